Background: an optimization exercise with open tools, aiming at small area, a short achievable clock period and few clock cycles. Do not read the settings as production practice. RTL that was checked went through simulation tests only; none was proved equivalent to the original. Order is by start time. A run may have started before the one above it ended, and the first run may already hold edits. The series may have gaps, and a smaller design here may also do less where the tests do not look. The RTL of runs 2 to 16, 19 to 27, 30 and 34 was laid out without a check of its function.

$ cat design/flow/design.v
module kbd_scan_react #(
    parameter ROWS            = 8,
    parameter COLS            = 8,
    parameter NUM_LEDS        = 12,
    parameter DEBOUNCE_N      = 15,
    parameter SETTLE_CYCLES   = 4,
    parameter K_RAINBOW       = 10,
    parameter K_LIGHTNING     = 10,
    parameter K_CHASE         = 10,
    parameter K_CHASE2        = 100,
    parameter LIGHTNING_ODDS  = 20,
    parameter DIM_THRESH      = 100,
    parameter LFADE           = 10,
    parameter CFADE           = 10,
    parameter CSTEP           = 1,
    parameter [23:0] FLASH_A  = 24'hFFFFFF,
    parameter [23:0] FLASH_B  = 24'h8080FF,
    parameter [23:0] KFLASH_A = 24'hFFFFFF,
    parameter [23:0] KFLASH_B = 24'h8080FF,
    parameter [31:0] DISPLAY_TIMEOUT = 400
) (
    input  wire        clk,
    input  wire        rst,
    input  wire        cmd_valid,
    input  wire [7:0]  cmd,
    output wire        cmd_ready,
    output reg  [ROWS-1:0] row_n,
    input  wire [COLS-1:0] col_n,
    input  wire [31:0] rnd_data,
    output wire        rnd_take,
    output reg  [17:0] ev,
    output reg         led_valid,
    output reg  [23:0] led_data,
    output reg         draw_valid,
    output reg  [1:0]  draw_sprite,
    output reg  [2:0]  fault
);
    localparam NKEYS = ROWS * COLS;
    localparam [1:0] M_RAINBOW = 2'd0, M_LIGHTNING = 2'd1, M_CHASE = 2'd2, M_CHASE2 = 2'd3;
    localparam [1:0] SP_IDLE = 2'd0, SP_TAP1 = 2'd1, SP_TAP2 = 2'd2;
    localparam [3:0] S_IDLE    = 4'd0,
                     S_ROW     = 4'd1,    
                     S_SETTLE  = 4'd2,    
                     S_LT_D0   = 4'd3,    
                     S_LT_D1   = 4'd4,    
                     S_LT_D2   = 4'd5,    
                     S_LK_D0   = 4'd6,    
                     S_LK_D1   = 4'd7,    
                     S_LFRAME  = 4'd8;    
    function [23:0] wheel;
        input [7:0] p;
        reg   [7:0] q;
        begin
            if (p < 8'd85) begin
                q = p;
                wheel = {8'd255 - 8'd3 * q, 8'd0, 8'd3 * q};
            end else if (p < 8'd170) begin
                q = p - 8'd85;
                wheel = {8'd0, 8'd3 * q, 8'd255 - 8'd3 * q};
            end else begin
                q = p - 8'd170;
                wheel = {8'd3 * q, 8'd255 - 8'd3 * q, 8'd0};
            end
        end
    endfunction
    function [7:0] sat_sub;
        input [7:0] a;
        input [7:0] d;
        begin
            sat_sub = (a >= d) ? a - d : 8'd0;
        end
    endfunction
    function [23:0] fade;
        input [23:0] t;
        input [7:0]  d;
        begin
            fade = {sat_sub(t[23:16], d), sat_sub(t[15:8], d), sat_sub(t[7:0], d)};
        end
    endfunction
    reg [3:0]  st;
    reg [7:0]  scan_row;
    reg [7:0]  settle_cnt;
    reg [NKEYS-1:0] scan_tmp;
    reg [NKEYS-1:0] snap;
    reg [NKEYS-1:0] stable;
    reg [NKEYS-1:0] prev_raw;
    reg [16*NKEYS-1:0] cnt;
    reg [NKEYS-1:0] evq;           
    reg [24*NUM_LEDS-1:0] frame;
    reg [8*NUM_LEDS-1:0]  wpos;
    reg [15:0] lcnt;
    reg [15:0] cidx;
    reg [7:0]  cphase;
    reg [1:0]  mode;
    reg [15:0] led_j;
    reg [15:0] lf_idx;
    reg [1:0]  sprite;
    reg [31:0] dcnt;
    reg [31:0] dlast;
    wire halted = |fault;
    wire accept = cmd_valid && cmd_ready;
    assign cmd_ready = (st == S_IDLE);
    assign rnd_take  = (st == S_LT_D0) || (st == S_LT_D1) || (st == S_LT_D2) ||
                       (st == S_LK_D0) || (st == S_LK_D1);
    reg [NKEYS-1:0]    db_stable;
    reg [16*NKEYS-1:0] db_cnt;
    reg [NKEYS-1:0]    db_fired;
    reg [15:0]         c_new;
    integer k;
    always @* begin
        db_stable = stable;
        db_cnt    = cnt;
        db_fired  = {NKEYS{1'b0}};
        for (k = 0; k < NKEYS; k = k + 1) begin
            if (snap[k] == stable[k]) begin
                db_cnt[16*k +: 16] = 16'd0;
            end else begin
                if (snap[k] == prev_raw[k])
                    c_new = cnt[16*k +: 16] + 16'd1;
                else
                    c_new = 16'd1;
                if (c_new >= DEBOUNCE_N) begin
                    db_stable[k]       = snap[k];
                    db_cnt[16*k +: 16] = 16'd0;
                    db_fired[k]        = 1'b1;
                end else begin
                    db_cnt[16*k +: 16] = c_new;
                end
            end
        end
    end
    reg [7:0] evq_head;
    reg       evq_any;
    integer h;
    always @* begin
        evq_head = 8'd0;
        evq_any  = 1'b0;
        for (h = NKEYS - 1; h >= 0; h = h - 1) begin
            if (evq[h]) begin
                evq_head = h;
                evq_any  = 1'b1;
            end
        end
    end
    wire [7:0] head_row  = evq_head / COLS;
    wire [7:0] head_col  = evq_head % COLS;
    wire       head_kind = stable[evq_head];
    reg [15:0] k_of_mode;
    always @* begin
        case (mode)
            M_RAINBOW:   k_of_mode = K_RAINBOW;
            M_LIGHTNING: k_of_mode = K_LIGHTNING;
            M_CHASE:     k_of_mode = K_CHASE;
            default:     k_of_mode = K_CHASE2;
        endcase
    end
    wire [15:0] cidx_next  = (cidx + 16'd1 >= NUM_LEDS) ? 16'd0 : cidx + 16'd1;
    wire [15:0] cidx_twin  = (cidx_next + NUM_LEDS / 2) % NUM_LEDS;
    wire [23:0] chase_col  = wheel(cphase);
    wire [31:0] rnd_mod_leds = rnd_data % NUM_LEDS;
    wire        rnd_trigger  = (rnd_data % LIGHTNING_ODDS) == 32'd0;
    reg [24*NUM_LEDS-1:0] rainbow_frame;
    reg [8*NUM_LEDS-1:0]  rainbow_wpos;
    reg [24*NUM_LEDS-1:0] chase_frame;
    reg [24*NUM_LEDS-1:0] light_fade_frame;
    reg [24*NUM_LEDS-1:0] chase_key_frame;
    reg [8*NUM_LEDS-1:0]  seed_wpos;
    integer i;
    always @* begin
        for (i = 0; i < NUM_LEDS; i = i + 1) begin
            rainbow_frame[24*i +: 24] = wheel(wpos[8*i +: 8]);
            rainbow_wpos[8*i +: 8]    = wpos[8*i +: 8] + 8'd1;
            seed_wpos[8*i +: 8]       = (256 * i) / NUM_LEDS;
            if (i == cidx_next || (mode == M_CHASE2 && i == cidx_twin))
                chase_frame[24*i +: 24] = fade(chase_col, CFADE);
            else
                chase_frame[24*i +: 24] = fade(frame[24*i +: 24], CFADE);
            if (i == cidx_next)
                chase_key_frame[24*i +: 24] = chase_col;
            else
                chase_key_frame[24*i +: 24] = frame[24*i +: 24];
            if (st == S_LT_D2 && i == led_j)
                light_fade_frame[24*i +: 24] = fade(rnd_data[0] ? FLASH_B : FLASH_A, LFADE);
            else
                light_fade_frame[24*i +: 24] = fade(frame[24*i +: 24], LFADE);
        end
    end
    wire [7:0] red_of_rnd_led = frame[24*rnd_mod_leds + 16 +: 8];
    always @(posedge clk) begin
        if (rst) begin
            st          <= S_IDLE;
            row_n       <= {ROWS{1'b1}};
            scan_row    <= 8'd0;
            settle_cnt  <= 8'd0;
            scan_tmp    <= {NKEYS{1'b0}};
            snap        <= {NKEYS{1'b0}};
            stable      <= {NKEYS{1'b0}};
            prev_raw    <= {NKEYS{1'b0}};
            cnt         <= {16*NKEYS{1'b0}};
            evq         <= {NKEYS{1'b0}};
            frame       <= {24*NUM_LEDS{1'b0}};
            wpos        <= {8*NUM_LEDS{1'b0}};
            lcnt        <= 16'd0;
            cidx        <= 16'd0;
            cphase      <= 8'd0;
            mode        <= M_RAINBOW;
            led_j       <= 16'd0;
            lf_idx      <= 16'd0;
            sprite      <= SP_IDLE;
            dcnt        <= 32'd0;
            dlast       <= 32'd0;
            fault       <= 3'd0;
            ev          <= 18'd0;
            led_valid   <= 1'b0;
            led_data    <= 24'd0;
            draw_valid  <= 1'b0;
            draw_sprite <= SP_IDLE;
        end else begin
            led_valid  <= 1'b0;
            draw_valid <= 1'b0;
            case (st)
            S_IDLE: begin
                if (accept && !halted) begin
                    case (cmd)
                    8'h10: begin  
                        scan_row <= 8'd0;
                        row_n    <= ~({{ROWS-1{1'b0}}, 1'b1});
                        st       <= S_ROW;
                    end
                    8'h20: begin  
                        if (evq_any) begin
                            fault[2] <= 1'b1;
                        end else begin
                            stable   <= db_stable;
                            prev_raw <= snap;
                            cnt      <= db_cnt;
                            evq      <= db_fired;
                        end
                    end
                    8'h21: begin  
                        if (!evq_any) begin
                            ev <= 18'd0;
                        end else begin
                            evq[evq_head] <= 1'b0;
                            ev <= {1'b1, head_kind, head_row, head_col};
                            if (head_kind) begin
                                sprite      <= (sprite == SP_TAP1) ? SP_TAP2 : SP_TAP1;
                                draw_sprite <= (sprite == SP_TAP1) ? SP_TAP2 : SP_TAP1;
                                draw_valid  <= 1'b1;
                                dlast       <= dcnt;
                                if (mode == M_LIGHTNING) begin
                                    st <= S_LK_D0;
                                end else if (mode == M_CHASE) begin
                                    frame  <= chase_key_frame;
                                    cidx   <= cidx_next;
                                    cphase <= cphase + CSTEP;
                                end
                            end
                        end
                    end
                    8'h30: begin  
                        if (lcnt + 16'd1 >= k_of_mode) begin
                            lcnt <= 16'd0;
                            case (mode)
                            M_RAINBOW: begin
                                frame <= rainbow_frame;
                                wpos  <= rainbow_wpos;
                            end
                            M_LIGHTNING: begin
                                st <= S_LT_D0;
                            end
                            default: begin  
                                frame  <= chase_frame;
                                cidx   <= cidx_next;
                                cphase <= cphase + CSTEP;
                            end
                            endcase
                        end else begin
                            lcnt <= lcnt + 16'd1;
                        end
                    end
                    8'h31: begin  
                        if (mode == M_LIGHTNING) begin
                            st <= S_LK_D0;
                        end else if (mode == M_CHASE) begin
                            frame  <= chase_key_frame;
                            cidx   <= cidx_next;
                            cphase <= cphase + CSTEP;
                        end
                    end
                    8'h32: begin  
                        lf_idx <= 16'd0;
                        st     <= S_LFRAME;
                    end
                    8'h34, 8'h35, 8'h36, 8'h37: begin  
                        mode   <= cmd[1:0];
                        lcnt   <= 16'd0;
                        cidx   <= 16'd0;
                        cphase <= 8'd0;
                        if (cmd[1:0] == M_RAINBOW)
                            wpos <= seed_wpos;
                        else
                            frame <= {24*NUM_LEDS{1'b0}};
                    end
                    8'h40: begin  
                        dcnt <= dcnt + 32'd1;
                        if (dcnt + 32'd1 - dlast == DISPLAY_TIMEOUT) begin
                            sprite      <= SP_IDLE;
                            draw_sprite <= SP_IDLE;
                            draw_valid  <= 1'b1;
                        end
                    end
                    8'h41: begin  
                        sprite      <= (sprite == SP_TAP1) ? SP_TAP2 : SP_TAP1;
                        draw_sprite <= (sprite == SP_TAP1) ? SP_TAP2 : SP_TAP1;
                        draw_valid  <= 1'b1;
                        dlast       <= dcnt;
                    end
                    default: begin
                        fault[1] <= 1'b1;
                    end
                    endcase
                end
            end
            S_ROW: begin
                scan_tmp[COLS*scan_row +: COLS] <= ~col_n;
                row_n      <= {ROWS{1'b1}};
                settle_cnt <= 8'd0;
                st         <= S_SETTLE;
            end
            S_SETTLE: begin
                if (settle_cnt + 8'd1 >= SETTLE_CYCLES) begin
                    if (scan_row + 8'd1 >= ROWS) begin
                        snap <= scan_tmp;
                        st   <= S_IDLE;
                    end else begin
                        scan_row <= scan_row + 8'd1;
                        row_n    <= ~({{ROWS-1{1'b0}}, 1'b1} << (scan_row + 8'd1));
                        st       <= S_ROW;
                    end
                end else begin
                    settle_cnt <= settle_cnt + 8'd1;
                end
            end
            S_LT_D0: begin
                if (rnd_trigger)
                    st <= S_LT_D1;
                else begin
                    frame <= light_fade_frame;
                    st    <= S_IDLE;
                end
            end
            S_LT_D1: begin
                if (red_of_rnd_led < DIM_THRESH) begin
                    led_j <= rnd_mod_leds[15:0];
                    st    <= S_LT_D2;
                end else begin
                    frame <= light_fade_frame;
                    st    <= S_IDLE;
                end
            end
            S_LT_D2: begin
                frame <= light_fade_frame;
                st    <= S_IDLE;
            end
            S_LK_D0: begin
                led_j <= rnd_mod_leds[15:0];
                st    <= S_LK_D1;
            end
            S_LK_D1: begin
                frame[24*led_j +: 24] <= rnd_data[0] ? KFLASH_B : KFLASH_A;
                st <= S_IDLE;
            end
            S_LFRAME: begin
                led_valid <= 1'b1;
                led_data  <= {frame[24*lf_idx + 8 +: 8], frame[24*lf_idx + 16 +: 8],
                              frame[24*lf_idx +: 8]};
                if (lf_idx + 16'd1 >= NUM_LEDS)
                    st <= S_IDLE;
                else
                    lf_idx <= lf_idx + 16'd1;
            end
            default: st <= S_IDLE;
            endcase
        end
    end
endmodule
$ cat design/flow/run.sh
#!/bin/bash
# synth_recipe.tcl (not shown) runs the flow's synth.tcl, then flattens the netlist and writes it again
# the make line also repeats each setting of config.mk as NAME=value (left out here)
make -C /OpenROAD-flow-scripts/flow DESIGN_CONFIG=/design/flow/config.mk WORK_HOME=/design/flow/orfs CLKGATE_MAP_FILE= SYNTH_SCRIPT=/design/flow/synth_recipe.tcl finish
$ cat design/flow/config.mk
export PLATFORM = sky130hd
export DESIGN_NAME = kbd_scan_react
export DESIGN_NICKNAME = kbd_scan_react
export VERILOG_FILES = /design/flow/design.v
export SDC_FILE = /design/flow/constraint.sdc
export NUM_CORES = 8
export LEC_CHECK = 0
export CAP_MARGIN = 20
export CORE_MARGIN = 2
export CORE_UTILIZATION = 40
export PLACE_DENSITY = 0.6
export SLEW_MARGIN = 20
$ cat design/flow/constraint.sdc
create_clock -name core_clock -period 14.0 [get_ports {clk}]
set_input_delay 2.8000 -clock core_clock [delete_from_list [all_inputs] [get_ports {clk}]]
set_output_delay 2.8000 -clock core_clock [all_outputs]
set_load 0.01 [all_outputs]
==> flow_summary.ini, run 1 <==
[die]
ios = 110
initial_core_util = 0.402
fp.dieH_um = 581
rows = 211
die_w_um = 581
dieArea_sq_um = 337000
core-area_sq_um = 331000

[critical_path]
crit_path_frequent_cell = o21ai_0
end_kind = flip-flop
slowest_stage = clkdlybuf4s50_1
worstSetupStartpointType = input pin
critPathMaxFanout = 17
critPathKind = input pin to flip-flop
required_ns = 14.73
cp_slowest_stage_delay_ns = 0.61
crit_arrival_ns = 13.87

[logic_synthesis]
postSynthCellCount = 17400
syn_area_per_cell_sq_um = 7.66
synth_edf_count = 0
synthArstFlopShare = 0
syn-cell-area_sq_um = 133000
yosys_warnings = 1
synth_cell_types = 129
synth_seq_cells = 1932
synth_ff_type = dfxtp_1
ys_seq_area_frac = 0.291

[clock_tree]
clkSlewWorstSetupHoldPaths_ns = 0.06
worstSkewPairLatency_ns = 1.00
cts_buffers = 225
cts_tree = built
clockBufferDepth = 4
root_buffer = clkbuf_16
htree_levels = 4
clock_sinks = 1932
post-cts-setup-buffer-count = 0

[routing]
drt_first_iter_violations = 14000
avgViaCountPerCell = 6.12
routed_wl_um = 501000
wl_per_cell_um = 23.3
ant_nets = 0
num_vias = 132000
drc = 0
drt-pass1-iter-count = 9

[sta]
final.setup_skew_ns = 0.134
max_freq_ghz = 0.0761
finalSetupViolations = 0
period_needed_ns = 13.14
rsz0062_at_grt = no
slew_headroom = 0.106
hold_viol_final = 0
finalWorstSetupSlack_ns = 0.856
slew_violations = 0
tightestPinTransition_ns = 1.34
hold_ws_ns = 0.387
fin_crit_sh = 0.939

[final_layout]
multi_input_area_sq_um = 88300
fin_util = 0.443
seqCellArea_sq_um = 38700
stdcell_count = 21500
layout_commonest_cell = dfxtp_1
final_cell_mix = 1930 x dfxtp_1, 1711 x nor2_1, 1628 x nand2_1
syn_to_final_growth_pct = 10.2
n_fill_cell = 33100
drive_above_1_share = 0.0714
finalNetCount = 17600

[global_routing]
antenna_found_initial = 47
grt_usage = 0.282
grt_max_degree = 237
overflow = 0
grt_first_pass_wirelength_um = 750000
grt_pass1_vias = 118000

[placed_design]
port-buffer-count = 98
hpwl_um = 347000
place_ws_ns = -0.240
gp_congestion = 1.05
dp_cells = 21100

[run_status]
status = complete, no violations

[flow_run]
timing.max_cap.violations = 0

[worst_hold_path]
hp-class = flip-flop to flip-flop
-- sequential cells by signal (all words and copies together), names as in the netlist, 16 cells and up --
signal / count
cnt: 1024
frame: 288
wpos: 96
evq: 64
prev_raw: 64
scan_tmp: 64
snap: 64
stable: 64
dcnt: 32
dlast: 32
led_data: 24
cidx: 16
lcnt: 16
led_j: 16
lf_idx: 16
-- cell usage after synthesis, drive strengths merged (279+ instances only) --
| library cell | instances | area (sq um) |
|---|---|---|
| a211oi | 279 | 2390 |
| a21oi | 1637 | 8280 |
| a31oi | 381 | 2400 |
| and3 | 981 | 6140 |
| clkbuf | 955 | 3590 |
| dfxtp | 1932 | 38700 |
| ha | 590 | 7380 |
| inv | 587 | 2200 |
| nand2 | 1642 | 6170 |
| nand3 | 570 | 2850 |
| nor2 | 1747 | 6580 |
| nor3 | 606 | 3070 |
| o21ai | 890 | 4460 |
| xnor2 | 710 | 6220 |
| xor2 | 374 | 3280 |
-- area by class of cell --
cell class	count	share of cell area
Sequential cell	1932	0.264
Timing Repair Buffer	449	0.0273
Clock buffer	302	0.0433
Multi-Input combinational cell	13700	0.602
Tap cell	4366	0.0373
Clock inverter	111	0.00990
Inverter	591	0.0152
Antenna cell	57	0.000973
-- metrics by stage --
stage	cell area (sq um)	setup TNS, ns
3_3_place_gp	139000	-3.18
2_1_floorplan	133000	0
5_1_grt	146000	0
3_5_place_dp	139000	-3.05
4_1_cts	146000	0
6_report	147000	0
-- worst max-delay path, delay by kind of cell --
family | cells | cell delay [ns]
AOI/OAI and AO/OA | 21 | 4.39
adders and majority gates | 2 | 0.84
buffers and inverters | 7 | 1.51
muxes | 6 | 1.57
and+or+nand+nor | 10 | 2.73
-- worst paths after layout --
path	depth (start not counted)	to	slack, ns	startpoint
worst min-delay path	2	snap[21]$_SDFFE_PP0P_	0.39	scan_tmp[21]$_SDFFE_PP0P_
worst max register to register	17	frame[97]$_SDFFE_PP0P_	6.20	led_j[0]$_SDFFE_PP0P_
worst max-delay path	46	frame[13]$_SDFFE_PP0P_	0.86	rnd_data[27]
worst min register to register	2	snap[21]$_SDFFE_PP0P_	0.39	scan_tmp[21]$_SDFFE_PP0P_
-- cell families after synthesis --
| kind of cell | count (synthesis) | synth area share |
|---|---|---|
| AND/OR/NAND/NOR | 6843 | 0.252 |
| AO/OA/AOI/OAI | 4733 | 0.228 |
| flip-flops | 1932 | 0.291 |
| buffers and inverters | 1732 | 0.0510 |
| XOR/XNOR | 1085 | 0.0716 |
| adder cells (fa/ha/maj) | 620 | 0.0599 |
| multiplexers | 429 | 0.0467 |
| other | 1 | 0.0000282 |
-- routing by layer --
metal | track usage | up-vias | part of all wire
met5 | 0 | - | 0.00059
met4 | 0.150 | 34 | 0.057
met3 | 0.0677 | 1359 | 0.099
met2 | 0.411 | 5849 | 0.41
met1 | 0.383 | 62200 | 0.43
li1 | - | 62400 | -
-- timing repair --
| item | 4_1_cts | 5_1_grt |
|---|---|---|
| endpoints found under the setup margin | 0 | 280 |
| gates resized for setup | 0 | 7 |
| hold buffers | 0 | 0 |
Testbench counts, summed over its fixed seeds: cycles 1,104,865.
Power of run 1 is not shown: the default activity estimate is doubtful for this run.
==> run 2: changes to the inputs <==
==> design/flow/design.v (replaced) <==
module kbd_scan_react (
    input  wire        clk,
    input  wire        rst,
    input  wire        cmd_valid,
    input  wire [7:0]  cmd,
    output wire        cmd_ready,
    output reg  [7:0]  row_n,
    input  wire [7:0]  col_n,
    input  wire [31:0] rnd_data,
    output reg         rnd_take,
    output wire [17:0] ev,
    output reg         led_valid,
    output reg  [23:0] led_data,
    output reg         draw_valid,
    output reg  [1:0]  draw_sprite,
    output wire [2:0]  fault
);
    localparam [1:0] M_RAINBOW = 2'd0, M_LIGHTNING = 2'd1, M_CHASE = 2'd2, M_CHASE2 = 2'd3;
    localparam [3:0] S_IDLE = 4'd0,
                     S_SCAN = 4'd1,    
                     S_POP  = 4'd2,    
                     S_DBW  = 4'd3,    
                     S_LFW  = 4'd4,    
                     S_LF   = 4'd5,    
                     S_LW0  = 4'd6,    
                     S_LT0  = 4'd7,    
                     S_LW1  = 4'd8,    
                     S_LT1  = 4'd9,    
                     S_LR   = 4'd10,   
                     S_LT2  = 4'd11,   
                     S_KW0  = 4'd12,   
                     S_KT0  = 4'd13,   
                     S_KT1  = 4'd14;   
    reg [3:0]  st;
    reg        rdy;
    reg        f_proto, f_ill;
    reg [2:0]  sc_row;
    reg        row_on;
    reg [2:0]  ic;           
    reg [2:0]   phi;
    reg [63:0]  rs;          
    reg [255:0] rc;          
    reg [7:0]   rv;          
    reg [63:0]  rsn;         
    reg [7:0]   sv;          
    reg [3:0]   pass;        
    reg [7:0]   bvalid;
    reg [7:0]   bkind;
    reg [2:0]   brow;
    reg [7:0]   evrow;
    reg [7:0]   ev_r;        
    reg [59:0] lk;           
    reg [11:0] lt;           
    reg [1:0]  fk;           
    reg        fws;          
    reg [7:0]  ft;
    reg        fpend;        
    reg [6:0]  lcnt;
    reg [3:0]  cidx;
    reg [7:0]  cph;          
    reg [1:0]  mode;
    reg [3:0]  rsel;         
    reg [3:0]  jsel;         
    reg        lb;           
    reg        ltrig;
    reg [7:0]  a_p;
    reg [4:0]  a_k;
    reg        a_fl;
    reg        a_ty;
    reg [1:0]  sprite;
    reg [31:0] dd;           
    reg x_ltf, x_lk, x_lm, x_dt, x_dk, x_lfin, x_lw;
    reg [7:0]  mbyte;
    reg [3:0]  macc;
    reg [2:0]  mcnt;
    reg        mvalid;
    assign cmd_ready = rdy;
    assign fault     = {f_proto, f_ill, 1'b0};
    assign ev        = {ev_r[7:6], 5'd0, ev_r[5:3], 5'd0, ev_r[2:0]};
    wire halted = f_proto | f_ill;
    wire ok     = cmd_valid & rdy & ~halted;
    wire d_scan = (cmd == 8'h10);
    wire d_db   = (cmd == 8'h20);
    wire d_pop  = (cmd == 8'h21);
    wire d_lt   = (cmd == 8'h30);
    wire d_lk   = (cmd == 8'h31);
    wire d_lf   = (cmd == 8'h32);
    wire d_lm   = (cmd[7:2] == 6'b001101);
    wire d_dt   = (cmd == 8'h40);
    wire d_dk   = (cmd == 8'h41);
    wire d_ill  = ~(d_scan | d_db | d_pop | d_lt | d_lk | d_lf | d_lm | d_dt | d_dk);
    wire [7:0]  u_s   = rv[0] ? rs[7:0]  : 8'd0;
    wire [31:0] u_c   = rv[0] ? rc[31:0] : 32'd0;
    wire [7:0]  u_sn  = sv[0] ? rsn[7:0] : 8'd0;
    wire        in_pass = (pass != 4'd0);
    reg  [7:0]  u_s2, u_fire, u_pend;
    reg  [31:0] u_c2;
    reg  [3:0]  uc;
    reg         udif;
    integer k;
    always @* begin
        for (k = 0; k < 8; k = k + 1) begin
            uc   = u_c[4*k +: 4];
            udif = u_sn[k] ^ u_s[k];
            u_fire[k] = udif & (uc == 4'd14);
            u_pend[k] = &uc;
            u_s2[k]   = u_s[k] ^ u_fire[k];
            u_c2[4*k +: 4] = udif ? ((&uc) ? 4'd1 : uc + 4'd1) : 4'd0;
        end
    end
    wire        u_fany   = |u_fire;
    wire [7:0]  lowmask  = (8'd1 << phi) - 8'd1;
    wire        ld_now   = !in_pass && (bvalid == 8'd0) && evrow[phi] && ((evrow & lowmask) == 8'd0);
    wire        q_any    = (bvalid != 8'd0) || (evrow != 8'd0);
    wire        pop_wait = in_pass || ((bvalid == 8'd0) && (evrow != 8'd0));
    reg [2:0] b_col;
    integer n;
    always @* begin
        b_col = 3'd0;
        for (n = 7; n >= 0; n = n - 1)
            if (bvalid[n]) b_col = n;
    end
    wire b_kind = bkind[b_col];
    wire [2:0] sn_wp = sc_row - phi - 3'd1;
    wire       sample = (st == S_SCAN) && row_on;
    wire [4:0] dsub  = {1'b0, cidx} - {1'b0, rsel};
    wire [3:0] d12   = dsub[4] ? dsub[3:0] + 4'd12 : dsub[3:0];
    wire [3:0] d6    = (d12 >= 4'd6) ? d12 - 4'd6 : d12;
    wire [9:0] seedx = {rsel, 6'd0} / 10'd3;            
    wire [7:0] pa    = (fk == 2'd0) ? ft  : cph;
    wire [7:0] pb    = (fk == 2'd0) ? (fws ? seedx[7:0] : 8'd0)
                                    : -{4'd0, (fk == 2'd3) ? d6 : d12};
    wire [7:0] s_p   = pa + pb;
    wire [4:0] s_k   = (fk == 2'd0) ? 5'd0 : lk[5*rsel +: 5];
    wire       s_fl  = (fk == 2'd1);
    wire       s_ty  = lt[rsel];
    wire       b_r0  = (a_p < 8'd85);
    wire       b_r1  = !b_r0 && (a_p < 8'd170);
    wire [9:0] p3    = {2'd0, a_p} + {1'd0, a_p, 1'b0};
    wire [7:0] lo    = b_r0 ? p3[7:0] : b_r1 ? (p3 - 10'd255) : (p3 - 10'd510);   
    wire [8:0] fd    = {a_k, 3'd0} + {2'd0, a_k, 1'b0};                          
    wire [7:0] lo_v  = a_fl ? (a_ty ? 8'd128 : 8'd255) : lo;
    wire [7:0] hi_v  = a_fl ? 8'd255 : ~lo;
    wire [9:0] lo_d  = {2'd0, lo_v} - {1'b0, fd};
    wire [9:0] hi_d  = {2'd0, hi_v} - {1'b0, fd};
    wire [7:0] lo_f  = lo_d[9] ? 8'd0 : lo_d[7:0];
    wire [7:0] hi_f  = hi_d[9] ? 8'd0 : hi_d[7:0];
    wire [7:0] c_r   = a_fl ? lo_f : b_r0 ? hi_f : b_r1 ? 8'd0 : lo_f;
    wire [7:0] c_g   = a_fl ? lo_f : b_r0 ? 8'd0 : b_r1 ? lo_f : hi_f;
    wire [7:0] c_b   = a_fl ? hi_f : b_r0 ? lo_f : b_r1 ? hi_f : 8'd0;
    wire       c_dim = c_r < 8'd100;
    wire [2:0] m5    = macc % 4'd5;
    wire [1:0] m3    = macc % 4'd3;
    wire       r_trig = (mbyte[1:0] == 2'd0) && (m5 == 3'd0);
    wire [1:0] m43   = (mbyte[1:0] == 2'd3) ? 2'd0 : mbyte[1:0];
    wire [2:0] jt    = {1'b0, m3} + 3'd3 - {1'b0, m43};
    wire [1:0] jq    = (jt >= 3'd3) ? jt[1:0] - 2'd3 : jt[1:0];
    wire [3:0] r_j   = {jq, mbyte[1:0]};
    wire [3:0] cidx_next = (cidx == 4'd11) ? 4'd0 : cidx + 4'd1;
    wire [3:0] cidx_twin = (cidx_next >= 4'd6) ? cidx_next - 4'd6 : cidx_next + 4'd6;
    wire [6:0] k_last    = (mode == M_CHASE2) ? 7'd99 : 7'd9;
    wire       lt_fire   = (lcnt == k_last);
    wire dd_hit = x_dk ? 1'b0 : x_dt ? (dd == 32'd398) : (dd == 32'd399);
    wire frame_x = x_ltf | x_lk | x_lm | x_lfin | x_lw;
    wire chase_upd = x_ltf & mode[1];
    wire l_clear   = x_lm & (mode != M_RAINBOW);
    wire l_fade    = chase_upd | x_lfin;
    reg [59:0] lk_n;
    reg [11:0] lt_n;
    reg        wr;
    integer i;
    always @* begin
        for (i = 0; i < 12; i = i + 1) begin
            wr = ((chase_upd | x_lk) & ((i == cidx_next) || (mode == M_CHASE2 && i == cidx_twin))) |
                 (x_lw & (i == jsel));
            lt_n[i] = (x_lw & (i == jsel)) ? lb : lt[i];
            if (l_clear)
                lk_n[5*i +: 5] = 5'd31;
            else if (wr)
                lk_n[5*i +: 5] = l_fade ? 5'd1 : 5'd0;
            else if (l_fade && lk[5*i +: 5] != 5'd31)
                lk_n[5*i +: 5] = lk[5*i +: 5] + 5'd1;
            else
                lk_n[5*i +: 5] = lk[5*i +: 5];
        end
    end
    always @(posedge clk) begin
        led_data <= {c_g, c_r, c_b};
        a_p <= s_p; a_k <= s_k; a_fl <= s_fl; a_ty <= s_ty;
        lt <= lt_n;
        rs  <= {in_pass ? u_s2 : u_s, rs[63:8]};
        rc  <= {in_pass ? u_c2 : u_c, rc[255:32]};
        rsn <= {rsn[7:0], rsn[63:8]};
        if (sample)
            rsn[8*sn_wp +: 8] <= ~col_n;
        if (rst) begin
            st <= S_IDLE; rdy <= 1'b1;
            f_proto <= 1'b0; f_ill <= 1'b0;
            sc_row <= 3'd0; row_on <= 1'b0; ic <= 3'd0; row_n <= 8'hFF;
            phi <= 3'd0; rv <= 8'd0; sv <= 8'd0; pass <= 4'd0;
            bvalid <= 8'd0; evrow <= 8'd0; ev_r <= 8'd0;
            lk <= {12{5'd31}}; fk <= 2'd1; fws <= 1'b0; ft <= 8'd255; fpend <= 1'b0;
            lcnt <= 7'd0; cidx <= 4'd0; cph <= 8'd255; mode <= M_RAINBOW;
            rsel <= 4'd0;
            sprite <= 2'd0; dd <= 32'd0;
            x_ltf <= 1'b0; x_lk <= 1'b0; x_lm <= 1'b0;
            x_dt <= 1'b0; x_dk <= 1'b0; x_lfin <= 1'b0; x_lw <= 1'b0;
            rnd_take <= 1'b0; led_valid <= 1'b0; draw_valid <= 1'b0;
            mcnt <= 3'd0; macc <= 4'd0; mvalid <= 1'b0;
        end else begin
            x_ltf <= 1'b0; x_lk <= 1'b0; x_lm <= 1'b0;
            x_dt <= 1'b0; x_dk <= 1'b0; x_lfin <= 1'b0; x_lw <= 1'b0;
            rnd_take   <= 1'b0;
            led_valid  <= 1'b0;
            draw_valid <= 1'b0;
            if (rnd_take) begin
                mcnt <= 3'd0; macc <= 4'd0; mvalid <= 1'b0;
            end else if (!mvalid) begin
                case (mcnt)
                3'd0: mbyte <= rnd_data[31:24];
                3'd1: mbyte <= rnd_data[23:16];
                3'd2: mbyte <= rnd_data[15:8];
                default: mbyte <= rnd_data[7:0];
                endcase
                if (mcnt != 3'd0)
                    macc <= ({2'd0, macc} + mbyte[7:4] + mbyte[3:0]) % 6'd15;
                if (mcnt == 3'd4)
                    mvalid <= 1'b1;
                else
                    mcnt <= mcnt + 3'd1;
            end
            ic <= row_on ? 3'd0 : (ic[2] ? 3'd4 : ic + 3'd1);
            phi <= phi + 3'd1;
            rv  <= {1'b1, rv[7:1]};
            sv  <= {sv[0], sv[7:1]};
            if (sample)
                sv[sn_wp] <= 1'b1;
            if (in_pass) begin
                pass <= pass - 4'd1;
                if (u_fany) begin
                    if (bvalid == 8'd0 || phi < brow) begin
                        if (bvalid != 8'd0) evrow[brow] <= 1'b1;
                        brow <= phi; bvalid <= u_fire; bkind <= u_sn;
                    end else
                        evrow[phi] <= 1'b1;
                end
            end else if (ld_now) begin
                brow <= phi; bvalid <= u_pend; bkind <= u_s;
                evrow[phi] <= 1'b0;
            end
            lk <= lk_n;
            if (x_lm) begin
                if (mode == M_RAINBOW)
                    fpend <= 1'b1;
                else begin
                    fk <= mode; cidx <= 4'd0; cph <= 8'd255;
                end
            end else if (chase_upd | x_lk) begin
                cidx <= cidx_next;
                cph  <= cph + 8'd1;
            end
            if (x_ltf && mode == M_RAINBOW) begin
                fk <= 2'd0;
                if (fpend) begin
                    fws <= 1'b1; ft <= 8'd0; fpend <= 1'b0;
                end else
                    ft <= ft + 8'd1;
            end
            if (x_dk)
                dd <= 32'd0;
            else if (x_dt)
                dd <= dd + 32'd1;
            case (st)
            S_IDLE: begin
                if (ok) begin
                    if (d_scan) begin
                        st <= S_SCAN; rdy <= 1'b0; sc_row <= 3'd0;
                        if (ic >= 3'd3 && !in_pass) begin
                            row_n <= 8'hFE; row_on <= 1'b1;
                        end
                    end
                    if (d_db) begin
                        if (in_pass) begin
                            st <= S_DBW; rdy <= 1'b0;
                        end else if (q_any)
                            f_proto <= 1'b1;
                        else
                            pass <= 4'd8;
                    end
                    if (d_pop) begin
                        st <= S_POP; rdy <= 1'b0;
                    end
                    if (d_lt) begin
                        if (lt_fire) begin
                            lcnt <= 7'd0;
                            if (mode == M_LIGHTNING) begin
                                rdy <= 1'b0;
                                if (mvalid) begin
                                    st <= S_LT0; rnd_take <= 1'b1; ltrig <= r_trig;
                                end else
                                    st <= S_LW0;
                            end else
                                x_ltf <= 1'b1;
                        end else
                            lcnt <= lcnt + 7'd1;
                    end
                    if (d_lk) begin
                        if (mode == M_LIGHTNING) begin
                            rdy <= 1'b0;
                            if (mvalid) begin
                                st <= S_KT0; rnd_take <= 1'b1; jsel <= r_j;
                            end else
                                st <= S_KW0;
                        end else if (mode == M_CHASE)
                            x_lk <= 1'b1;
                    end
                    if (d_lf) begin
                        rdy <= 1'b0;
                        if (frame_x)
                            st <= S_LFW;
                        else begin
                            st <= S_LF; rsel <= 4'd1;
                        end
                    end
                    if (d_lm) begin
                        mode <= cmd[1:0]; lcnt <= 7'd0; x_lm <= 1'b1;
                    end
                    if (d_dt) begin
                        x_dt <= 1'b1;
                        if (dd_hit) begin
                            sprite <= 2'd0; draw_sprite <= 2'd0; draw_valid <= 1'b1;
                        end
                    end
                    if (d_dk) begin
                        x_dk <= 1'b1;
                        sprite      <= (sprite == 2'd1) ? 2'd2 : 2'd1;
                        draw_sprite <= (sprite == 2'd1) ? 2'd2 : 2'd1;
                        draw_valid  <= 1'b1;
                    end
                    if (d_ill)
                        f_ill <= 1'b1;
                end
            end
            S_SCAN: begin
                if (row_on) begin
                    row_n  <= 8'hFF;
                    row_on <= 1'b0;
                    sc_row <= sc_row + 3'd1;
                    if (sc_row == 3'd7) begin
                        st <= S_IDLE; rdy <= 1'b1;
                    end
                end else if (ic >= 3'd3 && !in_pass) begin
                    row_n  <= ~(8'd1 << sc_row);
                    row_on <= 1'b1;
                end
            end
            S_DBW: begin
                if (!in_pass) begin
                    st <= S_IDLE; rdy <= 1'b1;
                    if (q_any)
                        f_proto <= 1'b1;
                    else
                        pass <= 4'd8;
                end
            end
            S_POP: if (!pop_wait) begin
                st <= S_IDLE; rdy <= 1'b1;
                if (bvalid == 8'd0)
                    ev_r <= 8'd0;
                else begin
                    ev_r <= {1'b1, b_kind, brow, b_col};
                    bvalid[b_col] <= 1'b0;
                    if (b_kind) begin
                        x_dk <= 1'b1;
                        sprite      <= (sprite == 2'd1) ? 2'd2 : 2'd1;
                        draw_sprite <= (sprite == 2'd1) ? 2'd2 : 2'd1;
                        draw_valid  <= 1'b1;
                        if (mode == M_LIGHTNING) begin
                            rdy <= 1'b0;
                            if (mvalid) begin
                                st <= S_KT0; rnd_take <= 1'b1; jsel <= r_j;
                            end else
                                st <= S_KW0;
                        end else if (mode == M_CHASE)
                            x_lk <= 1'b1;
                    end
                end
            end
            S_LFW: begin
                if (!frame_x) begin
                    st <= S_LF; rsel <= 4'd1;
                end
            end
            S_LF: begin
                led_valid <= 1'b1;
                if (rsel == 4'd12) begin
                    st <= S_IDLE; rdy <= 1'b1; rsel <= 4'd0;
                end else
                    rsel <= rsel + 4'd1;
            end
            S_LW0: begin
                if (mvalid) begin
                    st <= S_LT0; rnd_take <= 1'b1; ltrig <= r_trig;
                end
            end
            S_LT0: begin
                if (ltrig)
                    st <= S_LW1;
                else begin
                    st <= S_IDLE; rdy <= 1'b1; x_lfin <= 1'b1;
                end
            end
            S_LW1: begin
                if (mvalid) begin
                    st <= S_LT1; rnd_take <= 1'b1; jsel <= r_j; rsel <= r_j;
                end
            end
            S_LT1: begin
                st <= S_LR; rsel <= 4'd0;
            end
            S_LR: begin
                if (c_dim) begin
                    st <= S_LT2; rnd_take <= 1'b1;
                end else begin
                    st <= S_IDLE; rdy <= 1'b1; x_lfin <= 1'b1;
                end
            end
            S_LT2: begin
                lb <= rnd_data[0];
                st <= S_IDLE; rdy <= 1'b1; x_lfin <= 1'b1; x_lw <= 1'b1;
            end
            S_KW0: begin
                if (mvalid) begin
                    st <= S_KT0; rnd_take <= 1'b1; jsel <= r_j;
                end
            end
            S_KT0: begin
                st <= S_KT1; rnd_take <= 1'b1;
            end
            S_KT1: begin
                lb <= rnd_data[0];
                st <= S_IDLE; rdy <= 1'b1; x_lw <= 1'b1;
            end
            default: begin
                st <= S_IDLE; rdy <= 1'b1;
            end
            endcase
        end
    end
endmodule
==> design/flow/flow/run.sh (new file) <==
#!/bin/bash
# Standard ORFS layout (standard synthesis), with timing repair aimed at a
# larger setup slack than the default so that the achieved period is short.
set -euo pipefail
bash standard.sh SETUP_SLACK_MARGIN=10 finish > standard.log 2>&1
==> design/flow/standard.sh (new file) <==
#!/bin/bash
# synth_recipe.tcl (not shown) runs the flow's synth.tcl, then flattens the netlist and writes it again
# the make line also repeats each setting of config.mk as NAME=value (left out here)
make -C /OpenROAD-flow-scripts/flow DESIGN_CONFIG=/design/flow/config.mk WORK_HOME=/design/flow/orfs CLKGATE_MAP_FILE= SYNTH_SCRIPT=/design/flow/synth_recipe.tcl "${@:-finish}"
removed: design/flow/run.sh
==> run 2 against run 1 <==
Critical endpoint is now a_p[6]$_DFF_P_. Register-to-register slack better by 1.2 ns. Global-route usage down 10 points. Synthesized cell count down 83%. Core utilization up 5.2 points. Area after synthesis down 79%. Worst setup slack better by 6.5 ns.
==> flow_summary.ini, run 2 <==
[critical_path]
worstSetupStartpointType = flip-flop
slowest_stage = or4_4
critPathMaxFanout = 6
end_kind = flip-flop
reg2regPathDepth = 37
r2r_end = a_p[6]$_DFF_P_
cp_slowest_stage_delay_ns = 0.50
crit_path_frequent_cell = ha_4
critPathKind = flip-flop to flip-flop
crit_buf_inv = 4
crit_arrival_ns = 7.19
reg2reg_setup_slack_ns = 7.35
rr_startpoint = rsel[0]$_SDFFE_PP0P_
crit_family = compound AO/OA/AOI/OAI gates
required_ns = 14.54

[routing]
avgViaCountPerCell = 5.31
routed_wl_um = 67500
drt-pass1-iter-count = 6
wl_per_cell_um = 16.3
ant_nets = 0
drt_first_iter_violations = 1460
num_vias = 22000
drc = 0

[clock_tree]
clock_sinks = 680
worstSkewPairLatency_ns = 0.63
clkSlewWorstSetupHoldPaths_ns = 0.06
clockBufferDepth = 3
cts_buffers = 71
root_buffer = clkbuf_16
htree_levels = 3
cts_tree = built

[final_layout]
reg_top3 = rc: 256 flops, rs: 64 flops, rsn: 64 flops
syn_to_final_growth_pct = 22.1
largest_reg_flops = 256
finalNetCount = 3363
final_cell_mix = 615 x dfxtp_1, 294 x nand2_1, 232 x nor2_1
seqCellArea_sq_um = 14100
layout_commonest_cell = dfxtp_1
n_fill_cell = 6279
antenna_cells = 0
multi_input_area_sq_um = 14800
regMostFlops = rc
drive_above_1_share = 0.178

[placed_design]
port-buffer-count = 98
hpwl_um = 46300
gp_congestion = 0.867

[die]
ios = 110
rows = 97
dieArea_sq_um = 73400
initial_core_util = 0.406
fp.dieH_um = 271
core-area_sq_um = 70300
die_w_um = 271

[worst_hold_path]
hp-class = flip-flop to flip-flop
hp-start = rc[78]$_DFF_P_
min_to = rc[46]$_DFF_P_
min_path_cells = 0

[sta]
max_freq_ghz = 0.150
finalSetupViolations = 0
period_needed_ns = 6.65
tightestPinTransition_ns = 1.05
rsz0062_at_grt = yes
final.setup.tns_ns = 0
hold_viol_final = 0
final.setup_skew_ns = 0.0329
slew_headroom = 0.301
slew_violations = 0
fin_crit_sh = 0.475

[logic_synthesis]
synth_edf_count = 39
synth_top_cell_by_area = dfxtp_1
synthArstFlopShare = 0
synth_compound_area_frac = 0.144
synthTopCellsByArea = dfxtp_1 45%, ha_1 6.8%, edfxtp_1 4.1%
yosysMostFrequentCell = dfxtp_1
synth.top_cell.area_share = 0.450
synthSimpleGateAreaFrac = 0.171
synth_ff_type = dfxtp_1
postSynthCellCount = 2950
synth_comb_area_leader = simple AND/OR/NAND/NOR gates
synth_cell_types = 102
yosys_warnings = 1
synth_fa_ha_area_frac = 0.0776
ys_top_cells_by_count = 641 x dfxtp_1, 312 x nand2_1, 241 x nor2_1
synth_mux_area_frac = 0.0437
ys_seq_area_frac = 0.491
syn-cell-area_sq_um = 28500
synth_seq_cells = 680
synthXorXnorAreaFrac = 0.0402
syn_area_per_cell_sq_um = 9.67

[global_routing]
grt_pass1_vias = 21700
grt_first_pass_wirelength_um = 111000
antenna_found_initial = 0
grt_max_degree = 75
grt_usage = 0.181
overflow = 0

[run_status]
status = complete, no violations

[flow_run]
timing.max_cap.violations = 0
==> run 2: changes by cell type in the layout (fill, tap and decap cells not counted), sizes merged, moves of 267 or more <==
cell    before  now
dfxtp     1932  641
xnor2      710   55
nor3       606   56
a21oi     1637  140
and3       981   39
a211oi     279   12
o21ai      890  227
a31oi      381   15
xor2       374   75
nor2      1747  242
ha         590  156
inv        602  102
nand3      570   87
nand2     1642  312
==> run 2: area by class of cell <==
| class | count | share of cell area |
|---|---|---|
| Multi-Input combinational cell | 2055 | 0.425 |
| Sequential cell | 680 | 0.404 |
| Clock buffer | 98 | 0.0601 |
| Timing Repair Buffer | 233 | 0.0555 |
| Tap cell | 940 | 0.0338 |
| Inverter | 102 | 0.0111 |
| Clock inverter | 30 | 0.0101 |
==> run 2: per-stage QoR <==
stage          worst slack [ns]   util  std cells  area, sq um  hold slack [ns]
6_report                   7.35  0.495       4138        34800            0.312
5_1_grt                    7.04  0.495       4138        34800            0.325
4_1_cts                    7.47  0.488       4107        34300            0.317
3_5_place_dp               5.88  0.437       3887        30700            0.312
3_3_place_gp               6.00  0.437       3887        30700            0.310
2_1_floorplan              7.19      -       2960        29100            0.310
==> run 2: layer usage <==
layer / GRT usage / vias up / routed length (um)
met2: 0.312 / 462 / 32600
li1: - / 10800 / -
met4: 0.0536 / 0 / 1550
met3: 0.0279 / 112 / 2580
met5: 0 / - / 0
met1: 0.235 / 10600 / 30700
==> run 2: logic make-up (layout without fill, tap and decap cells) <==
family / count (synthesis) / in the layout
xor gates and xnor gates: 130 / 130
adders and majority gates: 169 / 169
muxes: 97 / 97
buffers and inverters: 225 / 463
other: 1 / 11
DFF: 680 / 680
AOI/OAI and AO/OA: 646 / 646
and+or+nand+nor: 1002 / 1002
==> run 2: how the worst max path moves through the flow <==
stage	depth (start not counted)	end	start	slack, ns
floorplan	39	a_p[6]$_DFF_P_	rsel[0]$_SDFFE_PP0P_	7.19
global placement	38	a_p[6]$_DFF_P_	rsel[0]$_SDFFE_PP0P_	6.00
detailed placement	38	a_p[6]$_DFF_P_	rsel[0]$_SDFFE_PP0P_	5.88
CTS	38	a_p[6]$_DFF_P_	rsel[0]$_SDFFE_PP0P_	7.47
global route	37	a_p[6]$_DFF_P_	rsel[0]$_SDFFE_PP0P_	7.04
finish	37	a_p[6]$_DFF_P_	rsel[0]$_SDFFE_PP0P_	7.35
==> run 2: timing repair <==
action / in CTS / in global routing
resized for setup: 306 / 94
pin swaps: 91 / 111
hold buffers: 0 / 0
endpoints found under the setup margin: 152 / 84
setup buffers: 92 / 31
Power of run 2 is not shown: the default activity estimate is doubtful for this run.
==> run 3: changes to the inputs <==
==> design/flow/run.sh (new file) <==
#!/bin/bash
# synth_recipe.tcl (not shown) runs the flow's synth.tcl, then flattens the netlist and writes it again
# the make line also repeats each setting of config.mk as NAME=value (left out here)
make -C /OpenROAD-flow-scripts/flow DESIGN_CONFIG=/design/flow/config.mk WORK_HOME=/design/flow/orfs CLKGATE_MAP_FILE= SYNTH_SCRIPT=/design/flow/synth_recipe.tcl finish
removed: design/flow/flow/run.sh
removed: design/flow/standard.sh
==> run 3 against run 2 <==
Critical path depth grew 2. Via count shrank 2.4%. Hold slack gained 0.0026 ns. Global-route usage shrank 0.12 points. First-iteration DRC count grew 4.7%. Critical path type unchanged.
==> flow_summary.ini, run 3 <==
[logic_synthesis]
synth_fa_ha_area_frac = 0.0776
yosysMostFrequentCell = dfxtp_1
synth_edf_count = 39
synth_ff_type = dfxtp_1
syn_area_per_cell_sq_um = 9.67
ys_top_cells_by_count = 641 x dfxtp_1, 312 x nand2_1, 241 x nor2_1
synth.top_cell.area_share = 0.450
synth_comb_area_leader = simple AND/OR/NAND/NOR gates
synth_seq_cells = 680
synthArstFlopShare = 0
synth_cell_types = 102
synthTopCellsByArea = dfxtp_1 45%, ha_1 6.8%, edfxtp_1 4.1%
synthSimpleGateAreaFrac = 0.171
synth_compound_area_frac = 0.144
ys_seq_area_frac = 0.491
syn-cell-area_sq_um = 28500
synth_top_cell_by_area = dfxtp_1
synth_mux_area_frac = 0.0437
postSynthCellCount = 2950
yosys_warnings = 1
synthXorXnorAreaFrac = 0.0402

[clock_tree]
root_buffer = clkbuf_16
clockBufferDepth = 3
clock_sinks = 680
cts_buffers = 70
cts_tree = built
cts_resized = 0
htree_levels = 3
hold_buffers = 0
worstSkewPairLatency_ns = 0.63
clkSlewWorstSetupHoldPaths_ns = 0.06
post-cts-setup-buffer-count = 0

[critical_path]
end_kind = flip-flop
worstSetupStartpointType = flip-flop
cp_slowest_stage_delay_ns = 0.62
reg2regPathDepth = 39
crit_arrival_ns = 9.81
slowest_stage = nor3_1
critPathMaxFanout = 31
crit_path_frequent_cell = ha_1
critPathKind = flip-flop to flip-flop
required_ns = 14.54

[worst_hold_path]
hp-class = flip-flop to flip-flop
min_path_cells = 0

[sta]
final.setup.tns_ns = 0
slew_headroom = 0.231
period_needed_ns = 9.27
finalWorstSetupSlack_ns = 4.73
tightestPinTransition_ns = 1.14
final.setup_skew_ns = 0.0349
fin_crit_sh = 0.662
finalSetupViolations = 0
max_freq_ghz = 0.108
rsz0062_at_grt = no
slew_violations = 0
hold_viol_final = 0

[final_layout]
syn_to_final_growth_pct = 15.0
regMostFlops = rc
antenna_cells = 0
drive_above_1_share = 0.0696
final_cell_mix = 640 x dfxtp_1, 312 x nand2_1, 240 x nor2_1
largest_reg_flops = 256
layout_commonest_cell = dfxtp_1
finalNetCount = 3241
reg_top3 = rc: 256 flops, rs: 64 flops, rsn: 64 flops

[routing]
drt-pass1-iter-count = 6
met2_wirelength_um = 32700
drc = 0
routed_wl_um = 66700
topRoutingLayerUsed = met4
wl_per_cell_um = 16.6
drt_first_iter_violations = 1528
met1_length_um = 30300
wl_met3_um = 2570
ant_nets = 0
num_vias = 21500
avgViaCountPerCell = 5.35

[global_routing]
grt_usage = 0.180
grt_first_pass_wirelength_um = 110000
antenna_found_initial = 0
grt_pass1_vias = 21200
grt_max_degree = 76
overflow = 0

[placed_design]
place_ws_ns = 4.95
port-buffer-count = 98
gp_congestion = 0.867
hpwl_um = 47000

[die]
dieArea_sq_um = 73400
die_w_um = 271
rows = 97
core-area_sq_um = 70300
initial_core_util = 0.406
fp.dieH_um = 271
ios = 110

[run_status]
status = complete, no violations

[flow_run]
timing.max_cap.violations = 0
[run 3: stage by stage]
stage | area (sq um) | std cells | hold WS, ns | util
floorplan | 28600 | 2960 | 0.310 | -
global placement | 30300 | 3889 | 0.310 | 0.431
finish | 32800 | 4013 | 0.315 | 0.467
global route | 32800 | 4013 | 0.319 | 0.467
CTS | 32800 | 4013 | 0.315 | 0.467
detailed placement | 30300 | 3889 | 0.312 | 0.431
[run 3: path summary, 6_finish.rpt]
kind | end | start | slack, ns
setup / recovery | a_p[6]$_DFF_P_ | rsel[1]$_SDFFE_PP0P_ | 4.73
hold / removal | rc[84]$_DFF_P_ | rc[116]$_DFF_P_ | 0.31
setup reg to reg | a_p[6]$_DFF_P_ | rsel[1]$_SDFFE_PP0P_ | 4.73
hold reg to reg | rc[84]$_DFF_P_ | rc[116]$_DFF_P_ | 0.31
[run 3: logic make-up after synthesis]
family	Yosys count
AO/OA/AOI/OAI	646
XOR/XNOR	130
adder cells (fa/ha/maj)	169
buffers and inverters	225
flip-flops	680
multiplexers	97
other	1
AND/OR/NAND/NOR	1002
[run 3: critical path: cells and delay by family (launching register included)]
kind	cells	cell delay, ns
buffers and inverters	4	0.77
adders and majority gates	8	2.07
DFF	1	0.30
AOI/OAI and AO/OA	16	3.16
xor gates and xnor gates	5	0.94
and+or+nand+nor	6	1.91
[run 3: layout make-up]
| class | instances | area, sq um |
|---|---|---|
| sequential | 680 | 14000 |
| multi-input combinational | 2055 | 13600 |
| clock inverter | 30 | 474 |
| clock buffer | 94 | 2030 |
| fill | 6515 | 37500 |
| tap | 940 | 1180 |
| inverter | 102 | 383 |
| timing repair buffer | 112 | 1080 |
[run 3: metal layers]
metal  track usage  vias up
li1              -    10600
met3        0.0306      100
met4        0.0446        0
met2         0.315      419
met1         0.230    10300
met5             0        -
Power of run 3 is not shown: the default activity estimate is doubtful for this run.
==> run 4: changes to the inputs <==
==> design/flow/design.v (replaced) <==
module kbd_scan_react (
    input  wire        clk,
    input  wire        rst,
    input  wire        cmd_valid,
    input  wire [7:0]  cmd,
    output wire        cmd_ready,
    output reg  [7:0]  row_n,
    input  wire [7:0]  col_n,
    input  wire [31:0] rnd_data,
    output reg         rnd_take,
    output wire [17:0] ev,
    output reg         led_valid,
    output reg  [23:0] led_data,
    output reg         draw_valid,
    output reg  [1:0]  draw_sprite,
    output wire [2:0]  fault
);
    localparam [1:0] M_RAINBOW = 2'd0, M_LIGHTNING = 2'd1, M_CHASE = 2'd2, M_CHASE2 = 2'd3;
    localparam [3:0] S_IDLE = 4'd0,
                     S_SCAN = 4'd1,    
                     S_POP  = 4'd2,    
                     S_DBW  = 4'd3,    
                     S_LFW  = 4'd4,    
                     S_LF   = 4'd5,    
                     S_LW0  = 4'd6,    
                     S_LT0  = 4'd7,    
                     S_LW1  = 4'd8,    
                     S_LT1  = 4'd9,    
                     S_LR   = 4'd10,   
                     S_LR2  = 4'd11,   
                     S_LT2  = 4'd12,   
                     S_KW0  = 4'd13,   
                     S_KT0  = 4'd14,   
                     S_KT1  = 4'd15;   
    reg [3:0]  st;
    reg        rdy;
    reg        rdy_ok;       
    reg        f_proto, f_ill;
    reg [2:0]  sc_row;
    reg        row_on;
    reg [2:0]  ic;           
    reg [2:0]   phi;
    reg [63:0]  rs;          
    reg [255:0] rc;          
    reg [63:0]  rsn;         
    reg         lap0;        
    reg [3:0]   pass;        
    reg [7:0]   bvalid;
    reg [7:0]   bkind;
    reg [2:0]   brow;
    reg [7:0]   evrow;
    reg [7:0]   ev_r;        
    reg [59:0] lk;           
    reg [11:0] lt;           
    reg [1:0]  fk;           
    reg        fws;          
    reg [7:0]  ft;
    reg        fpend;        
    reg [6:0]  lcnt;
    reg [3:0]  cidx;
    reg [7:0]  cph;          
    reg [1:0]  mode;
    reg [3:0]  rsel;         
    reg [3:0]  jsel;         
    reg        lb;           
    reg        ltrig;
    reg        ldim;
    reg [7:0]  a_p;          
    reg [4:0]  a_k;          
    reg        a_fl;         
    reg        a_ty;         
    reg [3:0]  a_d;          
    reg [1:0]  a_m3;         
    reg [1:0]  sprite;
    reg [31:0] dd;           
    reg x_ltf, x_lk, x_lm, x_dt, x_dk, x_lfin, x_lw;
    reg x_prev;              
    reg [7:0]  mbyte;
    reg [3:0]  macc;         
    reg [2:0]  mcnt;
    reg        mvalid;
    assign cmd_ready = rdy;
    assign fault     = {f_proto, f_ill, 1'b0};
    assign ev        = {ev_r[7:6], 5'd0, ev_r[5:3], 5'd0, ev_r[2:0]};
    wire ok     = cmd_valid & rdy_ok;
    wire hi1    = (cmd[7:4] == 4'h1);
    wire hi2    = (cmd[7:4] == 4'h2);
    wire hi3    = (cmd[7:4] == 4'h3);
    wire hi4    = (cmd[7:4] == 4'h4);
    wire lo0    = (cmd[3:0] == 4'h0);
    wire lo1    = (cmd[3:0] == 4'h1);
    wire lo2    = (cmd[3:0] == 4'h2);
    wire a_scan = ok & hi1 & lo0;
    wire a_db   = ok & hi2 & lo0;
    wire a_pop  = ok & hi2 & lo1;
    wire a_lt   = ok & hi3 & lo0;
    wire a_lk   = ok & hi3 & lo1;
    wire a_lf   = ok & hi3 & lo2;
    wire a_lm   = ok & hi3 & (cmd[3:2] == 2'b01);
    wire a_dt   = ok & hi4 & lo0;
    wire a_dk   = ok & hi4 & lo1;
    wire a_ill  = ok & ~((hi1 & lo0) | (hi2 & (lo0 | lo1)) | (hi3 & (lo0 | lo1 | lo2 | (cmd[3:2] == 2'b01))) |
                         (hi4 & (lo0 | lo1)));
    wire [7:0]  u_s   = lap0 ? 8'd0  : rs[7:0];
    wire [31:0] u_c   = lap0 ? 32'd0 : rc[31:0];
    wire [7:0]  u_sn  = lap0 ? 8'd0  : rsn[7:0];
    wire        in_pass = (pass != 4'd0);
    reg  [7:0]  u_s2, u_fire, u_pend;
    reg  [31:0] u_c2;
    reg  [3:0]  uc;
    reg         udif;
    integer k;
    always @* begin
        for (k = 0; k < 8; k = k + 1) begin
            uc   = u_c[4*k +: 4];
            udif = u_sn[k] ^ u_s[k];
            u_fire[k] = udif & (uc == 4'd14);
            u_pend[k] = &uc;
            u_s2[k]   = u_s[k] ^ u_fire[k];
            u_c2[4*k +: 4] = udif ? ((&uc) ? 4'd1 : uc + 4'd1) : 4'd0;
        end
    end
    wire        u_fany   = |u_fire;
    wire [7:0]  lowmask  = (8'd1 << phi) - 8'd1;
    wire        ld_now   = !in_pass && (bvalid == 8'd0) && evrow[phi] && ((evrow & lowmask) == 8'd0);
    wire        q_any    = (bvalid != 8'd0) || (evrow != 8'd0);
    wire [3:0]  p_last   = {1'b0, phi} + pass - 4'd1;
    wire        p_early  = (bvalid != 8'd0) && !p_last[3] && (brow < phi);
    wire        pop_wait = (in_pass && !p_early) || ((bvalid == 8'd0) && (evrow != 8'd0));
    reg [2:0] b_col;
    integer n;
    always @* begin
        b_col = 3'd0;
        for (n = 7; n >= 0; n = n - 1)
            if (bvalid[n]) b_col = n;
    end
    wire b_kind = bkind[b_col];
    wire [2:0] sn_wp = sc_row - phi - 3'd1;
    wire       sample = (st == S_SCAN) && row_on;
    wire       f_rb  = (fk == 2'd0);
    wire       f_c2  = (fk == 2'd3);
    wire [3:0] d0    = (f_c2 && cidx >= 4'd6) ? cidx - 4'd6 : cidx;
    wire [7:0] a0_p  = f_rb ? ft : cph - {4'd0, d0};
    wire [7:0] a_dp  = f_rb ? (fws ? ((a_m3 == 2'd2) ? 8'd22 : 8'd21) : 8'd0)
                            : (a_d == 4'd0) ? (f_c2 ? 8'd251 : 8'd245) : 8'd1;
    wire [3:0] a_dn  = (a_d == 4'd0) ? (f_c2 ? 4'd5 : 4'd11) : a_d - 4'd1;
    wire [1:0] a_m3n = (a_m3 == 2'd2) ? 2'd0 : a_m3 + 2'd1;
    wire       b_r0  = (a_p < 8'd85);
    wire       b_r2  = (a_p >= 8'd170);
    wire [7:0] lo    = {a_p[6:0], 1'b0} + a_p + {6'd0, b_r2, !b_r0 && !b_r2};   
    wire [8:0] fd    = {a_k, 3'd0} + {2'd0, a_k, 1'b0};                       
    wire [7:0] lo_v  = a_fl ? (a_ty ? 8'd128 : 8'd255) : lo;
    wire [7:0] hi_v  = a_fl ? 8'd255 : ~lo;
    wire [9:0] lo_d  = {2'd0, lo_v} - {1'b0, fd};
    wire [9:0] hi_d  = {2'd0, hi_v} - {1'b0, fd};
    wire [7:0] lo_f  = lo_d[9] ? 8'd0 : lo_d[7:0];
    wire [7:0] hi_f  = hi_d[9] ? 8'd0 : hi_d[7:0];
    wire [7:0] c_r   = (a_fl | b_r2) ? lo_f : b_r0 ? hi_f : 8'd0;
    wire [7:0] c_g   = a_fl ? lo_f : b_r0 ? 8'd0 : b_r2 ? hi_f : lo_f;
    wire [7:0] c_b   = (a_fl | !(b_r0 | b_r2)) ? hi_f : b_r0 ? lo_f : 8'd0;
    wire       c_dim = c_r < 8'd100;
    wire [3:0] m15   = (macc == 4'd15) ? 4'd0 : macc;
    wire [2:0] m5    = (m15 >= 4'd10) ? m15 - 4'd10 : (m15 >= 4'd5) ? m15 - 4'd5 : m15;
    wire [1:0] m3    = (m15 >= 4'd12) ? m15 - 4'd12 : (m15 >= 4'd9) ? m15 - 4'd9 :
                       (m15 >= 4'd6) ? m15 - 4'd6 : (m15 >= 4'd3) ? m15 - 4'd3 : m15;
    wire       r_trig = (mbyte[1:0] == 2'd0) && (m5 == 3'd0);
    wire [1:0] m43   = (mbyte[1:0] == 2'd3) ? 2'd0 : mbyte[1:0];
    wire [2:0] jt    = {1'b0, m3} + 3'd3 - {1'b0, m43};
    wire [1:0] jq    = (jt >= 3'd3) ? jt[1:0] - 2'd3 : jt[1:0];
    wire [3:0] r_j   = {jq, mbyte[1:0]};
    wire [5:0] ms1   = {2'd0, macc} + {2'd0, mbyte[7:4]} + {2'd0, mbyte[3:0]};
    wire [4:0] ms2   = {1'b0, ms1[3:0]} + {3'd0, ms1[5:4]};
    wire [3:0] ms3   = ms2[3:0] + {3'd0, ms2[4]};
    wire [3:0] cidx_next = (cidx == 4'd11) ? 4'd0 : cidx + 4'd1;
    wire [3:0] cidx_twin = (cidx_next >= 4'd6) ? cidx_next - 4'd6 : cidx_next + 4'd6;
    wire [6:0] k_last    = (mode == M_CHASE2) ? 7'd99 : 7'd9;
    wire       lt_fire   = (lcnt == k_last);
    wire dd_hit = x_dk ? 1'b0 : x_dt ? (dd == 32'd398) : (dd == 32'd399);
    wire frame_x = x_ltf | x_lk | x_lm | x_lfin | x_lw;
    wire lf_go   = (st == S_IDLE) ? (a_lf && !frame_x && !x_prev)
                                  : (st == S_LFW && !frame_x && !x_prev);
    wire a_step  = lf_go || (st == S_LF && rsel != 4'd12) || (st == S_LT1);
    wire do_pop = !pop_wait && ((st == S_POP) || (st == S_IDLE && a_pop));
    wire chase_upd = x_ltf & mode[1];
    wire l_clear   = x_lm & (mode != M_RAINBOW);
    wire l_fade    = chase_upd | x_lfin;
    reg [59:0] lk_n;
    reg [11:0] lt_n;
    reg        wr;
    integer i;
    always @* begin
        for (i = 0; i < 12; i = i + 1) begin
            wr = ((chase_upd | x_lk) & ((i == cidx_next) || (mode == M_CHASE2 && i == cidx_twin))) |
                 (x_lw & (i == jsel));
            lt_n[i] = (x_lw & (i == jsel)) ? lb : lt[i];
            if (l_clear)
                lk_n[5*i +: 5] = 5'd31;
            else if (wr)
                lk_n[5*i +: 5] = l_fade ? 5'd1 : 5'd0;
            else if (l_fade && lk[5*i +: 5] != 5'd31)
                lk_n[5*i +: 5] = lk[5*i +: 5] + 5'd1;
            else
                lk_n[5*i +: 5] = lk[5*i +: 5];
        end
    end
    always @(posedge clk) begin
        led_data <= {c_g, c_r, c_b};
        if (a_step) begin
            a_p  <= a_p + a_dp;
            a_k  <= f_rb ? 5'd0 : lk[5*rsel +: 5];
            a_ty <= lt[rsel];
            a_d  <= a_dn;
            a_m3 <= a_m3n;
        end else begin
            a_p  <= a0_p;
            a_k  <= f_rb ? 5'd0 : lk[4:0];
            a_ty <= lt[0];
            a_d  <= d0;
            a_m3 <= 2'd0;
        end
        a_fl <= (fk == 2'd1);
        lt <= lt_n;
        rs  <= {in_pass ? u_s2 : u_s, rs[63:8]};
        rc  <= {in_pass ? u_c2 : u_c, rc[255:32]};
        rsn <= {u_sn, rsn[63:8]};
        if (sample)
            rsn[8*sn_wp +: 8] <= ~col_n;
        if (rst) begin
            st <= S_IDLE; rdy <= 1'b1; rdy_ok <= 1'b1;
            f_proto <= 1'b0; f_ill <= 1'b0;
            sc_row <= 3'd0; row_on <= 1'b0; ic <= 3'd0; row_n <= 8'hFF;
            phi <= 3'd0; lap0 <= 1'b1; pass <= 4'd0;
            bvalid <= 8'd0; evrow <= 8'd0; ev_r <= 8'd0;
            lk <= {12{5'd31}}; fk <= 2'd1; fws <= 1'b0; ft <= 8'd255; fpend <= 1'b0;
            lcnt <= 7'd0; cidx <= 4'd0; cph <= 8'd255; mode <= M_RAINBOW;
            rsel <= 4'd1;
            sprite <= 2'd0; dd <= 32'd0;
            x_ltf <= 1'b0; x_lk <= 1'b0; x_lm <= 1'b0;
            x_dt <= 1'b0; x_dk <= 1'b0; x_lfin <= 1'b0; x_lw <= 1'b0; x_prev <= 1'b0;
            rnd_take <= 1'b0; led_valid <= 1'b0; draw_valid <= 1'b0;
            mcnt <= 3'd0; macc <= 4'd0; mvalid <= 1'b0;
        end else begin
            x_ltf <= 1'b0; x_lk <= 1'b0; x_lm <= 1'b0;
            x_dt <= 1'b0; x_dk <= 1'b0; x_lfin <= 1'b0; x_lw <= 1'b0;
            x_prev     <= frame_x;
            rnd_take   <= 1'b0;
            led_valid  <= 1'b0;
            draw_valid <= 1'b0;
            if (rnd_take) begin
                mcnt <= 3'd0; macc <= 4'd0; mvalid <= 1'b0;
            end else if (!mvalid) begin
                case (mcnt)
                3'd0: mbyte <= rnd_data[31:24];
                3'd1: mbyte <= rnd_data[23:16];
                3'd2: mbyte <= rnd_data[15:8];
                default: mbyte <= rnd_data[7:0];
                endcase
                if (mcnt != 3'd0)
                    macc <= ms3;
                if (mcnt == 3'd4)
                    mvalid <= 1'b1;
                else
                    mcnt <= mcnt + 3'd1;
            end
            ic <= row_on ? 3'd0 : (ic[2] ? 3'd4 : ic + 3'd1);
            phi <= phi + 3'd1;
            if (phi == 3'd7) lap0 <= 1'b0;
            if (in_pass) begin
                pass <= pass - 4'd1;
                if (u_fany) begin
                    if ((bvalid == 8'd0 && evrow == 8'd0) || (bvalid != 8'd0 && phi < brow)) begin
                        if (bvalid != 8'd0) evrow[brow] <= 1'b1;
                        brow <= phi; bvalid <= u_fire; bkind <= u_sn;
                    end else
                        evrow[phi] <= 1'b1;
                end
            end else if (ld_now) begin
                brow <= phi; bvalid <= u_pend; bkind <= u_s;
                evrow[phi] <= 1'b0;
            end
            lk <= lk_n;
            if (x_lm) begin
                if (mode == M_RAINBOW)
                    fpend <= 1'b1;
                else begin
                    fk <= mode; cidx <= 4'd0; cph <= 8'd255;
                end
            end else if (chase_upd | x_lk) begin
                cidx <= cidx_next;
                cph  <= cph + 8'd1;
            end
            if (x_ltf && mode == M_RAINBOW) begin
                fk <= 2'd0;
                if (fpend) begin
                    fws <= 1'b1; ft <= 8'd0; fpend <= 1'b0;
                end else
                    ft <= ft + 8'd1;
            end
            if (x_dk)
                dd <= 32'd0;
            else if (x_dt)
                dd <= dd + 32'd1;
            if (lf_go) begin
                st <= S_LF; rdy <= 1'b0; rdy_ok <= 1'b0;
                led_valid <= 1'b1; rsel <= 4'd2;
            end
            case (st)
            S_IDLE: begin
                if (a_scan) begin
                    st <= S_SCAN; rdy <= 1'b0; rdy_ok <= 1'b0; sc_row <= 3'd0;
                    if (ic >= 3'd3 && !in_pass) begin
                        row_n <= 8'hFE; row_on <= 1'b1;
                    end
                end
                if (a_db) begin
                    if (in_pass) begin
                        st <= S_DBW; rdy <= 1'b0; rdy_ok <= 1'b0;
                    end else if (q_any) begin
                        f_proto <= 1'b1; rdy_ok <= 1'b0;
                    end else
                        pass <= 4'd8;
                end
                if (a_pop && pop_wait) begin
                    st <= S_POP; rdy <= 1'b0; rdy_ok <= 1'b0;
                end
                if (a_lt) begin
                    if (lt_fire) begin
                        lcnt <= 7'd0;
                        if (mode == M_LIGHTNING) begin
                            rdy <= 1'b0; rdy_ok <= 1'b0;
                            if (mvalid) begin
                                st <= S_LT0; rnd_take <= 1'b1; ltrig <= r_trig;
                            end else
                                st <= S_LW0;
                        end else
                            x_ltf <= 1'b1;
                    end else
                        lcnt <= lcnt + 7'd1;
                end
                if (a_lk) begin
                    if (mode == M_LIGHTNING) begin
                        rdy <= 1'b0; rdy_ok <= 1'b0;
                        if (mvalid) begin
                            st <= S_KT0; rnd_take <= 1'b1; jsel <= r_j;
                        end else
                            st <= S_KW0;
                    end else if (mode == M_CHASE)
                        x_lk <= 1'b1;
                end
                if (a_lf && !lf_go) begin
                    st <= S_LFW; rdy <= 1'b0; rdy_ok <= 1'b0;
                end
                if (a_lm) begin
                    mode <= cmd[1:0]; lcnt <= 7'd0; x_lm <= 1'b1;
                end
                if (a_dt) begin
                    x_dt <= 1'b1;
                    if (dd_hit) begin
                        sprite <= 2'd0; draw_sprite <= 2'd0; draw_valid <= 1'b1;
                    end
                end
                if (a_dk) begin
                    x_dk <= 1'b1;
                    sprite      <= (sprite == 2'd1) ? 2'd2 : 2'd1;
                    draw_sprite <= (sprite == 2'd1) ? 2'd2 : 2'd1;
                    draw_valid  <= 1'b1;
                end
                if (a_ill) begin
                    f_ill <= 1'b1; rdy_ok <= 1'b0;
                end
            end
            S_SCAN: begin
                if (row_on) begin
                    row_n  <= 8'hFF;
                    row_on <= 1'b0;
                    sc_row <= sc_row + 3'd1;
                    if (sc_row == 3'd7) begin
                        st <= S_IDLE; rdy <= 1'b1; rdy_ok <= 1'b1;
                    end
                end else if (ic >= 3'd3 && !in_pass) begin
                    row_n  <= ~(8'd1 << sc_row);
                    row_on <= 1'b1;
                end
            end
            S_DBW: begin
                if (!in_pass) begin
                    st <= S_IDLE; rdy <= 1'b1;
                    if (q_any)
                        f_proto <= 1'b1;
                    else begin
                        pass <= 4'd8; rdy_ok <= 1'b1;
                    end
                end
            end
            S_POP: if (!pop_wait) begin
                st <= S_IDLE; rdy <= 1'b1; rdy_ok <= 1'b1;
            end
            S_LF: begin
                led_valid <= 1'b1;
                if (rsel == 4'd12) begin
                    st <= S_IDLE; rdy <= 1'b1; rdy_ok <= 1'b1; rsel <= 4'd1;
                end else
                    rsel <= rsel + 4'd1;
            end
            S_LW0: begin
                if (mvalid) begin
                    st <= S_LT0; rnd_take <= 1'b1; ltrig <= r_trig;
                end
            end
            S_LT0: begin
                if (ltrig)
                    st <= S_LW1;
                else begin
                    st <= S_IDLE; rdy <= 1'b1; rdy_ok <= 1'b1; x_lfin <= 1'b1;
                end
            end
            S_LW1: begin
                if (mvalid) begin
                    st <= S_LT1; rnd_take <= 1'b1; jsel <= r_j; rsel <= r_j;
                end
            end
            S_LT1: begin
                st <= S_LR; rsel <= 4'd1;
            end
            S_LR: begin
                ldim <= c_dim;
                st <= S_LR2;
            end
            S_LR2: begin
                if (ldim) begin
                    st <= S_LT2; rnd_take <= 1'b1;
                end else begin
                    st <= S_IDLE; rdy <= 1'b1; rdy_ok <= 1'b1; x_lfin <= 1'b1;
                end
            end
            S_LT2: begin
                lb <= rnd_data[0];
                st <= S_IDLE; rdy <= 1'b1; rdy_ok <= 1'b1; x_lfin <= 1'b1; x_lw <= 1'b1;
            end
            S_KW0: begin
                if (mvalid) begin
                    st <= S_KT0; rnd_take <= 1'b1; jsel <= r_j;
                end
            end
            S_KT0: begin
                st <= S_KT1; rnd_take <= 1'b1;
            end
            S_KT1: begin
                lb <= rnd_data[0];
                st <= S_IDLE; rdy <= 1'b1; rdy_ok <= 1'b1; x_lw <= 1'b1;
            end
            default: ;
            endcase
            if (do_pop) begin
                if (bvalid == 8'd0)
                    ev_r <= 8'd0;
                else begin
                    ev_r <= {1'b1, b_kind, brow, b_col};
                    bvalid[b_col] <= 1'b0;
                    if (b_kind) begin
                        x_dk <= 1'b1;
                        sprite      <= (sprite == 2'd1) ? 2'd2 : 2'd1;
                        draw_sprite <= (sprite == 2'd1) ? 2'd2 : 2'd1;
                        draw_valid  <= 1'b1;
                        if (mode == M_LIGHTNING) begin
                            rdy <= 1'b0; rdy_ok <= 1'b0;
                            if (mvalid) begin
                                st <= S_KT0; rnd_take <= 1'b1; jsel <= r_j;
                            end else
                                st <= S_KW0;
                        end else if (mode == M_CHASE)
                            x_lk <= 1'b1;
                    end
                end
            end
        end
    end
endmodule
==> design/flow/flow/run.sh (new file) <==
#!/bin/bash
# Standard ORFS layout (standard synthesis), with timing repair aimed at a
# larger setup slack than the default so that the achieved period is short.
set -euo pipefail
bash standard.sh SETUP_SLACK_MARGIN=10 finish > standard.log 2>&1
==> design/flow/standard.sh (new file) <==
#!/bin/bash
# synth_recipe.tcl (not shown) runs the flow's synth.tcl, then flattens the netlist and writes it again
# the make line also repeats each setting of config.mk as NAME=value (left out here)
make -C /OpenROAD-flow-scripts/flow DESIGN_CONFIG=/design/flow/config.mk WORK_HOME=/design/flow/orfs CLKGATE_MAP_FILE= SYNTH_SCRIPT=/design/flow/synth_recipe.tcl "${@:-finish}"
removed: design/flow/run.sh
==> run 4 against run 3 <==
Still clean. Area after synthesis is 1.2% lower. Wire length is 4.1% higher. Critical path depth is 14 lower. Synthesized cell count is 1.8% lower. Sequential share of layout area is 1.1 points lower. Highest routed layer is now met5. Worst setup slack better by 4.5 ns. Global-route usage is 0.59 points higher. Critical path type unchanged. Sequential cell count is 6 lower.
==> flow_summary.ini, run 4 <==
[run_status]
status = complete, no violations

[global_routing]
antenna_found_initial = 7
grt_max_degree = 86
grt_first_pass_wirelength_um = 112000
grt_pass1_vias = 21600
grt_usage = 0.186
overflow = 0

[critical_path]
crit_arrival_ns = 5.11
reg2reg_setup_slack_ns = 9.22
rr_startpoint = a_p[0]$_DFF_P_
required_ns = 14.34
startpoint = a_p[0]$_DFF_P_
end_kind = flip-flop
critPathMaxFanout = 3
critPathKind = flip-flop to flip-flop
worstSetupStartpointType = flip-flop

[final_layout]
syn_to_final_growth_pct = 19.2
drive_above_1_share = 0.149
largest_reg_flops = 256
regMostFlops = rc
finalNetCount = 3246
reg_top3 = rc: 256 flops, rs: 64 flops, rsn: 64 flops
seqCellArea_sq_um = 14000
layout_commonest_cell = dfxtp_1
final_area_sq_um = 33600
n_fill_cell = 6459
fin_util = 0.480
final_cell_mix = 610 x dfxtp_1, 254 x nand2_1, 231 x nor2_1
multi_input_area_sq_um = 14300

[clock_tree]
cts_tree = built
clockBufferDepth = 3
worstSkewPairLatency_ns = 0.62
cts_buffers = 69
root_buffer = clkbuf_16
htree_levels = 3
clkSlewWorstSetupHoldPaths_ns = 0.06
clock_sinks = 674
hold_buffers = 0

[logic_synthesis]
synth_ff_type = dfxtp_1
synth_edf_count = 40
synth.top_cell.area_share = 0.451
syn-cell-area_sq_um = 28200
synth_seq_cells = 674
ys_seq_area_frac = 0.493
synth_cell_types = 96
yosysMostFrequentCell = dfxtp_1
synthArstFlopShare = 0
postSynthCellCount = 2896
syn_area_per_cell_sq_um = 9.73
yosys_warnings = 1
ys_top_cells_by_count = 634 x dfxtp_1, 265 x nand2_1, 243 x nor2_1
synth_top_cell_by_area = dfxtp_1
synthTopCellsByArea = dfxtp_1 45%, ha_1 7.0%, edfxtp_1 4.3%

[routing]
routed_wl_um = 69500
num_vias = 21900
wl_per_cell_um = 17.3
drt_first_iter_violations = 1643
avgViaCountPerCell = 5.45
drc = 0
drt-pass1-iter-count = 7
ant_nets = 0

[placed_design]
place_area_sq_um = 30200
port-buffer-count = 98
gp_congestion = 0.865
hpwl_um = 47700
place_ws_ns = 8.25

[sta]
final.setup.tns_ns = 0
slew_headroom = 0.258
final.setup_skew_ns = 0.0290
slew_violations = 0
rsz0062_at_grt = yes
period_needed_ns = 4.78
max_freq_ghz = 0.209
hold_viol_final = 0
fin_crit_sh = 0.341
tightestPinTransition_ns = 1.10
finalSetupViolations = 0
finalWorstSetupSlack_ns = 9.22

[die]
fp.dieH_um = 269
initial_core_util = 0.403
ios = 110
core-area_sq_um = 69900
dieArea_sq_um = 72600
die_w_um = 269
rows = 97

[worst_hold_path]
hp-class = flip-flop to flip-flop
hp-start = rs[41]$_DFF_P_

[flow_run]
timing.max_cap.violations = 0
==> run 4: timing repair <==
item,CTS,global route
pin swaps,34,38
setup endpoints to repair,161,97
cloned,6,3
setup buffers,40,13
gates resized for setup,311,74
==> run 4: layout make-up <==
type / count / area share
Clock buffer: 93 / 0.0571
Inverter: 108 / 0.0122
Multi-Input combinational cell: 2006 / 0.425
Tap cell: 940 / 0.0350
Sequential cell: 674 / 0.416
Antenna cell: 2 / 0.000149
Timing Repair Buffer: 164 / 0.0427
Clock inverter: 31 / 0.0125
==> run 4: logic make-up (layout without fill, tap and decap cells) <==
kind of cell / after synthesis / in the layout / share of synthesized area
flops: 674 / 674 / 0.493
simple gates: 961 / 961 / 0.168
compound gates: 640 / 648 / 0.142
buf+inv: 234 / 396 / 0.0369
xor+xnor: 118 / 118 / 0.0367
fa+ha+maj: 172 / 172 / 0.0804
mux: 96 / 96 / 0.0429
other cells: 1 / 13 / 0.000133
==> run 4: stage by stage <==
stage | std cells | hold WS [ns]
CTS | 4000 | 0.321
detailed placement | 3830 | 0.312
floorplan | 2906 | 0.310
global placement | 3830 | 0.310
finish | 4018 | 0.317
global route | 4016 | 0.325
==> run 4: worst max-delay path, stage by stage (launching register included) <==
cell	delay, ns
dfxtp_4	0.36
inv_4	0.07
ha_4	0.13
o21ai_4	0.06
a211oi_4	0.25
inv_1	0.08
fa_1	0.45
inv_1	0.07
ha_2	0.18
inv_2	0.04
fa_2	0.33
nor2b_2	0.14
o21ai_1	0.08
nor2b_4	0.14
o21bai_1	0.17
a21o_1	0.18
xnor2_2	0.13
nand2b_1	0.13
ha_4	0.30
nor2_2	0.04
nor2_2	0.12
o41ai_4	0.11
or2_4	0.24
or3b_4	0.40
o22ai_4	0.23
a31oi_4	0.08
==> run 4: final timing paths <==
| path | end | depth (start not counted) |
|---|---|---|
| min | rs[33]$_DFF_P_ | 0 |
| min reg2reg | rs[33]$_DFF_P_ | 0 |
| max | ldim$_DFFE_PP_ | 25 |
| max reg2reg | ldim$_DFFE_PP_ | 25 |
==> run 4: routing by layer <==
metal / routed length (um) / global-route usage
met1: 30100 / 0.236
met2: 33300 / 0.316
met3: 3910 / 0.0368
met4: 2020 / 0.0630
met5: 55 / 0
Power of run 4 is not shown: the default activity estimate is doubtful for this run.
==> run 5: changes to the inputs <==
--- a/design/flow/design.v
+++ b/design/flow/design.v
@@ -12,7 +12,7 @@
     output reg         led_valid,
     output reg  [23:0] led_data,
     output reg         draw_valid,
-    output reg  [1:0]  draw_sprite,
+    output wire [1:0]  draw_sprite,
     output wire [2:0]  fault
 );
     localparam [1:0] M_RAINBOW = 2'd0, M_LIGHTNING = 2'd1, M_CHASE = 2'd2, M_CHASE2 = 2'd3;
@@ -65,7 +65,7 @@
     reg        lb;           
     reg        ltrig;
     reg        ldim;
-    reg [7:0]  a_p;          
+    reg [9:0]  a_p3;         
     reg [4:0]  a_k;          
     reg        a_fl;         
     reg        a_ty;         
@@ -79,7 +79,10 @@
     reg [3:0]  macc;         
     reg [2:0]  mcnt;
     reg        mvalid;
-    assign cmd_ready = rdy;
+    reg [3:0]  rj_q;         
+    reg        rtrig_q;      
+    assign cmd_ready   = rdy;
+    assign draw_sprite = sprite;
     assign fault     = {f_proto, f_ill, 1'b0};
     assign ev        = {ev_r[7:6], 5'd0, ev_r[5:3], 5'd0, ev_r[2:0]};
     wire ok     = cmd_valid & rdy_ok;
@@ -141,13 +144,16 @@
     wire       f_c2  = (fk == 2'd3);
     wire [3:0] d0    = (f_c2 && cidx >= 4'd6) ? cidx - 4'd6 : cidx;
     wire [7:0] a0_p  = f_rb ? ft : cph - {4'd0, d0};
-    wire [7:0] a_dp  = f_rb ? (fws ? ((a_m3 == 2'd2) ? 8'd22 : 8'd21) : 8'd0)
-                            : (a_d == 4'd0) ? (f_c2 ? 8'd251 : 8'd245) : 8'd1;
+    wire [9:0] a0_p3 = {2'd0, a0_p} + {1'd0, a0_p, 1'b0};
+    wire [10:0] a_dp3 = f_rb ? (fws ? ((a_m3 == 2'd2) ? 11'd66 : 11'd63) : 11'd0)
+                             : (a_d == 4'd0) ? (f_c2 ? -11'd15 : -11'd33) : 11'd3;
+    wire [10:0] a_s3  = {1'b0, a_p3} + a_dp3;
+    wire [9:0]  a_p3n = {a_s3[10] ? 2'b10 : (a_s3[9:8] == 2'b11) ? 2'b00 : a_s3[9:8], a_s3[7:0]};
     wire [3:0] a_dn  = (a_d == 4'd0) ? (f_c2 ? 4'd5 : 4'd11) : a_d - 4'd1;
     wire [1:0] a_m3n = (a_m3 == 2'd2) ? 2'd0 : a_m3 + 2'd1;
-    wire       b_r0  = (a_p < 8'd85);
-    wire       b_r2  = (a_p >= 8'd170);
-    wire [7:0] lo    = {a_p[6:0], 1'b0} + a_p + {6'd0, b_r2, !b_r0 && !b_r2};   
+    wire       b_r0  = (a_p3 < 10'd255);
+    wire       b_r2  = (a_p3 >= 10'd510);
+    wire [7:0] lo    = a_p3[7:0] + {6'd0, b_r2, !b_r0 && !b_r2};   
     wire [8:0] fd    = {a_k, 3'd0} + {2'd0, a_k, 1'b0};                       
     wire [7:0] lo_v  = a_fl ? (a_ty ? 8'd128 : 8'd255) : lo;
     wire [7:0] hi_v  = a_fl ? 8'd255 : ~lo;
@@ -206,13 +212,13 @@
     always @(posedge clk) begin
         led_data <= {c_g, c_r, c_b};
         if (a_step) begin
-            a_p  <= a_p + a_dp;
+            a_p3 <= a_p3n;
             a_k  <= f_rb ? 5'd0 : lk[5*rsel +: 5];
             a_ty <= lt[rsel];
             a_d  <= a_dn;
             a_m3 <= a_m3n;
         end else begin
-            a_p  <= a0_p;
+            a_p3 <= a0_p3;
             a_k  <= f_rb ? 5'd0 : lk[4:0];
             a_ty <= lt[0];
             a_d  <= d0;
@@ -255,11 +261,11 @@
                 3'd2: mbyte <= rnd_data[15:8];
                 default: mbyte <= rnd_data[7:0];
                 endcase
-                if (mcnt != 3'd0)
+                if (mcnt != 3'd0 && mcnt != 3'd5)
                     macc <= ms3;
-                if (mcnt == 3'd4)
-                    mvalid <= 1'b1;
-                else
+                if (mcnt == 3'd5) begin
+                    mvalid <= 1'b1; rj_q <= r_j; rtrig_q <= r_trig;
+                end else
                     mcnt <= mcnt + 3'd1;
             end
             ic <= row_on ? 3'd0 : (ic[2] ? 3'd4 : ic + 3'd1);
@@ -329,7 +335,7 @@
                         if (mode == M_LIGHTNING) begin
                             rdy <= 1'b0; rdy_ok <= 1'b0;
                             if (mvalid) begin
-                                st <= S_LT0; rnd_take <= 1'b1; ltrig <= r_trig;
+                                st <= S_LT0; rnd_take <= 1'b1; ltrig <= rtrig_q;
                             end else
                                 st <= S_LW0;
                         end else
@@ -341,7 +347,7 @@
                     if (mode == M_LIGHTNING) begin
                         rdy <= 1'b0; rdy_ok <= 1'b0;
                         if (mvalid) begin
-                            st <= S_KT0; rnd_take <= 1'b1; jsel <= r_j;
+                            st <= S_KT0; rnd_take <= 1'b1; jsel <= rj_q;
                         end else
                             st <= S_KW0;
                     end else if (mode == M_CHASE)
@@ -356,13 +362,12 @@
                 if (a_dt) begin
                     x_dt <= 1'b1;
                     if (dd_hit) begin
-                        sprite <= 2'd0; draw_sprite <= 2'd0; draw_valid <= 1'b1;
+                        sprite <= 2'd0; draw_valid <= 1'b1;
                     end
                 end
                 if (a_dk) begin
                     x_dk <= 1'b1;
                     sprite      <= (sprite == 2'd1) ? 2'd2 : 2'd1;
-                    draw_sprite <= (sprite == 2'd1) ? 2'd2 : 2'd1;
                     draw_valid  <= 1'b1;
                 end
                 if (a_ill) begin
@@ -404,7 +409,7 @@
             end
             S_LW0: begin
                 if (mvalid) begin
-                    st <= S_LT0; rnd_take <= 1'b1; ltrig <= r_trig;
+                    st <= S_LT0; rnd_take <= 1'b1; ltrig <= rtrig_q;
                 end
             end
             S_LT0: begin
@@ -416,7 +421,7 @@
             end
             S_LW1: begin
                 if (mvalid) begin
-                    st <= S_LT1; rnd_take <= 1'b1; jsel <= r_j; rsel <= r_j;
+                    st <= S_LT1; rnd_take <= 1'b1; jsel <= rj_q; rsel <= rj_q;
                 end
             end
             S_LT1: begin
@@ -439,7 +444,7 @@
             end
             S_KW0: begin
                 if (mvalid) begin
-                    st <= S_KT0; rnd_take <= 1'b1; jsel <= r_j;
+                    st <= S_KT0; rnd_take <= 1'b1; jsel <= rj_q;
                 end
             end
             S_KT0: begin
@@ -460,12 +465,11 @@
                     if (b_kind) begin
                         x_dk <= 1'b1;
                         sprite      <= (sprite == 2'd1) ? 2'd2 : 2'd1;
-                        draw_sprite <= (sprite == 2'd1) ? 2'd2 : 2'd1;
-                        draw_valid  <= 1'b1;
+                            draw_valid  <= 1'b1;
                         if (mode == M_LIGHTNING) begin
                             rdy <= 1'b0; rdy_ok <= 1'b0;
                             if (mvalid) begin
-                                st <= S_KT0; rnd_take <= 1'b1; jsel <= r_j;
+                                st <= S_KT0; rnd_take <= 1'b1; jsel <= rj_q;
                             end else
                                 st <= S_KW0;
                         end else if (mode == M_CHASE)
==> design/flow/flow/run.sh (replaced) <==
#!/bin/bash
# Standard ORFS layout (standard synthesis, unchanged). Timing repair aims at a
# larger setup slack than the default so that the achieved period is short.
set -euo pipefail
bash standard.sh SETUP_SLACK_MARGIN=10.5 finish > standard.log 2>&1
==> run 5 against run 4 <==
Still clean. Core utilization is 3.1 points higher. Synthesized cell count is 0.62% higher. Worst setup slack better by 0.22 ns. Critical path depth rose by 3. Clock skew up 0.0096 ns. Maximum frequency grew 4.8%. Via count up 1.6%. Non-clock buffer count is 97 higher. Cell count rose by 3.2%. Critical endpoint unchanged.
==> flow_summary.ini, run 5 <==
[logic_synthesis]
synth_edf_count = 43
synth_cell_types = 85
synth_mux_area_frac = 0.0434
synth_ff_type = dfxtp_1
synth_fa_ha_area_frac = 0.0781
postSynthCellCount = 2914
ys_top_cells_by_count = 636 x dfxtp_1, 283 x nand2_1, 279 x nor2_1
syn_area_per_cell_sq_um = 9.68
synthArstFlopShare = 0
yosysMostFrequentCell = dfxtp_1
synth_comb_area_leader = simple AND/OR/NAND/NOR gates
syn-cell-area_sq_um = 28200
synth_top_cell_by_area = dfxtp_1
synthSimpleGateAreaFrac = 0.174
synth_compound_area_frac = 0.138
synth.top_cell.area_share = 0.451
yosys_warnings = 1
synthXorXnorAreaFrac = 0.0400
ys_seq_area_frac = 0.497
synth_seq_cells = 679
synthTopCellsByArea = dfxtp_1 45%, ha_1 6.7%, edfxtp_1 4.6%

[critical_path]
reg2regPathDepth = 28
rr_startpoint = a_p3[6]$_DFF_P_
critPathMaxFanout = 10
required_ns = 14.44
critPathKind = flip-flop to flip-flop
r2r_end = ldim$_DFFE_PP_
slowest_stage = or3_4
cp_slowest_stage_delay_ns = 0.41
end_kind = flip-flop
crit_path_frequent_cell = buf_4
worstSetupStartpointType = flip-flop
crit_arrival_ns = 4.99
reg2reg_setup_slack_ns = 9.44

[clock_tree]
cts_tree = built
root_buffer = clkbuf_16
worstSkewPairLatency_ns = 0.64
clock_sinks = 679
hold_buffers = 0
clockBufferDepth = 3
cts_buffers = 73
htree_levels = 3
clkSlewWorstSetupHoldPaths_ns = 0.06

[final_layout]
antenna_cells = 0
syn_to_final_growth_pct = 26.8
largest_reg_flops = 256
multi_input_area_sq_um = 14900
regMostFlops = rc
n_fill_cell = 6249
final_cell_mix = 576 x dfxtp_1, 262 x nand2_1, 260 x nor2_1
drive_above_1_share = 0.219
finalNetCount = 3365
layout_commonest_cell = dfxtp_1
reg_top3 = rc: 256 flops, rs: 64 flops, rsn: 64 flops
seqCellArea_sq_um = 14100

[routing]
drt-pass1-iter-count = 6
ant_nets = 0
num_vias = 22200
drt_first_iter_violations = 1498
drc = 0
routed_wl_um = 74000
avgViaCountPerCell = 5.37
wl_per_cell_um = 17.9

[run_status]
status = complete, no violations

[flow_run]
timing.max_cap.violations = 0

[die]
die_w_um = 270
core-area_sq_um = 69900
rows = 97
dieArea_sq_um = 72700
ios = 110
initial_core_util = 0.404
fp.dieH_um = 270

[placed_design]
hpwl_um = 48600
port-buffer-count = 98
gp_congestion = 0.904

[global_routing]
grt_first_pass_wirelength_um = 118000
antenna_found_initial = 2
grt_pass1_vias = 21900
overflow = 0
grt_usage = 0.198
grt_max_degree = 83

[sta]
tightestPinTransition_ns = 0.996
fin_crit_sh = 0.325
finalSetupViolations = 0
slew_headroom = 0.335
slew_violations = 0
final.setup.tns_ns = 0
final.setup_skew_ns = 0.0386
hold_viol_final = 0
max_freq_ghz = 0.219
rsz0062_at_grt = yes
period_needed_ns = 4.56

[worst_hold_path]
hp-start = rc[92]$_DFF_P_
min_to = rc[60]$_DFF_P_
min_path_cells = 0
hp-class = flip-flop to flip-flop
run 5: cell count changes in the layout (fill, tap and decap cells not counted), sizes merged, moves of 15 or more:
cell     change
buf        +119
mux2i       -23
nor2        +35
o21ai       -15
or3         -16
inv         -19
o2bb2ai     -17
nand2       +18
a22o        +22
mux2        +20
or2         -15
run 5: timing repair:
item,CTS,global route
setup buffers,109,39
pin swaps,79,73
gates cloned,9,0
endpoints found under the setup margin,312,237
gates resized for setup,515,159
run 5: worst max path at each step:
stage | from | end | slack, ns | cells past startpoint
6_report | a_p3[6]$_DFF_P_ | ldim$_DFFE_PP_ | 9.44 | 28
5_1_grt | a_p3[6]$_DFF_P_ | ldim$_DFFE_PP_ | 9.30 | 28
4_1_cts | a_p3[3]$_DFF_P_ | ldim$_DFFE_PP_ | 9.55 | 20
3_5_place_dp | cmd[5] | jsel[3]$_DFFE_PN_ | 7.95 | 8
3_3_place_gp | cmd[5] | jsel[3]$_DFFE_PN_ | 8.05 | 8
2_1_floorplan | cmd[1] | jsel[0]$_DFFE_PN_ | 9.31 | 8
run 5: area by class of cell:
cell class	count	share of cell area
Multi-Input combinational cell	2042	0.416
Sequential cell	679	0.396
Timing Repair Buffer	261	0.0702
Clock buffer	97	0.0570
Tap cell	940	0.0329
Clock inverter	37	0.0184
Inverter	90	0.00976
run 5: kinds of logic after synthesis:
family,after synthesis
simple gates,1012
flops,679
compound gates,622
buf+inv,210
fa+ha+maj,167
xor+xnor,129
mux,94
other cells,1
run 5: stage by stage:
stage	instances	cell area, sq um	hold slack [ns]	utilization	setup WS (ns)
2_1_floorplan	2924	28800	0.310	-	9.31
3_5_place_dp	3854	30300	0.312	0.433	7.95
4_1_cts	4106	34800	0.309	0.497	9.55
3_3_place_gp	3854	30300	0.310	0.433	8.05
5_1_grt	4146	35800	0.320	0.512	9.30
6_report	4146	35800	0.311	0.512	9.44
run 5: worst max-delay path, delay by kind of cell (launching register included):
family          cells  cell delay [ns]
flops               1             0.35
buf+inv            20             2.44
simple gates        6             1.19
compound gates      2             0.40
run 5: metal layers:
| metal | wire, um | vias up | global-route usage |
|---|---|---|---|
| met5 | 26 | - | 0 |
| met4 | 1950 | 4 | 0.0591 |
| met3 | 3840 | 164 | 0.0395 |
| met2 | 34800 | 533 | 0.330 |
| met1 | 33400 | 10700 | 0.260 |
| li1 | - | 10800 | - |
Power of run 5 is not shown: the default activity estimate is doubtful for this run.
==> run 6: changes to the inputs <==
==> design/flow/flow/run.sh (replaced) <==
#!/bin/bash
# Standard ORFS layout (standard synthesis, unchanged). Timing repair aims at a
# larger setup slack than the default so that the achieved period is short.
set -euo pipefail
bash standard.sh SETUP_SLACK_MARGIN=10 finish > standard.log 2>&1
==> run 6 against run 5 <==
Still clean. Critical path depth is 8 lower. Cell area is 5.2% lower. Area after synthesis stayed put. Non-clock buffer count is 78 lower. Global-route usage is 1.2 points lower. Sequential cell count stayed put. Core utilization is 2.6 points lower. Cell count is 2.1% lower. Maximum frequency is 2.2% higher. Die area stayed put. Critical endpoint unchanged. Highest routed layer unchanged.
==> flow_summary.ini, run 6 <==
[logic_synthesis]
syn_area_per_cell_sq_um = 9.68
syn-cell-area_sq_um = 28200
synth_edf_count = 43
yosysMostFrequentCell = dfxtp_1
ys_seq_area_frac = 0.497
synthTopCellsByArea = dfxtp_1 45%, ha_1 6.7%, edfxtp_1 4.6%
synth.top_cell.area_share = 0.451
synth_ff_type = dfxtp_1
synth_top_cell_by_area = dfxtp_1
synth_seq_cells = 679
ys_top_cells_by_count = 636 x dfxtp_1, 283 x nand2_1, 279 x nor2_1
synthArstFlopShare = 0
postSynthCellCount = 2914
yosys_warnings = 1
synth_cell_types = 85

[die]
die_w_um = 270
dieArea_sq_um = 72700
initial_core_util = 0.404
ios = 110
core-area_sq_um = 69900
fp.dieH_um = 270
rows = 97

[sta]
hold_viol_final = 0
slew_headroom = 0.108
finalSetupViolations = 0
final.setup.tns_ns = 0
tightestPinTransition_ns = 1.34
max_freq_ghz = 0.224
slew_violations = 0
period_needed_ns = 4.46
final.setup_skew_ns = 0.0247
fin_crit_sh = 0.318
rsz0062_at_grt = yes

[global_routing]
grt_busiest_layer = met2
grt_max_degree = 81
use_met1 = 0.238
grt_use_met2 = 0.316
grt_first_pass_wirelength_um = 111000
gr-usage-met3 = 0.0383
overflow = 0
grt_usage = 0.187
grt_pass1_vias = 21200
antenna_found_initial = 7

[worst_hold_path]
hp-class = flip-flop to flip-flop

[final_layout]
finalNetCount = 3283
syn_to_final_growth_pct = 20.2
regMostFlops = rc
final_cell_mix = 609 x dfxtp_1, 272 x nand2_1, 269 x nor2_1
drive_above_1_share = 0.151
n_fill_cell = 6435
antenna_cells = 0
reg_top3 = rc: 256 flops, rs: 64 flops, rsn: 64 flops
layout_commonest_cell = dfxtp_1
largest_reg_flops = 256

[routing]
wl_per_cell_um = 17.2
ant_nets = 0
drc = 0
drt_first_iter_violations = 1497
drt-pass1-iter-count = 6
num_vias = 21800
avgViaCountPerCell = 5.37
routed_wl_um = 69900

[clock_tree]
htree_levels = 3
cts_buffers = 72
clkSlewWorstSetupHoldPaths_ns = 0.06
worstSkewPairLatency_ns = 0.62
clock_sinks = 679
clockBufferDepth = 3
cts_tree = built
root_buffer = clkbuf_16

[placed_design]
hpwl_um = 47400
port-buffer-count = 98
gp_congestion = 0.891

[critical_path]
worstSetupStartpointType = flip-flop
crit_arrival_ns = 4.80
end_kind = flip-flop
critPathMaxFanout = 5
required_ns = 14.34
critPathKind = flip-flop to flip-flop

[run_status]
status = complete, no violations

[flow_run]
timing.max_cap.violations = 0
[run 6: kinds of logic after synthesis]
| kind of cell | count (synthesis) | share of synthesized area |
|---|---|---|
| xor gates and xnor gates | 129 | 0.0400 |
| muxes | 94 | 0.0434 |
| adders and majority gates | 167 | 0.0781 |
| DFF | 679 | 0.497 |
| buffers and inverters | 210 | 0.0298 |
| other | 1 | 0.000133 |
| AOI/OAI and AO/OA | 622 | 0.138 |
| and+or+nand+nor | 1012 | 0.174 |
[run 6: layout make-up]
type	count	area [sq um]	share of cell area
sequential	679	14100	0.415
tap	940	1180	0.0347
inverter	90	338	0.00996
clock inverter	26	427	0.0126
clock buffer	101	2090	0.0617
multi-input combinational	2039	14200	0.420
timing repair buffer	183	1560	0.0460
[run 6: critical path: stages, from the launching register on]
cell	delay, ns
dfxtp_4	0.35
nand4_1	0.13
nor2_2	0.14
nand2_1	0.08
mux2_4	0.29
nor2_4	0.12
ha_4	0.16
inv_2	0.04
fa_2	0.41
mux2_2	0.28
ha_1	0.26
fa_2	0.40
nor2b_1	0.13
o21a_1	0.21
o21ai_4	0.09
a2111oi_4	0.35
buf_6	0.19
o31a_1	0.17
nand2_2	0.09
o22ai_4	0.22
a31oi_4	0.09
[run 6: final timing paths]
kind                   start             end  slack, ns  cells past startpoint
min           rs[14]$_DFF_P_   rs[6]$_DFF_P_       0.32                      0
max          a_p3[3]$_DFF_P_  ldim$_DFFE_PP_       9.54                     20
max reg2reg  a_p3[3]$_DFF_P_  ldim$_DFFE_PP_       9.54                     20
min reg2reg   rs[14]$_DFF_P_   rs[6]$_DFF_P_       0.32                      0
[run 6: routing by layer]
metal	up-vias	part of all wire	routed length (um)
met5	-	0.00070	49
li1	10600	-	-
met1	10500	0.45	31200
met3	133	0.053	3720
met4	8	0.026	1820
met2	557	0.47	33200
[run 6: timing repair]
action                                  in CTS  in global routing
cloned                                       4                  2
pin swaps                                   27                 41
resized for setup                          276                110
setup buffers                               36                 34
endpoints found under the setup margin     288                197
hold buffers                                 0                  0
[run 6: through the flow]
step	area, sq um	hold WS, ns	setup slack (ns)	utilization	cells
after floorplan	28500	0.310	9.31	-	2924
after global placement	30200	0.310	8.29	0.432	3855
after detailed placement	30200	0.312	8.20	0.432	3855
after CTS	33300	0.321	9.59	0.476	4022
after global routing	33900	0.327	9.36	0.485	4058
final	33900	0.317	9.54	0.485	4058
Power of run 6 is not shown: the default activity estimate is doubtful for this run.
==> run 7: changes to the inputs <==
--- a/design/flow/design.v
+++ b/design/flow/design.v
@@ -65,16 +65,18 @@
     reg        lb;           
     reg        ltrig;
     reg        ldim;
+    reg [7:0]  p0r;          
     reg [9:0]  a_p3;         
-    reg [4:0]  a_k;          
+    reg [7:0]  a_lo;         
+    reg        a_r0, a_r2;   
+    reg [8:0]  a_fd;         
     reg        a_fl;         
-    reg        a_ty;         
     reg [3:0]  a_d;          
     reg [1:0]  a_m3;         
     reg [1:0]  sprite;
     reg [31:0] dd;           
     reg x_ltf, x_lk, x_lm, x_dt, x_dk, x_lfin, x_lw;
-    reg x_prev;              
+    reg x_prev, x_prev2;     
     reg [7:0]  mbyte;
     reg [3:0]  macc;         
     reg [2:0]  mcnt;
@@ -140,25 +142,34 @@
     wire b_kind = bkind[b_col];
     wire [2:0] sn_wp = sc_row - phi - 3'd1;
     wire       sample = (st == S_SCAN) && row_on;
+    wire frame_x = x_ltf | x_lk | x_lm | x_lfin | x_lw;
+    wire lf_ok   = !frame_x && !x_prev && !x_prev2;
+    wire lf_go   = (st == S_IDLE) ? (a_lf && lf_ok) : (st == S_LFW && lf_ok);
+    wire a_step  = lf_go || (st == S_LF && rsel != 4'd12) || (st == S_LT1);
     wire       f_rb  = (fk == 2'd0);
     wire       f_c2  = (fk == 2'd3);
     wire [3:0] d0    = (f_c2 && cidx >= 4'd6) ? cidx - 4'd6 : cidx;
     wire [7:0] a0_p  = f_rb ? ft : cph - {4'd0, d0};
-    wire [9:0] a0_p3 = {2'd0, a0_p} + {1'd0, a0_p, 1'b0};
+    wire [9:0] a0_p3 = {2'd0, p0r} + {1'd0, p0r, 1'b0};
     wire [10:0] a_dp3 = f_rb ? (fws ? ((a_m3 == 2'd2) ? 11'd66 : 11'd63) : 11'd0)
                              : (a_d == 4'd0) ? (f_c2 ? -11'd15 : -11'd33) : 11'd3;
     wire [10:0] a_s3  = {1'b0, a_p3} + a_dp3;
     wire [9:0]  a_p3n = {a_s3[10] ? 2'b10 : (a_s3[9:8] == 2'b11) ? 2'b00 : a_s3[9:8], a_s3[7:0]};
+    wire [9:0]  n_p3  = a_step ? a_p3n : a0_p3;
+    wire        n_r0  = (n_p3 < 10'd255);
+    wire        n_r2  = (n_p3 >= 10'd510);
+    wire [7:0]  n_lo  = n_p3[7:0] + {6'd0, n_r2, !n_r0 && !n_r2};    
+    wire [3:0]  n_sel = a_step ? rsel : 4'd0;
+    wire [4:0]  n_k   = f_rb ? 5'd0 : lk[5*n_sel +: 5];
+    wire        n_ty  = lt[n_sel];
+    wire        n_fl  = (fk == 2'd1);
     wire [3:0] a_dn  = (a_d == 4'd0) ? (f_c2 ? 4'd5 : 4'd11) : a_d - 4'd1;
     wire [1:0] a_m3n = (a_m3 == 2'd2) ? 2'd0 : a_m3 + 2'd1;
-    wire       b_r0  = (a_p3 < 10'd255);
-    wire       b_r2  = (a_p3 >= 10'd510);
-    wire [7:0] lo    = a_p3[7:0] + {6'd0, b_r2, !b_r0 && !b_r2};   
-    wire [8:0] fd    = {a_k, 3'd0} + {2'd0, a_k, 1'b0};                       
-    wire [7:0] lo_v  = a_fl ? (a_ty ? 8'd128 : 8'd255) : lo;
-    wire [7:0] hi_v  = a_fl ? 8'd255 : ~lo;
-    wire [9:0] lo_d  = {2'd0, lo_v} - {1'b0, fd};
-    wire [9:0] hi_d  = {2'd0, hi_v} - {1'b0, fd};
+    wire       b_r0  = a_r0;
+    wire       b_r2  = a_r2;
+    wire [7:0] hi_v  = a_fl ? 8'd255 : ~a_lo;
+    wire [9:0] lo_d  = {2'd0, a_lo} - {1'b0, a_fd};
+    wire [9:0] hi_d  = {2'd0, hi_v} - {1'b0, a_fd};
     wire [7:0] lo_f  = lo_d[9] ? 8'd0 : lo_d[7:0];
     wire [7:0] hi_f  = hi_d[9] ? 8'd0 : hi_d[7:0];
     wire [7:0] c_r   = (a_fl | b_r2) ? lo_f : b_r0 ? hi_f : 8'd0;
@@ -182,10 +193,6 @@
     wire [6:0] k_last    = (mode == M_CHASE2) ? 7'd99 : 7'd9;
     wire       lt_fire   = (lcnt == k_last);
     wire dd_hit = x_dk ? 1'b0 : x_dt ? (dd == 32'd398) : (dd == 32'd399);
-    wire frame_x = x_ltf | x_lk | x_lm | x_lfin | x_lw;
-    wire lf_go   = (st == S_IDLE) ? (a_lf && !frame_x && !x_prev)
-                                  : (st == S_LFW && !frame_x && !x_prev);
-    wire a_step  = lf_go || (st == S_LF && rsel != 4'd12) || (st == S_LT1);
     wire do_pop = !pop_wait && ((st == S_POP) || (st == S_IDLE && a_pop));
     wire chase_upd = x_ltf & mode[1];
     wire l_clear   = x_lm & (mode != M_RAINBOW);
@@ -211,20 +218,15 @@
     end
     always @(posedge clk) begin
         led_data <= {c_g, c_r, c_b};
-        if (a_step) begin
-            a_p3 <= a_p3n;
-            a_k  <= f_rb ? 5'd0 : lk[5*rsel +: 5];
-            a_ty <= lt[rsel];
-            a_d  <= a_dn;
-            a_m3 <= a_m3n;
-        end else begin
-            a_p3 <= a0_p3;
-            a_k  <= f_rb ? 5'd0 : lk[4:0];
-            a_ty <= lt[0];
-            a_d  <= d0;
-            a_m3 <= 2'd0;
-        end
-        a_fl <= (fk == 2'd1);
+        p0r  <= a0_p;
+        a_p3 <= n_p3;
+        a_r0 <= n_r0;
+        a_r2 <= n_r2;
+        a_lo <= n_fl ? (n_ty ? 8'd128 : 8'd255) : n_lo;
+        a_fd <= {n_k, 3'd0} + {2'd0, n_k, 1'b0};
+        a_fl <= n_fl;
+        a_d  <= a_step ? a_dn  : d0;
+        a_m3 <= a_step ? a_m3n : 2'd0;
         lt <= lt_n;
         rs  <= {in_pass ? u_s2 : u_s, rs[63:8]};
         rc  <= {in_pass ? u_c2 : u_c, rc[255:32]};
@@ -242,13 +244,14 @@
             rsel <= 4'd1;
             sprite <= 2'd0; dd <= 32'd0;
             x_ltf <= 1'b0; x_lk <= 1'b0; x_lm <= 1'b0;
-            x_dt <= 1'b0; x_dk <= 1'b0; x_lfin <= 1'b0; x_lw <= 1'b0; x_prev <= 1'b0;
+            x_dt <= 1'b0; x_dk <= 1'b0; x_lfin <= 1'b0; x_lw <= 1'b0; x_prev <= 1'b0; x_prev2 <= 1'b0;
             rnd_take <= 1'b0; led_valid <= 1'b0; draw_valid <= 1'b0;
             mcnt <= 3'd0; macc <= 4'd0; mvalid <= 1'b0;
         end else begin
             x_ltf <= 1'b0; x_lk <= 1'b0; x_lm <= 1'b0;
             x_dt <= 1'b0; x_dk <= 1'b0; x_lfin <= 1'b0; x_lw <= 1'b0;
             x_prev     <= frame_x;
+            x_prev2    <= x_prev;
             rnd_take   <= 1'b0;
             led_valid  <= 1'b0;
             draw_valid <= 1'b0;
@@ -347,7 +350,7 @@
                     if (mode == M_LIGHTNING) begin
                         rdy <= 1'b0; rdy_ok <= 1'b0;
                         if (mvalid) begin
-                            st <= S_KT0; rnd_take <= 1'b1; jsel <= rj_q;
+                            st <= S_KT0; rnd_take <= 1'b1;
                         end else
                             st <= S_KW0;
                     end else if (mode == M_CHASE)
@@ -421,11 +424,11 @@
             end
             S_LW1: begin
                 if (mvalid) begin
-                    st <= S_LT1; rnd_take <= 1'b1; jsel <= rj_q; rsel <= rj_q;
+                    st <= S_LT1; rnd_take <= 1'b1; rsel <= rj_q;
                 end
             end
             S_LT1: begin
-                st <= S_LR; rsel <= 4'd1;
+                st <= S_LR; rsel <= 4'd1; jsel <= rj_q;
             end
             S_LR: begin
                 ldim <= c_dim;
@@ -444,11 +447,11 @@
             end
             S_KW0: begin
                 if (mvalid) begin
-                    st <= S_KT0; rnd_take <= 1'b1; jsel <= rj_q;
+                    st <= S_KT0; rnd_take <= 1'b1;
                 end
             end
             S_KT0: begin
-                st <= S_KT1; rnd_take <= 1'b1;
+                st <= S_KT1; rnd_take <= 1'b1; jsel <= rj_q;
             end
             S_KT1: begin
                 lb <= rnd_data[0];
@@ -469,7 +472,7 @@
                         if (mode == M_LIGHTNING) begin
                             rdy <= 1'b0; rdy_ok <= 1'b0;
                             if (mvalid) begin
-                                st <= S_KT0; rnd_take <= 1'b1; jsel <= rj_q;
+                                st <= S_KT0; rnd_take <= 1'b1;
                             end else
                                 st <= S_KW0;
                         end else if (mode == M_CHASE)
==> design/flow/flow/run.sh (replaced) <==
#!/bin/bash
# Standard ORFS layout (standard synthesis, unchanged). Timing repair aims at a
# larger setup slack than the default so that the achieved period is short.
set -euo pipefail
bash standard.sh SETUP_SLACK_MARGIN=10.3 finish > standard.log 2>&1
==> run 7 against run 6 <==
Hold slack lost 0.012 ns. Global-route usage down 0.084 points. Synthesized cell count increased by 7.2%. Highest routed layer is now met4. Largest cell class unchanged. Critical endpoint is now a_lo[6]$_DFF_P_. Cell area grew 4.6%. Register-to-register slack lost 1.1 ns. Non-clock buffer count grew 2. Via count is 5.3% higher.
==> flow_summary.ini, run 7 <==
[run_status]
status = complete, no violations

[sta]
hold_viol_final = 0
period_needed_ns = 5.79
rsz0062_at_grt = yes
final.setup_skew_ns = 0.0413
slew_violations = 0
tightestPinTransition_ns = 1.11
slew_headroom = 0.260
finalSetupViolations = 0
fin_crit_sh = 0.413
final.setup.tns_ns = 0
max_freq_ghz = 0.173

[critical_path]
required_ns = 14.45
reg2reg_setup_slack_ns = 8.43
critPathMaxFanout = 4
end_kind = flip-flop
reg2regPathDepth = 20
crit_arrival_ns = 6.23
cp.depth = 16
crit_buf_inv = 3
cp_slowest_stage_delay_ns = 0.55
slowest_stage = or4b_4
worstSetupStartpointType = input pin
crit_family = simple AND/OR/NAND/NOR gates
cp_cell_sequence = buf_12 -> nor4b_4 -> nand4_1 -> a21o_1 -> buf_12 -> a221oi_4 -> a32oi_2 -> or4b_4 -> a21oi_4 -> ha_4 -> inv_2 -> fa_2 -> nand4b_1 -> a22oi_2 -> xnor2_1 -> o22ai_1
critPathKind = input pin to flip-flop
crit_path_frequent_cell = buf_12

[routing]
routed_wl_um = 71600
drc = 0
num_vias = 22900
ant_nets = 0
drt_first_iter_violations = 1638
drt-pass1-iter-count = 16
avgViaCountPerCell = 5.37
wl_per_cell_um = 16.8

[final_layout]
finalNetCount = 3473
drive_above_1_share = 0.147
n_fill_cell = 6798
syn_to_final_growth_pct = 19.9
reg_top3 = rc: 256 flops, rs: 64 flops, rsn: 64 flops
largest_reg_flops = 256
regMostFlops = rc
layout_commonest_cell = dfxtp_1
final_cell_mix = 614 x dfxtp_1, 297 x nand2_1, 228 x nor2_1
antenna_cells = 0

[clock_tree]
clkSlewWorstSetupHoldPaths_ns = 0.06
worstSkewPairLatency_ns = 0.63
cts_buffers = 75
cts_tree = built
hold_buffers = 0
clock_sinks = 700
htree_levels = 3
root_buffer = clkbuf_16
clockBufferDepth = 3

[die]
ios = 110
core-area_sq_um = 73100
die_w_um = 276
rows = 99
fp.dieH_um = 276
initial_core_util = 0.405
dieArea_sq_um = 76200

[logic_synthesis]
syn_area_per_cell_sq_um = 9.48
synth_cell_types = 103
synth.top_cell.area_share = 0.444
yosysMostFrequentCell = dfxtp_1
synth_seq_cells = 700
synth_top_cell_by_area = dfxtp_1
postSynthCellCount = 3123
yosys_warnings = 1
ys_seq_area_frac = 0.488
synthArstFlopShare = 0
synth_edf_count = 43
synth_ff_type = dfxtp_1
syn-cell-area_sq_um = 29600
synthTopCellsByArea = dfxtp_1 44%, ha_1 6.4%, edfxtp_1 4.4%
ys_top_cells_by_count = 657 x dfxtp_1, 303 x nand2_1, 244 x nor2_1

[global_routing]
overflow = 0
grt_usage = 0.186
grt_pass1_vias = 21300
antenna_found_initial = 1
grt_max_degree = 87
grt_first_pass_wirelength_um = 114000

[worst_hold_path]
min_path_cells = 0
hp-class = flip-flop to flip-flop

[placed_design]
port-buffer-count = 98
gp_congestion = 0.874
hpwl_um = 48700

[flow_run]
timing.max_cap.violations = 0
-- run 7: path summary, 6_finish.rpt --
kind,to,start
setup / recovery,a_lo[6]$_DFF_P_,cmd[0]
hold / removal,rc[25]$_DFF_P_,rc[57]$_DFF_P_
setup reg to reg,a_lo[6]$_DFF_P_,a_d[0]$_DFF_P_
hold reg to reg,rc[25]$_DFF_P_,rc[57]$_DFF_P_
-- run 7: cells by family (layout without fill, tap and decap cells) --
logic type | count (synthesis) | count (layout) | synth area share
and+or+nand+nor | 1026 | 1028 | 0.170
AOI/OAI and AO/OA | 776 | 777 | 0.165
DFF | 700 | 700 | 0.488
buffers and inverters | 251 | 430 | 0.0351
adders and majority gates | 167 | 167 | 0.0744
xor gates and xnor gates | 114 | 114 | 0.0337
muxes | 88 | 88 | 0.0332
other | 1 | 11 | 0.000127
-- run 7: per-stage QoR --
step                      setup slack (ns)  hold slack, ns  cells   util  area, sq um
after floorplan                       8.02           0.310   3133      -        30000
after global placement                6.60           0.310   4062  0.432        31600
after detailed placement              6.59           0.312   4062  0.432        31600
after CTS                             8.33           0.305   4249  0.478        34900
after global routing                  8.09           0.316   4274  0.485        35500
final                                 8.21           0.305   4274  0.485        35500
-- run 7: layer usage --
layer,wire (um),track usage,part of all wire
met5,0,0,0
met4,1800,0.0569,0.025
met3,3710,0.0302,0.052
met2,31700,0.291,0.44
met1,34400,0.262,0.48
-- run 7: repair_timing --
action | 4_1_cts | 5_1_grt
gates resized for setup | 394 | 89
cloned | 2 | 1
hold endpoints to repair | 0 | 0
pin swaps | 41 | 40
endpoints found under the setup margin | 203 | 260
setup buffers | 48 | 24
-- run 7: layout make-up --
class                      count  area, sq um  share of cell area
inverter                     108          409              0.0115
multi-input combinational   2185        15000               0.422
tap                          959         1200              0.0338
clock inverter                28          368              0.0104
sequential                   700        14500               0.410
clock buffer                 109         2230              0.0628
timing repair buffer         185         1750              0.0495
Power of run 7 is not shown: the default activity estimate is doubtful for this run.
==> run 8: changes to the inputs <==
==> design/flow/flow/run.sh (replaced) <==
#!/bin/bash
# Standard ORFS layout (standard synthesis, unchanged). Timing repair aims at a
# larger setup slack than the default so that the achieved period is short.
set -euo pipefail
bash standard.sh SETUP_SLACK_MARGIN=10 finish > standard.log 2>&1
==> run 8 against run 7 <==
Largest cell class unchanged. Critical path depth unchanged. Clock skew up 0.0061 ns. Critical endpoint unchanged. Sequential cell count unchanged. Critical path type unchanged. Sequential share of layout area about the same. Die area unchanged. Hold slack better by 0.017 ns. Maximum frequency down 0.98%. Global-route usage about the same.
==> flow_summary.ini, run 8 <==
[run_status]
status = complete, no violations

[flow_run]
timing.max_cap.violations = 0

[die]
fp.dieH_um = 276
core-area_sq_um = 73100
die_w_um = 276
rows = 99
initial_core_util = 0.405
ios = 110
dieArea_sq_um = 76200

[sta]
slew_headroom = 0.116
period_needed_ns = 5.84
fin_crit_sh = 0.417
slew_violations = 0
finalWorstSetupSlack_ns = 8.16
max_freq_ghz = 0.171
rsz0062_at_grt = yes
hold_viol_final = 0
tightestPinTransition_ns = 1.29
final.setup_skew_ns = 0.0473
finalSetupViolations = 0
final.setup.tns_ns = 0

[final_layout]
finalNetCount = 3469
largest_reg_flops = 256
drive_above_1_share = 0.129
antenna_cells = 0
n_fill_cell = 6851
final_cell_mix = 635 x dfxtp_1, 299 x nand2_1, 230 x nor2_1
syn_to_final_growth_pct = 19.4
reg_top3 = rc: 256 flops, rs: 64 flops, rsn: 64 flops
layout_commonest_cell = dfxtp_1
regMostFlops = rc

[worst_hold_path]
hp-class = flip-flop to flip-flop
hp-start = rc[167]$_DFF_P_

[clock_tree]
clkSlewWorstSetupHoldPaths_ns = 0.06
root_buffer = clkbuf_16
worstSkewPairLatency_ns = 0.64
clockBufferDepth = 3
htree_levels = 3
cts_tree = built
hold_buffers = 0
clock_sinks = 700
cts_buffers = 75

[critical_path]
critPathMaxFanout = 5
critPathKind = input pin to flip-flop
crit_arrival_ns = 6.27
worstSetupEndpoint = a_lo[6]$_DFF_P_
startpoint = cmd[0]
end_kind = flip-flop
rr_startpoint = a_d[0]$_DFF_P_
reg2regPathDepth = 21
reg2reg_setup_slack_ns = 8.40
required_ns = 14.43
worstSetupStartpointType = input pin
r2r_end = a_lo[6]$_DFF_P_

[logic_synthesis]
ys_seq_area_frac = 0.488
synthTopCellsByArea = dfxtp_1 44%, ha_1 6.4%, edfxtp_1 4.4%
ys_top_cells_by_count = 657 x dfxtp_1, 303 x nand2_1, 244 x nor2_1
syn-cell-area_sq_um = 29600
synth_edf_count = 43
yosys_warnings = 1
synth_seq_cells = 700
synthArstFlopShare = 0
synth_top_cell_by_area = dfxtp_1
synth_cell_types = 103
synth_ff_type = dfxtp_1
syn_area_per_cell_sq_um = 9.48
synth.top_cell.area_share = 0.444
postSynthCellCount = 3123
yosysMostFrequentCell = dfxtp_1

[routing]
routed_wl_um = 72000
avgViaCountPerCell = 5.39
wl_per_cell_um = 16.9
num_vias = 23000
drt_first_iter_violations = 1626
drt-pass1-iter-count = 17
drc = 0
ant_nets = 0

[placed_design]
port-buffer-count = 98
place_ws_ns = 6.63
gp_congestion = 0.895
hpwl_um = 49100

[global_routing]
antenna_found_initial = 3
grt_first_pass_wirelength_um = 115000
overflow = 0
grt_usage = 0.186
grt_pass1_vias = 21500
grt_max_degree = 87
run 8: changes by cell type in the layout (fill, tap and decap cells not counted), sizes merged:
cell	delta
inv	-5
clkbuf	-1
nand2	-1
bufinv	+5
buf	-26
dlygate4sd2	+3
clkdlybuf4s15	+15
clkinv	+11
clkinvlp	-3
a21o	-1
run 8: critical path, cell delays in order:
cell and delay, ns:
buf_12 0.10, nor4b_4 0.31, nand4_1 0.19, a21o_1 0.25, buf_12 0.15, a221oi_4 0.29
a32oi_2 0.15, or4b_4 0.54, a21oi_4 0.17, ha_4 0.16, inv_2 0.04, fa_2 0.36
nand4b_1 0.26, a22oi_2 0.28, xnor2_1 0.14, o22ai_1 0.07
run 8: how the worst min path moves through the flow:
stage,cells after the start,slack (ns),endpoint
2_1_floorplan,0,0.31,rc[0]$_DFF_P_
3_3_place_gp,0,0.31,rs[10]$_DFF_P_
3_5_place_dp,0,0.31,rc[0]$_DFF_P_
4_1_cts,0,0.32,rc[8]$_DFF_P_
5_1_grt,0,0.33,rc[48]$_DFF_P_
6_report,0,0.32,rc[135]$_DFF_P_
run 8: final cells by class:
| cell class | instances | area (sq um) | area share |
|---|---|---|---|
| clock buffers | 102 | 2130 | 0.0603 |
| well taps | 959 | 1200 | 0.0340 |
| inverters | 108 | 405 | 0.0115 |
| repair buffers | 183 | 1650 | 0.0468 |
| multi-input cells | 2183 | 14900 | 0.421 |
| flip-flops and latches | 700 | 14500 | 0.410 |
| clock inverters | 36 | 594 | 0.0168 |
run 8: per-layer routing:
metal	vias up	global-route usage	routed length [um]
met1	10900	0.254	33700
met3	137	0.0350	3790
li1	11400	-	-
met5	-	0	25
met2	550	0.297	32600
met4	4	0.0572	1890
run 8: cell families after synthesis:
group | share of synthesized area
xor+xnor | 0.0337
buf+inv | 0.0351
other cells | 0.000127
mux | 0.0332
fa+ha+maj | 0.0744
flops | 0.488
compound gates | 0.165
simple gates | 0.170
run 8: stage by stage:
stage	area (sq um)	util	std cells	hold WS (ns)
after floorplan	29900	-	3133	0.310
after global placement	31500	0.432	4064	0.310
after detailed placement	31500	0.432	4064	0.312
after CTS	34700	0.475	4238	0.323
after global routing	35300	0.483	4271	0.326
final	35300	0.483	4271	0.322
run 8: timing repair:
action | in CTS | in global routing
setup buffers | 35 | 32
gates resized for setup | 250 | 109
endpoints found under the setup margin | 171 | 97
pin swaps | 32 | 29
cloned | 1 | 1
hold endpoints to repair | 0 | 0
Power of run 8 is not shown: the default activity estimate is doubtful for this run.
==> run 9: changes to the inputs <==
--- a/design/flow/design.v
+++ b/design/flow/design.v
@@ -69,7 +69,7 @@
     reg [9:0]  a_p3;         
     reg [7:0]  a_lo;         
     reg        a_r0, a_r2;   
-    reg [8:0]  a_fd;         
+    reg [4:0]  a_k;          
     reg        a_fl;         
     reg [3:0]  a_d;          
     reg [1:0]  a_m3;         
@@ -155,21 +155,25 @@
                              : (a_d == 4'd0) ? (f_c2 ? -11'd15 : -11'd33) : 11'd3;
     wire [10:0] a_s3  = {1'b0, a_p3} + a_dp3;
     wire [9:0]  a_p3n = {a_s3[10] ? 2'b10 : (a_s3[9:8] == 2'b11) ? 2'b00 : a_s3[9:8], a_s3[7:0]};
-    wire [9:0]  n_p3  = a_step ? a_p3n : a0_p3;
-    wire        n_r0  = (n_p3 < 10'd255);
-    wire        n_r2  = (n_p3 >= 10'd510);
-    wire [7:0]  n_lo  = n_p3[7:0] + {6'd0, n_r2, !n_r0 && !n_r2};    
-    wire [3:0]  n_sel = a_step ? rsel : 4'd0;
-    wire [4:0]  n_k   = f_rb ? 5'd0 : lk[5*n_sel +: 5];
-    wire        n_ty  = lt[n_sel];
     wire        n_fl  = (fk == 2'd1);
+    wire        s_r0  = (a_p3n < 10'd255);
+    wire        s_r2  = (a_p3n >= 10'd510);
+    wire [7:0]  s_3q  = a_p3n[7:0] + {6'd0, s_r2, !s_r0 && !s_r2};
+    wire [7:0]  s_lo  = n_fl ? (lt[rsel] ? 8'd128 : 8'd255) : s_3q;
+    wire [4:0]  s_k   = f_rb ? 5'd0 : lk[5*rsel +: 5];
+    wire        z_r0  = (a0_p3 < 10'd255);
+    wire        z_r2  = (a0_p3 >= 10'd510);
+    wire [7:0]  z_3q  = a0_p3[7:0] + {6'd0, z_r2, !z_r0 && !z_r2};
+    wire [7:0]  z_lo  = n_fl ? (lt[0] ? 8'd128 : 8'd255) : z_3q;
+    wire [4:0]  z_k   = f_rb ? 5'd0 : lk[4:0];
     wire [3:0] a_dn  = (a_d == 4'd0) ? (f_c2 ? 4'd5 : 4'd11) : a_d - 4'd1;
     wire [1:0] a_m3n = (a_m3 == 2'd2) ? 2'd0 : a_m3 + 2'd1;
     wire       b_r0  = a_r0;
     wire       b_r2  = a_r2;
     wire [7:0] hi_v  = a_fl ? 8'd255 : ~a_lo;
-    wire [9:0] lo_d  = {2'd0, a_lo} - {1'b0, a_fd};
-    wire [9:0] hi_d  = {2'd0, hi_v} - {1'b0, a_fd};
+    wire [8:0] fd    = {a_k, 3'd0} + {2'd0, a_k, 1'b0};    
+    wire [9:0] lo_d  = {2'd0, a_lo} - {1'b0, fd};
+    wire [9:0] hi_d  = {2'd0, hi_v} - {1'b0, fd};
     wire [7:0] lo_f  = lo_d[9] ? 8'd0 : lo_d[7:0];
     wire [7:0] hi_f  = hi_d[9] ? 8'd0 : hi_d[7:0];
     wire [7:0] c_r   = (a_fl | b_r2) ? lo_f : b_r0 ? hi_f : 8'd0;
@@ -219,11 +223,11 @@
     always @(posedge clk) begin
         led_data <= {c_g, c_r, c_b};
         p0r  <= a0_p;
-        a_p3 <= n_p3;
-        a_r0 <= n_r0;
-        a_r2 <= n_r2;
-        a_lo <= n_fl ? (n_ty ? 8'd128 : 8'd255) : n_lo;
-        a_fd <= {n_k, 3'd0} + {2'd0, n_k, 1'b0};
+        a_p3 <= a_step ? a_p3n : a0_p3;
+        a_r0 <= a_step ? s_r0  : z_r0;
+        a_r2 <= a_step ? s_r2  : z_r2;
+        a_lo <= a_step ? s_lo  : z_lo;
+        a_k  <= a_step ? s_k   : z_k;
         a_fl <= n_fl;
         a_d  <= a_step ? a_dn  : d0;
         a_m3 <= a_step ? a_m3n : 2'd0;
==> run 9 against run 8 <==
Critical path type unchanged. Hold slack lost 0.0061 ns. First-iteration DRC count grew 4.6%. Maximum frequency grew 33%. Count of clock-buffer cells in the layout shrank 2. Largest cell class unchanged.
==> flow_summary.ini, run 9 <==
[critical_path]
critPathKind = input pin to flip-flop
critPathMaxFanout = 6
worstSetupStartpointType = input pin
required_ns = 14.55
end_kind = flip-flop
crit_arrival_ns = 4.95

[routing]
num_vias = 22800
routed_wl_um = 73600
wl_per_cell_um = 17.6
drc = 0
avgViaCountPerCell = 5.45
ant_nets = 0
drt-pass1-iter-count = 7
drt_first_iter_violations = 1701

[clock_tree]
worstSkewPairLatency_ns = 0.63
cts_buffers = 75
clkSlewWorstSetupHoldPaths_ns = 0.06
htree_levels = 3
root_buffer = clkbuf_16
clockBufferDepth = 3
cts_tree = built
clock_sinks = 697
hold_buffers = 0

[placed_design]
port-buffer-count = 98
dp_cells = 3981
hpwl_um = 51000
gp_congestion = 0.888
place_ws_ns = 8.38

[logic_synthesis]
synth_top_cell_by_area = dfxtp_1
yosys_warnings = 1
ys_seq_area_frac = 0.488
ys_top_cells_by_count = 654 x dfxtp_1, 279 x nand2_1, 263 x nor2_1
synthTopCellsByArea = dfxtp_1 44%, ha_1 6.6%, edfxtp_1 4.4%
synthArstFlopShare = 0
synth.top_cell.area_share = 0.445
yosysMostFrequentCell = dfxtp_1
synth_seq_cells = 697
postSynthCellCount = 3035
synth_cell_types = 97
synth_edf_count = 43
synth_ff_type = dfxtp_1
syn_area_per_cell_sq_um = 9.70
syn-cell-area_sq_um = 29400

[sta]
final.setup.tns_ns = 0
slew_violations = 0
hold_viol_final = 0
slew_headroom = 0.234
final.setup_skew_ns = 0.0245
finalWorstSetupSlack_ns = 9.59
period_needed_ns = 4.41
finalSetupViolations = 0
fin_crit_sh = 0.315
max_freq_ghz = 0.227
rsz0062_at_grt = yes
tightestPinTransition_ns = 1.15

[worst_hold_path]
hp-class = flip-flop to flip-flop

[final_layout]
syn_to_final_growth_pct = 19.1
antenna_cells = 0
regMostFlops = rc
drive_above_1_share = 0.140
n_fill_cell = 6579
layout_commonest_cell = dfxtp_1
largest_reg_flops = 256
final_cell_mix = 626 x dfxtp_1, 278 x nand2_1, 252 x nor2_1
stdcell_count = 4174
reg_top3 = rc: 256 flops, rs: 64 flops, rsn: 64 flops
finalNetCount = 3380

[global_routing]
grt_first_pass_wirelength_um = 118000
grt_pass1_vias = 22400
overflow = 0
grt_max_degree = 86
grt_usage = 0.192
antenna_found_initial = 0

[die]
initial_core_util = 0.404
dieArea_sq_um = 75800
ios = 110
rows = 99
core-area_sq_um = 73000
fp.dieH_um = 275
die_w_um = 275

[flow_run]
timing.max_cap.violations = 0

[run_status]
status = complete, no violations
run 9: cell types whose count changed in the layout (fill, tap and decap cells not counted), sizes merged, moves of 14 or more:
cell,previous run,this run
a22o,26,61
o21ai,238,188
xor2,61,79
a32o,1,16
nor2,244,268
nand2,304,279
o22ai,30,15
a21oi,214,189
buf,115,101
run 9: routing by layer:
layer | vias to the layer above | track usage | wire (um)
li1 | 11100 | - | -
met1 | 11000 | 0.244 | 32700
met2 | 490 | 0.330 | 35300
met3 | 153 | 0.0311 | 3010
met4 | 0 | 0.0670 | 2620
met5 | - | 0 | 0
run 9: cells by family (layout without fill, tap and decap cells):
family,Yosys count,after routing,share of synthesized area
muxes,92,92,0.0402
adders and majority gates,172,172,0.0772
buffers and inverters,240,405,0.0330
DFF,697,697,0.488
and+or+nand+nor,997,998,0.164
other,1,11,0.000127
AOI/OAI and AO/OA,702,706,0.157
xor gates and xnor gates,134,134,0.0399
run 9: cell type report:
type / count / area [sq um] / share of cell area
Multi-Input combinational cell: 2113 / 15000 / 0.426
Sequential cell: 697 / 14500 / 0.412
Clock buffer: 100 / 2150 / 0.0614
Timing Repair Buffer: 169 / 1430 / 0.0406
Tap cell: 959 / 1200 / 0.0342
Clock inverter: 35 / 503 / 0.0143
Inverter: 101 / 383 / 0.0109
run 9: final timing paths:
path / startpoint / end / slack [ns] / cells after the start
worst min-delay path: rc[138]$_DFF_P_ / rc[106]$_DFF_P_ / 0.32 / 0
worst max register to register: a_d[0]$_DFF_P_ / a_lo[4]$_DFF_P_ / 9.66 / 21
worst min register to register: rc[138]$_DFF_P_ / rc[106]$_DFF_P_ / 0.32 / 0
worst max-delay path: cmd[6] / st[1]$_SDFF_PP0_ / 9.59 / 8
run 9: critical path: stages:
cell and delay [ns]:
buf_8 0.10, and4bb_4 0.34, nand3b_1 0.22, nor2_8 0.20
o21bai_4 0.07, or3_4 0.42, or4_4 0.57, o311ai_4 0.22
run 9: per-stage QoR:
step           hold WS (ns)  cell area, sq um  utilization
5_1_grt               0.325             35100        0.481
6_report              0.316             35100        0.481
3_3_place_gp          0.310             31400        0.431
2_1_floorplan         0.310             29800            -
3_5_place_dp          0.312             31400        0.431
4_1_cts               0.318             34800        0.476
run 9: repair_timing:
action,in CTS,in global routing
pin swaps,45,28
setup buffers,38,13
gates cloned,3,3
gates resized for setup,283,73
endpoints found under the setup margin,186,170
Power of run 9 is not shown: the default activity estimate is doubtful for this run.
==> run 10: changes to the inputs <==
==> design/flow/flow/run.sh (replaced) <==
#!/bin/bash
# Standard ORFS layout (standard synthesis, unchanged). Timing repair aims at a
# larger setup slack than the default so that the achieved period is short.
set -euo pipefail
bash standard.sh SETUP_SLACK_MARGIN=10 CORE_UTILIZATION=65 PLACE_DENSITY=0.8 finish > standard.log 2>&1
==> run 10 against run 9 <==
Still clean. Cell area fell by 0.53%. First-iteration DRC count increased by 51%. Register-to-register slack worse by 0.36 ns. Synthesized cell count unchanged. Count of clock-buffer cells in the layout is 3 lower. Clock skew is 0.012 ns lower. Worst setup slack worse by 0.29 ns. Cell count fell by 8.3%. Area after synthesis did not move. Maximum frequency down 6.3%. Core utilization grew 30 points. Largest cell class unchanged.
==> flow_summary.ini, run 10 <==
[run_status]
status = complete, no violations

[placed_design]
port-buffer-count = 98
dp_cells = 3614
hpwl_um = 49700
gp_congestion = 0.951
place_ws_ns = 8.32

[logic_synthesis]
synth_cell_types = 97
synth.top_cell.area_share = 0.445
synthTopCellsByArea = dfxtp_1 44%, ha_1 6.6%, edfxtp_1 4.4%
syn-cell-area_sq_um = 29400
synth_ff_type = dfxtp_1
postSynthCellCount = 3035
syn_area_per_cell_sq_um = 9.70
ys_seq_area_frac = 0.488
yosys_warnings = 1
ys_top_cells_by_count = 654 x dfxtp_1, 279 x nand2_1, 263 x nor2_1
synth_top_cell_by_area = dfxtp_1
yosysMostFrequentCell = dfxtp_1
synth_edf_count = 43
synth_seq_cells = 697
synthArstFlopShare = 0

[sta]
finalWorstSetupSlack_ns = 9.30
period_needed_ns = 4.70
slew_headroom = 0.0526
max_freq_ghz = 0.213
hold_viol_final = 0
final.setup_skew_ns = 0.0128
tightestPinTransition_ns = 1.42
final.setup.tns_ns = 0
fin_crit_sh = 0.336
slew_violations = 0
finalSetupViolations = 0
rsz0062_at_grt = yes

[clock_tree]
worstSkewPairLatency_ns = 0.62
hold_buffers = 0
root_buffer = clkbuf_16
cts_buffers = 70
htree_levels = 3
clockBufferDepth = 3
clkSlewWorstSetupHoldPaths_ns = 0.06
clock_sinks = 697
cts_tree = built

[critical_path]
end_kind = flip-flop
reg2reg_setup_slack_ns = 9.30
critPathKind = flip-flop to flip-flop
slowest_stage = fa_2
crit_arrival_ns = 5.23
r2r_end = a_lo[5]$_DFF_P_
critPathMaxFanout = 4
startpoint = a_m3[0]$_SDFF_PP0_
worstSetupStartpointType = flip-flop
rr_startpoint = a_m3[0]$_SDFF_PP0_
worstSetupEndpoint = a_lo[5]$_DFF_P_
required_ns = 14.53
cp_slowest_stage_delay_ns = 0.49
cp_cell_sequence = inv_1 -> ha_2 -> inv_1 -> a21oi_4 -> inv_1 -> ha_2 -> fa_2 -> a21oi_4 -> a211oi_2 -> o211ai_1 -> o31ai_4 -> o31ai_4 -> buf_4 -> nor2_2 -> or2_4 -> ha_4 -> a21oi_4 -> nor2_1 -> xnor2_1 -> a211oi_2 -> a21oi_1
reg2regPathDepth = 21

[final_layout]
stdcell_count = 3827
reg_top3 = rc: 256 flops, rs: 64 flops, rsn: 64 flops
seqCellArea_sq_um = 14400
syn_to_final_growth_pct = 18.5
finalNetCount = 3399
drive_above_1_share = 0.150
largest_reg_flops = 256
n_fill_cell = 2828
final_cell_mix = 629 x dfxtp_1, 272 x nand2_1, 248 x nor2_1
layout_commonest_cell = dfxtp_1
multi_input_area_sq_um = 15100
regMostFlops = rc
fin_util = 0.784

[die]
dieArea_sq_um = 47000
core-area_sq_um = 44500
rows = 77
initial_core_util = 0.662
ios = 110
fp.dieH_um = 217
die_w_um = 217

[global_routing]
overflow = 0
grt_first_pass_wirelength_um = 121000
antenna_found_initial = 1
grt_pass1_vias = 23300
grt_max_degree = 85
grt_usage = 0.318

[routing]
ant_nets = 0
num_vias = 24100
drc = 0
drt_first_iter_violations = 2568
wl_per_cell_um = 20.5
drt-pass1-iter-count = 7
routed_wl_um = 78400
avgViaCountPerCell = 6.29

[flow_run]
timing.max_cap.violations = 0

[worst_hold_path]
hp-class = flip-flop to flip-flop
[run 10: changes by cell type in the layout (fill, tap and decap cells not counted), sizes merged, moves of 2 or more]
| cell | change |
|---|---|
| buf | +19 |
| clkbuf | -17 |
| dlygate4sd2 | +10 |
| clkdlybuf4s15 | +8 |
| clkinvlp | -6 |
| inv | +5 |
| bufinv | -2 |
[run 10: through the flow]
stage	area, sq um	hold WS [ns]
CTS	34100	0.322
global route	34900	0.326
finish	34900	0.319
global placement	31000	0.310
detailed placement	31000	0.312
floorplan	29800	0.310
[run 10: what timing repair did]
| item | 4_1_cts | 5_1_grt |
|---|---|---|
| pin swaps | 46 | 63 |
| resized for setup | 252 | 123 |
| setup buffers | 40 | 35 |
| setup endpoints to repair | 152 | 124 |
| gates cloned | 4 | 3 |
[run 10: worst min-delay path by stage]
stage,slack [ns],start,end,cells after the start
6_report,0.32,rc[57]$_DFF_P_,rc[25]$_DFF_P_,0
5_1_grt,0.33,rs[32]$_DFF_P_,rs[24]$_DFF_P_,0
4_1_cts,0.32,rc[57]$_DFF_P_,rc[25]$_DFF_P_,0
3_5_place_dp,0.31,rc[133]$_DFF_P_,rc[101]$_DFF_P_,0
3_3_place_gp,0.31,rc[230]$_DFF_P_,rc[198]$_DFF_P_,0
2_1_floorplan,0.31,rc[32]$_DFF_P_,rc[0]$_DFF_P_,0
[run 10: logic make-up (layout without fill, tap and decap cells)]
family / Yosys count / in the layout / share of synthesized area
other cells: 1 / 12 / 0.000127
buf+inv: 240 / 423 / 0.0330
simple gates: 997 / 999 / 0.164
compound gates: 702 / 706 / 0.157
fa+ha+maj: 172 / 172 / 0.0772
flops: 697 / 697 / 0.488
mux: 92 / 92 / 0.0402
xor+xnor: 134 / 134 / 0.0399
[run 10: worst max-delay path: cells and delay by family (launching register included)]
family / cells / cell delay (ns)
XOR/XNOR: 1 / 0.39
buffers and inverters: 4 / 0.48
adder cells (fa/ha/maj): 4 / 1.20
flip-flops: 1 / 0.32
AND/OR/NAND/NOR: 3 / 0.39
AO/OA/AOI/OAI: 9 / 1.84
[run 10: area by class of cell]
class | count | share of cell area
sequential | 697 | 0.414
antenna | 1 | 0.0000717
inverter | 101 | 0.0111
timing repair buffer | 192 | 0.0498
multi-input combinational | 2114 | 0.434
clock inverter | 33 | 0.0107
tap | 592 | 0.0212
clock buffer | 97 | 0.0593
[run 10: routing by layer]
layer / share of wire / GRT usage / up-vias
met2: 0.47 / 0.531 / 1037
met5: 0 / 0 / -
met4: 0.038 / 0.115 / 0
met3: 0.074 / 0.0608 / 250
li1: - / - / 11200
met1: 0.41 / 0.413 / 11600
Power of run 10 is not shown: the default activity estimate is doubtful for this run.
==> run 11: changes to the inputs <==
--- a/design/flow/design.v
+++ b/design/flow/design.v
@@ -63,14 +63,13 @@
     reg [3:0]  rsel;         
     reg [3:0]  jsel;         
     reg        lb;           
-    reg        ltrig;
     reg        ldim;
     reg [7:0]  p0r;          
     reg [9:0]  a_p3;         
-    reg [7:0]  a_lo;         
     reg        a_r0, a_r2;   
-    reg [4:0]  a_k;          
+    reg [8:0]  a_fd;         
     reg        a_fl;         
+    reg        a_ty;         
     reg [3:0]  a_d;          
     reg [1:0]  a_m3;         
     reg [1:0]  sprite;
@@ -85,27 +84,8 @@
     reg        rtrig_q;      
     assign cmd_ready   = rdy;
     assign draw_sprite = sprite;
-    assign fault     = {f_proto, f_ill, 1'b0};
-    assign ev        = {ev_r[7:6], 5'd0, ev_r[5:3], 5'd0, ev_r[2:0]};
-    wire ok     = cmd_valid & rdy_ok;
-    wire hi1    = (cmd[7:4] == 4'h1);
-    wire hi2    = (cmd[7:4] == 4'h2);
-    wire hi3    = (cmd[7:4] == 4'h3);
-    wire hi4    = (cmd[7:4] == 4'h4);
-    wire lo0    = (cmd[3:0] == 4'h0);
-    wire lo1    = (cmd[3:0] == 4'h1);
-    wire lo2    = (cmd[3:0] == 4'h2);
-    wire a_scan = ok & hi1 & lo0;
-    wire a_db   = ok & hi2 & lo0;
-    wire a_pop  = ok & hi2 & lo1;
-    wire a_lt   = ok & hi3 & lo0;
-    wire a_lk   = ok & hi3 & lo1;
-    wire a_lf   = ok & hi3 & lo2;
-    wire a_lm   = ok & hi3 & (cmd[3:2] == 2'b01);
-    wire a_dt   = ok & hi4 & lo0;
-    wire a_dk   = ok & hi4 & lo1;
-    wire a_ill  = ok & ~((hi1 & lo0) | (hi2 & (lo0 | lo1)) | (hi3 & (lo0 | lo1 | lo2 | (cmd[3:2] == 2'b01))) |
-                         (hi4 & (lo0 | lo1)));
+    assign fault       = {f_proto, f_ill, 1'b0};
+    assign ev          = {ev_r[7:6], 5'd0, ev_r[5:3], 5'd0, ev_r[2:0]};
     wire [7:0]  u_s   = lap0 ? 8'd0  : rs[7:0];
     wire [31:0] u_c   = lap0 ? 32'd0 : rc[31:0];
     wire [7:0]  u_sn  = lap0 ? 8'd0  : rsn[7:0];
@@ -139,12 +119,58 @@
         for (n = 7; n >= 0; n = n - 1)
             if (bvalid[n]) b_col = n;
     end
-    wire b_kind = bkind[b_col];
+    wire b_kind  = bkind[b_col];
+    wire b_press = (bvalid != 8'd0) && b_kind;
     wire [2:0] sn_wp = sc_row - phi - 3'd1;
     wire       sample = (st == S_SCAN) && row_on;
+    wire ok     = cmd_valid & rdy_ok;
+    wire is_L   = (mode == M_LIGHTNING);
+    wire is_C   = (mode == M_CHASE);
+    wire [6:0] k_last  = (mode == M_CHASE2) ? 7'd99 : 7'd9;
+    wire       lt_fire = (lcnt == k_last);
+    wire       scan_go = (ic >= 3'd3) && !in_pass;
     wire frame_x = x_ltf | x_lk | x_lm | x_lfin | x_lw;
     wire lf_ok   = !frame_x && !x_prev && !x_prev2;
-    wire lf_go   = (st == S_IDLE) ? (a_lf && lf_ok) : (st == S_LFW && lf_ok);
+    wire dd_hit = x_dk ? 1'b0 : x_dt ? (dd == 32'd398) : (dd == 32'd399);
+    wire [3:0] t_lk  = mvalid ? S_KT0 : S_KW0;
+    wire [3:0] t_db  = in_pass ? S_DBW : S_IDLE;
+    wire [3:0] t_pop = pop_wait ? S_POP : (b_press && is_L) ? t_lk : S_IDLE;
+    wire [3:0] t_lt  = (lt_fire && is_L) ? (mvalid ? S_LT0 : S_LW0) : S_IDLE;
+    wire [3:0] t_lkc = is_L ? t_lk : S_IDLE;
+    wire [3:0] t_lf  = lf_ok ? S_LF : S_LFW;
+    wire [1:0] spr_t = (sprite == 2'd1) ? 2'd2 : 2'd1;
+    reg [3:0] n_st;
+    reg       n_ill, n_proto, n_scan, n_pass, n_lfgo, n_pop, n_ltf, n_lk, n_lm, n_dt, n_dk;
+    reg       n_take, n_draw, n_sprclr, n_sprtog, n_lcnt_inc, n_lcnt_clr;
+    always @* begin
+        n_st = S_IDLE; n_ill = 1'b0; n_proto = 1'b0; n_scan = 1'b0; n_pass = 1'b0;
+        n_lfgo = 1'b0; n_pop = 1'b0; n_ltf = 1'b0; n_lk = 1'b0; n_lm = 1'b0;
+        n_dt = 1'b0; n_dk = 1'b0; n_take = 1'b0; n_draw = 1'b0; n_sprclr = 1'b0;
+        n_sprtog = 1'b0; n_lcnt_inc = 1'b0; n_lcnt_clr = 1'b0;
+        case (cmd)
+        8'h10: begin n_st = S_SCAN; n_scan = 1'b1; end
+        8'h20: begin n_st = t_db; n_proto = !in_pass && q_any; n_pass = !in_pass && !q_any; end
+        8'h21: begin
+            n_st = t_pop; n_pop = !pop_wait;
+            n_take = !pop_wait && b_press && is_L && mvalid;
+            n_draw = !pop_wait && b_press; n_sprtog = !pop_wait && b_press;
+            n_dk = !pop_wait && b_press; n_lk = !pop_wait && b_press && is_C;
+        end
+        8'h30: begin
+            n_st = t_lt; n_lcnt_inc = !lt_fire; n_lcnt_clr = lt_fire;
+            n_ltf = lt_fire && !is_L; n_take = lt_fire && is_L && mvalid;
+        end
+        8'h31: begin n_st = t_lkc; n_lk = is_C; n_take = is_L && mvalid; end
+        8'h32: begin n_st = t_lf; n_lfgo = lf_ok; end
+        8'h34, 8'h35, 8'h36, 8'h37: begin n_lm = 1'b1; n_lcnt_clr = 1'b1; end
+        8'h40: begin n_dt = 1'b1; n_draw = dd_hit; n_sprclr = dd_hit; end
+        8'h41: begin n_dk = 1'b1; n_draw = 1'b1; n_sprtog = 1'b1; end
+        default: n_ill = 1'b1;
+        endcase
+    end
+    wire acc = (st == S_IDLE) && ok;
+    wire lf_go   = (acc && n_lfgo) || (st == S_LFW && lf_ok);
+    wire pop_go  = (acc && n_pop)  || (st == S_POP && !pop_wait);
     wire a_step  = lf_go || (st == S_LF && rsel != 4'd12) || (st == S_LT1);
     wire       f_rb  = (fk == 2'd0);
     wire       f_c2  = (fk == 2'd3);
@@ -155,25 +181,19 @@
                              : (a_d == 4'd0) ? (f_c2 ? -11'd15 : -11'd33) : 11'd3;
     wire [10:0] a_s3  = {1'b0, a_p3} + a_dp3;
     wire [9:0]  a_p3n = {a_s3[10] ? 2'b10 : (a_s3[9:8] == 2'b11) ? 2'b00 : a_s3[9:8], a_s3[7:0]};
-    wire        n_fl  = (fk == 2'd1);
-    wire        s_r0  = (a_p3n < 10'd255);
-    wire        s_r2  = (a_p3n >= 10'd510);
-    wire [7:0]  s_3q  = a_p3n[7:0] + {6'd0, s_r2, !s_r0 && !s_r2};
-    wire [7:0]  s_lo  = n_fl ? (lt[rsel] ? 8'd128 : 8'd255) : s_3q;
+    wire [3:0]  a_dn  = (a_d == 4'd0) ? (f_c2 ? 4'd5 : 4'd11) : a_d - 4'd1;
+    wire [1:0]  a_m3n = (a_m3 == 2'd2) ? 2'd0 : a_m3 + 2'd1;
     wire [4:0]  s_k   = f_rb ? 5'd0 : lk[5*rsel +: 5];
-    wire        z_r0  = (a0_p3 < 10'd255);
-    wire        z_r2  = (a0_p3 >= 10'd510);
-    wire [7:0]  z_3q  = a0_p3[7:0] + {6'd0, z_r2, !z_r0 && !z_r2};
-    wire [7:0]  z_lo  = n_fl ? (lt[0] ? 8'd128 : 8'd255) : z_3q;
     wire [4:0]  z_k   = f_rb ? 5'd0 : lk[4:0];
-    wire [3:0] a_dn  = (a_d == 4'd0) ? (f_c2 ? 4'd5 : 4'd11) : a_d - 4'd1;
-    wire [1:0] a_m3n = (a_m3 == 2'd2) ? 2'd0 : a_m3 + 2'd1;
+    wire [8:0]  s_fd  = {s_k, 3'd0} + {2'd0, s_k, 1'b0};
+    wire [8:0]  z_fd  = {z_k, 3'd0} + {2'd0, z_k, 1'b0};
     wire       b_r0  = a_r0;
     wire       b_r2  = a_r2;
-    wire [7:0] hi_v  = a_fl ? 8'd255 : ~a_lo;
-    wire [8:0] fd    = {a_k, 3'd0} + {2'd0, a_k, 1'b0};    
-    wire [9:0] lo_d  = {2'd0, a_lo} - {1'b0, fd};
-    wire [9:0] hi_d  = {2'd0, hi_v} - {1'b0, fd};
+    wire [7:0] b_3q  = a_p3[7:0] + {6'd0, b_r2, !b_r0 && !b_r2};
+    wire [7:0] lo_v  = a_fl ? (a_ty ? 8'd128 : 8'd255) : b_3q;
+    wire [7:0] hi_v  = a_fl ? 8'd255 : ~b_3q;
+    wire [9:0] lo_d  = {2'd0, lo_v} - {1'b0, a_fd};
+    wire [9:0] hi_d  = {2'd0, hi_v} - {1'b0, a_fd};
     wire [7:0] lo_f  = lo_d[9] ? 8'd0 : lo_d[7:0];
     wire [7:0] hi_f  = hi_d[9] ? 8'd0 : hi_d[7:0];
     wire [7:0] c_r   = (a_fl | b_r2) ? lo_f : b_r0 ? hi_f : 8'd0;
@@ -194,10 +214,6 @@
     wire [3:0] ms3   = ms2[3:0] + {3'd0, ms2[4]};
     wire [3:0] cidx_next = (cidx == 4'd11) ? 4'd0 : cidx + 4'd1;
     wire [3:0] cidx_twin = (cidx_next >= 4'd6) ? cidx_next - 4'd6 : cidx_next + 4'd6;
-    wire [6:0] k_last    = (mode == M_CHASE2) ? 7'd99 : 7'd9;
-    wire       lt_fire   = (lcnt == k_last);
-    wire dd_hit = x_dk ? 1'b0 : x_dt ? (dd == 32'd398) : (dd == 32'd399);
-    wire do_pop = !pop_wait && ((st == S_POP) || (st == S_IDLE && a_pop));
     wire chase_upd = x_ltf & mode[1];
     wire l_clear   = x_lm & (mode != M_RAINBOW);
     wire l_fade    = chase_upd | x_lfin;
@@ -224,11 +240,11 @@
         led_data <= {c_g, c_r, c_b};
         p0r  <= a0_p;
         a_p3 <= a_step ? a_p3n : a0_p3;
-        a_r0 <= a_step ? s_r0  : z_r0;
-        a_r2 <= a_step ? s_r2  : z_r2;
-        a_lo <= a_step ? s_lo  : z_lo;
-        a_k  <= a_step ? s_k   : z_k;
-        a_fl <= n_fl;
+        a_r0 <= a_step ? (a_p3n < 10'd255) : (a0_p3 < 10'd255);
+        a_r2 <= a_step ? (a_p3n >= 10'd510) : (a0_p3 >= 10'd510);
+        a_fd <= a_step ? s_fd : z_fd;
+        a_ty <= a_step ? lt[rsel] : lt[0];
+        a_fl <= (fk == 2'd1);
         a_d  <= a_step ? a_dn  : d0;
         a_m3 <= a_step ? a_m3n : 2'd0;
         lt <= lt_n;
@@ -252,13 +268,6 @@
             rnd_take <= 1'b0; led_valid <= 1'b0; draw_valid <= 1'b0;
             mcnt <= 3'd0; macc <= 4'd0; mvalid <= 1'b0;
         end else begin
-            x_ltf <= 1'b0; x_lk <= 1'b0; x_lm <= 1'b0;
-            x_dt <= 1'b0; x_dk <= 1'b0; x_lfin <= 1'b0; x_lw <= 1'b0;
-            x_prev     <= frame_x;
-            x_prev2    <= x_prev;
-            rnd_take   <= 1'b0;
-            led_valid  <= 1'b0;
-            draw_valid <= 1'b0;
             if (rnd_take) begin
                 mcnt <= 3'd0; macc <= 4'd0; mvalid <= 1'b0;
             end else if (!mvalid) begin
@@ -313,73 +322,57 @@
                 dd <= 32'd0;
             else if (x_dt)
                 dd <= dd + 32'd1;
-            if (lf_go) begin
-                st <= S_LF; rdy <= 1'b0; rdy_ok <= 1'b0;
-                led_valid <= 1'b1; rsel <= 4'd2;
+            x_prev  <= frame_x;
+            x_prev2 <= x_prev;
+            x_ltf      <= acc && n_ltf;
+            x_lk       <= (acc && n_lk) || (st == S_POP && !pop_wait && b_press && is_C);
+            x_lm       <= acc && n_lm;
+            x_dt       <= acc && n_dt;
+            x_dk       <= (acc && n_dk) || (st == S_POP && !pop_wait && b_press);
+            draw_valid <= (acc && n_draw) || (st == S_POP && !pop_wait && b_press);
+            if ((acc && n_sprtog) || (st == S_POP && !pop_wait && b_press))
+                sprite <= spr_t;
+            else if (acc && n_sprclr)
+                sprite <= 2'd0;
+            if (acc && n_lm)
+                mode <= cmd[1:0];
+            if (acc && n_lcnt_clr)
+                lcnt <= 7'd0;
+            else if (acc && n_lcnt_inc)
+                lcnt <= lcnt + 7'd1;
+            if (acc && n_ill)
+                f_ill <= 1'b1;
+            if ((acc && n_proto) || (st == S_DBW && !in_pass && q_any))
+                f_proto <= 1'b1;
+            if ((acc && n_pass) || (st == S_DBW && !in_pass && !q_any))
+                pass <= 4'd8;
+            if (pop_go) begin
+                if (bvalid == 8'd0)
+                    ev_r <= 8'd0;
+                else begin
+                    ev_r <= {1'b1, b_kind, brow, b_col};
+                    bvalid[b_col] <= 1'b0;
+                end
             end
+            led_valid <= lf_go || (st == S_LF);
+            rnd_take <= 1'b0;
+            x_lfin   <= 1'b0;
+            x_lw     <= 1'b0;
             case (st)
             S_IDLE: begin
-                if (a_scan) begin
-                    st <= S_SCAN; rdy <= 1'b0; rdy_ok <= 1'b0; sc_row <= 3'd0;
-                    if (ic >= 3'd3 && !in_pass) begin
-                        row_n <= 8'hFE; row_on <= 1'b1;
-                    end
-                end
-                if (a_db) begin
-                    if (in_pass) begin
-                        st <= S_DBW; rdy <= 1'b0; rdy_ok <= 1'b0;
-                    end else if (q_any) begin
-                        f_proto <= 1'b1; rdy_ok <= 1'b0;
-                    end else
-                        pass <= 4'd8;
-                end
-                if (a_pop && pop_wait) begin
-                    st <= S_POP; rdy <= 1'b0; rdy_ok <= 1'b0;
-                end
-                if (a_lt) begin
-                    if (lt_fire) begin
-                        lcnt <= 7'd0;
-                        if (mode == M_LIGHTNING) begin
-                            rdy <= 1'b0; rdy_ok <= 1'b0;
-                            if (mvalid) begin
-                                st <= S_LT0; rnd_take <= 1'b1; ltrig <= rtrig_q;
-                            end else
-                                st <= S_LW0;
-                        end else
-                            x_ltf <= 1'b1;
-                    end else
-                        lcnt <= lcnt + 7'd1;
-                end
-                if (a_lk) begin
-                    if (mode == M_LIGHTNING) begin
-                        rdy <= 1'b0; rdy_ok <= 1'b0;
-                        if (mvalid) begin
-                            st <= S_KT0; rnd_take <= 1'b1;
-                        end else
-                            st <= S_KW0;
-                    end else if (mode == M_CHASE)
-                        x_lk <= 1'b1;
-                end
-                if (a_lf && !lf_go) begin
-                    st <= S_LFW; rdy <= 1'b0; rdy_ok <= 1'b0;
-                end
-                if (a_lm) begin
-                    mode <= cmd[1:0]; lcnt <= 7'd0; x_lm <= 1'b1;
-                end
-                if (a_dt) begin
-                    x_dt <= 1'b1;
-                    if (dd_hit) begin
-                        sprite <= 2'd0; draw_valid <= 1'b1;
+                if (ok) begin
+                    st  <= n_st;
+                    rdy <= (n_st == S_IDLE);
+                    rdy_ok <= (n_st == S_IDLE) && !n_ill && !n_proto;
+                    rnd_take <= n_take;
+                    if (n_lfgo) rsel <= 4'd2;
+                    if (n_scan) begin
+                        sc_row <= 3'd0;
+                        if (scan_go) begin
+                            row_n <= 8'hFE; row_on <= 1'b1;
+                        end
                     end
                 end
-                if (a_dk) begin
-                    x_dk <= 1'b1;
-                    sprite      <= (sprite == 2'd1) ? 2'd2 : 2'd1;
-                    draw_valid  <= 1'b1;
-                end
-                if (a_ill) begin
-                    f_ill <= 1'b1; rdy_ok <= 1'b0;
-                end
             end
             S_SCAN: begin
                 if (row_on) begin
@@ -389,26 +382,28 @@
                     if (sc_row == 3'd7) begin
                         st <= S_IDLE; rdy <= 1'b1; rdy_ok <= 1'b1;
                     end
-                end else if (ic >= 3'd3 && !in_pass) begin
+                end else if (scan_go) begin
                     row_n  <= ~(8'd1 << sc_row);
                     row_on <= 1'b1;
                 end
             end
             S_DBW: begin
                 if (!in_pass) begin
-                    st <= S_IDLE; rdy <= 1'b1;
-                    if (q_any)
-                        f_proto <= 1'b1;
-                    else begin
-                        pass <= 4'd8; rdy_ok <= 1'b1;
-                    end
+                    st <= S_IDLE; rdy <= 1'b1; rdy_ok <= !q_any;
+                end
+            end
+            S_POP: begin
+                if (!pop_wait) begin
+                    st <= t_pop; rdy <= (t_pop == S_IDLE); rdy_ok <= (t_pop == S_IDLE);
+                    rnd_take <= b_press && is_L && mvalid;
                 end
             end
-            S_POP: if (!pop_wait) begin
-                st <= S_IDLE; rdy <= 1'b1; rdy_ok <= 1'b1;
+            S_LFW: begin
+                if (lf_ok) begin
+                    st <= S_LF; rsel <= 4'd2;
+                end
             end
             S_LF: begin
-                led_valid <= 1'b1;
                 if (rsel == 4'd12) begin
                     st <= S_IDLE; rdy <= 1'b1; rdy_ok <= 1'b1; rsel <= 4'd1;
                 end else
@@ -416,11 +411,11 @@
             end
             S_LW0: begin
                 if (mvalid) begin
-                    st <= S_LT0; rnd_take <= 1'b1; ltrig <= rtrig_q;
+                    st <= S_LT0; rnd_take <= 1'b1;
                 end
             end
             S_LT0: begin
-                if (ltrig)
+                if (rtrig_q)
                     st <= S_LW1;
                 else begin
                     st <= S_IDLE; rdy <= 1'b1; rdy_ok <= 1'b1; x_lfin <= 1'b1;
@@ -463,27 +458,6 @@
             end
             default: ;
             endcase
-            if (do_pop) begin
-                if (bvalid == 8'd0)
-                    ev_r <= 8'd0;
-                else begin
-                    ev_r <= {1'b1, b_kind, brow, b_col};
-                    bvalid[b_col] <= 1'b0;
-                    if (b_kind) begin
-                        x_dk <= 1'b1;
-                        sprite      <= (sprite == 2'd1) ? 2'd2 : 2'd1;
-                            draw_valid  <= 1'b1;
-                        if (mode == M_LIGHTNING) begin
-                            rdy <= 1'b0; rdy_ok <= 1'b0;
-                            if (mvalid) begin
-                                st <= S_KT0; rnd_take <= 1'b1;
-                            end else
-                                st <= S_KW0;
-                        end else if (mode == M_CHASE)
-                            x_lk <= 1'b1;
-                    end
-                end
-            end
         end
     end
 endmodule
==> design/flow/flow/run.sh (replaced) <==
#!/bin/bash
# Standard ORFS layout (standard synthesis, unchanged). Timing repair aims at a
# larger setup slack than the default so that the achieved period is short.
set -euo pipefail
bash standard.sh SETUP_SLACK_MARGIN=10 CTS_CLUSTER_SIZE=24 CTS_CLUSTER_DIAMETER=70 finish > standard.log 2>&1
==> run 11 against run 10 <==
Via count shrank 8.9%. First-iteration DRC count fell by 43%. Largest cell class unchanged. Synthesized cell count decreased by 1.8%. Still clean on timing, DRC and antenna.
==> flow_summary.ini, run 11 <==
[global_routing]
overflow = 0
grt_first_pass_wirelength_um = 110000
grt_usage = 0.179
grt_max_degree = 81
antenna_found_initial = 0
grt_pass1_vias = 21100

[logic_synthesis]
synth.top_cell.area_share = 0.451
syn-cell-area_sq_um = 28900
syn_area_per_cell_sq_um = 9.69
synthArstFlopShare = 0
synth_ff_type = dfxtp_1
synthTopCellsByArea = dfxtp_1 45%, ha_1 6.8%, edfxtp_1 4.4%
synth_top_cell_by_area = dfxtp_1
ys_seq_area_frac = 0.494
yosysMostFrequentCell = dfxtp_1
synth_seq_cells = 692
postSynthCellCount = 2980
yosys_warnings = 1
ys_top_cells_by_count = 650 x dfxtp_1, 285 x nor2_1, 275 x nand2_1
synth_edf_count = 42
synth_cell_types = 91

[worst_hold_path]
min_path_cells = 0
hp-start = rc[73]$_DFF_P_
min_to = rc[41]$_DFF_P_
hp-class = flip-flop to flip-flop

[run_status]
status = complete, no violations

[routing]
routed_wl_um = 69000
drt_first_iter_violations = 1463
drt-pass1-iter-count = 9
drc = 0
avgViaCountPerCell = 5.38
ant_nets = 0
num_vias = 21900
wl_per_cell_um = 16.9

[placed_design]
gp_congestion = 0.882
port-buffer-count = 98
hpwl_um = 47900
place_ws_ns = 8.21

[final_layout]
regMostFlops = rc
multi_input_area_sq_um = 14400
finalNetCount = 3324
layout_commonest_cell = dfxtp_1
antenna_cells = 0
syn_to_final_growth_pct = 15.9
seqCellArea_sq_um = 14300
n_fill_cell = 6630
largest_reg_flops = 256
final_cell_mix = 620 x dfxtp_1, 270 x nor2_1, 259 x nand2_1
reg_top3 = rc: 256 flops, rs: 64 flops, rsn: 64 flops
drive_above_1_share = 0.137

[clock_tree]
root_buffer = clkbuf_16
cts_tree = built
clkSlewWorstSetupHoldPaths_ns = 0.09
worstSkewPairLatency_ns = 0.63
hold_buffers = 0
clockBufferDepth = 3
clock_sinks = 692
cts_buffers = 43
htree_levels = 2

[sta]
hold_viol_final = 0
fin_crit_sh = 0.302
final.setup.tns_ns = 0
slew_violations = 0
finalWorstSetupSlack_ns = 9.77
max_freq_ghz = 0.236
period_needed_ns = 4.23
tightestPinTransition_ns = 1.12
finalSetupViolations = 0
final.setup_skew_ns = 0.0432
rsz0062_at_grt = yes
slew_headroom = 0.255

[critical_path]
critPathMaxFanout = 6
cp_cell_sequence = buf_12 -> or4_4 -> nor2_4 -> and4_4 -> mux2i_1 -> o21ai_1 -> nand4b_1 -> a2111oi_0 -> o32a_1
crit_buf_inv = 1
startpoint = cmd[2]
required_ns = 14.51
worstSetupStartpointType = input pin
critPathKind = input pin to flip-flop
end_kind = flip-flop
rr_startpoint = a_r0$_DFF_P_
crit_arrival_ns = 4.74
reg2regPathDepth = 17
cp_slowest_stage_delay_ns = 0.61
crit_family = simple AND/OR/NAND/NOR gates
r2r_end = ldim$_DFFE_PP_
slowest_stage = or4_4
reg2reg_setup_slack_ns = 9.83

[die]
fp.dieH_um = 273
core-area_sq_um = 71500
dieArea_sq_um = 74300
die_w_um = 273
ios = 110
rows = 98
initial_core_util = 0.404

[flow_run]
timing.max_cap.violations = 0
==> run 11: cell types whose count changed after synthesis, moves of 10 or more <==
| cell | delta |
|---|---|
| nor2_1 | +22 |
| o211ai_1 | -16 |
| and3_1 | +10 |
| o22ai_1 | +17 |
| a21oi_1 | -27 |
| a22o_1 | -18 |
| mux2i_1 | -12 |
| o21ai_0 | +22 |
| nor3_1 | -12 |
| clkbuf_1 | -20 |
==> run 11: cell families after synthesis <==
kind of cell | Yosys count | synth area share
AND/OR/NAND/NOR | 1002 | 0.167
buffers and inverters | 235 | 0.0328
multiplexers | 83 | 0.0381
adder cells (fa/ha/maj) | 173 | 0.0792
other | 1 | 0.000130
XOR/XNOR | 132 | 0.0401
AO/OA/AOI/OAI | 662 | 0.149
flip-flops | 692 | 0.494
==> run 11: stage by stage <==
stage                     hold WS [ns]   util  instance area [sq um]  std cells
after global routing             0.327  0.468                  33500       4074
after global placement           0.310  0.432                  30800       3929
after detailed placement         0.312  0.432                  30800       3929
after floorplan                  0.310      -                  29100       2990
final                            0.309  0.468                  33500       4074
after CTS                        0.321  0.459                  32800       4047
==> run 11: worst max path at each step <==
stage | end | cells after the start
global placement | a_r2$_DFF_P_ | 10
CTS | sprite[1]$_SDFFE_PP0P_ | 9
global route | rdy_ok$_SDFFE_PP1P_ | 9
finish | rdy_ok$_SDFFE_PP1P_ | 9
floorplan | rdy_ok$_SDFFE_PP1P_ | 9
detailed placement | a_r2$_DFF_P_ | 10
==> run 11: metal layers <==
metal / routed length (um) / part of all wire / global-route usage / up-vias
li1: - / - / - / 10800
met1: 31200 / 0.45 / 0.229 / 10600
met2: 32700 / 0.47 / 0.306 / 452
met3: 3310 / 0.048 / 0.0315 / 108
met4: 1750 / 0.025 / 0.0571 / 0
met5: 0 / 0 / 0 / -
==> run 11: repair_timing <==
item / CTS / global route
pin swaps: 37 / 30
resized for setup: 341 / 119
setup buffers: 46 / 23
setup endpoints to repair: 158 / 115
gates cloned: 3 / 4
hold endpoints to repair: 0 / 0
==> run 11: area by class of cell <==
class | instances | share of cell area
Multi-Input combinational cell | 2064 | 0.431
Inverter | 110 | 0.0123
Clock inverter | 21 | 0.00897
Sequential cell | 692 | 0.428
Timing Repair Buffer | 189 | 0.0511
Clock buffer | 48 | 0.0330
Tap cell | 950 | 0.0355
Power of run 11 is not shown: the default activity estimate is doubtful for this run.
==> run 12: changes to the inputs <==
==> design/flow/flow/run.sh (replaced) <==
#!/bin/bash
# Standard ORFS layout (standard synthesis, unchanged). Timing repair aims at a
# larger setup slack than the default so that the achieved period is short.
set -euo pipefail
bash standard.sh SETUP_SLACK_MARGIN=10 finish > standard.log 2>&1
==> run 12 against run 11 <==
Count of clock-buffer cells in the layout grew 51. Sequential share of layout area shrank 1.6 points. Sequential cell count stayed put. Hold slack lost 0.0027 ns. Largest cell class unchanged.
==> flow_summary.ini, run 12 <==
[run_status]
status = complete, no violations

[placed_design]
gp_congestion = 0.882
dp_cells = 3929
port-buffer-count = 98
place_ws_ns = 8.21
hpwl_um = 47900

[die]
dieArea_sq_um = 74300
ios = 110
core-area_sq_um = 71500
rows = 98
fp.dieH_um = 273
initial_core_util = 0.404
die_w_um = 273

[logic_synthesis]
synth_cell_types = 91
synthArstFlopShare = 0
ys_seq_area_frac = 0.494
yosysMostFrequentCell = dfxtp_1
syn_area_per_cell_sq_um = 9.69
ys_top_cells_by_count = 650 x dfxtp_1, 285 x nor2_1, 275 x nand2_1
yosys_warnings = 1
synth_top_cell_by_area = dfxtp_1
postSynthCellCount = 2980
synth_seq_cells = 692
synth_ff_type = dfxtp_1
synthTopCellsByArea = dfxtp_1 45%, ha_1 6.8%, edfxtp_1 4.4%
synth.top_cell.area_share = 0.451
syn-cell-area_sq_um = 28900
synth_edf_count = 42

[worst_hold_path]
hp-class = flip-flop to flip-flop

[global_routing]
overflow = 0
grt_usage = 0.183
grt_max_degree = 81
grt_first_pass_wirelength_um = 112000
antenna_found_initial = 0
grt_pass1_vias = 21700

[clock_tree]
worstSkewPairLatency_ns = 0.65
clkSlewWorstSetupHoldPaths_ns = 0.06
htree_levels = 3
clockBufferDepth = 3
cts_buffers = 74
clock_sinks = 692
root_buffer = clkbuf_16
cts_tree = built

[final_layout]
stdcell_count = 4135
reg_top3 = rc: 256 flops, rs: 64 flops, rsn: 64 flops
largest_reg_flops = 256
layout_commonest_cell = dfxtp_1
antenna_cells = 0
final_cell_mix = 621 x dfxtp_1, 273 x nor2_1, 265 x nand2_1
syn_to_final_growth_pct = 20.3
regMostFlops = rc
drive_above_1_share = 0.147
finalNetCount = 3347
n_fill_cell = 6544

[sta]
tightestPinTransition_ns = 1.13
final.setup_skew_ns = 0.0440
final.setup.tns_ns = 0
period_needed_ns = 4.19
rsz0062_at_grt = yes
max_freq_ghz = 0.239
finalSetupViolations = 0
slew_headroom = 0.247
finalWorstSetupSlack_ns = 9.81
fin_crit_sh = 0.299
hold_ws_ns = 0.306
slew_violations = 0
hold_viol_final = 0

[flow_run]
timing.max_cap.violations = 0

[routing]
drt_first_iter_violations = 1482
wl_per_cell_um = 16.9
routed_wl_um = 69800
ant_nets = 0
avgViaCountPerCell = 5.37
drt-pass1-iter-count = 6
num_vias = 22200
drc = 0

[critical_path]
end_kind = flip-flop
worstSetupStartpointType = flip-flop
crit_arrival_ns = 4.55
critPathKind = flip-flop to flip-flop
required_ns = 14.36
critPathMaxFanout = 6
==> run 12: cell counts after synthesis <==
No cell type changed its count.
==> run 12: timing repair <==
| action | CTS | global route |
|---|---|---|
| cloned | 3 | 5 |
| hold buffers | 0 | 0 |
| hold endpoints to repair | 0 | 0 |
| endpoints found under the setup margin | 157 | 114 |
| gates resized for setup | 300 | 119 |
| pin swaps | 41 | 40 |
| setup buffers | 41 | 19 |
==> run 12: kinds of logic (layout without fill, tap and decap cells) <==
family / after synthesis / count (layout) / synth area share
other cells: 1 / 11 / 0.000130
mux: 83 / 83 / 0.0381
flops: 692 / 692 / 0.494
buf+inv: 235 / 429 / 0.0328
xor+xnor: 132 / 132 / 0.0401
fa+ha+maj: 173 / 173 / 0.0792
compound gates: 662 / 663 / 0.149
simple gates: 1002 / 1002 / 0.167
==> run 12: cell type report <==
cell class	count	area [sq um]	area share
sequential	692	14300	0.413
multi-input combinational	2064	14400	0.414
tap	950	1190	0.0342
inverter	110	413	0.0119
clock inverter	39	573	0.0165
timing repair buffer	181	1730	0.0499
clock buffer	99	2100	0.0603
==> run 12: worst max-delay path, cell delays in order, from the launching register on <==
cell,delay (ns)
dfxtp_4,0.36
nor2_4,0.15
ha_2,0.21
fa_2,0.44
nor2b_2,0.16
ha_2,0.20
fa_2,0.35
nand2b_1,0.17
a21oi_2,0.18
o21ai_2,0.11
a2111oi_4,0.37
buf_4,0.20
buf_4,0.14
nand2_1,0.08
or3_1,0.33
o31ai_1,0.08
a222oi_1,0.16
buf_4,0.20
==> run 12: routing by layer <==
layer / share of wire / vias to the layer above / global-route usage / wire [um]
met2: 0.47 / 529 / 0.306 / 33000
met3: 0.051 / 141 / 0.0363 / 3570
met1: 0.44 / 10600 / 0.232 / 31000
met5: 0 / - / 0 / 0
li1: - / 10900 / - / -
met4: 0.032 / 0 / 0.0717 / 2220
==> run 12: final timing paths <==
check	startpoint	end	slack, ns	cells after the start
worst min register to register	rc[124]$_DFF_P_	rc[92]$_DFF_P_	0.31	0
worst min-delay path	rc[124]$_DFF_P_	rc[92]$_DFF_P_	0.31	0
worst max-delay path	a_r2$_DFF_P_	ldim$_DFFE_PP_	9.81	17
worst max register to register	a_r2$_DFF_P_	ldim$_DFFE_PP_	9.81	17
==> run 12: per-stage QoR <==
step,util,instance area (sq um)
after floorplan,-,29100
after global placement,0.432,30800
after detailed placement,0.432,30800
after CTS,0.477,34100
after global routing,0.486,34700
final,0.486,34700
Power of run 12 is not shown: the default activity estimate is doubtful for this run.
==> run 13: changes to the inputs <==
--- a/design/flow/design.v
+++ b/design/flow/design.v
@@ -139,6 +139,10 @@
     wire [3:0] t_lkc = is_L ? t_lk : S_IDLE;
     wire [3:0] t_lf  = lf_ok ? S_LF : S_LFW;
     wire [1:0] spr_t = (sprite == 2'd1) ? 2'd2 : 2'd1;
+    wire c_scan, c_db, c_pop, c_lt, c_lk, c_lf, c_lm, c_dt, c_dk, c_ill;
+    kbd_scan_react_dec u_dec (
+        .cmd(cmd), .c_scan(c_scan), .c_db(c_db), .c_pop(c_pop), .c_lt(c_lt), .c_lk(c_lk),
+        .c_lf(c_lf), .c_lm(c_lm), .c_dt(c_dt), .c_dk(c_dk), .c_ill(c_ill));
     reg [3:0] n_st;
     reg       n_ill, n_proto, n_scan, n_pass, n_lfgo, n_pop, n_ltf, n_lk, n_lm, n_dt, n_dk;
     reg       n_take, n_draw, n_sprclr, n_sprtog, n_lcnt_inc, n_lcnt_clr;
@@ -147,24 +151,24 @@
         n_lfgo = 1'b0; n_pop = 1'b0; n_ltf = 1'b0; n_lk = 1'b0; n_lm = 1'b0;
         n_dt = 1'b0; n_dk = 1'b0; n_take = 1'b0; n_draw = 1'b0; n_sprclr = 1'b0;
         n_sprtog = 1'b0; n_lcnt_inc = 1'b0; n_lcnt_clr = 1'b0;
-        case (cmd)
-        8'h10: begin n_st = S_SCAN; n_scan = 1'b1; end
-        8'h20: begin n_st = t_db; n_proto = !in_pass && q_any; n_pass = !in_pass && !q_any; end
-        8'h21: begin
+        case (1'b1)
+        c_scan: begin n_st = S_SCAN; n_scan = 1'b1; end
+        c_db: begin n_st = t_db; n_proto = !in_pass && q_any; n_pass = !in_pass && !q_any; end
+        c_pop: begin
             n_st = t_pop; n_pop = !pop_wait;
             n_take = !pop_wait && b_press && is_L && mvalid;
             n_draw = !pop_wait && b_press; n_sprtog = !pop_wait && b_press;
             n_dk = !pop_wait && b_press; n_lk = !pop_wait && b_press && is_C;
         end
-        8'h30: begin
+        c_lt: begin
             n_st = t_lt; n_lcnt_inc = !lt_fire; n_lcnt_clr = lt_fire;
             n_ltf = lt_fire && !is_L; n_take = lt_fire && is_L && mvalid;
         end
-        8'h31: begin n_st = t_lkc; n_lk = is_C; n_take = is_L && mvalid; end
-        8'h32: begin n_st = t_lf; n_lfgo = lf_ok; end
-        8'h34, 8'h35, 8'h36, 8'h37: begin n_lm = 1'b1; n_lcnt_clr = 1'b1; end
-        8'h40: begin n_dt = 1'b1; n_draw = dd_hit; n_sprclr = dd_hit; end
-        8'h41: begin n_dk = 1'b1; n_draw = 1'b1; n_sprtog = 1'b1; end
+        c_lk: begin n_st = t_lkc; n_lk = is_C; n_take = is_L && mvalid; end
+        c_lf: begin n_st = t_lf; n_lfgo = lf_ok; end
+        c_lm: begin n_lm = 1'b1; n_lcnt_clr = 1'b1; end
+        c_dt: begin n_dt = 1'b1; n_draw = dd_hit; n_sprclr = dd_hit; end
+        c_dk: begin n_dk = 1'b1; n_draw = 1'b1; n_sprtog = 1'b1; end
         default: n_ill = 1'b1;
         endcase
     end
@@ -461,3 +465,18 @@
         end
     end
 endmodule
+module kbd_scan_react_dec (
+    input  wire [7:0] cmd,
+    output wire       c_scan, c_db, c_pop, c_lt, c_lk, c_lf, c_lm, c_dt, c_dk, c_ill
+);
+    assign c_scan = (cmd == 8'h10);
+    assign c_db   = (cmd == 8'h20);
+    assign c_pop  = (cmd == 8'h21);
+    assign c_lt   = (cmd == 8'h30);
+    assign c_lk   = (cmd == 8'h31);
+    assign c_lf   = (cmd == 8'h32);
+    assign c_lm   = (cmd[7:2] == 6'b001101);
+    assign c_dt   = (cmd == 8'h40);
+    assign c_dk   = (cmd == 8'h41);
+    assign c_ill  = ~(c_scan | c_db | c_pop | c_lt | c_lk | c_lf | c_lm | c_dt | c_dk);
+endmodule
==> design/flow/flow/run.sh (replaced) <==
#!/bin/bash
# Standard ORFS layout (standard synthesis, unchanged). Timing repair aims at a
# larger setup slack than the default so that the achieved period is short.
set -euo pipefail
bash standard.sh SETUP_SLACK_MARGIN=10.5 CTS_CLUSTER_SIZE=24 CTS_CLUSTER_DIAMETER=70 finish > standard.log 2>&1
--- a/design/flow/config.mk
+++ b/design/flow/config.mk
@@ -10,3 +10,4 @@
 export CORE_UTILIZATION = 40
 export PLACE_DENSITY = 0.6
 export SLEW_MARGIN = 20
+export SYNTH_HIERARCHICAL = 1
==> run 13 against run 12 <==
Sequential share of layout area rose by 0.34 points. Synthesized cell count did not move. Sequential cell count did not move. Clock skew fell by 0.017 ns. Area after synthesis fell by 0.31%. Hold slack improved by 0.0059 ns. Maximum frequency fell by 3.6%. Via count fell by 0.40%. Global-route usage rose by 0.31 points.
==> flow_summary.ini, run 13 <==
[flow_run]
timing.max_cap.violations = 0

[final_layout]
syn_to_final_growth_pct = 20.3
finalNetCount = 3366
layout_commonest_cell = dfxtp_1
largest_reg_flops = 256
drive_above_1_share = 0.189
reg_top3 = rc: 256 flops, rs: 64 flops, rsn: 64 flops
final_cell_mix = 600 x dfxtp_1, 272 x nand2_1, 246 x nor2_1
n_fill_cell = 6470
regMostFlops = rc

[sta]
finalWorstSetupSlack_ns = 9.66
fin_crit_sh = 0.310
final.setup_skew_ns = 0.0272
period_needed_ns = 4.34
hold_viol_final = 0
slew_headroom = 0.162
tightestPinTransition_ns = 1.23
slew_violations = 0
max_freq_ghz = 0.230
finalSetupViolations = 0
rsz0062_at_grt = yes
final.setup.tns_ns = 0

[critical_path]
end_kind = flip-flop
crit_arrival_ns = 4.83
critPathKind = input pin to flip-flop
critPathMaxFanout = 7
worstSetupStartpointType = input pin
required_ns = 14.49

[global_routing]
grt_pass1_vias = 21600
grt_first_pass_wirelength_um = 113000
grt_usage = 0.186
overflow = 0
antenna_found_initial = 0
grt_max_degree = 78

[die]
dieArea_sq_um = 74100
initial_core_util = 0.403
die_w_um = 272
rows = 98
core-area_sq_um = 71400
ios = 110
fp.dieH_um = 272

[clock_tree]
hold_buffers = 0
worstSkewPairLatency_ns = 0.62
cts_tree = built
cts_buffers = 41
clock_sinks = 692
clkSlewWorstSetupHoldPaths_ns = 0.09
htree_levels = 2
root_buffer = clkbuf_16
clockBufferDepth = 3

[placed_design]
port-buffer-count = 98
hpwl_um = 49300
gp_congestion = 0.854
place_ws_ns = 7.91

[routing]
wl_per_cell_um = 17.3
drc = 0
num_vias = 22100
ant_nets = 0
drt_first_iter_violations = 1562
drt-pass1-iter-count = 5
routed_wl_um = 71300
avgViaCountPerCell = 5.38

[logic_synthesis]
syn_area_per_cell_sq_um = 9.66
syn-cell-area_sq_um = 28800
yosys_warnings = 7
postSynthCellCount = 2980

[worst_hold_path]
hp-class = flip-flop to flip-flop

[run_status]
status = complete, no violations
-- run 13: cell types whose count changed in the layout (fill, tap and decap cells not counted), moves of 14 or more --
cell / delta
clkbuf_16: -36
nor2_1: -27
nand2b_1: +15
nor3_1: -14
buf_4: +32
dfxtp_4: +19
buf_6: +53
dfxtp_1: -21
clkbuf_8: -15
-- run 13: repair_timing --
action	in CTS	in global routing
endpoints found under the setup margin	361	226
gates resized for setup	455	193
endpoints found under the hold margin	0	0
setup buffers	59	53
pin swaps	48	84
cloned	8	0
-- run 13: critical path, cell delays in order --
cell	delay [ns]
buf_8	0.10
nor3_4	0.23
nand2b_4	0.10
buf_4	0.15
nor2_4	0.09
buf_4	0.12
buf_6	0.12
inv_1	0.06
nor4_1	0.33
a211oi_2	0.10
o22ai_2	0.22
and3b_1	0.20
a22o_1	0.19
-- run 13: cell type report --
type	count	area (sq um)	share of cell area
multi-input combinational	2076	14900	0.431
inverter	98	380	0.0110
antenna	1	2.50	0.0000723
clock buffer	44	1060	0.0306
timing repair buffer	233	2360	0.0682
clock inverter	20	303	0.00874
sequential	692	14400	0.416
tap	950	1190	0.0343
-- run 13: layer usage --
layer  up-vias  share of wire  global-route usage
met3       117          0.035              0.0220
met2       469           0.49               0.327
met4         0          0.022              0.0512
met1     10700           0.45               0.240
li1      10800              -                   -
met5         -              0                   0
-- run 13: metrics by stage --
stage / std cells / util / cell area, sq um / hold WS (ns)
after CTS: 4060 / 0.469 / 33500 / 0.314
final: 4114 / 0.485 / 34600 / 0.312
after global routing: 4113 / 0.485 / 34600 / 0.322
after floorplan: 2990 / - / 29400 / 0.310
after detailed placement: 3929 / 0.433 / 30900 / 0.312
after global placement: 3929 / 0.433 / 30900 / 0.310
-- run 13: path summary, 6_finish.rpt --
check / to / from / depth (start not counted) / slack [ns]
worst max-delay path: rdy_ok$_SDFFE_PP1P_ / cmd[3] / 13 / 9.66
worst min-delay path: rs[6]$_DFF_P_ / rs[14]$_DFF_P_ / 0 / 0.31
worst max register to register: ldim$_DFFE_PP_ / a_r2$_DFF_P_ / 16 / 10.25
worst min register to register: rs[6]$_DFF_P_ / rs[14]$_DFF_P_ / 0 / 0.31
Power of run 13 is not shown: the default activity estimate is doubtful for this run.
==> run 14: changes to the inputs <==
==> design/flow/flow/run.sh (replaced) <==
#!/bin/bash
# Standard ORFS layout (standard synthesis, unchanged). Timing repair aims at a
# larger setup slack than the default so that the achieved period is short.
set -euo pipefail
bash standard.sh SETUP_SLACK_MARGIN=10 CTS_CLUSTER_SIZE=24 CTS_CLUSTER_DIAMETER=70 finish > standard.log 2>&1
==> run 14 against run 13 <==
Count of clock-buffer cells in the layout up 4. Maximum frequency is 0.65% lower. Cell count shrank 1.3%. Sequential share of layout area increased by 1.4 points. Largest cell class is now flip-flops and latches. Cell area fell by 3.8%. Die area is the same. First-iteration DRC count down 5.8%. Register-to-register slack worse by 0.10 ns. Via count fell by 1.7%. Synthesized cell count is the same. Sequential cell count did not move. Worst setup slack worse by 0.029 ns. Still clean on timing, DRC and antenna.
==> flow_summary.ini, run 14 <==
[sta]
final.setup_skew_ns = 0.0336
rsz0062_at_grt = yes
max_freq_ghz = 0.229
final.setup.tns_ns = 0
hold_viol_final = 0
tightestPinTransition_ns = 1.05
hold_ws_ns = 0.324
finalWorstSetupSlack_ns = 9.63
period_needed_ns = 4.37
fin_crit_sh = 0.312
slew_headroom = 0.292
finalSetupViolations = 0
slew_violations = 0

[final_layout]
regMostFlops = rc
layout_commonest_cell = dfxtp_1
drive_above_1_share = 0.134
reg_top3 = rc: 256 flops, rs: 64 flops, rsn: 64 flops
final_cell_mix = 621 x dfxtp_1, 280 x nand2_1, 257 x nor2_1
finalNetCount = 3306
antenna_cells = 0
fin_util = 0.467
n_fill_cell = 6792
syn_to_final_growth_pct = 15.8
largest_reg_flops = 256

[critical_path]
critPathMaxFanout = 4
required_ns = 14.50
end_kind = flip-flop
worstSetupStartpointType = input pin
reg2reg_setup_slack_ns = 10.15
reg2regPathDepth = 16
r2r_end = ldim$_DFFE_PP_
critPathKind = input pin to flip-flop
crit_arrival_ns = 4.87
rr_startpoint = a_r0$_DFF_P_

[clock_tree]
worstSkewPairLatency_ns = 0.62
cts_buffers = 45
htree_levels = 2
clock_sinks = 692
root_buffer = clkbuf_16
clockBufferDepth = 3
cts_tree = built
clkSlewWorstSetupHoldPaths_ns = 0.09

[logic_synthesis]
syn_area_per_cell_sq_um = 9.66
yosys_warnings = 7
syn-cell-area_sq_um = 28800
postSynthCellCount = 2980

[die]
initial_core_util = 0.403
ios = 110
core-area_sq_um = 71400
fp.dieH_um = 272
die_w_um = 272
dieArea_sq_um = 74100
rows = 98

[routing]
routed_wl_um = 69300
avgViaCountPerCell = 5.35
num_vias = 21700
drc = 0
drt_first_iter_violations = 1471
ant_nets = 0
drt-pass1-iter-count = 5
wl_per_cell_um = 17.1

[worst_hold_path]
min_path_cells = 0
min_to = rc[205]$_DFF_P_
hp-start = rc[237]$_DFF_P_
hp-class = flip-flop to flip-flop

[global_routing]
antenna_found_initial = 1
grt_usage = 0.184
overflow = 0
grt_pass1_vias = 21500
grt_first_pass_wirelength_um = 112000
grt_max_degree = 78

[flow_run]
timing.max_cap.violations = 0

[placed_design]
hpwl_um = 48500
gp_congestion = 0.867
place_ws_ns = 8.02
port-buffer-count = 98

[run_status]
status = complete, no violations
-- run 14: cell types whose count changed in the layout (fill, tap and decap cells not counted), sizes merged --
cell / before / now
diode: 1 / 0
clkdlybuf4s15: 0 / 6
clkbuf: 44 / 59
bufbuf: 5 / 1
buf: 188 / 111
clkinvlp: 4 / 2
inv: 103 / 111
clkinv: 10 / 11
-- run 14: final cells by class --
class | instances | area, sq um | share of cell area
Multi-Input combinational cell | 2076 | 14300 | 0.430
Clock inverter | 27 | 364 | 0.0109
Tap cell | 950 | 1190 | 0.0357
Sequential cell | 692 | 14300 | 0.430
Clock buffer | 48 | 1160 | 0.0348
Inverter | 98 | 372 | 0.0112
Timing Repair Buffer | 169 | 1570 | 0.0471
-- run 14: how the worst max path moves through the flow --
| stage | start | to | slack, ns | cells after the start |
|---|---|---|---|---|
| finish | cmd[1] | a_r2$_DFF_P_ | 9.63 | 14 |
| global placement | cmd[2] | a_r2$_DFF_P_ | 8.01 | 13 |
| detailed placement | cmd[2] | a_r2$_DFF_P_ | 8.02 | 13 |
| CTS | cmd[1] | a_r2$_DFF_P_ | 9.73 | 14 |
| floorplan | cmd[2] | row_n[0]$_SDFFE_PP1P_ | 9.35 | 10 |
| global route | cmd[1] | a_r2$_DFF_P_ | 9.55 | 14 |
-- run 14: what timing repair did --
| item | in CTS | in global routing |
|---|---|---|
| resized for setup | 311 | 89 |
| setup buffers | 33 | 15 |
| pin swaps | 26 | 24 |
| hold buffers | 0 | 0 |
| cloned | 6 | 1 |
| setup endpoints to repair | 144 | 139 |
-- run 14: critical path, cell delays in order --
cell      delay (ns)
buf_8           0.10
nor3_4          0.24
nand2_2         0.16
nor2_4          0.12
or2_4           0.15
and4bb_2        0.26
a21boi_2        0.19
o21ai_4         0.07
buf_12          0.14
buf_12          0.13
a211oi_4        0.23
o41ai_2         0.11
o21ai_1         0.09
o21ai_1         0.08
-- run 14: layer usage --
layer,track usage,vias to the layer above,share of wire
met5,0,-,0
met4,0.0535,0,0.025
met3,0.0311,105,0.047
met2,0.316,460,0.48
met1,0.235,10500,0.45
li1,-,10700,-
-- run 14: per-stage QoR --
stage	area (sq um)	instances
final	33300	4060
after global routing	33300	4060
after CTS	33000	4044
after detailed placement	30800	3930
after global placement	30800	3930
after floorplan	29100	2990
Power of run 14 is not shown: the default activity estimate is doubtful for this run.
==> run 15: too many edits to list; what changed since run 14 <==
design/flow/design.v: 482 -> 513 lines; modules unchanged: 0
  kbd_scan_react: edited, 467 -> 443 lines, shown in part
  kbd_scan_react_cmd: new, 70 lines
  removed: kbd_scan_react_dec
==> module kbd_scan_react, changes in run 15, first 42 of 443 lines <==
@@ -75,7 +75,7 @@
     reg [1:0]  sprite;
     reg [31:0] dd;           
     reg x_ltf, x_lk, x_lm, x_dt, x_dk, x_lfin, x_lw;
-    reg x_prev, x_prev2;     
+    reg x_prev;              
     reg [7:0]  mbyte;
     reg [3:0]  macc;         
     reg [2:0]  mcnt;
@@ -123,59 +123,153 @@
     wire b_press = (bvalid != 8'd0) && b_kind;
     wire [2:0] sn_wp = sc_row - phi - 3'd1;
     wire       sample = (st == S_SCAN) && row_on;
-    wire ok     = cmd_valid & rdy_ok;
+    reg [7:0] bv_nx, evrow_nx, bkind_nx;
+    reg [2:0] brow_nx;
+    always @* begin
+        bv_nx = bvalid; evrow_nx = evrow; bkind_nx = bkind; brow_nx = brow;
+        if (in_pass) begin
+            if (u_fany) begin
+                if ((bvalid == 8'd0 && evrow == 8'd0) || (bvalid != 8'd0 && phi < brow)) begin
+                    if (bvalid != 8'd0) evrow_nx[brow] = 1'b1;
+                    brow_nx = phi; bv_nx = u_fire; bkind_nx = u_sn;
+                end else
+                    evrow_nx[phi] = 1'b1;
+            end
+        end else if (ld_now) begin
+            brow_nx = phi; bv_nx = u_pend; bkind_nx = u_s;
+            evrow_nx[phi] = 1'b0;
+        end
+    end
+    wire [7:0] bv_pop = bvalid & ~(8'd1 << b_col);
+    wire [7:0] ev_pop = (bvalid == 8'd0) ? 8'd0 : {1'b1, b_kind, brow, b_col};
     wire is_L   = (mode == M_LIGHTNING);
     wire is_C   = (mode == M_CHASE);
     wire [6:0] k_last  = (mode == M_CHASE2) ? 7'd99 : 7'd9;
     wire       lt_fire = (lcnt == k_last);
     wire       scan_go = (ic >= 3'd3) && !in_pass;
     wire frame_x = x_ltf | x_lk | x_lm | x_lfin | x_lw;
-    wire lf_ok   = !frame_x && !x_prev && !x_prev2;
+    wire lf_ok   = !frame_x && !x_prev;
     wire dd_hit = x_dk ? 1'b0 : x_dt ? (dd == 32'd398) : (dd == 32'd399);
==> module kbd_scan_react_cmd as of run 15 <==
module kbd_scan_react_cmd (
    input  wire [7:0] cmd,
    input  wire       cmd_valid,
    input  wire       rdy_ok,
    input  wire [3:0] st_nx, t_db, t_pop, t_lt, t_lkc, t_lf,
    input  wire       rdy_nx, rdyok_nx, r_db, r_pop, r_lt, r_lkc, ro_db,
    input  wire       f_ill, fproto_nx, db_proto,
    input  wire [3:0] pass_nx,
    input  wire [6:0] lcnt, lcnt_lt,
    input  wire [1:0] mode,
    input  wire       ltf_lt, lk_lk, lk_pop, xlk_nx, dk_pop, xdk_nx,
    input  wire [1:0] spr_t, spr_nx,
    input  wire       dd_hit, dv_nx,
    input  wire       take_nx, take_lt, take_lk, take_pop,
    input  wire       pop_ok,
    input  wire [7:0] ev_pop, ev_nx, bv_pop, bv_nx,
    input  wire [2:0] scrow_nx,
    input  wire [7:0] rown_nx,
    input  wire       rowon_nx, scan_go,
    output wire [3:0] st_d,
    output wire       rdy_d, rdyok_d, fill_d, fproto_d,
    output wire [3:0] pass_d,
    output wire [6:0] lcnt_d,
    output wire [1:0] mode_d,
    output wire       xltf_d, xlk_d, xlm_d, xdt_d, xdk_d,
    output wire [1:0] spr_d,
    output wire       dv_d, take_d,
    output wire [7:0] ev_d, bv_d,
    output wire [2:0] scrow_d,
    output wire [7:0] rown_d,
    output wire       rowon_d
);
    wire ok     = cmd_valid & rdy_ok;
    wire a_scan = ok & (cmd == 8'h10);
    wire a_db   = ok & (cmd == 8'h20);
    wire a_pop  = ok & (cmd == 8'h21);
    wire a_lt   = ok & (cmd == 8'h30);
    wire a_lk   = ok & (cmd == 8'h31);
    wire a_lf   = ok & (cmd == 8'h32);
    wire a_lm   = ok & (cmd[7:2] == 6'b001101);
    wire a_dt   = ok & (cmd == 8'h40);
    wire a_dk   = ok & (cmd == 8'h41);
    wire a_ill  = ok & ~((cmd == 8'h10) | (cmd == 8'h20) | (cmd == 8'h21) | (cmd == 8'h30) |
                         (cmd == 8'h31) | (cmd == 8'h32) | (cmd[7:2] == 6'b001101) |
                         (cmd == 8'h40) | (cmd == 8'h41));
    assign st_d     = a_scan ? 4'd1 : a_db ? t_db : a_pop ? t_pop : a_lt ? t_lt :
                      a_lk ? t_lkc : a_lf ? t_lf : st_nx;
    assign rdy_d    = (a_scan | a_lf) ? 1'b0 : a_db ? r_db : a_pop ? r_pop : a_lt ? r_lt :
                      a_lk ? r_lkc : rdy_nx;
    assign rdyok_d  = (a_scan | a_lf | a_ill) ? 1'b0 : a_db ? ro_db : a_pop ? r_pop :
                      a_lt ? r_lt : a_lk ? r_lkc : rdyok_nx;
    assign fill_d   = f_ill | a_ill;
    assign fproto_d = fproto_nx | (a_db & db_proto);
    assign pass_d   = (a_db & ro_db) ? 4'd8 : pass_nx;
    assign lcnt_d   = a_lt ? lcnt_lt : a_lm ? 7'd0 : lcnt;
    assign mode_d   = a_lm ? cmd[1:0] : mode;
    assign xltf_d   = a_lt & ltf_lt;
    assign xlk_d    = (a_lk & lk_lk) | (a_pop & lk_pop) | xlk_nx;
    assign xlm_d    = a_lm;
    assign xdt_d    = a_dt;
    assign xdk_d    = a_dk | (a_pop & dk_pop) | xdk_nx;
    assign spr_d    = (a_dk | (a_pop & dk_pop)) ? spr_t : (a_dt & dd_hit) ? 2'd0 : spr_nx;
    assign dv_d     = a_dk | (a_dt & dd_hit) | (a_pop & dk_pop) | dv_nx;
    assign take_d   = (a_lt & take_lt) | (a_lk & take_lk) | (a_pop & take_pop) | take_nx;
    assign ev_d     = (a_pop & pop_ok) ? ev_pop : ev_nx;
    assign bv_d     = (a_pop & pop_ok) ? bv_pop : bv_nx;
    assign scrow_d  = a_scan ? 3'd0 : scrow_nx;
    assign rown_d   = a_scan ? (scan_go ? 8'hFE : 8'hFF) : rown_nx;
    assign rowon_d  = a_scan ? scan_go : rowon_nx;
endmodule
--- a/design/flow/config.mk
+++ b/design/flow/config.mk
@@ -10,4 +10,3 @@
 export CORE_UTILIZATION = 40
 export PLACE_DENSITY = 0.6
 export SLEW_MARGIN = 20
-export SYNTH_HIERARCHICAL = 1
==> run 15 against run 14 <==
Still clean on timing, DRC and antenna. Via count grew 4.9%. Register-to-register slack got worse by 0.05 ns. Die area rose by 1.2%. Count of clock-buffer cells in the layout increased by 4. Area after synthesis up 1.2%.
==> flow_summary.ini, run 15 <==
[die]
die_w_um = 274
initial_core_util = 0.405
core-area_sq_um = 71900
fp.dieH_um = 274
dieArea_sq_um = 75000
ios = 110
rows = 98

[sta]
max_freq_ghz = 0.235
hold_viol_final = 0
rsz0062_at_grt = yes
finalSetupViolations = 0
tightestPinTransition_ns = 1.07
final.setup.tns_ns = 0
period_needed_ns = 4.26
slew_violations = 0
fin_crit_sh = 0.304
slew_headroom = 0.284
final.setup_skew_ns = 0.0340

[logic_synthesis]
synth_edf_count = 42
synthTopCellsByArea = dfxtp_1 45%, ha_1 6.4%, edfxtp_1 4.3%
synth_ff_type = dfxtp_1
synth_top_cell_by_area = dfxtp_1
ys_top_cells_by_count = 649 x dfxtp_1, 267 x nand2_1, 264 x nor2_1
syn_area_per_cell_sq_um = 9.55
synthArstFlopShare = 0
ys_seq_area_frac = 0.489
yosysMostFrequentCell = dfxtp_1
synth_seq_cells = 691
synth_cell_types = 98
postSynthCellCount = 3050
yosys_warnings = 1
syn-cell-area_sq_um = 29100
synth.top_cell.area_share = 0.446

[worst_hold_path]
min_path_cells = 0
hp-class = flip-flop to flip-flop
hp-start = rs[33]$_DFF_P_
min_to = rs[25]$_DFF_P_

[placed_design]
dp_cells = 3985
port-buffer-count = 98
hpwl_um = 52500
gp_congestion = 0.906

[global_routing]
antenna_found_initial = 3
grt_first_pass_wirelength_um = 118000
grt_pass1_vias = 22000
overflow = 0
grt_max_degree = 88
grt_usage = 0.193

[clock_tree]
hold_buffers = 0
worstSkewPairLatency_ns = 0.63
clkSlewWorstSetupHoldPaths_ns = 0.09
cts_buffers = 46
cts_tree = built
root_buffer = clkbuf_16
clock_sinks = 691
clockBufferDepth = 3
htree_levels = 2

[critical_path]
critPathMaxFanout = 3
rr_startpoint = a_r0$_DFF_P_
critPathKind = input pin to flip-flop
worstSetupStartpointType = input pin
crit_arrival_ns = 4.77
r2r_end = ldim$_DFFE_PP_
required_ns = 14.51
reg2reg_setup_slack_ns = 10.10
end_kind = flip-flop
reg2regPathDepth = 14

[routing]
routed_wl_um = 73800
ant_nets = 0
drc = 0
drt-pass1-iter-count = 6
num_vias = 22800
wl_per_cell_um = 18.0
drt_first_iter_violations = 1924
avgViaCountPerCell = 5.57

[flow_run]
timing.max_cap.violations = 0

[final_layout]
regMostFlops = rc
largest_reg_flops = 256
fin_util = 0.461
final_cell_mix = 624 x dfxtp_1, 261 x nand2_1, 253 x nor2_1
finalNetCount = 3330
drive_above_1_share = 0.106
reg_top3 = rc: 256 flops, rs: 64 flops, rsn: 64 flops
stdcell_count = 4094
syn_to_final_growth_pct = 13.6
layout_commonest_cell = dfxtp_1
antenna_cells = 0

[run_status]
status = complete, no violations
==> run 15: layout make-up <==
class | instances | area [sq um]
fillers | 6784 | 38800
multi-input cells | 2122 | 14400
flip-flops and latches | 691 | 14300
repair buffers | 147 | 1260
well taps | 950 | 1190
clock buffers | 52 | 1170
inverters | 108 | 412
clock inverters | 24 | 338
==> run 15: logic make-up after synthesis <==
kind of cell	after synthesis	synth area share
AND/OR/NAND/NOR	1034	0.178
other	1	0.000129
flip-flops	691	0.489
XOR/XNOR	120	0.0361
AO/OA/AOI/OAI	729	0.164
buffers and inverters	248	0.0344
multiplexers	64	0.0239
adder cells (fa/ha/maj)	163	0.0739
==> run 15: metrics by stage <==
step | instance area [sq um] | worst slack (ns) | hold WS (ns)
3_3_place_gp | 31000 | 8.09 | 0.310
3_5_place_dp | 31000 | 8.19 | 0.312
4_1_cts | 32800 | 9.79 | 0.314
2_1_floorplan | 29300 | 9.22 | 0.310
5_1_grt | 33100 | 9.72 | 0.322
6_report | 33100 | 9.74 | 0.312
==> run 15: worst max path at each step <==
stage	startpoint	endpoint	cells after the start	slack, ns
after CTS	cmd[3]	row_n[1]$_SDFFE_PP1P_	8	9.79
after global placement	cmd[2]	row_n[1]$_SDFFE_PP1P_	8	8.09
final	cmd[3]	row_n[1]$_SDFFE_PP1P_	8	9.74
after detailed placement	cmd[4]	st[1]$_SDFFE_PP0P_	7	8.19
after global routing	cmd[3]	row_n[1]$_SDFFE_PP1P_	8	9.72
after floorplan	cmd[2]	row_n[1]$_SDFFE_PP1P_	9	9.22
==> run 15: timing repair <==
item,CTS,global route
pin swaps,17,13
gates resized for setup,297,56
endpoints found under the setup margin,189,79
cloned,1,0
setup buffers,21,11
==> run 15: critical path, stage by stage <==
cell	delay, ns
buf_8	0.10
or2_4	0.24
or4_4	0.54
or4_4	0.51
o21ai_4	0.11
and3_4	0.21
a21oi_2	0.05
or2_1	0.22
==> run 15: layer usage <==
layer	vias up	track usage	share of wire
li1	11100	-	-
met1	11000	0.274	0.48
met2	581	0.308	0.45
met3	106	0.0299	0.056
met4	0	0.0445	0.021
met5	-	0	0
Power of run 15 is not shown: the default activity estimate is doubtful for this run.
==> run 16: changes to the inputs <==
--- a/design/flow/config.mk
+++ b/design/flow/config.mk
@@ -10,3 +10,4 @@
 export CORE_UTILIZATION = 40
 export PLACE_DENSITY = 0.6
 export SLEW_MARGIN = 20
+export SYNTH_HIERARCHICAL = 1
==> run 16 against run 15 <==
Still clean. Die area up 2.1%. Worst setup slack better by 0.28 ns. Global-route usage down 1.9 points. Non-clock buffer count down 20. Hold slack better by 0.0019 ns. Critical path depth unchanged. Critical path type unchanged. Critical endpoint is now rdy_ok$_SDFF_PP1_. Largest cell class unchanged.
==> flow_summary.ini, run 16 <==
[die]
core-area_sq_um = 73300
rows = 99
ios = 110
initial_core_util = 0.406
die_w_um = 277
dieArea_sq_um = 76600
fp.dieH_um = 277

[final_layout]
regMostFlops = rc
reg_top3 = rc: 256 flops, rs: 64 flops, rsn: 64 flops
n_fill_cell = 7070
multi_input_area_sq_um = 14800
seqCellArea_sq_um = 14300
antenna_cells = 0
stdcell_count = 4138
final_cell_mix = 620 x dfxtp_1, 270 x nand2_1, 249 x nor2_1
layout_commonest_cell = dfxtp_1
drive_above_1_share = 0.103
syn_to_final_growth_pct = 12.1
final_area_sq_um = 33300
largest_reg_flops = 256
finalNetCount = 3367

[logic_synthesis]
synth.top_cell.area_share = 0.437
ys_top_cells_by_count = 649 x dfxtp_1, 271 x nand2_1, 256 x nor2_1
yosysMostFrequentCell = dfxtp_1
ys_seq_area_frac = 0.479
syn_area_per_cell_sq_um = 9.59
yosys_warnings = 7
synth_edf_count = 42
synth_seq_cells = 691
postSynthCellCount = 3103
synthArstFlopShare = 0
syn-cell-area_sq_um = 29700
synth_top_cell_by_area = dfxtp_1
synth_ff_type = dfxtp_1
synthTopCellsByArea = dfxtp_1 44%, ha_1 6.2%, edfxtp_1 4.2%
synth_cell_types = 113

[global_routing]
antenna_found_initial = 3
overflow = 0
grt_max_degree = 81
grt_usage = 0.174
grt_first_pass_wirelength_um = 110000
grt_pass1_vias = 20500

[routing]
wl_met3_um = 2980
met1_length_um = 32400
routed_wl_um = 67900
met2_wirelength_um = 30900
drt_first_iter_violations = 1463
ant_nets = 0
avgViaCountPerCell = 5.25
topRoutingLayerUsed = met5
wl_per_cell_um = 16.4
num_vias = 21700
drt-pass1-iter-count = 5
drc = 0

[placed_design]
port-buffer-count = 98
hpwl_um = 47300
dp_cells = 4050
place_area_sq_um = 31500
gp_congestion = 0.853

[sta]
slew_headroom = 0.357
rsz0062_at_grt = no
hold_ws_ns = 0.314
finalSetupViolations = 0
hold_viol_final = 0
slew_violations = 0
max_freq_ghz = 0.251
final.setup.tns_ns = 0
tightestPinTransition_ns = 0.960
final.setup_skew_ns = 0.0208
fin_crit_sh = 0.284
period_needed_ns = 3.98

[clock_tree]
htree_levels = 2
cts_buffers = 45
clkSlewWorstSetupHoldPaths_ns = 0.09
cts_tree = built
root_buffer = clkbuf_16
hold_buffers = 0
clock_sinks = 691
clockBufferDepth = 3
worstSkewPairLatency_ns = 0.60

[critical_path]
cp_cell_sequence = buf_4 -> or4b_4 -> nor3_4 -> buf_12 -> buf_6 -> a211oi_1 -> o211a_1 -> or2_2
required_ns = 14.48
crit_arrival_ns = 4.46
critPathMaxFanout = 9
critPathKind = input pin to flip-flop
worstSetupStartpointType = input pin
end_kind = flip-flop
slowest_stage = or4b_4
crit_family = simple AND/OR/NAND/NOR gates
crit_buf_inv = 3
cp_slowest_stage_delay_ns = 0.56

[run_status]
status = complete, no violations

[worst_hold_path]
hp-class = flip-flop to flip-flop

[flow_run]
timing.max_cap.violations = 0
run 16: cell types whose count changed after synthesis, moves of 19 or more:
cell | previous run | this run
a22o_1 | 34 | 65
a32o_1 | 25 | 6
mux2_2 | 3 | 27
a211oi_1 | 55 | 24
nor2b_1 | 40 | 90
run 16: cells by family after synthesis:
logic type | after synthesis | share of synthesized area
other | 2 | 0.000252
DFF | 691 | 0.479
AOI/OAI and AO/OA | 704 | 0.156
muxes | 95 | 0.0369
xor gates and xnor gates | 131 | 0.0386
buffers and inverters | 261 | 0.0363
and+or+nand+nor | 1057 | 0.181
adders and majority gates | 162 | 0.0719
run 16: cell type report:
cell class	count	share of cell area
Multi-Input combinational cell	2170	0.443
Sequential cell	691	0.429
Tap cell	959	0.0360
Clock buffer	48	0.0341
Timing Repair Buffer	127	0.0336
Inverter	119	0.0137
Clock inverter	24	0.0108
run 16: worst register-to-register path, stage by stage (launching register included):
cell and delay, ns:
dfxtp_1 0.64, inv_1 0.27, ha_1 0.25, inv_1 0.06, fa_1 0.44, ha_1 0.22, ha_1 0.38, nor4_4 0.61
a31oi_1 0.47, a22o_1 0.38
run 16: worst paths after layout:
path,from,end,slack (ns),cells past startpoint
worst max-delay path,cmd[6],rdy_ok$_SDFF_PP1_,10.02,8
worst min-delay path,rc[122]$_DFF_P_,rc[90]$_DFF_P_,0.31,0
worst max register to register,phi[0]$_SDFF_PP0_,rsn[61]$_DFF_P_,10.19,9
worst min register to register,rc[122]$_DFF_P_,rc[90]$_DFF_P_,0.31,0
run 16: per-stage QoR:
stage | setup WS, ns | utilization
floorplan | 9.56 | -
CTS | 10.00 | 0.453
detailed placement | 8.42 | 0.430
finish | 10.02 | 0.455
global route | 9.99 | 0.455
global placement | 8.37 | 0.430
run 16: Yosys stat by module (local to each module, per instance):
module	cells	flip-flops and latches
kbd_scan_react	2936	691
kbd_scan_react_cmd	167	0
run 16: timing repair:
item	in CTS	in global routing
setup buffers	11	4
gates resized for setup	216	62
setup endpoints to repair	122	66
cloned	1	0
pin swaps	8	7
hold endpoints to repair	0	0
run 16: routing by layer:
| metal | vias up | GRT usage |
|---|---|---|
| li1 | 11000 | - |
| met1 | 10200 | 0.238 |
| met2 | 399 | 0.286 |
| met3 | 101 | 0.0282 |
| met4 | 4 | 0.0457 |
| met5 | - | 0 |
Power of run 16 is not shown: the default activity estimate is doubtful for this run.
==> run 17: changes to the inputs <==
--- a/design/flow/design.v
+++ b/design/flow/design.v
@@ -45,6 +45,8 @@
     reg [63:0]  rsn;         
     reg         lap0;        
     reg [3:0]   pass;        
+    reg [7:0]   rhot;        
+    reg [7:0]   pmask;       
     reg [7:0]   bvalid;
     reg [7:0]   bkind;
     reg [2:0]   brow;
@@ -106,12 +108,17 @@
         end
     end
     wire        u_fany   = |u_fire;
+    reg         u_hot;
+    always @* begin
+        u_hot = 1'b0;
+        for (k = 0; k < 8; k = k + 1)
+            u_hot = u_hot | (u_c2[4*k +: 4] == 4'd14);
+    end
     wire [7:0]  lowmask  = (8'd1 << phi) - 8'd1;
     wire        ld_now   = !in_pass && (bvalid == 8'd0) && evrow[phi] && ((evrow & lowmask) == 8'd0);
     wire        q_any    = (bvalid != 8'd0) || (evrow != 8'd0);
-    wire [3:0]  p_last   = {1'b0, phi} + pass - 4'd1;
-    wire        p_early  = (bvalid != 8'd0) && !p_last[3] && (brow < phi);
-    wire        pop_wait = (in_pass && !p_early) || ((bvalid == 8'd0) && (evrow != 8'd0));
+    wire [7:0]  bmask    = (8'd1 << brow) - 8'd1;
+    wire        pop_wait = (bvalid != 8'd0) ? ((pmask & bmask) != 8'd0) : ((pmask != 8'd0) || (evrow != 8'd0));
     reg [2:0] b_col;
     integer n;
     always @* begin
@@ -359,7 +366,7 @@
             st <= S_IDLE; rdy <= 1'b1; rdy_ok <= 1'b1;
             f_proto <= 1'b0; f_ill <= 1'b0;
             sc_row <= 3'd0; row_on <= 1'b0; ic <= 3'd0; row_n <= 8'hFF;
-            phi <= 3'd0; lap0 <= 1'b1; pass <= 4'd0;
+            phi <= 3'd0; lap0 <= 1'b1; pass <= 4'd0; rhot <= 8'd0; pmask <= 8'd0;
             bvalid <= 8'd0; evrow <= 8'd0; ev_r <= 8'd0;
             lk <= {12{5'd31}}; fk <= 2'd1; fws <= 1'b0; ft <= 8'd255; fpend <= 1'b0;
             lcnt <= 7'd0; cidx <= 4'd0; cph <= 8'd255; mode <= M_RAINBOW;
@@ -390,6 +397,12 @@
             phi   <= phi + 3'd1;
             if (phi == 3'd7) lap0 <= 1'b0;
             evrow <= evrow_nx;
+            if (in_pass) begin
+                rhot[phi]  <= u_hot;
+                pmask[phi] <= 1'b0;
+            end
+            if (pass_d == 4'd8)
+                pmask <= rhot;
             lk <= lk_n;
             if (x_lm) begin
                 if (mode == M_RAINBOW)
==> run 17 against run 16 <==
Synthesized cell count up 3.1%. Critical path depth unchanged. Maximum frequency down 1.8%. Global-route usage up 0.35 points. Non-clock buffer count up 9. Via count up 3.8%. Clock skew up 0.022 ns. Area after synthesis up 2.7%. Wire length up 5.9%. Still clean on timing, DRC and antenna.
==> flow_summary.ini, run 17 <==
[run_status]
status = complete, no violations

[final_layout]
largest_reg_flops = 256
fin_util = 0.451
drive_above_1_share = 0.0972
regMostFlops = rc
antenna_cells = 0
reg_top3 = rc: 256 flops, rs: 64 flops, rsn: 64 flops
layout_commonest_cell = dfxtp_1
final_cell_mix = 642 x dfxtp_1, 259 x nand2_1, 256 x nor2_1
finalNetCount = 3457
syn_to_final_growth_pct = 12.0

[die]
die_w_um = 280
dieArea_sq_um = 78600
core-area_sq_um = 75800
rows = 101
initial_core_util = 0.403
ios = 110
fp.dieH_um = 280

[routing]
drc = 0
wl_per_cell_um = 16.9
num_vias = 22600
avgViaCountPerCell = 5.31
drt-pass1-iter-count = 5
drt_first_iter_violations = 1476
ant_nets = 0
routed_wl_um = 71900

[clock_tree]
root_buffer = clkbuf_16
worstSkewPairLatency_ns = 0.62
hold_buffers = 0
clockBufferDepth = 3
htree_levels = 2
cts_tree = built
clkSlewWorstSetupHoldPaths_ns = 0.09
cts_buffers = 44
clock_sinks = 707

[logic_synthesis]
ys_top_cells_by_count = 665 x dfxtp_1, 264 x nand2_1, 259 x nor2_1
yosysMostFrequentCell = dfxtp_1
postSynthCellCount = 3199
syn-cell-area_sq_um = 30500
synth_top_cell_by_area = dfxtp_1
synth_cell_types = 99
synth_seq_cells = 707
syn_area_per_cell_sq_um = 9.55
synthTopCellsByArea = dfxtp_1 44%, ha_1 6.0%, edfxtp_1 4.1%
ys_seq_area_frac = 0.477
synth_edf_count = 42
synth.top_cell.area_share = 0.436
synth_ff_type = dfxtp_1
synthArstFlopShare = 0
yosys_warnings = 7

[placed_design]
gp_congestion = 0.852
port-buffer-count = 98
place_ws_ns = 8.05
hpwl_um = 50300

[global_routing]
grt_max_degree = 91
grt_usage = 0.178
antenna_found_initial = 1
grt_first_pass_wirelength_um = 114000
grt_pass1_vias = 21300
overflow = 0

[critical_path]
critPathMaxFanout = 8
end_kind = flip-flop
worstSetupStartpointType = input pin
required_ns = 14.47
crit_arrival_ns = 4.53
critPathKind = input pin to flip-flop

[sta]
slew_violations = 0
rsz0062_at_grt = yes
final.setup_skew_ns = 0.0433
hold_viol_final = 0
fin_crit_sh = 0.290
max_freq_ghz = 0.247
final.setup.tns_ns = 0
slew_headroom = 0.344
tightestPinTransition_ns = 0.979
finalSetupViolations = 0
finalWorstSetupSlack_ns = 9.94
period_needed_ns = 4.06

[worst_hold_path]
hp-class = flip-flop to flip-flop

[flow_run]
timing.max_cap.violations = 0
==> run 17: cell count changes after synthesis, sizes merged, moves of 8 or more <==
cell    previous run  this run
a211oi            25        34
a21oi            182       173
clkbuf           100       113
dfxtp            649       665
mux2i             53        81
nand2            278       265
nand3             77        91
o211ai            12        27
o21ai            194       202
o21bai            16         2
==> run 17: worst max-delay path, cell delays in order <==
cell and delay [ns]:
buf_4 0.14, nor4b_4 0.37, nand3_2 0.15, and2_4 0.16
or4b_4 0.62, nand2_2 0.11, a2bb2oi_2 0.12, nor2_1 0.04
==> run 17: cell families (layout without fill, tap and decap cells) <==
logic type	Yosys count	in the layout	share of synthesized area
XOR/XNOR	137	137	0.0393
other	2	20	0.000246
AO/OA/AOI/OAI	723	723	0.156
adder cells (fa/ha/maj)	161	161	0.0696
multiplexers	121	121	0.0436
AND/OR/NAND/NOR	1076	1078	0.178
flip-flops	707	707	0.477
buffers and inverters	272	324	0.0361
==> run 17: cell type report <==
type	instances	area, sq um
Fill cell	7317	41600
Multi-Input combinational cell	2240	15300
Sequential cell	707	14600
Tap cell	978	1220
Timing Repair Buffer	136	1160
Clock buffer	47	1120
Inverter	116	440
Clock inverter	25	294
==> run 17: per-stage QoR <==
step           std cells  cell area [sq um]  hold WS (ns)
2_1_floorplan       3217              30900         0.310
3_3_place_gp        4152              32400         0.310
3_5_place_dp        4152              32400         0.312
4_1_cts             4239              34100         0.298
5_1_grt             4249              34200         0.327
6_report            4249              34200         0.298
==> run 17: worst paths after layout <==
check / startpoint / to / slack [ns] / depth (start not counted)
max: cmd[7] / pmask[4]$_SDFFE_PP0P_ / 9.94 / 8
min: rs[52]$_DFF_P_ / rs[44]$_DFF_P_ / 0.30 / 0
max reg2reg: a_r2$_DFF_P_ / ldim$_DFFE_PP_ / 10.07 / 16
min reg2reg: rs[52]$_DFF_P_ / rs[44]$_DFF_P_ / 0.30 / 0
==> run 17: per-module statistics from Yosys, one instance, submodules excluded <==
module	flops+latches	copies in the design	cells	cell area, sq um
kbd_scan_react_cmd	0	1	167	1230
kbd_scan_react	707	1	3032	29300
==> run 17: repair_timing <==
| action | CTS | global route |
|---|---|---|
| cloned | 2 | 1 |
| pin swaps | 19 | 15 |
| setup buffers | 13 | 9 |
| endpoints found under the setup margin | 154 | 67 |
| hold endpoints to repair | 0 | 0 |
| resized for setup | 252 | 56 |
==> run 17: routing by layer <==
layer,track usage,part of all wire,vias to the layer above
li1,-,-,11400
met1,0.246,0.48,10600
met2,0.284,0.45,413
met3,0.0329,0.045,97
met4,0.0492,0.023,0
met5,0,0,-
Testbench counts for the RTL of run 17, summed over its fixed seeds: cycles 1,055,818.
Power of run 17 is not shown: the default activity estimate is doubtful for this run.
==> run 18: changes to the inputs <==
--- a/design/flow/config.mk
+++ b/design/flow/config.mk
@@ -7,7 +7,7 @@
 export LEC_CHECK = 0
 export CAP_MARGIN = 20
 export CORE_MARGIN = 2
-export CORE_UTILIZATION = 40
-export PLACE_DENSITY = 0.6
+export CORE_UTILIZATION = 60
+export PLACE_DENSITY = 0.75
 export SLEW_MARGIN = 20
 export SYNTH_HIERARCHICAL = 1
==> run 18 against run 17 <==
Still clean. First-iteration DRC count increased by 34%. Wire length up 1.4%. Worst setup slack got worse by 0.048 ns. Die area is 33% lower. Global-route usage up 9.3 points. Area after synthesis stayed put. Core utilization up 22 points. Sequential cell count unchanged. Clock skew fell by 0.015 ns. Via count is 4.7% higher.
==> flow_summary.ini, run 18 <==
[run_status]
status = complete, no violations

[worst_hold_path]
hp-class = flip-flop to flip-flop

[placed_design]
hpwl_um = 50800
gp_congestion = 0.933
place_area_sq_um = 32100
port-buffer-count = 98

[routing]
topRoutingLayerUsed = met4
met2_wirelength_um = 35600
wl_met3_um = 3330
drt_first_iter_violations = 1984
met1_length_um = 32000
wl_per_cell_um = 18.5
routed_wl_um = 72900
drt-pass1-iter-count = 6
ant_nets = 0
drc = 0
num_vias = 23600
avgViaCountPerCell = 6.00

[sta]
rsz0062_at_grt = yes
slew_violations = 0
final.setup.tns_ns = 0
hold_viol_final = 0
tightestPinTransition_ns = 1.08
fin_crit_sh = 0.293
max_freq_ghz = 0.244
finalSetupViolations = 0
period_needed_ns = 4.10
slew_headroom = 0.280
final.setup_skew_ns = 0.0285

[die]
rows = 82
dieArea_sq_um = 52700
initial_core_util = 0.609
die_w_um = 230
ios = 110
core-area_sq_um = 50200
fp.dieH_um = 230

[critical_path]
crit_family = simple AND/OR/NAND/NOR gates
reg2reg_setup_slack_ns = 10.02
cp_slowest_stage_delay_ns = 0.58
crit_arrival_ns = 4.57
required_ns = 14.47
end_kind = flip-flop
critPathKind = input pin to flip-flop
crit_path_frequent_cell = buf_4
slowest_stage = or4b_4
critPathMaxFanout = 7
crit_buf_inv = 2
worstSetupStartpointType = input pin
cp_cell_sequence = buf_4 -> nor4b_4 -> nand3_2 -> and2_4 -> or4b_4 -> buf_4 -> nand3_1 -> a21oi_1

[logic_synthesis]
yosysMostFrequentCell = dfxtp_1
synth.top_cell.area_share = 0.436
ys_top_cells_by_count = 665 x dfxtp_1, 264 x nand2_1, 259 x nor2_1
synth_top_cell_by_area = dfxtp_1
syn-cell-area_sq_um = 30500
ys_seq_area_frac = 0.477
synth_ff_type = dfxtp_1
synthArstFlopShare = 0
synth_fa_ha_area_frac = 0.0696
postSynthCellCount = 3199
synthXorXnorAreaFrac = 0.0393
synthSimpleGateAreaFrac = 0.178
syn_area_per_cell_sq_um = 9.55
synth_mux_area_frac = 0.0436
synth_cell_types = 99
synth_edf_count = 42
synth_comb_area_leader = simple AND/OR/NAND/NOR gates
yosys_warnings = 7
synthTopCellsByArea = dfxtp_1 44%, ha_1 6.0%, edfxtp_1 4.1%
synth_seq_cells = 707
synth_compound_area_frac = 0.156

[final_layout]
final_area_sq_um = 33700
layout_commonest_cell = dfxtp_1
antenna_cells = 0
reg_top3 = rc: 256 flops, rs: 64 flops, rsn: 64 flops
largest_reg_flops = 256
final_cell_mix = 637 x dfxtp_1, 258 x nand2_1, 258 x nor2_1
regMostFlops = rc
syn_to_final_growth_pct = 10.3
fin_util = 0.671
drive_above_1_share = 0.0928
finalNetCount = 3456

[clock_tree]
root_buffer = clkbuf_16
htree_levels = 2
clkSlewWorstSetupHoldPaths_ns = 0.08
hold_buffers = 0
worstSkewPairLatency_ns = 0.61
clock_sinks = 707
cts_tree = built
clockBufferDepth = 3
cts_buffers = 41

[global_routing]
grt_max_degree = 77
overflow = 0
grt_pass1_vias = 23200
grt_first_pass_wirelength_um = 118000
grt_usage = 0.271
antenna_found_initial = 0

[flow_run]
timing.max_cap.violations = 0
==> run 18: cell count changes in the layout (fill, tap and decap cells not counted), sizes merged <==
cell,before,now
buf,70,66
inv,129,121
or3,19,18
clkinv,10,14
bufbuf,1,0
dlygate4sd2,0,9
clkdlybuf4s15,13,21
clkbuf,59,47
==> run 18: per-layer routing <==
metal	up-vias	track usage
li1	11400	-
met1	11400	0.351
met2	682	0.471
met3	144	0.0283
met4	0	0.0917
met5	-	0
==> run 18: path summary, 6_finish.rpt <==
path                                     start               endpoint  cells after the start
worst max-delay path                    cmd[7]  pmask[1]$_SDFFE_PP0P_                      8
worst min-delay path            rc[51]$_DFF_P_         rc[19]$_DFF_P_                      0
worst max register to register    a_r2$_DFF_P_         ldim$_DFFE_PP_                     15
worst min register to register  rc[51]$_DFF_P_         rc[19]$_DFF_P_                      0
==> run 18: through the flow <==
step | setup slack (ns) | cells | hold WS (ns)
2_1_floorplan | 9.35 | 3217 | 0.310
3_3_place_gp | 8.21 | 3847 | 0.310
3_5_place_dp | 8.09 | 3847 | 0.312
4_1_cts | 9.86 | 3927 | 0.323
5_1_grt | 9.82 | 3938 | 0.327
6_report | 9.90 | 3938 | 0.323
==> run 18: area by class of cell <==
class | instances | area, sq um
fill | 3940 | 16500
multi-input combinational | 2239 | 15300
sequential | 707 | 14600
timing repair buffer | 139 | 1230
clock buffer | 44 | 1060
tap | 672 | 841
inverter | 116 | 437
clock inverter | 21 | 193
==> run 18: kinds of logic (layout without fill, tap and decap cells) <==
group / Yosys count / in the layout
flops: 707 / 707
simple gates: 1076 / 1077
other cells: 2 / 20
buf+inv: 272 / 320
mux: 121 / 121
compound gates: 723 / 723
fa+ha+maj: 161 / 161
xor+xnor: 137 / 137
==> run 18: modules after synthesis, one instance, submodules excluded <==
| module | cells | flip-flops and latches | cell area (sq um) | copies in the design |
|---|---|---|---|---|
| kbd_scan_react_cmd | 167 | 0 | 1230 | 1 |
| kbd_scan_react | 3032 | 707 | 29300 | 1 |
==> run 18: what timing repair did <==
action / 4_1_cts / 5_1_grt
resized for setup: 221 / 46
setup buffers: 15 / 10
gates cloned: 0 / 1
endpoints found under the hold margin: 0 / 0
pin swaps: 15 / 18
endpoints found under the setup margin: 149 / 79
==> run 18: worst register-to-register path, stage by stage (launching register included) <==
cell and delay [ns]:
dfxtp_2 0.47, nor2_1 0.11, ha_1 0.21, inv_1 0.07, fa_1 0.42, nor2_1 0.11
ha_1 0.18, inv_1 0.06, fa_1 0.41, a21o_1 0.20, a21o_1 0.23, a2111oi_4 0.39
nor4_2 0.15, a32o_1 0.27, nand4bb_1 0.26, a31oi_4 0.23
Power of run 18 is not shown: the default activity estimate is doubtful for this run.
==> run 19: changes to the inputs <==
--- a/design/flow/design.v
+++ b/design/flow/design.v
@@ -78,12 +78,10 @@
     reg [31:0] dd;           
     reg x_ltf, x_lk, x_lm, x_dt, x_dk, x_lfin, x_lw;
     reg x_prev;              
-    reg [7:0]  mbyte;
+    reg [3:0]  mnib;         
     reg [3:0]  macc;         
-    reg [2:0]  mcnt;
+    reg [3:0]  mcnt;
     reg        mvalid;
-    reg [3:0]  rj_q;         
-    reg        rtrig_q;      
     assign cmd_ready   = rdy;
     assign draw_sprite = sprite;
     assign fault       = {f_proto, f_ill, 1'b0};
@@ -149,6 +147,17 @@
     end
     wire [7:0] bv_pop = bvalid & ~(8'd1 << b_col);
     wire [7:0] ev_pop = (bvalid == 8'd0) ? 8'd0 : {1'b1, b_kind, brow, b_col};
+    wire [3:0] m15   = (macc == 4'd15) ? 4'd0 : macc;
+    wire [2:0] m5    = (m15 >= 4'd10) ? m15 - 4'd10 : (m15 >= 4'd5) ? m15 - 4'd5 : m15;
+    wire [1:0] m3    = (m15 >= 4'd12) ? m15 - 4'd12 : (m15 >= 4'd9) ? m15 - 4'd9 :
+                       (m15 >= 4'd6) ? m15 - 4'd6 : (m15 >= 4'd3) ? m15 - 4'd3 : m15;
+    wire       r_trig = (mnib[1:0] == 2'd0) && (m5 == 3'd0);
+    wire [1:0] m43   = (mnib[1:0] == 2'd3) ? 2'd0 : mnib[1:0];
+    wire [2:0] jt    = {1'b0, m3} + 3'd3 - {1'b0, m43};
+    wire [1:0] jq    = (jt >= 3'd3) ? jt[1:0] - 2'd3 : jt[1:0];
+    wire [3:0] r_j   = {jq, mnib[1:0]};
+    wire [4:0] ms1   = {1'b0, macc} + {1'b0, mnib};
+    wire [3:0] ms3   = ms1[3:0] + {3'd0, ms1[4]};
     wire is_L   = (mode == M_LIGHTNING);
     wire is_C   = (mode == M_CHASE);
     wire [6:0] k_last  = (mode == M_CHASE2) ? 7'd99 : 7'd9;
@@ -204,14 +213,14 @@
             st_nx = S_LT0; take_nx = 1'b1;
         end
         S_LT0: begin
-            if (rtrig_q)
+            if (r_trig)
                 st_nx = S_LW1;
             else begin
                 st_nx = S_IDLE; rdy_nx = 1'b1; rdyok_nx = 1'b1; lfin_nx = 1'b1;
             end
         end
         S_LW1: if (mvalid) begin
-            st_nx = S_LT1; take_nx = 1'b1; rsel_nx = rj_q;
+            st_nx = S_LT1; take_nx = 1'b1; rsel_nx = r_j;
         end
         S_LT1: begin
             st_nx = S_LR; rsel_nx = 4'd1; jsel_ld = 1'b1;
@@ -304,18 +313,6 @@
     wire [7:0] c_g   = a_fl ? lo_f : b_r0 ? 8'd0 : b_r2 ? hi_f : lo_f;
     wire [7:0] c_b   = (a_fl | !(b_r0 | b_r2)) ? hi_f : b_r0 ? lo_f : 8'd0;
     wire       c_dim = c_r < 8'd100;
-    wire [3:0] m15   = (macc == 4'd15) ? 4'd0 : macc;
-    wire [2:0] m5    = (m15 >= 4'd10) ? m15 - 4'd10 : (m15 >= 4'd5) ? m15 - 4'd5 : m15;
-    wire [1:0] m3    = (m15 >= 4'd12) ? m15 - 4'd12 : (m15 >= 4'd9) ? m15 - 4'd9 :
-                       (m15 >= 4'd6) ? m15 - 4'd6 : (m15 >= 4'd3) ? m15 - 4'd3 : m15;
-    wire       r_trig = (mbyte[1:0] == 2'd0) && (m5 == 3'd0);
-    wire [1:0] m43   = (mbyte[1:0] == 2'd3) ? 2'd0 : mbyte[1:0];
-    wire [2:0] jt    = {1'b0, m3} + 3'd3 - {1'b0, m43};
-    wire [1:0] jq    = (jt >= 3'd3) ? jt[1:0] - 2'd3 : jt[1:0];
-    wire [3:0] r_j   = {jq, mbyte[1:0]};
-    wire [5:0] ms1   = {2'd0, macc} + {2'd0, mbyte[7:4]} + {2'd0, mbyte[3:0]};
-    wire [4:0] ms2   = {1'b0, ms1[3:0]} + {3'd0, ms1[5:4]};
-    wire [3:0] ms3   = ms2[3:0] + {3'd0, ms2[4]};
     wire [3:0] cidx_next = (cidx == 4'd11) ? 4'd0 : cidx + 4'd1;
     wire [3:0] cidx_twin = (cidx_next >= 4'd6) ? cidx_next - 4'd6 : cidx_next + 4'd6;
     wire chase_upd = x_ltf & mode[1];
@@ -354,7 +351,7 @@
         lt   <= lt_n;
         bkind <= bkind_nx;
         brow  <= brow_nx;
-        if (jsel_ld) jsel <= rj_q;
+        if (jsel_ld) jsel <= r_j;
         if (lb_ld)   lb   <= rnd_data[0];
         if (ldim_ld) ldim <= c_dim;
         rs  <= {in_pass ? u_s2 : u_s, rs[63:8]};
@@ -375,23 +372,19 @@
             x_ltf <= 1'b0; x_lk <= 1'b0; x_lm <= 1'b0;
             x_dt <= 1'b0; x_dk <= 1'b0; x_lfin <= 1'b0; x_lw <= 1'b0; x_prev <= 1'b0;
             rnd_take <= 1'b0; led_valid <= 1'b0; draw_valid <= 1'b0;
-            mcnt <= 3'd0; macc <= 4'd0; mvalid <= 1'b0;
+            mcnt <= 4'd0; macc <= 4'd0; mvalid <= 1'b0;
         end else begin
             if (rnd_take) begin
-                mcnt <= 3'd0; macc <= 4'd0; mvalid <= 1'b0;
+                mcnt <= 4'd0; macc <= 4'd0; mvalid <= 1'b0;
             end else if (!mvalid) begin
-                case (mcnt)
-                3'd0: mbyte <= rnd_data[31:24];
-                3'd1: mbyte <= rnd_data[23:16];
-                3'd2: mbyte <= rnd_data[15:8];
-                default: mbyte <= rnd_data[7:0];
-                endcase
-                if (mcnt != 3'd0 && mcnt != 3'd5)
+                if (!mcnt[3])
+                    mnib <= rnd_data[4*(~mcnt[2:0]) +: 4];
+                if (mcnt != 4'd0)
                     macc <= ms3;
-                if (mcnt == 3'd5) begin
-                    mvalid <= 1'b1; rj_q <= r_j; rtrig_q <= r_trig;
-                end else
-                    mcnt <= mcnt + 3'd1;
+                if (mcnt[3])
+                    mvalid <= 1'b1;
+                else
+                    mcnt <= mcnt + 4'd1;
             end
             ic <= row_on ? 3'd0 : (ic[2] ? 3'd4 : ic + 3'd1);
             phi   <= phi + 3'd1;
==> design/flow/flow/run.sh (replaced) <==
#!/bin/bash
# Standard ORFS layout (standard synthesis, unchanged). Timing repair aims at a
# larger setup slack than the default so that the achieved period is short.
set -euo pipefail
bash standard.sh SETUP_SLACK_MARGIN=10 CTS_CLUSTER_SIZE=40 CTS_CLUSTER_DIAMETER=60 finish > standard.log 2>&1
--- a/design/flow/config.mk
+++ b/design/flow/config.mk
@@ -7,7 +7,7 @@
 export LEC_CHECK = 0
 export CAP_MARGIN = 20
 export CORE_MARGIN = 2
-export CORE_UTILIZATION = 60
-export PLACE_DENSITY = 0.75
+export CORE_UTILIZATION = 40
+export PLACE_DENSITY = 0.6
 export SLEW_MARGIN = 20
 export SYNTH_HIERARCHICAL = 1
==> run 19 against run 18 <==
Critical path depth is 1 higher. Hold slack worse by 0.0094 ns. Cell area is 4.1% lower. Maximum frequency is 0.94% lower. Die area is 40% higher. Register-to-register slack worse by 0.03 ns. Clock skew is 0.035 ns higher. Largest cell class unchanged.
==> flow_summary.ini, run 19 <==
[critical_path]
cp_cell_sequence = buf_12 -> nand4bb_4 -> nor3_4 -> nand3_2 -> and2_4 -> or4b_4 -> buf_4 -> nand3_2 -> a21oi_1
required_ns = 14.44
cp_slowest_stage_delay_ns = 0.62
crit_buf_inv = 2
crit_family = simple AND/OR/NAND/NOR gates
critPathKind = input pin to flip-flop
crit_path_frequent_cell = nand3_2
worstSetupStartpointType = input pin
crit_arrival_ns = 4.58
slowest_stage = or4b_4
end_kind = flip-flop
critPathMaxFanout = 8

[logic_synthesis]
yosysMostFrequentCell = dfxtp_1
synth_top_cell_by_area = dfxtp_1
synth_edf_count = 12
ys_seq_area_frac = 0.474
yosys_warnings = 7
synth_ff_type = dfxtp_1
syn_area_per_cell_sq_um = 9.46
syn-cell-area_sq_um = 28700
synth.top_cell.area_share = 0.462
synthArstFlopShare = 0
postSynthCellCount = 3029
synth_cell_types = 110
synthTopCellsByArea = dfxtp_1 46%, ha_1 5.6%, nand2_1 3.6%
synth_seq_cells = 673
ys_top_cells_by_count = 661 x dfxtp_1, 272 x nand2_1, 223 x nor2_1

[sta]
rsz0062_at_grt = yes
max_freq_ghz = 0.241
finalSetupViolations = 0
slew_headroom = 0.286
period_needed_ns = 4.14
fin_crit_sh = 0.296
slew_violations = 0
hold_viol_final = 0
final.setup.tns_ns = 0
tightestPinTransition_ns = 1.07
hold_ws_ns = 0.313
final.setup_skew_ns = 0.0638

[clock_tree]
clock_sinks = 673
clockBufferDepth = 3
root_buffer = clkbuf_16
cts_tree = built
clkSlewWorstSetupHoldPaths_ns = 0.10
hold_buffers = 0
cts_buffers = 40
worstSkewPairLatency_ns = 0.62
htree_levels = 2

[die]
ios = 110
die_w_um = 272
core-area_sq_um = 71200
initial_core_util = 0.402
dieArea_sq_um = 73800
fp.dieH_um = 272
rows = 98

[global_routing]
grt_max_degree = 99
antenna_found_initial = 0
grt_first_pass_wirelength_um = 111000
overflow = 0
grt_usage = 0.181
grt_pass1_vias = 21400

[routing]
num_vias = 22100
routed_wl_um = 68600
drc = 0
wl_per_cell_um = 17.0
avgViaCountPerCell = 5.45
drt-pass1-iter-count = 6
drt_first_iter_violations = 1643
ant_nets = 0

[final_layout]
layout_commonest_cell = dfxtp_1
reg_top3 = rc: 256 flops, rs: 64 flops, rsn: 64 flops
regMostFlops = rc
syn_to_final_growth_pct = 12.6
n_fill_cell = 6740
drive_above_1_share = 0.119
finalNetCount = 3252
fin_util = 0.453
stdcell_count = 4046
final_cell_mix = 633 x dfxtp_1, 272 x nand2_1, 221 x nor2_1
largest_reg_flops = 256

[run_status]
status = complete, no violations

[worst_hold_path]
hp-class = flip-flop to flip-flop

[placed_design]
gp_congestion = 0.897
dp_cells = 3929
port-buffer-count = 66
hpwl_um = 47500

[flow_run]
timing.max_cap.violations = 0
-- run 19: cell types whose count changed in the layout (fill, tap and decap cells not counted), sizes merged, moves of 25 or more --
cell	delta
nor3	+25
clkdlybuf4s50	-32
edfxtp	-30
mux2i	-30
nor2	-33
a21oi	-49
-- run 19: stage by stage --
stage          instance area (sq um)  setup slack [ns]
2_1_floorplan                  28900              9.43
3_3_place_gp                   30200              8.06
3_5_place_dp                   30200              8.07
4_1_cts                        32100              9.91
5_1_grt                        32300              9.82
6_report                       32300              9.86
-- run 19: layout make-up --
| class | instances | area, sq um | area share |
|---|---|---|---|
| Clock inverter | 29 | 512 | 0.0159 |
| Timing Repair Buffer | 122 | 991 | 0.0307 |
| Multi-Input combinational cell | 2114 | 14500 | 0.448 |
| Inverter | 113 | 425 | 0.0132 |
| Antenna cell | 1 | 2.50 | 0.0000775 |
| Sequential cell | 673 | 13600 | 0.423 |
| Tap cell | 950 | 1190 | 0.0368 |
| Clock buffer | 44 | 1050 | 0.0324 |
-- run 19: kinds of logic (layout without fill, tap and decap cells) --
logic type / Yosys count / after routing / synth area share
DFF: 673 / 673 / 0.474
xor gates and xnor gates: 127 / 127 / 0.0388
muxes: 100 / 100 / 0.0427
AOI/OAI and AO/OA: 650 / 652 / 0.151
and+or+nand+nor: 1077 / 1078 / 0.193
adders and majority gates: 137 / 137 / 0.0619
other: 2 / 21 / 0.000262
buffers and inverters: 263 / 308 / 0.0378
-- run 19: metal layers --
metal	GRT usage	routed length [um]
met1	0.234	31000
met2	0.311	32900
met3	0.0223	2740
met4	0.0646	2000
met5	0	0
-- run 19: worst paths after layout --
check                                to  cells past startpoint            from  slack, ns
hold / removal            rs[7]$_DFF_P_                      0  rs[15]$_DFF_P_       0.31
hold reg to reg           rs[7]$_DFF_P_                      0  rs[15]$_DFF_P_       0.31
setup / recovery  pmask[1]$_SDFFE_PP0P_                      9          cmd[3]       9.86
setup reg to reg         ldim$_DFFE_PP_                     14    a_r2$_DFF_P_       9.99
-- run 19: repair_timing --
item	CTS	global route
setup buffers	27	12
setup endpoints to repair	161	41
pin swaps	27	28
resized for setup	229	36
gates cloned	3	1
endpoints found under the hold margin	0	0
-- run 19: Yosys stat by module, one instance, submodules excluded --
module,area [sq um],cells inside
kbd_scan_react,27400,2862
kbd_scan_react_cmd,1230,167
Power of run 19 is not shown: the default activity estimate is doubtful for this run.
==> run 20: changes to the inputs <==
==> design/flow/flow/run.sh (replaced) <==
#!/bin/bash
# Standard ORFS layout (standard synthesis, unchanged). Timing repair aims at a
# larger setup slack than the default so that the achieved period is short.
set -euo pipefail
bash standard.sh SETUP_SLACK_MARGIN=10 CTS_CLUSTER_SIZE=24 CTS_CLUSTER_DIAMETER=70 finish > standard.log 2>&1
==> run 20 against run 19 <==
Still clean on timing, DRC and antenna. Hold slack gained 0.0022 ns. Core utilization shrank 0.35 points. First-iteration DRC count shrank 1.2%. Area after synthesis is the same. Sequential share of layout area grew 0.33 points. Via count is essentially flat. Cell count shrank 0.37%. Register-to-register slack gained 0.03 ns. Critical endpoint is now pmask[0]$_SDFFE_PP0P_.
==> flow_summary.ini, run 20 <==
[logic_synthesis]
synth_edf_count = 12
synth.top_cell.area_share = 0.462
ys_top_cells_by_count = 661 x dfxtp_1, 272 x nand2_1, 223 x nor2_1
yosysMostFrequentCell = dfxtp_1
synth_compound_area_frac = 0.151
synth_mux_area_frac = 0.0427
ys_seq_area_frac = 0.474
synthSimpleGateAreaFrac = 0.193
postSynthCellCount = 3029
synth_comb_area_leader = simple AND/OR/NAND/NOR gates
synth_cell_types = 110
synthTopCellsByArea = dfxtp_1 46%, ha_1 5.6%, nand2_1 3.6%
synth_fa_ha_area_frac = 0.0619
synthArstFlopShare = 0
synthXorXnorAreaFrac = 0.0388
synth_seq_cells = 673
syn-cell-area_sq_um = 28700
syn_area_per_cell_sq_um = 9.46
yosys_warnings = 7
synth_top_cell_by_area = dfxtp_1
synth_ff_type = dfxtp_1

[worst_hold_path]
hp-start = rc[55]$_DFF_P_
hp-class = flip-flop to flip-flop

[routing]
avgViaCountPerCell = 5.47
routed_wl_um = 68400
wl_per_cell_um = 17.0
drt-pass1-iter-count = 6
ant_nets = 0
drc = 0
drt_first_iter_violations = 1623
num_vias = 22100

[sta]
tightestPinTransition_ns = 1.07
slew_violations = 0
max_freq_ghz = 0.248
final.setup_skew_ns = 0.0307
final.setup.tns_ns = 0
fin_crit_sh = 0.288
period_needed_ns = 4.03
finalWorstSetupSlack_ns = 9.97
rsz0062_at_grt = yes
hold_viol_final = 0
slew_headroom = 0.286
hold_ws_ns = 0.316
finalSetupViolations = 0

[die]
core-area_sq_um = 71200
fp.dieH_um = 272
initial_core_util = 0.402
dieArea_sq_um = 73800
die_w_um = 272
rows = 98
ios = 110

[final_layout]
drive_above_1_share = 0.115
regMostFlops = rc
reg_top3 = rc: 256 flops, rs: 64 flops, rsn: 64 flops
layout_commonest_cell = dfxtp_1
n_fill_cell = 6763
syn_to_final_growth_pct = 11.7
fin_util = 0.450
largest_reg_flops = 256
finalNetCount = 3248
final_cell_mix = 634 x dfxtp_1, 272 x nand2_1, 221 x nor2_1

[clock_tree]
clock_sinks = 673
hold_buffers = 0
clockBufferDepth = 3
cts_tree = built
root_buffer = clkbuf_16
cts_buffers = 39
worstSkewPairLatency_ns = 0.60
clkSlewWorstSetupHoldPaths_ns = 0.09
htree_levels = 2

[placed_design]
port-buffer-count = 66
hpwl_um = 47500
gp_congestion = 0.897
place_ws_ns = 8.07

[critical_path]
crit_arrival_ns = 4.48
required_ns = 14.44
slowest_stage = or4b_4
cp_cell_sequence = buf_12 -> nand4bb_4 -> nor3_4 -> nand3_2 -> and2_4 -> or4b_4 -> o211ai_1 -> a21oi_1
crit_family = simple AND/OR/NAND/NOR gates
worstSetupStartpointType = input pin
crit_buf_inv = 1
startpoint = cmd[3]
critPathMaxFanout = 8
end_kind = flip-flop
cp_slowest_stage_delay_ns = 0.60
critPathKind = input pin to flip-flop
rr_startpoint = a_r2$_DFF_P_

[global_routing]
grt_pass1_vias = 21400
grt_max_degree = 99
grt_usage = 0.181
grt_first_pass_wirelength_um = 111000
overflow = 0
antenna_found_initial = 0

[run_status]
status = complete, no violations

[flow_run]
timing.max_cap.violations = 0
-- run 20: cell count changes in the layout (fill, tap and decap cells not counted), sizes merged --
| cell | previous run | this run |
|---|---|---|
| dlygate4sd2 | 20 | 11 |
| buf | 84 | 75 |
| clkinvlp | 0 | 2 |
| clkdlybuf4s15 | 6 | 22 |
| clkinv | 14 | 7 |
| inv | 128 | 120 |
-- run 20: path summary, 6_finish.rpt --
check	end	slack, ns	cells after the start
hold / removal	rc[23]$_DFF_P_	0.32	0
hold reg to reg	rc[23]$_DFF_P_	0.32	0
setup reg to reg	ldim$_DFFE_PP_	10.02	16
setup / recovery	pmask[0]$_SDFFE_PP0P_	9.97	8
-- run 20: modules after synthesis (local to each module, per instance) --
module / cell area (sq um) / cells / times used / flip-flops and latches
kbd_scan_react: 27400 / 2862 / 1 / 673
kbd_scan_react_cmd: 1230 / 167 / 1 / 0
-- run 20: area by class of cell --
type / count / area [sq um] / share of cell area
diodes: 1 / 2.50 / 0.0000781
clock inverters: 16 / 190 / 0.00594
clock buffers: 45 / 1070 / 0.0334
flip-flops and latches: 673 / 13600 / 0.426
well taps: 950 / 1190 / 0.0371
multi-input cells: 2114 / 14500 / 0.452
inverters: 113 / 425 / 0.0133
repair buffers: 119 / 1040 / 0.0325
-- run 20: cells by family after synthesis --
| kind of cell | after synthesis |
|---|---|
| simple gates | 1077 |
| flops | 673 |
| compound gates | 650 |
| buf+inv | 263 |
| fa+ha+maj | 137 |
| xor+xnor | 127 |
| mux | 100 |
| other cells | 2 |
-- run 20: stage by stage --
step,std cells,instance area [sq um]
after floorplan,3047,28900
after global placement,3929,30200
after detailed placement,3929,30200
after CTS,4019,31800
after global routing,4030,32000
final,4031,32000
-- run 20: worst reg2reg max path, delay by kind of cell, from the launching register on --
family / cells / cell delay [ns]
xor gates and xnor gates: 1 / 0.17
and+or+nand+nor: 9 / 1.77
buffers and inverters: 1 / 0.04
DFF: 1 / 0.39
AOI/OAI and AO/OA: 2 / 0.60
adders and majority gates: 3 / 0.87
-- run 20: metal layers --
| metal | GRT usage | vias up | wire [um] |
|---|---|---|---|
| met1 | 0.235 | 10600 | 30800 |
| met3 | 0.0197 | 125 | 2790 |
| met2 | 0.311 | 545 | 32800 |
| met4 | 0.0630 | 0 | 1980 |
| met5 | 0 | - | 0 |
| li1 | - | 10800 | - |
-- run 20: repair_timing --
item,4_1_cts,5_1_grt
setup endpoints to repair,160,42
setup buffers,26,10
gates resized for setup,230,38
pin swaps,30,24
gates cloned,3,1
Power of run 20 is not shown: the default activity estimate is doubtful for this run.
==> run 21: changes to the inputs <==
==> design/flow/flow/run.sh (replaced) <==
#!/bin/bash
# Standard ORFS layout (standard synthesis, unchanged). Timing repair aims at a
# larger setup slack than the default so that the achieved period is short.
set -euo pipefail
bash standard.sh SETUP_SLACK_MARGIN=10.25 CTS_CLUSTER_SIZE=24 CTS_CLUSTER_DIAMETER=70 finish > standard.log 2>&1
==> run 21 against run 20 <==
Core utilization increased by 0.88 points. Via count grew 0.44%. Maximum frequency hardly changed. Largest cell class unchanged.
==> flow_summary.ini, run 21 <==
[run_status]
status = complete, no violations

[clock_tree]
cts_tree = built
root_buffer = clkbuf_16
clockBufferDepth = 3
clkSlewWorstSetupHoldPaths_ns = 0.09
cts_buffers = 42
worstSkewPairLatency_ns = 0.62
htree_levels = 2
clock_sinks = 673

[final_layout]
final_area_sq_um = 32700
antenna_cells = 0
final_cell_mix = 622 x dfxtp_1, 272 x nand2_1, 220 x nor2_1
regMostFlops = rc
layout_commonest_cell = dfxtp_1
largest_reg_flops = 256
reg_top3 = rc: 256 flops, rs: 64 flops, rsn: 64 flops
finalNetCount = 3275
drive_above_1_share = 0.143
syn_to_final_growth_pct = 13.9

[global_routing]
antenna_found_initial = 0
grt_usage = 0.183
grt_pass1_vias = 21600
overflow = 0
grt_max_degree = 69
grt_first_pass_wirelength_um = 112000

[sta]
max_freq_ghz = 0.248
slew_violations = 0
fin_crit_sh = 0.288
finalWorstSetupSlack_ns = 9.97
hold_viol_final = 0
final.setup.tns_ns = 0
tightestPinTransition_ns = 0.924
rsz0062_at_grt = yes
period_needed_ns = 4.03
final.setup_skew_ns = 0.0303
finalSetupViolations = 0
slew_headroom = 0.383

[routing]
num_vias = 22200
routed_wl_um = 69500
drc = 0
drt-pass1-iter-count = 5
wl_per_cell_um = 17.1
drt_first_iter_violations = 1474
ant_nets = 0
avgViaCountPerCell = 5.46

[logic_synthesis]
syn_area_per_cell_sq_um = 9.46
yosysMostFrequentCell = dfxtp_1
postSynthCellCount = 3029
synth_cell_types = 110
synth_ff_type = dfxtp_1
synthTopCellsByArea = dfxtp_1 46%, ha_1 5.6%, nand2_1 3.6%
synth.top_cell.area_share = 0.462
synth_edf_count = 12
synthArstFlopShare = 0
ys_top_cells_by_count = 661 x dfxtp_1, 272 x nand2_1, 223 x nor2_1
synth_seq_cells = 673
syn-cell-area_sq_um = 28700
yosys_warnings = 7
ys_seq_area_frac = 0.474
synth_top_cell_by_area = dfxtp_1

[die]
die_w_um = 272
ios = 110
rows = 98
dieArea_sq_um = 73800
fp.dieH_um = 272
initial_core_util = 0.402
core-area_sq_um = 71200

[placed_design]
port-buffer-count = 66
hpwl_um = 47600
place_area_sq_um = 30300
place_ws_ns = 8.07
gp_congestion = 0.878

[worst_hold_path]
hp-class = flip-flop to flip-flop

[critical_path]
end_kind = flip-flop
required_ns = 14.47
crit_arrival_ns = 4.50
worstSetupStartpointType = input pin
critPathKind = input pin to flip-flop
critPathMaxFanout = 8

[flow_run]
timing.max_cap.violations = 0
-- run 21: worst paths after layout --
check                  startpoint               endpoint  cells past startpoint  slack, ns
setup / recovery           cmd[3]  pmask[2]$_SDFFE_PP0P_                      8       9.97
hold / removal    rc[107]$_DFF_P_         rc[75]$_DFF_P_                      0       0.32
setup reg to reg     a_r0$_DFF_P_         ldim$_DFFE_PP_                     16      10.11
hold reg to reg   rc[107]$_DFF_P_         rc[75]$_DFF_P_                      0       0.32
-- run 21: repair_timing --
| item | in CTS | in global routing |
|---|---|---|
| hold buffers | 0 | 0 |
| endpoints found under the setup margin | 189 | 172 |
| hold endpoints to repair | 0 | 0 |
| setup buffers | 48 | 11 |
| cloned | 4 | 0 |
| pin swaps | 49 | 20 |
| resized for setup | 371 | 47 |
-- run 21: metrics by stage --
stage	utilization	hold WS [ns]	cells
after floorplan	-	0.310	3047
after global placement	0.425	0.310	3930
after detailed placement	0.425	0.312	3930
after CTS	0.454	0.319	4049
after global routing	0.458	0.318	4060
final	0.458	0.318	4060
-- run 21: per-module statistics from Yosys, one instance, submodules excluded --
module / flip-flops and latches / area [sq um]
kbd_scan_react_cmd: 0 / 1230
kbd_scan_react: 673 / 27400
-- run 21: worst max-delay path: stages --
cell       delay, ns
buf_12          0.10
nand4bb_4       0.25
nor3_4          0.18
nand3_2         0.14
and2_4          0.19
or4b_4          0.61
o211ai_1        0.13
a21oi_1         0.09
-- run 21: layout make-up --
type,count,area (sq um)
Timing Repair Buffer,143,1290
Inverter,113,438
Multi-Input combinational cell,2114,14700
Clock buffer,45,1080
Fill cell,6751,38600
Tap cell,950,1190
Sequential cell,673,13700
Clock inverter,22,314
-- run 21: kinds of logic after synthesis --
family	after synthesis	synth area share
AND/OR/NAND/NOR	1077	0.193
flip-flops	673	0.474
other	2	0.000262
AO/OA/AOI/OAI	650	0.151
buffers and inverters	263	0.0378
adder cells (fa/ha/maj)	137	0.0619
multiplexers	100	0.0427
XOR/XNOR	127	0.0388
-- run 21: layer usage --
layer,vias up,track usage,share of wire
li1,10800,-,-
met1,10700,0.237,0.45
met2,524,0.316,0.48
met3,116,0.0234,0.042
met4,0,0.0577,0.025
met5,-,0,0
Power of run 21 is not shown: the default activity estimate is doubtful for this run.
==> run 22: changes to the inputs <==
==> design/flow/flow/run.sh (replaced) <==
#!/bin/bash
# Standard ORFS layout (standard synthesis, unchanged). Timing repair aims at a
# larger setup slack than the default so that the achieved period is short.
set -euo pipefail
bash standard.sh SETUP_SLACK_MARGIN=10.5 CTS_CLUSTER_SIZE=24 CTS_CLUSTER_DIAMETER=70 finish > standard.log 2>&1
==> run 22 against run 21 <==
Wire length is 2.0% higher. Via count is 0.76% higher. Hold slack better by 0.0042 ns.
==> flow_summary.ini, run 22 <==
[global_routing]
antenna_found_initial = 0
grt_use_met2 = 0.320
gr-usage-met3 = 0.0235
grt_max_degree = 69
overflow = 0
grt_first_pass_wirelength_um = 113000
grt_usage = 0.185
use_met1 = 0.240
grt_pass1_vias = 21700
grt_busiest_layer = met2

[routing]
avgViaCountPerCell = 5.45
routed_wl_um = 71000
drc = 0
num_vias = 22300
drt_first_iter_violations = 1390
ant_nets = 0
wl_per_cell_um = 17.3
drt-pass1-iter-count = 5

[critical_path]
end_kind = flip-flop
crit_path_frequent_cell = buf_12
r2r_end = ldim$_DFFE_PP_
cp_slowest_stage_delay_ns = 0.56
slowest_stage = or4b_4
rr_startpoint = a_r0$_DFF_P_
critPathKind = input pin to flip-flop
cp_cell_sequence = buf_12 -> or4b_4 -> nor3_4 -> buf_12 -> nand2_8 -> mux2_4 -> nor2b_1
crit_arrival_ns = 4.47
reg2regPathDepth = 16
required_ns = 14.47
critPathMaxFanout = 8
worstSetupStartpointType = input pin
reg2reg_setup_slack_ns = 10.08

[logic_synthesis]
yosysMostFrequentCell = dfxtp_1
synth_seq_cells = 673
synthTopCellsByArea = dfxtp_1 46%, ha_1 5.6%, nand2_1 3.6%
synthArstFlopShare = 0
ys_top_cells_by_count = 661 x dfxtp_1, 272 x nand2_1, 223 x nor2_1
yosys_warnings = 7
synth_top_cell_by_area = dfxtp_1
ys_seq_area_frac = 0.474
postSynthCellCount = 3029
synth_edf_count = 12
synth.top_cell.area_share = 0.462
synth_ff_type = dfxtp_1
syn-cell-area_sq_um = 28700
synth_cell_types = 110
syn_area_per_cell_sq_um = 9.46

[die]
ios = 110
dieArea_sq_um = 73800
core-area_sq_um = 71200
fp.dieH_um = 272
die_w_um = 272
rows = 98
initial_core_util = 0.402

[sta]
fin_crit_sh = 0.286
finalSetupViolations = 0
period_needed_ns = 4.00
final.setup.tns_ns = 0
max_freq_ghz = 0.250
hold_viol_final = 0
final.setup_skew_ns = 0.0292
rsz0062_at_grt = yes
slew_violations = 0
tightestPinTransition_ns = 1.03
slew_headroom = 0.309

[clock_tree]
clock_sinks = 673
clockBufferDepth = 3
clkSlewWorstSetupHoldPaths_ns = 0.09
cts_buffers = 41
root_buffer = clkbuf_16
htree_levels = 2
cts_tree = built
hold_buffers = 0
worstSkewPairLatency_ns = 0.61

[placed_design]
hpwl_um = 47400
port-buffer-count = 66
gp_congestion = 0.900

[worst_hold_path]
min_path_cells = 0
hp-class = flip-flop to flip-flop
hp-start = rc[62]$_DFF_P_
min_to = rc[30]$_DFF_P_

[final_layout]
layout_commonest_cell = dfxtp_1
antenna_cells = 0
finalNetCount = 3311
reg_top3 = rc: 256 flops, rs: 64 flops, rsn: 64 flops
final_cell_mix = 618 x dfxtp_1, 263 x nand2_1, 220 x nor2_1
largest_reg_flops = 256
drive_above_1_share = 0.172
syn_to_final_growth_pct = 16.8
regMostFlops = rc

[flow_run]
timing.max_cap.violations = 0

[run_status]
status = complete, no violations
-- run 22: cell counts after synthesis --
No cell type changed its count.
-- run 22: area by class of cell --
cell class	count	area, sq um
fill	6563	37700
multi-input combinational	2114	15100
sequential	673	13700
timing repair buffer	180	1700
tap	950	1190
clock buffer	46	1090
inverter	113	449
clock inverter	20	260
-- run 22: worst max-delay path by stage --
stage	startpoint	to	slack [ns]	cells after the start
2_1_floorplan	cmd[6]	pmask[2]$_SDFFE_PP0P_	9.44	8
3_3_place_gp	cmd[2]	pmask[2]$_SDFFE_PP0P_	8.13	8
3_5_place_dp	cmd[2]	pmask[2]$_SDFFE_PP0P_	8.09	8
4_1_cts	cmd[3]	pmask[4]$_SDFFE_PP0P_	10.00	8
5_1_grt	a_r0$_DFF_P_	ldim$_DFFE_PP_	9.93	16
6_report	cmd[4]	bvalid[2]$_SDFF_PP0_	10.0	7
-- run 22: critical path: cells and delay by family --
kind / cells / cell delay (ns)
and+or+nand+nor: 4 / 1.04
muxes: 1 / 0.34
buffers and inverters: 2 / 0.28
-- run 22: through the flow --
step	instances	instance area (sq um)	util	hold slack [ns]	setup WS (ns)
2_1_floorplan	3047	29200	-	0.310	9.44
3_3_place_gp	3929	30300	0.425	0.310	8.13
3_5_place_dp	3929	30300	0.425	0.312	8.09
4_1_cts	4064	32700	0.459	0.325	10.00
5_1_grt	4096	33500	0.470	0.334	9.93
6_report	4096	33500	0.470	0.323	10.0
-- run 22: repair_timing --
action,CTS,global route
endpoints found under the setup margin,289,230
resized for setup,432,118
setup buffers,65,31
pin swaps,57,54
endpoints found under the hold margin,0,0
cloned,4,1
-- run 22: layer usage --
layer | part of all wire | routed length (um)
met5 | 0 | 0
met4 | 0.023 | 1630
met2 | 0.49 | 34600
met3 | 0.039 | 2770
met1 | 0.45 | 32000
-- run 22: per-module statistics from Yosys (local to each module, per instance) --
module / flip-flops and latches / cells
kbd_scan_react_cmd: 0 / 167
kbd_scan_react: 673 / 2862
-- run 22: kinds of logic (layout without fill, tap and decap cells) --
| kind of cell | count (synthesis) | after routing | share of synthesized area |
|---|---|---|---|
| and+or+nand+nor | 1077 | 1078 | 0.193 |
| DFF | 673 | 673 | 0.474 |
| AOI/OAI and AO/OA | 650 | 652 | 0.151 |
| buffers and inverters | 263 | 359 | 0.0378 |
| adders and majority gates | 137 | 137 | 0.0619 |
| xor gates and xnor gates | 127 | 127 | 0.0388 |
| muxes | 100 | 100 | 0.0427 |
| other | 2 | 20 | 0.000262 |
Power of run 22 is not shown: the default activity estimate is doubtful for this run.
==> run 23: changes to the inputs <==
==> design/flow/flow/run.sh (replaced) <==
#!/bin/bash
# Standard ORFS layout (standard synthesis, unchanged). Timing repair aims at a
# larger setup slack than the default so that the achieved period is short.
set -euo pipefail
bash standard.sh SETUP_SLACK_MARGIN=9.0 CTS_CLUSTER_SIZE=24 CTS_CLUSTER_DIAMETER=70 finish > standard.log 2>&1
==> run 23 against run 22 <==
Still clean. First-iteration DRC count is 23% higher. Hold slack lost 0.013 ns. Cell count shrank 2.2%. Worst setup slack worse by 0.82 ns. Area after synthesis did not move. Cell area down 6.0%. Maximum frequency decreased by 17%. Core utilization decreased by 2.8 points.
==> flow_summary.ini, run 23 <==
[critical_path]
cp_cell_sequence = clkdlybuf4s50_1 -> nand4bb_4 -> buf_4 -> a2111oi_1 -> a41oi_1 -> a22o_1 -> nor2b_1
rr_startpoint = a_r2$_DFF_P_
crit_family = compound AO/OA/AOI/OAI gates
reg2regPathDepth = 16
slowest_stage = a2111oi_1
worstSetupStartpointType = input pin
critPathMaxFanout = 7
critPathKind = input pin to flip-flop
end_kind = flip-flop
startpoint = cmd[2]
r2r_end = ldim$_DFFE_PP_
cp_slowest_stage_delay_ns = 0.78
required_ns = 14.47
crit_buf_inv = 2
reg2reg_setup_slack_ns = 9.25
crit_arrival_ns = 5.29

[final_layout]
seqCellArea_sq_um = 13600
drive_above_1_share = 0.0733
largest_reg_flops = 256
multi_input_area_sq_um = 14100
syn_to_final_growth_pct = 9.79
final_cell_mix = 657 x dfxtp_1, 272 x nand2_1, 222 x nor2_1
reg_top3 = rc: 256 flops, rs: 64 flops, rsn: 64 flops
n_fill_cell = 6822
finalNetCount = 3220
layout_commonest_cell = dfxtp_1
regMostFlops = rc
antenna_cells = 0

[clock_tree]
clockBufferDepth = 3
hold_buffers = 0
clkSlewWorstSetupHoldPaths_ns = 0.09
worstSkewPairLatency_ns = 0.61
htree_levels = 2
clock_sinks = 673
cts_buffers = 40
root_buffer = clkbuf_16
cts_tree = built

[die]
initial_core_util = 0.402
die_w_um = 272
rows = 98
fp.dieH_um = 272
core-area_sq_um = 71200
ios = 110
dieArea_sq_um = 73800

[logic_synthesis]
postSynthCellCount = 3029
ys_top_cells_by_count = 661 x dfxtp_1, 272 x nand2_1, 223 x nor2_1
synthArstFlopShare = 0
synth.top_cell.area_share = 0.462
synth_cell_types = 110
synth_ff_type = dfxtp_1
yosys_warnings = 7
yosysMostFrequentCell = dfxtp_1
syn_area_per_cell_sq_um = 9.46
syn-cell-area_sq_um = 28700
ys_seq_area_frac = 0.474
synth_edf_count = 12
synthTopCellsByArea = dfxtp_1 46%, ha_1 5.6%, nand2_1 3.6%
synth_seq_cells = 673
synth_top_cell_by_area = dfxtp_1

[global_routing]
grt_usage = 0.179
grt_pass1_vias = 21000
grt_first_pass_wirelength_um = 110000
grt_max_degree = 81
antenna_found_initial = 0
overflow = 0

[placed_design]
port-buffer-count = 66
gp_congestion = 0.911
hpwl_um = 47400

[sta]
fin_crit_sh = 0.344
slew_headroom = 0.241
tightestPinTransition_ns = 1.13
hold_viol_final = 0
finalSetupViolations = 0
slew_violations = 0
rsz0062_at_grt = no
final.setup.tns_ns = 0
max_freq_ghz = 0.207
final.setup_skew_ns = 0.0312
period_needed_ns = 4.82

[routing]
wl_per_cell_um = 16.8
ant_nets = 0
drc = 0
drt_first_iter_violations = 1710
routed_wl_um = 67200
avgViaCountPerCell = 5.42
num_vias = 21700
drt-pass1-iter-count = 8

[run_status]
status = complete, no violations

[flow_run]
timing.max_cap.violations = 0

[worst_hold_path]
hp-start = rc[119]$_DFF_P_
min_path_cells = 0
hp-class = flip-flop to flip-flop
min_to = rc[87]$_DFF_P_
[run 23: cell counts after synthesis]
Identical to the previous run, type by type.
[run 23: final cells by class]
class	instances	area share
sequential	673	0.432
multi-input combinational	2111	0.449
timing repair buffer	93	0.0274
clock inverter	20	0.00779
tap	950	0.0378
inverter	113	0.0135
clock buffer	44	0.0326
[run 23: kinds of logic after synthesis]
kind of cell | count (synthesis) | share of synthesized area
AO/OA/AOI/OAI | 650 | 0.151
XOR/XNOR | 127 | 0.0388
adder cells (fa/ha/maj) | 137 | 0.0619
buffers and inverters | 263 | 0.0378
flip-flops | 673 | 0.474
multiplexers | 100 | 0.0427
other | 2 | 0.000262
AND/OR/NAND/NOR | 1077 | 0.193
[run 23: worst max-delay path by stage]
stage,slack [ns],depth (start not counted),to
floorplan,9.10,8,pmask[2]$_SDFFE_PP0P_
global placement,8.03,8,pmask[0]$_SDFFE_PP0P_
detailed placement,7.97,8,pmask[4]$_SDFFE_PP0P_
CTS,9.03,8,pmask[2]$_SDFFE_PP0P_
global route,9.01,16,ldim$_DFFE_PP_
finish,9.18,7,sprite[0]$_SDFF_PP0_
[run 23: worst register-to-register path: stages (launching register included)]
cell,delay [ns]
dfxtp_2,0.45
nor2_1,0.24
ha_1,0.21
inv_1,0.06
fa_1,0.39
nor2b_1,0.18
nand4_1,0.14
xor2_1,0.17
or2_2,0.30
ha_2,0.42
nor3_1,0.10
a2111oi_2,0.44
or3_4,0.25
nor4b_1,0.06
or3_1,0.47
or3_1,0.39
a31oi_1,0.30
[run 23: Yosys stat by module, one instance, submodules excluded]
module | copies in the design | cells | flip-flops and latches
kbd_scan_react_cmd | 1 | 167 | 0
kbd_scan_react | 1 | 2862 | 673
[run 23: repair_timing]
action | 4_1_cts | 5_1_grt
pin swaps | 1 | 2
setup endpoints to repair | 9 | 17
gates resized for setup | 5 | 7
gates cloned | 0 | 0
setup buffers | 1 | 8
[run 23: metrics by stage]
stage | std cells | worst slack, ns | cell area, sq um | hold slack, ns | util
floorplan | 3047 | 9.10 | 28700 | 0.310 | -
global placement | 3931 | 8.03 | 30100 | 0.310 | 0.422
detailed placement | 3931 | 7.97 | 30100 | 0.312 | 0.422
CTS | 3996 | 9.03 | 31400 | 0.309 | 0.441
global route | 4004 | 9.01 | 31500 | 0.313 | 0.442
finish | 4004 | 9.18 | 31500 | 0.310 | 0.442
[run 23: per-layer routing]
layer / up-vias / wire length, um / global-route usage
met2: 513 / 32200 / 0.307
met5: - / 0 / 0
li1: 10700 / - / -
met3: 106 / 2900 / 0.0213
met4: 0 / 1430 / 0.0477
met1: 10400 / 30700 / 0.237
Power of run 23 is not shown: the default activity estimate is doubtful for this run.
==> run 24: changes to the inputs <==
==> design/flow/flow/run.sh (replaced) <==
#!/bin/bash
# Standard ORFS layout (standard synthesis, unchanged). Timing repair aims at a
# larger setup slack than the default so that the achieved period is short.
set -euo pipefail
bash standard.sh SETUP_SLACK_MARGIN=9.6 CTS_CLUSTER_SIZE=24 CTS_CLUSTER_DIAMETER=70 finish > standard.log 2>&1
==> run 24 against run 23 <==
Maximum frequency increased by 10%. Critical path depth decreased by 6. Via count decreased by 0.40%. Area after synthesis unchanged. Non-clock buffer count decreased by 1. Worst setup slack improved by 0.45 ns. First-iteration DRC count decreased by 5.4%. Sequential share of layout area decreased by 0.17 points. Cell area increased by 0.45%. Global-route usage decreased by 0.056 points. Clock skew increased by 0.0014 ns. Count of clock-buffer cells in the layout increased by 3. Critical path type is now flip-flop to primary output. Highest routed layer unchanged.
==> flow_summary.ini, run 24 <==
[routing]
wl_per_cell_um = 16.8
drt-pass1-iter-count = 6
avgViaCountPerCell = 5.40
routed_wl_um = 67400
ant_nets = 0
drt_first_iter_violations = 1618
num_vias = 21600
drc = 0

[final_layout]
final_cell_mix = 655 x dfxtp_1, 272 x nand2_1, 221 x nor2_1
drive_above_1_share = 0.0815
n_fill_cell = 6711
fin_util = 0.444
largest_reg_flops = 256
layout_commonest_cell = dfxtp_1
reg_top3 = rc: 256 flops, rs: 64 flops, rsn: 64 flops
multi_input_area_sq_um = 14300
regMostFlops = rc
seqCellArea_sq_um = 13600
antenna_cells = 0
syn_to_final_growth_pct = 10.3
finalNetCount = 3220
stdcell_count = 4005

[sta]
final.setup_skew_ns = 0.0325
slew_headroom = 0.268
finalSetupViolations = 0
max_freq_ghz = 0.229
fin_crit_sh = 0.312
tightestPinTransition_ns = 1.09
hold_viol_final = 0
final.setup.tns_ns = 0
slew_violations = 0
period_needed_ns = 4.37
rsz0062_at_grt = yes

[die]
core-area_sq_um = 71200
die_w_um = 272
fp.dieH_um = 272
dieArea_sq_um = 73800
ios = 110
rows = 98
initial_core_util = 0.402

[clock_tree]
cts_buffers = 40
root_buffer = clkbuf_16
worstSkewPairLatency_ns = 0.62
clock_sinks = 673
hold_buffers = 0
clockBufferDepth = 3
htree_levels = 2
cts_tree = built
clkSlewWorstSetupHoldPaths_ns = 0.10

[logic_synthesis]
synthXorXnorAreaFrac = 0.0388
synth.top_cell.area_share = 0.462
synth_fa_ha_area_frac = 0.0619
yosys_warnings = 7
synthTopCellsByArea = dfxtp_1 46%, ha_1 5.6%, nand2_1 3.6%
synthSimpleGateAreaFrac = 0.193
syn-cell-area_sq_um = 28700
yosysMostFrequentCell = dfxtp_1
synth_mux_area_frac = 0.0427
synth_edf_count = 12
synth_compound_area_frac = 0.151
synth_seq_cells = 673
synth_ff_type = dfxtp_1
syn_area_per_cell_sq_um = 9.46
ys_top_cells_by_count = 661 x dfxtp_1, 272 x nand2_1, 223 x nor2_1
synth_comb_area_leader = simple AND/OR/NAND/NOR gates
synth_cell_types = 110
ys_seq_area_frac = 0.474
synthArstFlopShare = 0
postSynthCellCount = 3029
synth_top_cell_by_area = dfxtp_1

[critical_path]
crit_arrival_ns = 1.57
critPathKind = flip-flop to primary output
r2r_end = ldim$_DFFE_PP_
slowest_stage = clkdlybuf4s50_1
cp_cell_sequence = clkdlybuf4s50_1
critPathMaxFanout = 2
crit_buf_inv = 1
crit_family = buffers and inverters
worstSetupStartpointType = flip-flop
startpoint = ev_r[4]$_SDFF_PP0_
worstSetupEndpoint = ev[9]
reg2reg_setup_slack_ns = 9.81
cp_slowest_stage_delay_ns = 0.57
end_kind = primary output
rr_startpoint = a_r2$_DFF_P_
required_ns = 11.20
cp.depth = 1
reg2regPathDepth = 16

[global_routing]
overflow = 0
grt_max_degree = 86
grt_usage = 0.178
antenna_found_initial = 0
grt_pass1_vias = 21300
grt_first_pass_wirelength_um = 110000

[placed_design]
gp_congestion = 0.891
port-buffer-count = 66
hpwl_um = 47200
dp_cells = 3928

[run_status]
status = complete, no violations

[flow_run]
timing.max_cap.violations = 0

[worst_hold_path]
hp-class = flip-flop to flip-flop
-- run 24: cell types whose count changed in the layout (fill, tap and decap cells not counted), sizes merged --
cell / delta
a22o: +1
buf: -1
bufinv: +1
clkbuf: +7
clkdlybuf4s15: +1
clkdlybuf4s50: -15
clkinv: -4
dlygate4sd2: +11
dlymetal6s2s: -1
inv: +1
-- run 24: logic make-up (layout without fill, tap and decap cells) --
group | Yosys count | count (layout)
simple gates | 1077 | 1077
mux | 100 | 100
other cells | 2 | 20
flops | 673 | 673
buf+inv | 263 | 270
fa+ha+maj | 137 | 137
xor+xnor | 127 | 127
compound gates | 650 | 651
-- run 24: how the worst min path moves through the flow --
stage,startpoint,end,depth (start not counted),slack [ns]
floorplan,rc[32]$_DFF_P_,rc[0]$_DFF_P_,0,0.31
global placement,rc[228]$_DFF_P_,rc[196]$_DFF_P_,0,0.31
detailed placement,rc[170]$_DFF_P_,rc[138]$_DFF_P_,0,0.31
CTS,rs[27]$_DFF_P_,rs[19]$_DFF_P_,0,0.33
global route,rc[55]$_DFF_P_,rc[23]$_DFF_P_,0,0.33
finish,rs[27]$_DFF_P_,rs[19]$_DFF_P_,0,0.33
-- run 24: final cells by class --
cell class,count,area share
Tap cell,950,0.0376
Clock buffer,47,0.0338
Multi-Input combinational cell,2112,0.451
Timing Repair Buffer,92,0.0259
Inverter,113,0.0135
Clock inverter,18,0.00756
Sequential cell,673,0.430
-- run 24: stage by stage --
stage,setup WS [ns],instance area (sq um),hold slack [ns]
2_1_floorplan,9.43,28800,0.310
3_3_place_gp,8.30,30100,0.310
3_5_place_dp,8.24,30100,0.312
4_1_cts,9.60,31500,0.326
5_1_grt,9.59,31600,0.331
6_report,9.63,31600,0.326
-- run 24: modules after synthesis (local to each module, per instance) --
| module | flops+latches | times used | cells inside | area, sq um |
|---|---|---|---|---|
| kbd_scan_react | 673 | 1 | 2862 | 27400 |
| kbd_scan_react_cmd | 0 | 1 | 167 | 1230 |
-- run 24: routing by layer --
metal | GRT usage | share of wire
met1 | 0.229 | 0.46
met4 | 0.0584 | 0.028
met2 | 0.312 | 0.48
met5 | 0 | 0
met3 | 0.0202 | 0.035
-- run 24: what timing repair did --
item,CTS,global route
gates cloned,0,1
pin swaps,6,12
gates resized for setup,38,22
setup buffers,7,4
endpoints found under the setup margin,79,27
Power of run 24 is not shown: the default activity estimate is doubtful for this run.
==> run 25: changes to the inputs <==
--- a/design/flow/design.v
+++ b/design/flow/design.v
@@ -69,15 +69,13 @@
     reg [7:0]  p0r;          
     reg [9:0]  a_p3;         
     reg        a_r0, a_r2;   
-    reg [8:0]  a_fd;         
+    reg [4:0]  a_k;          
     reg        a_fl;         
     reg        a_ty;         
-    reg [3:0]  a_d;          
-    reg [1:0]  a_m3;         
     reg [1:0]  sprite;
     reg [31:0] dd;           
     reg x_ltf, x_lk, x_lm, x_dt, x_dk, x_lfin, x_lw;
-    reg x_prev;              
+    reg x_prev, x_prev2;     
     reg [3:0]  mnib;         
     reg [3:0]  macc;         
     reg [3:0]  mcnt;
@@ -110,7 +108,7 @@
     always @* begin
         u_hot = 1'b0;
         for (k = 0; k < 8; k = k + 1)
-            u_hot = u_hot | (u_c2[4*k +: 4] == 4'd14);
+            u_hot = u_hot | ((u_sn[k] ^ u_s[k]) & (u_c[4*k +: 4] == 4'd13));
     end
     wire [7:0]  lowmask  = (8'd1 << phi) - 8'd1;
     wire        ld_now   = !in_pass && (bvalid == 8'd0) && evrow[phi] && ((evrow & lowmask) == 8'd0);
@@ -164,7 +162,7 @@
     wire       lt_fire = (lcnt == k_last);
     wire       scan_go = (ic >= 3'd3) && !in_pass;
     wire frame_x = x_ltf | x_lk | x_lm | x_lfin | x_lw;
-    wire lf_ok   = !frame_x && !x_prev;
+    wire lf_ok   = !frame_x && !x_prev && !x_prev2;
     wire dd_hit = x_dk ? 1'b0 : x_dt ? (dd == 32'd398) : (dd == 32'd399);
     wire [1:0] spr_t = (sprite == 2'd1) ? 2'd2 : 2'd1;
     wire [3:0] t_lk  = mvalid ? S_KT0 : S_KW0;
@@ -202,7 +200,9 @@
             st_nx = t_pop; rdy_nx = (t_pop == S_IDLE); rdyok_nx = (t_pop == S_IDLE);
             take_nx = b_press && is_L && mvalid;
         end
-        S_LFW: if (lf_ok) st_nx = S_LF;
+        S_LFW: if (lf_ok) begin
+            st_nx = S_LF; rsel_nx = 4'd2;
+        end
         S_LF: begin
             if (rsel == 4'd12) begin
                 st_nx = S_IDLE; rdy_nx = 1'b1; rdyok_nx = 1'b1; rsel_nx = 4'd1;
@@ -261,6 +261,8 @@
     wire [1:0] mode_d, spr_d;
     wire [7:0] ev_d, bv_d, rown_d;
     wire [2:0] scrow_d;
+    wire [3:0] rsel_d;
+    wire       ledv_d;
     kbd_scan_react_cmd u_cmd (
         .cmd(cmd), .cmd_valid(cmd_valid), .rdy_ok(rdy_ok),
         .st_nx(st_nx), .t_db(t_db), .t_pop(t_pop), .t_lt(t_lt), .t_lkc(t_lkc), .t_lf(t_lf),
@@ -281,30 +283,39 @@
         .pop_ok(!pop_wait), .ev_pop(ev_pop), .ev_nx(pop_s ? ev_pop : ev_r),
         .bv_pop(bv_pop), .bv_nx(pop_s ? bv_pop : bv_nx),
         .scrow_nx(scrow_nx), .rown_nx(rown_nx), .rowon_nx(rowon_nx), .scan_go(scan_go),
+        .lf_ok(lf_ok), .rsel_nx(rsel_nx), .ledv_nx((st == S_LF) || (st == S_LFW && lf_ok)),
+        .step_nx(a_step), .s_a(s_a), .z_a(z_a),
         .st_d(st_d), .rdy_d(rdy_d), .rdyok_d(rdyok_d), .fill_d(fill_d), .fproto_d(fproto_d),
         .pass_d(pass_d), .lcnt_d(lcnt_d), .mode_d(mode_d), .xltf_d(xltf_d), .xlk_d(xlk_d),
         .xlm_d(xlm_d), .xdt_d(xdt_d), .xdk_d(xdk_d), .spr_d(spr_d), .dv_d(dv_d), .take_d(take_d),
-        .ev_d(ev_d), .bv_d(bv_d), .scrow_d(scrow_d), .rown_d(rown_d), .rowon_d(rowon_d));
-    wire a_step = (st == S_LF && rsel != 4'd12) || (st == S_LT1);
+        .ev_d(ev_d), .bv_d(bv_d), .scrow_d(scrow_d), .rown_d(rown_d), .rowon_d(rowon_d),
+        .rsel_d(rsel_d), .ledv_d(ledv_d), .n_a(n_a));
+    wire a_step = (st == S_LF && rsel != 4'd12) || (st == S_LFW && lf_ok) || (st == S_LT1);
     wire       f_rb  = (fk == 2'd0);
     wire       f_c2  = (fk == 2'd3);
     wire [3:0] d0    = (f_c2 && cidx >= 4'd6) ? cidx - 4'd6 : cidx;
     wire [7:0] a0_p  = f_rb ? ft : cph - {4'd0, d0};
     wire [9:0] a0_p3 = {2'd0, p0r} + {1'd0, p0r, 1'b0};
-    wire [10:0] a_dp3 = f_rb ? (fws ? ((a_m3 == 2'd2) ? 11'd66 : 11'd63) : 11'd0)
+    wire [3:0]  a_i   = rsel - 4'd1;
+    wire [4:0]  a_ds  = {1'b0, cidx} - {1'b0, a_i};
+    wire [3:0]  a_d12 = a_ds[4] ? a_ds[3:0] + 4'd12 : a_ds[3:0];
+    wire [3:0]  a_d   = (f_c2 && a_d12 >= 4'd6) ? a_d12 - 4'd6 : a_d12;
+    wire        a_m32 = (a_i == 4'd2) || (a_i == 4'd5) || (a_i == 4'd8) || (a_i == 4'd11);
+    wire [10:0] a_dp3 = f_rb ? (fws ? (a_m32 ? 11'd66 : 11'd63) : 11'd0)
                              : (a_d == 4'd0) ? (f_c2 ? -11'd15 : -11'd33) : 11'd3;
     wire [10:0] a_s3  = {1'b0, a_p3} + a_dp3;
     wire [9:0]  a_p3n = {a_s3[10] ? 2'b10 : (a_s3[9:8] == 2'b11) ? 2'b00 : a_s3[9:8], a_s3[7:0]};
-    wire [3:0]  a_dn  = (a_d == 4'd0) ? (f_c2 ? 4'd5 : 4'd11) : a_d - 4'd1;
-    wire [1:0]  a_m3n = (a_m3 == 2'd2) ? 2'd0 : a_m3 + 2'd1;
-    wire [9:0]  n_p3  = a_step ? a_p3n : a0_p3;
-    wire [3:0]  n_sel = a_step ? rsel : 4'd0;
-    wire [4:0]  n_k   = f_rb ? 5'd0 : lk[5*n_sel +: 5];
+    wire [17:0] s_a   = {a_p3n, a_p3n < 10'd255, a_p3n >= 10'd510,
+                         f_rb ? 5'd0 : lk[5*rsel +: 5], lt[rsel]};
+    wire [17:0] z_a   = {a0_p3, a0_p3 < 10'd255, a0_p3 >= 10'd510,
+                         f_rb ? 5'd0 : lk[4:0], lt[0]};
+    wire [17:0] n_a;
     wire       b_r0  = a_r0;
     wire       b_r2  = a_r2;
     wire [7:0] b_3q  = a_p3[7:0] + {6'd0, b_r2, !b_r0 && !b_r2};
     wire [7:0] lo_v  = a_fl ? (a_ty ? 8'd128 : 8'd255) : b_3q;
     wire [7:0] hi_v  = a_fl ? 8'd255 : ~b_3q;
+    wire [8:0] a_fd  = {a_k, 3'd0} + {2'd0, a_k, 1'b0};    
     wire [9:0] lo_d  = {2'd0, lo_v} - {1'b0, a_fd};
     wire [9:0] hi_d  = {2'd0, hi_v} - {1'b0, a_fd};
     wire [7:0] lo_f  = lo_d[9] ? 8'd0 : lo_d[7:0];
@@ -340,14 +351,8 @@
     always @(posedge clk) begin
         led_data <= {c_g, c_r, c_b};
         p0r  <= a0_p;
-        a_p3 <= n_p3;
-        a_r0 <= (n_p3 < 10'd255);
-        a_r2 <= (n_p3 >= 10'd510);
-        a_fd <= {n_k, 3'd0} + {2'd0, n_k, 1'b0};
-        a_ty <= lt[n_sel];
+        {a_p3, a_r0, a_r2, a_k, a_ty} <= n_a;
         a_fl <= (fk == 2'd1);
-        a_d  <= a_step ? a_dn  : d0;
-        a_m3 <= a_step ? a_m3n : 2'd0;
         lt   <= lt_n;
         bkind <= bkind_nx;
         brow  <= brow_nx;
@@ -370,15 +375,25 @@
             rsel <= 4'd1;
             sprite <= 2'd0; dd <= 32'd0;
             x_ltf <= 1'b0; x_lk <= 1'b0; x_lm <= 1'b0;
-            x_dt <= 1'b0; x_dk <= 1'b0; x_lfin <= 1'b0; x_lw <= 1'b0; x_prev <= 1'b0;
+            x_dt <= 1'b0; x_dk <= 1'b0; x_lfin <= 1'b0; x_lw <= 1'b0; x_prev <= 1'b0; x_prev2 <= 1'b0;
             rnd_take <= 1'b0; led_valid <= 1'b0; draw_valid <= 1'b0;
             mcnt <= 4'd0; macc <= 4'd0; mvalid <= 1'b0;
         end else begin
             if (rnd_take) begin
                 mcnt <= 4'd0; macc <= 4'd0; mvalid <= 1'b0;
             end else if (!mvalid) begin
-                if (!mcnt[3])
-                    mnib <= rnd_data[4*(~mcnt[2:0]) +: 4];
+                if (!mcnt[3]) begin
+                    case (mcnt[2:0])
+                    3'd0: mnib <= rnd_data[31:28];
+                    3'd1: mnib <= rnd_data[27:24];
+                    3'd2: mnib <= rnd_data[23:20];
+                    3'd3: mnib <= rnd_data[19:16];
+                    3'd4: mnib <= rnd_data[15:12];
+                    3'd5: mnib <= rnd_data[11:8];
+                    3'd6: mnib <= rnd_data[7:4];
+                    default: mnib <= rnd_data[3:0];
+                    endcase
+                end
                 if (mcnt != 4'd0)
                     macc <= ms3;
                 if (mcnt[3])
@@ -418,7 +433,8 @@
                 dd <= 32'd0;
             else if (x_dt)
                 dd <= dd + 32'd1;
-            x_prev <= frame_x;
+            x_prev  <= frame_x;
+            x_prev2 <= x_prev;
             st      <= st_d;
             rdy     <= rdy_d;
             rdy_ok  <= rdyok_d;
@@ -442,8 +458,8 @@
             sc_row  <= scrow_d;
             row_n   <= rown_d;
             row_on  <= rowon_d;
-            rsel    <= rsel_nx;
-            led_valid <= (st == S_LF);
+            rsel    <= rsel_d;
+            led_valid <= ledv_d;
         end
     end
 endmodule
@@ -466,6 +482,10 @@
     input  wire [2:0] scrow_nx,
     input  wire [7:0] rown_nx,
     input  wire       rowon_nx, scan_go,
+    input  wire       lf_ok,
+    input  wire [3:0] rsel_nx,
+    input  wire       ledv_nx, step_nx,
+    input  wire [17:0] s_a, z_a,
     output wire [3:0] st_d,
     output wire       rdy_d, rdyok_d, fill_d, fproto_d,
     output wire [3:0] pass_d,
@@ -477,7 +497,10 @@
     output wire [7:0] ev_d, bv_d,
     output wire [2:0] scrow_d,
     output wire [7:0] rown_d,
-    output wire       rowon_d
+    output wire       rowon_d,
+    output wire [3:0] rsel_d,
+    output wire       ledv_d,
+    output wire [17:0] n_a
 );
     wire ok     = cmd_valid & rdy_ok;
     wire a_scan = ok & (cmd == 8'h10);
@@ -516,4 +539,8 @@
     assign scrow_d  = a_scan ? 3'd0 : scrow_nx;
     assign rown_d   = a_scan ? (scan_go ? 8'hFE : 8'hFF) : rown_nx;
     assign rowon_d  = a_scan ? scan_go : rowon_nx;
+    wire   lf_go    = a_lf & lf_ok;
+    assign rsel_d   = lf_go ? 4'd2 : rsel_nx;
+    assign ledv_d   = lf_go | ledv_nx;
+    assign n_a      = (lf_go | step_nx) ? s_a : z_a;
 endmodule
==> design/flow/flow/run.sh (replaced) <==
#!/bin/bash
# Standard ORFS layout (standard synthesis, unchanged). Timing repair aims at a
# larger setup slack than the default so that the achieved period is short.
set -euo pipefail
bash standard.sh SETUP_SLACK_MARGIN=10 CTS_CLUSTER_SIZE=24 CTS_CLUSTER_DIAMETER=70 finish > standard.log 2>&1
==> run 25 against run 24 <==
Worst setup slack worse by 0.93 ns. Non-clock buffer count up 75. Synthesized cell count up 5.3%. Count of clock-buffer cells in the layout rose by 3. Cell count increased by 7.1%. Hold slack worse by 0.0084 ns. Sequential cell count grew 18.
==> flow_summary.ini, run 25 <==
[sta]
hold_viol_final = 0
tightestPinTransition_ns = 1.07
fin_crit_sh = 0.379
finalSetupViolations = 0
final.setup.tns_ns = 0
slew_headroom = 0.289
rsz0062_at_grt = yes
period_needed_ns = 5.30
hold_ws_ns = 0.317
slew_violations = 0
final.setup_skew_ns = 0.0392
max_freq_ghz = 0.189

[placed_design]
hpwl_um = 49700
gp_congestion = 0.874
port-buffer-count = 98

[routing]
wl_per_cell_um = 16.7
avgViaCountPerCell = 5.30
ant_nets = 0
drt_first_iter_violations = 1558
drt-pass1-iter-count = 5
drc = 0
num_vias = 22700
routed_wl_um = 71800

[worst_hold_path]
min_to = rs[2]$_DFF_P_
hp-class = flip-flop to flip-flop
hp-start = rs[10]$_DFF_P_
min_path_cells = 0

[die]
rows = 101
dieArea_sq_um = 78300
core-area_sq_um = 75700
ios = 110
initial_core_util = 0.402
die_w_um = 280
fp.dieH_um = 280

[clock_tree]
htree_levels = 2
clockBufferDepth = 3
clkSlewWorstSetupHoldPaths_ns = 0.09
worstSkewPairLatency_ns = 0.64
root_buffer = clkbuf_16
cts_tree = built
clock_sinks = 691
hold_buffers = 0
cts_buffers = 45

[final_layout]
seqCellArea_sq_um = 14200
fin_util = 0.459
finalNetCount = 3503
n_fill_cell = 7157
regMostFlops = rc
multi_input_area_sq_um = 15900
drive_above_1_share = 0.135
layout_commonest_cell = dfxtp_1
largest_reg_flops = 256
reg_top3 = rc: 256 flops, rs: 64 flops, rsn: 64 flops
syn_to_final_growth_pct = 14.2
final_cell_mix = 624 x dfxtp_1, 302 x nand2_1, 248 x nor2_1

[critical_path]
required_ns = 14.51
worstSetupStartpointType = flip-flop
reg2reg_setup_slack_ns = 8.70
rr_startpoint = rsel[0]$_SDFF_PP1_
end_kind = flip-flop
crit_arrival_ns = 5.81
reg2regPathDepth = 24
critPathKind = flip-flop to flip-flop
critPathMaxFanout = 6
r2r_end = a_r2$_DFF_P_

[logic_synthesis]
synth_top_cell_by_area = dfxtp_1
postSynthCellCount = 3190
synth_seq_cells = 691
synth_edf_count = 33
yosys_warnings = 7
syn_area_per_cell_sq_um = 9.54
ys_top_cells_by_count = 658 x dfxtp_1, 307 x nand2_1, 252 x nor2_1
ys_seq_area_frac = 0.465
synth_cell_types = 101
synthArstFlopShare = 0
yosysMostFrequentCell = dfxtp_1
synth_ff_type = dfxtp_1
synthTopCellsByArea = dfxtp_1 43%, ha_1 6.5%, nand2_1 3.8%
synth.top_cell.area_share = 0.433
syn-cell-area_sq_um = 30400

[global_routing]
overflow = 0
grt_usage = 0.181
gr-usage-met3 = 0.0275
use_met1 = 0.239
antenna_found_initial = 6
grt_first_pass_wirelength_um = 115000
grt_use_met2 = 0.302
grt_max_degree = 71
grt_busiest_layer = met2
grt_pass1_vias = 21400

[flow_run]
timing.max_cap.violations = 0

[run_status]
status = complete, no violations
[run 25: cell count changes after synthesis, sizes merged, moves of 22 or more]
cell	before	now
a21oi	124	164
nand2	273	307
ha	129	159
nor2	226	252
mux2	38	62
nor3	81	57
nand3	91	113
[run 25: repair_timing]
item | 4_1_cts | 5_1_grt
endpoints found under the setup margin | 166 | 128
resized for setup | 261 | 65
setup buffers | 40 | 14
hold endpoints to repair | 0 | 0
pin swaps | 41 | 17
gates cloned | 1 | 0
[run 25: worst max-delay path by stage]
stage | start | end | slack, ns | depth (start not counted)
after global routing | rsel[0]$_SDFF_PP1_ | a_r2$_DFF_P_ | 8.45 | 25
after floorplan | rsel[0]$_SDFF_PP1_ | a_r2$_DFF_P_ | 8.59 | 26
after CTS | rsel[0]$_SDFF_PP1_ | a_r2$_DFF_P_ | 8.75 | 24
after detailed placement | rsel[0]$_SDFF_PP1_ | a_r2$_DFF_P_ | 7.76 | 24
final | rsel[0]$_SDFF_PP1_ | a_r2$_DFF_P_ | 8.70 | 24
after global placement | rsel[0]$_SDFF_PP1_ | a_r2$_DFF_P_ | 7.78 | 24
[run 25: per-stage QoR]
stage / std cells / setup slack [ns] / instance area [sq um]
6_report: 4289 / 8.70 / 34700
4_1_cts: 4273 / 8.75 / 34500
3_5_place_dp: 4158 / 7.76 / 32500
2_1_floorplan: 3207 / 8.59 / 30800
5_1_grt: 4288 / 8.45 / 34700
3_3_place_gp: 4158 / 7.78 / 32500
[run 25: kinds of logic (layout without fill, tap and decap cells)]
family                   count (synthesis)  after routing  synth area share
AND/OR/NAND/NOR                       1128           1128             0.187
flip-flops                             691            691             0.465
AO/OA/AOI/OAI                          680            680             0.144
buffers and inverters                  254            356            0.0349
adder cells (fa/ha/maj)                170            170            0.0726
multiplexers                           138            138            0.0587
XOR/XNOR                               127            127            0.0373
other                                    2             21          0.000247
[run 25: Yosys stat by module, one instance, submodules excluded]
| module | times used | cells |
|---|---|---|
| kbd_scan_react | 1 | 2994 |
| kbd_scan_react_cmd | 1 | 196 |
[run 25: final cells by class]
class                      instances  area share
multi-input combinational       2262       0.457
tap                              978      0.0352
sequential                       691       0.410
clock inverter                    24      0.0103
antenna                            2    0.000144
inverter                         115      0.0130
clock buffer                      50      0.0332
timing repair buffer             167      0.0420
[run 25: worst max-delay path: stages (launching register included)]
cell,delay (ns)
dfxtp_4,0.39
inv_8,0.04
ha_4,0.27
inv_4,0.03
fa_2,0.39
nor2b_4,0.15
mux2_4,0.27
mux2_4,0.27
o22ai_4,0.18
inv_2,0.07
ha_4,0.25
nor4b_4,0.25
mux2i_1,0.13
a21oi_2,0.20
o21ai_4,0.10
o311ai_4,0.32
ha_4,0.28
a31oi_4,0.14
and3_1,0.16
and4b_2,0.25
or2_4,0.26
a32oi_2,0.19
a21boi_1,0.09
a211o_1,0.27
mux2_2,0.25
[run 25: metal layers]
layer  part of all wire  up-vias
met2               0.46      427
met1               0.47    10800
met4              0.026        6
met3              0.041      116
li1                   -    11400
met5            0.00056        -
Power of run 25 is not shown: the default activity estimate is doubtful for this run.
==> run 26: changes to the inputs <==
--- a/design/flow/design.v
+++ b/design/flow/design.v
@@ -72,6 +72,8 @@
     reg [4:0]  a_k;          
     reg        a_fl;         
     reg        a_ty;         
+    reg [3:0]  a_d;          
+    reg [1:0]  a_m3;         
     reg [1:0]  sprite;
     reg [31:0] dd;           
     reg x_ltf, x_lk, x_lm, x_dt, x_dk, x_lfin, x_lw;
@@ -296,20 +298,17 @@
     wire [3:0] d0    = (f_c2 && cidx >= 4'd6) ? cidx - 4'd6 : cidx;
     wire [7:0] a0_p  = f_rb ? ft : cph - {4'd0, d0};
     wire [9:0] a0_p3 = {2'd0, p0r} + {1'd0, p0r, 1'b0};
-    wire [3:0]  a_i   = rsel - 4'd1;
-    wire [4:0]  a_ds  = {1'b0, cidx} - {1'b0, a_i};
-    wire [3:0]  a_d12 = a_ds[4] ? a_ds[3:0] + 4'd12 : a_ds[3:0];
-    wire [3:0]  a_d   = (f_c2 && a_d12 >= 4'd6) ? a_d12 - 4'd6 : a_d12;
-    wire        a_m32 = (a_i == 4'd2) || (a_i == 4'd5) || (a_i == 4'd8) || (a_i == 4'd11);
-    wire [10:0] a_dp3 = f_rb ? (fws ? (a_m32 ? 11'd66 : 11'd63) : 11'd0)
+    wire [10:0] a_dp3 = f_rb ? (fws ? ((a_m3 == 2'd2) ? 11'd66 : 11'd63) : 11'd0)
                              : (a_d == 4'd0) ? (f_c2 ? -11'd15 : -11'd33) : 11'd3;
     wire [10:0] a_s3  = {1'b0, a_p3} + a_dp3;
     wire [9:0]  a_p3n = {a_s3[10] ? 2'b10 : (a_s3[9:8] == 2'b11) ? 2'b00 : a_s3[9:8], a_s3[7:0]};
-    wire [17:0] s_a   = {a_p3n, a_p3n < 10'd255, a_p3n >= 10'd510,
-                         f_rb ? 5'd0 : lk[5*rsel +: 5], lt[rsel]};
-    wire [17:0] z_a   = {a0_p3, a0_p3 < 10'd255, a0_p3 >= 10'd510,
-                         f_rb ? 5'd0 : lk[4:0], lt[0]};
-    wire [17:0] n_a;
+    wire [3:0]  a_dn  = (a_d == 4'd0) ? (f_c2 ? 4'd5 : 4'd11) : a_d - 4'd1;
+    wire [1:0]  a_m3n = (a_m3 == 2'd2) ? 2'd0 : a_m3 + 2'd1;
+    wire [23:0] s_a   = {a_p3n, a_p3n < 10'd255, a_p3n >= 10'd510,
+                         f_rb ? 5'd0 : lk[5*rsel +: 5], lt[rsel], a_dn, a_m3n};
+    wire [23:0] z_a   = {a0_p3, a0_p3 < 10'd255, a0_p3 >= 10'd510,
+                         f_rb ? 5'd0 : lk[4:0], lt[0], d0, 2'd0};
+    wire [23:0] n_a;
     wire       b_r0  = a_r0;
     wire       b_r2  = a_r2;
     wire [7:0] b_3q  = a_p3[7:0] + {6'd0, b_r2, !b_r0 && !b_r2};
@@ -351,7 +350,7 @@
     always @(posedge clk) begin
         led_data <= {c_g, c_r, c_b};
         p0r  <= a0_p;
-        {a_p3, a_r0, a_r2, a_k, a_ty} <= n_a;
+        {a_p3, a_r0, a_r2, a_k, a_ty, a_d, a_m3} <= n_a;
         a_fl <= (fk == 2'd1);
         lt   <= lt_n;
         bkind <= bkind_nx;
@@ -485,7 +484,7 @@
     input  wire       lf_ok,
     input  wire [3:0] rsel_nx,
     input  wire       ledv_nx, step_nx,
-    input  wire [17:0] s_a, z_a,
+    input  wire [23:0] s_a, z_a,
     output wire [3:0] st_d,
     output wire       rdy_d, rdyok_d, fill_d, fproto_d,
     output wire [3:0] pass_d,
@@ -500,7 +499,7 @@
     output wire       rowon_d,
     output wire [3:0] rsel_d,
     output wire       ledv_d,
-    output wire [17:0] n_a
+    output wire [23:0] n_a
 );
     wire ok     = cmd_valid & rdy_ok;
     wire a_scan = ok & (cmd == 8'h10);
==> run 26 against run 25 <==
Wire length is 0.94% higher. Maximum frequency is 19% higher. Worst setup slack better by 0.85 ns. Cell count is 1.6% higher. Sequential share of layout area hardly changed. Die area is 1.3% higher. Non-clock buffer count is 2 higher. Critical path depth is 15 lower. Sequential cell count is 6 higher. Via count is 2.2% higher. Core utilization is 0.19 points higher. Global-route usage is 0.18 points higher. Critical path type is now input pin to flip-flop. Highest routed layer unchanged.
==> flow_summary.ini, run 26 <==
[run_status]
status = complete, no violations

[logic_synthesis]
syn-cell-area_sq_um = 30800
ys_seq_area_frac = 0.463
synth_edf_count = 33
postSynthCellCount = 3212
synth_ff_type = dfxtp_1
synthArstFlopShare = 0
synthTopCellsByArea = dfxtp_1 43%, ha_1 6.4%, nand2_1 3.4%
ys_top_cells_by_count = 664 x dfxtp_1, 279 x nand2_1, 246 x nor2_1
synth.top_cell.area_share = 0.431
syn_area_per_cell_sq_um = 9.60
synth_seq_cells = 697
synth_top_cell_by_area = dfxtp_1
synth_cell_types = 111
yosys_warnings = 7
yosysMostFrequentCell = dfxtp_1

[critical_path]
slowest_stage = or4b_4
reg2reg_setup_slack_ns = 10.10
reg2regPathDepth = 16
required_ns = 14.49
end_kind = flip-flop
r2r_end = ldim$_DFFE_PP_
crit_family = simple AND/OR/NAND/NOR gates
crit_arrival_ns = 4.94
cp_slowest_stage_delay_ns = 0.62
rr_startpoint = a_r0$_DFF_P_
crit_buf_inv = 1
cp_cell_sequence = buf_12 -> or4_4 -> nand3b_1 -> nor2_4 -> nand2_2 -> and2_4 -> or4b_4 -> o211ai_1 -> a21oi_1
critPathMaxFanout = 8
critPathKind = input pin to flip-flop
worstSetupStartpointType = input pin

[routing]
drt-pass1-iter-count = 5
routed_wl_um = 72500
wl_per_cell_um = 16.6
ant_nets = 0
avgViaCountPerCell = 5.33
num_vias = 23200
drc = 0
drt_first_iter_violations = 1312

[worst_hold_path]
min_to = rc[43]$_DFF_P_
hp-start = rc[75]$_DFF_P_
min_path_cells = 0
hp-class = flip-flop to flip-flop

[final_layout]
fin_util = 0.461
final_cell_mix = 632 x dfxtp_1, 275 x nand2_1, 244 x nor2_1
reg_top3 = rc: 256 flops, rs: 64 flops, rsn: 64 flops
drive_above_1_share = 0.126
n_fill_cell = 7242
seqCellArea_sq_um = 14400
regMostFlops = rc
finalNetCount = 3520
antenna_cells = 0
syn_to_final_growth_pct = 13.7
layout_commonest_cell = dfxtp_1
multi_input_area_sq_um = 15900
largest_reg_flops = 256

[global_routing]
gr-usage-met3 = 0.0262
overflow = 0
grt_busiest_layer = met2
antenna_found_initial = 7
grt_use_met2 = 0.305
grt_usage = 0.182
grt_pass1_vias = 22200
grt_first_pass_wirelength_um = 118000
use_met1 = 0.241
grt_max_degree = 79

[die]
initial_core_util = 0.405
rows = 101
die_w_um = 282
fp.dieH_um = 282
ios = 110
core-area_sq_um = 76100
dieArea_sq_um = 79300

[sta]
hold_viol_final = 0
max_freq_ghz = 0.225
fin_crit_sh = 0.318
slew_headroom = 0.257
tightestPinTransition_ns = 1.11
rsz0062_at_grt = yes
final.setup.tns_ns = 0
final.setup_skew_ns = 0.0372
period_needed_ns = 4.45
slew_violations = 0
finalSetupViolations = 0

[clock_tree]
cts_buffers = 46
root_buffer = clkbuf_16
cts_tree = built
clock_sinks = 697
clockBufferDepth = 3
worstSkewPairLatency_ns = 0.62
htree_levels = 2
clkSlewWorstSetupHoldPaths_ns = 0.09

[placed_design]
port-buffer-count = 98
hpwl_um = 49900
gp_congestion = 0.861

[flow_run]
timing.max_cap.violations = 0
run 26: per-module statistics from Yosys (local to each module, per instance):
module / cells / flip-flops and latches / copies in the design
kbd_scan_react_cmd: 215 / 0 / 1
kbd_scan_react: 2997 / 697 / 1
run 26: final cells by class:
| cell class | instances | area share |
|---|---|---|
| sequential | 697 | 0.409 |
| inverter | 131 | 0.0143 |
| multi-input combinational | 2257 | 0.453 |
| clock inverter | 26 | 0.0106 |
| tap | 1030 | 0.0368 |
| timing repair buffer | 169 | 0.0426 |
| clock buffer | 49 | 0.0334 |
run 26: timing repair:
action | 4_1_cts | 5_1_grt
pin swaps | 35 | 22
hold buffers | 0 | 0
setup buffers | 32 | 20
resized for setup | 279 | 40
endpoints found under the setup margin | 232 | 138
gates cloned | 3 | 0
run 26: worst max path at each step:
| stage | from | end | slack [ns] | cells past startpoint |
|---|---|---|---|---|
| after detailed placement | cmd[5] | pmask[6]$_SDFFE_PP0P_ | 8.06 | 9 |
| after global routing | cmd[1] | pmask[4]$_SDFFE_PP0P_ | 9.49 | 9 |
| final | cmd[1] | pmask[4]$_SDFFE_PP0P_ | 9.55 | 9 |
| after global placement | cmd[1] | pmask[4]$_SDFFE_PP0P_ | 8.11 | 9 |
| after CTS | cmd[1] | pmask[4]$_SDFFE_PP0P_ | 9.59 | 9 |
| after floorplan | cmd[1] | pmask[4]$_SDFFE_PP0P_ | 8.87 | 10 |
run 26: stage by stage:
step / hold slack (ns) / instance area, sq um / std cells / setup WS (ns)
6_report: 0.323 / 35100 / 4359 / 9.55
5_1_grt: 0.325 / 35100 / 4359 / 9.49
4_1_cts: 0.324 / 34800 / 4339 / 9.59
3_5_place_dp: 0.312 / 32700 / 4229 / 8.06
3_3_place_gp: 0.310 / 32700 / 4229 / 8.11
2_1_floorplan: 0.310 / 31100 / 3230 / 8.87
run 26: layer usage:
layer | wire, um | part of all wire | vias to the layer above
met5 | 50 | 0.00069 | -
met4 | 2340 | 0.032 | 10
met3 | 3330 | 0.046 | 122
met2 | 33700 | 0.47 | 485
met1 | 33000 | 0.46 | 11100
li1 | - | - | 11600
run 26: cells by family (layout without fill, tap and decap cells):
kind of cell / Yosys count / in the layout / share of synthesized area
AND/OR/NAND/NOR: 1091 / 1092 / 0.181
XOR/XNOR: 135 / 135 / 0.0383
adder cells (fa/ha/maj): 167 / 167 / 0.0702
buffers and inverters: 277 / 375 / 0.0372
other: 2 / 20 / 0.000244
AO/OA/AOI/OAI: 704 / 704 / 0.151
multiplexers: 139 / 139 / 0.0588
flip-flops: 697 / 697 / 0.463
Power of run 26 is not shown: the default activity estimate is doubtful for this run.
==> run 27: changes to the inputs <==
--- a/design/flow/design.v
+++ b/design/flow/design.v
@@ -69,7 +69,7 @@
     reg [7:0]  p0r;          
     reg [9:0]  a_p3;         
     reg        a_r0, a_r2;   
-    reg [4:0]  a_k;          
+    reg [8:0]  a_fd;         
     reg        a_fl;         
     reg        a_ty;         
     reg [3:0]  a_d;          
@@ -304,17 +304,18 @@
     wire [9:0]  a_p3n = {a_s3[10] ? 2'b10 : (a_s3[9:8] == 2'b11) ? 2'b00 : a_s3[9:8], a_s3[7:0]};
     wire [3:0]  a_dn  = (a_d == 4'd0) ? (f_c2 ? 4'd5 : 4'd11) : a_d - 4'd1;
     wire [1:0]  a_m3n = (a_m3 == 2'd2) ? 2'd0 : a_m3 + 2'd1;
-    wire [23:0] s_a   = {a_p3n, a_p3n < 10'd255, a_p3n >= 10'd510,
-                         f_rb ? 5'd0 : lk[5*rsel +: 5], lt[rsel], a_dn, a_m3n};
-    wire [23:0] z_a   = {a0_p3, a0_p3 < 10'd255, a0_p3 >= 10'd510,
-                         f_rb ? 5'd0 : lk[4:0], lt[0], d0, 2'd0};
-    wire [23:0] n_a;
+    wire [4:0]  s_k   = f_rb ? 5'd0 : lk[5*rsel +: 5];
+    wire [4:0]  z_k   = f_rb ? 5'd0 : lk[4:0];
+    wire [27:0] s_a   = {a_p3n, a_p3n < 10'd255, a_p3n >= 10'd510,
+                         {1'b0, s_k, 3'd0} + {3'd0, s_k, 1'b0}, lt[rsel], a_dn, a_m3n};
+    wire [27:0] z_a   = {a0_p3, a0_p3 < 10'd255, a0_p3 >= 10'd510,
+                         {1'b0, z_k, 3'd0} + {3'd0, z_k, 1'b0}, lt[0], d0, 2'd0};
+    wire [27:0] n_a;
     wire       b_r0  = a_r0;
     wire       b_r2  = a_r2;
     wire [7:0] b_3q  = a_p3[7:0] + {6'd0, b_r2, !b_r0 && !b_r2};
     wire [7:0] lo_v  = a_fl ? (a_ty ? 8'd128 : 8'd255) : b_3q;
     wire [7:0] hi_v  = a_fl ? 8'd255 : ~b_3q;
-    wire [8:0] a_fd  = {a_k, 3'd0} + {2'd0, a_k, 1'b0};    
     wire [9:0] lo_d  = {2'd0, lo_v} - {1'b0, a_fd};
     wire [9:0] hi_d  = {2'd0, hi_v} - {1'b0, a_fd};
     wire [7:0] lo_f  = lo_d[9] ? 8'd0 : lo_d[7:0];
@@ -350,7 +351,7 @@
     always @(posedge clk) begin
         led_data <= {c_g, c_r, c_b};
         p0r  <= a0_p;
-        {a_p3, a_r0, a_r2, a_k, a_ty, a_d, a_m3} <= n_a;
+        {a_p3, a_r0, a_r2, a_fd, a_ty, a_d, a_m3} <= n_a;
         a_fl <= (fk == 2'd1);
         lt   <= lt_n;
         bkind <= bkind_nx;
@@ -484,7 +485,7 @@
     input  wire       lf_ok,
     input  wire [3:0] rsel_nx,
     input  wire       ledv_nx, step_nx,
-    input  wire [23:0] s_a, z_a,
+    input  wire [27:0] s_a, z_a,
     output wire [3:0] st_d,
     output wire       rdy_d, rdyok_d, fill_d, fproto_d,
     output wire [3:0] pass_d,
@@ -499,7 +500,7 @@
     output wire       rowon_d,
     output wire [3:0] rsel_d,
     output wire       ledv_d,
-    output wire [23:0] n_a
+    output wire [27:0] n_a
 );
     wire ok     = cmd_valid & rdy_ok;
     wire a_scan = ok & (cmd == 8'h10);
==> run 27 against run 26 <==
Highest routed layer is now met4. Wire length shrank 4.6%. Maximum frequency rose by 5.8%. Hold slack got worse by 0.010 ns. Via count down 3.4%. Synthesized cell count is 0.22% higher. Die area shrank 0.73%. Largest cell class unchanged. Critical path depth is 1 lower.
==> flow_summary.ini, run 27 <==
[critical_path]
worstSetupStartpointType = input pin
worstSetupEndpoint = pmask[6]$_SDFFE_PP0P_
startpoint = cmd[7]
crit_arrival_ns = 4.70
rr_startpoint = brow[1]$_DFFE_PP_
r2r_end = sprite[1]$_SDFF_PP0_
end_kind = flip-flop
critPathKind = input pin to flip-flop
reg2reg_setup_slack_ns = 10.14
reg2regPathDepth = 18
critPathMaxFanout = 7
required_ns = 14.50

[logic_synthesis]
synth_seq_cells = 701
synth_ff_type = dfxtp_1
postSynthCellCount = 3219
synth_edf_count = 33
yosys_warnings = 7
ys_seq_area_frac = 0.469
syn_area_per_cell_sq_um = 9.51
synthArstFlopShare = 0
ys_top_cells_by_count = 668 x dfxtp_1, 315 x nand2_1, 284 x nor2_1
synth_cell_types = 92
syn-cell-area_sq_um = 30600
synth_top_cell_by_area = dfxtp_1
yosysMostFrequentCell = dfxtp_1
synth.top_cell.area_share = 0.437
synthTopCellsByArea = dfxtp_1 44%, ha_1 6.5%, nand2_1 3.9%

[final_layout]
drive_above_1_share = 0.109
regMostFlops = rc
reg_top3 = rc: 256 flops, rs: 64 flops, rsn: 64 flops
multi_input_area_sq_um = 15600
fin_util = 0.454
n_fill_cell = 7227
largest_reg_flops = 256
finalNetCount = 3516
layout_commonest_cell = dfxtp_1
final_cell_mix = 637 x dfxtp_1, 310 x nand2_1, 282 x nor2_1
stdcell_count = 4294
final_area_sq_um = 34400
syn_to_final_growth_pct = 12.4
seqCellArea_sq_um = 14400

[placed_design]
place_area_sq_um = 32400
dp_cells = 4189
gp_congestion = 0.849
port-buffer-count = 98
hpwl_um = 48000

[die]
dieArea_sq_um = 78700
fp.dieH_um = 281
die_w_um = 281
rows = 101
core-area_sq_um = 75800
ios = 110
initial_core_util = 0.404

[routing]
ant_nets = 0
avgViaCountPerCell = 5.23
drt_first_iter_violations = 1480
num_vias = 22400
wl_per_cell_um = 16.1
routed_wl_um = 69100
drt-pass1-iter-count = 7
drc = 0

[global_routing]
antenna_found_initial = 1
grt_pass1_vias = 21200
overflow = 0
grt_usage = 0.173
grt_max_degree = 76
grt_first_pass_wirelength_um = 112000

[sta]
slew_violations = 0
tightestPinTransition_ns = 1.11
hold_viol_final = 0
final.setup_skew_ns = 0.0576
period_needed_ns = 4.21
final.setup.tns_ns = 0
finalSetupViolations = 0
max_freq_ghz = 0.238
slew_headroom = 0.250
fin_crit_sh = 0.300
rsz0062_at_grt = yes

[worst_hold_path]
hp-class = flip-flop to flip-flop

[clock_tree]
worstSkewPairLatency_ns = 0.63
root_buffer = clkbuf_16
htree_levels = 2
clkSlewWorstSetupHoldPaths_ns = 0.09
cts_buffers = 40
clock_sinks = 701
cts_tree = built
clockBufferDepth = 3

[run_status]
status = complete, no violations

[flow_run]
timing.max_cap.violations = 0
==> run 27: changes by cell type in the layout (fill, tap and decap cells not counted), sizes merged, moves of 20 or more <==
cell	change
nor2	+37
buf	-22
dlygate4sd2	+20
nand2	+38
==> run 27: per-stage QoR <==
step | setup slack (ns) | hold WS, ns
floorplan | 9.16 | 0.310
global placement | 7.96 | 0.310
detailed placement | 7.92 | 0.312
CTS | 9.83 | 0.312
global route | 9.72 | 0.310
finish | 9.79 | 0.312
==> run 27: per-module statistics from Yosys (local to each module, per instance) <==
module / times used / flip-flops and latches
kbd_scan_react_cmd: 1 / 0
kbd_scan_react: 1 / 701
==> run 27: critical path, cell delays in order <==
cell      delay (ns)
buf_8           0.10
or4b_4          0.56
nor3_4          0.18
nand2_2         0.10
and2_4          0.15
or4b_4          0.61
o211ai_1        0.13
a21oi_1         0.08
==> run 27: metal layers <==
layer	vias to the layer above	GRT usage	routed length, um
li1	11400	-	-
met1	10600	0.235	33200
met2	369	0.287	31600
met3	98	0.0218	2560
met4	0	0.0517	1710
met5	-	0	0
==> run 27: how the worst min path moves through the flow <==
| stage | from | cells after the start | endpoint |
|---|---|---|---|
| 2_1_floorplan | rc[32]$_DFF_P_ | 0 | rc[0]$_DFF_P_ |
| 5_1_grt | rc[46]$_DFF_P_ | 0 | rc[14]$_DFF_P_ |
| 6_report | rc[210]$_DFF_P_ | 0 | rc[178]$_DFF_P_ |
| 3_5_place_dp | rc[145]$_DFF_P_ | 0 | rc[113]$_DFF_P_ |
| 4_1_cts | rc[46]$_DFF_P_ | 0 | rc[14]$_DFF_P_ |
| 3_3_place_gp | rc[95]$_DFF_P_ | 0 | rc[63]$_DFF_P_ |
==> run 27: timing repair <==
action                     CTS  global route
setup buffers               22            14
hold buffers                 0             0
pin swaps                   25            16
gates resized for setup    238            54
cloned                       3             2
setup endpoints to repair  225           136
==> run 27: final cells by class <==
class / instances / area share
repair buffers: 146 / 0.0377
inverters: 134 / 0.0148
clock inverters: 13 / 0.00564
diodes: 1 / 0.0000728
clock buffers: 50 / 0.0320
well taps: 978 / 0.0356
multi-input cells: 2271 / 0.455
flip-flops and latches: 701 / 0.419
==> run 27: logic make-up (layout without fill, tap and decap cells) <==
kind of cell | after synthesis | after routing | synth area share
AND/OR/NAND/NOR | 1141 | 1144 | 0.185
flip-flops | 701 | 701 | 0.469
AO/OA/AOI/OAI | 663 | 663 | 0.139
buffers and inverters | 270 | 343 | 0.0363
adder cells (fa/ha/maj) | 171 | 171 | 0.0726
multiplexers | 140 | 140 | 0.0603
XOR/XNOR | 131 | 131 | 0.0375
other | 2 | 23 | 0.000245
Power of run 27 is not shown: the default activity estimate is doubtful for this run.
==> run 28: changes to the inputs <==
--- a/design/flow/design.v
+++ b/design/flow/design.v
@@ -263,6 +263,7 @@
     wire [1:0] mode_d, spr_d;
     wire [7:0] ev_d, bv_d, rown_d;
     wire [2:0] scrow_d;
+    wire [7:0] pmask_d;
     wire [3:0] rsel_d;
     wire       ledv_d;
     kbd_scan_react_cmd u_cmd (
@@ -285,13 +286,16 @@
         .pop_ok(!pop_wait), .ev_pop(ev_pop), .ev_nx(pop_s ? ev_pop : ev_r),
         .bv_pop(bv_pop), .bv_nx(pop_s ? bv_pop : bv_nx),
         .scrow_nx(scrow_nx), .rown_nx(rown_nx), .rowon_nx(rowon_nx), .scan_go(scan_go),
+        .rhot(rhot),
+        .pmask_nx((st == S_DBW && !in_pass && !q_any) ? rhot :
+                  in_pass ? (pmask & ~(8'd1 << phi)) : pmask),
         .lf_ok(lf_ok), .rsel_nx(rsel_nx), .ledv_nx((st == S_LF) || (st == S_LFW && lf_ok)),
         .step_nx(a_step), .s_a(s_a), .z_a(z_a),
         .st_d(st_d), .rdy_d(rdy_d), .rdyok_d(rdyok_d), .fill_d(fill_d), .fproto_d(fproto_d),
         .pass_d(pass_d), .lcnt_d(lcnt_d), .mode_d(mode_d), .xltf_d(xltf_d), .xlk_d(xlk_d),
         .xlm_d(xlm_d), .xdt_d(xdt_d), .xdk_d(xdk_d), .spr_d(spr_d), .dv_d(dv_d), .take_d(take_d),
         .ev_d(ev_d), .bv_d(bv_d), .scrow_d(scrow_d), .rown_d(rown_d), .rowon_d(rowon_d),
-        .rsel_d(rsel_d), .ledv_d(ledv_d), .n_a(n_a));
+        .rsel_d(rsel_d), .pmask_d(pmask_d), .ledv_d(ledv_d), .n_a(n_a));
     wire a_step = (st == S_LF && rsel != 4'd12) || (st == S_LFW && lf_ok) || (st == S_LT1);
     wire       f_rb  = (fk == 2'd0);
     wire       f_c2  = (fk == 2'd3);
@@ -405,12 +409,9 @@
             phi   <= phi + 3'd1;
             if (phi == 3'd7) lap0 <= 1'b0;
             evrow <= evrow_nx;
-            if (in_pass) begin
-                rhot[phi]  <= u_hot;
-                pmask[phi] <= 1'b0;
-            end
-            if (pass_d == 4'd8)
-                pmask <= rhot;
+            if (in_pass)
+                rhot[phi] <= u_hot;
+            pmask <= pmask_d;
             lk <= lk_n;
             if (x_lm) begin
                 if (mode == M_RAINBOW)
@@ -482,6 +483,7 @@
     input  wire [2:0] scrow_nx,
     input  wire [7:0] rown_nx,
     input  wire       rowon_nx, scan_go,
+    input  wire [7:0] rhot, pmask_nx,
     input  wire       lf_ok,
     input  wire [3:0] rsel_nx,
     input  wire       ledv_nx, step_nx,
@@ -499,6 +501,7 @@
     output wire [7:0] rown_d,
     output wire       rowon_d,
     output wire [3:0] rsel_d,
+    output wire [7:0] pmask_d,
     output wire       ledv_d,
     output wire [27:0] n_a
 );
@@ -524,6 +527,7 @@
     assign fill_d   = f_ill | a_ill;
     assign fproto_d = fproto_nx | (a_db & db_proto);
     assign pass_d   = (a_db & ro_db) ? 4'd8 : pass_nx;
+    assign pmask_d  = (a_db & ro_db) ? rhot : pmask_nx;
     assign lcnt_d   = a_lt ? lcnt_lt : a_lm ? 7'd0 : lcnt;
     assign mode_d   = a_lm ? cmd[1:0] : mode;
     assign xltf_d   = a_lt & ltf_lt;
==> run 28 against run 27 <==
Global-route usage rose by 0.60 points. Via count rose by 1.6%. Wire length rose by 4.7%. Clock skew fell by 0.031 ns. Register-to-register slack barely moved. Sequential cell count did not move. Critical path depth fell by 2. Hold slack improved by 0.0055 ns. Largest cell class unchanged. Highest routed layer is now met5.
==> flow_summary.ini, run 28 <==
[final_layout]
regMostFlops = rc
finalNetCount = 3522
drive_above_1_share = 0.106
n_fill_cell = 7475
final_cell_mix = 639 x dfxtp_1, 259 x nand2_1, 245 x nor2_1
seqCellArea_sq_um = 14400
reg_top3 = rc: 256 flops, rs: 64 flops, rsn: 64 flops
layout_commonest_cell = dfxtp_1
antenna_cells = 0
syn_to_final_growth_pct = 11.9
largest_reg_flops = 256
stdcell_count = 4366
multi_input_area_sq_um = 15800

[worst_hold_path]
hp-class = flip-flop to flip-flop
min_path_cells = 0

[sta]
final.setup.tns_ns = 0
slew_violations = 0
fin_crit_sh = 0.284
hold_ws_ns = 0.318
tightestPinTransition_ns = 0.999
rsz0062_at_grt = no
hold_viol_final = 0
slew_headroom = 0.334
max_freq_ghz = 0.252
period_needed_ns = 3.97
finalSetupViolations = 0
final.setup_skew_ns = 0.0269

[logic_synthesis]
synth_comb_area_leader = simple AND/OR/NAND/NOR gates
syn_area_per_cell_sq_um = 9.60
synthArstFlopShare = 0
synthXorXnorAreaFrac = 0.0369
syn-cell-area_sq_um = 31100
synthSimpleGateAreaFrac = 0.180
yosysMostFrequentCell = dfxtp_1
synth.top_cell.area_share = 0.430
synthTopCellsByArea = dfxtp_1 43%, ha_1 6.4%, o21ai_0 3.3%
yosys_warnings = 7
postSynthCellCount = 3240
synth_mux_area_frac = 0.0639
synth_top_cell_by_area = dfxtp_1
synth_compound_area_frac = 0.147
synth_seq_cells = 701
ys_top_cells_by_count = 668 x dfxtp_1, 261 x nand2_1, 248 x nor2_1
ys_seq_area_frac = 0.462
synth_edf_count = 33
synth_cell_types = 103
synth_ff_type = dfxtp_1
synth_fa_ha_area_frac = 0.0714

[critical_path]
required_ns = 14.48
critPathKind = input pin to flip-flop
worstSetupStartpointType = input pin
end_kind = flip-flop
reg2regPathDepth = 14
critPathMaxFanout = 9
crit_arrival_ns = 4.45

[clock_tree]
root_buffer = clkbuf_16
cts_tree = built
worstSkewPairLatency_ns = 0.61
cts_buffers = 44
htree_levels = 2
clkSlewWorstSetupHoldPaths_ns = 0.08
clockBufferDepth = 3
clock_sinks = 701
hold_buffers = 0

[run_status]
status = complete, no violations

[placed_design]
dp_cells = 4264
port-buffer-count = 98
hpwl_um = 50800
gp_congestion = 0.854

[die]
ios = 110
core-area_sq_um = 77200
initial_core_util = 0.403
rows = 102
die_w_um = 283
fp.dieH_um = 283
dieArea_sq_um = 80000

[routing]
routed_wl_um = 72300
num_vias = 22800
drt-pass1-iter-count = 5
wl_per_cell_um = 16.6
drc = 0
ant_nets = 0
avgViaCountPerCell = 5.23
drt_first_iter_violations = 1569

[flow_run]
timing.max_cap.violations = 0

[global_routing]
antenna_found_initial = 2
grt_pass1_vias = 21400
overflow = 0
grt_max_degree = 81
grt_first_pass_wirelength_um = 116000
grt_usage = 0.179
## run 28: cell count changes after synthesis, sizes merged, moves of 13 or more
cell	previous run	this run
a22o	30	52
nand2b	67	54
nor2	286	250
nand2	316	262
inv	133	151
o22ai	38	11
a221o	16	3
mux2i	55	73
nor2b	93	112
## run 28: stage by stage
stage | util | area (sq um) | setup WS [ns]
after floorplan | - | 31300 | 9.56
after global placement | 0.427 | 33000 | 8.48
after detailed placement | 0.427 | 33000 | 8.48
after CTS | 0.450 | 34700 | 9.90
after global routing | 0.451 | 34800 | 9.99
final | 0.451 | 34800 | 10.03
## run 28: worst max-delay path, stage by stage
cell	delay [ns]
buf_4	0.16
or4_4	0.61
nor3_4	0.27
nand2_2	0.17
mux2_4	0.32
nor2b_1	0.12
## run 28: cell families (layout without fill, tap and decap cells)
kind of cell	after synthesis	in the layout
muxes	159	159
xor gates and xnor gates	131	131
DFF	701	701
adders and majority gates	171	171
buffers and inverters	299	363
AOI/OAI and AO/OA	696	696
other	2	22
and+or+nand+nor	1081	1083
## run 28: repair_timing
| item | in CTS | in global routing |
|---|---|---|
| setup buffers | 22 | 5 |
| pin swaps | 11 | 6 |
| endpoints found under the setup margin | 179 | 54 |
| resized for setup | 244 | 48 |
| gates cloned | 3 | 0 |
## run 28: worst paths after layout
| path | slack, ns | from | to |
|---|---|---|---|
| worst min register to register | 0.32 | rc[98]$_DFF_P_ | rc[66]$_DFF_P_ |
| worst max register to register | 10.14 | phi[2]$_SDFF_PP0_ | bvalid[1]$_SDFF_PP0_ |
| worst min-delay path | 0.32 | rc[98]$_DFF_P_ | rc[66]$_DFF_P_ |
| worst max-delay path | 10.03 | cmd[2] | pmask[2]$_SDFF_PP0_ |
## run 28: area by class of cell
cell class              count  share of cell area
clock buffers              49              0.0325
inverters                 151              0.0164
clock inverters            23             0.00945
repair buffers            140              0.0357
well taps                1040              0.0374
multi-input cells        2262               0.454
flip-flops and latches    701               0.415
## run 28: routing by layer
metal	GRT usage	part of all wire	up-vias
li1	-	-	11500
met1	0.240	0.47	10800
met2	0.296	0.46	402
met3	0.0261	0.041	113
met4	0.0577	0.028	4
met5	0	0.00035	-
## run 28: per-module statistics from Yosys (local to each module, per instance)
module / area [sq um] / flip-flops and latches / cells
kbd_scan_react: 29400 / 701 / 3028
kbd_scan_react_cmd: 1730 / 0 / 212
Testbench counts for the RTL of run 28, summed over its fixed seeds: cycles 1,040,346.
Power of run 28 is not shown: the default activity estimate is doubtful for this run.
==> run 29: changes to the inputs <==
==> design/flow/flow/run.sh (replaced) <==
#!/bin/bash
# Standard ORFS layout (standard synthesis, unchanged). Timing repair aims at a
# larger setup slack than the default so that the achieved period is short;
# ports get plain buffers.
set -euo pipefail
bash standard.sh SETUP_SLACK_MARGIN=10 CTS_CLUSTER_SIZE=24 CTS_CLUSTER_DIAMETER=70 "BUFFER_PORTS_ARGS=-buffer_cell sky130_fd_sc_hd__buf_4" finish > standard.log 2>&1
==> run 29 against run 28 <==
Largest cell class unchanged. Cell count barely moved. Maximum frequency fell by 0.13%. Clock skew grew 0.012 ns. Critical path depth is the same. Synthesized cell count unchanged. Critical endpoint is now pmask[4]$_SDFF_PP0_. Hold slack worse by 0.0014 ns. Die area stayed put. Still clean on timing, DRC and antenna. Non-clock buffer count decreased by 10. Global-route usage about the same. Worst setup slack worse by 0.0054 ns. Count of clock-buffer cells in the layout unchanged. Cell area is 0.35% lower.
==> flow_summary.ini, run 29 <==
[routing]
drc = 0
num_vias = 22700
routed_wl_um = 72300
ant_nets = 0
avgViaCountPerCell = 5.21
wl_per_cell_um = 16.6
drt-pass1-iter-count = 5
drt_first_iter_violations = 1491

[critical_path]
rr_startpoint = phi[0]$_SDFF_PP0_
crit_family = simple AND/OR/NAND/NOR gates
cp_cell_sequence = buf_6 -> or4_4 -> nor3_4 -> nand2_4 -> mux2_4 -> nor2b_1
end_kind = flip-flop
worstSetupStartpointType = input pin
cp.depth = 6
slowest_stage = or4_4
worstSetupEndpoint = pmask[4]$_SDFF_PP0_
reg2regPathDepth = 14
cp_slowest_stage_delay_ns = 0.64
crit_buf_inv = 1
startpoint = cmd[3]
crit_arrival_ns = 4.43
critPathKind = input pin to flip-flop
reg2reg_setup_slack_ns = 10.17
r2r_end = bvalid[1]$_SDFF_PP0_
required_ns = 14.46
critPathMaxFanout = 7

[final_layout]
regMostFlops = rc
largest_reg_flops = 256
final_cell_mix = 647 x dfxtp_1, 260 x nand2_1, 245 x nor2_1
reg_top3 = rc: 256 flops, rs: 64 flops, rsn: 64 flops
drive_above_1_share = 0.119
syn_to_final_growth_pct = 11.5
n_fill_cell = 7466
finalNetCount = 3515
layout_commonest_cell = dfxtp_1

[die]
initial_core_util = 0.403
core-area_sq_um = 77200
fp.dieH_um = 283
die_w_um = 283
rows = 102
dieArea_sq_um = 80000
ios = 110

[sta]
fin_crit_sh = 0.284
slew_violations = 0
tightestPinTransition_ns = 0.991
max_freq_ghz = 0.252
final.setup_skew_ns = 0.0385
finalSetupViolations = 0
rsz0062_at_grt = yes
final.setup.tns_ns = 0
hold_viol_final = 0
period_needed_ns = 3.97
slew_headroom = 0.336

[global_routing]
grt_pass1_vias = 21500
antenna_found_initial = 2
grt_first_pass_wirelength_um = 115000
overflow = 0
grt_usage = 0.178
grt_max_degree = 81

[placed_design]
gp_congestion = 0.849
port-buffer-count = 98
hpwl_um = 51100

[logic_synthesis]
synthArstFlopShare = 0
ys_top_cells_by_count = 668 x dfxtp_1, 261 x nand2_1, 248 x nor2_1
syn_area_per_cell_sq_um = 9.60
syn-cell-area_sq_um = 31100
synth_cell_types = 103
synth_top_cell_by_area = dfxtp_1
synth.top_cell.area_share = 0.430
synthTopCellsByArea = dfxtp_1 43%, ha_1 6.4%, o21ai_0 3.3%
yosys_warnings = 7
synth_edf_count = 33
synth_seq_cells = 701
synth_ff_type = dfxtp_1
postSynthCellCount = 3240
yosysMostFrequentCell = dfxtp_1
ys_seq_area_frac = 0.462

[clock_tree]
clkSlewWorstSetupHoldPaths_ns = 0.09
htree_levels = 2
clockBufferDepth = 3
worstSkewPairLatency_ns = 0.62
hold_buffers = 0
root_buffer = clkbuf_16
cts_tree = built
clock_sinks = 701
cts_buffers = 46

[worst_hold_path]
hp-class = flip-flop to flip-flop

[flow_run]
timing.max_cap.violations = 0

[run_status]
status = complete, no violations
-- run 29: cell counts after synthesis --
No cell type changed its count.
-- run 29: worst min-delay path by stage --
stage	startpoint	end	slack [ns]	cells after the start
after floorplan	rc[32]$_DFF_P_	rc[0]$_DFF_P_	0.31	0
after global placement	rc[142]$_DFF_P_	rc[110]$_DFF_P_	0.31	0
after detailed placement	rc[245]$_DFF_P_	rc[213]$_DFF_P_	0.31	0
after CTS	rc[104]$_DFF_P_	rc[72]$_DFF_P_	0.32	0
after global routing	rc[253]$_DFF_P_	rc[221]$_DFF_P_	0.32	0
final	rc[104]$_DFF_P_	rc[72]$_DFF_P_	0.32	0
-- run 29: cell families (layout without fill, tap and decap cells) --
logic type | after synthesis | in the layout | share of synthesized area
other | 2 | 23 | 0.000241
XOR/XNOR | 131 | 131 | 0.0369
buffers and inverters | 299 | 357 | 0.0398
AND/OR/NAND/NOR | 1081 | 1084 | 0.180
AO/OA/AOI/OAI | 696 | 696 | 0.147
multiplexers | 159 | 159 | 0.0639
flip-flops | 701 | 701 | 0.462
adder cells (fa/ha/maj) | 171 | 171 | 0.0714
-- run 29: modules after synthesis (local to each module, per instance) --
module | flip-flops and latches | cells inside | copies in the design
kbd_scan_react | 701 | 3028 | 1
kbd_scan_react_cmd | 0 | 212 | 1
-- run 29: per-stage QoR --
step | hold slack (ns) | utilization | cell area [sq um] | setup slack (ns) | instances
3_3_place_gp | 0.310 | 0.424 | 32700 | 9.03 | 4264
5_1_grt | 0.321 | 0.449 | 34700 | 9.97 | 4361
6_report | 0.317 | 0.449 | 34700 | 10.03 | 4362
4_1_cts | 0.317 | 0.446 | 34500 | 9.87 | 4348
3_5_place_dp | 0.312 | 0.424 | 32700 | 9.01 | 4264
2_1_floorplan | 0.310 | - | 31300 | 9.56 | 3260
-- run 29: what timing repair did --
action | 4_1_cts | 5_1_grt
cloned | 2 | 1
endpoints found under the setup margin | 102 | 54
pin swaps | 4 | 7
resized for setup | 38 | 25
hold endpoints to repair | 0 | 0
setup buffers | 6 | 12
-- run 29: per-layer routing --
layer	vias up	track usage	share of wire
met5	-	0	0.00032
met2	411	0.298	0.46
met4	4	0.0571	0.030
met3	116	0.0279	0.046
met1	10700	0.236	0.46
li1	11500	-	-
-- run 29: cell type report --
type                    count  area, sq um  share of cell area
diodes                      1         2.50           0.0000722
clock buffers              49         1160              0.0335
clock inverters            27          393              0.0113
inverters                 151          567              0.0163
multi-input cells        2263        15800               0.456
flip-flops and latches    701        14400               0.415
well taps                1040         1300              0.0375
repair buffers            130         1040              0.0299
Power of run 29 is not shown: the default activity estimate is doubtful for this run.
==> run 30: changes to the inputs <==
--- a/design/flow/design.v
+++ b/design/flow/design.v
@@ -47,6 +47,10 @@
     reg [3:0]   pass;        
     reg [7:0]   rhot;        
     reg [7:0]   pmask;       
+    reg         prv;
+    reg         bpre;        
+    reg [2:0]   prow;
+    reg [7:0]   evok;
     reg [7:0]   bvalid;
     reg [7:0]   bkind;
     reg [2:0]   brow;
@@ -114,9 +118,12 @@
     end
     wire [7:0]  lowmask  = (8'd1 << phi) - 8'd1;
     wire        ld_now   = !in_pass && (bvalid == 8'd0) && evrow[phi] && ((evrow & lowmask) == 8'd0);
-    wire        q_any    = (bvalid != 8'd0) || (evrow != 8'd0);
+    wire        fcast    = prv && !in_pass;
+    wire [7:0]  rb       = fcast ? 8'd0 : bvalid;
+    wire        q_any    = (rb != 8'd0) || (evrow != 8'd0);
     wire [7:0]  bmask    = (8'd1 << brow) - 8'd1;
-    wire        pop_wait = (bvalid != 8'd0) ? ((pmask & bmask) != 8'd0) : ((pmask != 8'd0) || (evrow != 8'd0));
+    wire        pop_wait = (rb != 8'd0) ? ((pmask & bmask) != 8'd0) : ((pmask != 8'd0) || (evrow != 8'd0));
+    wire        fc_on    = !in_pass && (bvalid == 8'd0 || prv) && (evrow == 8'd0);
     reg [2:0] b_col;
     integer n;
     always @* begin
@@ -125,7 +132,7 @@
             if (bvalid[n]) b_col = n;
     end
     wire b_kind  = bkind[b_col];
-    wire b_press = (bvalid != 8'd0) && b_kind;
+    wire b_press = (rb != 8'd0) && b_kind;
     wire [2:0] sn_wp = sc_row - phi - 3'd1;
     wire       sample = (st == S_SCAN) && row_on;
     reg [7:0] bv_nx, evrow_nx, bkind_nx;
@@ -133,7 +140,7 @@
     always @* begin
         bv_nx = bvalid; evrow_nx = evrow; bkind_nx = bkind; brow_nx = brow;
         if (in_pass) begin
-            if (u_fany) begin
+            if (u_fany && !(bpre && phi == prow)) begin
                 if ((bvalid == 8'd0 && evrow == 8'd0) || (bvalid != 8'd0 && phi < brow)) begin
                     if (bvalid != 8'd0) evrow_nx[brow] = 1'b1;
                     brow_nx = phi; bv_nx = u_fire; bkind_nx = u_sn;
@@ -143,10 +150,47 @@
         end else if (ld_now) begin
             brow_nx = phi; bv_nx = u_pend; bkind_nx = u_s;
             evrow_nx[phi] = 1'b0;
+        end else if (fc_on) begin
+            if (u_fany && (!prv || phi <= brow)) begin
+                brow_nx = phi; bv_nx = u_fire; bkind_nx = u_sn;
+            end else if (prv && phi == brow)
+                bv_nx = 8'd0;
         end
+        if (sample && fc_on && brow_nx == sc_row)
+            bv_nx = 8'd0;
     end
-    wire [7:0] bv_pop = bvalid & ~(8'd1 << b_col);
-    wire [7:0] ev_pop = (bvalid == 8'd0) ? 8'd0 : {1'b1, b_kind, brow, b_col};
+    reg prv_nx, bpre_nx;
+    always @* begin
+        prv_nx = prv && !in_pass; bpre_nx = bpre;
+        if (in_pass) begin
+            if (pass == 4'd1)
+                bpre_nx = 1'b0;
+        end else if (fc_on) begin
+            if (u_fany && (!prv || phi <= brow)) begin
+                prv_nx = 1'b1; bpre_nx = 1'b1;
+            end else if (prv && phi == brow)
+                prv_nx = 1'b0;
+        end
+        if (sample && fc_on && brow_nx == sc_row)
+            prv_nx = 1'b0;
+        if (!in_pass && !prv_nx && bpre && (prv || fc_on))
+            bpre_nx = 1'b0;
+    end
+    reg [7:0] evok_nx;
+    always @* begin
+        evok_nx = evok;
+        if (in_pass)
+            evok_nx = 8'd0;
+        else begin
+            if (prv && !prv_nx) evok_nx = evok & bmask;
+            if (fc_on && (!prv || phi <= brow)) evok_nx[phi] = 1'b1;
+            if (sample) evok_nx[sc_row] = 1'b0;
+        end
+    end
+    wire [7:0] bmask_nx = (8'd1 << brow_nx) - 8'd1;
+    wire [7:0] pm_load  = rhot & ~(evok_nx & (prv_nx ? (bmask_nx | (8'd1 << brow_nx)) : 8'hFF));
+    wire [7:0] bv_pop = (rb == 8'd0) ? bv_nx : bvalid & ~(8'd1 << b_col);
+    wire [7:0] ev_pop = (rb == 8'd0) ? 8'd0 : {1'b1, b_kind, brow, b_col};
     wire [3:0] m15   = (macc == 4'd15) ? 4'd0 : macc;
     wire [2:0] m5    = (m15 >= 4'd10) ? m15 - 4'd10 : (m15 >= 4'd5) ? m15 - 4'd5 : m15;
     wire [1:0] m3    = (m15 >= 4'd12) ? m15 - 4'd12 : (m15 >= 4'd9) ? m15 - 4'd9 :
@@ -286,8 +330,8 @@
         .pop_ok(!pop_wait), .ev_pop(ev_pop), .ev_nx(pop_s ? ev_pop : ev_r),
         .bv_pop(bv_pop), .bv_nx(pop_s ? bv_pop : bv_nx),
         .scrow_nx(scrow_nx), .rown_nx(rown_nx), .rowon_nx(rowon_nx), .scan_go(scan_go),
-        .rhot(rhot),
-        .pmask_nx((st == S_DBW && !in_pass && !q_any) ? rhot :
+        .rhot(pm_load),
+        .pmask_nx((st == S_DBW && !in_pass && !q_any) ? pm_load :
                   in_pass ? (pmask & ~(8'd1 << phi)) : pmask),
         .lf_ok(lf_ok), .rsel_nx(rsel_nx), .ledv_nx((st == S_LF) || (st == S_LFW && lf_ok)),
         .step_nx(a_step), .s_a(s_a), .z_a(z_a),
@@ -359,6 +403,7 @@
         a_fl <= (fk == 2'd1);
         lt   <= lt_n;
         bkind <= bkind_nx;
+        if (fc_on) prow <= brow_nx;
         brow  <= brow_nx;
         if (jsel_ld) jsel <= r_j;
         if (lb_ld)   lb   <= rnd_data[0];
@@ -373,6 +418,7 @@
             f_proto <= 1'b0; f_ill <= 1'b0;
             sc_row <= 3'd0; row_on <= 1'b0; ic <= 3'd0; row_n <= 8'hFF;
             phi <= 3'd0; lap0 <= 1'b1; pass <= 4'd0; rhot <= 8'd0; pmask <= 8'd0;
+            prv <= 1'b0; bpre <= 1'b0; evok <= 8'd0;
             bvalid <= 8'd0; evrow <= 8'd0; ev_r <= 8'd0;
             lk <= {12{5'd31}}; fk <= 2'd1; fws <= 1'b0; ft <= 8'd255; fpend <= 1'b0;
             lcnt <= 7'd0; cidx <= 4'd0; cph <= 8'd255; mode <= M_RAINBOW;
@@ -412,6 +458,9 @@
             if (in_pass)
                 rhot[phi] <= u_hot;
             pmask <= pmask_d;
+            prv   <= prv_nx;
+            bpre  <= bpre_nx;
+            evok  <= evok_nx;
             lk <= lk_n;
             if (x_lm) begin
                 if (mode == M_RAINBOW)
==> design/flow/flow/run.sh (replaced) <==
#!/bin/bash
# Standard ORFS layout with the standard synthesis, unchanged.  Timing repair
# aims at a larger setup slack than the default so that the achieved period is
# short; the clock tree uses larger leaf clusters; ports get plain buffers.
set -euo pipefail
bash standard.sh SETUP_SLACK_MARGIN=10 CTS_CLUSTER_SIZE=24 CTS_CLUSTER_DIAMETER=70 \
    "BUFFER_PORTS_ARGS=-buffer_cell sky130_fd_sc_hd__buf_2" finish > standard.log 2>&1
==> run 30 against run 29 <==
First-iteration DRC count grew 1.0%. Synthesized cell count grew 4.3%. Sequential cell count is 13 higher.
==> flow_summary.ini, run 30 <==
[run_status]
status = complete, no violations

[critical_path]
critPathKind = input pin to flip-flop
reg2regPathDepth = 16
slowest_stage = or4b_4
critPathMaxFanout = 5
worstSetupStartpointType = input pin
cp_cell_sequence = buf_8 -> or4b_4 -> buf_12 -> nor3_4 -> nand2_4 -> mux2_4 -> nor2b_4
end_kind = flip-flop
reg2reg_setup_slack_ns = 10.09
crit_family = simple AND/OR/NAND/NOR gates
rr_startpoint = phi[1]$_SDFF_PP0_
r2r_end = pmask[5]$_SDFF_PP0_
required_ns = 14.49
crit_buf_inv = 2
cp_slowest_stage_delay_ns = 0.59
crit_arrival_ns = 4.55

[logic_synthesis]
synth.top_cell.area_share = 0.425
syn-cell-area_sq_um = 32100
synth_ff_type = dfxtp_1
yosysMostFrequentCell = dfxtp_1
yosys_warnings = 7
synth_seq_cells = 714
synth_cell_types = 104
synthArstFlopShare = 0
syn_area_per_cell_sq_um = 9.49
synthTopCellsByArea = dfxtp_1 42%, ha_1 6.5%, o21ai_0 3.3%
ys_seq_area_frac = 0.456
synth_edf_count = 33
postSynthCellCount = 3379
synth_top_cell_by_area = dfxtp_1
ys_top_cells_by_count = 681 x dfxtp_1, 283 x nor2_1, 276 x nand2_1

[worst_hold_path]
min_to = rc[60]$_DFF_P_
min_path_cells = 0
hp-start = rc[92]$_DFF_P_
hp-class = flip-flop to flip-flop

[clock_tree]
worstSkewPairLatency_ns = 0.62
clockBufferDepth = 3
cts_tree = built
root_buffer = clkbuf_16
clock_sinks = 714
htree_levels = 2
cts_buffers = 44
clkSlewWorstSetupHoldPaths_ns = 0.09
hold_buffers = 0

[routing]
drt_first_iter_violations = 1506
drt-pass1-iter-count = 5
ant_nets = 0
routed_wl_um = 77700
drc = 0
avgViaCountPerCell = 5.35
wl_per_cell_um = 17.0
num_vias = 24400

[global_routing]
grt_usage = 0.183
overflow = 0
antenna_found_initial = 4
grt_pass1_vias = 22900
grt_first_pass_wirelength_um = 123000
grt_max_degree = 83

[sta]
max_freq_ghz = 0.246
rsz0062_at_grt = yes
finalSetupViolations = 0
fin_crit_sh = 0.290
period_needed_ns = 4.06
final.setup.tns_ns = 0
slew_headroom = 0.292
final.setup_skew_ns = 0.0393
slew_violations = 0
hold_viol_final = 0
tightestPinTransition_ns = 1.05

[final_layout]
final_cell_mix = 662 x dfxtp_1, 280 x nor2_1, 271 x nand2_1
stdcell_count = 4556
layout_commonest_cell = dfxtp_1
regMostFlops = rc
seqCellArea_sq_um = 14700
drive_above_1_share = 0.145
syn_to_final_growth_pct = 12.7
n_fill_cell = 7614
reg_top3 = rc: 256 flops, rs: 64 flops, rsn: 64 flops
multi_input_area_sq_um = 16900
finalNetCount = 3709
final_area_sq_um = 36100
fin_util = 0.457
largest_reg_flops = 256

[placed_design]
dp_cells = 4415
place_area_sq_um = 33500
port-buffer-count = 98
gp_congestion = 0.885
hpwl_um = 55000

[die]
initial_core_util = 0.405
ios = 110
dieArea_sq_um = 82500
rows = 103
core-area_sq_um = 79100
die_w_um = 287
fp.dieH_um = 287

[flow_run]
timing.max_cap.violations = 0
[run 30: routing by layer]
metal / share of wire / global-route usage / wire, um / vias up
li1: - / - / - / 12200
met1: 0.46 / 0.247 / 35600 / 11500
met2: 0.46 / 0.303 / 35600 / 561
met3: 0.052 / 0.0260 / 4000 / 143
met4: 0.031 / 0.0576 / 2390 / 6
met5: 0.00058 / 0 / 45 / -
[run 30: cells by family (layout without fill, tap and decap cells)]
| family | after synthesis | after routing | share of synthesized area |
|---|---|---|---|
| AND/OR/NAND/NOR | 1160 | 1162 | 0.183 |
| other | 2 | 22 | 0.000234 |
| XOR/XNOR | 144 | 144 | 0.0393 |
| flip-flops | 714 | 714 | 0.456 |
| AO/OA/AOI/OAI | 742 | 742 | 0.150 |
| buffers and inverters | 277 | 382 | 0.0359 |
| multiplexers | 162 | 162 | 0.0631 |
| adder cells (fa/ha/maj) | 178 | 178 | 0.0720 |
[run 30: final cells by class]
type                       count  share of cell area
multi-input combinational   2409               0.467
sequential                   714               0.406
timing repair buffer         179              0.0369
tap                         1050              0.0364
clock buffer                  51              0.0329
inverter                     132              0.0145
clock inverter                20             0.00637
antenna                        1           0.0000692
[run 30: worst max-delay path by stage]
stage | start | end | cells after the start
2_1_floorplan | cmd[3] | bvalid[1]$_SDFF_PP0_ | 7
3_3_place_gp | cmd[7] | a_r0$_DFF_P_ | 6
3_5_place_dp | pass[0]$_SDFF_PP0_ | st[1]$_SDFF_PP0_ | 18
4_1_cts | cmd[3] | pmask[5]$_SDFF_PP0_ | 7
5_1_grt | cmd[6] | pmask[1]$_SDFF_PP0_ | 7
6_report | cmd[6] | pmask[5]$_SDFF_PP0_ | 7
[run 30: repair_timing]
action | 4_1_cts | 5_1_grt
gates resized for setup | 92 | 86
setup buffers | 29 | 36
gates cloned | 3 | 1
pin swaps | 14 | 26
setup endpoints to repair | 164 | 82
[run 30: Yosys stat by module (local to each module, per instance)]
module / flip-flops and latches / times used / cell area [sq um] / cells inside
kbd_scan_react: 714 / 1 / 30400 / 3167
kbd_scan_react_cmd: 0 / 1 / 1730 / 212
[run 30: through the flow]
stage | setup WS (ns) | hold slack, ns
after CTS | 9.99 | 0.313
after global routing | 9.93 | 0.311
after detailed placement | 8.87 | 0.312
after floorplan | 9.54 | 0.310
after global placement | 8.96 | 0.310
final | 9.94 | 0.309
Power of run 30 is not shown: the default activity estimate is doubtful for this run.
==> run 31: changes to the inputs <==
==> design/flow/design.v: back to that of run 28 <==
==> design/flow/flow/run.sh (replaced) <==
#!/bin/bash
# Standard ORFS layout (standard synthesis, unchanged). Timing repair aims at a
# larger setup slack than the default so that the achieved period is short;
# ports get plain buffers.
set -euo pipefail
bash standard.sh SETUP_SLACK_MARGIN=10 CTS_CLUSTER_SIZE=24 CTS_CLUSTER_DIAMETER=70 "BUFFER_PORTS_ARGS=-buffer_cell sky130_fd_sc_hd__buf_2" finish > standard.log 2>&1
==> run 31 against run 30 <==
Area after synthesis down 3.0%. Wire length down 8.0%. Sequential cell count down 13. Synthesized cell count down 4.1%.
==> flow_summary.ini, run 31 <==
[critical_path]
end_kind = flip-flop
worstSetupStartpointType = input pin
crit_path_frequent_cell = buf_12
critPathKind = input pin to flip-flop
required_ns = 14.46
slowest_stage = or4_4
cp_cell_sequence = buf_12 -> nand2_8 -> or4_4 -> nor2_4 -> nand3_4 -> buf_12 -> mux2_4 -> nor2b_1
rr_startpoint = phi[0]$_SDFF_PP0_
crit_arrival_ns = 4.47
critPathMaxFanout = 8
cp_slowest_stage_delay_ns = 0.59
r2r_end = bvalid[1]$_SDFF_PP0_
reg2reg_setup_slack_ns = 10.10
reg2regPathDepth = 14

[logic_synthesis]
synth_top_cell_by_area = dfxtp_1
yosysMostFrequentCell = dfxtp_1
synthTopCellsByArea = dfxtp_1 43%, ha_1 6.4%, o21ai_0 3.3%
ys_seq_area_frac = 0.462
syn-cell-area_sq_um = 31100
synth_cell_types = 103
synth_seq_cells = 701
syn_area_per_cell_sq_um = 9.60
synth.top_cell.area_share = 0.430
synth_edf_count = 33
synth_ff_type = dfxtp_1
ys_top_cells_by_count = 668 x dfxtp_1, 261 x nand2_1, 248 x nor2_1
postSynthCellCount = 3240
yosys_warnings = 7
synthArstFlopShare = 0

[final_layout]
reg_top3 = rc: 256 flops, rs: 64 flops, rsn: 64 flops
seqCellArea_sq_um = 14400
largest_reg_flops = 256
final_cell_mix = 647 x dfxtp_1, 260 x nand2_1, 245 x nor2_1
syn_to_final_growth_pct = 10.4
multi_input_area_sq_um = 15800
regMostFlops = rc
drive_above_1_share = 0.118
n_fill_cell = 7411
final_area_sq_um = 34300
layout_commonest_cell = dfxtp_1
finalNetCount = 3509

[clock_tree]
htree_levels = 2
cts_buffers = 44
root_buffer = clkbuf_16
clock_sinks = 701
worstSkewPairLatency_ns = 0.61
clockBufferDepth = 3
cts_tree = built
hold_buffers = 0
clkSlewWorstSetupHoldPaths_ns = 0.08

[placed_design]
port-buffer-count = 98
place_area_sq_um = 32500
hpwl_um = 50300
gp_congestion = 0.869
place_ws_ns = 8.92

[sta]
hold_ws_ns = 0.315
max_freq_ghz = 0.250
tightestPinTransition_ns = 0.959
slew_headroom = 0.358
fin_crit_sh = 0.286
hold_viol_final = 0
slew_violations = 0
rsz0062_at_grt = yes
final.setup_skew_ns = 0.0263
final.setup.tns_ns = 0
period_needed_ns = 4.00
finalWorstSetupSlack_ns = 10.0
finalSetupViolations = 0

[die]
fp.dieH_um = 283
die_w_um = 283
dieArea_sq_um = 80000
ios = 110
initial_core_util = 0.403
rows = 102
core-area_sq_um = 77200

[routing]
drc = 0
drt_first_iter_violations = 1562
num_vias = 22600
drt-pass1-iter-count = 5
wl_per_cell_um = 16.4
ant_nets = 0
avgViaCountPerCell = 5.20
routed_wl_um = 71500

[flow_run]
timing.max_cap.violations = 0

[global_routing]
grt_usage = 0.178
overflow = 0
grt_first_pass_wirelength_um = 116000
grt_max_degree = 73
antenna_found_initial = 3
grt_pass1_vias = 21500

[worst_hold_path]
min_path_cells = 0
hp-start = rc[78]$_DFF_P_
min_to = rc[46]$_DFF_P_
hp-class = flip-flop to flip-flop

[run_status]
status = complete, no violations
-- run 31: cell types whose count changed after synthesis, sizes merged, moves of 13 or more --
| cell | before | now |
|---|---|---|
| nor2 | 289 | 250 |
| o22ai | 42 | 11 |
| inv | 130 | 151 |
| nand2 | 279 | 262 |
| xor2 | 87 | 71 |
| mux2 | 81 | 66 |
| a22oi | 16 | 29 |
| dfxtp | 681 | 668 |
-- run 31: cell type report --
cell class	instances	area share
Tap cell	1040	0.0379
Sequential cell	701	0.420
Antenna cell	1	0.0000729
Inverter	151	0.0166
Clock buffer	50	0.0346
Clock inverter	23	0.00794
Timing Repair Buffer	128	0.0233
Multi-Input combinational cell	2261	0.460
-- run 31: cells by family after synthesis --
family                     share of synthesized area
and+or+nand+nor                                0.180
DFF                                            0.462
AOI/OAI and AO/OA                              0.147
buffers and inverters                         0.0398
adders and majority gates                     0.0714
muxes                                         0.0639
xor gates and xnor gates                      0.0369
other                                       0.000241
-- run 31: repair_timing --
item	CTS	global route
resized for setup	48	31
setup buffers	8	7
setup endpoints to repair	109	42
pin swaps	7	7
cloned	2	0
-- run 31: worst max path at each step --
stage	cells after the start	slack (ns)	to	from
2_1_floorplan	7	9.56	bvalid[1]$_SDFF_PP0_	cmd[3]
3_3_place_gp	6	8.92	row_on$_SDFF_PP0_	cmd_valid
3_5_place_dp	6	8.92	row_on$_SDFF_PP0_	cmd_valid
4_1_cts	1	10.00	fault[1]	f_ill$_SDFF_PP0_
5_1_grt	14	9.95	bvalid[1]$_SDFF_PP0_	phi[0]$_SDFF_PP0_
6_report	8	10.0	ev_r[0]$_SDFF_PP0_	cmd_valid
-- run 31: metrics by stage --
step                 util  cells
global placement    0.421   4264
global route        0.445   4354
CTS                 0.443   4347
floorplan               -   3260
detailed placement  0.421   4264
finish              0.445   4355
-- run 31: Yosys stat by module (local to each module, per instance) --
| module | times used | cells | flops+latches | cell area [sq um] |
|---|---|---|---|---|
| kbd_scan_react | 1 | 3028 | 701 | 29400 |
| kbd_scan_react_cmd | 1 | 212 | 0 | 1730 |
-- run 31: critical path: cells and delay by family --
family | cells | cell delay [ns]
buffers and inverters | 2 | 0.30
AND/OR/NAND/NOR | 5 | 1.06
multiplexers | 1 | 0.29
-- run 31: metal layers --
layer,track usage,share of wire
met5,0,0.00056
met4,0.0501,0.026
met3,0.0275,0.044
met2,0.294,0.46
met1,0.241,0.47
Testbench counts for the RTL of run 31, summed over its fixed seeds: cycles 1,040,346.
Power of run 31 is not shown: the default activity estimate is doubtful for this run.
==> run 32: changes to the inputs <==
==> design/flow/flow/run.sh (replaced) <==
#!/bin/bash
# Standard ORFS layout with the standard synthesis, unchanged.  Timing repair
# aims at a larger setup slack than the default so that the achieved period is
# short; the clock tree uses larger leaf clusters; ports get plain buffers.
set -euo pipefail
bash standard.sh SETUP_SLACK_MARGIN=10 CTS_CLUSTER_SIZE=24 CTS_CLUSTER_DIAMETER=70 \
    "BUFFER_PORTS_ARGS=-buffer_cell sky130_fd_sc_hd__buf_2" finish > standard.log 2>&1
--- a/design/flow/config.mk
+++ b/design/flow/config.mk
@@ -7,7 +7,7 @@
 export LEC_CHECK = 0
 export CAP_MARGIN = 20
 export CORE_MARGIN = 2
-export CORE_UTILIZATION = 40
-export PLACE_DENSITY = 0.6
+export CORE_UTILIZATION = 50
+export PLACE_DENSITY = 0.7
 export SLEW_MARGIN = 20
 export SYNTH_HIERARCHICAL = 1
==> run 32 against run 31 <==
Still clean. Worst setup slack worse by 0.043 ns. Critical path depth increased by 1. Global-route usage increased by 3.4 points. Sequential cell count is the same. Hold slack improved by 0.0035 ns. Maximum frequency decreased by 1.1%. First-iteration DRC count increased by 14%. Cell count is 4.6% lower. Synthesized cell count did not move. Register-to-register slack better by 0.03 ns. Area after synthesis is the same. Die area decreased by 20%. Critical endpoint is now bvalid[4]$_SDFF_PP0_. Highest routed layer unchanged.
==> flow_summary.ini, run 32 <==
[run_status]
status = complete, no violations

[final_layout]
final_cell_mix = 653 x dfxtp_1, 260 x nand2_1, 245 x nor2_1
drive_above_1_share = 0.115
finalNetCount = 3511
reg_top3 = rc: 256 flops, rs: 64 flops, rsn: 64 flops
regMostFlops = rc
largest_reg_flops = 256
syn_to_final_growth_pct = 9.40
stdcell_count = 4153
final_area_sq_um = 34000
layout_commonest_cell = dfxtp_1

[global_routing]
antenna_found_initial = 3
grt_usage = 0.212
grt_pass1_vias = 21400
grt_max_degree = 81
grt_first_pass_wirelength_um = 111000
overflow = 0

[critical_path]
critPathMaxFanout = 8
critPathKind = input pin to flip-flop
cp_slowest_stage_delay_ns = 0.58
slowest_stage = or4_4
cp_cell_sequence = buf_8 -> nand2_8 -> or4_4 -> buf_6 -> nor2_4 -> nand3_4 -> clkbuf_16 -> mux2_4 -> nor2b_1
crit_arrival_ns = 4.54
required_ns = 14.50
end_kind = flip-flop
worstSetupStartpointType = input pin

[logic_synthesis]
synth_seq_cells = 701
ys_top_cells_by_count = 668 x dfxtp_1, 261 x nand2_1, 248 x nor2_1
synthTopCellsByArea = dfxtp_1 43%, ha_1 6.4%, o21ai_0 3.3%
synth_top_cell_by_area = dfxtp_1
synth_ff_type = dfxtp_1
ys_seq_area_frac = 0.462
yosysMostFrequentCell = dfxtp_1
synth.top_cell.area_share = 0.430
postSynthCellCount = 3240
synthArstFlopShare = 0
syn-cell-area_sq_um = 31100
synth_edf_count = 33
synth_cell_types = 103
syn_area_per_cell_sq_um = 9.60
yosys_warnings = 7

[routing]
avgViaCountPerCell = 5.52
drc = 0
ant_nets = 0
drt-pass1-iter-count = 6
routed_wl_um = 69400
wl_per_cell_um = 16.7
num_vias = 22900
drt_first_iter_violations = 1788

[clock_tree]
root_buffer = clkbuf_16
clock_sinks = 701
htree_levels = 2
clkSlewWorstSetupHoldPaths_ns = 0.09
cts_tree = built
clockBufferDepth = 3
worstSkewPairLatency_ns = 0.61
cts_buffers = 43

[sta]
hold_viol_final = 0
finalWorstSetupSlack_ns = 9.95
final.setup_skew_ns = 0.0269
rsz0062_at_grt = yes
period_needed_ns = 4.05
tightestPinTransition_ns = 1.10
finalSetupViolations = 0
max_freq_ghz = 0.247
final.setup.tns_ns = 0
slew_violations = 0
fin_crit_sh = 0.289
slew_headroom = 0.266

[die]
fp.dieH_um = 253
die_w_um = 253
core-area_sq_um = 61600
initial_core_util = 0.505
ios = 110
dieArea_sq_um = 64200
rows = 91

[placed_design]
place_area_sq_um = 32200
port-buffer-count = 98
hpwl_um = 48300
dp_cells = 4061
gp_congestion = 0.884
place_ws_ns = 9.00

[worst_hold_path]
hp-class = flip-flop to flip-flop

[flow_run]
timing.max_cap.violations = 0
==> run 32: cell count changes in the layout (fill, tap and decap cells not counted), sizes merged <==
cell,change
inv,-4
bufinv,+2
clkbuf,+2
clkinv,+1
clkinvlp,-1
nand2,+1
==> run 32: metal layers <==
| layer | vias to the layer above | global-route usage | wire (um) |
|---|---|---|---|
| li1 | 11500 | - | - |
| met2 | 506 | 0.354 | 32600 |
| met5 | - | 0 | 26 |
| met1 | 10800 | 0.278 | 31000 |
| met4 | 4 | 0.0756 | 2250 |
| met3 | 132 | 0.0337 | 3450 |
==> run 32: worst paths after layout <==
path	slack, ns	cells after the start	to	from
max	9.95	9	bvalid[4]$_SDFF_PP0_	cmd_valid
min	0.32	0	rc[140]$_DFF_P_	rc[172]$_DFF_P_
max reg2reg	10.13	14	bvalid[1]$_SDFF_PP0_	phi[0]$_SDFF_PP0_
min reg2reg	0.32	0	rc[140]$_DFF_P_	rc[172]$_DFF_P_
==> run 32: repair_timing <==
item / 4_1_cts / 5_1_grt
gates cloned: 2 / 1
resized for setup: 38 / 28
pin swaps: 7 / 6
endpoints found under the setup margin: 91 / 37
hold buffers: 0 / 0
setup buffers: 9 / 8
==> run 32: kinds of logic after synthesis <==
logic type	Yosys count	synth area share
AND/OR/NAND/NOR	1081	0.180
AO/OA/AOI/OAI	696	0.147
multiplexers	159	0.0639
flip-flops	701	0.462
buffers and inverters	299	0.0398
XOR/XNOR	131	0.0369
adder cells (fa/ha/maj)	171	0.0714
other	2	0.000241
==> run 32: critical path, delay by kind of cell <==
kind	cells	cell delay, ns
muxes	1	0.29
buffers and inverters	3	0.45
and+or+nand+nor	5	1.01
==> run 32: final cells by class <==
cell class,count,area [sq um]
antenna,1,2.50
multi-input combinational,2262,15800
timing repair buffer,130,816
tap,837,1050
inverter,151,571
clock buffer,50,1130
sequential,701,14400
fill,5494,27600
clock inverter,21,290
==> run 32: stage by stage <==
stage | hold slack [ns] | util
after floorplan | 0.310 | -
after global placement | 0.310 | 0.523
after detailed placement | 0.312 | 0.523
after CTS | 0.320 | 0.550
after global routing | 0.317 | 0.553
final | 0.319 | 0.553
==> run 32: modules after synthesis, one instance, submodules excluded <==
module | cells inside | area, sq um
kbd_scan_react | 3028 | 29400
kbd_scan_react_cmd | 212 | 1730
Power of run 32 is not shown: the default activity estimate is doubtful for this run.
==> run 33: changes to the inputs <==
--- a/design/flow/config.mk
+++ b/design/flow/config.mk
@@ -7,7 +7,7 @@
 export LEC_CHECK = 0
 export CAP_MARGIN = 20
 export CORE_MARGIN = 2
-export CORE_UTILIZATION = 50
-export PLACE_DENSITY = 0.7
+export CORE_UTILIZATION = 45
+export PLACE_DENSITY = 0.65
 export SLEW_MARGIN = 20
 export SYNTH_HIERARCHICAL = 1
==> run 33 against run 32 <==
Wire length increased by 2.6%. Clock skew decreased by 0.0035 ns. Critical path depth decreased by 2. Sequential cell count unchanged. Critical endpoint is now pmask[3]$_SDFF_PP0_.
==> flow_summary.ini, run 33 <==
[run_status]
status = complete, no violations

[logic_synthesis]
synthTopCellsByArea = dfxtp_1 43%, ha_1 6.4%, o21ai_0 3.3%
yosys_warnings = 7
synth_cell_types = 103
synth_edf_count = 33
ys_seq_area_frac = 0.462
synthArstFlopShare = 0
syn-cell-area_sq_um = 31100
synth_seq_cells = 701
synth.top_cell.area_share = 0.430
syn_area_per_cell_sq_um = 9.60
postSynthCellCount = 3240
ys_top_cells_by_count = 668 x dfxtp_1, 261 x nand2_1, 248 x nor2_1
yosysMostFrequentCell = dfxtp_1
synth_ff_type = dfxtp_1
synth_top_cell_by_area = dfxtp_1

[final_layout]
syn_to_final_growth_pct = 9.80
reg_top3 = rc: 256 flops, rs: 64 flops, rsn: 64 flops
multi_input_area_sq_um = 15800
finalNetCount = 3515
n_fill_cell = 6373
final_cell_mix = 654 x dfxtp_1, 260 x nand2_1, 244 x nor2_1
regMostFlops = rc
seqCellArea_sq_um = 14400
largest_reg_flops = 256
layout_commonest_cell = dfxtp_1
drive_above_1_share = 0.118
final_area_sq_um = 34200

[critical_path]
crit_arrival_ns = 4.52
r2r_end = ldim$_DFFE_PP_
reg2regPathDepth = 14
rr_startpoint = a_r0$_DFF_P_
worstSetupStartpointType = input pin
critPathKind = input pin to flip-flop
critPathMaxFanout = 12
required_ns = 14.48
reg2reg_setup_slack_ns = 10.12
end_kind = flip-flop

[clock_tree]
cts_buffers = 43
htree_levels = 2
hold_buffers = 0
root_buffer = clkbuf_16
cts_tree = built
clockBufferDepth = 3
clock_sinks = 701
worstSkewPairLatency_ns = 0.61
clkSlewWorstSetupHoldPaths_ns = 0.09

[global_routing]
grt_pass1_vias = 21400
grt_max_degree = 81
antenna_found_initial = 5
grt_usage = 0.198
overflow = 0
grt_first_pass_wirelength_um = 114000

[die]
die_w_um = 267
initial_core_util = 0.454
fp.dieH_um = 267
core-area_sq_um = 68500
ios = 110
rows = 96
dieArea_sq_um = 71300

[sta]
tightestPinTransition_ns = 0.928
finalSetupViolations = 0
final.setup_skew_ns = 0.0234
rsz0062_at_grt = yes
fin_crit_sh = 0.288
period_needed_ns = 4.04
finalWorstSetupSlack_ns = 9.96
final.setup.tns_ns = 0
max_freq_ghz = 0.248
slew_violations = 0
hold_viol_final = 0
hold_ws_ns = 0.319
slew_headroom = 0.379

[routing]
num_vias = 23000
drc = 0
drt-pass1-iter-count = 6
avgViaCountPerCell = 5.48
ant_nets = 0
drt_first_iter_violations = 1672
met1_length_um = 32300
wl_per_cell_um = 17.0
wl_met3_um = 3470
topRoutingLayerUsed = met5
routed_wl_um = 71200
met2_wirelength_um = 33000

[placed_design]
place_area_sq_um = 32300
port-buffer-count = 98
place_ws_ns = 9.02
gp_congestion = 0.881
hpwl_um = 50500

[worst_hold_path]
hp-class = flip-flop to flip-flop
hp-start = rs[50]$_DFF_P_
min_path_cells = 0
min_to = rs[42]$_DFF_P_

[flow_run]
timing.max_cap.violations = 0
-- run 33: cell counts after synthesis --
Identical to the previous run, type by type.
-- run 33: worst max-delay path by stage --
stage / slack (ns) / end / from / depth (start not counted)
after floorplan: 9.56 / bvalid[1]$_SDFF_PP0_ / cmd[3] / 7
after global placement: 9.07 / row_on$_SDFF_PP0_ / cmd[0] / 7
after detailed placement: 9.02 / a_p3[3]$_DFF_P_ / cmd[7] / 6
after CTS: 9.88 / ldim$_DFFE_PP_ / a_r2$_DFF_P_ / 14
after global routing: 9.90 / ldim$_DFFE_PP_ / a_r2$_DFF_P_ / 14
final: 9.96 / pmask[3]$_SDFF_PP0_ / cmd[1] / 7
-- run 33: area by class of cell --
class / instances / area share
inverters: 151 / 0.0167
well taps: 882 / 0.0323
diodes: 1 / 0.0000732
clock buffers: 50 / 0.0334
multi-input cells: 2262 / 0.463
flip-flops and latches: 701 / 0.421
clock inverters: 20 / 0.00637
repair buffers: 134 / 0.0266
-- run 33: kinds of logic (layout without fill, tap and decap cells) --
group,count (synthesis),count (layout),synth area share
compound gates,696,696,0.147
xor+xnor,131,131,0.0369
fa+ha+maj,171,171,0.0714
buf+inv,299,355,0.0398
flops,701,701,0.462
mux,159,159,0.0639
other cells,2,23,0.000241
simple gates,1081,1083,0.180
-- run 33: critical path, cell delays in order --
cell	delay (ns)
buf_12	0.12
or4_4	0.58
buf_6	0.15
nor3_4	0.26
nand2_4	0.15
mux2_4	0.33
nor2b_1	0.13
-- run 33: what timing repair did --
| action | CTS | global route |
|---|---|---|
| setup endpoints to repair | 157 | 106 |
| cloned | 3 | 0 |
| pin swaps | 6 | 10 |
| setup buffers | 12 | 10 |
| resized for setup | 45 | 34 |
-- run 33: modules after synthesis, one instance, submodules excluded --
module              cells  copies in the design
kbd_scan_react_cmd    212                     1
kbd_scan_react       3028                     1
-- run 33: through the flow --
step                std cells   util
floorplan                3260      -
global placement         4105  0.471
detailed placement       4105  0.471
CTS                      4190  0.495
global route             4200  0.499
finish                   4201  0.499
-- run 33: per-layer routing --
| metal | vias to the layer above | global-route usage |
|---|---|---|
| met5 | - | 0 |
| met4 | 4 | 0.0788 |
| met3 | 126 | 0.0328 |
| met2 | 449 | 0.322 |
| met1 | 10900 | 0.261 |
| li1 | 11500 | - |
Power of run 33 is not shown: the default activity estimate is doubtful for this run.
==> run 34: changes to the inputs <==
--- a/design/flow/design.v
+++ b/design/flow/design.v
@@ -75,7 +75,7 @@
     reg [3:0]  a_d;          
     reg [1:0]  a_m3;         
     reg [1:0]  sprite;
-    reg [31:0] dd;           
+    reg [31:0] dd;
     reg x_ltf, x_lk, x_lm, x_dt, x_dk, x_lfin, x_lw;
     reg x_prev, x_prev2;     
     reg [3:0]  mnib;         
@@ -165,7 +165,9 @@
     wire       scan_go = (ic >= 3'd3) && !in_pass;
     wire frame_x = x_ltf | x_lk | x_lm | x_lfin | x_lw;
     wire lf_ok   = !frame_x && !x_prev && !x_prev2;
-    wire dd_hit = x_dk ? 1'b0 : x_dt ? (dd == 32'd398) : (dd == 32'd399);
+    localparam [31:0] DD_398 = 32'h213f36d5, DD_399 = 32'h427e6daa;
+    wire dd_hit = x_dk ? 1'b0 : x_dt ? (dd == DD_398) : (dd == DD_399);
+    wire dd_fb  = dd[31] ^ dd[21] ^ dd[1] ^ dd[0] ^ (dd[30:0] == 31'd0);
     wire [1:0] spr_t = (sprite == 2'd1) ? 2'd2 : 2'd1;
     wire [3:0] t_lk  = mvalid ? S_KT0 : S_KW0;
     wire [3:0] t_db  = in_pass ? S_DBW : S_IDLE;
@@ -433,7 +435,7 @@
             if (x_dk)
                 dd <= 32'd0;
             else if (x_dt)
-                dd <= dd + 32'd1;
+                dd <= {dd[30:0], dd_fb};
             x_prev  <= frame_x;
             x_prev2 <= x_prev;
             st      <= st_d;
--- a/design/flow/config.mk
+++ b/design/flow/config.mk
@@ -7,7 +7,7 @@
 export LEC_CHECK = 0
 export CAP_MARGIN = 20
 export CORE_MARGIN = 2
-export CORE_UTILIZATION = 45
-export PLACE_DENSITY = 0.65
+export CORE_UTILIZATION = 40
+export PLACE_DENSITY = 0.6
 export SLEW_MARGIN = 20
 export SYNTH_HIERARCHICAL = 1
==> run 34 against run 33 <==
Highest routed layer is now met4. Worst setup slack better by 0.030 ns. Sequential share of layout area rose by 0.13 points. Maximum frequency rose by 0.75%. Area after synthesis shrank 0.88%. Still clean.
==> flow_summary.ini, run 34 <==
[logic_synthesis]
ys_seq_area_frac = 0.466
synthArstFlopShare = 0
syn_area_per_cell_sq_um = 9.61
synth_ff_type = dfxtp_1
syn-cell-area_sq_um = 30800
synth_cell_types = 104
synth_seq_cells = 701
postSynthCellCount = 3209
synth_top_cell_by_area = dfxtp_1
ys_top_cells_by_count = 668 x dfxtp_1, 270 x nor2_1, 236 x nand2_1
synth_edf_count = 33
synthTopCellsByArea = dfxtp_1 43%, ha_1 6.4%, nor2_1 3.3%
synth.top_cell.area_share = 0.434
yosysMostFrequentCell = dfxtp_1
yosys_warnings = 7

[routing]
avgViaCountPerCell = 5.20
num_vias = 22400
routed_wl_um = 69200
drc = 0
ant_nets = 0
drt_first_iter_violations = 1288
wl_per_cell_um = 16.0
drt-pass1-iter-count = 7

[critical_path]
end_kind = flip-flop
cp_slowest_stage_delay_ns = 0.62
slowest_stage = or4_4
cp_cell_sequence = buf_6 -> nand2_4 -> or4_4 -> nor2_4 -> nand3_4 -> clkbuf_16 -> mux2_4 -> nor2b_1
worstSetupStartpointType = input pin
required_ns = 14.51
critPathKind = input pin to flip-flop
critPathMaxFanout = 8
crit_arrival_ns = 4.52

[sta]
tightestPinTransition_ns = 1.06
period_needed_ns = 4.01
finalSetupViolations = 0
fin_crit_sh = 0.286
slew_violations = 0
final.setup_skew_ns = 0.0497
hold_viol_final = 0
slew_headroom = 0.272
rsz0062_at_grt = yes
final.setup.tns_ns = 0
max_freq_ghz = 0.250

[clock_tree]
htree_levels = 2
root_buffer = clkbuf_16
hold_buffers = 0
clock_sinks = 701
cts_buffers = 45
clkSlewWorstSetupHoldPaths_ns = 0.09
cts_tree = built
worstSkewPairLatency_ns = 0.64
clockBufferDepth = 3

[run_status]
status = complete, no violations

[global_routing]
grt_max_degree = 78
overflow = 0
antenna_found_initial = 1
grt_usage = 0.170
grt_pass1_vias = 20900
grt_first_pass_wirelength_um = 111000

[placed_design]
gp_congestion = 0.865
port-buffer-count = 98
hpwl_um = 48200
place_area_sq_um = 32100

[die]
dieArea_sq_um = 79300
rows = 101
fp.dieH_um = 282
initial_core_util = 0.405
ios = 110
core-area_sq_um = 76100
die_w_um = 282

[final_layout]
antenna_cells = 0
drive_above_1_share = 0.118
layout_commonest_cell = dfxtp_1
finalNetCount = 3476
fin_util = 0.447
largest_reg_flops = 256
syn_to_final_growth_pct = 10.4
final_cell_mix = 651 x dfxtp_1, 267 x nor2_1, 234 x nand2_1
reg_top3 = rc: 256 flops, rs: 64 flops, rsn: 64 flops
regMostFlops = rc
final_area_sq_um = 34000

[flow_run]
timing.max_cap.violations = 0

[worst_hold_path]
hp-class = flip-flop to flip-flop
-- run 34: changes by cell type after synthesis, sizes merged, moves of 7 or more --
cell | previous run | this run
nor2 | 250 | 273
and4 | 11 | 3
xnor2 | 60 | 53
xor2 | 71 | 57
o31ai | 25 | 14
o22ai | 11 | 19
clkbuf | 109 | 99
mux2i | 73 | 97
nand2 | 262 | 237
or3 | 17 | 5
buf | 39 | 49
a21oi | 149 | 174
nand3 | 91 | 74
a32oi | 12 | 2
-- run 34: worst max-delay path: cells and delay by family --
family,cells,cell delay [ns]
buffers and inverters,2,0.30
muxes,1,0.29
and+or+nand+nor,5,1.11
-- run 34: logic make-up after synthesis --
family,count (synthesis),share of synthesized area
adders and majority gates,169,0.0712
muxes,185,0.0725
other,2,0.000244
xor gates and xnor gates,110,0.0312
buffers and inverters,297,0.0403
DFF,701,0.466
AOI/OAI and AO/OA,704,0.146
and+or+nand+nor,1041,0.173
-- run 34: repair_timing --
action	4_1_cts	5_1_grt
gates cloned	1	1
endpoints found under the setup margin	140	75
pin swaps	3	8
resized for setup	22	40
hold endpoints to repair	0	0
setup buffers	2	15
-- run 34: worst paths after layout --
check                                  startpoint                 end  slack [ns]  cells after the start
worst min-delay path               rc[67]$_DFF_P_      rc[35]$_DFF_P_        0.32                      0
worst min register to register     rc[67]$_DFF_P_      rc[35]$_DFF_P_        0.32                      0
worst max-delay path                    cmd_valid  ev_r[4]$_SDFF_PP0_        9.99                      8
worst max register to register  phi[0]$_SDFF_PP0_     rsn[60]$_DFF_P_       10.23                      9
-- run 34: per-layer routing --
layer  vias up  track usage  share of wire
met5         -            0              0
met4         0       0.0415          0.021
met3        87       0.0212          0.040
met2       383        0.283           0.46
met1     10600        0.236           0.48
li1      11300            -              -
-- run 34: final cells by class --
cell class	count	area (sq um)
inverters	149	559
flip-flops and latches	701	14400
multi-input cells	2232	15500
fillers	7406	42000
clock inverters	22	293
well taps	1030	1290
clock buffers	51	1210
repair buffers	127	773
-- run 34: stage by stage --
stage          instances  hold WS [ns]  worst slack [ns]
2_1_floorplan       3229         0.310              9.56
3_3_place_gp        4220         0.310              8.98
3_5_place_dp        4220         0.312              8.95
4_1_cts             4296         0.324              9.99
5_1_grt             4312         0.332              9.93
6_report            4312         0.321              9.99
-- run 34: per-module statistics from Yosys, one instance, submodules excluded --
module              cells inside  flip-flops and latches
kbd_scan_react              2997                     701
kbd_scan_react_cmd           212                       0
Power of run 34 is not shown: the default activity estimate is doubtful for this run.
==> run 35: changes to the inputs <==
--- a/design/flow/design.v
+++ b/design/flow/design.v
@@ -77,6 +77,7 @@
     reg [1:0]  sprite;
     reg [31:0] dd;
     reg x_ltf, x_lk, x_lm, x_dt, x_dk, x_lfin, x_lw;
+    reg x_rclr;              
     reg x_prev, x_prev2;     
     reg [3:0]  mnib;         
     reg [3:0]  macc;         
@@ -163,7 +164,7 @@
     wire [6:0] k_last  = (mode == M_CHASE2) ? 7'd99 : 7'd9;
     wire       lt_fire = (lcnt == k_last);
     wire       scan_go = (ic >= 3'd3) && !in_pass;
-    wire frame_x = x_ltf | x_lk | x_lm | x_lfin | x_lw;
+    wire frame_x = x_ltf | x_lk | x_lm | x_lfin | x_lw | x_rclr;
     wire lf_ok   = !frame_x && !x_prev && !x_prev2;
     localparam [31:0] DD_398 = 32'h213f36d5, DD_399 = 32'h427e6daa;
     wire dd_hit = x_dk ? 1'b0 : x_dt ? (dd == DD_398) : (dd == DD_399);
@@ -333,7 +334,7 @@
     wire [3:0] cidx_next = (cidx == 4'd11) ? 4'd0 : cidx + 4'd1;
     wire [3:0] cidx_twin = (cidx_next >= 4'd6) ? cidx_next - 4'd6 : cidx_next + 4'd6;
     wire chase_upd = x_ltf & mode[1];
-    wire l_clear   = x_lm & (mode != M_RAINBOW);
+    wire l_clear   = (x_lm & (mode != M_RAINBOW)) | x_rclr;
     wire l_fade    = chase_upd | x_lfin;
     reg [59:0] lk_n;
     reg [11:0] lt_n;
@@ -355,6 +356,11 @@
         end
     end
     always @(posedge clk) begin
+        lk <= lk_n;
+        if (x_dk)
+            dd <= 32'd0;
+        else if (x_dt)
+            dd <= {dd[30:0], dd_fb};
         led_data <= {c_g, c_r, c_b};
         p0r  <= a0_p;
         {a_p3, a_r0, a_r2, a_fd, a_ty, a_d, a_m3} <= n_a;
@@ -376,12 +382,12 @@
             sc_row <= 3'd0; row_on <= 1'b0; ic <= 3'd0; row_n <= 8'hFF;
             phi <= 3'd0; lap0 <= 1'b1; pass <= 4'd0; rhot <= 8'd0; pmask <= 8'd0;
             bvalid <= 8'd0; evrow <= 8'd0; ev_r <= 8'd0;
-            lk <= {12{5'd31}}; fk <= 2'd1; fws <= 1'b0; ft <= 8'd255; fpend <= 1'b0;
+            fk <= 2'd1; fws <= 1'b0; ft <= 8'd255; fpend <= 1'b0;
             lcnt <= 7'd0; cidx <= 4'd0; cph <= 8'd255; mode <= M_RAINBOW;
             rsel <= 4'd1;
-            sprite <= 2'd0; dd <= 32'd0;
+            sprite <= 2'd0;
             x_ltf <= 1'b0; x_lk <= 1'b0; x_lm <= 1'b0;
-            x_dt <= 1'b0; x_dk <= 1'b0; x_lfin <= 1'b0; x_lw <= 1'b0; x_prev <= 1'b0; x_prev2 <= 1'b0;
+            x_dt <= 1'b0; x_dk <= 1'b1; x_rclr <= 1'b1; x_lfin <= 1'b0; x_lw <= 1'b0; x_prev <= 1'b0; x_prev2 <= 1'b0;
             rnd_take <= 1'b0; led_valid <= 1'b0; draw_valid <= 1'b0;
             mcnt <= 4'd0; macc <= 4'd0; mvalid <= 1'b0;
         end else begin
@@ -414,7 +420,7 @@
             if (in_pass)
                 rhot[phi] <= u_hot;
             pmask <= pmask_d;
-            lk <= lk_n;
+            x_rclr <= 1'b0;
             if (x_lm) begin
                 if (mode == M_RAINBOW)
                     fpend <= 1'b1;
@@ -432,10 +438,6 @@
                 end else
                     ft <= ft + 8'd1;
             end
-            if (x_dk)
-                dd <= 32'd0;
-            else if (x_dt)
-                dd <= {dd[30:0], dd_fb};
             x_prev  <= frame_x;
             x_prev2 <= x_prev;
             st      <= st_d;
==> run 35 against run 34 <==
Worst setup slack gained 0.022 ns. Core utilization grew 0.062 points. Maximum frequency grew 0.56%. Wire length shrank 1.0%. Largest cell class unchanged.
==> flow_summary.ini, run 35 <==
[run_status]
status = complete, no violations

[final_layout]
drive_above_1_share = 0.121
layout_commonest_cell = dfxtp_1
finalNetCount = 3461
final_cell_mix = 654 x dfxtp_1, 268 x nor2_1, 238 x nand2_1
antenna_cells = 0
regMostFlops = rc
largest_reg_flops = 256
syn_to_final_growth_pct = 10.6
reg_top3 = rc: 256 flops, rs: 64 flops, rsn: 64 flops

[clock_tree]
worstSkewPairLatency_ns = 0.61
cts_tree = built
htree_levels = 2
clkSlewWorstSetupHoldPaths_ns = 0.09
clockBufferDepth = 3
cts_buffers = 43
root_buffer = clkbuf_16
clock_sinks = 702

[logic_synthesis]
synth_seq_cells = 702
synth.top_cell.area_share = 0.435
syn_area_per_cell_sq_um = 9.67
postSynthCellCount = 3186
synthXorXnorAreaFrac = 0.0338
synth_fa_ha_area_frac = 0.0717
synthSimpleGateAreaFrac = 0.168
syn-cell-area_sq_um = 30800
synth_ff_type = dfxtp_1
yosys_warnings = 7
synth_edf_count = 33
synth_mux_area_frac = 0.0753
synth_compound_area_frac = 0.146
ys_top_cells_by_count = 669 x dfxtp_1, 272 x nor2_1, 241 x nand2_1
synth_cell_types = 99
synth_top_cell_by_area = dfxtp_1
synthTopCellsByArea = dfxtp_1 43%, ha_1 6.5%, o21ai_0 3.4%
ys_seq_area_frac = 0.467
synthArstFlopShare = 0
synth_comb_area_leader = simple AND/OR/NAND/NOR gates
yosysMostFrequentCell = dfxtp_1

[sta]
max_freq_ghz = 0.251
final.setup.tns_ns = 0
final.setup_skew_ns = 0.0362
fin_crit_sh = 0.285
slew_headroom = 0.321
slew_violations = 0
finalSetupViolations = 0
tightestPinTransition_ns = 1.02
period_needed_ns = 3.99
hold_viol_final = 0
rsz0062_at_grt = yes

[placed_design]
hpwl_um = 48200
gp_congestion = 0.871
port-buffer-count = 98

[die]
rows = 101
initial_core_util = 0.405
dieArea_sq_um = 79300
core-area_sq_um = 76100
die_w_um = 282
fp.dieH_um = 282
ios = 110

[global_routing]
grt_pass1_vias = 21000
overflow = 0
grt_max_degree = 95
antenna_found_initial = 0
grt_first_pass_wirelength_um = 111000
grt_usage = 0.171

[critical_path]
worstSetupStartpointType = input pin
crit_buf_inv = 1
critPathMaxFanout = 7
r2r_end = sprite[0]$_SDFF_PP0_
critPathKind = input pin to flip-flop
slowest_stage = or4b_4
cp_slowest_stage_delay_ns = 0.60
rr_startpoint = brow[1]$_DFFE_PP_
required_ns = 14.46
crit_arrival_ns = 4.45
cp_cell_sequence = buf_6 -> or4b_4 -> nor3_4 -> nand2_4 -> mux2_4 -> nor2b_1
reg2regPathDepth = 18
end_kind = flip-flop
reg2reg_setup_slack_ns = 10.20
crit_family = simple AND/OR/NAND/NOR gates

[routing]
drc = 0
routed_wl_um = 68500
wl_per_cell_um = 15.9
ant_nets = 0
avgViaCountPerCell = 5.21
num_vias = 22400
drt-pass1-iter-count = 5
drt_first_iter_violations = 1483

[worst_hold_path]
hp-start = rc[163]$_DFF_P_
min_to = rc[131]$_DFF_P_
hp-class = flip-flop to flip-flop
min_path_cells = 0

[flow_run]
timing.max_cap.violations = 0
[run 35: cell type report]
class | count | area [sq um]
Clock buffer | 47 | 1090
Sequential cell | 702 | 14400
Inverter | 141 | 532
Clock inverter | 22 | 324
Tap cell | 1030 | 1290
Fill cell | 7380 | 42000
Timing Repair Buffer | 132 | 826
Multi-Input combinational cell | 2220 | 15600
[run 35: worst max-delay path by stage]
stage / cells past startpoint / endpoint / startpoint
final: 6 / pmask[2]$_SDFF_PP0_ / cmd[6]
after global routing: 15 / ldim$_DFFE_PP_ / a_r2$_DFF_P_
after CTS: 7 / pmask[2]$_SDFF_PP0_ / cmd_valid
after detailed placement: 6 / a_r0$_DFF_P_ / cmd[7]
after global placement: 5 / a_fd[2]$_DFF_P_ / cmd[0]
after floorplan: 7 / bvalid[1]$_SDFF_PP0_ / cmd[3]
[run 35: worst register-to-register path: stages, from the launching register on]
cell and delay (ns):
edfxtp_1 0.38, inv_2 0.08, ha_4 0.18, ha_2 0.20, inv_1 0.11, ha_4 0.16, or3b_1 0.34, a32o_1 0.26
a32oi_1 0.19, nand3_1 0.13, o41a_1 0.43, inv_2 0.09, nand2_2 0.08, inv_1 0.09, nand3b_1 0.07, a2111o_1 0.38
a21o_1 0.20, a22o_1 0.18, nor2b_1 0.12
[run 35: logic make-up after synthesis]
group | Yosys count
adders and majority gates | 170
muxes | 192
and+or+nand+nor | 1027
buffers and inverters | 286
other | 2
AOI/OAI and AO/OA | 688
DFF | 702
xor gates and xnor gates | 119
[run 35: modules after synthesis, one instance, submodules excluded]
module	cells inside	area, sq um	flops+latches
kbd_scan_react_cmd	212	1730	0
kbd_scan_react	2974	29100	702
[run 35: timing repair]
action / CTS / global route
gates cloned: 2 / 0
pin swaps: 7 / 16
hold endpoints to repair: 0 / 0
setup buffers: 12 / 10
resized for setup: 27 / 51
hold buffers: 0 / 0
endpoints found under the setup margin: 88 / 75
[run 35: metal layers]
| metal | up-vias | GRT usage | wire length, um |
|---|---|---|---|
| met1 | 10600 | 0.237 | 33400 |
| met5 | - | 0 | 0 |
| met4 | 0 | 0.0435 | 1490 |
| met2 | 398 | 0.282 | 31100 |
| li1 | 11300 | - | - |
| met3 | 85 | 0.0207 | 2420 |
[run 35: through the flow]
| step | hold slack (ns) | util | cells | worst slack (ns) | area (sq um) |
|---|---|---|---|---|---|
| floorplan | 0.310 | - | 3206 | 9.56 | 31000 |
| global placement | 0.310 | 0.423 | 4201 | 8.96 | 32200 |
| detailed placement | 0.312 | 0.423 | 4201 | 8.90 | 32200 |
| CTS | 0.328 | 0.444 | 4284 | 10.00 | 33800 |
| global route | 0.328 | 0.448 | 4294 | 9.94 | 34100 |
| finish | 0.325 | 0.448 | 4294 | 10.01 | 34100 |
Testbench counts for the RTL of run 35, summed over its fixed seeds: cycles 1,040,346.
Power of run 35 is not shown: the default activity estimate is doubtful for this run.
==> run 36: changes to the inputs <==
--- a/design/flow/design.v
+++ b/design/flow/design.v
@@ -58,7 +58,7 @@
     reg        fws;          
     reg [7:0]  ft;
     reg        fpend;        
-    reg [6:0]  lcnt;
+    reg [6:0]  lcnt;         
     reg [3:0]  cidx;
     reg [7:0]  cph;          
     reg [1:0]  mode;
@@ -161,8 +161,7 @@
     wire [3:0] ms3   = ms1[3:0] + {3'd0, ms1[4]};
     wire is_L   = (mode == M_LIGHTNING);
     wire is_C   = (mode == M_CHASE);
-    wire [6:0] k_last  = (mode == M_CHASE2) ? 7'd99 : 7'd9;
-    wire       lt_fire = (lcnt == k_last);
+    wire       lt_fire = (lcnt == ((mode == M_CHASE2) ? 7'h5d : 7'h0c));    
     wire       scan_go = (ic >= 3'd3) && !in_pass;
     wire frame_x = x_ltf | x_lk | x_lm | x_lfin | x_lw | x_rclr;
     wire lf_ok   = !frame_x && !x_prev && !x_prev2;
@@ -278,7 +277,7 @@
         .f_ill(f_ill), .fproto_nx(f_proto || (st == S_DBW && !in_pass && q_any)),
         .db_proto(!in_pass && q_any),
         .pass_nx(in_pass ? pass - 4'd1 : (st == S_DBW && !q_any) ? 4'd8 : 4'd0),
-        .lcnt(lcnt), .lcnt_lt(lt_fire ? 7'd0 : lcnt + 7'd1),
+        .lcnt(lcnt), .lcnt_lt(lt_fire ? 7'd1 : {lcnt[5:0], lcnt[6] ^ lcnt[5]}),
         .mode(mode),
         .ltf_lt(lt_fire && !is_L), .lk_lk(is_C), .lk_pop(pop_press && is_C),
         .xlk_nx(pop_s && b_press && is_C), .dk_pop(pop_press), .xdk_nx(pop_s && b_press),
@@ -383,7 +382,7 @@
             phi <= 3'd0; lap0 <= 1'b1; pass <= 4'd0; rhot <= 8'd0; pmask <= 8'd0;
             bvalid <= 8'd0; evrow <= 8'd0; ev_r <= 8'd0;
             fk <= 2'd1; fws <= 1'b0; ft <= 8'd255; fpend <= 1'b0;
-            lcnt <= 7'd0; cidx <= 4'd0; cph <= 8'd255; mode <= M_RAINBOW;
+            lcnt <= 7'd1; cidx <= 4'd0; cph <= 8'd255; mode <= M_RAINBOW;
             rsel <= 4'd1;
             sprite <= 2'd0;
             x_ltf <= 1'b0; x_lk <= 1'b0; x_lm <= 1'b0;
@@ -532,7 +531,7 @@
     assign fproto_d = fproto_nx | (a_db & db_proto);
     assign pass_d   = (a_db & ro_db) ? 4'd8 : pass_nx;
     assign pmask_d  = (a_db & ro_db) ? rhot : pmask_nx;
-    assign lcnt_d   = a_lt ? lcnt_lt : a_lm ? 7'd0 : lcnt;
+    assign lcnt_d   = a_lt ? lcnt_lt : a_lm ? 7'd1 : lcnt;
     assign mode_d   = a_lm ? cmd[1:0] : mode;
     assign xltf_d   = a_lt & ltf_lt;
     assign xlk_d    = (a_lk & lk_lk) | (a_pop & lk_pop) | xlk_nx;
==> run 36 against run 35 <==
Via count rose by 1.2%. Non-clock buffer count fell by 2. Critical path depth rose by 1. Hold slack got worse by 0.0023 ns.
==> flow_summary.ini, run 36 <==
[run_status]
status = complete, no violations

[sta]
period_needed_ns = 3.97
tightestPinTransition_ns = 1.02
rsz0062_at_grt = yes
slew_headroom = 0.323
hold_viol_final = 0
final.setup.tns_ns = 0
finalSetupViolations = 0
hold_ws_ns = 0.322
fin_crit_sh = 0.284
slew_violations = 0
max_freq_ghz = 0.252
finalWorstSetupSlack_ns = 10.03
final.setup_skew_ns = 0.0442

[final_layout]
fin_util = 0.447
antenna_cells = 0
syn_to_final_growth_pct = 10.4
regMostFlops = rc
drive_above_1_share = 0.125
largest_reg_flops = 256
layout_commonest_cell = dfxtp_1
n_fill_cell = 7423
finalNetCount = 3444
reg_top3 = rc: 256 flops, rs: 64 flops, rsn: 64 flops
final_cell_mix = 651 x dfxtp_1, 262 x nand2_1, 227 x nor2_1

[routing]
drc = 0
ant_nets = 0
wl_per_cell_um = 16.3
routed_wl_um = 69900
avgViaCountPerCell = 5.28
drt_first_iter_violations = 1572
drt-pass1-iter-count = 5
num_vias = 22600

[critical_path]
r2r_end = bvalid[2]$_SDFF_PP0_
crit_arrival_ns = 4.46
worstSetupStartpointType = input pin
crit_buf_inv = 2
required_ns = 14.48
end_kind = flip-flop
critPathKind = input pin to flip-flop
crit_family = simple AND/OR/NAND/NOR gates
critPathMaxFanout = 10
slowest_stage = or4b_4
reg2regPathDepth = 15
cp_slowest_stage_delay_ns = 0.59
cp_cell_sequence = buf_2 -> or4b_4 -> nor3_4 -> buf_12 -> nand2_8 -> mux2_4 -> nor2b_1
reg2reg_setup_slack_ns = 10.18
rr_startpoint = brow[1]$_DFFE_PP_

[global_routing]
gr-usage-met3 = 0.0203
grt_first_pass_wirelength_um = 113000
antenna_found_initial = 1
grt_busiest_layer = met2
grt_use_met2 = 0.287
grt_pass1_vias = 21300
use_met1 = 0.238
overflow = 0
grt_max_degree = 80
grt_usage = 0.174

[placed_design]
port-buffer-count = 98
gp_congestion = 0.871
place_ws_ns = 9.07
hpwl_um = 49100

[logic_synthesis]
postSynthCellCount = 3180
yosys_warnings = 7
syn-cell-area_sq_um = 30800
ys_seq_area_frac = 0.466
synth_cell_types = 106
synth_top_cell_by_area = dfxtp_1
syn_area_per_cell_sq_um = 9.70
yosysMostFrequentCell = dfxtp_1
ys_top_cells_by_count = 669 x dfxtp_1, 263 x nand2_1, 229 x nor2_1
synth_edf_count = 33
synthTopCellsByArea = dfxtp_1 43%, ha_1 6.4%, mux2i_1 3.5%
synth.top_cell.area_share = 0.434
synthArstFlopShare = 0
synth_seq_cells = 702
synth_ff_type = dfxtp_1

[clock_tree]
cts_tree = built
worstSkewPairLatency_ns = 0.63
clkSlewWorstSetupHoldPaths_ns = 0.09
clock_sinks = 702
cts_buffers = 44
clockBufferDepth = 3
hold_buffers = 0
root_buffer = clkbuf_16
htree_levels = 2

[worst_hold_path]
min_to = rs[32]$_DFF_P_
hp-start = rs[40]$_DFF_P_
min_path_cells = 0
hp-class = flip-flop to flip-flop

[die]
dieArea_sq_um = 79300
rows = 101
ios = 110
initial_core_util = 0.405
fp.dieH_um = 282
die_w_um = 282
core-area_sq_um = 76100

[flow_run]
timing.max_cap.violations = 0
-- run 36: changes by cell type after synthesis, sizes merged, moves of 8 or more --
cell,before,now
a22o,62,32
and2,21,33
buf,38,54
clkbuf,107,99
inv,140,132
nand2,242,265
nand2b,51,66
nand3,80,71
nor2,274,231
nor2b,109,101
o22ai,20,30
o32ai,1,9
xnor2,55,45
-- run 36: how the worst max path moves through the flow --
stage | startpoint | slack [ns] | depth (start not counted) | endpoint
after CTS | draw_valid$_SDFF_PP0_ | 9.95 | 1 | draw_valid
after global routing | a_r0$_DFF_P_ | 9.99 | 14 | ldim$_DFFE_PP_
after detailed placement | cmd[7] | 9.07 | 5 | a_r2$_DFF_P_
final | cmd[7] | 10.03 | 7 | ev_r[0]$_SDFF_PP0_
after global placement | cmd[7] | 9.13 | 5 | a_fd[5]$_DFF_P_
after floorplan | cmd[7] | 9.50 | 8 | bvalid[1]$_SDFF_PP0_
-- run 36: layer usage --
layer | vias up | part of all wire
li1 | 11200 | -
met1 | 10800 | 0.48
met2 | 489 | 0.46
met3 | 116 | 0.040
met4 | 0 | 0.027
met5 | - | 0
-- run 36: modules after synthesis, one instance, submodules excluded --
module	cells inside	cell area, sq um	times used	flops+latches
kbd_scan_react_cmd	230	1760	1	0
kbd_scan_react	2950	29100	1	702
-- run 36: cell type report --
| type | instances | area, sq um | area share |
|---|---|---|---|
| clock buffers | 46 | 1110 | 0.0326 |
| clock inverters | 26 | 339 | 0.00996 |
| inverters | 134 | 507 | 0.0149 |
| multi-input cells | 2213 | 15600 | 0.458 |
| flip-flops and latches | 702 | 14400 | 0.424 |
| well taps | 1030 | 1290 | 0.0379 |
| repair buffers | 130 | 790 | 0.0232 |
-- run 36: per-stage QoR --
| stage | cell area [sq um] | instances |
|---|---|---|
| after global routing | 34000 | 4281 |
| after detailed placement | 32200 | 4188 |
| after floorplan | 31000 | 3200 |
| after global placement | 32200 | 4188 |
| after CTS | 33800 | 4271 |
| final | 34000 | 4281 |
-- run 36: worst reg2reg max path, delay by kind of cell, from the launching register on --
kind,cells,cell delay (ns)
mux,2,0.55
compound gates,4,1.00
flops,1,0.44
simple gates,3,0.43
fa+ha+maj,2,0.71
buf+inv,4,0.56
-- run 36: what timing repair did --
item	in CTS	in global routing
gates cloned	2	0
setup buffers	9	10
gates resized for setup	31	34
endpoints found under the setup margin	74	129
pin swaps	6	5
-- run 36: cells by family after synthesis --
| logic type | synth area share |
|---|---|
| flops | 0.466 |
| buf+inv | 0.0384 |
| fa+ha+maj | 0.0708 |
| compound gates | 0.145 |
| other cells | 0.000244 |
| mux | 0.0751 |
| simple gates | 0.173 |
| xor+xnor | 0.0312 |
Testbench counts for the RTL of run 36, summed over its fixed seeds: cycles 1,040,346.
Power of run 36 is not shown: the default activity estimate is doubtful for this run.
==> run 37: changes to the inputs <==
==> design/flow/flow/run.sh (replaced) <==
#!/bin/bash
# Standard ORFS layout with the standard synthesis, unchanged.  Timing repair
# aims at a larger setup slack than the default so that the achieved period is
# short; the clock tree uses larger leaf clusters; ports get plain buffers.
set -euo pipefail
bash standard.sh SETUP_SLACK_MARGIN=10 CTS_CLUSTER_SIZE=18 CTS_CLUSTER_DIAMETER=60 \
    "BUFFER_PORTS_ARGS=-buffer_cell sky130_fd_sc_hd__buf_2" finish > standard.log 2>&1
==> run 37 against run 36 <==
Die area unchanged. Wire length increased by 0.69%. Non-clock buffer count decreased by 2. Sequential share of layout area decreased by 0.59 points. Cell count increased by 0.61%. Area after synthesis unchanged. Count of clock-buffer cells in the layout increased by 27. Core utilization increased by 0.68 points. Hold slack got worse by 0.031 ns. Register-to-register slack got worse by 0.02 ns. Critical path type is now flip-flop to primary output.
==> flow_summary.ini, run 37 <==
[sta]
period_needed_ns = 3.99
final.setup_skew_ns = 0.0810
slew_violations = 0
max_freq_ghz = 0.251
finalSetupViolations = 0
rsz0062_at_grt = yes
slew_headroom = 0.316
tightestPinTransition_ns = 1.02
hold_viol_final = 0
fin_crit_sh = 0.285
final.setup.tns_ns = 0

[critical_path]
critPathKind = flip-flop to primary output
worstSetupStartpointType = flip-flop
slowest_stage = dfxtp_4
end_kind = primary output
cp_cell_sequence = buf_6
crit_family = flip-flops
required_ns = 11.20
crit_arrival_ns = 1.19
crit_buf_inv = 1
critPathMaxFanout = 1
cp_slowest_stage_delay_ns = 0.41

[routing]
ant_nets = 0
drt-pass1-iter-count = 5
drt_first_iter_violations = 1516
num_vias = 22600
drc = 0
wl_per_cell_um = 16.3
routed_wl_um = 70400
avgViaCountPerCell = 5.25

[logic_synthesis]
synthArstFlopShare = 0
yosysMostFrequentCell = dfxtp_1
ys_top_cells_by_count = 669 x dfxtp_1, 263 x nand2_1, 229 x nor2_1
yosys_warnings = 7
synth_seq_cells = 702
ys_seq_area_frac = 0.466
synthTopCellsByArea = dfxtp_1 43%, ha_1 6.4%, mux2i_1 3.5%
synth_ff_type = dfxtp_1
synth.top_cell.area_share = 0.434
syn_area_per_cell_sq_um = 9.70
postSynthCellCount = 3180
syn-cell-area_sq_um = 30800
synth_edf_count = 33
synth_cell_types = 106
synth_top_cell_by_area = dfxtp_1

[die]
ios = 110
rows = 101
fp.dieH_um = 282
dieArea_sq_um = 79300
core-area_sq_um = 76100
die_w_um = 282
initial_core_util = 0.405

[clock_tree]
root_buffer = clkbuf_16
clockBufferDepth = 3
cts_buffers = 59
worstSkewPairLatency_ns = 0.68
cts_tree = built
clock_sinks = 702
htree_levels = 2
clkSlewWorstSetupHoldPaths_ns = 0.08

[global_routing]
gr-usage-met3 = 0.0237
grt_max_degree = 80
overflow = 0
grt_use_met2 = 0.291
grt_busiest_layer = met2
use_met1 = 0.239
grt_pass1_vias = 21400
grt_first_pass_wirelength_um = 114000
antenna_found_initial = 1
grt_usage = 0.176

[final_layout]
antenna_cells = 0
final_cell_mix = 648 x dfxtp_1, 261 x nand2_1, 227 x nor2_1
layout_commonest_cell = dfxtp_1
largest_reg_flops = 256
finalNetCount = 3457
drive_above_1_share = 0.132
syn_to_final_growth_pct = 12.0
reg_top3 = rc: 256 flops, rs: 64 flops, rsn: 64 flops
n_fill_cell = 7394
regMostFlops = rc

[placed_design]
hpwl_um = 49100
gp_congestion = 0.871
port-buffer-count = 98

[worst_hold_path]
hp-class = flip-flop to flip-flop

[flow_run]
timing.max_cap.violations = 0

[run_status]
status = complete, no violations
## run 37: cell counts after synthesis
Identical to the previous run, type by type.
## run 37: repair_timing
action	in CTS	in global routing
setup endpoints to repair	73	106
gates cloned	2	0
pin swaps	6	5
hold buffers	0	0
gates resized for setup	43	38
setup buffers	5	12
## run 37: Yosys stat by module (local to each module, per instance)
module              copies in the design  cells inside
kbd_scan_react_cmd                     1           230
kbd_scan_react                         1          2950
## run 37: cell type report
type / instances / area [sq um] / share of cell area
clock buffers: 73 / 1570 / 0.0454
clock inverters: 27 / 362 / 0.0105
inverters: 134 / 507 / 0.0147
multi-input cells: 2213 / 15600 / 0.451
flip-flops and latches: 702 / 14400 / 0.418
well taps: 1030 / 1290 / 0.0373
repair buffers: 128 / 817 / 0.0236
## run 37: metal layers
metal / up-vias / part of all wire
li1: 11300 / -
met1: 10700 / 0.47
met2: 450 / 0.46
met3: 125 / 0.041
met4: 0 / 0.027
met5: - / 0
## run 37: cell families (layout without fill, tap and decap cells)
| family | count (synthesis) | after routing | synth area share |
|---|---|---|---|
| buffers and inverters | 287 | 362 | 0.0384 |
| adders and majority gates | 168 | 168 | 0.0708 |
| and+or+nand+nor | 1027 | 1029 | 0.173 |
| xor gates and xnor gates | 110 | 110 | 0.0312 |
| AOI/OAI and AO/OA | 690 | 690 | 0.145 |
| DFF | 702 | 702 | 0.466 |
| other | 2 | 22 | 0.000244 |
| muxes | 194 | 194 | 0.0751 |
## run 37: path summary, 6_finish.rpt
kind                    startpoint                    to  slack (ns)  cells past startpoint
max          draw_valid$_SDFF_PP0_            draw_valid       10.01                      1
min                 rc[60]$_DFF_P_        rc[28]$_DFF_P_        0.29                      0
max reg2reg      brow[1]$_DFFE_PP_  bvalid[2]$_SDFF_PP0_       10.16                     16
min reg2reg         rc[60]$_DFF_P_        rc[28]$_DFF_P_        0.29                      0
## run 37: through the flow
| step | hold slack [ns] | util | worst slack, ns | instance area, sq um | std cells |
|---|---|---|---|---|---|
| final | 0.292 | 0.454 | 10.01 | 34600 | 4307 |
| after global routing | 0.299 | 0.454 | 9.97 | 34600 | 4307 |
| after CTS | 0.294 | 0.451 | 9.91 | 34300 | 4295 |
| after detailed placement | 0.312 | 0.423 | 9.07 | 32200 | 4188 |
| after global placement | 0.310 | 0.423 | 9.13 | 32200 | 4188 |
| after floorplan | 0.310 | - | 9.50 | 31000 | 3200 |
Power of run 37 is not shown: the default activity estimate is doubtful for this run.
==> run 38: changes to the inputs <==
==> design/flow/flow/run.sh (replaced) <==
#!/bin/bash
# Standard ORFS layout with the standard synthesis, unchanged.  Timing repair
# aims at a larger setup slack than the default so that the achieved period is
# short; the clock tree uses larger leaf clusters; ports get plain buffers.
set -euo pipefail
bash standard.sh SETUP_SLACK_MARGIN=10 CTS_CLUSTER_SIZE=32 CTS_CLUSTER_DIAMETER=80 \
    "BUFFER_PORTS_ARGS=-buffer_cell sky130_fd_sc_hd__buf_2" finish > standard.log 2>&1
==> run 38 against run 37 <==
Maximum frequency increased by 0.48%. Still clean. Largest cell class unchanged. Synthesized cell count unchanged. Via count is 0.68% lower. Highest routed layer unchanged. Sequential share of layout area grew 0.71 points.
==> flow_summary.ini, run 38 <==
[clock_tree]
hold_buffers = 0
clockBufferDepth = 3
worstSkewPairLatency_ns = 0.63
clock_sinks = 702
cts_tree = built
cts_buffers = 38
root_buffer = clkbuf_16
htree_levels = 2
clkSlewWorstSetupHoldPaths_ns = 0.11

[logic_synthesis]
synth_edf_count = 33
syn-cell-area_sq_um = 30800
ys_seq_area_frac = 0.466
synth_ff_type = dfxtp_1
synth_compound_area_frac = 0.145
synthArstFlopShare = 0
synth_comb_area_leader = simple AND/OR/NAND/NOR gates
synthXorXnorAreaFrac = 0.0312
syn_area_per_cell_sq_um = 9.70
synthSimpleGateAreaFrac = 0.173
synth_fa_ha_area_frac = 0.0708
yosysMostFrequentCell = dfxtp_1
synth_top_cell_by_area = dfxtp_1
synthTopCellsByArea = dfxtp_1 43%, ha_1 6.4%, mux2i_1 3.5%
synth_cell_types = 106
synth.top_cell.area_share = 0.434
yosys_warnings = 7
synth_mux_area_frac = 0.0751
synth_seq_cells = 702
postSynthCellCount = 3180
ys_top_cells_by_count = 669 x dfxtp_1, 263 x nand2_1, 229 x nor2_1

[routing]
drt-pass1-iter-count = 5
num_vias = 22400
avgViaCountPerCell = 5.25
routed_wl_um = 69600
drc = 0
ant_nets = 0
wl_per_cell_um = 16.3
drt_first_iter_violations = 1407

[die]
fp.dieH_um = 282
ios = 110
rows = 101
core-area_sq_um = 76100
dieArea_sq_um = 79300
initial_core_util = 0.405
die_w_um = 282

[run_status]
status = complete, no violations

[worst_hold_path]
hp-class = flip-flop to flip-flop
min_path_cells = 0

[sta]
fin_crit_sh = 0.284
hold_viol_final = 0
slew_violations = 0
finalSetupViolations = 0
slew_headroom = 0.317
rsz0062_at_grt = yes
period_needed_ns = 3.97
final.setup.tns_ns = 0
tightestPinTransition_ns = 1.02
final.setup_skew_ns = 0.0683
max_freq_ghz = 0.252

[critical_path]
critPathKind = flip-flop to primary output
crit_family = flip-flops
cp_cell_sequence = buf_4
critPathMaxFanout = 3
cp.depth = 1
end_kind = primary output
cp_slowest_stage_delay_ns = 0.39
slowest_stage = dfxtp_2
crit_buf_inv = 1
worstSetupStartpointType = flip-flop
crit_arrival_ns = 1.17
required_ns = 11.20
reg2regPathDepth = 15

[final_layout]
reg_top3 = rc: 256 flops, rs: 64 flops, rsn: 64 flops
final_cell_mix = 650 x dfxtp_1, 261 x nand2_1, 227 x nor2_1
drive_above_1_share = 0.125
layout_commonest_cell = dfxtp_1
antenna_cells = 0
syn_to_final_growth_pct = 10.1
finalNetCount = 3440
regMostFlops = rc
largest_reg_flops = 256

[placed_design]
port-buffer-count = 98
gp_congestion = 0.871
hpwl_um = 49100

[global_routing]
grt_usage = 0.173
grt_pass1_vias = 21100
grt_first_pass_wirelength_um = 112000
overflow = 0
antenna_found_initial = 1
grt_max_degree = 80

[flow_run]
timing.max_cap.violations = 0
[run 38: cell types whose count changed in the layout (fill, tap and decap cells not counted), moves of 6 or more]
cell / change
buf_4: +6
clkbuf_1: -7
buf_2: +6
inv_16: +6
clkbuf_16: -21
buf_6: -9
[run 38: routing by layer]
| layer | part of all wire | vias up | global-route usage | wire length, um |
|---|---|---|---|---|
| met5 | 0 | - | 0 | 0 |
| met4 | 0.026 | 0 | 0.0499 | 1830 |
| met3 | 0.033 | 112 | 0.0198 | 2300 |
| met2 | 0.46 | 387 | 0.286 | 31700 |
| met1 | 0.49 | 10700 | 0.238 | 33800 |
| li1 | - | 11200 | - | - |
[run 38: kinds of logic after synthesis]
| group | Yosys count |
|---|---|
| other | 2 |
| DFF | 702 |
| adders and majority gates | 168 |
| xor gates and xnor gates | 110 |
| AOI/OAI and AO/OA | 690 |
| and+or+nand+nor | 1027 |
| muxes | 194 |
| buffers and inverters | 287 |
[run 38: modules after synthesis, one instance, submodules excluded]
module,cell area [sq um],cells inside
kbd_scan_react_cmd,1760,230
kbd_scan_react,29100,2950
[run 38: cell type report]
| class | count | area (sq um) |
|---|---|---|
| timing repair buffer | 132 | 811 |
| tap | 1030 | 1290 |
| sequential | 702 | 14400 |
| fill | 7439 | 42100 |
| multi-input combinational | 2213 | 15600 |
| inverter | 134 | 507 |
| clock buffer | 41 | 962 |
| clock inverter | 25 | 395 |
[run 38: worst paths after layout]
kind | start | end | slack (ns)
worst min-delay path | rc[60]$_DFF_P_ | rc[28]$_DFF_P_ | 0.31
worst max register to register | brow[1]$_DFFE_PP_ | bvalid[2]$_SDFF_PP0_ | 10.12
worst max-delay path | sprite[0]$_SDFF_PP0_ | draw_sprite[0] | 10.03
worst min register to register | rc[60]$_DFF_P_ | rc[28]$_DFF_P_ | 0.31
[run 38: stage by stage]
step | instances | hold WS, ns | setup WS [ns] | utilization | cell area (sq um)
global placement | 4188 | 0.310 | 9.13 | 0.423 | 32200
CTS | 4262 | 0.287 | 10.00 | 0.443 | 33700
floorplan | 3200 | 0.310 | 9.50 | - | 31000
global route | 4277 | 0.298 | 9.96 | 0.446 | 33900
finish | 4277 | 0.308 | 10.03 | 0.446 | 33900
detailed placement | 4188 | 0.312 | 9.07 | 0.423 | 32200
[run 38: repair_timing]
| item | in CTS | in global routing |
|---|---|---|
| resized for setup | 34 | 31 |
| pin swaps | 6 | 6 |
| gates cloned | 2 | 0 |
| setup buffers | 6 | 15 |
| setup endpoints to repair | 76 | 117 |
Power of run 38 is not shown: the default activity estimate is doubtful for this run.
==> run 39: changes to the inputs <==
==> design/flow/flow/run.sh (replaced) <==
#!/bin/bash
# Standard ORFS layout with the standard synthesis, unchanged.  Timing repair
# aims at a larger setup slack than the default so that the achieved period is
# short; the clock tree uses larger leaf clusters; ports get plain buffers.
set -euo pipefail
bash standard.sh SETUP_SLACK_MARGIN=10.15 CTS_CLUSTER_SIZE=24 CTS_CLUSTER_DIAMETER=70 \
    "BUFFER_PORTS_ARGS=-buffer_cell sky130_fd_sc_hd__buf_2" finish > standard.log 2>&1
==> run 39 against run 38 <==
Still clean on timing, DRC and antenna. Sequential cell count is the same. Register-to-register slack gained 0.16 ns. Cell count grew 0.82%. Die area is the same. Cell area grew 2.8%. Worst setup slack gained 0.012 ns. Core utilization grew 1.3 points. Largest cell class unchanged. Highest routed layer unchanged.
==> flow_summary.ini, run 39 <==
[final_layout]
layout_commonest_cell = dfxtp_1
fin_util = 0.459
drive_above_1_share = 0.151
n_fill_cell = 7362
multi_input_area_sq_um = 15800
seqCellArea_sq_um = 14500
regMostFlops = rc
syn_to_final_growth_pct = 13.2
antenna_cells = 0
reg_top3 = rc: 256 flops, rs: 64 flops, rsn: 64 flops
final_area_sq_um = 34900
largest_reg_flops = 256
final_cell_mix = 628 x dfxtp_1, 261 x nand2_1, 222 x nor2_1
finalNetCount = 3474

[logic_synthesis]
synth_cell_types = 106
ys_top_cells_by_count = 669 x dfxtp_1, 263 x nand2_1, 229 x nor2_1
synth_seq_cells = 702
synth_ff_type = dfxtp_1
syn-cell-area_sq_um = 30800
synth_edf_count = 33
postSynthCellCount = 3180
yosys_warnings = 7
syn_area_per_cell_sq_um = 9.70
synth_top_cell_by_area = dfxtp_1
ys_seq_area_frac = 0.466
synthTopCellsByArea = dfxtp_1 43%, ha_1 6.4%, mux2i_1 3.5%
synth.top_cell.area_share = 0.434
synthArstFlopShare = 0
yosysMostFrequentCell = dfxtp_1

[sta]
finalSetupViolations = 0
fin_crit_sh = 0.283
period_needed_ns = 3.96
final.setup_skew_ns = 0.0526
final.setup.tns_ns = 0
tightestPinTransition_ns = 1.01
slew_violations = 0
hold_viol_final = 0
rsz0062_at_grt = yes
max_freq_ghz = 0.253
hold_ws_ns = 0.325
slew_headroom = 0.324

[worst_hold_path]
hp-class = flip-flop to flip-flop

[critical_path]
crit_buf_inv = 1
critPathKind = flip-flop to primary output
crit_family = flip-flops
worstSetupStartpointType = flip-flop
end_kind = primary output
cp_slowest_stage_delay_ns = 0.41
cp_cell_sequence = buf_6
critPathMaxFanout = 1
slowest_stage = dfxtp_4
crit_arrival_ns = 1.16
required_ns = 11.20

[global_routing]
grt_usage = 0.175
overflow = 0
antenna_found_initial = 0
grt_pass1_vias = 21400
grt_first_pass_wirelength_um = 114000
grt_max_degree = 78

[routing]
routed_wl_um = 70700
wl_per_cell_um = 16.4
drc = 0
num_vias = 22700
drt-pass1-iter-count = 5
ant_nets = 0
drt_first_iter_violations = 1372
avgViaCountPerCell = 5.27

[placed_design]
gp_congestion = 0.877
hpwl_um = 49100
port-buffer-count = 98
place_area_sq_um = 32200

[die]
rows = 101
dieArea_sq_um = 79300
die_w_um = 282
fp.dieH_um = 282
ios = 110
core-area_sq_um = 76100
initial_core_util = 0.405

[clock_tree]
cts_buffers = 45
htree_levels = 2
cts_tree = built
clock_sinks = 702
clkSlewWorstSetupHoldPaths_ns = 0.09
worstSkewPairLatency_ns = 0.64
root_buffer = clkbuf_16
clockBufferDepth = 3

[run_status]
status = complete, no violations

[flow_run]
timing.max_cap.violations = 0
## run 39: layout make-up
class / instances / share of cell area
clock buffers: 49 / 0.0330
clock inverters: 25 / 0.0107
inverters: 134 / 0.0145
multi-input cells: 2213 / 0.454
flip-flops and latches: 702 / 0.415
well taps: 1030 / 0.0369
repair buffers: 159 / 0.0367
## run 39: cells by family after synthesis
family / synth area share
flip-flops: 0.466
multiplexers: 0.0751
other: 0.000244
AO/OA/AOI/OAI: 0.145
AND/OR/NAND/NOR: 0.173
buffers and inverters: 0.0384
XOR/XNOR: 0.0312
adder cells (fa/ha/maj): 0.0708
## run 39: layer usage
metal | GRT usage | vias up | routed length (um)
li1 | - | 11300 | -
met4 | 0.0405 | 0 | 1320
met1 | 0.238 | 10900 | 33700
met5 | 0 | - | 0
met2 | 0.295 | 406 | 33200
met3 | 0.0216 | 98 | 2510
## run 39: worst paths after layout
check / start / to / slack, ns / depth (start not counted)
max: draw_valid$_SDFF_PP0_ / draw_valid / 10.04 / 1
min: rc[111]$_DFF_P_ / rc[79]$_DFF_P_ / 0.32 / 0
max reg2reg: fk[0]$_SDFFE_PP1P_ / a_r2$_DFF_P_ / 10.28 / 13
min reg2reg: rc[111]$_DFF_P_ / rc[79]$_DFF_P_ / 0.32 / 0
## run 39: timing repair
action                                  CTS  global route
setup buffers                            21            27
pin swaps                                 8            13
gates cloned                              2             0
resized for setup                       122            63
endpoints found under the setup margin  140           168
hold buffers                              0             0
## run 39: Yosys stat by module (local to each module, per instance)
module	cells inside	flip-flops and latches	cell area, sq um
kbd_scan_react	2950	702	29100
kbd_scan_react_cmd	230	0	1760
## run 39: per-stage QoR
step,instances,worst slack (ns)
2_1_floorplan,3200,9.50
3_3_place_gp,4188,9.06
3_5_place_dp,4188,9.02
4_1_cts,4285,9.98
5_1_grt,4312,10.01
6_report,4312,10.04
Power of run 39 is not shown: the default activity estimate is doubtful for this run.
==> run 40: changes to the inputs <==
==> design/flow/flow/run.sh (replaced) <==
#!/bin/bash
# Standard ORFS layout with the standard synthesis, unchanged.  Timing repair
# aims at a larger setup slack than the default so that the achieved period is
# short; the clock tree uses larger leaf clusters; ports get plain buffers.
set -euo pipefail
bash standard.sh SETUP_SLACK_MARGIN=10.3 CTS_CLUSTER_SIZE=24 CTS_CLUSTER_DIAMETER=70 \
    "BUFFER_PORTS_ARGS=-buffer_cell sky130_fd_sc_hd__buf_2" finish > standard.log 2>&1
==> run 40 against run 39 <==
Via count increased by 0.31%. Global-route usage is 0.21 points higher. Register-to-register slack better by 0.02 ns.
==> flow_summary.ini, run 40 <==
[run_status]
status = complete, no violations

[placed_design]
gp_congestion = 0.859
port-buffer-count = 98
hpwl_um = 49200

[logic_synthesis]
synthArstFlopShare = 0
synth_seq_cells = 702
synth.top_cell.area_share = 0.434
ys_top_cells_by_count = 669 x dfxtp_1, 263 x nand2_1, 229 x nor2_1
synth_ff_type = dfxtp_1
synth_top_cell_by_area = dfxtp_1
yosys_warnings = 7
synth_cell_types = 106
syn_area_per_cell_sq_um = 9.70
ys_seq_area_frac = 0.466
postSynthCellCount = 3180
yosysMostFrequentCell = dfxtp_1
synthTopCellsByArea = dfxtp_1 43%, ha_1 6.4%, mux2i_1 3.5%
synth_edf_count = 33
syn-cell-area_sq_um = 30800

[routing]
avgViaCountPerCell = 5.27
num_vias = 22800
routed_wl_um = 71300
drt_first_iter_violations = 1518
wl_per_cell_um = 16.5
ant_nets = 0
drt-pass1-iter-count = 7
drc = 0

[global_routing]
overflow = 0
grt_usage = 0.177
grt_pass1_vias = 21800
grt_first_pass_wirelength_um = 115000
antenna_found_initial = 0
grt_max_degree = 80

[clock_tree]
cts_buffers = 43
worstSkewPairLatency_ns = 0.63
htree_levels = 2
clockBufferDepth = 3
root_buffer = clkbuf_16
clkSlewWorstSetupHoldPaths_ns = 0.09
cts_tree = built
hold_buffers = 0
clock_sinks = 702

[die]
ios = 110
dieArea_sq_um = 79300
initial_core_util = 0.405
core-area_sq_um = 76100
fp.dieH_um = 282
die_w_um = 282
rows = 101

[final_layout]
antenna_cells = 0
final_cell_mix = 622 x dfxtp_1, 260 x nand2_1, 219 x nor2_1
finalNetCount = 3490
syn_to_final_growth_pct = 14.2
reg_top3 = rc: 256 flops, rs: 64 flops, rsn: 64 flops
layout_commonest_cell = dfxtp_1
drive_above_1_share = 0.162
largest_reg_flops = 256
regMostFlops = rc

[critical_path]
crit_buf_inv = 1
crit_arrival_ns = 1.13
end_kind = primary output
slowest_stage = dfxtp_4
critPathKind = flip-flop to primary output
cp_slowest_stage_delay_ns = 0.40
required_ns = 11.20
startpoint = draw_valid$_SDFF_PP0_
cp_cell_sequence = buf_6
crit_family = flip-flops
rr_startpoint = a_r0$_DFF_P_
critPathMaxFanout = 1
worstSetupStartpointType = flip-flop

[sta]
slew_violations = 0
final.setup.tns_ns = 0
rsz0062_at_grt = yes
finalSetupViolations = 0
tightestPinTransition_ns = 0.958
fin_crit_sh = 0.281
final.setup_skew_ns = 0.0392
slew_headroom = 0.361
hold_viol_final = 0
period_needed_ns = 3.93
max_freq_ghz = 0.254

[flow_run]
timing.max_cap.violations = 0

[worst_hold_path]
hp-start = rc[51]$_DFF_P_
hp-class = flip-flop to flip-flop
==> run 40: cell counts after synthesis <==
Identical to the previous run, type by type.
==> run 40: timing repair <==
item,in CTS,in global routing
gates resized for setup,143,105
setup buffers,41,23
endpoints found under the setup margin,202,165
cloned,3,0
pin swaps,18,26
==> run 40: kinds of logic after synthesis <==
family          count (synthesis)  synth area share
buf+inv                       287            0.0384
simple gates                 1027             0.173
compound gates                690             0.145
fa+ha+maj                     168            0.0708
mux                           194            0.0751
other cells                     2          0.000244
flops                         702             0.466
xor+xnor                      110            0.0312
==> run 40: final timing paths <==
| check | end | slack (ns) | cells after the start |
|---|---|---|---|
| setup reg to reg | ldim$_DFFE_PP_ | 10.30 | 12 |
| hold reg to reg | rc[19]$_DFF_P_ | 0.33 | 0 |
| hold / removal | rc[19]$_DFF_P_ | 0.33 | 0 |
| setup / recovery | draw_valid | 10.07 | 1 |
==> run 40: cell type report <==
class	instances	area (sq um)
Fill cell	7273	40900
Multi-Input combinational cell	2213	16000
Sequential cell	702	14500
Timing Repair Buffer	177	1550
Tap cell	1030	1290
Clock buffer	46	1090
Inverter	134	508
Clock inverter	22	297
==> run 40: routing by layer <==
layer,track usage,part of all wire,routed length (um)
met4,0.0419,0.017,1200
met1,0.241,0.47,33300
met2,0.296,0.47,33500
met5,0,0,0
met3,0.0229,0.046,3300
==> run 40: Yosys stat by module, one instance, submodules excluded <==
module              cell area, sq um  flops+latches
kbd_scan_react                 29100            702
kbd_scan_react_cmd              1760              0
==> run 40: metrics by stage <==
step           std cells  area [sq um]  hold WS (ns)   util  setup WS [ns]
3_3_place_gp        4189         32200         0.309  0.424           9.04
5_1_grt             4324         35200         0.335  0.463          10.03
6_report            4324         35200         0.326  0.463          10.07
3_5_place_dp        4189         32200         0.312  0.424           9.04
2_1_floorplan       3200         31100         0.310      -           9.50
4_1_cts             4301         34600         0.328  0.455          10.03
Power of run 40 is not shown: the default activity estimate is doubtful for this run.

## port drivers added, routing unchanged
In the flow no input, the clock included, has a driving cell. The finished layouts below were timed again as built, in two steps.
Step 1, drivers: a clkbuf_16 drives clk and a buf_2 each remaining input, both assumed.
Step 2 times the ports against the registers' clock, not the clock port: input delays grow and output delays shrink by t, the midpoint of the rising clock arrivals with the driver on.
a / b / c = no drivers / after step 1 / after step 2; a / b = the first two.
run	shift t [ns]	slack for setup (ns)	clock arrival spread, ns	pins driven straight from the clock port
run 1	1.042	0.856 / 0.939 / -0.104	0.143 / 0.143	1
run 2	0.674	7.351 / 7.351 / 7.351	0.033 / 0.034	1
run 3	0.669	4.731 / 4.731 / 4.731	0.038 / 0.038	1
run 4	0.670	9.225 / 9.225 / 9.167	0.035 / 0.035	1
run 5	0.688	9.444 / 9.444 / 8.976	0.040 / 0.040	1
run 6	0.668	9.543 / 9.543 / 9.056	0.025 / 0.026	1
run 7	0.670	8.214 / 8.228 / 7.558	0.042 / 0.042	1
run 8	0.671	8.157 / 8.172 / 7.501	0.060 / 0.060	1
run 9	0.684	9.592 / 9.614 / 8.930	0.034 / 0.034	1
run 10	0.665	9.298 / 9.298 / 8.946	0.017 / 0.017	1
run 11	0.667	9.769 / 9.782 / 9.115	0.053 / 0.053	1
run 12	0.688	9.814 / 9.814 / 9.150	0.055 / 0.055	1
run 13	0.669	9.658 / 9.676 / 9.007	0.028 / 0.028	1
run 14	0.669	9.630 / 9.599 / 8.930	0.040 / 0.040	1
run 15	0.679	9.741 / 9.761 / 9.081	0.035 / 0.035	1
run 16	0.651	10.018 / 9.940 / 9.290	0.029 / 0.029	1
run 17	0.665	9.944 / 9.948 / 9.282	0.046 / 0.045	1
run 18	0.665	9.896 / 9.933 / 9.269	0.033 / 0.033	1
run 19	0.650	9.857 / 9.870 / 9.220	0.066 / 0.066	1
run 20	0.651	9.965 / 9.980 / 9.330	0.031 / 0.031	1
run 21	0.667	9.965 / 9.968 / 9.300	0.031 / 0.031	1
run 22	0.663	9.999 / 10.014 / 9.351	0.030 / 0.030	1
run 23	0.655	9.179 / 9.219 / 8.565	0.031 / 0.031	1
run 24	0.656	9.632 / 9.571 / 9.085	0.042 / 0.042	1
run 25	0.682	8.699 / 8.699 / 8.699	0.045 / 0.045	1
run 26	0.670	9.551 / 9.534 / 8.864	0.046 / 0.046	1
run 27	0.658	9.794 / 9.813 / 9.155	0.059 / 0.060	1
run 28	0.659	10.031 / 9.991 / 9.339	0.030 / 0.030	1
run 29	0.663	10.025 / 9.979 / 9.321	0.040 / 0.041	1
run 30	0.653	9.942 / 9.928 / 9.276	0.046 / 0.047	1
run 31	0.657	9.997 / 9.917 / 9.260	0.028 / 0.027	1
run 32	0.659	9.954 / 9.881 / 9.222	0.034 / 0.034	1
run 33	0.661	9.962 / 9.937 / 9.277	0.035 / 0.035	1
run 34	0.678	9.992 / 9.987 / 9.326	0.059 / 0.059	1
run 35	0.654	10.014 / 10.009 / 9.387	0.038 / 0.038	1
run 36	0.670	10.028 / 9.972 / 9.402	0.050 / 0.049	1
run 37	0.699	10.009 / 9.950 / 9.365	0.089 / 0.089	1
run 38	0.661	10.028 / 9.965 / 9.421	0.078 / 0.078	1
run 39	0.675	10.040 / 9.977 / 9.430	0.054 / 0.054	1
run 40	0.668	10.069 / 10.009 / 9.451	0.048 / 0.048	1
Met with ideal ports but missed after step 2: setup timing in run 1. For run 1, which loses most, drivers alone change the setup slack by +0.083 ns; drivers and shift together by -0.960 ns.
